What follows belongs to an exercise in optimizing a design on an open flow for small area, a short achievable clock period and few clock cycles; a production flow would make more cautious choices.
Where RTL was checked, it was by simulation tests only, not by an equivalence proof against the original.
Runs are listed by start time; runs that overlapped did not see each other's results, and the first one shown may already differ from the original design.
The series may have gaps, and a smaller design here may also do less where the tests do not look.
No functional check of the RTL was part of runs 8 to 14.
No activity file was given, so power comes from the tool's default toggle rates.

--- flow/config.mk ---
export PLATFORM = sky130hd
export DESIGN_NAME = mpd_engine
export DESIGN_NICKNAME = mpd_engine
export VERILOG_FILES = /design/flow/design.v
export SDC_FILE = /design/flow/constraint.sdc
export NUM_CORES = 4
export LEC_CHECK = 0
export CAP_MARGIN = 20
export CORE_MARGIN = 2
export CORE_UTILIZATION = 40
export SLEW_MARGIN = 20
--- flow/constraint.sdc ---
create_clock -name core_clock -period 25.0 [get_ports {clk}]
set_input_delay 5.0000 -clock core_clock [delete_from_list [all_inputs] [get_ports {clk}]]
set_output_delay 5.0000 -clock core_clock [all_outputs]
set_load 0.01 [all_outputs]
--- flow/design.v ---
module mpd_engine (
    input  wire        clk,
    input  wire        rst,           
    input  wire        cmd_valid,
    output wire        cmd_ready,
    input  wire [31:0] cmd_data,
    output reg         gpio_valid,
    input  wire        gpio_ready,
    output reg  [31:0] gpio_addr,
    output reg  [31:0] gpio_data,
    output reg         rsp_valid,
    output reg  [3:0]  rsp_err,
    output wire [31:0] rsp_result,
    output wire [15:0] rsp_bus,
    output wire [1:0]  rsp_rot,
    output wire [4:0]  rsp_devcnt
);
    localparam [8:0]  NUM_PINS    = 9'd200;
    localparam [15:0] W0          = 16'd480;
    localparam [15:0] H0          = 16'd320;
    localparam [31:0] GPIO_BASE   = 32'h5000_0000;
    localparam [3:0] E_OK      = 4'd0;
    localparam [3:0] E_ILLEGAL = 4'd1;
    localparam [3:0] E_WIDTH   = 4'd2;
    localparam [3:0] E_PIN     = 4'd3;
    localparam [3:0] E_DUP     = 4'd4;
    localparam [3:0] E_CTRL    = 4'd5;
    localparam [3:0] E_ROT     = 4'd7;
    localparam [3:0] E_OOB     = 4'd9;
    localparam [3:0] E_NOTCFG  = 4'd10;
    localparam [3:0] E_DEV     = 4'd12;
    localparam [3:0] E_FULL    = 4'd13;
    localparam [3:0] E_FATAL   = 4'd14;
    localparam [4:0] S_IDLE     = 5'd0;
    localparam [4:0] S_DECODE   = 5'd1;
    localparam [4:0] S_WORD1    = 5'd2;
    localparam [4:0] S_EXEC     = 5'd3;
    localparam [4:0] S_DRAIN    = 5'd4;
    localparam [4:0] S_BLITHDR  = 5'd5;
    localparam [4:0] S_BLITLEN  = 5'd6;
    localparam [4:0] S_CS_ACT   = 5'd7;
    localparam [4:0] S_DC_CMD   = 5'd8;
    localparam [4:0] S_DC_DATA  = 5'd9;
    localparam [4:0] S_FETCH    = 5'd10;
    localparam [4:0] S_WR_DEACT = 5'd11;
    localparam [4:0] S_DATA     = 5'd12;
    localparam [4:0] S_WR_ACT   = 5'd13;
    localparam [4:0] S_CS_DEACT = 5'd14;
    localparam [4:0] S_NEXTBYTE = 5'd15;
    localparam [3:0] R_CS = 4'd8;
    localparam [3:0] R_DC = 4'd9;
    localparam [3:0] R_WR = 4'd10;
    function [31:0] set_addr;
        input [2:0] g;
        set_addr = GPIO_BASE + {21'd0, g, 8'd0} + 32'h8;
    endfunction
    function [31:0] clr_addr;
        input [2:0] g;
        clr_addr = GPIO_BASE + {21'd0, g, 8'd0} + 32'hC;
    endfunction
    reg  [4:0]  state;
    reg  [31:0] w0;              
    reg  [31:0] w1;              
    reg  [30:0] drain_cnt;       
    reg  [1:0]  hdr_cnt;         
    reg  [10:0] stg_valid;
    reg  [7:0]  stg_pin [0:10];
    reg  [10:0] stg_pol;
    reg  [7:0]  ins_pin [0:10];
    reg  [10:0] ins_pol;
    reg  [2:0]  grp_list [0:7];
    reg  [3:0]  ng;
    reg         bus_ready;
    reg         bus_fatal;
    reg         last_valid;
    reg  [7:0]  last_byte;
    reg  [1:0]  rot;
    reg  [7:0]  dev_valid;
    reg  [11:0] dev_tbl [0:7];
    reg  [31:0] result;
    reg         tx_c;
    reg         tx_d;
    reg  [7:0]  tx_cmd;
    reg  [15:0] tx_len;
    reg  [15:0] tx_k;            
    reg         tx_in_cmd;       
    reg  [31:0] pword;           
    reg  [2:0]  gi;              
    reg         gphase;          
    integer i;
    wire [3:0]  op     = w0[31:28];
    wire [15:0] lw     = rot[0] ? H0 : W0;
    wire [15:0] lh     = rot[0] ? W0 : H0;
    reg  [4:0]  devcnt;
    always @(*) begin
        devcnt = 5'd0;
        for (i = 0; i < 8; i = i + 1)
            devcnt = devcnt + {4'd0, dev_valid[i]};
    end
    assign rsp_result = result;
    assign rsp_bus    = {(last_valid ? last_byte : 8'd0), ng, 1'b0, last_valid, bus_fatal, bus_ready};
    assign rsp_rot    = rot;
    assign rsp_devcnt = devcnt;
    assign cmd_ready = (state == S_IDLE) || (state == S_WORD1) || (state == S_DRAIN) ||
                       (state == S_BLITHDR) || (state == S_BLITLEN) || (state == S_FETCH);
    wire cmd_fire  = cmd_valid && cmd_ready;
    wire gpio_fire = gpio_valid && gpio_ready;
    reg  [7:0] cur_byte;
    always @(*) begin
        if (tx_in_cmd)
            cur_byte = tx_cmd;
        else case (tx_k[1:0])
            2'd0: cur_byte = pword[7:0];
            2'd1: cur_byte = pword[15:8];
            2'd2: cur_byte = pword[23:16];
            default: cur_byte = pword[31:24];
        endcase
    end
    reg [31:0] full_mask;
    reg [31:0] set_mask;
    always @(*) begin
        full_mask = 32'd0;
        set_mask  = 32'd0;
        for (i = 0; i < 8; i = i + 1) begin
            if (ins_pin[i][7:5] == grp_list[gi]) begin
                full_mask = full_mask | (32'd1 << ins_pin[i][4:0]);
                if (cur_byte[i])
                    set_mask = set_mask | (32'd1 << ins_pin[i][4:0]);
            end
        end
    end
    wire [31:0] clr_mask = full_mask ^ set_mask;
    reg [3:0]  ctl_role;
    reg        ctl_act;
    reg [31:0] ctl_addr;
    reg [31:0] ctl_val;
    always @(*) begin
        ctl_val = 32'd1 << ins_pin[ctl_role][4:0];
        if (ins_pol[ctl_role] == ctl_act)
            ctl_addr = set_addr(ins_pin[ctl_role][7:5]);
        else
            ctl_addr = clr_addr(ins_pin[ctl_role][7:5]);
    end
    always @(*) begin
        gpio_valid = 1'b0;
        gpio_addr  = 32'd0;
        gpio_data  = 32'd0;
        ctl_role   = R_CS;
        ctl_act    = 1'b1;
        case (state)
            S_CS_ACT:   begin ctl_role = R_CS; ctl_act = 1'b1; end
            S_DC_CMD:   begin ctl_role = R_DC; ctl_act = 1'b0; end
            S_DC_DATA:  begin ctl_role = R_DC; ctl_act = 1'b1; end
            S_WR_DEACT: begin ctl_role = R_WR; ctl_act = 1'b0; end
            S_WR_ACT:   begin ctl_role = R_WR; ctl_act = 1'b1; end
            S_CS_DEACT: begin ctl_role = R_CS; ctl_act = 1'b0; end
            default:    begin ctl_role = R_CS; ctl_act = 1'b1; end
        endcase
        case (state)
            S_CS_ACT, S_DC_CMD, S_DC_DATA, S_WR_DEACT, S_WR_ACT, S_CS_DEACT: begin
                gpio_valid = 1'b1;
                gpio_addr  = ctl_addr;
                gpio_data  = ctl_val;
            end
            S_DATA: begin
                gpio_valid = 1'b1;
                if (!gphase) begin
                    gpio_addr = set_addr(grp_list[gi]);
                    gpio_data = set_mask;
                end else begin
                    gpio_addr = clr_addr(grp_list[gi]);
                    gpio_data = clr_mask;
                end
            end
            default: ;
        endcase
    end
    wire        tx_legal   = (w0[25:24] == 2'b00) &&
                             !(!w0[27] && (w0[23:16] != 8'd0)) &&
                             !(!w0[26] && (w0[15:0] != 16'd0));
    wire [14:0] tx_words   = w0[15:2] + {14'd0, (w0[1:0] != 2'b00)};
    reg  [3:0] build_err;
    reg  [7:0] present;
    reg  [2:0] new_list [0:7];
    reg  [3:0] new_ng;
    integer    r, s, g;
    always @(*) begin
        build_err = E_OK;
        for (r = 10; r >= 0; r = r - 1)
            if ({1'b0, stg_pin[r]} >= NUM_PINS)
                build_err = E_PIN;
        if (build_err == E_OK) begin
            for (r = 0; r < 11; r = r + 1)
                for (s = r + 1; s < 11; s = s + 1)
                    if (stg_pin[r] == stg_pin[s])
                        build_err = E_DUP;
        end
        if (stg_valid[10:8] != 3'b111)
            build_err = E_CTRL;
        if (stg_valid[7:0] != 8'hFF)
            build_err = E_WIDTH;
        present = 8'd0;
        for (r = 0; r < 8; r = r + 1)
            present[stg_pin[r][7:5]] = 1'b1;
        new_ng = 4'd0;
        for (g = 0; g < 8; g = g + 1)
            new_list[g] = 3'd0;
        for (g = 0; g < 8; g = g + 1) begin
            if (present[g]) begin
                new_list[new_ng[2:0]] = g[2:0];
                new_ng = new_ng + 4'd1;
            end
        end
    end
    wire signed [27:0] rot_deg  = w0[27:0];
    wire signed [27:0] rot_rem  = rot_deg % 28'sd360;
    wire        [8:0]  rot_pos  = rot_rem[27] ? rot_rem[8:0] + 9'd360 : rot_rem[8:0];
    wire               rot_ok   = (rot_pos % 9'd90) == 9'd0;
    wire        [8:0]  rot_quo  = rot_pos / 9'd90;
    wire        [1:0]  rot_new  = rot_quo[1:0];
    reg  [2:0] free_slot;
    always @(*) begin
        free_slot = 3'd0;
        for (i = 7; i >= 0; i = i - 1)
            if (!dev_valid[i])
                free_slot = i[2:0];
    end
    wire [3:0]  xf_dev   = w0[19:16];
    wire        xf_devok = !xf_dev[3] && dev_valid[xf_dev[2:0]];
    wire [11:0] xf_tbl   = dev_tbl[xf_dev[2:0]];
    reg  [2:0]  xf_code;
    always @(*) begin
        case (rot)
            2'd0: xf_code = xf_tbl[2:0];
            2'd1: xf_code = xf_tbl[5:3];
            2'd2: xf_code = xf_tbl[8:6];
            default: xf_code = xf_tbl[11:9];
        endcase
    end
    wire [15:0] xf_u  = xf_code[2] ? w1[15:0]  : w1[31:16];
    wire [15:0] xf_v  = xf_code[2] ? w1[31:16] : w1[15:0];
    wire [15:0] xf_u2 = xf_code[1] ? lw - 16'd1 - xf_u : xf_u;
    wire [15:0] xf_v2 = xf_code[0] ? lh - 16'd1 - xf_v : xf_v;
    wire [15:0] mp_x  = w1[31:16];
    wire [15:0] mp_y  = w1[15:0];
    wire        mp_oob = (mp_x >= lw) || (mp_y >= lh);
    reg  [31:0] mp_res;
    always @(*) begin
        case (rot)
            2'd0: mp_res = {mp_x, mp_y};
            2'd1: mp_res = {W0 - 16'd1 - mp_y, mp_x};
            2'd2: mp_res = {W0 - 16'd1 - mp_x, H0 - 16'd1 - mp_y};
            default: mp_res = {mp_y, H0 - 16'd1 - mp_x};
        endcase
    end
    task finish;
        input [3:0] code;
        begin
            rsp_valid <= 1'b1;
            rsp_err   <= code;
            state     <= S_IDLE;
        end
    endtask
    always @(posedge clk) begin
        if (rst) begin
            state      <= S_IDLE;
            w0         <= 32'd0;
            w1         <= 32'd0;
            drain_cnt  <= 31'd0;
            hdr_cnt    <= 2'd0;
            stg_valid  <= 11'd0;
            stg_pol    <= 11'd0;
            ins_pol    <= 11'd0;
            for (i = 0; i < 11; i = i + 1) begin
                stg_pin[i] <= 8'd0;
                ins_pin[i] <= 8'd0;
            end
            for (i = 0; i < 8; i = i + 1) begin
                grp_list[i] <= 3'd0;
                dev_tbl[i]  <= 12'd0;
            end
            ng         <= 4'd0;
            bus_ready  <= 1'b0;
            bus_fatal  <= 1'b0;
            last_valid <= 1'b0;
            last_byte  <= 8'd0;
            rot        <= 2'd0;
            dev_valid  <= 8'd0;
            result     <= 32'd0;
            tx_c       <= 1'b0;
            tx_d       <= 1'b0;
            tx_cmd     <= 8'd0;
            tx_len     <= 16'd0;
            tx_k       <= 16'd0;
            tx_in_cmd  <= 1'b0;
            pword      <= 32'd0;
            gi         <= 3'd0;
            gphase     <= 1'b0;
            rsp_valid  <= 1'b0;
            rsp_err    <= 4'd0;
        end else begin
            rsp_valid <= 1'b0;
            case (state)
                S_IDLE: begin
                    if (cmd_fire) begin
                        w0    <= cmd_data;
                        state <= S_DECODE;
                    end
                end
                S_DECODE: begin
                    case (op)
                        4'h3: begin
                            tx_c      <= w0[27];
                            tx_d      <= w0[26];
                            tx_cmd    <= w0[23:16];
                            tx_len    <= w0[15:0];
                            tx_k      <= 16'd0;
                            tx_in_cmd <= 1'b0;
                            if (!tx_legal || bus_fatal || !bus_ready) begin
                                drain_cnt <= {16'd0, tx_words};
                                if (tx_words != 15'd0)
                                    state <= S_DRAIN;
                                else
                                    finish(!tx_legal ? E_ILLEGAL :
                                           bus_fatal ? E_FATAL : E_NOTCFG);
                            end else begin
                                state <= S_CS_ACT;
                            end
                        end
                        4'h6, 4'hB, 4'hC: state <= S_WORD1;
                        4'hD: begin
                            hdr_cnt <= 2'd2;
                            state   <= S_BLITHDR;
                        end
                        default: state <= S_EXEC;
                    endcase
                end
                S_WORD1: begin
                    if (cmd_fire) begin
                        w1    <= cmd_data;
                        state <= S_EXEC;
                    end
                end
                S_BLITHDR: begin
                    if (cmd_fire) begin
                        hdr_cnt <= hdr_cnt - 2'd1;
                        if (hdr_cnt == 2'd1)
                            state <= S_BLITLEN;
                    end
                end
                S_BLITLEN: begin
                    if (cmd_fire) begin
                        drain_cnt <= {1'b0, cmd_data[31:2]} + {30'd0, (cmd_data[1:0] != 2'b00)};
                        if (cmd_data == 32'd0)
                            finish(E_ILLEGAL);
                        else
                            state <= S_DRAIN;
                    end
                end
                S_DRAIN: begin
                    if (cmd_fire) begin
                        drain_cnt <= drain_cnt - 31'd1;
                        if (drain_cnt == 31'd1) begin
                            if (op == 4'h3)
                                finish(!tx_legal ? E_ILLEGAL :
                                       bus_fatal ? E_FATAL : E_NOTCFG);
                            else
                                finish(E_ILLEGAL);
                        end
                    end
                end
                S_EXEC: begin
                    case (op)
                        4'h1: begin  
                            if ((w0[22:8] != 15'd0) || (w0[27:24] > 4'd10) ||
                                ((w0[27:24] <= 4'd7) && w0[23]))
                                finish(E_ILLEGAL);
                            else begin
                                stg_valid[w0[27:24]] <= 1'b1;
                                stg_pin[w0[27:24]]   <= w0[7:0];
                                stg_pol[w0[27:24]]   <= w0[23];
                                finish(E_OK);
                            end
                        end
                        4'h2: begin  
                            if (w0[27:0] != 28'd0)
                                finish(E_ILLEGAL);
                            else if (bus_fatal)
                                finish(E_FATAL);
                            else if (build_err != E_OK) begin
                                bus_ready  <= 1'b0;
                                bus_fatal  <= 1'b1;
                                ng         <= 4'd0;
                                last_valid <= 1'b0;
                                finish(build_err);
                            end else begin
                                for (i = 0; i < 11; i = i + 1)
                                    ins_pin[i] <= stg_pin[i];
                                ins_pol <= stg_pol;
                                for (i = 0; i < 8; i = i + 1)
                                    grp_list[i] <= new_list[i];
                                ng         <= new_ng;
                                bus_ready  <= 1'b1;
                                last_valid <= 1'b0;
                                finish(E_OK);
                            end
                        end
                        4'h4: begin  
                            if (!rot_ok)
                                finish(E_ROT);
                            else begin
                                rot <= rot_new;
                                finish(E_OK);
                            end
                        end
                        4'h5: begin  
                            if (w0[27:0] != 28'd0)
                                finish(E_ILLEGAL);
                            else begin
                                result <= {30'd0, rot} * 32'd90;
                                finish(E_OK);
                            end
                        end
                        4'h9: begin  
                            if (w0[27:13] != 15'd0)
                                finish(E_ILLEGAL);
                            else if (dev_valid == 8'hFF)
                                finish(E_FULL);
                            else begin
                                dev_valid[free_slot] <= 1'b1;
                                dev_tbl[free_slot]   <= w0[11:0];
                                result <= {29'd0, free_slot};
                                finish(E_OK);
                            end
                        end
                        4'hA: begin  
                            if ((w0[27:20] != 8'd0) || (w0[15:6] != 10'd0) || w0[3])
                                finish(E_ILLEGAL);
                            else if (!xf_devok)
                                finish(E_DEV);
                            else begin
                                case (w0[5:4])
                                    2'd0: dev_tbl[xf_dev[2:0]][2:0]  <= w0[2:0];
                                    2'd1: dev_tbl[xf_dev[2:0]][5:3]  <= w0[2:0];
                                    2'd2: dev_tbl[xf_dev[2:0]][8:6]  <= w0[2:0];
                                    default: dev_tbl[xf_dev[2:0]][11:9] <= w0[2:0];
                                endcase
                                finish(E_OK);
                            end
                        end
                        4'hB: begin  
                            if ((w0[27:20] != 8'd0) || (w0[15:0] != 16'd0))
                                finish(E_ILLEGAL);
                            else if (!xf_devok)
                                finish(E_DEV);
                            else begin
                                result <= {xf_u2, xf_v2};
                                finish(E_OK);
                            end
                        end
                        4'hC: begin  
                            if (w0[27:0] != 28'd0)
                                finish(E_ILLEGAL);
                            else if (mp_oob)
                                finish(E_OOB);
                            else begin
                                result <= mp_res;
                                finish(E_OK);
                            end
                        end
                        default: finish(E_ILLEGAL);  
                    endcase
                end
                S_CS_ACT: begin
                    if (gpio_fire) begin
                        if (tx_c)
                            state <= S_DC_CMD;
                        else if (tx_d)
                            state <= S_DC_DATA;
                        else
                            state <= S_CS_DEACT;
                    end
                end
                S_DC_CMD: begin
                    if (gpio_fire) begin
                        tx_in_cmd <= 1'b1;
                        state     <= S_WR_DEACT;
                    end
                end
                S_DC_DATA: begin
                    if (gpio_fire) begin
                        tx_in_cmd <= 1'b0;
                        if (tx_len == 16'd0)
                            state <= S_CS_DEACT;
                        else
                            state <= S_FETCH;
                    end
                end
                S_FETCH: begin
                    if (cmd_fire) begin
                        pword <= cmd_data;
                        state <= S_WR_DEACT;
                    end
                end
                S_WR_DEACT: begin
                    if (gpio_fire) begin
                        gi     <= 3'd0;
                        gphase <= 1'b0;
                        if (last_valid && (last_byte == cur_byte))
                            state <= S_WR_ACT;
                        else
                            state <= S_DATA;
                    end
                end
                S_DATA: begin
                    if (gpio_fire) begin
                        if (!gphase)
                            gphase <= 1'b1;
                        else if ({1'b0, gi} == ng - 4'd1) begin
                            last_valid <= 1'b1;
                            last_byte  <= cur_byte;
                            state      <= S_WR_ACT;
                        end else begin
                            gi     <= gi + 3'd1;
                            gphase <= 1'b0;
                        end
                    end
                end
                S_WR_ACT: begin
                    if (gpio_fire)
                        state <= S_NEXTBYTE;
                end
                S_NEXTBYTE: begin
                    if (tx_in_cmd) begin
                        if (tx_d)
                            state <= S_DC_DATA;
                        else
                            state <= S_CS_DEACT;
                    end else begin
                        tx_k <= tx_k + 16'd1;
                        if (tx_k + 16'd1 == tx_len)
                            state <= S_CS_DEACT;
                        else if (tx_k[1:0] == 2'd3)
                            state <= S_FETCH;
                        else
                            state <= S_WR_DEACT;
                    end
                end
                S_CS_DEACT: begin
                    if (gpio_fire)
                        finish(E_OK);
                end
                default: state <= S_IDLE;
            endcase
        end
    end
endmodule
--- flow/run.sh ---
#!/bin/bash
# synth_recipe.tcl (not shown) runs the flow's synth.tcl, then flattens the netlist and writes it again
# the make line also repeats each setting of config.mk as NAME=value (left out here)
make -C /OpenROAD-flow-scripts/flow DESIGN_CONFIG=/design/flow/config.mk WORK_HOME=/design/flow/orfs CLKGATE_MAP_FILE= SYNTH_SCRIPT=/design/flow/synth_recipe.tcl finish
==> results of run 1 <==
worst max-delay path, delay by kind of cell (launching register included):
kind	cells	cell delay, ns
compound gates	47	12.80
fa+ha+maj	3	0.68
buf+inv	5	1.07
flops	1	0.73
mux	3	1.42
xor+xnor	6	1.78
simple gates	15	4.70
flip-flops by register name (all words and copies together), names as in the netlist, 11 cells and up, named ones only:
register and flops:
tx_k 16, tx_len 16, dev_tbl 96, stg_pin 88
w1 32, grp_list 24, pword 32, drain_cnt 31
result 32, w0 32, ins_pin 88, stg_valid 11
worst paths after layout:
| kind | slack, ns | cells after the start | end |
|---|---|---|---|
| worst max-delay path | 1.65 | 79 | rsp_err[2] |
| worst min-delay path | 0.45 | 2 | stg_valid[9] |
| worst max register to register | 1.65 | 79 | rsp_err[2] |
| worst min register to register | 0.45 | 2 | stg_valid[9] |
per-layer routing:
layer	vias to the layer above	global-route usage [%]	part of all wire (%)
li1	22900	-	-
met1	24300	40.1	41
met2	2710	47.9	44
met3	627	6.70	9.9
met4	16	14.3	5.1
met5	-	0	0.053
metrics by stage:
| stage | cell area [µm²] | worst slack (ns) | hold WS, ns | util, % |
|---|---|---|---|---|
| 2_1_floorplan | 49800 | 4.95 | 0.426 | - |
| 3_5_place_dp | 51900 | 0.883 | 0.440 | 42.0 |
| 5_1_grt | 54300 | 0.0415 | 0.467 | 44.0 |
| 4_1_cts | 54200 | 0.829 | 0.448 | 43.9 |
| 3_3_place_gp | 51900 | 1.49 | 0.436 | 42.0 |
| 6_report | 54300 | 1.65 | 0.450 | 44.0 |
cells by family (layout without fill, tap and decap cells):
| logic type | after synthesis | count (layout) |
|---|---|---|
| adder cells (fa/ha/maj) | 123 | 123 |
| other | 1 | 29 |
| buffers and inverters | 671 | 532 |
| flip-flops | 558 | 558 |
| XOR/XNOR | 756 | 756 |
| AO/OA/AOI/OAI | 1656 | 1656 |
| AND/OR/NAND/NOR | 2458 | 2458 |
| multiplexers | 244 | 244 |
cell usage in the layout, fill, tap and decap left out, types with 34 or more instances in the layout:
| cell type | instances |
|---|---|
| clkdlybuf4s50_1 | 133 |
| o21ai_0 | 328 |
| nor2_1 | 758 |
| buf_4 | 119 |
| xor2_1 | 334 |
| nand2_1 | 758 |
| a211oi_1 | 61 |
| a22oi_1 | 104 |
| o21ai_1 | 36 |
| nor2b_1 | 34 |
| o221ai_1 | 42 |
| and2_1 | 45 |
| nor4_1 | 118 |
| and3_1 | 59 |
| or3_1 | 43 |
| mux2i_1 | 188 |
| a221oi_1 | 69 |
| nand2b_1 | 54 |
| o22ai_1 | 113 |
| xnor2_1 | 399 |
| clkbuf_16 | 69 |
| a21oi_1 | 428 |
| o211ai_1 | 36 |
| edfxtp_1 | 176 |
| dfxtp_1 | 380 |
| nand4_1 | 111 |
| a31oi_1 | 36 |
| nor3_1 | 147 |
| inv_1 | 148 |
| ha_1 | 116 |
| nand3_1 | 168 |
cell type report:
type,instances,area (µm²),share of cell area [%]
Tap cell,1637,2050,3.77
Clock buffer,94,1900,3.50
Timing Repair Buffer,253,2240,4.13
Antenna cell,2,5.00,0.00922
Inverter,154,578,1.06
Sequential cell,558,12900,23.8
Clock inverter,31,398,0.733
Multi-Input combinational cell,5264,34200,63.0
==> summary.md, run 1 <==
| Metric | Value |
|---|---|
| Fill cell count | `12.5k` |
| Hold Fails Final Rpt | `0` |
| CTS H-Tree Depth | `3` |
| Outcome | `no timing/DRC/antenna violations` |
| Max incr delay on CP | `0.74 ns` |
| Class of the most critical hold timing path | `reg -> reg` |
| Fmax | `42.8 MHz` |
| Crit path time final | `23.35 ns` |
| Syn Inst Count | `6,467` |
| Global-route wire length before repair | `302,000 µm` |
| Crit path kind | `reg -> reg` |
| Total wire length | `203,000 µm` |
| Root buffer cell | `clkbuf_16` |
| Post-synthesis compound-gate area fraction | `22.5%` |
| Library cells used by synthesis | `153` |
| ANT nets after route | `0` |
| Crit path launch | `w0[27]` |
| Max Cap Viol | `0` |
| Final Cycle Share | `93.4%` |
| # IOs | `162` |
| Post-synth EDFFs | `176` |
| Post-synthesis cell area | `49,700 µm²` |
| Ys async rst share | `0%` |
| Die Wd | `357 µm` |
| Worst R2R Start | `w0[27]` |
| Ranking of synthesized cells by instance count | `nor2_1 (765), nand2_1 (758), a21oi_1 (430)` |
| Worst-margin pin slew | `1.33 ns` |
| XOR/XNOR share of the synthesized area | `13.6%` |
| Register bit total from synthesis | `558` |
| Clock buffer count from CTS | `69` |
| Non-filler cells, final | `7,993` |
| Worst skew pair latency | `0.65 ns` |
| Pin count of the biggest net entering global routing | `100` |
| Yosys top cell area share | `15.4%` |
| # setup viols final | `0` |
| Estimated wirelength of the detail-placed design | `144,000 µm` |
| Fraction of layout cells with a size suffix above 1 | `7.19%` |
| Core Region | `123,000 µm²` |
| Slowest cell on the critical path | `or4_1` |
| Most frequent CP cell | `a21oi_1` |
| Most common cell in the netlist | `nor2_1` |
| Full die area | `127,000 µm²` |
| Data arrival, critical path | `23.84 ns` |
| # resized after CTS | `0` |
| Top post-synthesis cells by area | `dfxtp_1 (15%), edfxtp_1 (11%), xnor2_1 (7.1%)` |
| Via count | `50.6k` |
| Nets | `6,457` |
| Vias in the first global route | `47.1k` |
| Total gr overflow | `0` |
| Max Root-Sink Buffers | `3` |
| Number of remaining DRC errors | `0` |
| Mux contribution to synthesized area | `5.75%` |
| First DRT Iteration DRCs | `5,905` |
| Relative slew slack | `11.0%` |
| Syn avg cell area | `7.69 µm²` |
| Fin. max-slew vios | `0` |
| # port buffers | `134` |
| Top_reg_cell synth | `dfxtp_1` |
| Initial core utilization | `40.3%` |
| Critical path peak fanout | `29` |
| Die Y | `357 µm` |
| CTS sink count | `558` |
| Layout area overhead | `9.13%` |
| CTS tree | `built` |
| Placed insts | `7,866` |
| Final clock skew | `0.0324 ns` |
| Combinational family with the most area after synthesis | `simple AND/OR/NAND/NOR gates` |
| Total GRT Usage | `30.6%` |
| Setup TNS | `0 ns` |
| Crit start category | `flop` |
| Simple-Gate Fraction of Synth Area | `23.1%` |
| DRT Pass-1 Iters | `10` |
| CP Capture Type | `flop` |
| Adder-cell area share of the yosys netlist | `3.16%` |
| Setup Fix Bufs, Post-CTS | `0` |
| Synth warnings | `4` |
| Clk slew on worst S/H paths | `0.06 ns` |
| Final GP Congestion | `1.03` |
| Post-CTS Hold Buffers | `0` |
| Sequential fraction of the synthesis area | `26.0%` |
| Post-synth top area cell | `dfxtp_1` |
| Initial antenna violation count | `10` |
| Hold path start | `stg_valid[9]` |
| Worst Path Required | `25.49 ns` |
| Vias per cell | `6.33` |
| Drt wl/cell | `25.3 µm` |
| # rows | `129` |
| RSZ-0062 raised after global routing | `false` |
Testbench counts, summed over its fixed seeds: cycles 221,357.
Power of run 1 is left out: the tool's default activity adds up to more than one toggle a clock period on the data nets, which glitch-free logic cannot reach.
==> inputs of run 2 (changes only) <==
==> flow/design.v (replaced) <==
module mpd_engine (
    input  wire        clk,
    input  wire        rst,           
    input  wire        cmd_valid,
    output wire        cmd_ready,
    input  wire [31:0] cmd_data,
    output reg         gpio_valid,
    input  wire        gpio_ready,
    output wire [31:0] gpio_addr,
    output reg  [31:0] gpio_data,
    output reg         rsp_valid,
    output reg  [3:0]  rsp_err,
    output reg  [31:0] rsp_result,
    output wire [15:0] rsp_bus,
    output reg  [1:0]  rsp_rot,
    output wire [4:0]  rsp_devcnt
);
    localparam [3:0] E_OK      = 4'd0;
    localparam [3:0] E_ILLEGAL = 4'd1;
    localparam [3:0] E_WIDTH   = 4'd2;
    localparam [3:0] E_PIN     = 4'd3;
    localparam [3:0] E_DUP     = 4'd4;
    localparam [3:0] E_CTRL    = 4'd5;
    localparam [3:0] E_ROT     = 4'd7;
    localparam [3:0] E_OOB     = 4'd9;
    localparam [3:0] E_NOTCFG  = 4'd10;
    localparam [3:0] E_DEV     = 4'd12;
    localparam [3:0] E_FULL    = 4'd13;
    localparam [3:0] E_FATAL   = 4'd14;
    localparam [3:0] M_IDLE  = 4'd0;    
    localparam [3:0] M_TX    = 4'd1;    
    localparam [3:0] M_DRAIN = 4'd2;    
    localparam [3:0] M_W1    = 4'd3;    
    localparam [3:0] M_PIN   = 4'd4;    
    localparam [3:0] M_DEV   = 4'd5;    
    localparam [3:0] M_BUILD = 4'd6;    
    localparam [3:0] M_ROT   = 4'd7;    
    localparam [3:0] M_BHDR  = 4'd8;    
    localparam [2:0] Q_CSA = 3'd0;
    localparam [2:0] Q_DCC = 3'd1;
    localparam [2:0] Q_DCD = 3'd2;
    localparam [2:0] Q_WRD = 3'd3;
    localparam [2:0] Q_SET = 3'd4;
    localparam [2:0] Q_CLR = 3'd5;
    localparam [2:0] Q_WRA = 3'd6;
    localparam [2:0] Q_CSD = 3'd7;
    integer i;
    reg         cr;              
    reg         iv;              
    reg  [31:0] w;
    reg  [3:0]  mst;
    reg         pend;            
    reg  [2:0]  sq;
    reg         txc, txd, srcc, dtx;
    reg  [15:0] rem;             
    reg  [1:0]  k;               
    reg  [2:0]  g;               
    reg  [7:0]  sp [0:10];
    reg  [10:0] sv;
    reg  [3:0]  hc;
    reg  [2:0]  spol;            
    reg  [7:0]  ip [0:10];
    reg  [2:0]  ipol;
    reg  [6:0]  gmask;           
    reg  [2:0]  ng;
    reg         bus_ready, bus_fatal, last_valid;
    reg  [7:0]  last_byte;
    reg         bmd, bmc, bpin, bdup;
    reg  [11:0] dp [0:7];
    reg  [2:0]  hd;
    reg  [3:0]  devcnt;
    reg         xfk;             
    reg  [5:0]  res;             
    reg  [2:0]  gg;
    reg         gclr;
    assign cmd_ready  = cr;
    assign gpio_addr  = {4'b0101, 17'd0, gg, 4'd0, 1'b1, gclr, 2'b00};
    assign rsp_bus    = {last_byte, 1'b0, ng, 1'b0, last_valid, bus_fatal, bus_ready};
    assign rsp_devcnt = {1'b0, devcnt};
    wire [3:0] op   = w[31:28];
    wire       act  = (mst == M_IDLE) && iv && !pend;
    wire       free = !gpio_valid || gpio_ready;
    wire tx_legal = (w[25:24] == 2'b00) && (w[27] || (w[23:16] == 8'd0)) &&
                    (w[26] || (w[15:0] == 16'd0));
    wire tx_ok    = tx_legal && !bus_fatal && bus_ready;
    wire start_tx = (mst == M_IDLE) && iv && (op == 4'h3) && tx_ok;
    wire pin_legal = (w[22:8] == 15'd0) && (w[27:24] <= 4'd10) &&
                     !((w[27:24] <= 4'd7) && w[23]);
    wire reg_legal = (w[27:13] == 15'd0);
    wire reg_full  = devcnt[3];
    wire sxf_legal = (w[27:20] == 8'd0) && (w[15:6] == 10'd0) && !w[3];
    wire sxf_devok = !w[19] && ({1'b0, w[18:16]} < devcnt);
    wire keep0 = ((op == 4'h1) && pin_legal) || (op == 4'h4) ||
                 ((op == 4'h9) && reg_legal && !reg_full) ||
                 ((op == 4'hA) && sxf_legal && sxf_devok);
    wire pin_go = (((act && (op == 4'h1) && pin_legal)) || (mst == M_PIN)) &&
                  (hc == w[27:24]);
    wire [2:0] dev_tgt = (op == 4'h9) ? devcnt[2:0] : w[18:16];
    wire dev_go = ((act && (((op == 4'h9) && reg_legal && !reg_full) ||
                            ((op == 4'hA) && sxf_legal && sxf_devok))) ||
                   (mst == M_DEV)) && (hd == dev_tgt);
    reg [11:0] dev_new;
    always @(*) begin
        dev_new = dp[0];
        if (op == 4'h9)
            dev_new = w[11:0];
        else case (w[5:4])
            2'd0: dev_new[2:0]  = w[2:0];
            2'd1: dev_new[5:3]  = w[2:0];
            2'd2: dev_new[8:6]  = w[2:0];
            default: dev_new[11:9] = w[2:0];
        endcase
    end
    wire [2:0] esq  = (mst == M_TX) ? sq : Q_CSA;
    wire       want = start_tx || ((mst == M_TX) && ((sq != Q_WRD) || srcc || iv));
    wire       adv  = free && want;
    reg  [7:0] cbyte;
    always @(*) begin
        case (k)
            2'd0: cbyte = w[7:0];
            2'd1: cbyte = w[15:8];
            2'd2: cbyte = w[23:16];
            default: cbyte = w[31:24];
        endcase
    end
    wire changed = !last_valid || (last_byte != cbyte);
    reg  [6:0] gab;
    reg  [2:0] first_g, next_g;
    always @(*) begin
        for (i = 0; i < 7; i = i + 1)
            gab[i] = gmask[i] && (i > g);
        first_g = 3'd0;
        next_g  = 3'd0;
        for (i = 6; i >= 0; i = i - 1) begin
            if (gmask[i]) first_g = i[2:0];
            if (gab[i])   next_g  = i[2:0];
        end
    end
    wire has_next = |gab;
    reg  [7:0] cpin;
    reg        cpol, cact;
    always @(*) begin
        case (esq)
            Q_CSA:   begin cpin = ip[8];  cpol = ipol[0]; cact = 1'b1; end
            Q_CSD:   begin cpin = ip[8];  cpol = ipol[0]; cact = 1'b0; end
            Q_DCC:   begin cpin = ip[9];  cpol = ipol[1]; cact = 1'b0; end
            Q_DCD:   begin cpin = ip[9];  cpol = ipol[1]; cact = 1'b1; end
            Q_WRA:   begin cpin = ip[10]; cpol = ipol[2]; cact = 1'b1; end
            default: begin cpin = ip[10]; cpol = ipol[2]; cact = 1'b0; end
        endcase
    end
    wire isdata = (esq == Q_SET) || (esq == Q_CLR);
    reg [31:0] dmask;
    always @(*) begin
        dmask = 32'd0;
        for (i = 0; i < 8; i = i + 1)
            if ((ip[i][7:5] == g) && (last_byte[i] ^ (esq == Q_CLR)))
                dmask = dmask | (32'd1 << ip[i][4:0]);
    end
    wire [31:0] n_gd   = isdata ? dmask : (32'd1 << cpin[4:0]);
    wire [2:0]  n_gg   = isdata ? g : cpin[7:5];
    wire        n_gclr = isdata ? (esq == Q_CLR) : (cpol ^ cact);
    reg [1:0] rpair;
    always @(*) begin
        rpair = 2'd0;
        for (i = 0; i < 13; i = i + 1)
            if (rem[3:0] == i[3:0]) rpair = w[2*i +: 2];
    end
    wire [7:0] rt    = {res, 2'b00} + {6'd0, rpair};
    wire [7:0] rstep = (rt >= 8'd135) ? rt - 8'd135 :
                       (rt >= 8'd90)  ? rt - 8'd90  :
                       (rt >= 8'd45)  ? rt - 8'd45  : rt;
    wire [5:0] rinit = w[27] ? (w[26] ? 6'd44 : 6'd43) : {5'd0, w[26]};
    reg  [2:0] xcode;
    always @(*) begin
        if (xfk) begin
            case (rsp_rot)
                2'd0: xcode = dp[0][2:0];
                2'd1: xcode = dp[0][5:3];
                2'd2: xcode = dp[0][8:6];
                default: xcode = dp[0][11:9];
            endcase
        end else begin
            case (rsp_rot)
                2'd0: xcode = 3'b000;
                2'd1: xcode = 3'b110;
                2'd2: xcode = 3'b011;
                default: xcode = 3'b101;
            endcase
        end
    end
    wire        xodd  = xfk && rsp_rot[0];
    wire [15:0] cu    = xodd ? 16'd319 : 16'd479;
    wire [15:0] cv    = xodd ? 16'd479 : 16'd319;
    wire [15:0] xu    = xcode[2] ? w[15:0]  : w[31:16];
    wire [15:0] xv    = xcode[2] ? w[31:16] : w[15:0];
    wire [15:0] xu2   = xcode[1] ? cu - xu : xu;
    wire [15:0] xv2   = xcode[0] ? cv - xv : xv;
    wire        x_ge480 = (w[31:25] != 7'd0) || (w[24] & w[23] & w[22] & w[21]);
    wire        x_ge320 = (w[31:25] != 7'd0) || (w[24] & (w[23] | w[22]));
    wire        y_ge480 = (w[15:9] != 7'd0)  || (w[8] & w[7] & w[6] & w[5]);
    wire        y_ge320 = (w[15:9] != 7'd0)  || (w[8] & (w[7] | w[6]));
    wire        mp_oob  = rsp_rot[0] ? (x_ge320 || y_ge480) : (x_ge480 || y_ge320);
    wire       sc_md  = !sv[0] && !hc[3];
    wire       sc_mc  = !sv[0] && hc[3];
    wire       sc_pin = (sp[0] >= 8'd200);
    wire       sc_dup = (sp[0] == sp[1]) || (sp[0] == sp[2]) || (sp[0] == sp[3]) ||
                        (sp[0] == sp[4]) || (sp[0] == sp[5]);
    wire       f_md   = bmd  || sc_md;
    wire       f_mc   = bmc  || sc_mc;
    wire       f_pin  = bpin || sc_pin;
    wire       f_dup  = bdup || sc_dup;
    wire [3:0] b_err  = f_md ? E_WIDTH : f_mc ? E_CTRL : f_pin ? E_PIN :
                        f_dup ? E_DUP : E_OK;
    wire       sc_new = !hc[3] && (sp[0][7:5] != 3'd7) && !gmask[sp[0][7:5]];
    wire drain_last = ((dtx ? (w[15:3] == 13'd0) : (w[31:3] == 29'd0)) &&
                       !(w[2] && (w[1] || w[0])));
    wire rot_fin = (mst == M_ROT) && (rem[3:0] == 4'd0);
    wire w1_fin  = (mst == M_W1) && iv && (!xfk || (rsp_err != E_OK) || (hd == g));
    wire rel = (act && (op != 4'h3) && !keep0) ||
               (act && (op == 4'h3) && !tx_ok) ||
               (start_tx && adv && !w[27]) ||
               ((mst == M_TX) && adv && (sq == Q_WRD) &&
                (srcc || (k == 2'd3) || (rem == 16'd1))) ||
               pin_go || dev_go || rot_fin || w1_fin ||
               ((mst == M_BHDR) && iv);
    wire n_iv = cr ? ((mst != M_DRAIN) && cmd_valid) : !rel;
    always @(posedge clk) begin
        if (cr && (mst != M_DRAIN))
            w <= cmd_data;
        else if ((mst == M_DRAIN) && cmd_valid)
            w <= {w[31:2] - 30'd1, w[1:0]};
        for (i = 0; i < 10; i = i + 1)
            sp[i] <= sp[i + 1];
        sp[10] <= pin_go ? w[7:0] : sp[0];
        if (act && (op == 4'h1) && pin_legal && w[27])
            spol[w[25:24]] <= w[23];
        for (i = 0; i < 7; i = i + 1)
            dp[i] <= dp[i + 1];
        dp[7] <= dev_go ? dev_new : dp[0];
        if (mst == M_BUILD) begin
            for (i = 0; i < 11; i = i + 1)
                if (hc == i[3:0]) ip[i] <= sp[0];
            if (rem[3:0] == 4'd0)
                ipol <= spol;
        end
        if (free) begin
            gpio_data <= n_gd;
            gg        <= n_gg;
            gclr      <= n_gclr;
        end
        res <= (mst == M_ROT) ? rstep[5:0] : rinit;
    end
    always @(posedge clk) begin
        if (rst) begin
            cr         <= 1'b1;
            iv         <= 1'b0;
            mst        <= M_IDLE;
            pend       <= 1'b0;
            sv         <= 11'd0;
            hc         <= 4'd0;
            hd         <= 3'd0;
            devcnt     <= 4'd0;
            bus_ready  <= 1'b0;
            bus_fatal  <= 1'b0;
            last_valid <= 1'b0;
            last_byte  <= 8'd0;
            ng         <= 3'd0;
            rsp_rot    <= 2'd0;
            rsp_result <= 32'd0;
            rsp_valid  <= 1'b0;
            gpio_valid <= 1'b0;
        end else begin
            cr <= !n_iv;
            iv <= n_iv;
            rsp_valid <= 1'b0;
            sv <= {pin_go || sv[0], sv[10:1]};
            hc <= (hc == 4'd10) ? 4'd0 : hc + 4'd1;
            hd <= hd + 3'd1;
            if (free)
                gpio_valid <= want;
            if (pend && gpio_ready) begin
                rsp_valid <= 1'b1;
                rsp_err   <= E_OK;
                pend      <= 1'b0;
            end
            if (adv) begin
                case (esq)
                    Q_CSA: begin
                        mst  <= M_TX;
                        txc  <= w[27];
                        txd  <= w[26];
                        rem  <= w[15:0];
                        sq   <= w[27] ? Q_DCC : (w[26] ? Q_DCD : Q_CSD);
                    end
                    Q_DCC: begin
                        srcc <= 1'b1;
                        k    <= 2'd2;
                        sq   <= Q_WRD;
                    end
                    Q_DCD: begin
                        srcc <= 1'b0;
                        k    <= 2'd0;
                        sq   <= (rem == 16'd0) ? Q_CSD : Q_WRD;
                    end
                    Q_WRD: begin
                        last_valid <= 1'b1;
                        last_byte  <= cbyte;
                        g          <= first_g;
                        sq         <= changed ? Q_SET : Q_WRA;
                        if (!srcc) begin
                            rem <= rem - 16'd1;
                            k   <= k + 2'd1;
                        end
                    end
                    Q_SET: sq <= Q_CLR;
                    Q_CLR: begin
                        g  <= next_g;
                        sq <= has_next ? Q_SET : Q_WRA;
                    end
                    Q_WRA: begin
                        if (srcc)
                            sq <= txd ? Q_DCD : Q_CSD;
                        else
                            sq <= (rem == 16'd0) ? Q_CSD : Q_WRD;
                    end
                    default: begin  
                        mst  <= M_IDLE;
                        pend <= 1'b1;
                    end
                endcase
            end
            if (act) begin
                case (op)
                    4'h1: begin  
                        if (!pin_legal) begin
                            rsp_valid <= 1'b1; rsp_err <= E_ILLEGAL;
                        end else if (!pin_go)
                            mst <= M_PIN;
                    end
                    4'h2: begin  
                        if (w[27:0] != 28'd0) begin
                            rsp_valid <= 1'b1; rsp_err <= E_ILLEGAL;
                        end else if (bus_fatal) begin
                            rsp_valid <= 1'b1; rsp_err <= E_FATAL;
                        end else begin
                            mst   <= M_BUILD;
                            rem   <= 16'd10;
                            bmd   <= 1'b0;
                            bmc   <= 1'b0;
                            bpin  <= 1'b0;
                            bdup  <= 1'b0;
                            gmask <= 7'd0;
                            ng    <= 3'd0;
                        end
                    end
                    4'h3: begin  
                        if (!tx_ok) begin
                            rsp_err <= !tx_legal ? E_ILLEGAL :
                                       bus_fatal ? E_FATAL : E_NOTCFG;
                            if (w[15:0] == 16'd0)
                                rsp_valid <= 1'b1;
                            else begin
                                mst <= M_DRAIN;
                                dtx <= 1'b1;
                            end
                        end
                    end
                    4'h4: begin  
                        mst <= M_ROT;
                        rem <= 16'd12;
                    end
                    4'h5: begin  
                        rsp_valid <= 1'b1;
                        if (w[27:0] != 28'd0)
                            rsp_err <= E_ILLEGAL;
                        else begin
                            rsp_err    <= E_OK;
                            case (rsp_rot)
                                2'd0: rsp_result <= 32'd0;
                                2'd1: rsp_result <= 32'd90;
                                2'd2: rsp_result <= 32'd180;
                                default: rsp_result <= 32'd270;
                            endcase
                        end
                    end
                    4'h9: begin  
                        if (!reg_legal) begin
                            rsp_valid <= 1'b1; rsp_err <= E_ILLEGAL;
                        end else if (reg_full) begin
                            rsp_valid <= 1'b1; rsp_err <= E_FULL;
                        end else if (!dev_go)
                            mst <= M_DEV;
                    end
                    4'hA: begin  
                        if (!sxf_legal) begin
                            rsp_valid <= 1'b1; rsp_err <= E_ILLEGAL;
                        end else if (!sxf_devok) begin
                            rsp_valid <= 1'b1; rsp_err <= E_DEV;
                        end else if (!dev_go)
                            mst <= M_DEV;
                    end
                    4'hB: begin  
                        mst <= M_W1;
                        xfk <= 1'b1;
                        g   <= w[18:16];
                        rsp_err <= ((w[27:20] != 8'd0) || (w[15:0] != 16'd0)) ? E_ILLEGAL :
                                   (w[19] || ({1'b0, w[18:16]} >= devcnt)) ? E_DEV : E_OK;
                    end
                    4'hC: begin  
                        mst <= M_W1;
                        xfk <= 1'b0;
                        rsp_err <= (w[27:0] != 28'd0) ? E_ILLEGAL : E_OK;
                    end
                    4'h6: begin  
                        mst <= M_W1;
                        xfk <= 1'b0;
                        rsp_err <= E_ILLEGAL;
                    end
                    4'hD: begin  
                        mst <= M_BHDR;
                        rem <= 16'd2;
                    end
                    default: begin
                        rsp_valid <= 1'b1; rsp_err <= E_ILLEGAL;
                    end
                endcase
            end
            if (pin_go) begin
                mst <= M_IDLE;
                rsp_valid <= 1'b1; rsp_err <= E_OK;
            end
            if (dev_go) begin
                mst <= M_IDLE;
                rsp_valid <= 1'b1; rsp_err <= E_OK;
                if (op == 4'h9) begin
                    devcnt     <= devcnt + 4'd1;
                    rsp_result <= {29'd0, devcnt[2:0]};
                end
            end
            case (mst)
                M_BUILD: begin
                    bmd  <= f_md;
                    bmc  <= f_mc;
                    bpin <= f_pin;
                    bdup <= f_dup;
                    if (sc_new) begin
                        gmask[sp[0][7:5]] <= 1'b1;
                        ng <= ng + 3'd1;
                    end
                    rem <= rem - 16'd1;
                    if (rem[3:0] == 4'd0) begin
                        mst        <= M_IDLE;
                        rsp_valid  <= 1'b1;
                        rsp_err    <= b_err;
                        last_valid <= 1'b0;
                        last_byte  <= 8'd0;
                        if (b_err != E_OK) begin
                            bus_ready <= 1'b0;
                            bus_fatal <= 1'b1;
                            ng        <= 3'd0;
                        end else
                            bus_ready <= 1'b1;
                    end
                end
                M_ROT: begin
                    rem <= rem - 16'd1;
                    if (rem[3:0] == 4'd0) begin
                        mst       <= M_IDLE;
                        rsp_valid <= 1'b1;
                        if ((rstep == 8'd0) && !w[0]) begin
                            rsp_err <= E_OK;
                            rsp_rot <= w[2:1];
                        end else
                            rsp_err <= E_ROT;
                    end
                end
                M_W1: begin
                    if (w1_fin) begin
                        mst       <= M_IDLE;
                        rsp_valid <= 1'b1;
                        if (rsp_err == E_OK) begin
                            if (!xfk && mp_oob)
                                rsp_err <= E_OOB;
                            else
                                rsp_result <= {xu2, xv2};
                        end
                    end
                end
                M_BHDR: begin
                    if (iv) begin
                        if (rem[1:0] != 2'd0)
                            rem <= rem - 16'd1;
                        else begin
                            rsp_err <= E_ILLEGAL;
                            if (w == 32'd0) begin
                                mst       <= M_IDLE;
                                rsp_valid <= 1'b1;
                            end else begin
                                mst <= M_DRAIN;
                                dtx <= 1'b0;
                            end
                        end
                    end
                end
                M_DRAIN: begin
                    if (cmd_valid && drain_last) begin
                        mst       <= M_IDLE;
                        rsp_valid <= 1'b1;
                    end
                end
                default: ;
            endcase
        end
    end
endmodule
==> summary.md, run 2 <==
| Metric | Value |
|---|---|
| Post-synthesis cell area | `24,400 µm² (-51%)` |
| Via count | `21.1k (-58%)` |
| # port buffers | `130 (-3.0%)` |
| Crit path kind | `in -> reg` |
| Ranking of synthesized cells by instance count | `dfxtp_1 (269), nor2_1 (233), nand2_1 (206)` |
| R2r setup slk | `19.12 ns (+17.47 ns)` |
| WP depth | `8 (-90%)` |
| Total GRT Usage | `29.2% (-1.4 points)` |
| CTS sink count | `474 (-15%)` |
| Pin count of the biggest net entering global routing | `67 (-33%)` |
| WHS | `0.320 ns (-0.130 ns)` |
| Library cells used by synthesis | `93 (-39%)` |
| Fmax | `124 MHz (+190%)` |
| Yosys top cell area share | `25.3% (+9.9 points)` |
| Estimated wirelength of the detail-placed design | `69,300 µm (-52%)` |
| Power per Cell Area | `96.5 nW/µm²` |
| # resized after CTS | `0 (unchanged)` |
| Crit path launch | `gpio_ready` |
| Die Y | `251 µm (-30%)` |
| Synth warnings | `4 (unchanged)` |
| Most common cell in the netlist | `dfxtp_1` |
| Most flop-heavy register | `dp` |
| Vias in the first global route | `20.8k (-56%)` |
| Pleak | `9.79 nW` |
| Max Root-Sink Buffers | `3 (unchanged)` |
| Global-route wire length before repair | `137,000 µm (-54%)` |
| Post-synth top area cell | `edfxtp_1` |
| Inserted Diodes | `0 (-2)` |
| Commonest non-fill, non-tap cell in the layout | `dfxtp_1` |
| Number of remaining DRC errors | `0 (unchanged)` |
| Data arrival, critical path | `8.42 ns (-15.42 ns)` |
| Final GP Congestion | `0.980 (-5.2%)` |
| Syn Inst Count | `2,576 (-60%)` |
| Crit Reg-Reg Endpoint | `rsp_rot[1]` |
| Crit path time final | `8.08 ns (-15.28 ns)` |
| Worst R2R Start | `rem[0]` |
| # setup viols final | `0 (unchanged)` |
| Sequential fraction of the synthesis area | `47.3% (+21 points)` |
| Multi-input logic area | `11,800 µm² (-65%)` |
| Number of flip-flops in the largest register | `96 (unchanged)` |
| Commonest cells after routing, fill and taps aside | `dfxtp_1 (269), nor2_1 (233), nand2_1 (206)` |
| R2R depth | `16 (-80%)` |
| Total gr overflow | `0 (unchanged)` |
| Max incr delay on CP | `0.71 ns (-0.03 ns)` |
| Top post-synthesis cells by area | `edfxtp_1 (25%), dfxtp_1 (22%), nor2_1 (3.6%)` |
| DRT Pass-1 Iters | `7 (-3)` |
| Syn avg cell area | `9.46 µm² (+23%)` |
| Core Region | `60,400 µm² (-51%)` |
| Seq. cell area | `11,500 µm² (-11%)` |
| Layout area overhead | `15.1%` |
| # IOs | `162 (unchanged)` |
| Worst path cell trace | `clkdlybuf4s50_1 -> nand2b_2 -> buf_4 -> o21a_1 -> o21ai_1 -> a21oi_1 -> o22ai_1 -> a211o_1` |
| Initial core utilization | `40.4% (+0.10 points)` |
| Worst-margin pin slew | `1.07 ns (-0.254 ns)` |
| Full die area | `62,900 µm² (-51%)` |
| Drt wl/cell | `27.0 µm (+6.4%)` |
| # rows | `90 (-30%)` |
| Initial antenna violation count | `0 (-10)` |
| Fill cell count | `5,770 (-54%)` |
| Largest registers | `dp (96), ip (88), sp (88)` |
| Setup TNS | `0 ns (unchanged)` |
| Critical path peak fanout | `40 (+38%)` |
| Worst path bufs/invs | `2 (-3)` |
| Setup Fix Bufs, Post-CTS | `0 (unchanged)` |
| CP Capture Type | `flop` |
| CTS H-Tree Depth | `2 (-1)` |
| Worst skew pair latency | `0.62 ns (-0.03 ns)` |
| Register bit total from synthesis | `474 (-15%)` |
| ANT nets after route | `0 (unchanged)` |
| Root buffer cell | `clkbuf_16` |
| CTS tree | `built` |
| Worst VDD drop | `0.108 mV` |
| Nets | `2,740 (-58%)` |
| RSZ-0062 raised after global routing | `false` |
| Die Wd | `251 µm (-30%)` |
| Relative slew slack | `28.0% (+17 points)` |
| Fin. max-slew vios | `0 (unchanged)` |
| Fraction of layout cells with a size suffix above 1 | `7.28% (+0.089 points)` |
| Vias per cell | `6.08 (-4.0%)` |
| Max Cap Viol | `0 (unchanged)` |
| Post-synth EDFFs | `205 (+16%)` |
| Hold Fails Final Rpt | `0 (unchanged)` |
| Post-CTS Hold Buffers | `0 (unchanged)` |
| Critical Path End | `rem[5]` |
| Final clock skew | `0.0406 ns (+0.00826 ns)` |
| First DRT Iteration DRCs | `1,811 (-69%)` |
| Top_reg_cell synth | `dfxtp_1` |
| Clk slew on worst S/H paths | `0.06 ns (about the same)` |
| Class of the most critical hold timing path | `reg -> reg` |
| Outcome | `no timing/DRC/antenna violations` |
| Slowest cell on the critical path | `o21a_1` |
| Clock buffer count from CTS | `50 (-28%)` |
| CP top delay family | `compound AO/OA/AOI/OAI gates` |
| Total wire length | `93,700 µm (-54%)` |
| Final Cycle Share | `32.3% (-61 points)` |
| Crit start category | `primary input` |
| Worst Path Required | `25.34 ns (-0.15 ns)` |
| Ys async rst share | `0% (unchanged)` |
## run 2: final cells by class
type | count | share of cell area (%)
Clock buffer | 73 | 5.42
Timing Repair Buffer | 190 | 6.22
Multi-Input combinational cell | 1860 | 42.1
Clock inverter | 21 | 0.673
Inverter | 74 | 0.990
Sequential cell | 474 | 41.1
Tap cell | 782 | 3.49
## run 2: worst min path at each step
stage                     startpoint       end  slack, ns  cells past startpoint
after CTS                   sp[9][2]  sp[8][2]       0.32                      0
after floorplan             dp[1][0]  dp[0][0]       0.31                      0
after detailed placement    dp[1][1]  dp[0][1]       0.31                      0
after global placement     sp[10][2]  sp[9][2]       0.31                      0
final                       dp[3][3]  dp[2][3]       0.32                      0
after global routing        dp[2][4]  dp[1][4]       0.33                      0
## run 2: logic make-up (layout without fill, tap and decap cells)
logic type | after synthesis | in the layout | synth area share, %
simple gates | 880 | 880 | 17.9
compound gates | 676 | 676 | 18.8
flops | 474 | 474 | 47.3
buf+inv | 271 | 358 | 4.82
xor+xnor | 165 | 165 | 5.93
fa+ha+maj | 54 | 54 | 2.83
mux | 54 | 54 | 2.34
other cells | 2 | 31 | 0.0308
## run 2: power by group
| part | leakage, nW | switching [mW] | total (mW) | internal [mW] |
|---|---|---|---|---|
| Sequential | 4.16 | 0.113 | 1.01 | 0.896 |
| Clock | 0.837 | 0.324 | 0.754 | 0.429 |
| Combinational | 4.80 | 0.624 | 0.945 | 0.321 |
## run 2: metal layers
layer,wire length (µm),track usage (%)
met3,5590,4.61
met2,45700,50.5
met4,5950,16.9
met5,0,0
met1,36400,34.4
## run 2: worst reg2reg max path: cells and delay by family (launching register included)
kind / cells / cell delay (ns)
AND/OR/NAND/NOR: 5 / 2.30
multiplexers: 1 / 0.26
XOR/XNOR: 1 / 0.17
adder cells (fa/ha/maj): 2 / 0.88
AO/OA/AOI/OAI: 6 / 1.51
flip-flops: 1 / 0.51
buffers and inverters: 1 / 0.19
## run 2: metrics by stage
stage,worst slack [ns],total power [mW],instances,utilization [%],area (µm²)
floorplan,17.45,1.58,2605,-,24500
global placement,16.44,1.92,3380,43.7,26300
detailed placement,16.38,1.93,3380,43.7,26400
CTS,17.01,2.69,3474,46.5,28100
global route,16.75,2.82,3474,46.5,28100
finish,16.92,2.71,3474,46.5,28100
Testbench counts for the RTL of run 2, summed over its fixed seeds: cycles 186,327.
==> inputs of run 3 (changes only) <==
==> flow/design.v (replaced) <==
module mpd_engine (
    input  wire        clk,
    input  wire        rst,           
    input  wire        cmd_valid,
    output wire        cmd_ready,
    input  wire [31:0] cmd_data,
    output reg         gpio_valid,
    input  wire        gpio_ready,
    output wire [31:0] gpio_addr,
    output reg  [31:0] gpio_data,
    output reg         rsp_valid,
    output reg  [3:0]  rsp_err,
    output reg  [31:0] rsp_result,
    output wire [15:0] rsp_bus,
    output reg  [1:0]  rsp_rot,
    output wire [4:0]  rsp_devcnt
);
    localparam [3:0] E_OK      = 4'd0;
    localparam [3:0] E_ILLEGAL = 4'd1;
    localparam [3:0] E_WIDTH   = 4'd2;
    localparam [3:0] E_PIN     = 4'd3;
    localparam [3:0] E_DUP     = 4'd4;
    localparam [3:0] E_CTRL    = 4'd5;
    localparam [3:0] E_ROT     = 4'd7;
    localparam [3:0] E_OOB     = 4'd9;
    localparam [3:0] E_NOTCFG  = 4'd10;
    localparam [3:0] E_DEV     = 4'd12;
    localparam [3:0] E_FULL    = 4'd13;
    localparam [3:0] E_FATAL   = 4'd14;
    localparam [3:0] M_IDLE  = 4'd0;    
    localparam [3:0] M_TX    = 4'd1;    
    localparam [3:0] M_DRAIN = 4'd2;    
    localparam [3:0] M_W1    = 4'd3;    
    localparam [3:0] M_PIN   = 4'd4;    
    localparam [3:0] M_DEV   = 4'd5;    
    localparam [3:0] M_BUILD = 4'd6;    
    localparam [3:0] M_ROT   = 4'd7;    
    localparam [3:0] M_BHDR  = 4'd8;    
    localparam [3:0] M_XLO   = 4'd9;    
    localparam [2:0] Q_CSA = 3'd0;
    localparam [2:0] Q_DCC = 3'd1;
    localparam [2:0] Q_DCD = 3'd2;
    localparam [2:0] Q_WRD = 3'd3;
    localparam [2:0] Q_SET = 3'd4;
    localparam [2:0] Q_CLR = 3'd5;
    localparam [2:0] Q_WRA = 3'd6;
    localparam [2:0] Q_CSD = 3'd7;
    integer i;
    reg         cr;              
    reg         iv;              
    reg  [31:0] w;
    reg  [3:0]  mst;
    reg         pend;            
    reg  [2:0]  sq;
    reg         txc, txd, srcc, dtx;
    reg  [15:0] rem;             
    reg  [1:0]  k;               
    reg  [2:0]  g;               
    reg  [7:0]  sp [0:10];
    reg  [10:0] sv;
    reg  [3:0]  hc;
    reg  [2:0]  spol;            
    reg  [7:0]  ip [0:10];
    reg  [2:0]  ipol;
    reg  [6:0]  gmask;           
    reg  [2:0]  ng;
    reg         bus_ready, bus_fatal, last_valid;
    reg  [7:0]  last_byte;
    reg         bmd, bmc, bpin, bdup;
    reg  [11:0] dp [0:7];
    reg  [2:0]  hd;
    reg  [3:0]  devcnt;
    reg         xfk;             
    reg  [2:0]  xc;              
    reg  [5:0]  res;             
    reg  [2:0]  gg;
    reg         gclr;
    assign cmd_ready  = cr;
    assign gpio_addr  = {4'b0101, 17'd0, gg, 4'd0, 1'b1, gclr, 2'b00};
    assign rsp_bus    = {last_byte, 1'b0, ng, 1'b0, last_valid, bus_fatal, bus_ready};
    assign rsp_devcnt = {1'b0, devcnt};
    wire [3:0] op   = w[31:28];
    wire       act  = (mst == M_IDLE) && iv && !pend;
    wire       free = !gpio_valid || gpio_ready;
    wire tx_legal = (w[25:24] == 2'b00) && (w[27] || (w[23:16] == 8'd0)) &&
                    (w[26] || (w[15:0] == 16'd0));
    wire tx_ok    = tx_legal && !bus_fatal && bus_ready;
    wire start_tx = (mst == M_IDLE) && iv && (op == 4'h3) && tx_ok;
    wire pin_legal = (w[22:8] == 15'd0) && (w[27:24] <= 4'd10) &&
                     !((w[27:24] <= 4'd7) && w[23]);
    wire reg_legal = (w[27:13] == 15'd0);
    wire reg_full  = devcnt[3];
    wire sxf_legal = (w[27:20] == 8'd0) && (w[15:6] == 10'd0) && !w[3];
    wire sxf_devok = !w[19] && ({1'b0, w[18:16]} < devcnt);
    wire keep0 = ((op == 4'h1) && pin_legal) || (op == 4'h4) ||
                 ((op == 4'h9) && reg_legal && !reg_full) ||
                 ((op == 4'hA) && sxf_legal && sxf_devok);
    wire pin_go = (((act && (op == 4'h1) && pin_legal)) || (mst == M_PIN)) &&
                  (hc == w[27:24]);
    wire [2:0] dev_tgt = (op == 4'h9) ? devcnt[2:0] : w[18:16];
    wire dev_go = ((act && (((op == 4'h9) && reg_legal && !reg_full) ||
                            ((op == 4'hA) && sxf_legal && sxf_devok))) ||
                   (mst == M_DEV)) && (hd == dev_tgt);
    reg [11:0] dev_new;
    always @(*) begin
        dev_new = dp[0];
        if (op == 4'h9)
            dev_new = w[11:0];
        else case (w[5:4])
            2'd0: dev_new[2:0]  = w[2:0];
            2'd1: dev_new[5:3]  = w[2:0];
            2'd2: dev_new[8:6]  = w[2:0];
            default: dev_new[11:9] = w[2:0];
        endcase
    end
    wire [2:0] esq  = (mst == M_TX) ? sq : Q_CSA;
    wire       want = start_tx || ((mst == M_TX) && ((sq != Q_WRD) || srcc || iv));
    reg  [7:0] cbyte;
    always @(*) begin
        case (k)
            2'd0: cbyte = w[7:0];
            2'd1: cbyte = w[15:8];
            2'd2: cbyte = w[23:16];
            default: cbyte = w[31:24];
        endcase
    end
    wire changed = !last_valid || (last_byte != cbyte);
    reg  [6:0] gab;
    reg  [2:0] first_g, next_g;
    always @(*) begin
        for (i = 0; i < 7; i = i + 1)
            gab[i] = gmask[i] && (i > g);
        first_g = 3'd0;
        next_g  = 3'd0;
        for (i = 6; i >= 0; i = i - 1) begin
            if (gmask[i]) first_g = i[2:0];
            if (gab[i])   next_g  = i[2:0];
        end
    end
    wire has_next = |gab;
    reg  [7:0] cpin;
    reg        cpol, cact;
    always @(*) begin
        case (esq)
            Q_CSA:   begin cpin = ip[8];  cpol = ipol[0]; cact = 1'b1; end
            Q_CSD:   begin cpin = ip[8];  cpol = ipol[0]; cact = 1'b0; end
            Q_DCC:   begin cpin = ip[9];  cpol = ipol[1]; cact = 1'b0; end
            Q_DCD:   begin cpin = ip[9];  cpol = ipol[1]; cact = 1'b1; end
            Q_WRA:   begin cpin = ip[10]; cpol = ipol[2]; cact = 1'b1; end
            default: begin cpin = ip[10]; cpol = ipol[2]; cact = 1'b0; end
        endcase
    end
    wire isdata = (esq == Q_SET) || (esq == Q_CLR);
    reg [31:0] dmask;
    always @(*) begin
        dmask = 32'd0;
        for (i = 0; i < 8; i = i + 1)
            if ((ip[i][7:5] == g) && (last_byte[i] ^ (esq == Q_CLR)))
                dmask = dmask | (32'd1 << ip[i][4:0]);
    end
    wire [31:0] n_gd   = isdata ? dmask : (32'd1 << cpin[4:0]);
    wire [2:0]  n_gg   = isdata ? g : cpin[7:5];
    wire        n_gclr = isdata ? (esq == Q_CLR) : (cpol ^ cact);
    reg [1:0] rpair;
    always @(*) begin
        rpair = 2'd0;
        for (i = 0; i < 13; i = i + 1)
            if (rem[3:0] == i[3:0]) rpair = w[2*i +: 2];
    end
    wire [7:0] rt    = {res, 2'b00} + {6'd0, rpair};
    wire [7:0] rstep = (rt >= 8'd135) ? rt - 8'd135 :
                       (rt >= 8'd90)  ? rt - 8'd90  :
                       (rt >= 8'd45)  ? rt - 8'd45  : rt;
    wire [5:0] rinit = w[27] ? (w[26] ? 6'd44 : 6'd43) : {5'd0, w[26]};
    reg  [2:0] xcode;
    always @(*) begin
        if (mst == M_XLO)
            xcode = xc;
        else if (xfk) begin
            case (rsp_rot)
                2'd0: xcode = dp[0][2:0];
                2'd1: xcode = dp[0][5:3];
                2'd2: xcode = dp[0][8:6];
                default: xcode = dp[0][11:9];
            endcase
        end else begin
            case (rsp_rot)
                2'd0: xcode = 3'b000;
                2'd1: xcode = 3'b110;
                2'd2: xcode = 3'b011;
                default: xcode = 3'b101;
            endcase
        end
    end
    wire        xph   = (mst == M_XLO);
    wire        xsub  = xph ? xcode[0] : xcode[1];
    wire [15:0] xop   = (xcode[2] ^ xph) ? w[15:0] : w[31:16];
    wire [15:0] xcon  = ((xfk && rsp_rot[0]) ^ xph) ? 16'd319 : 16'd479;
    wire [15:0] xout  = xsub ? xcon - xop : xop;
    wire        x_ge480 = (w[31:25] != 7'd0) || (w[24] & w[23] & w[22] & w[21]);
    wire        x_ge320 = (w[31:25] != 7'd0) || (w[24] & (w[23] | w[22]));
    wire        y_ge480 = (w[15:9] != 7'd0)  || (w[8] & w[7] & w[6] & w[5]);
    wire        y_ge320 = (w[15:9] != 7'd0)  || (w[8] & (w[7] | w[6]));
    wire        mp_oob  = rsp_rot[0] ? (x_ge320 || y_ge480) : (x_ge480 || y_ge320);
    wire        w1_go   = (mst == M_W1) && iv && (!xfk || (rsp_err != E_OK) || (hd == g));
    wire        w1_hi   = w1_go && (rsp_err == E_OK) && !(!xfk && mp_oob);
    wire       sc_md  = !sv[0] && !hc[3];
    wire       sc_mc  = !sv[0] && hc[3];
    wire       sc_pin = (sp[0] >= 8'd200);
    wire       sc_dup = (sp[0] == sp[1]) || (sp[0] == sp[2]) || (sp[0] == sp[3]) ||
                        (sp[0] == sp[4]) || (sp[0] == sp[5]);
    wire       f_md   = bmd  || sc_md;
    wire       f_mc   = bmc  || sc_mc;
    wire       f_pin  = bpin || sc_pin;
    wire       f_dup  = bdup || sc_dup;
    wire [3:0] b_err  = f_md ? E_WIDTH : f_mc ? E_CTRL : f_pin ? E_PIN :
                        f_dup ? E_DUP : E_OK;
    wire       sc_new = !hc[3] && (sp[0][7:5] != 3'd7) && !gmask[sp[0][7:5]];
    wire drain_last = ((dtx ? (w[15:3] == 13'd0) : (w[31:3] == 29'd0)) &&
                       !(w[2] && (w[1] || w[0])));
    reg  [3:0]  n_mst;
    reg         n_pend, n_rv;
    reg  [3:0]  n_err;
    reg  [2:0]  n_sq;
    reg         n_txc, n_txd, n_srcc, n_dtx;
    reg  [15:0] n_rem;
    reg  [1:0]  n_k;
    reg  [2:0]  n_g;
    reg  [6:0]  n_gmask;
    reg  [2:0]  n_ng;
    reg         n_ready, n_fatal, n_lvalid;
    reg  [7:0]  n_lbyte;
    reg         n_bmd, n_bmc, n_bpin, n_bdup;
    reg  [3:0]  n_devcnt;
    reg         n_xfk;
    reg  [2:0]  n_xc;
    reg  [31:0] n_result;
    reg  [1:0]  n_rot;
    reg         rel;             
    always @(*) begin
        n_mst    = mst;
        n_pend   = 1'b0;
        n_rv     = 1'b0;
        n_err    = rsp_err;
        n_sq     = sq;
        n_txc    = txc;
        n_txd    = txd;
        n_srcc   = srcc;
        n_dtx    = dtx;
        n_rem    = rem;
        n_k      = k;
        n_g      = g;
        n_gmask  = gmask;
        n_ng     = ng;
        n_ready  = bus_ready;
        n_fatal  = bus_fatal;
        n_lvalid = last_valid;
        n_lbyte  = last_byte;
        n_bmd    = bmd;
        n_bmc    = bmc;
        n_bpin   = bpin;
        n_bdup   = bdup;
        n_devcnt = devcnt;
        n_xfk    = xfk;
        n_xc     = xc;
        n_result = rsp_result;
        n_rot    = rsp_rot;
        rel      = 1'b0;
        if (pend) begin
            n_rv  = 1'b1;
            n_err = E_OK;
        end
        if (want) begin
            case (esq)
                Q_CSA: begin
                    n_mst = M_TX;
                    n_txc = w[27];
                    n_txd = w[26];
                    n_rem = w[15:0];
                    n_sq  = w[27] ? Q_DCC : (w[26] ? Q_DCD : Q_CSD);
                    if (!w[27]) rel = 1'b1;
                end
                Q_DCC: begin
                    n_srcc = 1'b1;
                    n_k    = 2'd2;
                    n_sq   = Q_WRD;
                end
                Q_DCD: begin
                    n_srcc = 1'b0;
                    n_k    = 2'd0;
                    n_sq   = (rem == 16'd0) ? Q_CSD : Q_WRD;
                end
                Q_WRD: begin
                    n_lvalid = 1'b1;
                    n_lbyte  = cbyte;
                    n_g      = first_g;
                    n_sq     = changed ? Q_SET : Q_WRA;
                    if (!srcc) begin
                        n_rem = rem - 16'd1;
                        n_k   = k + 2'd1;
                    end
                    if (srcc || (k == 2'd3) || (rem == 16'd1)) rel = 1'b1;
                end
                Q_SET: n_sq = Q_CLR;
                Q_CLR: begin
                    n_g  = next_g;
                    n_sq = has_next ? Q_SET : Q_WRA;
                end
                Q_WRA: begin
                    if (srcc)
                        n_sq = txd ? Q_DCD : Q_CSD;
                    else
                        n_sq = (rem == 16'd0) ? Q_CSD : Q_WRD;
                end
                default: begin  
                    n_mst  = M_IDLE;
                    n_pend = 1'b1;
                end
            endcase
        end
        if (act) begin
            case (op)
                4'h1: begin  
                    if (!pin_legal) begin
                        n_rv = 1'b1; n_err = E_ILLEGAL; rel = 1'b1;
                    end else if (!pin_go)
                        n_mst = M_PIN;
                end
                4'h2: begin  
                    rel = 1'b1;
                    if (w[27:0] != 28'd0) begin
                        n_rv = 1'b1; n_err = E_ILLEGAL;
                    end else if (bus_fatal) begin
                        n_rv = 1'b1; n_err = E_FATAL;
                    end else begin
                        n_mst   = M_BUILD;
                        n_rem   = 16'd10;
                        n_bmd   = 1'b0;
                        n_bmc   = 1'b0;
                        n_bpin  = 1'b0;
                        n_bdup  = 1'b0;
                        n_gmask = 7'd0;
                        n_ng    = 3'd0;
                    end
                end
                4'h3: begin  
                    if (!tx_ok) begin
                        rel   = 1'b1;
                        n_err = !tx_legal ? E_ILLEGAL : bus_fatal ? E_FATAL : E_NOTCFG;
                        if (w[15:0] == 16'd0)
                            n_rv = 1'b1;
                        else begin
                            n_mst = M_DRAIN;
                            n_dtx = 1'b1;
                        end
                    end
                end
                4'h4: begin  
                    n_mst = M_ROT;
                    n_rem = 16'd12;
                end
                4'h5: begin  
                    rel  = 1'b1;
                    n_rv = 1'b1;
                    if (w[27:0] != 28'd0)
                        n_err = E_ILLEGAL;
                    else begin
                        n_err = E_OK;
                        case (rsp_rot)
                            2'd0: n_result = 32'd0;
                            2'd1: n_result = 32'd90;
                            2'd2: n_result = 32'd180;
                            default: n_result = 32'd270;
                        endcase
                    end
                end
                4'h9: begin  
                    if (!reg_legal) begin
                        n_rv = 1'b1; n_err = E_ILLEGAL; rel = 1'b1;
                    end else if (reg_full) begin
                        n_rv = 1'b1; n_err = E_FULL; rel = 1'b1;
                    end else if (!dev_go)
                        n_mst = M_DEV;
                end
                4'hA: begin  
                    if (!sxf_legal) begin
                        n_rv = 1'b1; n_err = E_ILLEGAL; rel = 1'b1;
                    end else if (!sxf_devok) begin
                        n_rv = 1'b1; n_err = E_DEV; rel = 1'b1;
                    end else if (!dev_go)
                        n_mst = M_DEV;
                end
                4'hB: begin  
                    rel   = 1'b1;
                    n_mst = M_W1;
                    n_xfk = 1'b1;
                    n_g   = w[18:16];
                    n_err = ((w[27:20] != 8'd0) || (w[15:0] != 16'd0)) ? E_ILLEGAL :
                            (w[19] || ({1'b0, w[18:16]} >= devcnt)) ? E_DEV : E_OK;
                end
                4'hC: begin  
                    rel   = 1'b1;
                    n_mst = M_W1;
                    n_xfk = 1'b0;
                    n_err = (w[27:0] != 28'd0) ? E_ILLEGAL : E_OK;
                end
                4'h6: begin  
                    rel   = 1'b1;
                    n_mst = M_W1;
                    n_xfk = 1'b0;
                    n_err = E_ILLEGAL;
                end
                4'hD: begin  
                    rel   = 1'b1;
                    n_mst = M_BHDR;
                    n_rem = 16'd2;
                end
                4'h3: ;
                default: begin
                    rel  = 1'b1;
                    n_rv = 1'b1; n_err = E_ILLEGAL;
                end
            endcase
        end
        if (pin_go) begin
            rel   = 1'b1;
            n_mst = M_IDLE;
            n_rv  = 1'b1; n_err = E_OK;
        end
        if (dev_go) begin
            rel   = 1'b1;
            n_mst = M_IDLE;
            n_rv  = 1'b1; n_err = E_OK;
            if (op == 4'h9) begin
                n_devcnt = devcnt + 4'd1;
                n_result = {29'd0, devcnt[2:0]};
            end
        end
        case (mst)
            M_BUILD: begin
                n_bmd  = f_md;
                n_bmc  = f_mc;
                n_bpin = f_pin;
                n_bdup = f_dup;
                if (sc_new) begin
                    n_gmask[sp[0][7:5]] = 1'b1;
                    n_ng = ng + 3'd1;
                end
                n_rem = rem - 16'd1;
                if (rem[3:0] == 4'd0) begin
                    n_mst    = M_IDLE;
                    n_rv     = 1'b1;
                    n_err    = b_err;
                    n_lvalid = 1'b0;
                    n_lbyte  = 8'd0;
                    if (b_err != E_OK) begin
                        n_ready = 1'b0;
                        n_fatal = 1'b1;
                        n_ng    = 3'd0;
                    end else
                        n_ready = 1'b1;
                end
            end
            M_ROT: begin
                n_rem = rem - 16'd1;
                if (rem[3:0] == 4'd0) begin
                    rel   = 1'b1;
                    n_mst = M_IDLE;
                    n_rv  = 1'b1;
                    if ((rstep == 8'd0) && !w[0]) begin
                        n_err = E_OK;
                        n_rot = w[2:1];
                    end else
                        n_err = E_ROT;
                end
            end
            M_W1: begin
                if (w1_hi) begin
                    n_mst = M_XLO;
                    n_xc  = xcode;
                    n_result[31:16] = xout;
                end else if (w1_go) begin
                    rel   = 1'b1;
                    n_mst = M_IDLE;
                    n_rv  = 1'b1;
                    if (rsp_err == E_OK)
                        n_err = E_OOB;
                end
            end
            M_XLO: begin
                rel   = 1'b1;
                n_mst = M_IDLE;
                n_rv  = 1'b1;
                n_result[15:0] = xout;
            end
            M_BHDR: begin
                if (iv) begin
                    rel = 1'b1;
                    if (rem[1:0] != 2'd0)
                        n_rem = rem - 16'd1;
                    else begin
                        n_err = E_ILLEGAL;
                        if (w == 32'd0) begin
                            n_mst = M_IDLE;
                            n_rv  = 1'b1;
                        end else begin
                            n_mst = M_DRAIN;
                            n_dtx = 1'b0;
                        end
                    end
                end
            end
            M_DRAIN: begin
                if (iv) begin
                    rel = 1'b1;
                    if (drain_last) begin
                        n_mst = M_IDLE;
                        n_rv  = 1'b1;
                    end
                end
            end
            default: ;
        endcase
    end
    wire n_iv = cr ? cmd_valid : !(free && rel);
    always @(posedge clk) begin
        if (cr && (mst != M_DRAIN))
            w <= cmd_data;
        else if ((mst == M_DRAIN) && iv)
            w <= {w[31:2] - 30'd1, w[1:0]};
        for (i = 0; i < 10; i = i + 1)
            sp[i] <= sp[i + 1];
        sp[10] <= pin_go ? w[7:0] : sp[0];
        if (act && (op == 4'h1) && pin_legal && w[27])
            spol[w[25:24]] <= w[23];
        for (i = 0; i < 7; i = i + 1)
            dp[i] <= dp[i + 1];
        dp[7] <= dev_go ? dev_new : dp[0];
        if (mst == M_BUILD) begin
            for (i = 0; i < 11; i = i + 1)
                if (hc == i[3:0]) ip[i] <= sp[0];
            if (rem[3:0] == 4'd0)
                ipol <= spol;
        end
        res <= (mst == M_ROT) ? rstep[5:0] : rinit;
        if (free) begin
            gpio_data <= n_gd;
            gg        <= n_gg;
            gclr      <= n_gclr;
            sq        <= n_sq;
            txc       <= n_txc;
            txd       <= n_txd;
            srcc      <= n_srcc;
            dtx       <= n_dtx;
            rem       <= n_rem;
            k         <= n_k;
            g         <= n_g;
            gmask     <= n_gmask;
            bmd       <= n_bmd;
            bmc       <= n_bmc;
            bpin      <= n_bpin;
            bdup      <= n_bdup;
            xfk       <= n_xfk;
            xc        <= n_xc;
            rsp_err   <= n_err;
        end
    end
    always @(posedge clk) begin
        if (rst) begin
            cr         <= 1'b1;
            iv         <= 1'b0;
            sv         <= 11'd0;
            hc         <= 4'd0;
            hd         <= 3'd0;
            rsp_valid  <= 1'b0;
            gpio_valid <= 1'b0;
            mst        <= M_IDLE;
            pend       <= 1'b0;
            devcnt     <= 4'd0;
            bus_ready  <= 1'b0;
            bus_fatal  <= 1'b0;
            last_valid <= 1'b0;
            last_byte  <= 8'd0;
            ng         <= 3'd0;
            rsp_rot    <= 2'd0;
            rsp_result <= 32'd0;
        end else begin
            cr <= !n_iv;
            iv <= n_iv;
            sv <= {pin_go || sv[0], sv[10:1]};
            hc <= (hc == 4'd10) ? 4'd0 : hc + 4'd1;
            hd <= hd + 3'd1;
            rsp_valid <= free && n_rv;
            if (free) begin
                gpio_valid <= want;
                mst        <= n_mst;
                pend       <= n_pend;
                devcnt     <= n_devcnt;
                bus_ready  <= n_ready;
                bus_fatal  <= n_fatal;
                last_valid <= n_lvalid;
                last_byte  <= n_lbyte;
                ng         <= n_ng;
                rsp_rot    <= n_rot;
                rsp_result <= n_result;
            end
        end
    end
endmodule
==> flow/flow/run.sh (new file) <==
#!/bin/bash
# Standard layout (standard.sh), with two changes to how it is made:
# the port buffers are buf_4 cells instead of the default pick, and the
# timing repair steps aim for a large setup margin so that they size and
# buffer the paths that set the achieved period. The SDC is unchanged.
export BUFFER_PORTS_ARGS="-buffer_cell sky130_fd_sc_hd__buf_4"
export SETUP_SLACK_MARGIN=19
bash standard.sh > standard.log 2>&1
==> flow/standard.sh (new file) <==
#!/bin/bash
# synth_recipe.tcl (not shown) runs the flow's synth.tcl, then flattens the netlist and writes it again
# the make line also repeats each setting of config.mk as NAME=value (left out here)
make -C /OpenROAD-flow-scripts/flow DESIGN_CONFIG=/design/flow/config.mk WORK_HOME=/design/flow/orfs CLKGATE_MAP_FILE= SYNTH_SCRIPT=/design/flow/synth_recipe.tcl "${@:-finish}"
removed: flow/run.sh
==> summary.md, run 3 <==
| Metric | Value |
|---|---|
| Inserted Diodes | `0 (unchanged)` |
| Vias per cell | `6.08 (about the same)` |
| Pin count of the biggest net entering global routing | `72 (+7.5%)` |
| Pleak | `10.8 nW (+10%)` |
| CTS tree | `built` |
| Post-synthesis cell area | `24,100 µm² (-1.0%)` |
| Hold Crit Depth | `0 (unchanged)` |
| Slowest cell on the critical path | `edfxtp_1` |
| Worst Path Required | `20.00 ns (-5.34 ns)` |
| Fmax | `159 MHz (+28%)` |
| Core Region | `60,000 µm² (-0.56%)` |
| # rows | `90 (unchanged)` |
| Final GP Congestion | `1.00 (+2.5%)` |
| CTS H-Tree Depth | `2 (unchanged)` |
| Initial core utilization | `40.2% (-0.18 points)` |
| Synth warnings | `4 (unchanged)` |
| Setup TNS | `0 ns (unchanged)` |
| Final core utilization | `46.8% (+0.31 points)` |
| Top post-synthesis cells by area | `edfxtp_1 (26%), dfxtp_1 (22%), nor2_1 (4.1%)` |
| Worst R2R Start | `rem[1]` |
| Class of the most critical hold timing path | `reg -> reg` |
| Worst path cell trace | `buf_6` |
| Via count | `21.1k (-0.17%)` |
| Worst skew pair latency | `0.61 ns (about the same)` |
| Number of flip-flops in the largest register | `96 (unchanged)` |
| Relative slew slack | `27.6% (-0.41 points)` |
| CP Capture Type | `output port` |
| # setup viols final | `0 (unchanged)` |
| Syn avg cell area | `9.44 µm² (-0.22%)` |
| Commonest non-fill, non-tap cell in the layout | `nor2_1` |
| Fin. max-slew vios | `0 (unchanged)` |
| CTS sink count | `476 (+0.42%)` |
| # IOs | `162 (unchanged)` |
| Worst-margin pin slew | `1.08 ns (+0.00930 ns)` |
| Post-synth EDFFs | `207 (+0.98%)` |
| Crit path kind | `reg -> out` |
| Final clock skew | `0.0286 ns (-0.0121 ns)` |
| Drt wl/cell | `24.9 µm (-7.8%)` |
| Register bit total from synthesis | `476 (+0.42%)` |
| Clock buffer count from CTS | `49 (-2.0%)` |
| Largest registers | `dp (96), ip (88), sp (88)` |
| Die Wd | `250 µm (-0.49%)` |
| Worst VDD drop | `0.0793 mV (-26%)` |
| Top_reg_cell synth | `dfxtp_1` |
| R2R depth | `19 (+3)` |
| Initial antenna violation count | `1 (+1)` |
| Root buffer cell | `clkbuf_16` |
| Critical path peak fanout | `3 (-93%)` |
| Power Total | `2.76 mW (+2.1%)` |
| Post-synth top area cell | `edfxtp_1` |
| Hold Path Sink | `sp[7][5]` |
| Crit path time final | `6.30 ns (-1.78 ns)` |
| Ranking of synthesized cells by instance count | `dfxtp_1 (269), nor2_1 (261), nand2_1 (231)` |
| Most common cell in the netlist | `dfxtp_1` |
| Outcome | `no timing/DRC/antenna violations` |
| Ys async rst share | `0% (unchanged)` |
| Global-route wire length before repair | `129,000 µm (-6.5%)` |
| Yosys top cell area share | `25.8% (+0.50 points)` |
| Total GRT Usage | `26.9% (-2.3 points)` |
| Crit start category | `flop` |
| Max Root-Sink Buffers | `3 (unchanged)` |
| First DRT Iteration DRCs | `2,408 (+33%)` |
| Hold path start | `sp[8][5]` |
| Post-CTS Hold Buffers | `0 (unchanged)` |
| Syn Inst Count | `2,556 (-0.78%)` |
| Estimated wirelength of the detail-placed design | `61,800 µm (-11%)` |
| Final Cycle Share | `25.2% (-7.1 points)` |
| Fraction of layout cells with a size suffix above 1 | `15.5% (+8.2 points)` |
| Vias in the first global route | `20.3k (-2.7%)` |
| Most flop-heavy register | `dp` |
| R2r setup slk | `19.34 ns (+0.22 ns)` |
| Power per Cell Area | `98.4 nW/µm² (+2.0%)` |
| Number of remaining DRC errors | `0 (unchanged)` |
| Commonest cells after routing, fill and taps aside | `nor2_1 (259), nand2_1 (230), dfxtp_1 (213)` |
| # port buffers | `130 (unchanged)` |
| Max Cap Viol | `0 (unchanged)` |
| Sequential fraction of the synthesis area | `48.1% (+0.72 points)` |
| Library cells used by synthesis | `93 (unchanged)` |
| ANT nets after route | `0 (unchanged)` |
| Fin area | `28,100 µm² (+0.11%)` |
| WHS | `0.325 ns (+0.00508 ns)` |
| Clk slew on worst S/H paths | `0.06 ns (about the same)` |
| Data arrival, critical path | `1.30 ns (-7.12 ns)` |
| DRT Pass-1 Iters | `6 (-1)` |
| Crit Reg-Reg Endpoint | `rsp_err[0]` |
| Total gr overflow | `0 (unchanged)` |
| Placed Instance Area | `25,600 µm² (-2.9%)` |
| Total wire length | `86,200 µm (-8.0%)` |
| Nets | `2,732 (-0.29%)` |
| Layout area overhead | `16.4%` |
| Die Y | `250 µm (-0.49%)` |
| RSZ-0062 raised after global routing | `true` |
| CP top delay family | `flip-flops` |
| Hold Fails Final Rpt | `0 (unchanged)` |
| Max incr delay on CP | `0.52 ns (-0.19 ns)` |
| Worst path bufs/invs | `1 (-1)` |
| Full die area | `62,300 µm² (-0.98%)` |
run 3: cell count changes after synthesis, sizes merged, moves of 13 or more:
cell / before / now
nand3: 77 / 64
nor2b: 47 / 61
nor2: 235 / 262
a21oi: 145 / 104
nand2: 206 / 234
o22ai: 99 / 125
run 3: repair_timing:
action                                  in CTS  in global routing
pin swaps                                    0                  0
gates resized for setup                    162                 29
setup buffers                               32                  5
endpoints found under the setup margin     199                114
cloned                                       1                  1
run 3: where the power goes:
group          switching (mW)  internal (mW)  total [mW]
registers               0.167          0.911        1.08
clock network           0.323          0.406       0.730
logic                   0.604          0.353       0.956
run 3: routing by layer:
layer	track usage [%]	vias to the layer above	share of wire, %
met2	42.2	1106	44
met4	12.7	0	5.2
met3	4.39	256	8.7
met1	36.2	10300	42
met5	0	-	0
li1	-	9470	-
run 3: worst max path at each step:
stage	from	to	cells after the start
detailed placement	gpio_ready	k[0]	7
floorplan	gpio_ready	xc[2]	3
global route	rsp_err[2]	rsp_err[2]	1
finish	rsp_err[0]	rsp_err[0]	1
CTS	rsp_err[2]	rsp_err[2]	1
global placement	gpio_ready	k[0]	7
run 3: kinds of logic after synthesis:
kind of cell	Yosys count	synth area share (%)
buffers and inverters	262	4.76
other	2	0.0311
flip-flops	476	48.1
XOR/XNOR	155	5.62
adder cells (fa/ha/maj)	51	2.67
AND/OR/NAND/NOR	929	18.8
multiplexers	55	2.41
AO/OA/AOI/OAI	626	17.7
run 3: cell type report:
class / count / area [µm²]
Inverter: 69 / 275
Tap cell: 782 / 978
Fill cell: 5630 / 31900
Sequential cell: 476 / 11700
Clock buffer: 61 / 1330
Timing Repair Buffer: 202 / 1930
Clock inverter: 31 / 268
Multi-Input combinational cell: 1847 / 11600
run 3: metrics by stage:
stage / instances / worst slack (ns)
2_1_floorplan: 2585 / 18.86
3_3_place_gp: 3337 / 17.57
3_5_place_dp: 3337 / 17.45
4_1_cts: 3462 / 18.69
5_1_grt: 3468 / 18.67
6_report: 3468 / 18.70
Testbench counts for the RTL of run 3, summed over its fixed seeds: cycles 186,405.
==> inputs of run 4 (changes only) <==
==> flow/run.sh (new file) <==
#!/bin/bash
# synth_recipe.tcl (not shown) runs the flow's synth.tcl, then flattens the netlist and writes it again
# the make line also repeats each setting of config.mk as NAME=value (left out here)
make -C /OpenROAD-flow-scripts/flow DESIGN_CONFIG=/design/flow/config.mk WORK_HOME=/design/flow/orfs CLKGATE_MAP_FILE= SYNTH_SCRIPT=/design/flow/synth_recipe.tcl finish
removed: flow/flow/run.sh
removed: flow/standard.sh
==> summary.md, run 4 <==
| Metric | Value |
|---|---|
| Outcome | `no timing/DRC/antenna violations` |
| Clock network fraction of design power | `27.4% (+1.0 points)` |
| Adder-cell area share of the yosys netlist | `2.67% (unchanged)` |
| Core Region | `60,000 µm² (unchanged)` |
| Library cells used by synthesis | `93 (unchanged)` |
| Largest registers | `dp (96), ip (88), sp (88)` |
| Die Wd | `250 µm (unchanged)` |
| Mux contribution to synthesized area | `2.41% (unchanged)` |
| Pre-CTS setup slack | `17.05 ns (-0.406 ns)` |
| Via count | `20.8k (-1.2%)` |
| Post-synthesis cell area | `24,100 µm² (unchanged)` |
| Combinational family with the most area after synthesis | `simple AND/OR/NAND/NOR gates` |
| Post-synth EDFFs | `207 (unchanged)` |
| Final clock skew | `0.0401 ns (+0.0116 ns)` |
| CTS H-Tree Depth | `2 (unchanged)` |
| Total gr overflow | `0 (unchanged)` |
| # rows | `90 (unchanged)` |
| Class of the most critical hold timing path | `reg -> reg` |
| Worst Path Required | `25.23 ns (+5.23 ns)` |
| Max Cap Viol | `0 (unchanged)` |
| RSZ-0062 raised after global routing | `false` |
| Most flop-heavy register | `dp` |
| Crit path launch | `gpio_ready` |
| Drt wl/cell | `24.6 µm (-1.1%)` |
| Vias per cell | `6.08 (about the same)` |
| Slack of the critical path | `17.70 ns (-1.00 ns)` |
| CTS tree | `built` |
| Switching Share | `38.9% (-0.68 points)` |
| Die Y | `250 µm (unchanged)` |
| Register bit total from synthesis | `476 (unchanged)` |
| CTS sink count | `476 (unchanged)` |
| Number of flip-flops in the largest register | `96 (unchanged)` |
| Hold path start | `dp[1][0]` |
| Hold Fails Final Rpt | `0 (unchanged)` |
| Final Cycle Share | `29.2% (+4.0 points)` |
| # resized after CTS | `0 (-100%)` |
| Worst skew pair latency | `0.63 ns (+0.02 ns)` |
| Setup TNS | `0 ns (unchanged)` |
| ANT nets after route | `0 (unchanged)` |
| Ys async rst share | `0% (unchanged)` |
| Top post-synthesis cells by area | `edfxtp_1 (26%), dfxtp_1 (22%), nor2_1 (4.1%)` |
| Number of remaining DRC errors | `0 (unchanged)` |
| Ranking of synthesized cells by instance count | `dfxtp_1 (269), nor2_1 (261), nand2_1 (231)` |
| CP Capture Type | `flop` |
| Initial antenna violation count | `2 (+1)` |
| Syn avg cell area | `9.44 µm² (unchanged)` |
| Vias in the first global route | `19.9k (-1.8%)` |
| Placed insts | `3,334 (-0.090%)` |
| Initial core utilization | `40.2% (unchanged)` |
| Power per Cell Area | `100 nW/µm² (+1.6%)` |
| Crit path kind | `in -> reg` |
| Post-synth top area cell | `edfxtp_1` |
| # IOs | `162 (unchanged)` |
| Layout area overhead | `14.2%` |
| Total wire length | `84,200 µm (-2.3%)` |
| Max Root-Sink Buffers | `3 (unchanged)` |
| Crit path time final | `7.30 ns (+1.00 ns)` |
| Gate power share | `32.9% (-1.7 points)` |
| Post-CTS Hold Buffers | `0 (unchanged)` |
| P_sw | `1.07 mW (-2.0%)` |
| Crit start category | `primary input` |
| Worst VDD drop | `0.0551 mV (-31%)` |
| XOR/XNOR share of the synthesized area | `5.62% (unchanged)` |
| Top_reg_cell synth | `dfxtp_1` |
| Pin count of the biggest net entering global routing | `78 (+8.3%)` |
| Pleak | `10.2 nW (-5.1%)` |
| Critical path peak fanout | `77 (+74)` |
| Relative slew slack | `29.0% (+1.4 points)` |
| Fraction of layout cells with a size suffix above 1 | `6.50% (-9.0 points)` |
| Clk slew on worst S/H paths | `0.06 ns (about the same)` |
| Inserted Diodes | `0 (unchanged)` |
| DRT Pass-1 Iters | `7 (+1)` |
| Fin. max-slew vios | `0 (unchanged)` |
| Commonest cells after routing, fill and taps aside | `dfxtp_1 (269), nor2_1 (260), nand2_1 (231)` |
| Full die area | `62,300 µm² (unchanged)` |
| # setup viols final | `0 (unchanged)` |
| Estimated wirelength of the detail-placed design | `61,700 µm (-0.14%)` |
| First DRT Iteration DRCs | `2,546 (+5.7%)` |
| Commonest non-fill, non-tap cell in the layout | `dfxtp_1` |
| Fmax | `137 MHz (-14%)` |
| Final GP Congestion | `1.01 (+0.18%)` |
| Sequential fraction of the synthesis area | `48.1% (unchanged)` |
| Worst R2R Start | `rem[0]` |
| Yosys top cell area share | `25.8% (unchanged)` |
| Data arrival, critical path | `7.53 ns (+6.23 ns)` |
| # port buffers | `130 (unchanged)` |
| Syn Inst Count | `2,556 (unchanged)` |
| Nets | `2,691 (-1.5%)` |
| Non-filler cells, final | `3,427 (-1.2%)` |
| Global-route wire length before repair | `126,000 µm (-1.8%)` |
| Synth warnings | `4 (unchanged)` |
| Root buffer cell | `clkbuf_16` |
| Final core utilization | `45.9% (-0.88 points)` |
| Design internal power | `1.68 mW (+0.82%)` |
| Post-synthesis compound-gate area fraction | `17.7% (unchanged)` |
| Total GRT Usage | `26.3% (-0.52 points)` |
| Setup Fix Bufs, Post-CTS | `0 (-100%)` |
| Clock buffer count from CTS | `50 (+2.0%)` |
| Simple-Gate Fraction of Synth Area | `18.8% (unchanged)` |
| Sequential power share | `39.6% (+0.6 points)` |
| Worst-margin pin slew | `1.06 ns (-0.0248 ns)` |
| Most common cell in the netlist | `dfxtp_1` |
==> run 4: cell type report <==
type / instances / area, µm²
clock inverters: 27 / 289
clock buffers: 66 / 1410
well taps: 782 / 978
flip-flops and latches: 476 / 11600
fillers: 5704 / 32500
repair buffers: 160 / 1520
multi-input cells: 1847 / 11500
inverters: 69 / 260
==> run 4: cells by family (layout without fill, tap and decap cells) <==
logic type      Yosys count  in the layout
flops                   476            476
compound gates          626            626
xor+xnor                155            155
simple gates            929            929
buf+inv                 262            322
fa+ha+maj                51             51
other cells               2             31
mux                      55             55
==> run 4: critical path: stages <==
cell and delay (ns):
clkdlybuf4s50_1 0.47, nor2b_2 0.04, buf_4 0.22, clkinv_2 0.21
buf_4 0.78, nand2_1 0.27, nor4_1 0.49
==> run 4: metal layers <==
metal  vias up  share of wire, %  GRT usage, %
li1       9389                 -             -
met1     10200                42          35.5
met2      1073                45          41.9
met3       217               8.1          4.17
met4         0               4.6          11.4
met5         -                 0             0
==> run 4: final timing paths <==
path,endpoint,slack [ns],cells after the start
worst min register to register,dp[0][0],0.32,0
worst max-delay path,k[0],17.70,7
worst min-delay path,dp[0][0],0.32,0
worst max register to register,rsp_err[2],18.74,17
==> run 4: power groups by stage <==
stage	Sequential, mW	Clock, mW	Combinational [mW]
after CTS	1.08	0.769	0.892
final	1.09	0.756	0.908
after global routing	1.10	0.800	0.987
after global placement	1.10	0	0.877
after detailed placement	1.10	0	0.888
after floorplan	0.976	0	0.680
==> run 4: through the flow <==
| step | power (mW) | hold slack (ns) | instance area [µm²] |
|---|---|---|---|
| 6_report | 2.76 | 0.322 | 27600 |
| 5_1_grt | 2.89 | 0.330 | 27600 |
| 4_1_cts | 2.74 | 0.323 | 27600 |
| 3_5_place_dp | 1.99 | 0.312 | 25900 |
| 3_3_place_gp | 1.97 | 0.311 | 25900 |
| 2_1_floorplan | 1.66 | 0.310 | 24200 |
==> inputs of run 5 (changes only) <==
--- a/flow/design.v
+++ b/flow/design.v
@@ -73,4 +73,6 @@
     reg         xfk;             
     reg  [2:0]  xc;              
+    reg  [1:0]  xe;              
+    reg         rstd;            
     reg  [5:0]  res;             
     reg  [2:0]  gg;
@@ -203,6 +205,6 @@
     wire        y_ge320 = (w[15:9] != 7'd0)  || (w[8] & (w[7] | w[6]));
     wire        mp_oob  = rsp_rot[0] ? (x_ge320 || y_ge480) : (x_ge480 || y_ge320);
-    wire        w1_go   = (mst == M_W1) && iv && (!xfk || (rsp_err != E_OK) || (hd == g));
-    wire        w1_hi   = w1_go && (rsp_err == E_OK) && !(!xfk && mp_oob);
+    wire        w1_go   = (mst == M_W1) && iv && (!xfk || (xe != 2'd0) || (hd == g));
+    wire        w1_hi   = w1_go && (xe == 2'd0) && !(!xfk && mp_oob);
     wire       sc_md  = !sv[0] && !hc[3];
     wire       sc_mc  = !sv[0] && hc[3];
@@ -219,4 +221,9 @@
     wire drain_last = ((dtx ? (w[15:3] == 13'd0) : (w[31:3] == 29'd0)) &&
                        !(w[2] && (w[1] || w[0])));
+    wire [5:0] dhi    = w[7:2] - {5'd0, (k == 2'd0)};
+    wire [7:0] dbyte  = (k == 2'd0) ? {dhi, w[1:0]} : (w[7:0] - {7'd0, srcc});
+    wire       dbout  = (k == 2'd0) ? (w[7:2] == 6'd0) : (srcc && (w[7:0] == 8'd0));
+    wire       dtx_legal = (w[25:24] == 2'b00) && (w[27] || (w[23:16] == 8'd0)) && w[26];
+    wire       dstep  = (mst == M_DRAIN) && iv && !((k == 2'd0) && drain_last);
     reg  [3:0]  n_mst;
     reg         n_pend, n_rv;
@@ -237,4 +244,5 @@
     reg  [31:0] n_result;
     reg  [1:0]  n_rot;
+    reg  [1:0]  n_xe;
     reg         rel;             
     always @(*) begin
@@ -242,5 +250,5 @@
         n_pend   = 1'b0;
         n_rv     = 1'b0;
-        n_err    = rsp_err;
+        n_err    = E_OK;
         n_sq     = sq;
         n_txc    = txc;
@@ -266,4 +274,5 @@
         n_result = rsp_result;
         n_rot    = rsp_rot;
+        n_xe     = xe;
         rel      = 1'b0;
         if (pend) begin
@@ -353,4 +362,5 @@
                             n_mst = M_DRAIN;
                             n_dtx = 1'b1;
+                            n_k   = 2'd0;
                         end
                     end
@@ -396,6 +406,6 @@
                     n_xfk = 1'b1;
                     n_g   = w[18:16];
-                    n_err = ((w[27:20] != 8'd0) || (w[15:0] != 16'd0)) ? E_ILLEGAL :
-                            (w[19] || ({1'b0, w[18:16]} >= devcnt)) ? E_DEV : E_OK;
+                    n_xe  = ((w[27:20] != 8'd0) || (w[15:0] != 16'd0)) ? 2'd1 :
+                            (w[19] || ({1'b0, w[18:16]} >= devcnt)) ? 2'd2 : 2'd0;
                 end
                 4'hC: begin  
@@ -403,5 +413,5 @@
                     n_mst = M_W1;
                     n_xfk = 1'b0;
-                    n_err = (w[27:0] != 28'd0) ? E_ILLEGAL : E_OK;
+                    n_xe  = (w[27:0] != 28'd0) ? 2'd1 : 2'd0;
                 end
                 4'h6: begin  
@@ -409,5 +419,5 @@
                     n_mst = M_W1;
                     n_xfk = 1'b0;
-                    n_err = E_ILLEGAL;
+                    n_xe  = 2'd1;
                 end
                 4'hD: begin  
@@ -484,6 +494,5 @@
                     n_mst = M_IDLE;
                     n_rv  = 1'b1;
-                    if (rsp_err == E_OK)
-                        n_err = E_OOB;
+                    n_err = (xe == 2'd1) ? E_ILLEGAL : (xe == 2'd2) ? E_DEV : E_OOB;
                 end
             end
@@ -507,4 +516,5 @@
                             n_mst = M_DRAIN;
                             n_dtx = 1'b0;
+                            n_k   = 2'd0;
                         end
                     end
@@ -513,8 +523,14 @@
             M_DRAIN: begin
                 if (iv) begin
-                    rel = 1'b1;
-                    if (drain_last) begin
+                    if ((k == 2'd0) && drain_last) begin
+                        rel   = 1'b1;
                         n_mst = M_IDLE;
                         n_rv  = 1'b1;
+                        n_err = !dtx ? E_ILLEGAL : !dtx_legal ? E_ILLEGAL :
+                                bus_fatal ? E_FATAL : E_NOTCFG;
+                    end else begin
+                        n_k    = k + 2'd1;
+                        n_srcc = dbout;
+                        if (k == 2'd3) rel = 1'b1;
                     end
                 end
@@ -527,6 +543,6 @@
         if (cr && (mst != M_DRAIN))
             w <= cmd_data;
-        else if ((mst == M_DRAIN) && iv)
-            w <= {w[31:2] - 30'd1, w[1:0]};
+        else if (dstep)
+            w <= {dbyte, w[31:8]};
         for (i = 0; i < 10; i = i + 1)
             sp[i] <= sp[i + 1];
@@ -563,6 +579,8 @@
             xfk       <= n_xfk;
             xc        <= n_xc;
-            rsp_err   <= n_err;
+            xe        <= n_xe;
         end
+        rsp_err <= n_err;
+        rstd    <= rst;
     end
     always @(posedge clk) begin
@@ -570,11 +588,24 @@
             cr         <= 1'b1;
             iv         <= 1'b0;
-            sv         <= 11'd0;
-            hc         <= 4'd0;
-            hd         <= 3'd0;
             rsp_valid  <= 1'b0;
             gpio_valid <= 1'b0;
             mst        <= M_IDLE;
             pend       <= 1'b0;
+        end else begin
+            cr <= !n_iv;
+            iv <= n_iv;
+            rsp_valid <= free && n_rv;
+            if (free) begin
+                gpio_valid <= want;
+                mst        <= n_mst;
+                pend       <= n_pend;
+            end
+        end
+    end
+    always @(posedge clk) begin
+        if (rstd) begin
+            sv         <= 11'd0;
+            hc         <= 4'd0;
+            hd         <= 3'd0;
             devcnt     <= 4'd0;
             bus_ready  <= 1'b0;
@@ -586,14 +617,8 @@
             rsp_result <= 32'd0;
         end else begin
-            cr <= !n_iv;
-            iv <= n_iv;
             sv <= {pin_go || sv[0], sv[10:1]};
             hc <= (hc == 4'd10) ? 4'd0 : hc + 4'd1;
             hd <= hd + 3'd1;
-            rsp_valid <= free && n_rv;
             if (free) begin
-                gpio_valid <= want;
-                mst        <= n_mst;
-                pend       <= n_pend;
                 devcnt     <= n_devcnt;
                 bus_ready  <= n_ready;
==> flow/flow/run.sh (new file) <==
#!/bin/bash
# Standard layout (standard.sh), with two changes to how it is made:
# the port buffers are buf_4 cells instead of the default pick, and the
# timing repair steps aim for a large setup margin so that they size and
# buffer the paths that set the achieved period. The SDC is unchanged.
export BUFFER_PORTS_ARGS="-buffer_cell sky130_fd_sc_hd__buf_4"
export SETUP_SLACK_MARGIN=19.0
bash standard.sh > standard.log 2>&1
==> flow/standard.sh (new file) <==
#!/bin/bash
# synth_recipe.tcl (not shown) runs the flow's synth.tcl, then flattens the netlist and writes it again
# the make line also repeats each setting of config.mk as NAME=value (left out here)
make -C /OpenROAD-flow-scripts/flow DESIGN_CONFIG=/design/flow/config.mk WORK_HOME=/design/flow/orfs CLKGATE_MAP_FILE= SYNTH_SCRIPT=/design/flow/synth_recipe.tcl "${@:-finish}"
removed: flow/run.sh
==> summary.md, run 5 <==
| Metric | Value |
|---|---|
| Register bit total from synthesis | `479 (+0.63%)` |
| Clk slew on worst S/H paths | `0.06 ns (about the same)` |
| Crit path launch | `gclr` |
| Worst VDD drop | `0.0575 mV (+4.5%)` |
| Initial antenna violation count | `3 (+1)` |
| Critical path peak fanout | `1 (-99%)` |
| Full die area | `61,300 µm² (-1.7%)` |
| Fin. max-slew vios | `0 (unchanged)` |
| CTS tree | `built` |
| Post-synth top area cell | `edfxtp_1` |
| Class of the most critical hold timing path | `reg -> reg` |
| Crit start category | `flop` |
| Pin count of the biggest net entering global routing | `64 (-18%)` |
| Global-route wire length before repair | `128,000 µm (+1.5%)` |
| # rows | `89 (-1.1%)` |
| # setup viols final | `0 (unchanged)` |
| Final GP Congestion | `0.991 (-1.6%)` |
| Core Region | `58,800 µm² (-2.0%)` |
| Post-synthesis cell area | `23,700 µm² (-1.7%)` |
| Crit path time final | `6.19 ns (-1.11 ns)` |
| Syn avg cell area | `9.89 µm² (+4.8%)` |
| Non-filler cells, final | `3,322 (-3.1%)` |
| Placed insts | `3,193 (-4.2%)` |
| Slowest cell on the critical path | `edfxtp_1` |
| Final clock skew | `0.0486 ns (+0.00844 ns)` |
| Synth warnings | `4 (unchanged)` |
| CP Capture Type | `output port` |
| Power Total | `2.82 mW (+2.3%)` |
| Slack of the critical path | `18.81 ns (+1.11 ns)` |
| Pre-CTS setup slack | `17.58 ns (+0.534 ns)` |
| Worst R2R Start | `rem[0]` |
| Relative slew slack | `20.1% (-8.9 points)` |
| RSZ-0062 raised after global routing | `true` |
| Sequential fraction of the synthesis area | `49.1% (+1.0 points)` |
| First DRT Iteration DRCs | `2,330 (-8.5%)` |
| CTS H-Tree Depth | `2 (unchanged)` |
| Yosys top cell area share | `25.9% (+0.19 points)` |
| Final Cycle Share | `24.8% (-4.4 points)` |
| CTS sink count | `479 (+0.63%)` |
| Fraction of layout cells with a size suffix above 1 | `17.5% (+11 points)` |
| Worst Path Required | `20.00 ns (-5.23 ns)` |
| Layout area overhead | `17.4%` |
| Via count | `20.6k (-1.2%)` |
| ANT nets after route | `0 (unchanged)` |
| Most flop-heavy register | `dp` |
| Sequential power share | `38.2% (-1.4 points)` |
| Commonest cells after routing, fill and taps aside | `dfxtp_1 (213), nor2_1 (207), edfxtp_1 (205)` |
| Drt wl/cell | `26.4 µm (+7.6%)` |
| Total wire length | `87,800 µm (+4.3%)` |
| Design internal power | `1.69 mW (+0.70%)` |
| Nets | `2,593 (-3.6%)` |
| CP top delay family | `flip-flops` |
| Initial core utilization | `40.4% (+0.14 points)` |
| Max Root-Sink Buffers | `3 (unchanged)` |
| Post-synth EDFFs | `205 (-0.97%)` |
| R2r setup slk | `19.35 ns (+0.61 ns)` |
| Worst path cell trace | `buf_6` |
| DRT Pass-1 Iters | `8 (+1)` |
| Pleak | `10.5 nW (+2.6%)` |
| Top_reg_cell synth | `dfxtp_1` |
| Setup TNS | `0 ns (unchanged)` |
| Post-CTS Hold Buffers | `0 (unchanged)` |
| Worst skew pair latency | `0.64 ns (about the same)` |
| Most common cell in the netlist | `dfxtp_1` |
| # port buffers | `130 (unchanged)` |
| Hold path start | `sp[7][7]` |
| Largest registers | `dp (96), ip (88), sp (88)` |
| Hold Fails Final Rpt | `0 (unchanged)` |
| Power per Cell Area | `101 nW/µm² (+1.3%)` |
| Root buffer cell | `clkbuf_16` |
| Die Wd | `248 µm (-0.84%)` |
| Clock network fraction of design power | `27.0% (-0.4 points)` |
| Vias in the first global route | `19.5k (-2.0%)` |
| Syn Inst Count | `2,398 (-6.2%)` |
| Max Cap Viol | `0 (unchanged)` |
| Worst-margin pin slew | `1.17 ns (+0.111 ns)` |
| Estimated wirelength of the detail-placed design | `62,700 µm (+1.7%)` |
| Total gr overflow | `0 (unchanged)` |
| Vias per cell | `6.20 (+1.9%)` |
| Total GRT Usage | `28.0% (+1.7 points)` |
| Max incr delay on CP | `0.42 ns (-0.36 ns)` |
| Top post-synthesis cells by area | `edfxtp_1 (26%), dfxtp_1 (23%), nor2_1 (3.3%)` |
| Library cells used by synthesis | `94 (+1.1%)` |
| Commonest non-fill, non-tap cell in the layout | `dfxtp_1` |
| # IOs | `162 (unchanged)` |
| Fmax | `161 MHz (+18%)` |
| Gate power share | `34.8% (+1.9 points)` |
| Number of flip-flops in the largest register | `96 (unchanged)` |
| Switching Share | `39.9% (+0.98 points)` |
| Crit path kind | `reg -> out` |
| Ys async rst share | `0% (unchanged)` |
| Outcome | `no timing/DRC/antenna violations` |
| Worst path bufs/invs | `1 (-3)` |
| P_sw | `1.13 mW (+4.9%)` |
| Data arrival, critical path | `1.19 ns (-6.34 ns)` |
| Clock buffer count from CTS | `49 (-2.0%)` |
| Number of remaining DRC errors | `0 (unchanged)` |
| Die Y | `248 µm (-0.84%)` |
| Ranking of synthesized cells by instance count | `dfxtp_1 (274), nor2_1 (209), edfxtp_1 (205)` |
run 5: cell type report:
cell class,instances,area [µm²]
Antenna cell,1,2.50
Clock buffer,62,1370
Clock inverter,30,335
Fill cell,5474,30900
Inverter,90,350
Multi-Input combinational cell,1677,11100
Sequential cell,479,11800
Tap cell,773,967
Timing Repair Buffer,209,1960
Timing Repair inverter,1,8.76
run 5: cell families after synthesis:
kind of cell             count (synthesis)  synth area share, %
other                                    2               0.0317
multiplexers                            76                 3.46
XOR/XNOR                               129                 4.76
adder cells (fa/ha/maj)                 50                 2.67
flip-flops                             479                 49.1
AO/OA/AOI/OAI                          634                 18.8
buffers and inverters                  271                 4.99
AND/OR/NAND/NOR                        757                 16.2
run 5: path summary, 6_finish.rpt:
kind	end	cells after the start
worst min register to register	sp[6][7]	0
worst max register to register	rsp_err[0]	17
worst max-delay path	gpio_addr[2]	1
worst min-delay path	sp[6][7]	0
run 5: power groups by stage:
stage               clock, mW  combinational [mW]  sequential (mW)
floorplan                   0               0.680            0.977
global placement            0               0.911             1.08
detailed placement          0               0.925             1.08
CTS                     0.769               0.941             1.07
global route            0.803                1.05             1.08
finish                  0.761               0.982             1.08
run 5: metal layers:
layer	vias to the layer above	part of all wire [%]	GRT usage (%)
li1	9120	-	-
met1	10100	43	38.7
met2	1118	44	44.1
met3	219	8.7	4.34
met4	0	4.3	11.1
met5	-	0	0
run 5: metrics by stage:
step	utilization [%]	instance area, µm²	hold WS [ns]
after floorplan	-	23900	0.310
after global placement	43.0	25300	0.311
after detailed placement	43.0	25300	0.312
after CTS	47.1	27700	0.306
after global routing	47.4	27900	0.319
final	47.4	27900	0.304
run 5: what timing repair did:
item,in CTS,in global routing
pin swaps,1,1
gates cloned,1,1
setup endpoints to repair,172,105
gates resized for setup,167,26
setup buffers,27,7
Testbench counts for the RTL of run 5, summed over its fixed seeds: cycles 186,413.
==> inputs of run 6 (changes only) <==
--- a/flow/flow/run.sh
+++ b/flow/flow/run.sh
@@ -5,4 +5,4 @@
 # buffer the paths that set the achieved period. The SDC is unchanged.
 export BUFFER_PORTS_ARGS="-buffer_cell sky130_fd_sc_hd__buf_4"
-export SETUP_SLACK_MARGIN=19.0
+export SETUP_SLACK_MARGIN=19.4
 bash standard.sh > standard.log 2>&1
==> summary.md, run 6 <==
| Metric | Value |
|---|---|
| Outcome | `no timing/DRC/antenna violations` |
| Max Cap Viol | `0 (unchanged)` |
| Syn avg cell area | `9.89 µm² (unchanged)` |
| Worst path bufs/invs | `1 (unchanged)` |
| # setup viols final | `0 (unchanged)` |
| Clk slew on worst S/H paths | `0.07 ns (about the same)` |
| Worst skew pair latency | `0.62 ns (-0.02 ns)` |
| Most flop-heavy register | `dp` |
| Worst Path Required | `20.00 ns (about the same)` |
| Crit start category | `flop` |
| Class of the most critical hold timing path | `reg -> reg` |
| Syn Inst Count | `2,398 (unchanged)` |
| Root buffer cell | `clkbuf_16` |
| Post-synth EDFFs | `205 (unchanged)` |
| Global-route wire length before repair | `130,000 µm (+1.7%)` |
| Register bit total from synthesis | `479 (unchanged)` |
| Initial antenna violation count | `1 (-2)` |
| Fin. max-slew vios | `0 (unchanged)` |
| Ys async rst share | `0% (unchanged)` |
| Number of remaining DRC errors | `0 (unchanged)` |
| WP depth | `1 (unchanged)` |
| Estimated wirelength of the detail-placed design | `62,600 µm (-0.26%)` |
| Worst path cell trace | `buf_6` |
| Fraction of layout cells with a size suffix above 1 | `18.9% (+1.4 points)` |
| Top post-synthesis cells by area | `edfxtp_1 (26%), dfxtp_1 (23%), nor2_1 (3.3%)` |
| Fmax | `163 MHz (+0.76%)` |
| Crit path time final | `6.15 ns (-0.0465 ns)` |
| Pin count of the biggest net entering global routing | `46 (-28%)` |
| Number of flip-flops in the largest register | `96 (unchanged)` |
| Worst-margin pin slew | `1.26 ns (+0.0944 ns)` |
| Sequential fraction of the synthesis area | `49.1% (unchanged)` |
| Hold Crit Depth | `0 (unchanged)` |
| Seq. cell area | `11,800 µm² (about the same)` |
| # rows | `89 (unchanged)` |
| Ranking of synthesized cells by instance count | `dfxtp_1 (274), nor2_1 (209), edfxtp_1 (205)` |
| # port buffers | `130 (unchanged)` |
| ANT nets after route | `0 (unchanged)` |
| Largest registers | `dp (96), ip (88), sp (88)` |
| Library cells used by synthesis | `94 (unchanged)` |
| CP Capture Type | `output port` |
| Fin area | `28,300 µm² (+1.6%)` |
| Critical path peak fanout | `2 (+1)` |
| Vias in the first global route | `19.9k (+2.0%)` |
| Post-synth top area cell | `edfxtp_1` |
| DRT Pass-1 Iters | `6 (-2)` |
| Data arrival, critical path | `1.15 ns (-0.04 ns)` |
| Power per Cell Area | `101 nW/µm² (-0.40%)` |
| Full die area | `61,300 µm² (unchanged)` |
| Commonest cells after routing, fill and taps aside | `dfxtp_1 (214), edfxtp_1 (205), nor2_1 (203)` |
| Fill cell count | `5,383 (-1.7%)` |
| RSZ-0062 raised after global routing | `true` |
| Setup TNS | `0 ns (unchanged)` |
| Vias per cell | `6.18 (-0.29%)` |
| Worst VDD drop | `0.0537 mV (-6.6%)` |
| Post-synthesis cell area | `23,700 µm² (unchanged)` |
| Relative slew slack | `13.6% (-6.5 points)` |
| Hold Fails Final Rpt | `0 (unchanged)` |
| First DRT Iteration DRCs | `2,299 (-1.3%)` |
| Top_reg_cell synth | `dfxtp_1` |
| Commonest non-fill, non-tap cell in the layout | `dfxtp_1` |
| # IOs | `162 (unchanged)` |
| CP top delay family | `flip-flops` |
| Via count | `20.6k (+0.28%)` |
| Slowest cell on the critical path | `dfxtp_4` |
| Core Region | `58,800 µm² (unchanged)` |
| CTS H-Tree Depth | `2 (unchanged)` |
| Pleak | `10.7 nW (+1.8%)` |
| Max incr delay on CP | `0.40 ns (-0.02 ns)` |
| Synth warnings | `4 (unchanged)` |
| Final GP Congestion | `0.976 (-1.5%)` |
| Yosys top cell area share | `25.9% (unchanged)` |
| R2R depth | `17 (unchanged)` |
| Die Wd | `248 µm (unchanged)` |
| Total GRT Usage | `28.5% (+0.49 points)` |
| Final Cycle Share | `24.6% (-0.19 points)` |
| Initial core utilization | `40.4% (unchanged)` |
| Clock buffer count from CTS | `49 (unchanged)` |
| Placed Instance Area | `25,400 µm² (+0.31%)` |
| Max Root-Sink Buffers | `3 (unchanged)` |
| Most common cell in the netlist | `dfxtp_1` |
| Total gr overflow | `0 (unchanged)` |
| Post-CTS Hold Buffers | `0 (unchanged)` |
| CTS sink count | `479 (unchanged)` |
| Multi-input logic area | `11,200 µm² (+1.4%)` |
| Layout area overhead | `19.3%` |
| Nets | `2,613 (+0.77%)` |
| Final clock skew | `0.0332 ns (-0.0153 ns)` |
| Die Y | `248 µm (unchanged)` |
| Inserted Diodes | `0 (-1)` |
| Crit path kind | `reg -> out` |
| CTS tree | `built` |
| Drt wl/cell | `26.6 µm (+0.54%)` |
| Total wire length | `88,800 µm (+1.1%)` |
## run 6: changes by cell type in the layout (fill, tap and decap cells not counted), sizes merged
cell,previous run,this run
buf,208,226
clkinvlp,6,1
inv,95,98
clkbuf,63,65
bufinv,3,4
diode,1,0
nor2b,46,47
## run 6: final cells by class
type / count / area share, %
Clock buffer: 65 / 5.10
Clock inverter: 27 / 1.15
Inverter: 90 / 1.26
Multi-Input combinational cell: 1678 / 39.7
Sequential cell: 479 / 41.6
Tap cell: 773 / 3.42
Timing Repair Buffer: 226 / 7.64
Timing Repair inverter: 3 / 0.102
## run 6: stage by stage
| stage | total power [mW] | hold slack [ns] | worst slack, ns | cells | utilization [%] |
|---|---|---|---|---|---|
| 2_1_floorplan | 1.66 | 0.310 | 18.76 | 2427 | - |
| 5_1_grt | 2.98 | 0.329 | 18.83 | 3341 | 48.1 |
| 3_5_place_dp | 2.00 | 0.312 | 17.57 | 3191 | 43.1 |
| 6_report | 2.85 | 0.322 | 18.85 | 3341 | 48.1 |
| 4_1_cts | 2.82 | 0.322 | 18.84 | 3336 | 47.8 |
| 3_3_place_gp | 1.99 | 0.310 | 17.71 | 3191 | 43.1 |
## run 6: kinds of logic (layout without fill, tap and decap cells)
kind of cell	after synthesis	in the layout	synth area share [%]
simple gates	757	758	16.2
compound gates	634	634	18.8
flops	479	479	49.1
buf+inv	271	411	4.99
xor+xnor	129	129	4.76
mux	76	76	3.46
fa+ha+maj	50	50	2.67
other cells	2	31	0.0317
## run 6: power breakdown
part           internal [mW]  total, mW  leakage [nW]  switching, mW
logic                  0.365       1.00          5.57          0.637
clock network          0.456      0.789         0.869          0.333
registers              0.909       1.06          4.24          0.155
## run 6: timing repair
| item | CTS | global route |
|---|---|---|
| setup buffers | 49 | 5 |
| setup endpoints to repair | 236 | 136 |
| pin swaps | 7 | 10 |
| gates cloned | 4 | 0 |
| gates resized for setup | 188 | 38 |
## run 6: routing by layer
layer  global-route usage, %  vias to the layer above  wire (µm)
met2                    45.9                     1158      40600
met4                    12.5                        2       4090
li1                        -                     9162          -
met5                       0                        -         12
met3                    5.04                      232       7370
met1                    37.6                    10100      36800
## run 6: worst paths after layout
check                           slack (ns)        from    endpoint
worst max register to register       19.60      rem[0]  rsp_err[0]
worst max-delay path                 18.85  rsp_rot[1]  rsp_rot[1]
worst min register to register        0.32    dp[1][0]    dp[0][0]
worst min-delay path                  0.32    dp[1][0]    dp[0][0]
==> inputs of run 7 (changes only) <==
--- a/flow/flow/run.sh
+++ b/flow/flow/run.sh
@@ -5,4 +5,4 @@
 # buffer the paths that set the achieved period. The SDC is unchanged.
 export BUFFER_PORTS_ARGS="-buffer_cell sky130_fd_sc_hd__buf_4"
-export SETUP_SLACK_MARGIN=19.4
+export SETUP_SLACK_MARGIN=19.0
 bash standard.sh > standard.log 2>&1
--- a/flow/config.mk
+++ b/flow/config.mk
@@ -8,4 +8,7 @@
 export CAP_MARGIN = 20
 export CORE_MARGIN = 2
-export CORE_UTILIZATION = 40
+export CORE_UTILIZATION = 50
+export CTS_BUF_LIST = sky130_fd_sc_hd__clkbuf_4 sky130_fd_sc_hd__clkbuf_8
+export CTS_CLUSTER_DIAMETER = 60
+export CTS_CLUSTER_SIZE = 20
 export SLEW_MARGIN = 20
==> summary.md, run 7 <==
| Metric | Value |
|---|---|
| Relative slew slack | `24.5% (+11 points)` |
| Total wire length | `84,700 µm (-4.7%)` |
| Pin count of the biggest net entering global routing | `40 (-13%)` |
| # setup viols final | `0 (unchanged)` |
| Crit start category | `flop` |
| Pleak | `10.2 nW (-4.8%)` |
| Initial antenna violation count | `3 (+2)` |
| Worst R2R Start | `rem[0]` |
| Root buffer cell | `clkbuf_8` |
| First DRT Iteration DRCs | `2,941 (+28%)` |
| Multi-input logic area | `11,100 µm² (-1.5%)` |
| Total GRT Usage | `33.5% (+5.0 points)` |
| Register bit total from synthesis | `479 (unchanged)` |
| Clk slew on worst S/H paths | `0.12 ns (+0.05 ns)` |
| Full die area | `49,200 µm² (-20%)` |
| Via count | `20.7k (+0.20%)` |
| # IOs | `162 (unchanged)` |
| Ranking of synthesized cells by instance count | `dfxtp_1 (274), nor2_1 (209), edfxtp_1 (205)` |
| Crit path time final | `6.22 ns (+0.0726 ns)` |
| Hold Fails Final Rpt | `0 (unchanged)` |
| Synth warnings | `4 (unchanged)` |
| RSZ-0062 raised after global routing | `true` |
| Hold Crit Depth | `0 (unchanged)` |
| Fill cell count | `4,043 (-25%)` |
| Number of remaining DRC errors | `0 (unchanged)` |
| Clock buffer count from CTS | `38 (-22%)` |
| Max Root-Sink Buffers | `3 (unchanged)` |
| Commonest cells after routing, fill and taps aside | `dfxtp_1 (214), nor2_1 (207), edfxtp_1 (205)` |
| Worst-margin pin slew | `1.10 ns (-0.160 ns)` |
| Post-synth EDFFs | `205 (unchanged)` |
| R2R depth | `18 (+1)` |
| Layout area overhead | `13.4%` |
| Critical path peak fanout | `1 (-1)` |
| Max Cap Viol | `0 (unchanged)` |
| Hold Path Sink | `dp[6][7]` |
| Final GP Congestion | `0.992 (+1.7%)` |
| Worst path bufs/invs | `1 (unchanged)` |
| Max incr delay on CP | `0.44 ns (+0.04 ns)` |
| Top_reg_cell synth | `dfxtp_1` |
| Final Cycle Share | `24.9% (+0.29 points)` |
| CP top delay family | `flip-flops` |
| Core Region | `46,700 µm² (-21%)` |
| ANT nets after route | `0 (unchanged)` |
| # rows | `79 (-11%)` |
| Library cells used by synthesis | `94 (unchanged)` |
| Fmax | `161 MHz (-1.2%)` |
| Seq. cell area | `11,800 µm² (-0.21%)` |
| Total gr overflow | `0 (unchanged)` |
| Estimated wirelength of the detail-placed design | `60,000 µm (-4.1%)` |
| Crit path kind | `reg -> out` |
| Crit Reg-Reg Endpoint | `rsp_err[0]` |
| Yosys top cell area share | `25.9% (unchanged)` |
| Global-route wire length before repair | `125,000 µm (-4.0%)` |
| Commonest non-fill, non-tap cell in the layout | `dfxtp_1` |
| Syn Inst Count | `2,398 (unchanged)` |
| Vias in the first global route | `19.4k (-2.2%)` |
| Power per Cell Area | `95.0 nW/µm² (-5.8%)` |
| CTS sink count | `479 (unchanged)` |
| Vias per cell | `6.59 (+6.7%)` |
| Syn avg cell area | `9.89 µm² (unchanged)` |
| Die Wd | `222 µm (-10%)` |
| Outcome | `no timing/DRC/antenna violations` |
| Inserted Diodes | `0 (unchanged)` |
| Fin. max-slew vios | `0 (unchanged)` |
| Drt wl/cell | `27.0 µm (+1.5%)` |
| Placed Instance Area | `25,100 µm² (-1.2%)` |
| Most flop-heavy register | `dp` |
| Ys async rst share | `0% (unchanged)` |
| Fraction of layout cells with a size suffix above 1 | `17.3% (-1.6 points)` |
| CTS H-Tree Depth | `2 (unchanged)` |
| Worst VDD drop | `0.0639 mV (+19%)` |
| Worst skew pair latency | `0.67 ns (+0.05 ns)` |
| CTS tree | `built` |
| Sequential fraction of the synthesis area | `49.1% (unchanged)` |
| Initial core utilization | `50.9% (+11 points)` |
| Setup TNS | `0 ns (unchanged)` |
| Most common cell in the netlist | `dfxtp_1` |
| Hold path start | `dp[7][7]` |
| Number of flip-flops in the largest register | `96 (unchanged)` |
| DRT Pass-1 Iters | `7 (+1)` |
| Die Y | `222 µm (-10%)` |
| Class of the most critical hold timing path | `reg -> reg` |
| Nets | `2,589 (-0.92%)` |
| WHS | `0.316 ns (-0.00610 ns)` |
| Fin area | `26,900 µm² (-5.0%)` |
| R2r setup slk | `19.49 ns (-0.11 ns)` |
| Pre-CTS setup slack | `17.33 ns (-0.242 ns)` |
| Top post-synthesis cells by area | `edfxtp_1 (26%), dfxtp_1 (23%), nor2_1 (3.3%)` |
| Final clock skew | `0.0440 ns (+0.0107 ns)` |
| Post-synthesis cell area | `23,700 µm² (unchanged)` |
| # port buffers | `130 (unchanged)` |
| Slack of the critical path | `18.78 ns (-0.0726 ns)` |
| Slowest cell on the critical path | `edfxtp_1` |
| Largest registers | `dp (96), ip (88), sp (88)` |
| Power Total | `2.56 mW (-10%)` |
| Post-synth top area cell | `edfxtp_1` |
| Worst path cell trace | `buf_6` |
| CP Capture Type | `output port` |
| Worst Path Required | `20.00 ns (about the same)` |
| Data arrival, critical path | `1.22 ns (+0.07 ns)` |
run 7: changes by cell type in the layout (fill, tap and decap cells not counted), moves of 5 or more:
cell and delta:
clkbuf_4 +8, clkinv_2 -6, dfxtp_4 -10, buf_6 -5
buf_12 -5, dfxtp_2 +10, clkbuf_1 -6, clkbuf_8 +36
clkbuf_16 -53
run 7: metal layers:
layer / track usage (%) / share of wire, % / vias to the layer above
met2: 50.9 / 43 / 1296
met1: 47.7 / 42 / 10000
met3: 6.49 / 10 / 258
li1: - / - / 9098
met4: 12.1 / 4.2 / 2
met5: 0 / 0.014 / -
run 7: layout make-up:
type	count	area share, %
Clock inverter	20	1.11
Clock buffer	47	2.27
Sequential cell	479	43.7
Tap cell	607	2.82
Timing Repair Buffer	216	7.55
Inverter	90	1.33
Multi-Input combinational cell	1677	41.2
Timing Repair inverter	1	0.0326
run 7: cell families after synthesis:
family | after synthesis | share of synthesized area, %
simple gates | 757 | 16.2
mux | 76 | 3.46
other cells | 2 | 0.0317
fa+ha+maj | 50 | 2.67
flops | 479 | 49.1
buf+inv | 271 | 4.99
compound gates | 634 | 18.8
xor+xnor | 129 | 4.76
run 7: through the flow:
stage               utilization [%]  instances
CTS                            57.3       3126
detailed placement             53.7       3023
finish                         57.7       3137
global route                   57.7       3137
global placement               53.7       3022
floorplan                         -       2427
run 7: worst max path at each step:
stage	startpoint	slack (ns)	to	cells past startpoint
2_1_floorplan	gpio_ready	18.74	rsp_rot[0]	7
3_3_place_gp	gpio_ready	17.39	rsp_rot[0]	9
3_5_place_dp	gpio_ready	17.33	rsp_rot[1]	9
4_1_cts	gpio_data[5]	18.74	gpio_data[5]	1
5_1_grt	gg[0]	18.74	gpio_addr[8]	1
6_report	gg[1]	18.78	gpio_addr[9]	1
run 7: where the power goes:
part | switching (mW) | internal [mW]
logic | 0.625 | 0.361
registers | 0.165 | 0.908
clock network | 0.288 | 0.209
total | 1.08 | 1.48
run 7: timing repair:
| item | 4_1_cts | 5_1_grt |
|---|---|---|
| setup buffers | 34 | 6 |
| hold buffers | 0 | 0 |
| pin swaps | 1 | 1 |
| cloned | 2 | 1 |
| setup endpoints to repair | 155 | 108 |
| gates resized for setup | 166 | 19 |
==> inputs of run 8 (changes only) <==
--- a/flow/design.v
+++ b/flow/design.v
@@ -164,15 +164,13 @@
     wire [2:0]  n_gg   = isdata ? g : cpin[7:5];
     wire        n_gclr = isdata ? (esq == Q_CLR) : (cpol ^ cact);
-    reg [1:0] rpair;
+    reg       rbit;
     always @(*) begin
-        rpair = 2'd0;
-        for (i = 0; i < 13; i = i + 1)
-            if (rem[3:0] == i[3:0]) rpair = w[2*i +: 2];
+        rbit = 1'b0;
+        for (i = 0; i < 27; i = i + 1)
+            if (rem[4:0] == i[4:0]) rbit = w[i];
     end
-    wire [7:0] rt    = {res, 2'b00} + {6'd0, rpair};
-    wire [7:0] rstep = (rt >= 8'd135) ? rt - 8'd135 :
-                       (rt >= 8'd90)  ? rt - 8'd90  :
-                       (rt >= 8'd45)  ? rt - 8'd45  : rt;
-    wire [5:0] rinit = w[27] ? (w[26] ? 6'd44 : 6'd43) : {5'd0, w[26]};
+    wire [6:0] rt    = {res, rbit};
+    wire [7:0] rstep = (rt >= 7'd45) ? {1'b0, rt - 7'd45} : {1'b0, rt};
+    wire [5:0] rinit = w[27] ? 6'd44 : 6'd0;
     reg  [2:0] xcode;
     always @(*) begin
@@ -368,5 +366,5 @@
                 4'h4: begin  
                     n_mst = M_ROT;
-                    n_rem = 16'd12;
+                    n_rem = 16'd26;
                 end
                 4'h5: begin  
@@ -474,5 +472,5 @@
             M_ROT: begin
                 n_rem = rem - 16'd1;
-                if (rem[3:0] == 4'd0) begin
+                if (rem[4:0] == 5'd0) begin
                     rel   = 1'b1;
                     n_mst = M_IDLE;
==> flow/flow/run.sh (replaced) <==
#!/bin/bash
# Standard layout (standard.sh), with two changes to how it is made:
# the port buffers are buf_2 cells instead of the default pick, and the
# timing repair steps aim for a large setup margin so that they size and
# buffer the paths that set the achieved period. The SDC is unchanged.
export BUFFER_PORTS_ARGS="-buffer_cell sky130_fd_sc_hd__buf_2"
export SETUP_SLACK_MARGIN=18.85
bash standard.sh > standard.log 2>&1
--- a/flow/config.mk
+++ b/flow/config.mk
@@ -9,6 +9,6 @@
 export CORE_MARGIN = 2
 export CORE_UTILIZATION = 50
-export CTS_BUF_LIST = sky130_fd_sc_hd__clkbuf_4 sky130_fd_sc_hd__clkbuf_8
+export CTS_BUF_LIST = sky130_fd_sc_hd__clkbuf_8
 export CTS_CLUSTER_DIAMETER = 60
-export CTS_CLUSTER_SIZE = 20
+export CTS_CLUSTER_SIZE = 18
 export SLEW_MARGIN = 20
==> summary.md, run 8 <==
| Metric | Value |
|---|---|
| Ranking of synthesized cells by instance count | `dfxtp_1 (274), edfxtp_1 (205), nor2_1 (197)` |
| CP top delay family | `flip-flops` |
| R2r setup slk | `19.44 ns (-0.05 ns)` |
| Fraction of layout cells with a size suffix above 1 | `16.7% (-0.61 points)` |
| Data arrival, critical path | `1.24 ns (+0.02 ns)` |
| Library cells used by synthesis | `103 (+9.6%)` |
| Worst Path Required | `20.00 ns (about the same)` |
| Fin. max-slew vios | `0 (unchanged)` |
| Die Wd | `221 µm (-0.54%)` |
| Crit path time final | `6.24 ns (+0.0220 ns)` |
| Placed insts | `3,011 (-0.40%)` |
| # port buffers | `130 (unchanged)` |
| Relative slew slack | `24.9% (+0.34 points)` |
| Max Cap Viol | `0 (unchanged)` |
| Commonest cells after routing, fill and taps aside | `dfxtp_1 (216), edfxtp_1 (205), nor2_1 (197)` |
| Synth warnings | `4 (unchanged)` |
| Sequential fraction of the synthesis area | `49.6% (+0.54 points)` |
| Final Cycle Share | `25.0% (+0.088 points)` |
| Syn Inst Count | `2,392 (-0.25%)` |
| Most flop-heavy register | `dp` |
| Max Root-Sink Buffers | `3 (unchanged)` |
| Estimated wirelength of the detail-placed design | `60,300 µm (+0.51%)` |
| Ys async rst share | `0% (unchanged)` |
| Initial core utilization | `50.5% (-0.34 points)` |
| Class of the most critical hold timing path | `reg -> reg` |
| Outcome | `no timing/DRC/antenna violations` |
| Initial antenna violation count | `0 (-3)` |
| CTS sink count | `479 (unchanged)` |
| RSZ-0062 raised after global routing | `true` |
| Crit start category | `flop` |
| Total GRT Usage | `34.0% (+0.50 points)` |
| Post-synth top area cell | `edfxtp_1` |
| ANT nets after route | `0 (unchanged)` |
| Pleak | `9.87 nW (-3.0%)` |
| Non-filler cells, final | `3,110 (-0.86%)` |
| Clk slew on worst S/H paths | `0.10 ns (-0.02 ns)` |
| # setup viols final | `0 (unchanged)` |
| CTS tree | `built` |
| Core Region | `46,500 µm² (-0.42%)` |
| Commonest non-fill, non-tap cell in the layout | `dfxtp_1` |
| CP Capture Type | `output port` |
| Clock buffer count from CTS | `42 (+11%)` |
| # IOs | `162 (unchanged)` |
| Top post-synthesis cells by area | `edfxtp_1 (26%), dfxtp_1 (23%), o22ai_1 (3.5%)` |
| Yosys top cell area share | `26.2% (+0.29 points)` |
| Via count | `20.1k (-2.6%)` |
| Worst path bufs/invs | `1 (unchanged)` |
| Full die area | `48,700 µm² (-1.1%)` |
| Worst path cell trace | `buf_2` |
| Total gr overflow | `0 (unchanged)` |
| Die Y | `221 µm (-0.54%)` |
| First DRT Iteration DRCs | `2,431 (-17%)` |
| Vias per cell | `6.48 (-1.8%)` |
| Worst VDD drop | `0.0858 mV (+34%)` |
| Largest registers | `dp (96), ip (88), sp (88)` |
| Register bit total from synthesis | `479 (unchanged)` |
| Crit path kind | `reg -> out` |
| Inserted Diodes | `0 (unchanged)` |
| Final GP Congestion | `1.03 (+4.2%)` |
| Syn avg cell area | `9.81 µm² (-0.85%)` |
| Total wire length | `83,300 µm (-1.6%)` |
| Power per Cell Area | `88.8 nW/µm² (-6.5%)` |
| Post-synthesis cell area | `23,500 µm² (-1.1%)` |
| Worst-margin pin slew | `1.12 ns (+0.0193 ns)` |
| Global-route wire length before repair | `123,000 µm (-1.8%)` |
| Worst skew pair latency | `0.67 ns (about the same)` |
| Number of remaining DRC errors | `0 (unchanged)` |
| # rows | `79 (unchanged)` |
| WHS | `0.320 ns (+0.00437 ns)` |
| Hold Fails Final Rpt | `0 (unchanged)` |
| Pin count of the biggest net entering global routing | `53 (+33%)` |
| Nets | `2,555 (-1.3%)` |
| Number of flip-flops in the largest register | `96 (unchanged)` |
| Pre-CTS setup slack | `17.45 ns (+0.128 ns)` |
| Slack of the critical path | `18.76 ns (-0.0220 ns)` |
| Slowest cell on the critical path | `edfxtp_1` |
| Fill cell count | `4,165 (+3.0%)` |
| DRT Pass-1 Iters | `9 (+2)` |
| Max incr delay on CP | `0.41 ns (-0.03 ns)` |
| Vias in the first global route | `19.2k (-1.3%)` |
| Final clock skew | `0.0428 ns (-0.00119 ns)` |
| Root buffer cell | `clkbuf_8` |
| Post-synth EDFFs | `205 (unchanged)` |
| Critical path peak fanout | `1 (unchanged)` |
| Top_reg_cell synth | `dfxtp_1` |
| Drt wl/cell | `26.8 µm (-0.79%)` |
| Setup TNS | `0 ns (unchanged)` |
| Most common cell in the netlist | `dfxtp_1` |
| CTS H-Tree Depth | `2 (unchanged)` |
| Layout area overhead | `10.5%` |
| Fmax | `160 MHz (-0.35%)` |
## run 8: changes by cell type after synthesis, sizes merged, moves of 9 or more
cell,before,now
nand2,149,186
o22ai,105,132
a22o,35,12
a2111oi,23,10
a21oi,102,115
and3,27,14
inv,88,75
xnor2,74,86
nand3b,18,7
nor2,209,198
nor2b,46,56
o31ai,16,6
xor2,55,45
a221oi,15,6
## run 8: layout make-up
cell class	count	area (µm²)	area share [%]
Sequential cell	479	11800	45.3
Multi-Input combinational cell	1677	10700	41.4
Timing Repair Buffer	200	1520	5.86
Tap cell	607	759	2.93
Clock buffer	43	592	2.28
Inverter	77	303	1.17
Clock inverter	27	274	1.06
## run 8: where the power goes
part | internal, mW | switching (mW)
Sequential | 0.906 | 0.156
Clock | 0.186 | 0.295
Combinational | 0.280 | 0.481
Total | 1.37 | 0.931
## run 8: path summary, 6_finish.rpt
check,start,to,depth (start not counted)
worst max register to register,rem[0],rsp_err[0],16
worst min-delay path,dp[1][3],dp[0][3],0
worst max-delay path,gpio_data[17],gpio_data[17],1
worst min register to register,dp[1][3],dp[0][3],0
## run 8: logic make-up (layout without fill, tap and decap cells)
family / Yosys count / after routing / share of synthesized area, %
fa+ha+maj: 42 / 42 / 2.27
other cells: 2 / 31 / 0.0320
xor+xnor: 131 / 131 / 4.89
compound gates: 616 / 616 / 17.9
flops: 479 / 479 / 49.6
simple gates: 787 / 787 / 16.8
mux: 70 / 70 / 3.24
buf+inv: 265 / 347 / 5.29
## run 8: routing by layer
metal	up-vias	routed length [µm]	global-route usage, %
li1	8947	-	-
met1	9801	34100	45.4
met2	1149	37200	53.4
met3	242	7780	6.53
met4	0	4200	16.0
met5	-	0	0
## run 8: what timing repair did
| item | CTS | global route |
|---|---|---|
| resized for setup | 129 | 13 |
| setup buffers | 25 | 3 |
| hold buffers | 0 | 0 |
| endpoints found under the setup margin | 212 | 84 |
## run 8: metrics by stage
| stage | power (mW) | utilization [%] | cell area (µm²) |
|---|---|---|---|
| floorplan | 1.52 | - | 23600 |
| global placement | 1.79 | 52.5 | 24400 |
| detailed placement | 1.80 | 52.5 | 24400 |
| CTS | 2.28 | 55.6 | 25800 |
| global route | 2.40 | 55.8 | 25900 |
| finish | 2.30 | 55.8 | 25900 |
==> inputs of run 9 (changes only) <==
--- a/flow/config.mk
+++ b/flow/config.mk
@@ -9,6 +9,6 @@
 export CORE_MARGIN = 2
 export CORE_UTILIZATION = 50
-export CTS_BUF_LIST = sky130_fd_sc_hd__clkbuf_8
-export CTS_CLUSTER_DIAMETER = 60
-export CTS_CLUSTER_SIZE = 18
+export CTS_BUF_LIST = sky130_fd_sc_hd__clkbuf_4 sky130_fd_sc_hd__clkbuf_8
+export CTS_CLUSTER_DIAMETER = 50
+export CTS_CLUSTER_SIZE = 16
 export SLEW_MARGIN = 20
==> summary.md, run 9 <==
| Metric | Value |
|---|---|
| Hold path start | `dp[1][1]` |
| Total wire length | `83,000 µm (-0.33%)` |
| Number of remaining DRC errors | `0 (unchanged)` |
| Post-synthesis cell area | `23,500 µm² (unchanged)` |
| Most flop-heavy register | `dp` |
| Class of the most critical hold timing path | `reg -> reg` |
| Fin. max-slew vios | `0 (unchanged)` |
| Die Wd | `221 µm (unchanged)` |
| Number of flip-flops in the largest register | `96 (unchanged)` |
| Crit path kind | `reg -> out` |
| Hold Fails Final Rpt | `0 (unchanged)` |
| Largest registers | `dp (96), ip (88), sp (88)` |
| # rows | `79 (unchanged)` |
| WHS | `0.328 ns (+0.00765 ns)` |
| R2R depth | `16 (unchanged)` |
| CP top delay family | `flip-flops` |
| Most common cell in the netlist | `dfxtp_1` |
| Syn avg cell area | `9.81 µm² (unchanged)` |
| Max incr delay on CP | `0.41 ns (about the same)` |
| Syn Inst Count | `2,392 (unchanged)` |
| Total GRT Usage | `33.9% (-0.15 points)` |
| Core Region | `46,500 µm² (unchanged)` |
| Critical path peak fanout | `1 (unchanged)` |
| Pin count of the biggest net entering global routing | `53 (unchanged)` |
| CTS tree | `built` |
| Setup TNS | `0 ns (unchanged)` |
| Worst skew pair latency | `0.67 ns (about the same)` |
| Slack of the critical path | `18.77 ns (+0.0110 ns)` |
| Pre-CTS setup slack | `17.45 ns (unchanged)` |
| # setup viols final | `0 (unchanged)` |
| Final GP Congestion | `1.03 (unchanged)` |
| Library cells used by synthesis | `103 (unchanged)` |
| Top_reg_cell synth | `dfxtp_1` |
| Relative slew slack | `21.1% (-3.8 points)` |
| ANT nets after route | `0 (unchanged)` |
| CP Capture Type | `output port` |
| Layout area overhead | `10.8%` |
| First DRT Iteration DRCs | `2,417 (-0.58%)` |
| Synth warnings | `4 (unchanged)` |
| Placed insts | `3,011 (unchanged)` |
| R2r setup slk | `19.49 ns (+0.05 ns)` |
| Commonest non-fill, non-tap cell in the layout | `dfxtp_1` |
| Worst R2R Start | `rem[0]` |
| Via count | `20.0k (-0.67%)` |
| Crit start category | `flop` |
| Die Y | `221 µm (unchanged)` |
| Max Root-Sink Buffers | `3 (unchanged)` |
| Post-synth top area cell | `edfxtp_1` |
| Commonest cells after routing, fill and taps aside | `dfxtp_1 (218), edfxtp_1 (205), nor2_1 (197)` |
| Sequential fraction of the synthesis area | `49.6% (unchanged)` |
| Worst-margin pin slew | `1.18 ns (+0.0576 ns)` |
| Root buffer cell | `clkbuf_8` |
| Final core utilization | `56.0% (+0.16 points)` |
| Worst VDD drop | `0.0852 mV (-0.70%)` |
| Worst path cell trace | `buf_2` |
| Ys async rst share | `0% (unchanged)` |
| # port buffers | `130 (unchanged)` |
| Power per Cell Area | `90.0 nW/µm² (+1.3%)` |
| CTS H-Tree Depth | `2 (unchanged)` |
| # IOs | `162 (unchanged)` |
| Top post-synthesis cells by area | `edfxtp_1 (26%), dfxtp_1 (23%), o22ai_1 (3.5%)` |
| Clock buffer count from CTS | `46 (+9.5%)` |
| Global-route wire length before repair | `122,000 µm (-0.29%)` |
| Hold Crit Depth | `0 (unchanged)` |
| Yosys top cell area share | `26.2% (unchanged)` |
| Nets | `2,557 (+0.078%)` |
| Post-synth EDFFs | `205 (unchanged)` |
| Register bit total from synthesis | `479 (unchanged)` |
| Hold Path Sink | `dp[0][1]` |
| Fraction of layout cells with a size suffix above 1 | `16.9% (+0.21 points)` |
| Final Cycle Share | `24.9% (-0.044 points)` |
| Data arrival, critical path | `1.23 ns (about the same)` |
| Estimated wirelength of the detail-placed design | `60,300 µm (unchanged)` |
| Vias per cell | `6.42 (-0.86%)` |
| Non-filler cells, final | `3,116 (+0.19%)` |
| Crit Reg-Reg Endpoint | `rsp_err[0]` |
| Clk slew on worst S/H paths | `0.09 ns (about the same)` |
| DRT Pass-1 Iters | `6 (-3)` |
| Pleak | `9.91 nW (+0.45%)` |
| Max Cap Viol | `0 (unchanged)` |
| Drt wl/cell | `26.6 µm (-0.53%)` |
| Worst Path Required | `20.00 ns (about the same)` |
| Outcome | `no timing/DRC/antenna violations` |
| Initial antenna violation count | `0 (unchanged)` |
| RSZ-0062 raised after global routing | `true` |
| Ranking of synthesized cells by instance count | `dfxtp_1 (274), edfxtp_1 (205), nor2_1 (197)` |
| CTS sink count | `479 (unchanged)` |
| Total gr overflow | `0 (unchanged)` |
| Worst path bufs/invs | `1 (unchanged)` |
| Full die area | `48,700 µm² (unchanged)` |
| Vias in the first global route | `19.2k (+0.39%)` |
| Initial core utilization | `50.5% (unchanged)` |
| Fmax | `160 MHz (+0.18%)` |
| Slowest cell on the critical path | `edfxtp_1` |
| Post-CTS Hold Buffers | `0 (unchanged)` |
| Final clock skew | `0.0569 ns (+0.0141 ns)` |
| Crit path time final | `6.23 ns (-0.0110 ns)` |
run 9: cell counts after synthesis:
Identical to the previous run, type by type.
run 9: how the worst max path moves through the flow:
stage	startpoint	to	slack, ns	depth (start not counted)
floorplan	gpio_ready	rsp_result[10]	18.89	5
global placement	gpio_ready	ng[0]	17.52	8
detailed placement	gpio_ready	ng[0]	17.45	8
CTS	gpio_data[7]	gpio_data[7]	18.73	1
global route	gpio_data[7]	gpio_data[7]	18.73	1
finish	gpio_data[16]	gpio_data[16]	18.77	1
run 9: power breakdown:
part           total [mW]  internal, mW  switching, mW  leakage [nW]
Combinational       0.759         0.279          0.480          4.90
Clock               0.521         0.227          0.294         0.509
Sequential           1.06         0.905          0.156          4.50
Total                2.34          1.41          0.929          9.91
run 9: kinds of logic after synthesis:
group,count (synthesis),share of synthesized area (%)
AND/OR/NAND/NOR,787,16.8
AO/OA/AOI/OAI,616,17.9
flip-flops,479,49.6
buffers and inverters,265,5.29
XOR/XNOR,131,4.89
multiplexers,70,3.24
adder cells (fa/ha/maj),42,2.27
other,2,0.0320
run 9: layout make-up:
cell class,count,area [µm²]
Clock buffer,52,684
Fill cell,4169,20500
Tap cell,607,759
Antenna cell,2,5.00
Multi-Input combinational cell,1677,10700
Inverter,77,303
Clock inverter,24,293
Sequential cell,479,11800
Timing Repair Buffer,198,1480
run 9: what timing repair did:
action | in CTS | in global routing
resized for setup | 128 | 9
setup buffers | 25 | 1
setup endpoints to repair | 210 | 78
run 9: metal layers:
metal,global-route usage (%),up-vias,part of all wire (%)
met5,0,-,0
met4,17.1,0,5.5
met3,6.76,260,9.9
met2,53.0,1145,44
met1,44.7,9657,40
li1,-,8943,-
run 9: per-stage QoR:
stage          cell area, µm²  total power [mW]
3_5_place_dp            24400              1.80
3_3_place_gp            24400              1.79
4_1_cts                 25900              2.32
6_report                26000              2.34
2_1_floorplan           23600              1.52
5_1_grt                 26000              2.44
==> inputs of run 10 (changes only) <==
--- a/flow/flow/run.sh
+++ b/flow/flow/run.sh
@@ -5,4 +5,4 @@
 # buffer the paths that set the achieved period. The SDC is unchanged.
 export BUFFER_PORTS_ARGS="-buffer_cell sky130_fd_sc_hd__buf_2"
-export SETUP_SLACK_MARGIN=18.85
+export SETUP_SLACK_MARGIN=18.65
 bash standard.sh > standard.log 2>&1
--- a/flow/config.mk
+++ b/flow/config.mk
@@ -9,6 +9,6 @@
 export CORE_MARGIN = 2
 export CORE_UTILIZATION = 50
-export CTS_BUF_LIST = sky130_fd_sc_hd__clkbuf_4 sky130_fd_sc_hd__clkbuf_8
-export CTS_CLUSTER_DIAMETER = 50
-export CTS_CLUSTER_SIZE = 16
+export CTS_BUF_LIST = sky130_fd_sc_hd__clkbuf_8
+export CTS_CLUSTER_DIAMETER = 60
+export CTS_CLUSTER_SIZE = 18
 export SLEW_MARGIN = 20
==> summary.md, run 10 <==
| Metric | Value |
|---|---|
| Die Wd | `221 µm (unchanged)` |
| Most flop-heavy register | `dp` |
| # IOs | `162 (unchanged)` |
| Setup Fix Bufs, Post-CTS | `0 (-100%)` |
| Final clock skew | `0.0244 ns (-0.0325 ns)` |
| CTS H-Tree Depth | `2 (unchanged)` |
| Worst skew pair latency | `0.66 ns (about the same)` |
| Final Cycle Share | `25.3% (+0.39 points)` |
| Simple-Gate Fraction of Synth Area | `16.8% (unchanged)` |
| Power per Cell Area | `91.1 nW/µm² (+1.2%)` |
| Total wire length | `81,900 µm (-1.4%)` |
| ANT nets after route | `0 (unchanged)` |
| Setup TNS | `0 ns (unchanged)` |
| Post-synthesis cell area | `23,500 µm² (unchanged)` |
| Data arrival, critical path | `1.33 ns (+0.10 ns)` |
| Worst-margin pin slew | `1.19 ns (+0.00578 ns)` |
| Full die area | `48,700 µm² (unchanged)` |
| Largest registers | `dp (96), ip (88), sp (88)` |
| # setup viols final | `0 (unchanged)` |
| Clk slew on worst S/H paths | `0.10 ns (about the same)` |
| CTS tree | `built` |
| Top_reg_cell synth | `dfxtp_1` |
| Critical path peak fanout | `4 (+3)` |
| Nets | `2,524 (-1.3%)` |
| Initial antenna violation count | `1 (+1)` |
| RSZ-0062 raised after global routing | `true` |
| Hold path start | `dp[1][3]` |
| Root buffer cell | `clkbuf_8` |
| # rows | `79 (unchanged)` |
| Fraction of layout cells with a size suffix above 1 | `13.9% (-3.0 points)` |
| Clock buffer count from CTS | `40 (-13%)` |
| R2r setup slk | `19.35 ns (-0.14 ns)` |
| Syn avg cell area | `9.81 µm² (unchanged)` |
| Synth warnings | `4 (unchanged)` |
| Hold Crit Depth | `0 (unchanged)` |
| Commonest cells after routing, fill and taps aside | `dfxtp_1 (257), edfxtp_1 (205), nor2_1 (196)` |
| WHS | `0.328 ns (+0.000687 ns)` |
| Die Y | `221 µm (unchanged)` |
| Syn Inst Count | `2,392 (unchanged)` |
| Commonest non-fill, non-tap cell in the layout | `dfxtp_1` |
| Max incr delay on CP | `0.46 ns (+0.05 ns)` |
| Outcome | `no timing/DRC/antenna violations` |
| Slack of the critical path | `18.67 ns (-0.0976 ns)` |
| Global-route wire length before repair | `120,000 µm (-1.7%)` |
| Non-filler cells, final | `3,076 (-1.3%)` |
| Crit path kind | `reg -> out` |
| Crit path launch | `last_byte[5]` |
| Worst VDD drop | `0.0834 mV (-2.1%)` |
| CP Capture Type | `output port` |
| Number of flip-flops in the largest register | `96 (unchanged)` |
| Pin count of the biggest net entering global routing | `72 (+36%)` |
| Number of remaining DRC errors | `0 (unchanged)` |
| Mux contribution to synthesized area | `3.24% (unchanged)` |
| Initial core utilization | `50.5% (unchanged)` |
| DRT Pass-1 Iters | `7 (+1)` |
| Fmax | `158 MHz (-1.5%)` |
| Relative slew slack | `20.2% (-0.92 points)` |
| Hold Path Sink | `dp[0][3]` |
| Crit Reg-Reg Endpoint | `rsp_err[0]` |
| Sequential fraction of the synthesis area | `49.6% (unchanged)` |
| Ys async rst share | `0% (unchanged)` |
| Top post-synthesis cells by area | `edfxtp_1 (26%), dfxtp_1 (23%), o22ai_1 (3.5%)` |
| Pre-CTS setup slack | `17.96 ns (+0.508 ns)` |
| XOR/XNOR share of the synthesized area | `4.89% (unchanged)` |
| CP top delay family | `flip-flops` |
| Crit start category | `flop` |
| Library cells used by synthesis | `103 (unchanged)` |
| Drt wl/cell | `26.6 µm (-0.10%)` |
| Estimated wirelength of the detail-placed design | `61,000 µm (+1.2%)` |
| Post-synth EDFFs | `205 (unchanged)` |
| # port buffers | `130 (unchanged)` |
| Vias in the first global route | `18.7k (-2.7%)` |
| Placed insts | `3,010 (-0.033%)` |
| Yosys top cell area share | `26.2% (unchanged)` |
| Worst Path Required | `20.00 ns (about the same)` |
| Pleak | `9.66 nW (-2.5%)` |
| Hold Fails Final Rpt | `0 (unchanged)` |
| Final GP Congestion | `1.02 (-1.6%)` |
| R2R depth | `16 (unchanged)` |
| Via count | `19.9k (-0.73%)` |
| Ranking of synthesized cells by instance count | `dfxtp_1 (274), edfxtp_1 (205), nor2_1 (197)` |
| Max Cap Viol | `0 (unchanged)` |
| Crit path time final | `6.33 ns (+0.0976 ns)` |
| Layout area overhead | `7.86%` |
| Post-synth top area cell | `edfxtp_1` |
| Total gr overflow | `0 (unchanged)` |
| Vias per cell | `6.46 (+0.56%)` |
| Most common cell in the netlist | `dfxtp_1` |
| Total GRT Usage | `33.4% (-0.50 points)` |
| Fin. max-slew vios | `0 (unchanged)` |
| Worst R2R Start | `rem[0]` |
| Class of the most critical hold timing path | `reg -> reg` |
| Slowest cell on the critical path | `dfxtp_1` |
| Fill cell count | `4,177 (+0.19%)` |
| Core Region | `46,500 µm² (unchanged)` |
| CTS sink count | `479 (unchanged)` |
| Max Root-Sink Buffers | `3 (unchanged)` |
| Worst path cell trace | `buf_2` |
| Worst path bufs/invs | `1 (unchanged)` |
| Post-synthesis compound-gate area fraction | `17.9% (unchanged)` |
| Combinational family with the most area after synthesis | `compound AO/OA/AOI/OAI gates` |
| Inserted Diodes | `0 (-2)` |
| Register bit total from synthesis | `479 (unchanged)` |
| First DRT Iteration DRCs | `2,208 (-8.6%)` |
| Adder-cell area share of the yosys netlist | `2.27% (unchanged)` |
==> run 10: cell counts after synthesis <==
No cell type changed its count.
==> run 10: what timing repair did <==
action                     4_1_cts  5_1_grt
hold buffers                     0        0
setup endpoints to repair       11        8
gates resized for setup         11        8
gates cloned                     0        0
==> run 10: layout make-up <==
class	count	area [µm²]	share of cell area, %
well taps	607	759	3.00
multi-input cells	1677	10700	42.4
clock inverters	25	338	1.33
repair buffers	171	982	3.88
flip-flops and latches	479	11700	46.1
inverters	77	292	1.15
clock buffers	40	551	2.18
==> run 10: routing by layer <==
metal	up-vias	global-route usage (%)	wire length [µm]
met1	9631	44.5	33500
met2	1129	53.0	37000
met5	-	0	12
met4	2	14.5	4090
li1	8880	-	-
met3	217	6.43	7310
==> run 10: worst max path at each step <==
stage                   end  slack (ns)  cells past startpoint
2_1_floorplan         xe[0]       18.84                      4
3_3_place_gp      bus_fatal       17.98                      7
3_5_place_dp         mst[3]       17.96                      7
4_1_cts          rsp_bus[1]       18.63                      1
5_1_grt        last_byte[5]       18.63                      8
6_report        rsp_bus[13]       18.67                      1
==> run 10: power by group <==
group          leakage, nW  internal [mW]  switching (mW)  total [mW]
combinational         4.72          0.276           0.472       0.748
sequential            4.48          0.907           0.158        1.07
clock                0.461          0.206           0.287       0.493
total                 9.66           1.39           0.918        2.31
==> run 10: per-stage QoR <==
step / power [mW] / util (%) / instance area (µm²)
after global routing: 2.41 / 54.5 / 25300
after CTS: 2.28 / 54.4 / 25300
final: 2.31 / 54.5 / 25300
after detailed placement: 1.79 / 52.4 / 24400
after floorplan: 1.52 / - / 23600
after global placement: 1.78 / 52.4 / 24400
==> run 10: kinds of logic (layout without fill, tap and decap cells) <==
| logic type | after synthesis | in the layout |
|---|---|---|
| and+or+nand+nor | 787 | 787 |
| AOI/OAI and AO/OA | 616 | 616 |
| DFF | 479 | 479 |
| buffers and inverters | 265 | 313 |
| xor gates and xnor gates | 131 | 131 |
| muxes | 70 | 70 |
| adders and majority gates | 42 | 42 |
| other | 2 | 31 |
==> inputs of run 11 (changes only) <==
--- a/flow/flow/run.sh
+++ b/flow/flow/run.sh
@@ -5,4 +5,4 @@
 # buffer the paths that set the achieved period. The SDC is unchanged.
 export BUFFER_PORTS_ARGS="-buffer_cell sky130_fd_sc_hd__buf_2"
-export SETUP_SLACK_MARGIN=18.65
+export SETUP_SLACK_MARGIN=18.3
 bash standard.sh > standard.log 2>&1
==> summary.md, run 11 <==
| Metric | Value |
|---|---|
| Outcome | `no timing/DRC/antenna violations` |
| Power Total | `2.31 mW (about the same)` |
| Die Y | `221 µm (unchanged)` |
| Worst skew pair latency | `0.66 ns (about the same)` |
| Data arrival, critical path | `1.50 ns (+0.17 ns)` |
| Drt wl/cell | `26.6 µm (about the same)` |
| Worst-margin pin slew | `1.21 ns (+0.0207 ns)` |
| Crit path launch | `bus_fatal` |
| Post-synthesis cell area | `23,500 µm² (unchanged)` |
| Final GP Congestion | `1.02 (unchanged)` |
| Most flop-heavy register | `dp` |
| CP Capture Type | `output port` |
| Yosys top cell area share | `26.2% (unchanged)` |
| Crit path kind | `reg -> out` |
| Die Wd | `221 µm (unchanged)` |
| Max Cap Viol | `0 (unchanged)` |
| CP top delay family | `flip-flops` |
| Worst VDD drop | `0.0834 mV (about the same)` |
| Global-route wire length before repair | `120,000 µm (about the same)` |
| Top_reg_cell synth | `dfxtp_1` |
| Max Root-Sink Buffers | `3 (unchanged)` |
| Register bit total from synthesis | `479 (unchanged)` |
| Pin count of the biggest net entering global routing | `72 (unchanged)` |
| Syn avg cell area | `9.81 µm² (unchanged)` |
| First DRT Iteration DRCs | `2,225 (+0.77%)` |
| Worst R2R Start | `rem[0]` |
| Pre-CTS setup slack | `17.96 ns (unchanged)` |
| Setup TNS | `0 ns (unchanged)` |
| Slowest cell on the critical path | `dfxtp_1` |
| CTS H-Tree Depth | `2 (unchanged)` |
| Most common cell in the netlist | `dfxtp_1` |
| # rows | `79 (unchanged)` |
| Vias in the first global route | `18.7k (+0.011%)` |
| R2R depth | `16 (unchanged)` |
| Hold Crit Depth | `0 (unchanged)` |
| # resized after CTS | `0 (-11)` |
| Layout area overhead | `7.72%` |
| Commonest non-fill, non-tap cell in the layout | `dfxtp_1` |
| # IOs | `162 (unchanged)` |
| Worst Path Required | `20.00 ns (about the same)` |
| Critical Path End | `rsp_bus[1]` |
| Post-synth top area cell | `edfxtp_1` |
| Ys async rst share | `0% (unchanged)` |
| R2r setup slk | `19.38 ns (+0.03 ns)` |
| Class of the most critical hold timing path | `reg -> reg` |
| Max incr delay on CP | `0.59 ns (+0.13 ns)` |
| Root buffer cell | `clkbuf_8` |
| Crit path time final | `6.50 ns (+0.175 ns)` |
| Pleak | `9.65 nW (-0.12%)` |
| Placed insts | `3,010 (unchanged)` |
| RSZ-0062 raised after global routing | `false` |
| Post-synth EDFFs | `205 (unchanged)` |
| WP depth | `1 (unchanged)` |
| Critical path peak fanout | `10 (+6)` |
| ANT nets after route | `0 (unchanged)` |
| CTS tree | `built` |
| Core Region | `46,500 µm² (unchanged)` |
| Vias per cell | `6.46 (about the same)` |
| Slack of the critical path | `18.50 ns (-0.175 ns)` |
| CTS sink count | `479 (unchanged)` |
| WHS | `0.330 ns (+0.00134 ns)` |
| Hold Fails Final Rpt | `0 (unchanged)` |
| Worst path bufs/invs | `1 (unchanged)` |
| Fill cell count | `4,187 (+0.24%)` |
| Initial antenna violation count | `1 (unchanged)` |
| Ranking of synthesized cells by instance count | `dfxtp_1 (274), edfxtp_1 (205), nor2_1 (197)` |
| Clock buffer count from CTS | `40 (unchanged)` |
| Worst path cell trace | `buf_2` |
| Number of remaining DRC errors | `0 (unchanged)` |
| Initial core utilization | `50.5% (unchanged)` |
| # port buffers | `130 (unchanged)` |
| Inserted Diodes | `0 (unchanged)` |
| Post-CTS Hold Buffers | `0 (unchanged)` |
| Total wire length | `81,900 µm (about the same)` |
| Nets | `2,524 (unchanged)` |
| Syn Inst Count | `2,392 (unchanged)` |
| Number of flip-flops in the largest register | `96 (unchanged)` |
| Total gr overflow | `0 (unchanged)` |
| Final Cycle Share | `26.0% (+0.70 points)` |
| Relative slew slack | `18.8% (-1.4 points)` |
| Total GRT Usage | `33.4% (about the same)` |
| Sequential fraction of the synthesis area | `49.6% (unchanged)` |
| Commonest cells after routing, fill and taps aside | `dfxtp_1 (273), edfxtp_1 (205), nor2_1 (196)` |
| Full die area | `48,700 µm² (unchanged)` |
| Non-filler cells, final | `3,076 (unchanged)` |
| Library cells used by synthesis | `103 (unchanged)` |
| Synth warnings | `4 (unchanged)` |
| Clk slew on worst S/H paths | `0.10 ns (about the same)` |
| Final core utilization | `54.4% (-0.073 points)` |
| Via count | `19.9k (+0.045%)` |
| Crit start category | `flop` |
| DRT Pass-1 Iters | `9 (+2)` |
| Placed Instance Area | `24,400 µm² (unchanged)` |
| Final clock skew | `0.0247 ns (+0.000349 ns)` |
| Fin area | `25,300 µm² (-0.13%)` |
| Largest registers | `dp (96), ip (88), sp (88)` |
| Fmax | `154 MHz (-2.7%)` |
| Power per Cell Area | `91.2 nW/µm² (+0.16%)` |
| Fraction of layout cells with a size suffix above 1 | `13.2% (-0.65 points)` |
| Estimated wirelength of the detail-placed design | `61,000 µm (unchanged)` |
| Setup Fix Bufs, Post-CTS | `0 (unchanged)` |
| # setup viols final | `0 (unchanged)` |
| Crit Reg-Reg Endpoint | `rsp_err[0]` |
| Top post-synthesis cells by area | `edfxtp_1 (26%), dfxtp_1 (23%), o22ai_1 (3.5%)` |
| Fin. max-slew vios | `0 (unchanged)` |
[run 11: area by class of cell]
| class | count | area [µm²] | area share (%) |
|---|---|---|---|
| timing repair buffer | 171 | 978 | 3.87 |
| multi-input combinational | 1677 | 10700 | 42.4 |
| clock inverter | 25 | 338 | 1.34 |
| sequential | 479 | 11600 | 46.1 |
| clock buffer | 40 | 551 | 2.18 |
| inverter | 77 | 292 | 1.15 |
| tap | 607 | 759 | 3.00 |
[run 11: worst min path at each step]
stage	start	endpoint	slack, ns
after floorplan	dp[1][0]	dp[0][0]	0.31
after global placement	sp[7][1]	sp[6][1]	0.31
after detailed placement	dp[1][7]	dp[0][7]	0.31
after CTS	dp[4][5]	dp[3][5]	0.33
after global routing	sp[6][0]	sp[5][0]	0.34
final	dp[4][5]	dp[3][5]	0.33
[run 11: cell families (layout without fill, tap and decap cells)]
logic type / Yosys count / after routing / synth area share [%]
other cells: 2 / 31 / 0.0320
simple gates: 787 / 787 / 16.8
mux: 70 / 70 / 3.24
compound gates: 616 / 616 / 17.9
flops: 479 / 479 / 49.6
fa+ha+maj: 42 / 42 / 2.27
buf+inv: 265 / 313 / 5.29
xor+xnor: 131 / 131 / 4.89
[run 11: per-layer routing]
layer / vias up / part of all wire [%] / GRT usage, %
li1: 8880 / - / -
met1: 9683 / 41 / 44.5
met2: 1084 / 45 / 53.0
met3: 219 / 8.9 / 6.43
met4: 2 / 5.2 / 14.5
met5: - / 0.015 / 0
[run 11: power by group]
| group | internal, mW | total (mW) | switching, mW | leakage [nW] |
|---|---|---|---|---|
| registers | 0.907 | 1.07 | 0.158 | 4.47 |
| clock network | 0.206 | 0.494 | 0.288 | 0.461 |
| logic | 0.275 | 0.747 | 0.472 | 4.72 |
[run 11: worst reg2reg max path: cells and delay by family (launching register included)]
kind	cells	cell delay [ns]
AOI/OAI and AO/OA	9	3.06
and+or+nand+nor	4	0.74
DFF	1	0.49
adders and majority gates	2	0.97
buffers and inverters	1	0.17
==> inputs of run 12 (changes only) <==
--- a/flow/flow/run.sh
+++ b/flow/flow/run.sh
@@ -5,4 +5,4 @@
 # buffer the paths that set the achieved period. The SDC is unchanged.
 export BUFFER_PORTS_ARGS="-buffer_cell sky130_fd_sc_hd__buf_2"
-export SETUP_SLACK_MARGIN=18.3
+export SETUP_SLACK_MARGIN=18.75
 bash standard.sh > standard.log 2>&1
--- a/flow/config.mk
+++ b/flow/config.mk
@@ -8,7 +8,7 @@
 export CAP_MARGIN = 20
 export CORE_MARGIN = 2
-export CORE_UTILIZATION = 50
+export CORE_UTILIZATION = 65
 export CTS_BUF_LIST = sky130_fd_sc_hd__clkbuf_8
-export CTS_CLUSTER_DIAMETER = 60
-export CTS_CLUSTER_SIZE = 18
+export CTS_CLUSTER_DIAMETER = 50
+export CTS_CLUSTER_SIZE = 14
 export SLEW_MARGIN = 20
==> summary.md, run 12 <==
| Metric | Value |
|---|---|
| ANT nets after route | `0 (unchanged)` |
| Inserted Diodes | `0 (unchanged)` |
| Root buffer cell | `clkbuf_8` |
| Outcome | `no timing/DRC/antenna violations` |
| Sequential fraction of the synthesis area | `49.6% (unchanged)` |
| Crit path time final | `6.25 ns (-0.250 ns)` |
| Setup TNS | `0 ns (unchanged)` |
| Worst path cell trace | `buf_2` |
| Layout area overhead | `6.95%` |
| Number of remaining DRC errors | `0 (unchanged)` |
| CP Capture Type | `output port` |
| Class of the most critical hold timing path | `reg -> reg` |
| Clock buffer count from CTS | `46 (+15%)` |
| Fin. max-slew vios | `0 (unchanged)` |
| Commonest non-fill, non-tap cell in the layout | `dfxtp_1` |
| Worst VDD drop | `0.0928 mV (+11%)` |
| # rows | `69 (-13%)` |
| Syn avg cell area | `9.81 µm² (unchanged)` |
| Core Region | `35,600 µm² (-23%)` |
| CTS sink count | `479 (unchanged)` |
| Pre-CTS setup slack | `17.43 ns (-0.536 ns)` |
| Max incr delay on CP | `0.41 ns (-0.18 ns)` |
| Die Y | `194 µm (-12%)` |
| Clk slew on worst S/H paths | `0.09 ns (about the same)` |
| Critical path peak fanout | `1 (-9)` |
| Final clock skew | `0.0511 ns (+0.0263 ns)` |
| Post-synth top area cell | `edfxtp_1` |
| Drt wl/cell | `27.1 µm (+1.7%)` |
| Final core utilization | `70.6% (+16 points)` |
| Relative slew slack | `18.4% (-0.42 points)` |
| Initial core utilization | `66.0% (+15 points)` |
| Commonest cells after routing, fill and taps aside | `dfxtp_1 (251), edfxtp_1 (205), nor2_1 (195)` |
| Most common cell in the netlist | `dfxtp_1` |
| Max Cap Viol | `0 (unchanged)` |
| Crit path kind | `reg -> out` |
| Yosys top cell area share | `26.2% (unchanged)` |
| # setup viols final | `0 (unchanged)` |
| Via count | `20.7k (+4.0%)` |
| Initial antenna violation count | `1 (unchanged)` |
| Post-synth EDFFs | `205 (unchanged)` |
| Slowest cell on the critical path | `edfxtp_1` |
| CTS tree | `built` |
| # port buffers | `130 (unchanged)` |
| Worst-margin pin slew | `1.21 ns (+0.00618 ns)` |
| Fraction of layout cells with a size suffix above 1 | `13.7% (+0.49 points)` |
| RSZ-0062 raised after global routing | `true` |
| Number of flip-flops in the largest register | `96 (unchanged)` |
| Ranking of synthesized cells by instance count | `dfxtp_1 (274), edfxtp_1 (205), nor2_1 (197)` |
| # IOs | `162 (unchanged)` |
| Worst Path Required | `20.00 ns (about the same)` |
| Slack of the critical path | `18.75 ns (+0.250 ns)` |
| Fmax | `160 MHz (+4.0%)` |
| Register bit total from synthesis | `479 (unchanged)` |
| First DRT Iteration DRCs | `3,477 (+56%)` |
| Library cells used by synthesis | `103 (unchanged)` |
| Ys async rst share | `0% (unchanged)` |
| Total GRT Usage | `41.0% (+7.6 points)` |
| Die Wd | `194 µm (-12%)` |
| Top_reg_cell synth | `dfxtp_1` |
| Worst skew pair latency | `0.69 ns (+0.03 ns)` |
| Vias per cell | `7.06 (+9.3%)` |
| Total wire length | `79,300 µm (-3.2%)` |
| Nets | `2,517 (-0.28%)` |
| Post-synthesis cell area | `23,500 µm² (unchanged)` |
| Power Total | `2.29 mW (-0.79%)` |
| DRT Pass-1 Iters | `8 (-1)` |
| Vias in the first global route | `19.5k (+4.1%)` |
| Pin count of the biggest net entering global routing | `71 (-1.4%)` |
| Pleak | `9.65 nW (about the same)` |
| Largest registers | `dp (96), ip (88), sp (88)` |
| WHS | `0.313 ns (-0.0169 ns)` |
| Total gr overflow | `0 (unchanged)` |
| Full die area | `37,600 µm² (-23%)` |
| Final Cycle Share | `25.0% (-1.0 points)` |
| CP top delay family | `flip-flops` |
| Data arrival, critical path | `1.25 ns (-0.25 ns)` |
| Most flop-heavy register | `dp` |
| Estimated wirelength of the detail-placed design | `57,100 µm (-6.5%)` |
| Top post-synthesis cells by area | `edfxtp_1 (26%), dfxtp_1 (23%), o22ai_1 (3.5%)` |
| Global-route wire length before repair | `118,000 µm (-1.9%)` |
| CTS H-Tree Depth | `2 (unchanged)` |
| Final GP Congestion | `1.09 (+7.4%)` |
| Synth warnings | `4 (unchanged)` |
| Power per Cell Area | `91.2 nW/µm² (about the same)` |
| Worst path bufs/invs | `1 (unchanged)` |
| Syn Inst Count | `2,392 (unchanged)` |
| Hold Fails Final Rpt | `0 (unchanged)` |
| Max Root-Sink Buffers | `3 (unchanged)` |
| Crit start category | `flop` |
-- run 12: cell count changes in the layout (fill, tap and decap cells not counted), sizes merged --
cell,change
inv,+9
clkinvlp,+2
bufinv,-2
clkbuf,+8
buf,-13
clkinv,-5
-- run 12: kinds of logic after synthesis --
| logic type | after synthesis | synth area share (%) |
|---|---|---|
| adder cells (fa/ha/maj) | 42 | 2.27 |
| AO/OA/AOI/OAI | 616 | 17.9 |
| AND/OR/NAND/NOR | 787 | 16.8 |
| other | 2 | 0.0320 |
| XOR/XNOR | 131 | 4.89 |
| flip-flops | 479 | 49.6 |
| multiplexers | 70 | 3.24 |
| buffers and inverters | 265 | 5.29 |
-- run 12: report_power, final --
part | leakage [nW] | internal [mW] | switching (mW)
logic | 4.67 | 0.266 | 0.436
clock network | 0.501 | 0.206 | 0.279
registers | 4.49 | 0.906 | 0.195
total | 9.65 | 1.38 | 0.911
-- run 12: path summary, 6_finish.rpt --
kind / depth (start not counted) / slack, ns / start / endpoint
setup / recovery: 1 / 18.75 / gpio_data[30] / gpio_data[30]
hold / removal: 0 / 0.31 / sp[7][5] / sp[6][5]
setup reg to reg: 16 / 19.28 / rem[0] / rsp_err[1]
hold reg to reg: 0 / 0.31 / sp[7][5] / sp[6][5]
-- run 12: repair_timing --
action	4_1_cts	5_1_grt
endpoints found under the setup margin	42	37
setup buffers	1	4
hold endpoints to repair	0	0
hold buffers	0	0
gates resized for setup	35	10
cloned	0	0
-- run 12: layer usage --
layer	global-route usage (%)	vias up	part of all wire, %
met2	59.4	1770	42
met1	55.9	9644	38
met3	13.2	382	15
met5	0	-	0
met4	19.4	0	5.4
li1	-	8876	-
-- run 12: cell type report --
class	count	area (µm²)
clock buffers	48	661
clock inverters	29	235
fillers	2523	10500
inverters	77	298
multi-input cells	1677	10700
flip-flops and latches	479	11700
well taps	461	577
repair buffers	158	901
-- run 12: per-stage QoR --
step | std cells | cell area [µm²]
final | 2929 | 25100
after global routing | 2929 | 25100
after CTS | 2924 | 25000
after detailed placement | 2846 | 24000
after floorplan | 2421 | 23600
after global placement | 2846 | 24000
==> inputs of run 13 (changes only) <==
--- a/flow/config.mk
+++ b/flow/config.mk
@@ -8,7 +8,7 @@
 export CAP_MARGIN = 20
 export CORE_MARGIN = 2
-export CORE_UTILIZATION = 65
+export CORE_UTILIZATION = 60
 export CTS_BUF_LIST = sky130_fd_sc_hd__clkbuf_8
 export CTS_CLUSTER_DIAMETER = 50
-export CTS_CLUSTER_SIZE = 14
+export CTS_CLUSTER_SIZE = 16
 export SLEW_MARGIN = 20
==> summary.md, run 13 <==
| Metric | Value |
|---|---|
| # rows | `72 (+4.3%)` |
| WHS | `0.278 ns (-0.0353 ns)` |
| Outcome | `no timing/DRC/antenna violations` |
| Relative slew slack | `21.0% (+2.6 points)` |
| Post-CTS Hold Buffers | `0 (unchanged)` |
| Slowest cell on the critical path | `dfxtp_1` |
| Worst-margin pin slew | `1.18 ns (-0.0319 ns)` |
| Full die area | `40,700 µm² (+8.2%)` |
| Largest registers | `dp (96), ip (88), sp (88)` |
| Nets | `2,530 (+0.52%)` |
| Top post-synthesis cells by area | `edfxtp_1 (26%), dfxtp_1 (23%), o22ai_1 (3.5%)` |
| RSZ-0062 raised after global routing | `true` |
| Data arrival, critical path | `1.25 ns (about the same)` |
| Total GRT Usage | `38.5% (-2.6 points)` |
| Clk slew on worst S/H paths | `0.10 ns (about the same)` |
| Global-route wire length before repair | `119,000 µm (+0.46%)` |
| Worst VDD drop | `0.0812 mV (-13%)` |
| Pin count of the biggest net entering global routing | `59 (-17%)` |
| Commonest cells after routing, fill and taps aside | `dfxtp_1 (251), edfxtp_1 (205), nor2_1 (196)` |
| Via count | `20.4k (-1.2%)` |
| Power per Cell Area | `91.0 nW/µm² (-0.20%)` |
| Synth warnings | `4 (unchanged)` |
| Initial core utilization | `60.7% (-5.3 points)` |
| Worst path bufs/invs | `1 (unchanged)` |
| CP top delay family | `flip-flops` |
| Syn avg cell area | `9.81 µm² (unchanged)` |
| CTS sink count | `479 (unchanged)` |
| Final Cycle Share | `25.0% (about the same)` |
| Syn Inst Count | `2,392 (unchanged)` |
| Yosys top cell area share | `26.2% (unchanged)` |
| Vias in the first global route | `19.5k (-0.067%)` |
| Worst R2R Start | `rem[0]` |
| Hold Fails Final Rpt | `0 (unchanged)` |
| Register bit total from synthesis | `479 (unchanged)` |
| Clock buffer count from CTS | `44 (-4.3%)` |
| DRT Pass-1 Iters | `8 (unchanged)` |
| Crit path time final | `6.25 ns (+0.00150 ns)` |
| Max Cap Viol | `0 (unchanged)` |
| Pleak | `9.72 nW (+0.74%)` |
| Initial antenna violation count | `3 (+2)` |
| Drt wl/cell | `26.7 µm (-1.5%)` |
| Critical path peak fanout | `3 (+2)` |
| Crit Reg-Reg Endpoint | `rsp_err[1]` |
| Worst path cell trace | `buf_2` |
| Crit path kind | `reg -> out` |
| Number of remaining DRC errors | `0 (unchanged)` |
| Sequential fraction of the synthesis area | `49.6% (unchanged)` |
| Worst Path Required | `20.00 ns (about the same)` |
| Commonest non-fill, non-tap cell in the layout | `dfxtp_1` |
| # setup viols final | `0 (unchanged)` |
| Die Wd | `202 µm (+4.0%)` |
| Top_reg_cell synth | `dfxtp_1` |
| Hold Crit Depth | `0 (unchanged)` |
| Fraction of layout cells with a size suffix above 1 | `14.4% (+0.62 points)` |
| Max Root-Sink Buffers | `3 (unchanged)` |
| # IOs | `162 (unchanged)` |
| Final GP Congestion | `0.997 (-8.8%)` |
| Root buffer cell | `clkbuf_8` |
| Most common cell in the netlist | `dfxtp_1` |
| Hold path start | `dp[1][10]` |
| Ys async rst share | `0% (unchanged)` |
| CTS H-Tree Depth | `2 (unchanged)` |
| Max incr delay on CP | `0.40 ns (about the same)` |
| Number of flip-flops in the largest register | `96 (unchanged)` |
| Final clock skew | `0.0768 ns (+0.0258 ns)` |
| CP Capture Type | `output port` |
| Layout area overhead | `7.80%` |
| Estimated wirelength of the detail-placed design | `58,100 µm (+1.8%)` |
| R2r setup slk | `19.75 ns (+0.47 ns)` |
| Class of the most critical hold timing path | `reg -> reg` |
| Hold Path Sink | `dp[0][10]` |
| Die Y | `202 µm (+4.0%)` |
| Ranking of synthesized cells by instance count | `dfxtp_1 (274), edfxtp_1 (205), nor2_1 (197)` |
| Post-synthesis cell area | `23,500 µm² (unchanged)` |
| Setup TNS | `0 ns (unchanged)` |
| R2R depth | `16 (unchanged)` |
| Fmax | `160 MHz (about the same)` |
| Crit start category | `flop` |
| # port buffers | `130 (unchanged)` |
| Crit path launch | `rsp_result[4]` |
| Post-synth EDFFs | `205 (unchanged)` |
| Core Region | `38,600 µm² (+8.7%)` |
| Most flop-heavy register | `dp` |
| First DRT Iteration DRCs | `2,915 (-16%)` |
| Power Total | `2.30 mW (+0.59%)` |
| ANT nets after route | `0 (unchanged)` |
| Worst skew pair latency | `0.71 ns (+0.02 ns)` |
| Fin. max-slew vios | `0 (unchanged)` |
| Total gr overflow | `0 (unchanged)` |
| CTS tree | `built` |
| Vias per cell | `6.81 (-3.5%)` |
| Total wire length | `80,000 µm (+0.85%)` |
| Post-synth top area cell | `edfxtp_1` |
| Library cells used by synthesis | `103 (unchanged)` |
run 13: cell types whose count changed in the layout (fill, tap and decap cells not counted), sizes merged:
cell / before / now
buf: 158 / 173
clkinv: 7 / 9
clkbuf: 48 / 44
diode: 0 / 1
clkinvlp: 2 / 1
run 13: kinds of logic (layout without fill, tap and decap cells):
logic type | after synthesis | in the layout | synth area share, %
other cells | 2 | 32 | 0.0320
simple gates | 787 | 787 | 16.8
fa+ha+maj | 42 | 42 | 2.27
flops | 479 | 479 | 49.6
buf+inv | 265 | 324 | 5.29
compound gates | 616 | 616 | 17.9
xor+xnor | 131 | 131 | 4.89
mux | 70 | 70 | 3.24
run 13: cell type report:
| class | instances | area, µm² |
|---|---|---|
| Clock inverter | 30 | 298 |
| Tap cell | 518 | 648 |
| Clock buffer | 44 | 606 |
| Timing Repair Buffer | 173 | 1020 |
| Fill cell | 2980 | 13400 |
| Sequential cell | 479 | 11700 |
| Multi-Input combinational cell | 1677 | 10700 |
| Inverter | 77 | 303 |
| Antenna cell | 1 | 2.50 |
run 13: worst max-delay path by stage:
stage | to | depth (start not counted) | slack [ns]
floorplan | xe[0] | 4 | 18.84
global route | rsp_rot[0] | 2 | 18.74
global placement | last_byte[1] | 9 | 17.47
finish | rsp_result[4] | 1 | 18.75
detailed placement | last_byte[1] | 9 | 17.36
CTS | rsp_rot[0] | 2 | 18.75
run 13: metrics by stage:
stage	setup slack, ns	util (%)	std cells	cell area [µm²]
final	18.75	65.5	2999	25300
after global routing	18.74	65.5	2999	25300
after CTS	18.75	65.3	2996	25200
after detailed placement	17.36	62.7	2917	24200
after global placement	17.47	62.7	2917	24200
after floorplan	18.84	-	2421	23600
run 13: power breakdown:
group          total (mW)  switching [mW]  internal (mW)
clock               0.490           0.291          0.200
combinational       0.747           0.472          0.275
sequential           1.06           0.158          0.906
run 13: routing by layer:
metal	wire [µm]	share of wire (%)	GRT usage (%)	up-vias
li1	-	-	-	8893
met1	31500	39	52.8	9688
met2	34200	43	57.2	1531
met3	10400	13	9.38	306
met4	3920	4.9	18.7	0
met5	0	0	0	-
run 13: what timing repair did:
item                                    in CTS  in global routing
endpoints found under the setup margin     111                 13
setup buffers                                5                  0
resized for setup                           38                  6
pin swaps                                    0                  0
==> inputs of run 14 (changes only) <==
--- a/flow/design.v
+++ b/flow/design.v
@@ -128,4 +128,8 @@
     end
     wire changed = !last_valid || (last_byte != cbyte);
+    reg  lbv, chg;
+    wire wrd_ready = (mst == M_TX) && (sq == Q_WRD) && (srcc || iv);
+    wire lb_take   = wrd_ready && !lbv;
+    wire chg_now   = lbv ? chg : changed;
     reg  [6:0] gab;
     reg  [2:0] first_g, next_g;
@@ -234,6 +238,5 @@
     reg  [6:0]  n_gmask;
     reg  [2:0]  n_ng;
-    reg         n_ready, n_fatal, n_lvalid;
-    reg  [7:0]  n_lbyte;
+    reg         n_ready, n_fatal;
     reg         n_bmd, n_bmc, n_bpin, n_bdup;
     reg  [3:0]  n_devcnt;
@@ -261,6 +264,4 @@
         n_ready  = bus_ready;
         n_fatal  = bus_fatal;
-        n_lvalid = last_valid;
-        n_lbyte  = last_byte;
         n_bmd    = bmd;
         n_bmc    = bmc;
@@ -299,8 +300,6 @@
                 end
                 Q_WRD: begin
-                    n_lvalid = 1'b1;
-                    n_lbyte  = cbyte;
                     n_g      = first_g;
-                    n_sq     = changed ? Q_SET : Q_WRA;
+                    n_sq     = chg_now ? Q_SET : Q_WRA;
                     if (!srcc) begin
                         n_rem = rem - 16'd1;
@@ -460,6 +459,4 @@
                     n_rv     = 1'b1;
                     n_err    = b_err;
-                    n_lvalid = 1'b0;
-                    n_lbyte  = 8'd0;
                     if (b_err != E_OK) begin
                         n_ready = 1'b0;
@@ -609,6 +606,4 @@
             bus_ready  <= 1'b0;
             bus_fatal  <= 1'b0;
-            last_valid <= 1'b0;
-            last_byte  <= 8'd0;
             ng         <= 3'd0;
             rsp_rot    <= 2'd0;
@@ -622,6 +617,4 @@
                 bus_ready  <= n_ready;
                 bus_fatal  <= n_fatal;
-                last_valid <= n_lvalid;
-                last_byte  <= n_lbyte;
                 ng         <= n_ng;
                 rsp_rot    <= n_rot;
@@ -630,3 +623,20 @@
         end
     end
+    always @(posedge clk) begin
+        if (rstd || ((mst == M_BUILD) && (rem[3:0] == 4'd0))) begin
+            last_valid <= 1'b0;
+            last_byte  <= 8'd0;
+        end else if (lb_take) begin
+            last_valid <= 1'b1;
+            last_byte  <= cbyte;
+        end
+        if (lb_take)
+            chg <= changed;
+        if (rst)
+            lbv <= 1'b0;
+        else if (free && want && (esq == Q_WRD))
+            lbv <= 1'b0;
+        else if (lb_take)
+            lbv <= 1'b1;
+    end
 endmodule
==> summary.md, run 14 <==
| Metric | Value |
|---|---|
| Outcome | `no timing/DRC/antenna violations` |
| Worst path cell trace | `buf_2` |
| CTS tree | `built` |
| Worst VDD drop | `0.107 mV (+32%)` |
| Crit path time final | `6.26 ns (+0.00450 ns)` |
| Hold Crit Depth | `0 (unchanged)` |
| First DRT Iteration DRCs | `2,770 (-5.0%)` |
| Most flop-heavy register | `dp` |
| Final Cycle Share | `25.0% (about the same)` |
| Fin area | `25,600 µm² (+1.2%)` |
| Total gr overflow | `0 (unchanged)` |
| Largest registers | `dp (96), ip (88), sp (88)` |
| Root buffer cell | `clkbuf_8` |
| Vias per cell | `6.77 (-0.63%)` |
| DRT Pass-1 Iters | `10 (+2)` |
| Multi-input logic area | `10,900 µm² (+1.8%)` |
| Simple-Gate Fraction of Synth Area | `17.7% (+0.93 points)` |
| Final core utilization | `66.3% (+0.80 points)` |
| # rows | `72 (unchanged)` |
| Placed insts | `2,955 (+1.3%)` |
| Top_reg_cell synth | `dfxtp_1` |
| Pleak | `9.64 nW (-0.91%)` |
| Global-route wire length before repair | `119,000 µm (+0.76%)` |
| Commonest cells after routing, fill and taps aside | `dfxtp_1 (249), nor2_1 (238), edfxtp_1 (206)` |
| Crit path kind | `reg -> out` |
| Sequential fraction of the synthesis area | `49.7% (+0.062 points)` |
| Core Region | `38,600 µm² (unchanged)` |
| Slack of the critical path | `18.74 ns (-0.00450 ns)` |
| Total GRT Usage | `38.8% (+0.31 points)` |
| XOR/XNOR share of the synthesized area | `5.06% (+0.17 points)` |
| Crit start category | `flop` |
| Number of remaining DRC errors | `0 (unchanged)` |
| Worst-margin pin slew | `1.27 ns (+0.0852 ns)` |
| Post-synth EDFFs | `206 (+0.49%)` |
| Synth warnings | `4 (unchanged)` |
| Relative slew slack | `15.6% (-5.4 points)` |
| Die Y | `202 µm (+0.15%)` |
| Post-CTS Hold Buffers | `0 (unchanged)` |
| Nets | `2,578 (+1.9%)` |
| Data arrival, critical path | `1.26 ns (about the same)` |
| Ranking of synthesized cells by instance count | `dfxtp_1 (275), nor2_1 (239), edfxtp_1 (206)` |
| Crit Reg-Reg Endpoint | `rsp_err[0]` |
| R2r setup slk | `19.64 ns (-0.11 ns)` |
| Vias in the first global route | `19.6k (+0.46%)` |
| Final clock skew | `0.0452 ns (-0.0316 ns)` |
| Max Cap Viol | `0 (unchanged)` |
| Syn Inst Count | `2,431 (+1.6%)` |
| RSZ-0062 raised after global routing | `true` |
| Yosys top cell area share | `26.3% (+0.048 points)` |
| Fin. max-slew vios | `0 (unchanged)` |
| Max Root-Sink Buffers | `3 (unchanged)` |
| Drt wl/cell | `26.3 µm (-1.3%)` |
| Worst skew pair latency | `0.69 ns (-0.02 ns)` |
| Initial core utilization | `60.9% (+0.18 points)` |
| Hold Path Sink | `dp[2][6]` |
| Post-synthesis compound-gate area fraction | `17.4% (-0.51 points)` |
| Library cells used by synthesis | `85 (-17%)` |
| Hold path start | `dp[3][6]` |
| Full die area | `40,800 µm² (+0.30%)` |
| Post-synth top area cell | `edfxtp_1` |
| Combinational family with the most area after synthesis | `simple AND/OR/NAND/NOR gates` |
| Placed Instance Area | `24,400 µm² (+0.66%)` |
| Die Wd | `202 µm (+0.15%)` |
| Clk slew on worst S/H paths | `0.09 ns (about the same)` |
| Power per Cell Area | `97.1 nW/µm² (+6.7%)` |
| Top post-synthesis cells by area | `edfxtp_1 (26%), dfxtp_1 (23%), nor2_1 (3.8%)` |
| Final GP Congestion | `1.06 (+6.1%)` |
| # IOs | `162 (unchanged)` |
| CP Capture Type | `output port` |
| Critical path peak fanout | `1 (-2)` |
| CP top delay family | `flip-flops` |
| Clock buffer count from CTS | `47 (+6.8%)` |
| Number of flip-flops in the largest register | `96 (unchanged)` |
| Hold Fails Final Rpt | `0 (unchanged)` |
| Syn avg cell area | `9.68 µm² (-1.3%)` |
| CTS sink count | `481 (+0.42%)` |
| Fraction of layout cells with a size suffix above 1 | `13.4% (-0.94 points)` |
| Register bit total from synthesis | `481 (+0.42%)` |
| Met3 usage | `7.90% (-1.5 points)` |
| Mux contribution to synthesized area | `3.26% (+0.017 points)` |
| Worst R2R Start | `rem[0]` |
| # port buffers | `130 (unchanged)` |
| Fmax | `160 MHz (about the same)` |
| ANT nets after route | `0 (unchanged)` |
| CTS H-Tree Depth | `2 (unchanged)` |
| Busiest grt layer | `met2` |
| Worst Path Required | `20.00 ns (about the same)` |
| Seq. cell area | `11,800 µm² (+0.57%)` |
| Ys async rst share | `0% (unchanged)` |
| Class of the most critical hold timing path | `reg -> reg` |
| Met2 Use GR | `61.0% (+3.8 points)` |
| Slowest cell on the critical path | `edfxtp_1` |
| Adder-cell area share of the yosys netlist | `2.26% (-0.0069 points)` |
| Worst path bufs/invs | `1 (unchanged)` |
| Pre-CTS setup slack | `17.44 ns (+0.0851 ns)` |
| Estimated wirelength of the detail-placed design | `57,400 µm (-1.3%)` |
| # setup viols final | `0 (unchanged)` |
| Fill cell count | `3,020 (+1.3%)` |
| Commonest non-fill, non-tap cell in the layout | `dfxtp_1` |
| Non-filler cells, final | `3,055 (+1.9%)` |
| Max incr delay on CP | `0.42 ns (+0.02 ns)` |
| Setup TNS | `0 ns (unchanged)` |
| Layout area overhead | `8.79%` |
| Most common cell in the netlist | `dfxtp_1` |
| Post-synthesis cell area | `23,500 µm² (+0.30%)` |
| Pin count of the biggest net entering global routing | `53 (-10%)` |
| Initial antenna violation count | `3 (unchanged)` |
| Total wire length | `80,400 µm (+0.54%)` |
| Power Total | `2.49 mW (+8.0%)` |
| Via count | `20.7k (+1.2%)` |
| R2R depth | `18 (+2)` |
| Global Route met1 Usage | `49.6% (-3.3 points)` |
| WHS | `0.328 ns (+0.0505 ns)` |
run 14: routing by layer:
| metal | vias up | part of all wire, % |
|---|---|---|
| met5 | - | 0.016 |
| met4 | 2 | 7.0 |
| met3 | 367 | 11 |
| met2 | 1544 | 45 |
| met1 | 9741 | 37 |
| li1 | 9015 | - |
run 14: cell type report:
class,instances,share of cell area (%)
clock inverter,36,1.22
tap,518,2.53
multi-input combinational,1726,42.6
antenna,2,0.0195
sequential,481,46.0
clock buffer,48,2.58
timing repair buffer,175,4.02
inverter,69,1.08
run 14: kinds of logic (layout without fill, tap and decap cells):
logic type | after synthesis | in the layout
AO/OA/AOI/OAI | 605 | 605
XOR/XNOR | 136 | 136
adder cells (fa/ha/maj) | 42 | 42
buffers and inverters | 253 | 328
flip-flops | 481 | 481
multiplexers | 71 | 71
other | 2 | 33
AND/OR/NAND/NOR | 841 | 841
run 14: timing repair:
| item | in CTS | in global routing |
|---|---|---|
| setup endpoints to repair | 104 | 28 |
| resized for setup | 45 | 11 |
| setup buffers | 7 | 6 |
| gates cloned | 0 | 0 |
| pin swaps | 0 | 0 |
| hold endpoints to repair | 0 | 0 |
run 14: worst max path at each step:
stage | end | slack [ns] | cells past startpoint | from
CTS | gpio_data[10] | 18.70 | 1 | gpio_data[10]
floorplan | dtx | 18.77 | 4 | gpio_ready
global placement | ng[0] | 17.62 | 9 | gpio_ready
finish | gpio_data[10] | 18.74 | 1 | gpio_data[10]
global route | gpio_data[10] | 18.68 | 1 | gpio_data[10]
detailed placement | ng[0] | 17.44 | 9 | gpio_ready
run 14: where the power goes:
| part | leakage [nW] | internal [mW] | switching [mW] | total, mW |
|---|---|---|---|---|
| Clock | 0.534 | 0.220 | 0.291 | 0.511 |
| Sequential | 4.50 | 0.926 | 0.208 | 1.13 |
| Combinational | 4.60 | 0.312 | 0.529 | 0.841 |
==> inputs of run 15 (changes only) <==
--- a/flow/design.v
+++ b/flow/design.v
@@ -35,4 +35,5 @@
     localparam [3:0] M_DEV   = 4'd5;    
     localparam [3:0] M_BUILD = 4'd6;    
+    localparam [3:0] M_BSCAN = 4'd10;   
     localparam [3:0] M_ROT   = 4'd7;    
     localparam [3:0] M_BHDR  = 4'd8;    
@@ -221,4 +222,6 @@
                         f_dup ? E_DUP : E_OK;
     wire       sc_new = !hc[3] && (sp[0][7:5] != 3'd7) && !gmask[sp[0][7:5]];
+    wire       bscan  = ((mst == M_BUILD) && (hc == 4'd0)) || (mst == M_BSCAN);
+    wire       bfin   = (mst == M_BSCAN) && (hc == 4'd10);
     wire drain_last = ((dtx ? (w[15:3] == 13'd0) : (w[31:3] == 29'd0)) &&
                        !(w[2] && (w[1] || w[0])));
@@ -341,5 +344,4 @@
                     end else begin
                         n_mst   = M_BUILD;
-                        n_rem   = 16'd10;
                         n_bmd   = 1'b0;
                         n_bmc   = 1'b0;
@@ -421,5 +423,5 @@
                     rel   = 1'b1;
                     n_mst = M_BHDR;
-                    n_rem = 16'd2;
+                    n_k   = 2'd2;
                 end
                 4'h3: ;
@@ -445,5 +447,6 @@
         end
         case (mst)
-            M_BUILD: begin
+            M_BUILD, M_BSCAN: if (bscan) begin
+                n_mst  = M_BSCAN;
                 n_bmd  = f_md;
                 n_bmc  = f_mc;
@@ -454,6 +457,5 @@
                     n_ng = ng + 3'd1;
                 end
-                n_rem = rem - 16'd1;
-                if (rem[3:0] == 4'd0) begin
+                if (bfin) begin
                     n_mst    = M_IDLE;
                     n_rv     = 1'b1;
@@ -501,6 +503,6 @@
                 if (iv) begin
                     rel = 1'b1;
-                    if (rem[1:0] != 2'd0)
-                        n_rem = rem - 16'd1;
+                    if (k != 2'd0)
+                        n_k = k - 2'd1;
                     else begin
                         n_err = E_ILLEGAL;
@@ -548,8 +550,8 @@
             dp[i] <= dp[i + 1];
         dp[7] <= dev_go ? dev_new : dp[0];
-        if (mst == M_BUILD) begin
+        if (bscan) begin
             for (i = 0; i < 11; i = i + 1)
                 if (hc == i[3:0]) ip[i] <= sp[0];
-            if (rem[3:0] == 4'd0)
+            if (bfin)
                 ipol <= spol;
         end
@@ -563,17 +565,17 @@
             txd       <= n_txd;
             srcc      <= n_srcc;
-            dtx       <= n_dtx;
             rem       <= n_rem;
             k         <= n_k;
             g         <= n_g;
-            gmask     <= n_gmask;
-            bmd       <= n_bmd;
-            bmc       <= n_bmc;
-            bpin      <= n_bpin;
-            bdup      <= n_bdup;
-            xfk       <= n_xfk;
-            xc        <= n_xc;
-            xe        <= n_xe;
         end
+        gmask <= n_gmask;
+        bmd   <= n_bmd;
+        bmc   <= n_bmc;
+        bpin  <= n_bpin;
+        bdup  <= n_bdup;
+        xfk   <= n_xfk;
+        xc    <= n_xc;
+        xe    <= n_xe;
+        dtx   <= n_dtx;
         rsp_err <= n_err;
         rstd    <= rst;
@@ -613,16 +615,14 @@
             hc <= (hc == 4'd10) ? 4'd0 : hc + 4'd1;
             hd <= hd + 3'd1;
-            if (free) begin
-                devcnt     <= n_devcnt;
-                bus_ready  <= n_ready;
-                bus_fatal  <= n_fatal;
-                ng         <= n_ng;
-                rsp_rot    <= n_rot;
-                rsp_result <= n_result;
-            end
+            devcnt     <= n_devcnt;
+            bus_ready  <= n_ready;
+            bus_fatal  <= n_fatal;
+            ng         <= n_ng;
+            rsp_rot    <= n_rot;
+            rsp_result <= n_result;
         end
     end
     always @(posedge clk) begin
-        if (rstd || ((mst == M_BUILD) && (rem[3:0] == 4'd0))) begin
+        if (rstd || bfin) begin
             last_valid <= 1'b0;
             last_byte  <= 8'd0;
--- a/flow/flow/run.sh
+++ b/flow/flow/run.sh
@@ -5,4 +5,4 @@
 # buffer the paths that set the achieved period. The SDC is unchanged.
 export BUFFER_PORTS_ARGS="-buffer_cell sky130_fd_sc_hd__buf_2"
-export SETUP_SLACK_MARGIN=18.75
+export SETUP_SLACK_MARGIN=18.6
 bash standard.sh > standard.log 2>&1
--- a/flow/config.mk
+++ b/flow/config.mk
@@ -8,7 +8,7 @@
 export CAP_MARGIN = 20
 export CORE_MARGIN = 2
-export CORE_UTILIZATION = 60
+export CORE_UTILIZATION = 65
 export CTS_BUF_LIST = sky130_fd_sc_hd__clkbuf_8
 export CTS_CLUSTER_DIAMETER = 50
-export CTS_CLUSTER_SIZE = 16
+export CTS_CLUSTER_SIZE = 14
 export SLEW_MARGIN = 20
==> summary.md, run 15 <==
| Metric | Value |
|---|---|
| WHS | `0.315 ns (-0.0128 ns)` |
| CTS H-Tree Depth | `2 (unchanged)` |
| Worst path cell trace | `buf_2` |
| Top post-synthesis cells by area | `edfxtp_1 (25%), dfxtp_1 (25%), nor2_1 (3.6%)` |
| Library cells used by synthesis | `87 (+2.4%)` |
| Met2 Use GR | `64.2% (+3.3 points)` |
| Worst R2R Start | `rem[0]` |
| Layout area overhead | `7.03%` |
| Clk slew on worst S/H paths | `0.10 ns (about the same)` |
| Worst Path Required | `20.00 ns (about the same)` |
| Relative slew slack | `26.8% (+11 points)` |
| Largest registers | `dp (96), ip (88), sp (88)` |
| Total gr overflow | `0 (unchanged)` |
| Pin count of the biggest net entering global routing | `59 (+11%)` |
| Crit path launch | `last_byte[0]` |
| Pleak | `9.21 nW (-4.5%)` |
| Most flop-heavy register | `dp` |
| Full die area | `37,300 µm² (-8.5%)` |
| # IOs | `162 (unchanged)` |
| Worst path bufs/invs | `1 (unchanged)` |
| Design internal power | `1.46 mW (+0.27%)` |
| Busiest grt layer | `met2` |
| Global Route met1 Usage | `55.5% (+5.9 points)` |
| Power Total | `2.53 mW (+1.7%)` |
| Initial core utilization | `65.8% (+4.9 points)` |
| Pre-CTS setup slack | `18.23 ns (+0.792 ns)` |
| Fraction of layout cells with a size suffix above 1 | `12.4% (-1.0 points)` |
| Setup Fix Bufs, Post-CTS | `0 (-7)` |
| Met3 usage | `10.9% (+3.0 points)` |
| Total wire length | `80,000 µm (-0.47%)` |
| ANT nets after route | `0 (unchanged)` |
| Max Cap Viol | `0 (unchanged)` |
| Drt wl/cell | `27.3 µm (+3.6%)` |
| Outcome | `no timing/DRC/antenna violations` |
| Fin. max-slew vios | `0 (unchanged)` |
| Die Y | `193 µm (-4.4%)` |
| # rows | `69 (-4.2%)` |
| Top_reg_cell synth | `dfxtp_1` |
| Final Cycle Share | `25.5% (+0.47 points)` |
| Crit start category | `flop` |
| DRT Pass-1 Iters | `11 (+1)` |
| Slowest cell on the critical path | `dfxtp_1` |
| Register bit total from synthesis | `481 (unchanged)` |
| Nets | `2,519 (-2.3%)` |
| R2R depth | `17 (-1)` |
| Commonest cells after routing, fill and taps aside | `dfxtp_1 (281), nor2_1 (223), edfxtp_1 (194)` |
| Syn Inst Count | `2,388 (-1.8%)` |
| Initial antenna violation count | `1 (-2)` |
| Number of flip-flops in the largest register | `96 (unchanged)` |
| Via count | `20.7k (-0.034%)` |
| Syn avg cell area | `9.75 µm² (+0.67%)` |
| Class of the most critical hold timing path | `reg -> reg` |
| Number of remaining DRC errors | `0 (unchanged)` |
| Vias in the first global route | `19.9k (+1.9%)` |
| Data arrival, critical path | `1.38 ns (+0.12 ns)` |
| WP depth | `1 (unchanged)` |
| # setup viols final | `0 (unchanged)` |
| Max Root-Sink Buffers | `3 (unchanged)` |
| Estimated wirelength of the detail-placed design | `58,000 µm (+1.0%)` |
| Yosys top cell area share | `25.0% (-1.3 points)` |
| Final GP Congestion | `1.02 (-3.4%)` |
| Slack of the critical path | `18.62 ns (-0.119 ns)` |
| Clock network fraction of design power | `19.0% (-1.6 points)` |
| Post-CTS Hold Buffers | `0 (unchanged)` |
| Die Wd | `193 µm (-4.4%)` |
| Post-synth top area cell | `edfxtp_1` |
| CP Capture Type | `output port` |
| Switching Share | `42.2% (+0.85 points)` |
| First DRT Iteration DRCs | `3,156 (+14%)` |
| Clock buffer count from CTS | `45 (-4.3%)` |
| Critical path peak fanout | `5 (+4)` |
| Final clock skew | `0.0255 ns (-0.0197 ns)` |
| CTS tree | `built` |
| Core Region | `35,400 µm² (-8.4%)` |
| CTS sink count | `481 (unchanged)` |
| # port buffers | `130 (unchanged)` |
| Critical Path End | `rsp_bus[8]` |
| Worst VDD drop | `0.105 mV (-2.0%)` |
| Gate power share | `34.7% (+0.9 points)` |
| RSZ-0062 raised after global routing | `false` |
| Power per Cell Area | `102 nW/µm² (+4.6%)` |
| Sequential fraction of the synthesis area | `49.7% (about the same)` |
| Post-synthesis cell area | `23,300 µm² (-1.1%)` |
| Commonest non-fill, non-tap cell in the layout | `dfxtp_1` |
| Max incr delay on CP | `0.50 ns (+0.08 ns)` |
| P_sw | `1.07 mW (+3.8%)` |
| Synth warnings | `4 (unchanged)` |
| Crit Reg-Reg Endpoint | `rsp_err[1]` |
| Worst skew pair latency | `0.68 ns (about the same)` |
| Most common cell in the netlist | `dfxtp_1` |
| Hold Fails Final Rpt | `0 (unchanged)` |
| CP top delay family | `flip-flops` |
| Sequential power share | `46.3% (+0.7 points)` |
| Vias per cell | `7.04 (+4.0%)` |
| Post-synth EDFFs | `194 (-5.8%)` |
| Ranking of synthesized cells by instance count | `dfxtp_1 (287), nor2_1 (223), edfxtp_1 (194)` |
| Ys async rst share | `0% (unchanged)` |
| Root buffer cell | `clkbuf_8` |
| R2r setup slk | `20.16 ns (+0.52 ns)` |
| Fmax | `157 MHz (-1.9%)` |
| Crit path time final | `6.38 ns (+0.119 ns)` |
| Setup TNS | `0 ns (unchanged)` |
| Global-route wire length before repair | `120,000 µm (+0.86%)` |
| Worst-margin pin slew | `1.10 ns (-0.171 ns)` |
| Total GRT Usage | `41.9% (+3.1 points)` |
| Crit path kind | `reg -> out` |
==> run 15: timing repair <==
item	CTS	global route
endpoints found under the setup margin	3	2
resized for setup	3	2
gates cloned	0	0
==> run 15: cell type report <==
cell class / count / area (µm²)
diodes: 2 / 5.00
clock buffers: 46 / 633
clock inverters: 31 / 248
fillers: 2494 / 10500
inverters: 71 / 270
multi-input cells: 1690 / 10800
flip-flops and latches: 481 / 11600
well taps: 461 / 577
repair buffers: 154 / 831
==> run 15: metal layers <==
layer	up-vias	routed length, µm	share of wire (%)
met4	0	4740	5.9
met5	-	0	0
met2	1651	35100	44
met1	9760	29900	37
li1	8885	-	-
met3	366	10300	13
==> run 15: kinds of logic (layout without fill, tap and decap cells) <==
| family | Yosys count | in the layout | synth area share (%) |
|---|---|---|---|
| AO/OA/AOI/OAI | 618 | 618 | 18.0 |
| adder cells (fa/ha/maj) | 40 | 40 | 2.18 |
| AND/OR/NAND/NOR | 807 | 807 | 17.6 |
| other | 2 | 33 | 0.0323 |
| XOR/XNOR | 127 | 127 | 4.78 |
| buffers and inverters | 246 | 302 | 4.62 |
| flip-flops | 481 | 481 | 49.7 |
| multiplexers | 67 | 67 | 3.14 |
==> run 15: how the worst min path moves through the flow <==
stage             start       end  depth (start not counted)
6_report       dp[5][7]  dp[4][7]                          0
5_1_grt        dp[5][7]  dp[4][7]                          0
4_1_cts        sp[8][7]  sp[7][7]                          0
3_5_place_dp   dp[1][5]  dp[0][5]                          0
3_3_place_gp   dp[5][5]  dp[4][5]                          0
2_1_floorplan  dp[1][0]  dp[0][0]                          0
==> run 15: power groups by stage <==
| stage | clock network, mW | logic (mW) | registers [mW] |
|---|---|---|---|
| finish | 0.480 | 0.877 | 1.17 |
| global route | 0.507 | 0.935 | 1.17 |
| CTS | 0.480 | 0.843 | 1.15 |
| detailed placement | 0 | 0.835 | 1.17 |
| global placement | 0 | 0.795 | 1.16 |
| floorplan | 0 | 0.658 | 1.02 |
==> run 15: through the flow <==
stage / cells / utilization, % / instance area, µm²
finish: 2936 / 70.4 / 24900
global route: 2934 / 70.4 / 24900
CTS: 2934 / 70.3 / 24900
detailed placement: 2857 / 67.8 / 24000
global placement: 2857 / 67.8 / 24000
floorplan: 2417 / - / 23400
Testbench counts for the RTL of run 15, summed over its fixed seeds: cycles 187,449.
==> inputs of run 16 (changes only) <==
--- a/flow/design.v
+++ b/flow/design.v
@@ -35,5 +35,4 @@
     localparam [3:0] M_DEV   = 4'd5;    
     localparam [3:0] M_BUILD = 4'd6;    
-    localparam [3:0] M_BSCAN = 4'd10;   
     localparam [3:0] M_ROT   = 4'd7;    
     localparam [3:0] M_BHDR  = 4'd8;    
@@ -222,6 +221,4 @@
                         f_dup ? E_DUP : E_OK;
     wire       sc_new = !hc[3] && (sp[0][7:5] != 3'd7) && !gmask[sp[0][7:5]];
-    wire       bscan  = ((mst == M_BUILD) && (hc == 4'd0)) || (mst == M_BSCAN);
-    wire       bfin   = (mst == M_BSCAN) && (hc == 4'd10);
     wire drain_last = ((dtx ? (w[15:3] == 13'd0) : (w[31:3] == 29'd0)) &&
                        !(w[2] && (w[1] || w[0])));
@@ -344,4 +341,5 @@
                     end else begin
                         n_mst   = M_BUILD;
+                        n_rem   = 16'd10;
                         n_bmd   = 1'b0;
                         n_bmc   = 1'b0;
@@ -423,5 +421,5 @@
                     rel   = 1'b1;
                     n_mst = M_BHDR;
-                    n_k   = 2'd2;
+                    n_rem = 16'd2;
                 end
                 4'h3: ;
@@ -447,6 +445,5 @@
         end
         case (mst)
-            M_BUILD, M_BSCAN: if (bscan) begin
-                n_mst  = M_BSCAN;
+            M_BUILD: begin
                 n_bmd  = f_md;
                 n_bmc  = f_mc;
@@ -457,5 +454,6 @@
                     n_ng = ng + 3'd1;
                 end
-                if (bfin) begin
+                n_rem = rem - 16'd1;
+                if (rem[3:0] == 4'd0) begin
                     n_mst    = M_IDLE;
                     n_rv     = 1'b1;
@@ -503,6 +501,6 @@
                 if (iv) begin
                     rel = 1'b1;
-                    if (k != 2'd0)
-                        n_k = k - 2'd1;
+                    if (rem[1:0] != 2'd0)
+                        n_rem = rem - 16'd1;
                     else begin
                         n_err = E_ILLEGAL;
@@ -550,8 +548,8 @@
             dp[i] <= dp[i + 1];
         dp[7] <= dev_go ? dev_new : dp[0];
-        if (bscan) begin
+        if (mst == M_BUILD) begin
             for (i = 0; i < 11; i = i + 1)
                 if (hc == i[3:0]) ip[i] <= sp[0];
-            if (bfin)
+            if (rem[3:0] == 4'd0)
                 ipol <= spol;
         end
@@ -624,5 +622,5 @@
     end
     always @(posedge clk) begin
-        if (rstd || bfin) begin
+        if (rstd || ((mst == M_BUILD) && (rem[3:0] == 4'd0))) begin
             last_valid <= 1'b0;
             last_byte  <= 8'd0;
--- a/flow/flow/run.sh
+++ b/flow/flow/run.sh
@@ -5,4 +5,4 @@
 # buffer the paths that set the achieved period. The SDC is unchanged.
 export BUFFER_PORTS_ARGS="-buffer_cell sky130_fd_sc_hd__buf_2"
-export SETUP_SLACK_MARGIN=18.6
+export SETUP_SLACK_MARGIN=18.75
 bash standard.sh > standard.log 2>&1
==> summary.md, run 16 <==
| Metric | Value |
|---|---|
| Worst path cell trace | `buf_2` |
| # setup viols final | `0 (unchanged)` |
| Worst VDD drop | `0.130 mV (+24%)` |
| Total wire length | `83,700 µm (+4.6%)` |
| Syn Inst Count | `2,403 (+0.63%)` |
| Nets | `2,537 (+0.71%)` |
| Pre-CTS setup slack | `17.98 ns (-0.249 ns)` |
| CTS tree | `built` |
| Pleak | `9.49 nW (+3.0%)` |
| WHS | `0.328 ns (+0.0132 ns)` |
| Post-synth top area cell | `edfxtp_1` |
| Vias per cell | `7.15 (+1.6%)` |
| # port buffers | `130 (unchanged)` |
| Clock network fraction of design power | `20.9% (+1.9 points)` |
| Post-CTS Hold Buffers | `0 (unchanged)` |
| Crit start category | `flop` |
| Syn avg cell area | `9.73 µm² (-0.21%)` |
| Fill cell count | `2,397 (-3.9%)` |
| Initial antenna violation count | `2 (+1)` |
| Design internal power | `1.36 mW (-7.1%)` |
| Seq. cell area | `11,700 µm² (+0.78%)` |
| Slack of the critical path | `18.75 ns (+0.123 ns)` |
| Final clock skew | `0.0386 ns (+0.0131 ns)` |
| Slowest cell on the critical path | `dfxtp_4` |
| # IOs | `162 (unchanged)` |
| First DRT Iteration DRCs | `3,102 (-1.7%)` |
| ANT nets after route | `0 (unchanged)` |
| Worst skew pair latency | `0.67 ns (about the same)` |
| Root buffer cell | `clkbuf_8` |
| Ranking of synthesized cells by instance count | `dfxtp_1 (283), nor2_1 (257), edfxtp_1 (198)` |
| Die Wd | `194 µm (+0.20%)` |
| Total GRT Usage | `43.4% (+1.5 points)` |
| Drt wl/cell | `28.4 µm (+4.0%)` |
| Top post-synthesis cells by area | `edfxtp_1 (25%), dfxtp_1 (24%), nor2_1 (4.1%)` |
| Fin. max-slew vios | `0 (unchanged)` |
| Most flop-heavy register | `dp` |
| CP top delay family | `flip-flops` |
| Placed Instance Area | `24,100 µm² (+0.18%)` |
| Class of the most critical hold timing path | `reg -> reg` |
| Power per Cell Area | `91.5 nW/µm² (-9.9%)` |
| Clk slew on worst S/H paths | `0.09 ns (about the same)` |
| Max Cap Viol | `0 (unchanged)` |
| Setup TNS | `0 ns (unchanged)` |
| Crit path time final | `6.25 ns (-0.123 ns)` |
| Crit path kind | `reg -> out` |
| Fin area | `25,000 µm² (+0.52%)` |
| Non-filler cells, final | `2,951 (+0.51%)` |
| Final Cycle Share | `25.0% (-0.49 points)` |
| P_sw | `0.932 mW (-13%)` |
| Placed insts | `2,866 (+0.32%)` |
| CTS sink count | `481 (unchanged)` |
| Full die area | `37,500 µm² (+0.40%)` |
| Critical path peak fanout | `7 (+2)` |
| DRT Pass-1 Iters | `7 (-4)` |
| Number of remaining DRC errors | `0 (unchanged)` |
| Fmax | `160 MHz (+2.0%)` |
| Number of flip-flops in the largest register | `96 (unchanged)` |
| Final GP Congestion | `1.03 (+0.99%)` |
| Pin count of the biggest net entering global routing | `66 (+12%)` |
| Core Region | `35,500 µm² (+0.24%)` |
| Switching Share | `40.7% (-1.5 points)` |
| R2r setup slk | `20.00 ns (-0.16 ns)` |
| Power Total | `2.29 mW (-9.5%)` |
| Final core utilization | `70.6% (+0.19 points)` |
| Max Root-Sink Buffers | `3 (unchanged)` |
| # rows | `69 (unchanged)` |
| Hold Fails Final Rpt | `0 (unchanged)` |
| Layout area overhead | `7.14%` |
| Relative slew slack | `18.5% (-8.3 points)` |
| Clock buffer count from CTS | `46 (+2.2%)` |
| Post-synthesis cell area | `23,400 µm² (+0.41%)` |
| Top_reg_cell synth | `dfxtp_1` |
| Total gr overflow | `0 (unchanged)` |
| Synth warnings | `4 (unchanged)` |
| Worst-margin pin slew | `1.22 ns (+0.125 ns)` |
| Vias in the first global route | `20.4k (+2.4%)` |
| Multi-input logic area | `10,700 µm² (-0.42%)` |
| Die Y | `194 µm (+0.20%)` |
| Global-route wire length before repair | `123,000 µm (+2.5%)` |
| Commonest cells after routing, fill and taps aside | `dfxtp_1 (263), nor2_1 (257), edfxtp_1 (198)` |
| Gate power share | `31.7% (-3.0 points)` |
| Sequential fraction of the synthesis area | `49.7% (about the same)` |
| Commonest non-fill, non-tap cell in the layout | `dfxtp_1` |
| CTS H-Tree Depth | `2 (unchanged)` |
| RSZ-0062 raised after global routing | `true` |
| Estimated wirelength of the detail-placed design | `58,300 µm (+0.57%)` |
| Outcome | `no timing/DRC/antenna violations` |
| Most common cell in the netlist | `dfxtp_1` |
| Yosys top cell area share | `25.4% (+0.41 points)` |
| Via count | `21.1k (+2.1%)` |
| CP Capture Type | `output port` |
| Worst Path Required | `20.00 ns (about the same)` |
| Max incr delay on CP | `0.43 ns (-0.07 ns)` |
| Worst path bufs/invs | `1 (unchanged)` |
| Initial core utilization | `65.9% (+0.11 points)` |
| Register bit total from synthesis | `481 (unchanged)` |
| Ys async rst share | `0% (unchanged)` |
| Sequential power share | `47.4% (+1.1 points)` |
| Fraction of layout cells with a size suffix above 1 | `12.8% (+0.41 points)` |
| Post-synth EDFFs | `198 (+2.1%)` |
| Data arrival, critical path | `1.25 ns (-0.13 ns)` |
| Largest registers | `dp (96), ip (88), sp (88)` |
| Library cells used by synthesis | `102 (+17%)` |
run 16: final timing paths:
kind	from	to	cells past startpoint
worst min-delay path	sp[7][4]	sp[6][4]	0
worst max-delay path	rsp_rot[0]	rsp_rot[0]	1
worst max register to register	rem[0]	rsp_err[0]	14
worst min register to register	sp[7][4]	sp[6][4]	0
run 16: logic make-up after synthesis:
| kind of cell | after synthesis | synth area share [%] |
|---|---|---|
| AO/OA/AOI/OAI | 588 | 17.0 |
| XOR/XNOR | 132 | 4.95 |
| adder cells (fa/ha/maj) | 42 | 2.28 |
| buffers and inverters | 260 | 4.92 |
| flip-flops | 481 | 49.7 |
| multiplexers | 84 | 3.83 |
| other | 2 | 0.0321 |
| AND/OR/NAND/NOR | 814 | 17.3 |
run 16: what timing repair did:
action / in CTS / in global routing
gates resized for setup: 30 / 4
setup buffers: 1 / 4
endpoints found under the setup margin: 25 / 9
run 16: area by class of cell:
| class | count | share of cell area, % |
|---|---|---|
| antenna | 2 | 0.0200 |
| inverter | 77 | 1.20 |
| clock buffer | 46 | 2.53 |
| multi-input combinational | 1691 | 42.8 |
| timing repair buffer | 162 | 3.54 |
| tap | 461 | 2.30 |
| clock inverter | 31 | 0.979 |
| sequential | 481 | 46.6 |
run 16: layer usage:
metal	GRT usage, %	wire length [µm]	vias to the layer above
li1	-	-	8856
met3	10.8	10200	503
met1	50.3	28000	9908
met5	0	13	-
met2	69.4	37700	1829
met4	33.6	7830	2
run 16: power groups by stage:
stage / combinational (mW) / clock (mW) / sequential [mW]
6_report: 0.725 / 0.480 / 1.09
5_1_grt: 0.765 / 0.508 / 1.08
4_1_cts: 0.689 / 0.480 / 1.07
3_5_place_dp: 0.679 / 0 / 1.08
3_3_place_gp: 0.646 / 0 / 1.08
2_1_floorplan: 0.544 / 0 / 0.973
Testbench counts for the RTL of run 16, summed over its fixed seeds: cycles 187,409.
==> inputs of run 17 (changes only) <==
==> flow/design.v: back to that of run 15 <==
--- a/flow/config.mk
+++ b/flow/config.mk
@@ -8,5 +8,5 @@
 export CAP_MARGIN = 20
 export CORE_MARGIN = 2
-export CORE_UTILIZATION = 65
+export CORE_UTILIZATION = 60
 export CTS_BUF_LIST = sky130_fd_sc_hd__clkbuf_8
 export CTS_CLUSTER_DIAMETER = 50
==> summary.md, run 17 <==
| Metric | Value |
|---|---|
| Pre-CTS setup slack | `18.23 ns (+0.242 ns)` |
| Class of the most critical hold timing path | `reg -> reg` |
| Clk slew on worst S/H paths | `0.09 ns (about the same)` |
| CTS sink count | `481 (unchanged)` |
| Initial core utilization | `60.5% (-5.4 points)` |
| Hold Crit Depth | `0 (unchanged)` |
| Estimated wirelength of the detail-placed design | `57,600 µm (-1.2%)` |
| Design internal power | `1.47 mW (+8.5%)` |
| Largest registers | `dp (96), ip (88), sp (88)` |
| Top post-synthesis cells by area | `edfxtp_1 (25%), dfxtp_1 (25%), nor2_1 (3.6%)` |
| # rows | `72 (+4.3%)` |
| Switching Share | `41.8% (+1.1 points)` |
| Power per Cell Area | `101 nW/µm² (+10%)` |
| Global-route wire length before repair | `120,000 µm (-3.0%)` |
| Placed Instance Area | `24,100 µm² (about the same)` |
| Fill cell count | `2,966 (+24%)` |
| Nets | `2,526 (-0.43%)` |
| Total wire length | `80,000 µm (-4.4%)` |
| Post-synthesis cell area | `23,300 µm² (-0.41%)` |
| Worst skew pair latency | `0.69 ns (+0.02 ns)` |
| Core Region | `38,500 µm² (+8.4%)` |
| Total gr overflow | `0 (unchanged)` |
| R2R depth | `15 (+1)` |
| CP Capture Type | `output port` |
| Pleak | `9.28 nW (-2.1%)` |
| Max Cap Viol | `0 (unchanged)` |
| Die Wd | `201 µm (+3.8%)` |
| Most flop-heavy register | `dp` |
| ANT nets after route | `0 (unchanged)` |
| R2r setup slk | `20.04 ns (+0.04 ns)` |
| Full die area | `40,400 µm² (+7.7%)` |
| Fin. max-slew vios | `0 (unchanged)` |
| Register bit total from synthesis | `481 (unchanged)` |
| Post-synth EDFFs | `194 (-2.0%)` |
| Fmax | `160 MHz (about the same)` |
| CP top delay family | `flip-flops` |
| Fraction of layout cells with a size suffix above 1 | `13.1% (+0.36 points)` |
| Syn avg cell area | `9.75 µm² (+0.21%)` |
| Slack of the critical path | `18.75 ns (+0.000500 ns)` |
| Vias in the first global route | `19.6k (-3.8%)` |
| Relative slew slack | `21.6% (+3.1 points)` |
| Top_reg_cell synth | `dfxtp_1` |
| Total GRT Usage | `39.1% (-4.4 points)` |
| First DRT Iteration DRCs | `3,155 (+1.7%)` |
| Clock buffer count from CTS | `46 (unchanged)` |
| Gate power share | `33.5% (+1.8 points)` |
| Worst path bufs/invs | `1 (unchanged)` |
| Post-CTS Hold Buffers | `0 (unchanged)` |
| Hold path start | `dp[3][9]` |
| Met3 usage | `10.9% (+0.092 points)` |
| Sequential power share | `46.8% (-0.6 points)` |
| Crit start category | `flop` |
| Library cells used by synthesis | `87 (-15%)` |
| Hold Path Sink | `dp[2][9]` |
| Slowest cell on the critical path | `edfxtp_1` |
| # setup viols final | `0 (unchanged)` |
| CTS H-Tree Depth | `2 (unchanged)` |
| Yosys top cell area share | `25.0% (-0.41 points)` |
| Post-synth top area cell | `edfxtp_1` |
| Max incr delay on CP | `0.41 ns (-0.02 ns)` |
| Hold Fails Final Rpt | `0 (unchanged)` |
| Number of remaining DRC errors | `0 (unchanged)` |
| Fin area | `25,100 µm² (+0.34%)` |
| Global Route met1 Usage | `51.3% (+1.0 points)` |
| Data arrival, critical path | `1.25 ns (about the same)` |
| Setup TNS | `0 ns (unchanged)` |
| Crit path time final | `6.25 ns (-0.000500 ns)` |
| Final core utilization | `65.3% (-5.3 points)` |
| Synth warnings | `4 (unchanged)` |
| Commonest cells after routing, fill and taps aside | `dfxtp_1 (268), nor2_1 (223), edfxtp_1 (194)` |
| Vias per cell | `6.78 (-5.2%)` |
| Worst VDD drop | `0.0737 mV (-43%)` |
| DRT Pass-1 Iters | `10 (+3)` |
| Final clock skew | `0.0421 ns (+0.00351 ns)` |
| # IOs | `162 (unchanged)` |
| Commonest non-fill, non-tap cell in the layout | `dfxtp_1` |
| Busiest grt layer | `met2` |
| # port buffers | `130 (unchanged)` |
| Critical path peak fanout | `1 (-6)` |
| Drt wl/cell | `26.7 µm (-6.0%)` |
| Final Cycle Share | `25.0% (about the same)` |
| Clock network fraction of design power | `19.7% (-1.2 points)` |
| Met2 Use GR | `59.4% (-10 points)` |
| Max Root-Sink Buffers | `3 (unchanged)` |
| Final GP Congestion | `1.03 (-0.59%)` |
| Outcome | `no timing/DRC/antenna violations` |
| Worst path cell trace | `buf_2` |
| Most common cell in the netlist | `dfxtp_1` |
| Worst R2R Start | `w[5]` |
| Crit Reg-Reg Endpoint | `rsp_err[1]` |
| Initial antenna violation count | `4 (+2)` |
| Ys async rst share | `0% (unchanged)` |
| Via count | `20.3k (-3.6%)` |
| P_sw | `1.06 mW (+13%)` |
| Root buffer cell | `clkbuf_8` |
| Worst-margin pin slew | `1.18 ns (-0.0438 ns)` |
| Worst Path Required | `20.00 ns (about the same)` |
| Die Y | `201 µm (+3.8%)` |
| Number of flip-flops in the largest register | `96 (unchanged)` |
| Power Total | `2.53 mW (+11%)` |
| Ranking of synthesized cells by instance count | `dfxtp_1 (287), nor2_1 (223), edfxtp_1 (194)` |
| Syn Inst Count | `2,388 (-0.62%)` |
| Pin count of the biggest net entering global routing | `59 (-11%)` |
| CTS tree | `built` |
| Layout area overhead | `7.96%` |
| Crit path kind | `reg -> out` |
| Sequential fraction of the synthesis area | `49.7% (about the same)` |
| RSZ-0062 raised after global routing | `true` |
==> run 17: worst max path at each step <==
stage                      start             to  slack [ns]  depth (start not counted)
global route               gg[2]  gpio_addr[10]       18.72                          1
CTS                 last_byte[0]     rsp_bus[8]       18.69                          1
detailed placement    gpio_ready          sq[2]       18.23                          5
floorplan             gpio_ready          sq[0]       18.38                          3
global placement      gpio_ready          sq[0]       18.32                          5
finish                     gg[2]  gpio_addr[10]       18.75                          1
==> run 17: what timing repair did <==
| action | in CTS | in global routing |
|---|---|---|
| setup buffers | 7 | 1 |
| pin swaps | 0 | 0 |
| resized for setup | 30 | 2 |
| setup endpoints to repair | 19 | 5 |
==> run 17: metrics by stage <==
| stage | instances | hold WS [ns] |
|---|---|---|
| final | 3001 | 0.326 |
| after global routing | 2999 | 0.320 |
| after CTS | 2998 | 0.328 |
| after detailed placement | 2912 | 0.312 |
| after global placement | 2912 | 0.310 |
| after floorplan | 2417 | 0.310 |
==> run 17: cells by family after synthesis <==
group	count (synthesis)	synth area share, %
simple gates	807	17.6
compound gates	618	18.0
flops	481	49.7
buf+inv	246	4.62
xor+xnor	127	4.78
mux	67	3.14
fa+ha+maj	40	2.18
other cells	2	0.0323
==> run 17: routing by layer <==
layer	vias up	part of all wire (%)
met3	314	13
met4	6	5.4
li1	8878	-
met2	1456	44
met5	-	0.055
met1	9681	38
==> run 17: power by group through the flow <==
stage	logic, mW	registers, mW	clock network, mW
floorplan	0.658	1.02	0
global placement	0.782	1.18	0
detailed placement	0.812	1.18	0
CTS	0.820	1.16	0.503
global route	0.913	1.19	0.534
finish	0.848	1.18	0.499
==> run 17: final cells by class <==
| type | count | area (µm²) | share of cell area, % |
|---|---|---|---|
| Inverter | 71 | 270 | 1.08 |
| Clock inverter | 32 | 289 | 1.15 |
| Clock buffer | 47 | 647 | 2.57 |
| Antenna cell | 2 | 5.00 | 0.0199 |
| Multi-Input combinational cell | 1690 | 10800 | 42.8 |
| Tap cell | 518 | 648 | 2.58 |
| Sequential cell | 481 | 11600 | 46.3 |
| Timing Repair Buffer | 160 | 878 | 3.50 |
Testbench counts for the RTL of run 17, summed over its fixed seeds: cycles 187,449.
==> inputs of run 18 (changes only) <==
==> flow/flow/run.sh (replaced) <==
#!/bin/bash
# Standard layout (standard.sh), with these changes to how it is
# made: the port buffers are buf_2 cells instead of the default pick; the
# timing repair steps aim for a large setup margin so that they size and
# buffer the paths that set the achieved period; and the clock tree is built
# without dummy loads. The SDC is unchanged.
export BUFFER_PORTS_ARGS="-buffer_cell sky130_fd_sc_hd__buf_2"
export SETUP_SLACK_MARGIN=18.75
export CTS_ARGS="-sink_clustering_enable -repair_clock_nets -dont_use_dummy_load -buf_list sky130_fd_sc_hd__clkbuf_8 -sink_clustering_size 14 -sink_clustering_max_diameter 50"
bash standard.sh > standard.log 2>&1
==> summary.md, run 18 <==
| Metric | Value |
|---|---|
| Total wire length | `79,400 µm (-0.72%)` |
| Worst R2R Start | `w[5]` |
| Fraction of layout cells with a size suffix above 1 | `12.4% (-0.78 points)` |
| Crit start category | `flop` |
| Gate power share | `34.7% (+1.2 points)` |
| Clk slew on worst S/H paths | `0.09 ns (about the same)` |
| Post-synthesis cell area | `23,300 µm² (unchanged)` |
| Nets | `2,522 (-0.16%)` |
| Max Root-Sink Buffers | `3 (unchanged)` |
| WP depth | `1 (unchanged)` |
| Library cells used by synthesis | `87 (unchanged)` |
| # rows | `72 (unchanged)` |
| ANT nets after route | `0 (unchanged)` |
| CTS H-Tree Depth | `2 (unchanged)` |
| Switching Share | `41.7% (-0.10 points)` |
| Core Region | `38,500 µm² (unchanged)` |
| WHS | `0.298 ns (-0.0280 ns)` |
| Ranking of synthesized cells by instance count | `dfxtp_1 (287), nor2_1 (223), edfxtp_1 (194)` |
| Worst path cell trace | `buf_2` |
| Post-CTS Hold Buffers | `0 (unchanged)` |
| Die Wd | `201 µm (unchanged)` |
| Commonest cells after routing, fill and taps aside | `dfxtp_1 (272), nor2_1 (223), edfxtp_1 (194)` |
| R2r setup slk | `20.14 ns (+0.10 ns)` |
| Power Total | `2.44 mW (-3.7%)` |
| Relative slew slack | `25.8% (+4.2 points)` |
| Root buffer cell | `clkbuf_8` |
| Synth warnings | `4 (unchanged)` |
| Crit path launch | `last_byte[0]` |
| Vias in the first global route | `19.4k (-1.2%)` |
| Worst Path Required | `20.00 ns (about the same)` |
| Pin count of the biggest net entering global routing | `59 (unchanged)` |
| # IOs | `162 (unchanged)` |
| Vias per cell | `6.82 (+0.59%)` |
| Sequential fraction of the synthesis area | `49.7% (unchanged)` |
| Top post-synthesis cells by area | `edfxtp_1 (25%), dfxtp_1 (25%), nor2_1 (3.6%)` |
| # setup viols final | `0 (unchanged)` |
| Placed insts | `2,912 (unchanged)` |
| Ys async rst share | `0% (unchanged)` |
| Total GRT Usage | `38.6% (-0.51 points)` |
| CP Capture Type | `output port` |
| Number of remaining DRC errors | `0 (unchanged)` |
| Die Y | `201 µm (unchanged)` |
| Largest registers | `dp (96), ip (88), sp (88)` |
| DRT Pass-1 Iters | `6 (-4)` |
| Worst skew pair latency | `0.68 ns (about the same)` |
| Total gr overflow | `0 (unchanged)` |
| Power per Cell Area | `98.4 nW/µm² (-2.3%)` |
| Critical path peak fanout | `5 (+4)` |
| Non-filler cells, final | `2,965 (-1.2%)` |
| Syn avg cell area | `9.75 µm² (unchanged)` |
| Full die area | `40,400 µm² (unchanged)` |
| Sequential power share | `48.7% (+1.9 points)` |
| Crit Reg-Reg Endpoint | `rsp_err[2]` |
| Post-synth EDFFs | `194 (unchanged)` |
| Pleak | `9.06 nW (-2.5%)` |
| Fill cell count | `3,011 (+1.5%)` |
| # port buffers | `130 (unchanged)` |
| Top_reg_cell synth | `dfxtp_1` |
| R2R depth | `15 (unchanged)` |
| Design internal power | `1.42 mW (-3.5%)` |
| Clock network fraction of design power | `16.7% (-3.0 points)` |
| P_sw | `1.02 mW (-3.9%)` |
| CTS tree | `built` |
| Max incr delay on CP | `0.41 ns (about the same)` |
| Final clock skew | `0.130 ns (+0.0880 ns)` |
| Final Cycle Share | `24.9% (-0.11 points)` |
| Estimated wirelength of the detail-placed design | `57,600 µm (unchanged)` |
| Hold Fails Final Rpt | `0 (unchanged)` |
| Setup TNS | `0 ns (unchanged)` |
| Global-route wire length before repair | `118,000 µm (-1.3%)` |
| Outcome | `no timing/DRC/antenna violations` |
| Most common cell in the netlist | `dfxtp_1` |
| Initial core utilization | `60.5% (unchanged)` |
| Class of the most critical hold timing path | `reg -> reg` |
| Via count | `20.2k (-0.62%)` |
| Layout area overhead | `6.48%` |
| Drt wl/cell | `26.8 µm (+0.49%)` |
| Critical Path End | `rsp_bus[8]` |
| Crit path kind | `reg -> out` |
| CTS sink count | `481 (unchanged)` |
| Worst VDD drop | `0.0704 mV (-4.4%)` |
| Commonest non-fill, non-tap cell in the layout | `dfxtp_1` |
| RSZ-0062 raised after global routing | `true` |
| Crit path time final | `6.23 ns (-0.0271 ns)` |
| Fmax | `161 MHz (+0.44%)` |
| Clock buffer count from CTS | `46 (unchanged)` |
| CP top delay family | `flip-flops` |
| Number of flip-flops in the largest register | `96 (unchanged)` |
| Syn Inst Count | `2,388 (unchanged)` |
| First DRT Iteration DRCs | `2,907 (-7.9%)` |
| Post-synth top area cell | `edfxtp_1` |
| Initial antenna violation count | `2 (-2)` |
| Fin. max-slew vios | `0 (unchanged)` |
| Max Cap Viol | `0 (unchanged)` |
| Worst path bufs/invs | `1 (unchanged)` |
| Register bit total from synthesis | `481 (unchanged)` |
| Worst-margin pin slew | `1.11 ns (-0.0637 ns)` |
| Slowest cell on the critical path | `dfxtp_4` |
| Yosys top cell area share | `25.0% (unchanged)` |
| Data arrival, critical path | `1.23 ns (-0.02 ns)` |
| Most flop-heavy register | `dp` |
| Final GP Congestion | `1.03 (unchanged)` |
## run 18: worst min-delay path by stage
stage,start,endpoint,slack (ns),cells after the start
2_1_floorplan,dp[1][0],dp[0][0],0.31,0
3_3_place_gp,dp[3][5],dp[2][5],0.31,0
3_5_place_dp,dp[1][4],dp[0][4],0.31,0
4_1_cts,dp[4][10],dp[3][10],0.30,0
5_1_grt,dp[4][10],dp[3][10],0.29,0
6_report,dp[2][5],dp[1][5],0.30,0
## run 18: stage by stage
stage	utilization (%)	setup WS (ns)	area [µm²]
after floorplan	-	18.38	23400
after global placement	62.6	18.32	24100
after detailed placement	62.6	18.23	24100
after CTS	64.3	18.70	24700
after global routing	64.4	18.73	24800
final	64.4	18.77	24800
## run 18: kinds of logic (layout without fill, tap and decap cells)
kind of cell	Yosys count	in the layout	synth area share [%]
AND/OR/NAND/NOR	807	807	17.6
AO/OA/AOI/OAI	618	618	18.0
flip-flops	481	481	49.7
buffers and inverters	246	273	4.62
XOR/XNOR	127	127	4.78
multiplexers	67	67	3.14
adder cells (fa/ha/maj)	40	40	2.18
other	2	34	0.0323
## run 18: cell type report
| type | instances | area (µm²) | area share [%] |
|---|---|---|---|
| tap | 518 | 648 | 2.61 |
| sequential | 481 | 11600 | 46.8 |
| antenna | 3 | 7.51 | 0.0303 |
| multi-input combinational | 1690 | 10800 | 43.4 |
| inverter | 71 | 270 | 1.09 |
| clock buffer | 46 | 633 | 2.55 |
| timing repair buffer | 156 | 856 | 3.45 |
## run 18: power by group through the flow
stage | combinational (mW) | sequential, mW | clock (mW)
3_3_place_gp | 0.782 | 1.18 | 0
3_5_place_dp | 0.812 | 1.18 | 0
6_report | 0.846 | 1.19 | 0.406
4_1_cts | 0.818 | 1.16 | 0.410
5_1_grt | 0.910 | 1.19 | 0.440
2_1_floorplan | 0.658 | 1.02 | 0
## run 18: metal layers
metal  part of all wire [%]  track usage (%)  vias to the layer above  wire, µm
met5                  0.016                0                        -        13
li1                       -                -                     8836         -
met1                     39             51.2                     9590     31000
met2                     44             58.7                     1455     34600
met4                    5.2             18.2                        2      4120
met3                     12             10.6                      326      9710
## run 18: repair_timing
item,in CTS,in global routing
setup buffers,0,4
endpoints found under the hold margin,0,0
resized for setup,17,6
setup endpoints to repair,14,10
==> inputs of run 19 (changes only) <==
--- a/flow/flow/run.sh
+++ b/flow/flow/run.sh
@@ -6,5 +6,5 @@
 # without dummy loads. The SDC is unchanged.
 export BUFFER_PORTS_ARGS="-buffer_cell sky130_fd_sc_hd__buf_2"
-export SETUP_SLACK_MARGIN=18.75
+export SETUP_SLACK_MARGIN=18.7
 export CTS_ARGS="-sink_clustering_enable -repair_clock_nets -dont_use_dummy_load -buf_list sky130_fd_sc_hd__clkbuf_8 -sink_clustering_size 14 -sink_clustering_max_diameter 50"
 bash standard.sh > standard.log 2>&1
==> summary.md, run 19 <==
| Metric | Value |
|---|---|
| CTS tree | `built` |
| Ranking of synthesized cells by instance count | `dfxtp_1 (287), nor2_1 (223), edfxtp_1 (194)` |
| Hold path start | `sp[9][5]` |
| First DRT Iteration DRCs | `2,946 (+1.3%)` |
| Worst Path Required | `20.00 ns (about the same)` |
| Post-synth top area cell | `edfxtp_1` |
| Die Y | `201 µm (unchanged)` |
| Number of remaining DRC errors | `0 (unchanged)` |
| Total GRT Usage | `37.5% (-1.0 points)` |
| R2r setup slk | `20.21 ns (+0.07 ns)` |
| Max incr delay on CP | `0.45 ns (+0.04 ns)` |
| Post-synth EDFFs | `194 (unchanged)` |
| Mux contribution to synthesized area | `3.14% (unchanged)` |
| CP top delay family | `flip-flops` |
| Clk slew on worst S/H paths | `0.09 ns (about the same)` |
| Most flop-heavy register | `dp` |
| Worst-margin pin slew | `1.11 ns (+0.00000405 ns)` |
| Setup TNS | `0 ns (unchanged)` |
| Register bit total from synthesis | `481 (unchanged)` |
| Hold Crit Depth | `0 (unchanged)` |
| Power Total | `2.43 mW (-0.17%)` |
| Clock buffer count from CTS | `45 (-2.2%)` |
| Pin count of the biggest net entering global routing | `59 (unchanged)` |
| Final clock skew | `0.0908 ns (-0.0393 ns)` |
| Combinational family with the most area after synthesis | `compound AO/OA/AOI/OAI gates` |
| Number of flip-flops in the largest register | `96 (unchanged)` |
| XOR/XNOR share of the synthesized area | `4.78% (unchanged)` |
| Data arrival, critical path | `1.26 ns (+0.03 ns)` |
| Vias in the first global route | `18.8k (-3.2%)` |
| Class of the most critical hold timing path | `reg -> reg` |
| Library cells used by synthesis | `87 (unchanged)` |
| Root buffer cell | `clkbuf_8` |
| Seq. cell area | `11,600 µm² (-0.14%)` |
| Max Cap Viol | `0 (unchanged)` |
| Setup Fix Bufs, Post-CTS | `0 (unchanged)` |
| Crit Reg-Reg Endpoint | `rsp_err[1]` |
| Estimated wirelength of the detail-placed design | `56,500 µm (-1.9%)` |
| Placed insts | `2,915 (+0.10%)` |
| Worst path cell trace | `buf_2` |
| Core Region | `38,500 µm² (unchanged)` |
| Top_reg_cell synth | `dfxtp_1` |
| Fin. max-slew vios | `0 (unchanged)` |
| Crit path kind | `reg -> out` |
| # rows | `72 (unchanged)` |
| Total gr overflow | `0 (unchanged)` |
| DRT Pass-1 Iters | `8 (+2)` |
| Fmax | `160 MHz (-0.52%)` |
| Total wire length | `77,700 µm (-2.2%)` |
| Power per Cell Area | `98.4 nW/µm² (about the same)` |
| Syn avg cell area | `9.75 µm² (unchanged)` |
| Vias per cell | `6.78 (-0.50%)` |
| Global-route wire length before repair | `116,000 µm (-2.2%)` |
| ANT nets after route | `0 (unchanged)` |
| Worst skew pair latency | `0.67 ns (about the same)` |
| Simple-Gate Fraction of Synth Area | `17.6% (unchanged)` |
| Worst R2R Start | `rem[0]` |
| # IOs | `162 (unchanged)` |
| Hold Path Sink | `sp[8][5]` |
| # setup viols final | `0 (unchanged)` |
| Most common cell in the netlist | `dfxtp_1` |
| Placed Instance Area | `24,100 µm² (about the same)` |
| Commonest non-fill, non-tap cell in the layout | `dfxtp_1` |
| Full die area | `40,400 µm² (unchanged)` |
| Drt wl/cell | `26.2 µm (-2.1%)` |
| Sequential fraction of the synthesis area | `49.7% (unchanged)` |
| Critical path peak fanout | `6 (+1)` |
| Synth warnings | `4 (unchanged)` |
| CTS H-Tree Depth | `2 (unchanged)` |
| Outcome | `no timing/DRC/antenna violations` |
| Final Cycle Share | `25.0% (+0.13 points)` |
| WHS | `0.299 ns (+0.00111 ns)` |
| Die Wd | `201 µm (unchanged)` |
| R2R depth | `17 (+2)` |
| Final GP Congestion | `1.03 (+0.17%)` |
| Fin area | `24,700 µm² (-0.19%)` |
| Post-synthesis cell area | `23,300 µm² (unchanged)` |
| Nets | `2,521 (-0.040%)` |
| Syn Inst Count | `2,388 (unchanged)` |
| Yosys top cell area share | `25.0% (unchanged)` |
| Via count | `20.1k (-0.63%)` |
| Worst VDD drop | `0.0770 mV (+9.3%)` |
| Relative slew slack | `25.6% (-0.21 points)` |
| Top post-synthesis cells by area | `edfxtp_1 (25%), dfxtp_1 (25%), nor2_1 (3.6%)` |
| Ys async rst share | `0% (unchanged)` |
| Slowest cell on the critical path | `dfxtp_1` |
| Crit start category | `flop` |
| Fraction of layout cells with a size suffix above 1 | `12.3% (-0.077 points)` |
| Crit path time final | `6.26 ns (+0.0324 ns)` |
| Initial antenna violation count | `2 (unchanged)` |
| Inserted Diodes | `0 (-3)` |
| # port buffers | `130 (unchanged)` |
| Multi-input logic area | `10,800 µm² (about the same)` |
| Non-filler cells, final | `2,961 (-0.13%)` |
| Commonest cells after routing, fill and taps aside | `dfxtp_1 (273), nor2_1 (223), edfxtp_1 (194)` |
| Post-CTS Hold Buffers | `0 (unchanged)` |
| Initial core utilization | `60.5% (unchanged)` |
| Max Root-Sink Buffers | `3 (unchanged)` |
| Adder-cell area share of the yosys netlist | `2.18% (unchanged)` |
| Post-synthesis compound-gate area fraction | `18.0% (unchanged)` |
| CTS sink count | `481 (unchanged)` |
| Fill cell count | `3,110 (+3.3%)` |
| Worst path bufs/invs | `1 (unchanged)` |
| CP Capture Type | `output port` |
| Pleak | `9.04 nW (-0.17%)` |
| Hold Fails Final Rpt | `0 (unchanged)` |
| Largest registers | `dp (96), ip (88), sp (88)` |
| RSZ-0062 raised after global routing | `false` |
| Layout area overhead | `6.28%` |
-- run 19: kinds of logic after synthesis --
| family | after synthesis |
|---|---|
| simple gates | 807 |
| compound gates | 618 |
| flops | 481 |
| buf+inv | 246 |
| xor+xnor | 127 |
| mux | 67 |
| fa+ha+maj | 40 |
| other cells | 2 |
-- run 19: what timing repair did --
| action | CTS | global route |
|---|---|---|
| resized for setup | 13 | 1 |
| pin swaps | 0 | 0 |
| setup endpoints to repair | 13 | 1 |
-- run 19: worst max path at each step --
stage / startpoint / endpoint / slack [ns] / depth (start not counted)
finish: rsp_rot[1] / rsp_rot[1] / 18.74 / 1
CTS: last_byte[0] / rsp_bus[8] / 18.69 / 1
global placement: gpio_ready / sq[0] / 18.31 / 5
detailed placement: gpio_ready / sq[2] / 18.30 / 5
global route: last_byte[3] / rsp_bus[11] / 18.70 / 1
floorplan: gpio_ready / sq[0] / 18.38 / 3
-- run 19: final cells by class --
class                   count  area share (%)
multi-input cells        1690            43.5
clock buffers              45            2.50
well taps                 518            2.62
inverters                  71            1.09
repair buffers            156            3.42
flip-flops and latches    481            46.9
-- run 19: metal layers --
metal	routed length [µm]	up-vias	part of all wire [%]	GRT usage, %
li1	-	8828	-	-
met1	31000	9544	40	52.1
met2	33500	1429	43	56.9
met3	9630	278	12	8.59
met4	3470	2	4.5	15.5
met5	14	-	0.018	0
-- run 19: where the power goes --
part	switching, mW	internal [mW]
Sequential	0.224	0.943
Combinational	0.544	0.319
Clock	0.244	0.160
-- run 19: through the flow --
| step | utilization (%) | worst slack [ns] |
|---|---|---|
| 2_1_floorplan | - | 18.38 |
| 3_3_place_gp | 62.6 | 18.31 |
| 3_5_place_dp | 62.6 | 18.30 |
| 4_1_cts | 64.3 | 18.69 |
| 5_1_grt | 64.3 | 18.70 |
| 6_report | 64.3 | 18.74 |
==> inputs of run 20 (changes only) <==
==> flow/flow/run.sh (replaced) <==
#!/bin/bash
# Standard layout (standard.sh), with these changes to how it is
# made: the port buffers are buf_1 cells instead of the default pick; the
# timing repair steps aim for a large setup margin so that they size and
# buffer the paths that set the achieved period; and the clock tree is built
# without dummy loads. The SDC is unchanged.
export BUFFER_PORTS_ARGS="-buffer_cell sky130_fd_sc_hd__buf_1"
export SETUP_SLACK_MARGIN=18.75
export CTS_ARGS="-sink_clustering_enable -repair_clock_nets -dont_use_dummy_load -buf_list sky130_fd_sc_hd__clkbuf_8 -sink_clustering_size 14 -sink_clustering_max_diameter 50"
bash standard.sh > standard.log 2>&1
==> summary.md, run 20 <==
| Metric | Value |
|---|---|
| Synth warnings | `4 (unchanged)` |
| ANT nets after route | `0 (unchanged)` |
| R2R depth | `15 (-2)` |
| Full die area | `40,400 µm² (unchanged)` |
| CP top delay family | `flip-flops` |
| R2r setup slk | `20.17 ns (-0.04 ns)` |
| Crit start category | `flop` |
| Sequential fraction of the synthesis area | `49.7% (unchanged)` |
| Number of remaining DRC errors | `0 (unchanged)` |
| XOR/XNOR share of the synthesized area | `4.78% (unchanged)` |
| Vias in the first global route | `18.8k (-0.069%)` |
| # IOs | `162 (unchanged)` |
| Class of the most critical hold timing path | `reg -> reg` |
| Post-synth EDFFs | `194 (unchanged)` |
| # rows | `72 (unchanged)` |
| Via count | `20.0k (-0.38%)` |
| First DRT Iteration DRCs | `2,877 (-2.3%)` |
| Initial antenna violation count | `3 (+1)` |
| Final Cycle Share | `25.0% (-0.027 points)` |
| Final clock skew | `0.0908 ns (+0.0000731 ns)` |
| Ranking of synthesized cells by instance count | `dfxtp_1 (287), nor2_1 (223), edfxtp_1 (194)` |
| Initial core utilization | `60.5% (unchanged)` |
| Post-synthesis compound-gate area fraction | `18.0% (unchanged)` |
| Drt wl/cell | `26.2 µm (about the same)` |
| Vias per cell | `6.76 (-0.38%)` |
| Worst-margin pin slew | `1.25 ns (+0.135 ns)` |
| Clk slew on worst S/H paths | `0.09 ns (about the same)` |
| Total GRT Usage | `37.6% (+0.047 points)` |
| Outcome | `no timing/DRC/antenna violations` |
| Power per Cell Area | `98.7 nW/µm² (+0.26%)` |
| CTS tree | `built` |
| CP Capture Type | `output port` |
| Die Wd | `201 µm (unchanged)` |
| Fraction of layout cells with a size suffix above 1 | `7.14% (-5.1 points)` |
| Yosys top cell area share | `25.0% (unchanged)` |
| Mux contribution to synthesized area | `3.14% (unchanged)` |
| Syn Inst Count | `2,388 (unchanged)` |
| Worst Path Required | `20.00 ns (about the same)` |
| Number of flip-flops in the largest register | `96 (unchanged)` |
| Fill cell count | `3,175 (+2.1%)` |
| Estimated wirelength of the detail-placed design | `56,600 µm (about the same)` |
| # setup viols final | `0 (unchanged)` |
| Max Root-Sink Buffers | `3 (unchanged)` |
| Top post-synthesis cells by area | `edfxtp_1 (25%), dfxtp_1 (25%), nor2_1 (3.6%)` |
| Max Cap Viol | `0 (unchanged)` |
| # port buffers | `130 (unchanged)` |
| Largest registers | `dp (96), ip (88), sp (88)` |
| Total gr overflow | `0 (unchanged)` |
| Pin count of the biggest net entering global routing | `59 (unchanged)` |
| Max incr delay on CP | `0.43 ns (-0.02 ns)` |
| Combinational family with the most area after synthesis | `compound AO/OA/AOI/OAI gates` |
| Setup TNS | `0 ns (unchanged)` |
| Data arrival, critical path | `1.25 ns (about the same)` |
| Global-route wire length before repair | `115,000 µm (-0.22%)` |
| Worst path cell trace | `clkbuf_2` |
| Register bit total from synthesis | `481 (unchanged)` |
| Crit Reg-Reg Endpoint | `rsp_err[1]` |
| Worst R2R Start | `w[5]` |
| Fmax | `160 MHz (+0.11%)` |
| Ys async rst share | `0% (unchanged)` |
| Simple-Gate Fraction of Synth Area | `17.6% (unchanged)` |
| Post-CTS Hold Buffers | `0 (unchanged)` |
| RSZ-0062 raised after global routing | `true` |
| Hold Crit Depth | `0 (unchanged)` |
| CTS sink count | `481 (unchanged)` |
| Clock buffer count from CTS | `44 (-2.2%)` |
| Nets | `2,516 (-0.20%)` |
| Pleak | `8.53 nW (-5.6%)` |
| Final GP Congestion | `1.02 (-0.74%)` |
| Crit path time final | `6.25 ns (-0.00680 ns)` |
| WHS | `0.301 ns (+0.00261 ns)` |
| Post-synthesis cell area | `23,300 µm² (unchanged)` |
| Placed Instance Area | `23,900 µm² (-0.80%)` |
| Fin. max-slew vios | `0 (unchanged)` |
| Most flop-heavy register | `dp` |
| Hold path start | `dp[4][10]` |
| Fin area | `24,600 µm² (-0.71%)` |
| Root buffer cell | `clkbuf_8` |
| Hold Fails Final Rpt | `0 (unchanged)` |
| Critical path peak fanout | `4 (-2)` |
| Post-synth top area cell | `edfxtp_1` |
| Relative slew slack | `16.8% (-8.8 points)` |
| Adder-cell area share of the yosys netlist | `2.18% (unchanged)` |
| Worst path bufs/invs | `1 (unchanged)` |
| Top_reg_cell synth | `dfxtp_1` |
| Most common cell in the netlist | `dfxtp_1` |
| Die Y | `201 µm (unchanged)` |
| WP depth | `1 (unchanged)` |
| Crit path kind | `reg -> out` |
| DRT Pass-1 Iters | `9 (+1)` |
| Slack of the critical path | `18.75 ns (+0.00680 ns)` |
| Pre-CTS setup slack | `18.24 ns (-0.0584 ns)` |
| Slowest cell on the critical path | `dfxtp_2` |
| Layout area overhead | `5.53%` |
| Commonest non-fill, non-tap cell in the layout | `dfxtp_1` |
| CTS H-Tree Depth | `2 (unchanged)` |
| Hold Path Sink | `dp[3][10]` |
| Worst VDD drop | `0.0828 mV (+7.6%)` |
| Core Region | `38,500 µm² (unchanged)` |
| Library cells used by synthesis | `87 (unchanged)` |
| Total wire length | `77,600 µm (about the same)` |
| Syn avg cell area | `9.75 µm² (unchanged)` |
| Worst skew pair latency | `0.65 ns (-0.02 ns)` |
| Commonest cells after routing, fill and taps aside | `dfxtp_1 (268), nor2_1 (223), edfxtp_1 (194)` |
==> run 20: cell type report <==
class                   count  area, µm²  area share [%]
diodes                      5       12.5          0.0509
well taps                 518        648            2.64
flip-flops and latches    481      11600            47.2
inverters                  71        270            1.10
multi-input cells        1690      10800            43.8
clock buffers              44        606            2.47
repair buffers            152        662            2.69
==> run 20: routing by layer <==
metal	routed length [µm]	share of wire (%)	up-vias	global-route usage [%]
met5	0	0	-	0
met4	3390	4.4	0	15.4
met3	9090	12	238	8.34
met2	34100	44	1397	57.6
met1	31100	40	9531	51.8
li1	-	-	8838	-
==> run 20: through the flow <==
step	instances	utilization, %	power, mW
2_1_floorplan	2417	-	1.68
3_3_place_gp	2911	62.1	1.95
3_5_place_dp	2911	62.1	1.98
4_1_cts	2955	63.8	2.38
5_1_grt	2956	63.8	2.52
6_report	2961	63.9	2.42
==> run 20: where the power goes <==
group | switching, mW | internal (mW)
logic | 0.525 | 0.312
registers | 0.243 | 0.943
clock network | 0.244 | 0.157
total | 1.01 | 1.41
==> run 20: logic make-up after synthesis <==
group / after synthesis
multiplexers: 67
XOR/XNOR: 127
other: 2
buffers and inverters: 246
AND/OR/NAND/NOR: 807
adder cells (fa/ha/maj): 40
flip-flops: 481
AO/OA/AOI/OAI: 618
==> run 20: worst max path at each step <==
stage | startpoint | to
floorplan | gpio_ready | sq[0]
finish | cr | cmd_ready
detailed placement | gpio_ready | sq[2]
global placement | gpio_ready | sq[0]
global route | cr | cmd_ready
CTS | cr | cmd_ready
==> run 20: what timing repair did <==
action	in CTS	in global routing
resized for setup	20	6
setup endpoints to repair	15	6
setup buffers	0	0
==> inputs of run 21 (changes only) <==
==> flow/flow/run.sh (replaced) <==
#!/bin/bash
# Standard layout (standard.sh), with these changes to how it is
# made: the port buffers are buf_2 cells instead of the default pick; the
# timing repair steps aim for a large setup margin so that they size and
# buffer the paths that set the achieved period; and the clock tree is built
# without dummy loads. The SDC is unchanged.
export BUFFER_PORTS_ARGS="-buffer_cell sky130_fd_sc_hd__buf_2"
export SETUP_SLACK_MARGIN=18.75
export CTS_ARGS="-sink_clustering_enable -repair_clock_nets -dont_use_dummy_load -buf_list sky130_fd_sc_hd__clkbuf_8 -sink_clustering_size 18 -sink_clustering_max_diameter 50"
bash standard.sh > standard.log 2>&1
--- a/flow/config.mk
+++ b/flow/config.mk
@@ -11,4 +11,4 @@
 export CTS_BUF_LIST = sky130_fd_sc_hd__clkbuf_8
 export CTS_CLUSTER_DIAMETER = 50
-export CTS_CLUSTER_SIZE = 14
+export CTS_CLUSTER_SIZE = 18
 export SLEW_MARGIN = 20
==> summary.md, run 21 <==
| Metric | Value |
|---|---|
| Top post-synthesis cells by area | `edfxtp_1 (25%), dfxtp_1 (25%), nor2_1 (3.6%)` |
| # rows | `72 (unchanged)` |
| Clk slew on worst S/H paths | `0.10 ns (about the same)` |
| Yosys top cell area share | `25.0% (unchanged)` |
| Full die area | `40,400 µm² (unchanged)` |
| Total wire length | `79,100 µm (+1.8%)` |
| Most flop-heavy register | `dp` |
| Initial core utilization | `60.5% (unchanged)` |
| Crit path kind | `reg -> out` |
| Syn avg cell area | `9.75 µm² (unchanged)` |
| Fin. max-slew vios | `0 (unchanged)` |
| Nets | `2,512 (-0.16%)` |
| Die Y | `201 µm (unchanged)` |
| Setup TNS | `0 ns (unchanged)` |
| Worst path bufs/invs | `1 (unchanged)` |
| Estimated wirelength of the detail-placed design | `57,600 µm (+1.9%)` |
| Fraction of layout cells with a size suffix above 1 | `12.0% (+4.9 points)` |
| Post-synth EDFFs | `194 (unchanged)` |
| # IOs | `162 (unchanged)` |
| Pre-CTS setup slack | `18.23 ns (-0.0140 ns)` |
| Clock buffer count from CTS | `40 (-9.1%)` |
| Setup Fix Bufs, Post-CTS | `0 (unchanged)` |
| Via count | `20.1k (+0.70%)` |
| Pleak | `8.99 nW (+5.3%)` |
| RSZ-0062 raised after global routing | `false` |
| DRT Pass-1 Iters | `9 (unchanged)` |
| Register bit total from synthesis | `481 (unchanged)` |
| Total GRT Usage | `38.5% (+0.89 points)` |
| Critical path peak fanout | `5 (+1)` |
| CTS tree | `built` |
| Drt wl/cell | `26.8 µm (+2.1%)` |
| Fmax | `161 MHz (+0.63%)` |
| First DRT Iteration DRCs | `2,823 (-1.9%)` |
| Library cells used by synthesis | `87 (unchanged)` |
| Worst path cell trace | `buf_2` |
| CP Capture Type | `output port` |
| Synth warnings | `4 (unchanged)` |
| Sequential fraction of the synthesis area | `49.7% (unchanged)` |
| Commonest non-fill, non-tap cell in the layout | `dfxtp_1` |
| Largest registers | `dp (96), ip (88), sp (88)` |
| # setup viols final | `0 (unchanged)` |
| # port buffers | `130 (unchanged)` |
| Top_reg_cell synth | `dfxtp_1` |
| Most common cell in the netlist | `dfxtp_1` |
| Number of remaining DRC errors | `0 (unchanged)` |
| Max incr delay on CP | `0.42 ns (about the same)` |
| Die Wd | `201 µm (unchanged)` |
| Worst skew pair latency | `0.65 ns (about the same)` |
| CTS H-Tree Depth | `2 (unchanged)` |
| Placed insts | `2,912 (+0.034%)` |
| Vias per cell | `6.82 (+0.98%)` |
| Layout area overhead | `5.91%` |
| Core Region | `38,500 µm² (unchanged)` |
| Max Root-Sink Buffers | `3 (unchanged)` |
| WHS | `0.292 ns (-0.00945 ns)` |
| Global-route wire length before repair | `118,000 µm (+2.2%)` |
| Vias in the first global route | `19.3k (+3.1%)` |
| CP top delay family | `flip-flops` |
| Slack of the critical path | `18.79 ns (+0.0389 ns)` |
| Total gr overflow | `0 (unchanged)` |
| Max Cap Viol | `0 (unchanged)` |
| Initial antenna violation count | `2 (-1)` |
| Worst-margin pin slew | `1.14 ns (-0.103 ns)` |
| Data arrival, critical path | `1.21 ns (-0.04 ns)` |
| CTS sink count | `481 (unchanged)` |
| Relative slew slack | `23.7% (+6.9 points)` |
| Number of flip-flops in the largest register | `96 (unchanged)` |
| Crit start category | `flop` |
| Crit path time final | `6.21 ns (-0.0389 ns)` |
| Post-synth top area cell | `edfxtp_1` |
| Fin area | `24,700 µm² (+0.36%)` |
| Power per Cell Area | `98.1 nW/µm² (-0.62%)` |
| Final core utilization | `64.1% (+0.23 points)` |
| Worst VDD drop | `0.0716 mV (-13%)` |
| Root buffer cell | `clkbuf_8` |
| Power Total | `2.42 mW (-0.26%)` |
| Slowest cell on the critical path | `dfxtp_1` |
| Class of the most critical hold timing path | `reg -> reg` |
| Non-filler cells, final | `2,953 (-0.27%)` |
| Commonest cells after routing, fill and taps aside | `dfxtp_1 (271), nor2_1 (223), edfxtp_1 (194)` |
| Hold Fails Final Rpt | `0 (unchanged)` |
| Ys async rst share | `0% (unchanged)` |
| Final GP Congestion | `1.03 (+0.58%)` |
| Pin count of the biggest net entering global routing | `59 (unchanged)` |
| Outcome | `no timing/DRC/antenna violations` |
| ANT nets after route | `0 (unchanged)` |
| Syn Inst Count | `2,388 (unchanged)` |
| Placed Instance Area | `24,100 µm² (+0.71%)` |
| Worst Path Required | `20.00 ns (about the same)` |
| Final clock skew | `0.100 ns (+0.00964 ns)` |
| Post-synthesis cell area | `23,300 µm² (unchanged)` |
| Final Cycle Share | `24.9% (-0.16 points)` |
| Ranking of synthesized cells by instance count | `dfxtp_1 (287), nor2_1 (223), edfxtp_1 (194)` |
## run 21: cells by family after synthesis
| logic type | Yosys count | share of synthesized area, % |
|---|---|---|
| xor+xnor | 127 | 4.78 |
| simple gates | 807 | 17.6 |
| other cells | 2 | 0.0323 |
| fa+ha+maj | 40 | 2.18 |
| buf+inv | 246 | 4.62 |
| flops | 481 | 49.7 |
| mux | 67 | 3.14 |
| compound gates | 618 | 18.0 |
## run 21: routing by layer
metal | GRT usage (%) | vias up | wire length, µm
li1 | - | 8818 | -
met1 | 51.3 | 9590 | 30800
met2 | 58.4 | 1439 | 34300
met3 | 10.5 | 294 | 9710
met4 | 18.2 | 4 | 4230
met5 | 0 | - | 62
## run 21: power by group
group / internal [mW] / total, mW / switching [mW] / leakage, nW
Sequential: 0.943 / 1.19 / 0.244 / 4.26
Clock: 0.143 / 0.383 / 0.240 / 0.288
Combinational: 0.316 / 0.847 / 0.531 / 4.45
Total: 1.40 / 2.42 / 1.01 / 8.99
## run 21: layout make-up
class | count | area [µm²]
sequential | 481 | 11600
clock buffer | 40 | 551
antenna | 1 | 2.50
tap | 518 | 648
multi-input combinational | 1690 | 10800
timing repair buffer | 152 | 820
inverter | 71 | 270
fill | 3023 | 13800
## run 21: worst paths after layout
| check | from | endpoint | slack (ns) | depth (start not counted) |
|---|---|---|---|---|
| min | dp[7][8] | dp[6][8] | 0.29 | 0 |
| min reg2reg | dp[7][8] | dp[6][8] | 0.29 | 0 |
| max | last_byte[1] | rsp_bus[9] | 18.79 | 1 |
| max reg2reg | w[5] | rsp_err[1] | 20.18 | 15 |
## run 21: timing repair
item / 4_1_cts / 5_1_grt
hold buffers: 0 / 0
pin swaps: 0 / 0
endpoints found under the setup margin: 13 / 6
gates resized for setup: 13 / 6
==> inputs of run 22 (changes only) <==
==> flow/flow/run.sh (replaced) <==
#!/bin/bash
# Standard layout (standard.sh), with these changes to how it is
# made: the port buffers are buf_2 cells instead of the default pick; the
# timing repair steps after placement aim for a large setup margin so that
# they size and buffer the paths that set the achieved period (the
# floorplan step, before placement, keeps the default margin); and the
# clock tree is built without dummy loads. The SDC is unchanged.
set -e
export BUFFER_PORTS_ARGS="-buffer_cell sky130_fd_sc_hd__buf_2"
export CTS_ARGS="-sink_clustering_enable -repair_clock_nets -dont_use_dummy_load -buf_list sky130_fd_sc_hd__clkbuf_8 -sink_clustering_size 18 -sink_clustering_max_diameter 50"
bash standard.sh floorplan > standard_floorplan.log 2>&1
export SETUP_SLACK_MARGIN=18.75
bash standard.sh > standard.log 2>&1
==> summary.md, run 22 <==
| Metric | Value |
|---|---|
| Yosys top cell area share | `25.0% (unchanged)` |
| Placed Instance Area | `24,100 µm² (about the same)` |
| Worst Path Required | `20.00 ns (about the same)` |
| Fin. max-slew vios | `0 (unchanged)` |
| Max Cap Viol | `0 (unchanged)` |
| Crit path time final | `6.23 ns (+0.0133 ns)` |
| Max Root-Sink Buffers | `3 (unchanged)` |
| Sequential fraction of the synthesis area | `49.7% (unchanged)` |
| Number of remaining DRC errors | `0 (unchanged)` |
| DRT Pass-1 Iters | `9 (unchanged)` |
| Most flop-heavy register | `dp` |
| Ys async rst share | `0% (unchanged)` |
| Total GRT Usage | `37.0% (-1.5 points)` |
| Total gr overflow | `0 (unchanged)` |
| Drt wl/cell | `25.7 µm (-4.0%)` |
| Relative slew slack | `25.0% (+1.3 points)` |
| Core Region | `38,500 µm² (unchanged)` |
| RSZ-0062 raised after global routing | `false` |
| Global-route wire length before repair | `114,000 µm (-3.2%)` |
| Max incr delay on CP | `0.43 ns (about the same)` |
| Post-synthesis cell area | `23,300 µm² (unchanged)` |
| Gate power share | `35.5% (+0.5 points)` |
| Outcome | `no timing/DRC/antenna violations` |
| Worst skew pair latency | `0.66 ns (about the same)` |
| Setup TNS | `0 ns (unchanged)` |
| Commonest non-fill, non-tap cell in the layout | `dfxtp_1` |
| Initial antenna violation count | `2 (unchanged)` |
| Fill cell count | `3,112 (+2.9%)` |
| Clock buffer count from CTS | `41 (+2.5%)` |
| Die Y | `201 µm (unchanged)` |
| Estimated wirelength of the detail-placed design | `55,400 µm (-3.8%)` |
| Power per Cell Area | `97.6 nW/µm² (-0.43%)` |
| Worst VDD drop | `0.0769 mV (+7.4%)` |
| Data arrival, critical path | `1.23 ns (+0.02 ns)` |
| Commonest cells after routing, fill and taps aside | `dfxtp_1 (270), nor2_1 (223), edfxtp_1 (194)` |
| Worst-margin pin slew | `1.12 ns (-0.0226 ns)` |
| Syn avg cell area | `9.75 µm² (unchanged)` |
| Ranking of synthesized cells by instance count | `dfxtp_1 (287), nor2_1 (223), edfxtp_1 (194)` |
| Final Cycle Share | `24.9% (+0.053 points)` |
| Crit start category | `flop` |
| Number of flip-flops in the largest register | `96 (unchanged)` |
| Slack of the critical path | `18.77 ns (-0.0133 ns)` |
| Vias in the first global route | `18.9k (-2.2%)` |
| WHS | `0.290 ns (-0.00216 ns)` |
| # IOs | `162 (unchanged)` |
| Top post-synthesis cells by area | `edfxtp_1 (25%), dfxtp_1 (25%), nor2_1 (3.6%)` |
| Worst path bufs/invs | `1 (unchanged)` |
| Library cells used by synthesis | `87 (unchanged)` |
| Via count | `19.8k (-1.7%)` |
| Switching Share | `41.6% (-0.42 points)` |
| Slowest cell on the critical path | `dfxtp_2` |
| CTS sink count | `481 (unchanged)` |
| Largest registers | `dp (96), ip (88), sp (88)` |
| CP top delay family | `flip-flops` |
| P_sw | `1.00 mW (-1.3%)` |
| # port buffers | `130 (unchanged)` |
| CTS H-Tree Depth | `2 (unchanged)` |
| Design internal power | `1.41 mW (+0.42%)` |
| Root buffer cell | `clkbuf_8` |
| Fin area | `24,700 µm² (+0.13%)` |
| Die Wd | `201 µm (unchanged)` |
| CP Capture Type | `output port` |
| Most common cell in the netlist | `dfxtp_1` |
| Fmax | `161 MHz (-0.21%)` |
| Full die area | `40,400 µm² (unchanged)` |
| Hold Fails Final Rpt | `0 (unchanged)` |
| Pleak | `9.02 nW (+0.33%)` |
| Vias per cell | `6.69 (-1.9%)` |
| Register bit total from synthesis | `481 (unchanged)` |
| Pre-CTS setup slack | `18.03 ns (-0.195 ns)` |
| Final GP Congestion | `1.00 (-2.0%)` |
| Critical path peak fanout | `5 (unchanged)` |
| Clock network fraction of design power | `16.0% (+0.2 points)` |
| Fraction of layout cells with a size suffix above 1 | `12.2% (+0.18 points)` |
| # rows | `72 (unchanged)` |
| Synth warnings | `4 (unchanged)` |
| CTS tree | `built` |
| Initial core utilization | `60.5% (unchanged)` |
| Total wire length | `76,100 µm (-3.8%)` |
| Power Total | `2.41 mW (-0.30%)` |
| Layout area overhead | `6.05%` |
| Post-CTS Hold Buffers | `0 (unchanged)` |
| # setup viols final | `0 (unchanged)` |
| Syn Inst Count | `2,388 (unchanged)` |
| Pin count of the biggest net entering global routing | `64 (+8.5%)` |
| Post-synth EDFFs | `194 (unchanged)` |
| Top_reg_cell synth | `dfxtp_1` |
| First DRT Iteration DRCs | `2,906 (+2.9%)` |
| Post-synth top area cell | `edfxtp_1` |
| Clk slew on worst S/H paths | `0.11 ns (about the same)` |
| ANT nets after route | `0 (unchanged)` |
| Sequential power share | `48.6% (-0.5 points)` |
| Crit path kind | `reg -> out` |
| Nets | `2,518 (+0.24%)` |
| Worst path cell trace | `buf_2` |
| Class of the most critical hold timing path | `reg -> reg` |
| Final clock skew | `0.0958 ns (-0.00470 ns)` |
## run 22: cell counts after synthesis
Identical to the previous run, type by type.
## run 22: cells by family (layout without fill, tap and decap cells)
| logic type | count (synthesis) | in the layout | synth area share, % |
|---|---|---|---|
| adder cells (fa/ha/maj) | 40 | 40 | 2.18 |
| other | 2 | 33 | 0.0323 |
| buffers and inverters | 246 | 269 | 4.62 |
| flip-flops | 481 | 481 | 49.7 |
| AND/OR/NAND/NOR | 807 | 807 | 17.6 |
| multiplexers | 67 | 67 | 3.14 |
| XOR/XNOR | 127 | 127 | 4.78 |
| AO/OA/AOI/OAI | 618 | 618 | 18.0 |
## run 22: power groups by stage
stage	Combinational [mW]	Clock, mW	Sequential, mW
final	0.855	0.385	1.17
after global routing	0.926	0.416	1.17
after CTS	0.829	0.390	1.15
after detailed placement	0.824	0	1.17
after global placement	0.800	0	1.16
after floorplan	0.657	0	1.03
## run 22: cell type report
cell class                      count  area, µm²  area share (%)
Sequential cell                   481      11600            47.0
Multi-Input combinational cell   1690      10700            43.5
Timing Repair Buffer              157        855            3.46
Tap cell                          518        648            2.63
Clock buffer                       41        564            2.29
Inverter                           71        267            1.08
Antenna cell                        2       5.00          0.0203
## run 22: path summary, 6_finish.rpt
kind                            depth (start not counted)  slack, ns    endpoint    startpoint
worst min register to register                          0       0.29   dp[2][10]     dp[3][10]
worst max register to register                         17      20.30  rsp_err[1]        rem[0]
worst min-delay path                                    0       0.29   dp[2][10]     dp[3][10]
worst max-delay path                                    1      18.77  rsp_bus[8]  last_byte[0]
## run 22: metrics by stage
stage	instances	utilization (%)
global route	2958	64.2
CTS	2957	64.1
floorplan	2417	-
finish	2960	64.2
detailed placement	2916	62.6
global placement	2916	62.6
## run 22: layer usage
layer / up-vias / GRT usage [%] / wire length (µm)
met1: 9470 / 50.5 / 30500
li1: 8833 / - / -
met5: - / 0 / 0
met4: 0 / 14.5 / 3090
met2: 1275 / 56.8 / 33700
met3: 231 / 9.03 / 8790
## run 22: what timing repair did
| item | in CTS | in global routing |
|---|---|---|
| setup buffers | 0 | 0 |
| endpoints found under the hold margin | 0 | 0 |
| pin swaps | 0 | 0 |
| gates resized for setup | 18 | 3 |
| gates cloned | 0 | 0 |
| setup endpoints to repair | 17 | 4 |
==> inputs of run 23 (changes only) <==
==> flow/flow/run.sh (replaced) <==
#!/bin/bash
# Standard layout (standard.sh), with these changes to how it is
# made: the port buffers are buf_1 cells instead of the default pick; the
# timing repair steps aim for a large setup margin so that they size and
# buffer the paths that set the achieved period; and the clock tree is built
# without dummy loads. The SDC is unchanged.
export BUFFER_PORTS_ARGS="-buffer_cell sky130_fd_sc_hd__buf_1"
export SETUP_SLACK_MARGIN=18.75
export CTS_ARGS="-sink_clustering_enable -repair_clock_nets -dont_use_dummy_load -buf_list sky130_fd_sc_hd__clkbuf_8 -sink_clustering_size 18 -sink_clustering_max_diameter 50"
bash standard.sh > standard.log 2>&1
==> summary.md, run 23 <==
| Metric | Value |
|---|---|
| Core Region | `38,500 µm² (unchanged)` |
| Global Route met1 Usage | `52.0% (+1.4 points)` |
| DRT Pass-1 Iters | `8 (-1)` |
| Ys async rst share | `0% (unchanged)` |
| CTS sink count | `481 (unchanged)` |
| Vias per cell | `6.72 (+0.43%)` |
| Sequential fraction of the synthesis area | `49.7% (unchanged)` |
| Met2 Use GR | `56.8% (about the same)` |
| Ranking of synthesized cells by instance count | `dfxtp_1 (287), nor2_1 (223), edfxtp_1 (194)` |
| Drt wl/cell | `26.3 µm (+2.3%)` |
| Pin count of the biggest net entering global routing | `59 (-7.8%)` |
| Clk slew on worst S/H paths | `0.11 ns (about the same)` |
| Slack of the critical path | `18.79 ns (+0.0183 ns)` |
| Final Cycle Share | `24.8% (-0.073 points)` |
| Commonest non-fill, non-tap cell in the layout | `dfxtp_1` |
| # IOs | `162 (unchanged)` |
| Number of flip-flops in the largest register | `96 (unchanged)` |
| Syn avg cell area | `9.75 µm² (unchanged)` |
| Worst skew pair latency | `0.65 ns (about the same)` |
| Relative slew slack | `21.0% (-4.0 points)` |
| # setup viols final | `0 (unchanged)` |
| CP Capture Type | `output port` |
| Via count | `19.8k (+0.16%)` |
| Nets | `2,512 (-0.24%)` |
| Post-synth top area cell | `edfxtp_1` |
| Post-synthesis cell area | `23,300 µm² (unchanged)` |
| # port buffers | `130 (unchanged)` |
| Placed Instance Area | `23,900 µm² (-0.75%)` |
| Library cells used by synthesis | `87 (unchanged)` |
| Initial antenna violation count | `2 (unchanged)` |
| Final GP Congestion | `1.02 (+1.5%)` |
| RSZ-0062 raised after global routing | `false` |
| Worst path cell trace | `buf_1` |
| Outcome | `no timing/DRC/antenna violations` |
| Fraction of layout cells with a size suffix above 1 | `7.15% (-5.1 points)` |
| Largest registers | `dp (96), ip (88), sp (88)` |
| Worst VDD drop | `0.0826 mV (+7.4%)` |
| Global-route wire length before repair | `115,000 µm (+0.84%)` |
| Yosys top cell area share | `25.0% (unchanged)` |
| Synth warnings | `4 (unchanged)` |
| First DRT Iteration DRCs | `2,872 (-1.2%)` |
| Worst Path Required | `20.00 ns (about the same)` |
| Root buffer cell | `clkbuf_8` |
| Full die area | `40,400 µm² (unchanged)` |
| Total GRT Usage | `37.6% (+0.66 points)` |
| Pre-CTS setup slack | `18.24 ns (+0.209 ns)` |
| Multi-input logic area | `10,800 µm² (+0.13%)` |
| Worst R2R Start | `w[5]` |
| Post-synth EDFFs | `194 (unchanged)` |
| Max incr delay on CP | `0.41 ns (-0.02 ns)` |
| Hold Fails Final Rpt | `0 (unchanged)` |
| Crit path kind | `reg -> out` |
| Hold Path Sink | `dp[5][7]` |
| CTS tree | `built` |
| Vias in the first global route | `18.7k (-1.2%)` |
| Worst-margin pin slew | `1.19 ns (+0.0630 ns)` |
| Post-CTS Hold Buffers | `0 (unchanged)` |
| Layout area overhead | `5.32%` |
| Slowest cell on the critical path | `dfxtp_4` |
| Busiest grt layer | `met2` |
| Seq. cell area | `11,600 µm² (+0.15%)` |
| Most common cell in the netlist | `dfxtp_1` |
| Estimated wirelength of the detail-placed design | `56,600 µm (+2.1%)` |
| Fin. max-slew vios | `0 (unchanged)` |
| Max Cap Viol | `0 (unchanged)` |
| CTS H-Tree Depth | `2 (unchanged)` |
| Crit path time final | `6.21 ns (-0.0183 ns)` |
| Commonest cells after routing, fill and taps aside | `dfxtp_1 (268), nor2_1 (223), edfxtp_1 (194)` |
| Top_reg_cell synth | `dfxtp_1` |
| Fmax | `161 MHz (+0.30%)` |
| Top post-synthesis cells by area | `edfxtp_1 (25%), dfxtp_1 (25%), nor2_1 (3.6%)` |
| # rows | `72 (unchanged)` |
| Number of remaining DRC errors | `0 (unchanged)` |
| Initial core utilization | `60.5% (unchanged)` |
| Power per Cell Area | `98.0 nW/µm² (+0.35%)` |
| Data arrival, critical path | `1.21 ns (-0.02 ns)` |
| Inserted Diodes | `0 (-2)` |
| Register bit total from synthesis | `481 (unchanged)` |
| Critical path peak fanout | `5 (unchanged)` |
| Class of the most critical hold timing path | `reg -> reg` |
| Crit Reg-Reg Endpoint | `rsp_err[1]` |
| CP top delay family | `flip-flops` |
| R2r setup slk | `20.27 ns (-0.03 ns)` |
| Final clock skew | `0.0777 ns (-0.0181 ns)` |
| Final core utilization | `63.7% (-0.45 points)` |
| Clock buffer count from CTS | `40 (-2.4%)` |
| Hold path start | `dp[6][7]` |
| Die Y | `201 µm (unchanged)` |
| Total gr overflow | `0 (unchanged)` |
| Die Wd | `201 µm (unchanged)` |
| Hold Crit Depth | `0 (unchanged)` |
| Setup Fix Bufs, Post-CTS | `0 (unchanged)` |
| R2R depth | `15 (-2)` |
| Worst path bufs/invs | `1 (unchanged)` |
| Syn Inst Count | `2,388 (unchanged)` |
| Max Root-Sink Buffers | `3 (unchanged)` |
| Fill cell count | `3,194 (+2.6%)` |
| Most flop-heavy register | `dp` |
| Setup TNS | `0 ns (unchanged)` |
| Total wire length | `77,600 µm (+2.0%)` |
| ANT nets after route | `0 (unchanged)` |
| Fin area | `24,500 µm² (-0.69%)` |
| Met3 usage | `8.67% (-0.36 points)` |
| Pleak | `8.52 nW (-5.5%)` |
| Crit start category | `flop` |
==> run 23: power by group <==
group	switching (mW)	internal (mW)	total, mW
registers	0.243	0.943	1.19
clock network	0.239	0.143	0.382
logic	0.522	0.312	0.833
==> run 23: per-layer routing <==
layer,share of wire (%),vias to the layer above
met4,4.7,2
li1,-,8809
met5,0.014,-
met2,43,1307
met3,11,247
met1,41,9476
==> run 23: area by class of cell <==
cell class,instances,share of cell area (%)
timing repair buffer,152,2.72
tap,518,2.64
multi-input combinational,1690,43.9
clock buffer,40,2.25
inverter,71,1.10
sequential,481,47.4
==> run 23: kinds of logic (layout without fill, tap and decap cells) <==
group / Yosys count / in the layout / synth area share (%)
flops: 481 / 481 / 49.7
mux: 67 / 67 / 3.14
fa+ha+maj: 40 / 40 / 2.18
simple gates: 807 / 807 / 17.6
buf+inv: 246 / 263 / 4.62
compound gates: 618 / 618 / 18.0
xor+xnor: 127 / 127 / 4.78
other cells: 2 / 31 / 0.0323
==> run 23: worst max path at each step <==
stage,start,end,depth (start not counted)
2_1_floorplan,gpio_ready,sq[0],3
3_3_place_gp,gpio_ready,sq[0],5
3_5_place_dp,gpio_ready,sq[2],5
4_1_cts,last_byte[0],rsp_bus[8],1
5_1_grt,last_byte[7],rsp_bus[15],1
6_report,last_byte[0],rsp_bus[8],1
==> run 23: per-stage QoR <==
stage,total power [mW],cells,hold WS [ns]
after floorplan,1.68,2417,0.310
after global placement,1.95,2911,0.310
after detailed placement,1.98,2911,0.312
after CTS,2.36,2951,0.283
after global routing,2.50,2952,0.282
final,2.40,2952,0.277
==> run 23: what timing repair did <==
item / in CTS / in global routing
cloned: 0 / 0
setup endpoints to repair: 17 / 11
pin swaps: 0 / 0
resized for setup: 24 / 11
==> inputs of run 24 (changes only) <==
--- a/flow/flow/run.sh
+++ b/flow/flow/run.sh
@@ -7,4 +7,4 @@
 export BUFFER_PORTS_ARGS="-buffer_cell sky130_fd_sc_hd__buf_1"
 export SETUP_SLACK_MARGIN=18.75
-export CTS_ARGS="-sink_clustering_enable -repair_clock_nets -dont_use_dummy_load -buf_list sky130_fd_sc_hd__clkbuf_8 -sink_clustering_size 18 -sink_clustering_max_diameter 50"
+export CTS_ARGS="-sink_clustering_enable -repair_clock_nets -dont_use_dummy_load -buf_list sky130_fd_sc_hd__clkbuf_8 -sink_clustering_size 22 -sink_clustering_max_diameter 50"
 bash standard.sh > standard.log 2>&1
--- a/flow/config.mk
+++ b/flow/config.mk
@@ -11,4 +11,4 @@
 export CTS_BUF_LIST = sky130_fd_sc_hd__clkbuf_8
 export CTS_CLUSTER_DIAMETER = 50
-export CTS_CLUSTER_SIZE = 18
+export CTS_CLUSTER_SIZE = 22
 export SLEW_MARGIN = 20
==> summary.md, run 24 <==
| Metric | Value |
|---|---|
| DRT Pass-1 Iters | `8 (unchanged)` |
| Worst-margin pin slew | `1.15 ns (-0.0322 ns)` |
| Layout area overhead | `5.18%` |
| Clock buffer count from CTS | `38 (-5.0%)` |
| Full die area | `40,400 µm² (unchanged)` |
| Slowest cell on the critical path | `dfxtp_1` |
| Worst path cell trace | `buf_1` |
| CTS sink count | `481 (unchanged)` |
| Worst VDD drop | `0.0816 mV (-1.2%)` |
| Vias in the first global route | `18.7k (-0.14%)` |
| Fmax | `161 MHz (about the same)` |
| Pin count of the biggest net entering global routing | `59 (unchanged)` |
| Relative slew slack | `23.1% (+2.1 points)` |
| Top_reg_cell synth | `dfxtp_1` |
| # port buffers | `130 (unchanged)` |
| WP depth | `1 (unchanged)` |
| Final GP Congestion | `1.02 (unchanged)` |
| Power Total | `2.39 mW (-0.46%)` |
| Most common cell in the netlist | `dfxtp_1` |
| Fraction of layout cells with a size suffix above 1 | `6.99% (-0.16 points)` |
| Ranking of synthesized cells by instance count | `dfxtp_1 (287), nor2_1 (223), edfxtp_1 (194)` |
| Worst skew pair latency | `0.64 ns (about the same)` |
| Register bit total from synthesis | `481 (unchanged)` |
| CP top delay family | `flip-flops` |
| # rows | `72 (unchanged)` |
| Syn avg cell area | `9.75 µm² (unchanged)` |
| Post-synth EDFFs | `194 (unchanged)` |
| Post-CTS Hold Buffers | `0 (unchanged)` |
| Worst Path Required | `20.00 ns (about the same)` |
| Largest registers | `dp (96), ip (88), sp (88)` |
| Estimated wirelength of the detail-placed design | `56,600 µm (unchanged)` |
| Total gr overflow | `0 (unchanged)` |
| ANT nets after route | `0 (unchanged)` |
| Commonest cells after routing, fill and taps aside | `dfxtp_1 (269), nor2_1 (223), edfxtp_1 (194)` |
| Nets | `2,510 (-0.080%)` |
| Vias per cell | `6.76 (+0.50%)` |
| Outcome | `no timing/DRC/antenna violations` |
| Synth warnings | `4 (unchanged)` |
| Final Cycle Share | `24.8% (about the same)` |
| # setup viols final | `0 (unchanged)` |
| Max incr delay on CP | `0.37 ns (-0.04 ns)` |
| R2R depth | `17 (+2)` |
| Global-route wire length before repair | `115,000 µm (about the same)` |
| Top Layer Used | `met4` |
| Hold Fails Final Rpt | `0 (unchanged)` |
| Syn Inst Count | `2,388 (unchanged)` |
| Crit path time final | `6.20 ns (-0.00400 ns)` |
| Met3 routed WL | `9040 µm (+2.7%)` |
| Final clock skew | `0.0645 ns (-0.0132 ns)` |
| Commonest non-fill, non-tap cell in the layout | `dfxtp_1` |
| CTS tree | `built` |
| CP Capture Type | `output port` |
| Number of remaining DRC errors | `0 (unchanged)` |
| Ys async rst share | `0% (unchanged)` |
| Library cells used by synthesis | `87 (unchanged)` |
| Drt wl/cell | `26.2 µm (-0.34%)` |
| Critical path peak fanout | `3 (-2)` |
| Setup TNS | `0 ns (unchanged)` |
| Met2 wire length | `33,800 µm (+0.60%)` |
| Data arrival, critical path | `1.20 ns (about the same)` |
| CTS H-Tree Depth | `2 (unchanged)` |
| Max Root-Sink Buffers | `3 (unchanged)` |
| Initial core utilization | `60.5% (unchanged)` |
| Sequential fraction of the synthesis area | `49.7% (unchanged)` |
| Die Y | `201 µm (unchanged)` |
| Total GRT Usage | `37.5% (-0.13 points)` |
| M1 WL | `31,000 µm (-1.5%)` |
| Die Wd | `201 µm (unchanged)` |
| Post-synth top area cell | `edfxtp_1` |
| First DRT Iteration DRCs | `2,709 (-5.7%)` |
| Number of flip-flops in the largest register | `96 (unchanged)` |
| Initial antenna violation count | `1 (-1)` |
| Top post-synthesis cells by area | `edfxtp_1 (25%), dfxtp_1 (25%), nor2_1 (3.6%)` |
| Worst path bufs/invs | `1 (unchanged)` |
| Max Cap Viol | `0 (unchanged)` |
| Most flop-heavy register | `dp` |
| Crit path kind | `reg -> out` |
| Pleak | `8.50 nW (-0.23%)` |
| Core Region | `38,500 µm² (unchanged)` |
| Clk slew on worst S/H paths | `0.12 ns (about the same)` |
| Crit start category | `flop` |
| # IOs | `162 (unchanged)` |
| R2r setup slk | `20.28 ns (about the same)` |
| Root buffer cell | `clkbuf_8` |
| Fin. max-slew vios | `0 (unchanged)` |
| Non-filler cells, final | `2,952 (unchanged)` |
| Hold Crit Depth | `0 (unchanged)` |
| Class of the most critical hold timing path | `reg -> reg` |
| Total wire length | `77,300 µm (-0.34%)` |
| Via count | `19.9k (+0.50%)` |
| RSZ-0062 raised after global routing | `false` |
| Placed insts | `2,911 (unchanged)` |
| Power per Cell Area | `97.7 nW/µm² (-0.33%)` |
| Post-synthesis cell area | `23,300 µm² (unchanged)` |
| Yosys top cell area share | `25.0% (unchanged)` |
[run 24: per-stage QoR]
stage	utilization [%]	hold WS (ns)	area, µm²	setup slack (ns)
floorplan	-	0.310	23400	18.38
detailed placement	62.1	0.312	23900	18.24
finish	63.6	0.260	24500	18.80
global route	63.6	0.270	24500	18.76
CTS	63.6	0.267	24400	18.73
global placement	62.1	0.310	23900	18.30
[run 24: logic make-up (layout without fill, tap and decap cells)]
| logic type | after synthesis | count (layout) | synth area share, % |
|---|---|---|---|
| flops | 481 | 481 | 49.7 |
| simple gates | 807 | 807 | 17.6 |
| xor+xnor | 127 | 127 | 4.78 |
| fa+ha+maj | 40 | 40 | 2.18 |
| compound gates | 618 | 618 | 18.0 |
| other cells | 2 | 33 | 0.0323 |
| mux | 67 | 67 | 3.14 |
| buf+inv | 246 | 261 | 4.62 |
[run 24: final cells by class]
cell class                      count  area [µm²]
Sequential cell                   481       11600
Antenna cell                        2        5.00
Fill cell                        3188       14000
Multi-Input combinational cell   1690       10800
Timing Repair Buffer              152         666
Clock buffer                       38         523
Inverter                           71         270
Tap cell                          518         648
[run 24: path summary, 6_finish.rpt]
check	startpoint	endpoint
worst max register to register	rem[0]	rsp_err[2]
worst min-delay path	dp[3][5]	dp[2][5]
worst max-delay path	devcnt[3]	rsp_devcnt[3]
worst min register to register	dp[3][5]	dp[2][5]
[run 24: report_power, final]
part / internal (mW) / total [mW] / switching [mW]
Combinational: 0.312 / 0.833 / 0.521
Clock: 0.137 / 0.373 / 0.236
Sequential: 0.943 / 1.19 / 0.242
[run 24: repair_timing]
item / in CTS / in global routing
resized for setup: 21 / 9
setup buffers: 0 / 0
endpoints found under the setup margin: 16 / 9
[run 24: layer usage]
layer / track usage, % / vias to the layer above
met1: 51.7 / 9489
li1: - / 8811
met4: 15.4 / 0
met3: 8.49 / 253
met2: 57.4 / 1388
met5: 0 / -
==> inputs of run 25 (changes only) <==
--- a/flow/flow/run.sh
+++ b/flow/flow/run.sh
@@ -7,4 +7,4 @@
 export BUFFER_PORTS_ARGS="-buffer_cell sky130_fd_sc_hd__buf_1"
 export SETUP_SLACK_MARGIN=18.75
-export CTS_ARGS="-sink_clustering_enable -repair_clock_nets -dont_use_dummy_load -buf_list sky130_fd_sc_hd__clkbuf_8 -sink_clustering_size 22 -sink_clustering_max_diameter 50"
+export CTS_ARGS="-sink_clustering_enable -repair_clock_nets -dont_use_dummy_load -buf_list sky130_fd_sc_hd__clkbuf_8 -sink_clustering_size 18 -sink_clustering_max_diameter 50"
 bash standard.sh > standard.log 2>&1
--- a/flow/config.mk
+++ b/flow/config.mk
@@ -8,7 +8,7 @@
 export CAP_MARGIN = 20
 export CORE_MARGIN = 2
-export CORE_UTILIZATION = 60
+export CORE_UTILIZATION = 55
 export CTS_BUF_LIST = sky130_fd_sc_hd__clkbuf_8
 export CTS_CLUSTER_DIAMETER = 50
-export CTS_CLUSTER_SIZE = 22
+export CTS_CLUSTER_SIZE = 18
 export SLEW_MARGIN = 20
==> summary.md, run 25 <==
| Metric | Value |
|---|---|
| Outcome | `no timing/DRC/antenna violations` |
| Nets | `2,526 (+0.64%)` |
| CTS tree | `built` |
| Crit path kind | `reg -> out` |
| Hold path start | `dp[3][6]` |
| Clock buffer count from CTS | `42 (+11%)` |
| Max Root-Sink Buffers | `3 (unchanged)` |
| Worst path bufs/invs | `1 (unchanged)` |
| Root buffer cell | `clkbuf_8` |
| Yosys top cell area share | `25.0% (unchanged)` |
| # rows | `75 (+4.2%)` |
| Top post-synthesis cells by area | `edfxtp_1 (25%), dfxtp_1 (25%), nor2_1 (3.6%)` |
| CP top delay family | `flip-flops` |
| # setup viols final | `0 (unchanged)` |
| CP Capture Type | `output port` |
| Library cells used by synthesis | `87 (unchanged)` |
| Layout area overhead | `5.98%` |
| Final Cycle Share | `24.9% (+0.11 points)` |
| Sequential fraction of the synthesis area | `49.7% (unchanged)` |
| Fmax | `160 MHz (-0.45%)` |
| Number of remaining DRC errors | `0 (unchanged)` |
| Register bit total from synthesis | `481 (unchanged)` |
| Setup TNS | `0 ns (unchanged)` |
| Syn Inst Count | `2,388 (unchanged)` |
| Final GP Congestion | `1.02 (+0.19%)` |
| Crit path time final | `6.23 ns (+0.0281 ns)` |
| Critical path peak fanout | `2 (-1)` |
| Total wire length | `77,100 µm (-0.32%)` |
| Max incr delay on CP | `0.43 ns (+0.06 ns)` |
| Total GRT Usage | `34.5% (-3.0 points)` |
| Total gr overflow | `0 (unchanged)` |
| Ranking of synthesized cells by instance count | `dfxtp_1 (287), nor2_1 (223), edfxtp_1 (194)` |
| Worst VDD drop | `0.0747 mV (-8.6%)` |
| Die Wd | `210 µm (+4.4%)` |
| CTS sink count | `481 (unchanged)` |
| Top_reg_cell synth | `dfxtp_1` |
| Post-synth EDFFs | `194 (unchanged)` |
| Post-synthesis cell area | `23,300 µm² (unchanged)` |
| Slowest cell on the critical path | `dfxtp_1` |
| # port buffers | `130 (unchanged)` |
| Hold Path Sink | `dp[2][6]` |
| Worst skew pair latency | `0.67 ns (+0.03 ns)` |
| WHS | `0.302 ns (+0.0421 ns)` |
| ANT nets after route | `0 (unchanged)` |
| Vias in the first global route | `18.7k (+0.13%)` |
| Worst R2R Start | `rem[0]` |
| Core Region | `41,900 µm² (+8.8%)` |
| R2R depth | `17 (unchanged)` |
| Max Cap Viol | `0 (unchanged)` |
| Estimated wirelength of the detail-placed design | `56,300 µm (-0.46%)` |
| Crit start category | `flop` |
| Worst Path Required | `20.00 ns (about the same)` |
| Hold Crit Depth | `0 (unchanged)` |
| RSZ-0062 raised after global routing | `false` |
| DRT Pass-1 Iters | `8 (unchanged)` |
| CTS H-Tree Depth | `2 (unchanged)` |
| Commonest non-fill, non-tap cell in the layout | `dfxtp_1` |
| Vias per cell | `6.56 (-2.9%)` |
| Relative slew slack | `30.9% (+7.8 points)` |
| Pin count of the biggest net entering global routing | `55 (-6.8%)` |
| Full die area | `44,000 µm² (+8.9%)` |
| Commonest cells after routing, fill and taps aside | `dfxtp_1 (269), nor2_1 (223), edfxtp_1 (194)` |
| Ys async rst share | `0% (unchanged)` |
| Worst-margin pin slew | `1.04 ns (-0.117 ns)` |
| Drt wl/cell | `25.8 µm (-1.5%)` |
| Synth warnings | `4 (unchanged)` |
| Pleak | `8.62 nW (+1.4%)` |
| Fin. max-slew vios | `0 (unchanged)` |
| Initial antenna violation count | `1 (unchanged)` |
| Post-CTS Hold Buffers | `0 (unchanged)` |
| Power per Cell Area | `98.1 nW/µm² (+0.42%)` |
| Class of the most critical hold timing path | `reg -> reg` |
| Post-synth top area cell | `edfxtp_1` |
| Placed Instance Area | `24,000 µm² (+0.39%)` |
| Worst path cell trace | `buf_1` |
| Via count | `19.6k (-1.7%)` |
| Fraction of layout cells with a size suffix above 1 | `7.84% (+0.85 points)` |
| Most common cell in the netlist | `dfxtp_1` |
| Die Y | `210 µm (+4.4%)` |
| Number of flip-flops in the largest register | `96 (unchanged)` |
| R2r setup slk | `20.12 ns (-0.16 ns)` |
| Inserted Diodes | `0 (-2)` |
| Clk slew on worst S/H paths | `0.11 ns (about the same)` |
| Global-route wire length before repair | `115,000 µm (-0.15%)` |
| Most flop-heavy register | `dp` |
| Fin area | `24,700 µm² (+0.76%)` |
| Final clock skew | `0.0631 ns (-0.00140 ns)` |
| Crit Reg-Reg Endpoint | `rsp_err[2]` |
| Data arrival, critical path | `1.23 ns (+0.03 ns)` |
| # IOs | `162 (unchanged)` |
| First DRT Iteration DRCs | `2,734 (+0.92%)` |
| Largest registers | `dp (96), ip (88), sp (88)` |
| Initial core utilization | `55.6% (-4.9 points)` |
| Hold Fails Final Rpt | `0 (unchanged)` |
| Syn avg cell area | `9.75 µm² (unchanged)` |
==> run 25: cell counts after synthesis <==
No cell type changed its count.
==> run 25: logic make-up after synthesis <==
kind of cell / share of synthesized area, %
buffers and inverters: 4.62
other: 0.0323
DFF: 49.7
AOI/OAI and AO/OA: 18.0
muxes: 3.14
and+or+nand+nor: 17.6
adders and majority gates: 2.18
xor gates and xnor gates: 4.78
==> run 25: repair_timing <==
| action | 4_1_cts | 5_1_grt |
|---|---|---|
| setup buffers | 0 | 2 |
| endpoints found under the setup margin | 17 | 9 |
| gates cloned | 0 | 0 |
| gates resized for setup | 34 | 8 |
==> run 25: through the flow <==
stage | total power, mW | cells | worst slack, ns | utilization [%]
5_1_grt | 2.53 | 2987 | 18.75 | 58.9
4_1_cts | 2.39 | 2983 | 18.75 | 58.8
2_1_floorplan | 1.68 | 2417 | 18.38 | -
6_report | 2.42 | 2987 | 18.77 | 58.9
3_3_place_gp | 1.98 | 2941 | 18.25 | 57.3
3_5_place_dp | 2.00 | 2941 | 18.16 | 57.3
==> run 25: worst max path at each step <==
stage                 start    endpoint  cells after the start
2_1_floorplan    gpio_ready       sq[0]                      3
3_3_place_gp     gpio_ready       sq[0]                      5
3_5_place_dp     gpio_ready       sq[0]                      5
4_1_cts        last_byte[0]  rsp_bus[8]                      1
5_1_grt          gpio_valid  gpio_valid                      1
6_report         gpio_valid  gpio_valid                      1
==> run 25: cell type report <==
| cell class | count | area, µm² |
|---|---|---|
| clock buffer | 42 | 578 |
| fill | 3590 | 17200 |
| inverter | 71 | 270 |
| multi-input combinational | 1690 | 10800 |
| sequential | 481 | 11600 |
| tap | 539 | 674 |
| timing repair buffer | 164 | 763 |
==> run 25: power by group <==
part / total (mW) / internal [mW] / switching, mW
logic: 0.876 / 0.319 / 0.556
clock network: 0.393 / 0.150 / 0.243
registers: 1.15 / 0.943 / 0.208
==> run 25: routing by layer <==
metal / vias to the layer above / GRT usage, % / share of wire, %
met5: - / 0 / 0
met4: 0 / 15.4 / 4.9
met3: 253 / 7.74 / 11
met2: 1139 / 52.0 / 43
met1: 9364 / 47.8 / 41
li1: 8845 / - / -
==> inputs of run 26 (changes only) <==
--- a/flow/flow/run.sh
+++ b/flow/flow/run.sh
@@ -6,5 +6,5 @@
 # without dummy loads. The SDC is unchanged.
 export BUFFER_PORTS_ARGS="-buffer_cell sky130_fd_sc_hd__buf_1"
-export SETUP_SLACK_MARGIN=18.75
+export SETUP_SLACK_MARGIN=18.8
 export CTS_ARGS="-sink_clustering_enable -repair_clock_nets -dont_use_dummy_load -buf_list sky130_fd_sc_hd__clkbuf_8 -sink_clustering_size 18 -sink_clustering_max_diameter 50"
 bash standard.sh > standard.log 2>&1
--- a/flow/config.mk
+++ b/flow/config.mk
@@ -8,5 +8,5 @@
 export CAP_MARGIN = 20
 export CORE_MARGIN = 2
-export CORE_UTILIZATION = 55
+export CORE_UTILIZATION = 60
 export CTS_BUF_LIST = sky130_fd_sc_hd__clkbuf_8
 export CTS_CLUSTER_DIAMETER = 50
==> summary.md, run 26 <==
| Metric | Value |
|---|---|
| CTS sink count | `481 (unchanged)` |
| Relative slew slack | `21.6% (-9.3 points)` |
| Fraction of layout cells with a size suffix above 1 | `8.36% (+0.52 points)` |
| Post-synthesis cell area | `23,300 µm² (unchanged)` |
| Vias per cell | `6.74 (+2.6%)` |
| Worst path cell trace | `clkbuf_2` |
| Worst path bufs/invs | `1 (unchanged)` |
| Seq. cell area | `11,600 µm² (+0.17%)` |
| Number of remaining DRC errors | `0 (unchanged)` |
| R2R depth | `15 (-2)` |
| Most common cell in the netlist | `dfxtp_1` |
| Slack of the critical path | `18.80 ns (+0.0319 ns)` |
| Hold Crit Depth | `0 (unchanged)` |
| DRT Pass-1 Iters | `7 (-1)` |
| Fmax | `161 MHz (+0.51%)` |
| CP top delay family | `flip-flops` |
| RSZ-0062 raised after global routing | `true` |
| Hold Fails Final Rpt | `0 (unchanged)` |
| Final core utilization | `64.0% (+5.1 points)` |
| Hold path start | `dp[6][7]` |
| Crit Reg-Reg Endpoint | `rsp_err[1]` |
| Synth warnings | `4 (unchanged)` |
| Setup TNS | `0 ns (unchanged)` |
| Total gr overflow | `0 (unchanged)` |
| Drt wl/cell | `26.3 µm (+1.9%)` |
| Gate power share | `34.7% (-1.5 points)` |
| Crit start category | `flop` |
| Worst Path Required | `20.00 ns (about the same)` |
| Syn Inst Count | `2,388 (unchanged)` |
| CP Capture Type | `output port` |
| Full die area | `40,400 µm² (-8.2%)` |
| Worst-margin pin slew | `1.18 ns (+0.139 ns)` |
| Total GRT Usage | `37.7% (+3.2 points)` |
| Die Y | `201 µm (-4.2%)` |
| Library cells used by synthesis | `87 (unchanged)` |
| Post-synth top area cell | `edfxtp_1` |
| Crit path kind | `reg -> out` |
| Initial antenna violation count | `2 (+1)` |
| Root buffer cell | `clkbuf_8` |
| P_sw | `1.01 mW (-0.12%)` |
| Commonest cells after routing, fill and taps aside | `dfxtp_1 (265), nor2_1 (223), edfxtp_1 (194)` |
| Max Root-Sink Buffers | `3 (unchanged)` |
| Yosys top cell area share | `25.0% (unchanged)` |
| Sequential power share | `49.3% (+1.7 points)` |
| Worst R2R Start | `w[5]` |
| Hold Path Sink | `dp[5][7]` |
| Sequential fraction of the synthesis area | `49.7% (unchanged)` |
| Switching Share | `41.8% (+0.18 points)` |
| Power per Cell Area | `97.7 nW/µm² (-0.42%)` |
| Design internal power | `1.40 mW (-0.88%)` |
| Post-synth EDFFs | `194 (unchanged)` |
| Pin count of the biggest net entering global routing | `59 (+7.3%)` |
| # rows | `72 (-4.0%)` |
| Pre-CTS setup slack | `18.24 ns (+0.0769 ns)` |
| Multi-input logic area | `10,800 µm² (unchanged)` |
| Final GP Congestion | `1.02 (-0.19%)` |
| CTS tree | `built` |
| Total wire length | `77,800 µm (+0.95%)` |
| Fin. max-slew vios | `0 (unchanged)` |
| R2r setup slk | `20.25 ns (+0.13 ns)` |
| Post-CTS Hold Buffers | `0 (unchanged)` |
| Global-route wire length before repair | `115,000 µm (+0.54%)` |
| Max Cap Viol | `0 (unchanged)` |
| Max incr delay on CP | `0.41 ns (-0.02 ns)` |
| Layout area overhead | `5.82%` |
| Nets | `2,517 (-0.36%)` |
| Syn avg cell area | `9.75 µm² (unchanged)` |
| Outcome | `no timing/DRC/antenna violations` |
| Vias in the first global route | `18.7k (+0.22%)` |
| Ranking of synthesized cells by instance count | `dfxtp_1 (287), nor2_1 (223), edfxtp_1 (194)` |
| Number of flip-flops in the largest register | `96 (unchanged)` |
| # IOs | `162 (unchanged)` |
| Ys async rst share | `0% (unchanged)` |
| Class of the most critical hold timing path | `reg -> reg` |
| Final clock skew | `0.0811 ns (+0.0181 ns)` |
| Die Wd | `201 µm (-4.2%)` |
| Final Cycle Share | `24.8% (-0.13 points)` |
| Pleak | `8.65 nW (+0.32%)` |
| Clock network fraction of design power | `15.9% (-0.3 points)` |
| Clk slew on worst S/H paths | `0.11 ns (about the same)` |
| Largest registers | `dp (96), ip (88), sp (88)` |
| Top post-synthesis cells by area | `edfxtp_1 (25%), dfxtp_1 (25%), nor2_1 (3.6%)` |
| # port buffers | `130 (unchanged)` |
| Estimated wirelength of the detail-placed design | `56,600 µm (+0.47%)` |
| First DRT Iteration DRCs | `2,861 (+4.6%)` |
| Clock buffer count from CTS | `40 (-4.8%)` |
| CTS H-Tree Depth | `2 (unchanged)` |
| Most flop-heavy register | `dp` |
| # setup viols final | `0 (unchanged)` |
| Critical path peak fanout | `1 (-1)` |
| Initial core utilization | `60.5% (+4.9 points)` |
| ANT nets after route | `0 (unchanged)` |
| Top_reg_cell synth | `dfxtp_1` |
| Worst VDD drop | `0.0826 mV (+11%)` |
| Commonest non-fill, non-tap cell in the layout | `dfxtp_1` |
| Worst skew pair latency | `0.66 ns (about the same)` |
| Core Region | `38,500 µm² (-8.1%)` |
| Data arrival, critical path | `1.20 ns (-0.03 ns)` |
| Via count | `19.9k (+1.6%)` |
| Register bit total from synthesis | `481 (unchanged)` |
| Crit path time final | `6.20 ns (-0.0319 ns)` |
| Slowest cell on the critical path | `edfxtp_1` |
| Fill cell count | `3,173 (-12%)` |
## run 26: power groups by stage
| stage | logic, mW | registers, mW | clock network [mW] |
|---|---|---|---|
| 3_5_place_dp | 0.802 | 1.18 | 0 |
| 5_1_grt | 0.905 | 1.19 | 0.412 |
| 4_1_cts | 0.808 | 1.17 | 0.386 |
| 6_report | 0.836 | 1.19 | 0.383 |
| 3_3_place_gp | 0.775 | 1.18 | 0 |
| 2_1_floorplan | 0.658 | 1.02 | 0 |
## run 26: layout make-up
class	instances	share of cell area (%)
flip-flops and latches	481	47.3
clock buffers	40	2.24
multi-input cells	1690	43.7
inverters	71	1.10
well taps	518	2.63
repair buffers	157	3.08
diodes	1	0.0102
## run 26: cell families after synthesis
family	synth area share, %
xor+xnor	4.78
mux	3.14
buf+inv	4.62
flops	49.7
other cells	0.0323
simple gates	17.6
compound gates	18.0
fa+ha+maj	2.18
## run 26: repair_timing
action | CTS | global route
setup buffers | 3 | 2
resized for setup | 54 | 21
setup endpoints to repair | 25 | 21
## run 26: metrics by stage
step	hold WS, ns	cell area, µm²	power (mW)	std cells
global route	0.282	24600	2.50	2957
detailed placement	0.312	23900	1.98	2911
floorplan	0.310	23400	1.68	2417
global placement	0.310	23900	1.95	2911
finish	0.278	24600	2.41	2958
CTS	0.283	24600	2.36	2954
## run 26: how the worst max path moves through the flow
stage	slack (ns)	from	end	cells after the start
4_1_cts	18.76	last_byte[0]	rsp_bus[8]	1
2_1_floorplan	18.38	gpio_ready	sq[0]	3
3_3_place_gp	18.30	gpio_ready	sq[0]	5
5_1_grt	18.76	gg[1]	gpio_addr[9]	1
3_5_place_dp	18.24	gpio_ready	sq[2]	5
6_report	18.80	gg[1]	gpio_addr[9]	1
## run 26: metal layers
layer / track usage [%] / vias up / part of all wire (%)
li1: - / 8824 / -
met1: 51.8 / 9527 / 40
met2: 57.6 / 1334 / 44
met3: 8.65 / 237 / 11
met4: 16.0 / 2 / 4.5
met5: 0 / - / 0.021

-- what the ideal ports hide --
The flow's constraints put no driver on any port. The routed layouts listed below were extracted and timed again, unchanged, in two steps. Step 1 (the two cells are an assumption about what drives the block):
set clk [get_ports {clk}]
set_driving_cell -lib_cell sky130_fd_sc_hd__clkbuf_16 $clk
set_driving_cell -lib_cell sky130_fd_sc_hd__buf_2 [delete_from_list [all_inputs] $clk]
Step 2, shift: input delay + t, output delay - t, t = (earliest + latest rising clock arrival at the registers) / 2. This alone moves slack from input paths to output paths. Slacks: ideal / step 1 / step 2; pairs: ideal / step 1.
| run | t (ns) | setup WS [ns] | clock arrival spread, ns |
|---|---|---|---|
| run 1 | 0.718 | 1.647 / 1.647 / 1.647 | 0.040 / 0.040 |
| run 2 | 0.663 | 16.923 / 16.959 / 16.295 | 0.041 / 0.041 |
| run 3 | 0.655 | 18.705 / 18.648 / 18.436 | 0.030 / 0.030 |
| run 4 | 0.663 | 17.700 / 17.733 / 17.070 | 0.043 / 0.043 |
| run 5 | 0.672 | 18.806 / 18.748 / 18.377 | 0.050 / 0.049 |
| run 6 | 0.661 | 18.853 / 18.793 / 18.582 | 0.036 / 0.037 |
| run 7 | 0.706 | 18.780 / 18.722 / 18.344 | 0.046 / 0.047 |
| run 8 | 0.705 | 18.758 / 18.704 / 18.214 | 0.049 / 0.049 |
| run 9 | 0.693 | 18.769 / 18.715 / 18.246 | 0.057 / 0.058 |
| run 10 | 0.697 | 18.672 / 18.619 / 18.095 | 0.025 / 0.025 |
| run 11 | 0.700 | 18.497 / 18.443 / 17.994 | 0.028 / 0.028 |
| run 12 | 0.721 | 18.747 / 18.694 / 18.198 | 0.051 / 0.052 |
| run 13 | 0.726 | 18.745 / 18.688 / 18.157 | 0.077 / 0.077 |
| run 14 | 0.728 | 18.741 / 18.682 / 18.112 | 0.047 / 0.046 |
| run 15 | 0.723 | 18.622 / 18.567 / 18.165 | 0.033 / 0.032 |
| run 16 | 0.702 | 18.746 / 18.696 / 18.355 | 0.038 / 0.039 |
| run 17 | 0.724 | 18.746 / 18.692 / 18.227 | 0.042 / 0.042 |
| run 18 | 0.666 | 18.773 / 18.719 / 18.271 | 0.130 / 0.131 |
| run 19 | 0.677 | 18.741 / 18.685 / 18.222 | 0.092 / 0.091 |
| run 20 | 0.659 | 18.748 / 18.695 / 18.340 | 0.097 / 0.096 |
| run 21 | 0.655 | 18.787 / 18.734 / 18.302 | 0.104 / 0.103 |
| run 22 | 0.660 | 18.773 / 18.721 / 18.304 | 0.097 / 0.097 |
| run 23 | 0.666 | 18.792 / 18.738 / 18.342 | 0.078 / 0.077 |
| run 24 | 0.663 | 18.796 / 18.741 / 18.342 | 0.070 / 0.070 |
| run 25 | 0.679 | 18.768 / 18.712 / 18.218 | 0.087 / 0.087 |
| run 26 | 0.667 | 18.799 / 18.746 / 18.308 | 0.081 / 0.081 |
After both steps every run listed still meets setup and hold. For run 4, which loses most, drivers alone change the setup slack by +0.033 ns; drivers and shift together by -0.630 ns.
